This design comes from an exercise in tuning for small area, a short achievable clock period and few clock cycles on the open sky130 flow, not from production work. RTL that was checked went through simulation tests only; none was proved equivalent to the original. The runs stand in the order in which they began. Some may have run side by side, so a run need not build on the results above it, and the first need not be the original design. Some runs may be left out. An edit can pass the tests and still lose a function that they never use. The RTL of runs 1, 4, 6 to 8, 10 to 15, 20 and 24 was laid out without a check of its function.

==> design/flow/design.v <==
module fww_macro_cpu (
    input  wire        clk,
    input  wire        rst,           
    input  wire        start,         
    input  wire [11:0] start_pc,
    input  wire        ext_allowed,   
    output wire        busy,
    output wire        done,
    output wire [2:0]  status_code,
    output wire [15:0] status_info,
    output wire [15:0] acc,
    output wire [15:0] pc,
    output wire [15:0] ir,
    output reg         mem_req,
    output reg         mem_we,
    output reg  [11:0] mem_addr,
    output reg  [15:0] mem_wdata,
    input  wire        mem_ack,
    input  wire [15:0] mem_rdata
);
    localparam [3:0] S_IDLE    = 4'd0,
                     S_FETCH   = 4'd1,
                     S_OPREAD  = 4'd2,
                     S_EXEC    = 4'd3,
                     S_WRITE   = 4'd4,
                     S_READ2   = 4'd5,
                     S_DIV     = 4'd6,
                     S_DIVFIN  = 4'd7,
                     S_DONE    = 4'd8;
    localparam [2:0] ST_RUNNING = 3'd0,
                     ST_HALTED  = 3'd1,
                     ST_DIVZERO = 3'd2,
                     ST_EXTDIS  = 3'd3,
                     ST_ADDROOR = 3'd4;
    localparam [3:0] OP_NOP = 4'd0,  OP_LOAD = 4'd1,  OP_STORE = 4'd2,
                     OP_ADD = 4'd3,  OP_SUB = 4'd4,   OP_MUL = 4'd5,
                     OP_DIV = 4'd6,  OP_JUMP = 4'd7,  OP_JZ = 4'd8,
                     OP_JN = 4'd9,   OP_JSUB = 4'd10, OP_RET = 4'd11,
                     OP_LOADI = 4'd12, OP_LOADID = 4'd13;
    reg [3:0]  state;
    reg [15:0] acc_r, pc_r, ir_r;
    reg [15:0] val_r;           
    reg [2:0]  st_code;
    reg [15:0] st_info;
    reg        ext_r;
    reg [4:0]  div_cnt;
    reg [15:0] div_q;           
    reg [16:0] div_rem;
    reg [15:0] div_d;           
    reg        div_neg;
    wire [3:0]  opcode  = ir_r[15:12];
    wire [11:0] operand = ir_r[11:0];
    wire [15:0] pc_inc  = pc_r + 16'd1;
    wire [15:0] prod    = acc_r * val_r;
    wire [15:0] acc_mag = acc_r[15] ? (~acc_r + 16'd1) : acc_r;
    wire [15:0] val_mag = val_r[15] ? (~val_r + 16'd1) : val_r;
    wire [16:0] rem_sh  = {div_rem[15:0], div_q[15]};
    wire [16:0] rem_sub = rem_sh - {1'b0, div_d};
    assign busy        = (state != S_IDLE) && (state != S_DONE);
    assign done        = (state == S_DONE);
    assign status_code = st_code;
    assign status_info = st_info;
    assign acc         = acc_r;
    assign pc          = pc_r;
    assign ir          = ir_r;
    always @(*) begin
        mem_req   = 1'b0;
        mem_we    = 1'b0;
        mem_addr  = 12'd0;
        mem_wdata = 16'd0;
        case (state)
            S_FETCH: begin
                mem_req  = (pc_r[15:12] == 4'd0);
                mem_addr = pc_r[11:0];
            end
            S_OPREAD: begin
                mem_req  = 1'b1;
                mem_addr = operand;
            end
            S_WRITE: begin
                mem_req   = 1'b1;
                mem_we    = 1'b1;
                mem_addr  = operand;
                mem_wdata = (opcode == OP_JSUB) ? pc_inc : acc_r;
            end
            S_READ2: begin
                mem_req  = 1'b1;
                mem_addr = val_r[11:0];
            end
            default: ;
        endcase
    end
    always @(posedge clk) begin
        if (rst) begin
            state   <= S_IDLE;
            acc_r   <= 16'd0;
            pc_r    <= 16'd0;
            ir_r    <= 16'd0;
            val_r   <= 16'd0;
            st_code <= ST_RUNNING;
            st_info <= 16'd0;
            ext_r   <= 1'b0;
            div_cnt <= 5'd0;
            div_q   <= 16'd0;
            div_rem <= 17'd0;
            div_d   <= 16'd0;
            div_neg <= 1'b0;
        end else begin
            case (state)
                S_IDLE, S_DONE: begin
                    if (start) begin
                        acc_r   <= 16'd0;
                        ir_r    <= 16'd0;
                        pc_r    <= {4'd0, start_pc};
                        ext_r   <= ext_allowed;
                        st_code <= ST_RUNNING;
                        st_info <= 16'd0;
                        state   <= S_FETCH;
                    end
                end
                S_FETCH: begin
                    if (pc_r[15:12] != 4'd0) begin
                        st_code <= ST_ADDROOR;
                        st_info <= pc_r;
                        state   <= S_DONE;
                    end else if (mem_ack) begin
                        ir_r <= mem_rdata;
                        if (mem_rdata == 16'd0) begin
                            st_code <= ST_HALTED;
                            st_info <= pc_r;
                            state   <= S_DONE;
                        end else begin
                            state <= S_OPREAD;
                        end
                    end
                end
                S_OPREAD: begin
                    if (mem_ack) begin
                        val_r <= mem_rdata;
                        state <= S_EXEC;
                    end
                end
                S_EXEC: begin
                    state <= S_FETCH;
                    case (opcode)
                        OP_LOAD: begin
                            acc_r <= val_r;
                            pc_r  <= pc_inc;
                        end
                        OP_STORE, OP_JSUB: begin
                            state <= S_WRITE;
                        end
                        OP_ADD: begin
                            acc_r <= acc_r + val_r;
                            pc_r  <= pc_inc;
                        end
                        OP_SUB: begin
                            acc_r <= acc_r - val_r;
                            pc_r  <= pc_inc;
                        end
                        OP_MUL: begin
                            acc_r <= prod;
                            pc_r  <= pc_inc;
                        end
                        OP_DIV: begin
                            if (val_r == 16'd0) begin
                                st_code <= ST_DIVZERO;
                                st_info <= {4'd0, operand};
                                state   <= S_DONE;
                            end else begin
                                div_q   <= acc_mag;
                                div_d   <= val_mag;
                                div_rem <= 17'd0;
                                div_neg <= acc_r[15] ^ val_r[15];
                                div_cnt <= 5'd16;
                                state   <= S_DIV;
                            end
                        end
                        OP_JUMP: pc_r <= {4'd0, operand};
                        OP_JZ:   pc_r <= (acc_r == 16'd0) ? {4'd0, operand} : pc_inc;
                        OP_JN:   pc_r <= acc_r[15] ? {4'd0, operand} : pc_inc;
                        OP_RET:  pc_r <= val_r;
                        OP_LOADI: begin
                            if (!ext_r) begin
                                st_code <= ST_EXTDIS;
                                st_info <= {12'd0, opcode};
                                state   <= S_DONE;
                            end else begin
                                acc_r <= {4'd0, operand};
                                pc_r  <= pc_inc;
                            end
                        end
                        OP_LOADID: begin
                            if (!ext_r) begin
                                st_code <= ST_EXTDIS;
                                st_info <= {12'd0, opcode};
                                state   <= S_DONE;
                            end else if (val_r[15:12] != 4'd0) begin
                                st_code <= ST_ADDROOR;
                                st_info <= val_r;
                                state   <= S_DONE;
                            end else begin
                                state <= S_READ2;
                            end
                        end
                        default: pc_r <= pc_inc;    
                    endcase
                end
                S_WRITE: begin
                    if (mem_ack) begin
                        if (opcode == OP_JSUB)
                            pc_r <= {4'd0, operand} + 16'd1;
                        else
                            pc_r <= pc_inc;
                        state <= S_FETCH;
                    end
                end
                S_READ2: begin
                    if (mem_ack) begin
                        acc_r <= mem_rdata;
                        pc_r  <= pc_inc;
                        state <= S_FETCH;
                    end
                end
                S_DIV: begin
                    if (rem_sub[16]) begin
                        div_rem <= rem_sh;
                        div_q   <= {div_q[14:0], 1'b0};
                    end else begin
                        div_rem <= rem_sub;
                        div_q   <= {div_q[14:0], 1'b1};
                    end
                    div_cnt <= div_cnt - 5'd1;
                    if (div_cnt == 5'd1)
                        state <= S_DIVFIN;
                end
                S_DIVFIN: begin
                    acc_r <= div_neg ? (~div_q + 16'd1) : div_q;
                    pc_r  <= pc_inc;
                    state <= S_FETCH;
                end
                default: state <= S_IDLE;
            endcase
        end
    end
endmodule
==> design/flow/run.sh <==
#!/bin/bash
# synth_recipe.tcl (not shown) runs the flow's synth.tcl, then flattens the netlist and writes it again
# the make line also repeats each setting of config.mk as NAME=value (left out here)
make -C /OpenROAD-flow-scripts/flow DESIGN_CONFIG=/design/flow/config.mk WORK_HOME=/design/flow/orfs CLKGATE_MAP_FILE= SYNTH_SCRIPT=/design/flow/synth_recipe.tcl finish
==> design/flow/config.mk <==
export PLATFORM = sky130hd
export DESIGN_NAME = fww_macro_cpu
export DESIGN_NICKNAME = fww_macro_cpu
export VERILOG_FILES = /design/flow/design.v
export SDC_FILE = /design/flow/constraint.sdc
export NUM_CORES = 4
export LEC_CHECK = 0
export CAP_MARGIN = 20
export CORE_MARGIN = 2
export CORE_UTILIZATION = 40
export SLEW_MARGIN = 20
==> design/flow/constraint.sdc <==
create_clock -name core_clock -period 8.0 [get_ports {clk}]
set_input_delay 1.6000 -clock core_clock [delete_from_list [all_inputs] [get_ports {clk}]]
set_output_delay 1.6000 -clock core_clock [all_outputs]
set_load 0.01 [all_outputs]
==> results.txt, run 1 <==
PostCTS Resize Cnt = 0
clock slew at reported path FFs = 0.07 ns
met2 Track Usage GR = 0.464
remaining routing DRC violations = 0
Req. time, crit path = 8.33 ns
DRT Wirelength = 59.4 mm
MaxCap Viol Count = 0
post-synthesis register bit count = 142
Netlist cell types = 81
area grow syn2layout = 15.4%
Crit. End Element = register
post-synthesis cell count = 1952
Compound-Gate Fraction of Synth Area = 0.206
critical path type = reg2reg
Setup-failing EPs final = 0
CP max FO = 17
initial antenna violation count = 2
Ports = 132
HP Class = reg2reg
H-tree depth = 4
Post-synth EDFFs = 0
post-synthesis sequential area ratio = 0.192
CTS tree = done
Simple-Gate Fraction of Synth Area = 0.222
Setup WS pre-CTS = 1.87 ns
Synth Area per Inst = 7.60 um2
first-pass GRT wire length = 89.9 mm
vias = 15000
post-route cell area = 17100 um2
status = timing/DRC/antenna clean
largest family of logic cells by synthesized area = simple AND/OR/NAND/NOR gates
clk root buf = clkbuf_16
fin. max-slew vios = 0
met1 GRT Util = 0.416
Final WS setup = 1.82 ns
Warnings, synthesis = 1
vias in the first global route = 14600
Final Skew = 0.0117 ns
vias per inst = 6.04
Mapped Area = 14800 um2
relative slew slack = 0.243
DIE HEIGHT = 197 um
die width = 197 um
CTS max path bufs = 2
CP arrival = 6.51 ns
DR WL/cell = 24.0 um
largest net degree at the start of global routing = 70
Total GRT Usage = 0.308
M3 GR Usage = 0.0708
1st-iter DRT viols = 1630
Placer Congestion = 1.00
grt peak-use layer = met2
crit share post-route = 0.773
Rows = 70
DRT Pass-1 Iters = 7
DRT antenna net count = 0
post-synthesis net count = 2156
CTS Buf Count = 17
adder-cell share of the synthesized area = 0.186
later-pin clock latency in the skew report = 0.44 ns
overflow left after global routing = 0
Slew @ Worst Pin = 1.13 ns
post-route setup TNS = 0 ns
RSZ-0062 raised after global routing = no
diode count = 0
Primary FF master, synth = dfxtp_1
Core ar. = 36500 um2
most common cell after layout, fill and taps aside = nand2_1
Final min period = 6.18 ns
Post-CTS Setup Bufs = 0
fraction of layout cells with a size suffix above 1 = 0.0502
xor-xnor portion of the synthesized cell area = 0.0801
post-place instance area = 16500 um2
Final Hold Vio Count = 0
CP Launch Type = register
Post-synth ARST share = 0
mux cell area share after synthesis = 0.0338
fmax = 162 MHz
die area = 38600 um2
CTS Hold Bufs = 0
commonest cells after routing, fill and taps aside = nand2_1, nor2_1, inv_1, dfxtp_1, clkdlybuf4s50_1
Final Net Count = 2201
hpwl dp = 43.7 mm
Initial Util = 0.406
buffers added on ports = 131
Final Util = 0.469
clock sink count = 142
-- critical path: stages, from the launching register on --
cell	delay (ns)
dfxtp_1	0.77
nand2_1	0.17
fa_1	0.55
fa_1	0.59
fa_1	0.45
fa_1	0.55
inv_1	0.06
fa_1	0.53
inv_1	0.06
fa_1	0.53
inv_1	0.05
ha_1	0.36
and3_1	0.18
a211o_1	0.32
o31ai_1	0.27
mux2i_1	0.22
nor4_1	0.06
a2111oi_0	0.35
-- per-stage QoR --
step	hold WS, ns	cells
6_report	0.460	2478
5_1_grt	0.480	2478
4_1_cts	0.465	2478
3_5_place_dp	0.453	2446
3_3_place_gp	0.446	2446
2_1_floorplan	0.442	1952
-- state kept, by name (all words and copies together) (netlist names) --
| name | cells |
|---|---|
| div_cnt | 5 |
| state | 4 |
| val_r | 16 |
| div_rem | 16 |
| div_neg | 1 |
| div_q | 16 |
| ext_r | 1 |
| pc_r | 16 |
| st_code | 3 |
| ir_r | 16 |
| st_info | 16 |
| acc_r | 16 |
| div_d | 16 |
-- logic make-up (layout without fill, tap and decap cells) --
group	Yosys count	count (layout)
compound gates	448	448
xor+xnor	134	134
fa+ha+maj	171	171
buf+inv	309	367
flops	142	142
mux	50	50
simple gates	698	698
-- cell type report --
cell class	count	area, um2
inverter	156	586
sequential	142	2840
clock inverter	12	135
multi-input combinational	1501	10800
tap	468	586
timing repair buffer	179	1670
clock buffer	20	457
fill	3636	19400
-- routing by layer --
metal / share of wire / vias up
li1: - / 6831
met1: 0.42 / 7221
met2: 0.43 / 782
met3: 0.099 / 144
met4: 0.049 / 0
met5: 0 / -
-- Yosys cell counts (all sizes together), types with 13 or more instances --
| cell type | n | area, um2 |
|---|---|---|
| xor2 | 64 | 561 |
| dfxtp | 142 | 2840 |
| a21o | 14 | 105 |
| a222oi | 23 | 230 |
| o21ai | 89 | 445 |
| inv | 156 | 586 |
| nor4 | 15 | 130 |
| o211ai | 15 | 113 |
| ha | 89 | 1110 |
| buf | 20 | 103 |
| mux2i | 50 | 500 |
| xnor2 | 69 | 604 |
| and3 | 17 | 106 |
| a221oi | 17 | 149 |
| nor2 | 201 | 754 |
| nand2 | 225 | 852 |
| nor3 | 43 | 231 |
| and2 | 77 | 482 |
| nand3 | 50 | 250 |
| a211oi | 51 | 383 |
| clkbuf | 133 | 499 |
| or3 | 13 | 81.3 |
| a21oi | 103 | 519 |
| fa | 82 | 1640 |
| nand2b | 13 | 81.3 |
| a22oi | 25 | 188 |
| o31ai | 23 | 173 |
-- worst paths after layout --
kind | endpoint | cells past startpoint | start | slack, ns
setup / recovery | acc_r[14] | 17 | acc_r[10] | 1.82
hold / removal | st_code[0] | 2 | st_code[0] | 0.46
setup reg to reg | acc_r[14] | 17 | acc_r[10] | 1.82
hold reg to reg | st_code[0] | 2 | st_code[0] | 0.46
Power of run 1 is not shown: the default activity estimate is doubtful for this run.
==> run 2, diff against run 1 <==
==> design/flow/design.v (replaced) <==
module fww_macro_cpu (
    input  wire        clk,
    input  wire        rst,           
    input  wire        start,         
    input  wire [11:0] start_pc,
    input  wire        ext_allowed,   
    output wire        busy,
    output wire        done,
    output wire [2:0]  status_code,
    output wire [15:0] status_info,
    output wire [15:0] acc,
    output wire [15:0] pc,
    output wire [15:0] ir,
    output reg         mem_req,
    output reg         mem_we,
    output reg  [11:0] mem_addr,
    output reg  [15:0] mem_wdata,
    input  wire        mem_ack,
    input  wire [15:0] mem_rdata
);
    localparam [3:0] S_IDLE    = 4'd0,
                     S_DONE    = 4'd1,
                     S_FETCH   = 4'd2,    
                     S_DECODE  = 4'd3,    
                     S_OPREAD  = 4'd4,    
                     S_WRITE   = 4'd5,    
                     S_READ2   = 4'd6,    
                     S_NEXT    = 4'd7,    
                     S_MUL     = 4'd8,
                     S_DIV     = 4'd9,
                     S_NEXTMD  = 4'd10,   
                     S_REFETCH = 4'd11;   
    localparam [2:0] ST_RUNNING = 3'd0,
                     ST_HALTED  = 3'd1,
                     ST_DIVZERO = 3'd2,
                     ST_EXTDIS  = 3'd3,
                     ST_ADDROOR = 3'd4;
    localparam [3:0] OP_LOAD = 4'd1,  OP_STORE = 4'd2,
                     OP_ADD = 4'd3,  OP_SUB = 4'd4,   OP_MUL = 4'd5,
                     OP_DIV = 4'd6,  OP_JUMP = 4'd7,  OP_JZ = 4'd8,
                     OP_JN = 4'd9,   OP_JSUB = 4'd10, OP_RET = 4'd11,
                     OP_LOADI = 4'd12, OP_LOADID = 4'd13;
    reg [3:0]  state;
    reg [15:0] acc_r, pc_r, ir_r;
    reg [15:0] v_r;             
    reg [2:0]  st_code;
    reg        ext_r;
    reg        neg_r;           
    reg [3:0]  cnt;
    wire [3:0]  opcode  = ir_r[15:12];
    wire [11:0] operand = ir_r[11:0];
    wire [15:0] pc_inc  = pc_r + 16'd1;
    wire        pc_last = (pc_r[11:0] == 12'hfff);    
    wire op_read  = (opcode == OP_LOAD) || (opcode == OP_ADD) || (opcode == OP_SUB) ||
                    (opcode == OP_MUL) || (opcode == OP_DIV) || (opcode == OP_RET) ||
                    (opcode == OP_LOADID);
    wire op_write = (opcode == OP_STORE) || (opcode == OP_JSUB);
    wire op_ext   = (opcode == OP_LOADI) || (opcode == OP_LOADID);
    wire taken    = (opcode == OP_JUMP) ||
                    ((opcode == OP_JZ) && (acc_r == 16'd0)) ||
                    ((opcode == OP_JN) && acc_r[15]);
    wire rdata_zero = (mem_rdata == 16'd0);
    reg         x_acc, x_inv, x_sh, y_en, y_inv, cin;
    wire [15:0] add_x = x_acc ? (acc_r ^ {16{x_inv}}) :
                        (x_sh ? {ir_r[14:0], acc_r[15]} : ir_r);
    wire [15:0] add_y = (v_r ^ {16{y_inv}}) & {16{y_en}};
    wire [16:0] add_s = {1'b0, add_x} + {1'b0, add_y} + {16'd0, cin};
    always @(*) begin
        x_acc = 1'b1; x_inv = 1'b0; x_sh = 1'b0;
        y_en  = 1'b1; y_inv = 1'b0; cin = 1'b0;
        case (state)
            S_NEXT: begin
                y_inv = (opcode == OP_SUB);
                cin   = (opcode == OP_SUB);
            end
            S_NEXTMD, S_OPREAD: begin    
                x_inv = 1'b1; y_en = 1'b0; cin = 1'b1;
            end
            S_MUL: begin
                x_acc = 1'b0; y_en = acc_r[0];
            end
            default: begin               
                x_acc = 1'b0; x_sh = 1'b1;
                y_inv = ~v_r[15]; cin = ~v_r[15];
            end
        endcase
    end
    assign busy        = (state != S_IDLE) && (state != S_DONE);
    assign done        = (state == S_DONE);
    assign status_code = st_code;
    assign status_info = (st_code == ST_DIVZERO) ? {4'd0, operand} :
                         (st_code == ST_EXTDIS)  ? {12'd0, opcode} :
                         ((st_code == ST_ADDROOR) && (pc_r[15:12] == 4'd0)) ? v_r :
                         pc_r;
    assign acc         = acc_r;
    assign pc          = pc_r;
    assign ir          = ir_r;
    always @(*) begin
        mem_req   = 1'b0;
        mem_we    = 1'b0;
        mem_addr  = operand;
        mem_wdata = (opcode == OP_JSUB) ? pc_inc : acc_r;
        case (state)
            S_FETCH, S_REFETCH: begin
                mem_req  = (pc_r[15:12] == 4'd0);
                mem_addr = pc_r[11:0];
            end
            S_DECODE: begin
                if (op_read) begin
                    mem_req = ~(op_ext & ~ext_r);
                end else if (op_write) begin
                    mem_req = 1'b1;
                    mem_we  = 1'b1;
                end else if (taken) begin
                    mem_req = 1'b1;
                end else begin
                    mem_req  = ~pc_last & ~((opcode == OP_LOADI) & ~ext_r);
                    mem_addr = pc_inc[11:0];
                end
            end
            S_OPREAD: begin
                mem_req  = 1'b1;
            end
            S_WRITE: begin
                mem_req  = 1'b1;
                mem_we   = 1'b1;
            end
            S_READ2: begin
                mem_req  = 1'b1;
                mem_addr = v_r[11:0];
            end
            S_NEXT, S_NEXTMD: begin
                mem_req  = ~pc_last;
                mem_addr = pc_inc[11:0];
            end
            default: ;
        endcase
    end
    always @(posedge clk) begin
        if (rst) begin
            state   <= S_IDLE;
            acc_r   <= 16'd0;
            pc_r    <= 16'd0;
            ir_r    <= 16'd0;
            v_r     <= 16'd0;
            st_code <= ST_RUNNING;
            ext_r   <= 1'b0;
            neg_r   <= 1'b0;
            cnt     <= 4'd0;
        end else begin
            case (state)
                S_IDLE, S_DONE: begin
                    if (start) begin
                        acc_r   <= 16'd0;
                        ir_r    <= 16'd0;
                        pc_r    <= {4'd0, start_pc};
                        ext_r   <= ext_allowed;
                        st_code <= ST_RUNNING;
                        state   <= S_FETCH;
                    end
                end
                S_FETCH: begin
                    if (pc_r[15:12] != 4'd0) begin
                        st_code <= ST_ADDROOR;
                        state   <= S_DONE;
                    end else if (mem_ack) begin
                        ir_r <= mem_rdata;
                        if (rdata_zero) begin
                            st_code <= ST_HALTED;
                            state   <= S_DONE;
                        end else begin
                            state <= S_DECODE;
                        end
                    end
                end
                S_DECODE: begin
                    if (op_ext && !ext_r) begin
                        st_code <= ST_EXTDIS;
                        state   <= S_DONE;
                    end else if (op_read) begin
                        state <= S_OPREAD;
                    end else if (op_write) begin
                        state <= S_WRITE;
                    end else begin
                        if (opcode == OP_LOADI)
                            acc_r <= {4'd0, operand};
                        pc_r  <= taken ? {4'd0, operand} : pc_inc;
                        state <= S_FETCH;
                    end
                end
                S_OPREAD: begin
                    if (mem_ack) begin
                        v_r   <= mem_rdata;
                        neg_r <= 1'b0;
                        state <= S_NEXT;
                        case (opcode)
                            OP_MUL: begin
                                ir_r  <= 16'd0;
                                state <= S_MUL;
                            end
                            OP_DIV: begin
                                if (rdata_zero) begin
                                    st_code <= ST_DIVZERO;
                                    state   <= S_DONE;
                                end else begin
                                    ir_r  <= 16'd0;
                                    neg_r <= acc_r[15] ^ mem_rdata[15];
                                    if (acc_r[15])
                                        acc_r <= add_s[15:0];
                                    cnt   <= 4'd15;
                                    state <= S_DIV;
                                end
                            end
                            OP_RET: begin
                                pc_r  <= mem_rdata;
                                state <= S_FETCH;
                            end
                            OP_LOADID: begin
                                if (mem_rdata[15:12] != 4'd0) begin
                                    st_code <= ST_ADDROOR;
                                    state   <= S_DONE;
                                end else begin
                                    state <= S_READ2;
                                end
                            end
                            default: ;
                        endcase
                    end
                end
                S_WRITE: begin
                    if (mem_ack) begin
                        if (opcode == OP_JSUB)
                            pc_r <= {4'd0, operand};
                        state <= S_NEXT;
                    end
                end
                S_READ2: begin
                    if (mem_ack) begin
                        v_r   <= mem_rdata;
                        state <= S_NEXT;
                    end
                end
                S_NEXT: begin
                    case (opcode)
                        OP_LOAD, OP_LOADID: acc_r <= v_r;
                        OP_ADD, OP_SUB:     acc_r <= add_s[15:0];
                        default: ;
                    endcase
                    pc_r  <= pc_inc;
                    state <= S_FETCH;
                end
                S_MUL: begin
                    if (acc_r[15:1] == 15'd0) begin
                        acc_r <= add_s[15:0];
                        state <= S_NEXTMD;
                    end else begin
                        ir_r  <= add_s[15:0];
                        acc_r <= {1'b0, acc_r[15:1]};
                        v_r   <= {v_r[14:0], 1'b0};
                    end
                end
                S_DIV: begin
                    if (add_s[16]) begin
                        ir_r  <= add_s[15:0];
                        acc_r <= {acc_r[14:0], 1'b1};
                    end else begin
                        ir_r  <= {ir_r[14:0], acc_r[15]};
                        acc_r <= {acc_r[14:0], 1'b0};
                    end
                    cnt <= cnt - 4'd1;
                    if (cnt == 4'd0)
                        state <= S_NEXTMD;
                end
                S_NEXTMD: begin
                    if (neg_r)
                        acc_r <= add_s[15:0];
                    if (pc_last) begin
                        state <= S_REFETCH;
                    end else begin
                        pc_r  <= pc_inc;
                        state <= S_FETCH;
                    end
                end
                S_REFETCH: begin
                    if (mem_ack) begin
                        ir_r  <= mem_rdata;
                        state <= S_NEXT;
                    end
                end
                default: state <= S_IDLE;
            endcase
        end
    end
endmodule
==> run 2 against run 1 <==
  * Routed wire length is 35% lower
  * First-iteration DRC count fell by 10%
  * Worst setup slack better by 0.49 ns
  * Critical path type unchanged
==> results.txt, run 2 <==
Final Skew = 0.0113 ns (was 0.0117 ns)
clock slew at reported path FFs = 0.07 ns (about the same)
MaxCap Viol Count = 0 (unchanged)
Synth top area share = 0.192 (about the same)
diode count = 0 (unchanged)
remaining routing DRC violations = 0 (unchanged)
CTS Hold Bufs = 0 (unchanged)
DR WL/cell = 25.1 um (was 24.0 um)
CP arrival = 5.97 ns (was 6.51 ns)
dominant cells by area after synthesis = dfxtp_1, a21oi_1, nor2_1 (was dfxtp_1, fa_1, ha_1)
Core ar. = 19600 um2 (was 36500 um2)
slowest CP cell = dfxtp_2 (was dfxtp_1)
DRT antenna net count = 0 (unchanged)
multi-input logic area = 5930 um2 (was 10800 um2)
die width = 146 um (was 197 um)
RR Endpoint = ir_r[15] (was acc_r[14])
Rows = 51 (was 70)
CP max FO = 38 (was 17)
count leader, synth = nor2_1 (was nand2_1)
RSZ-0062 raised after global routing = no (unchanged)
Final Net Count = 1319 (was 2201)
adder-cell share of the synthesized area = 0.0315 (was 0.186)
commonest cells after routing, fill and taps aside = nor2_1, a21oi_1, nand2_1, clkdlybuf4s50_1, o21ai_0 (was nand2_1, nor2_1, inv_1, dfxtp_1, clkdlybuf4s50_1)
vias in the first global route = 9215 (was 14600)
post-route setup TNS = 0 ns (unchanged)
H-tree depth = 3 (was 4)
largest net degree at the start of global routing = 56 (was 70)
Post-synth ARST share = 0 (unchanged)
initial antenna violation count = 0 (was 2)
leading area contributor after synthesis = dfxtp_1 (unchanged)
relative slew slack = 0.260 (was 0.243)
Mapped Area = 8030 um2 (was 14800 um2)
vias per inst = 6.59 (was 6.04)
Initial Util = 0.410 (was 0.406)
Req. time, crit path = 8.28 ns (was 8.33 ns)
Simple-Gate Fraction of Synth Area = 0.250 (was 0.222)
post-synthesis net count = 1267 (was 2156)
post-synthesis sequential area ratio = 0.192 (about the same)
Critical Path Stages = 17 (unchanged)
DIE HEIGHT = 146 um (was 197 um)
hpwl dp = 28.0 mm (was 43.7 mm)
Slew @ Worst Pin = 1.11 ns (was 1.13 ns)
R2R Path Start = state[1] (was acc_r[10])
Placer Congestion = 0.979 (was 1.00)
Compound-Gate Fraction of Synth Area = 0.383 (was 0.206)
Fillers = 2000 (was 3636)
die area = 21200 um2 (was 38600 um2)
most common cell after layout, fill and taps aside = nor2_1 (was nand2_1)
overflow left after global routing = 0 (unchanged)
status = timing/DRC/antenna clean (unchanged)
CTS max path bufs = 2 (unchanged)
clk root buf = clkbuf_16 (unchanged)
later-pin clock latency in the skew report = 0.36 ns (was 0.44 ns)
HP Class = reg2reg (unchanged)
CTS Buf Count = 9 (was 17)
hold worst-path end = neg_r (was st_code[0])
slowest cell delay on critical path = 0.71 ns (was 0.77 ns)
Warnings, synthesis = 1 (unchanged)
mux cell area share after synthesis = 0.0256 (was 0.0338)
Ports = 132 (unchanged)
CTS tree = done (unchanged)
Worst R2R Setup Slack = 2.31 ns (was 1.82 ns)
clock sink count = 77 (was 142)
largest family of logic cells by synthesized area = compound AO/OA/AOI/OAI gates (was simple AND/OR/NAND/NOR gates)
DRT Pass-1 Iters = 8 (was 7)
post-synthesis register bit count = 77 (was 142)
post-synthesis cell count = 1215 (was 1952)
1st-iter DRT viols = 1459 (was 1630)
first-pass GRT wire length = 57.4 mm (was 89.9 mm)
Commonest cells post-synth = nor2_1, a21oi_1, nand2_1 (was nand2_1, nor2_1, inv_1)
vias = 10100 (was 15000)
Setup-failing EPs final = 0 (unchanged)
hold_sp = neg_r (was st_code[0])
Reg2Reg Depth = 17 (unchanged)
Primary FF master, synth = dfxtp_1 (unchanged)
Post-CTS Setup Bufs = 0 (unchanged)
critical path type = reg2reg (unchanged)
worst hold path depth = 2 (unchanged)
fmax = 176 MHz (was 162 MHz)
area grow syn2layout = 21.9% (was 15.4%)
Netlist cell types = 67 (was 81)
Crit. End Element = register (unchanged)
buffers added on ports = 131 (unchanged)
xor-xnor portion of the synthesized cell area = 0.0458 (was 0.0801)
CP delay by family, top = compound AO/OA/AOI/OAI gates (was adder cells)
Final min period = 5.69 ns (was 6.18 ns)
Total GRT Usage = 0.347 (was 0.308)
fraction of layout cells with a size suffix above 1 = 0.0487 (was 0.0502)
ordered list of cells on the worst path = buf_4 > and2_1 > nand2_1 > nor3_1 > a21oi_2 > xnor2_1 > nand2b_1 > fa_1 > inv_1 > fa_1 > a211oi_1 > o21ai_0 > nand4_1 > a2111oi_0 > o21ba_2 > nand2_1 > o211ai_1 (was nand2_1 > fa_1 > fa_1 > fa_1 > fa_1 > inv_1 > fa_1 > inv_1 > fa_1 > inv_1 > ha_1 > and3_1 > a211o_1 > o31ai_1 > mux2i_1 > nor4_1 > a2111oi_0)
Post-synth EDFFs = 0 (unchanged)
DRT Wirelength = 38.5 mm (was 59.4 mm)
Synth Area per Inst = 6.61 um2 (was 7.60 um2)
Final Hold Vio Count = 0 (unchanged)
fin. max-slew vios = 0 (unchanged)
PostCTS Resize Cnt = 0 (unchanged)
Worst Path Buf+Inv = 2 (was 3)
register area = 1540 um2 (was 2840 um2)
crit share post-route = 0.712 (was 0.773)
CP Launch Type = register (unchanged)
## run 2: cell count changes after synthesis, moves of 25 or more
cell / before / now
nor2_1: 201 / 164
fa_1: 82 / 2
xnor2_1: 69 / 31
a21oi_1: 102 / 149
nand2_1: 224 / 130
mux2i_1: 50 / 16
dfxtp_1: 142 / 77
nand3_1: 50 / 21
clkbuf_1: 133 / 96
ha_1: 89 / 17
and2_1: 77 / 10
inv_1: 155 / 40
a211oi_1: 51 / 26
xor2_1: 64 / 11
## run 2: layout make-up
cell class | count | area share
flip-flops and latches | 77 | 0.158
inverters | 40 | 0.0153
clock inverters | 6 | 0.0121
multi-input cells | 986 | 0.606
clock buffers | 10 | 0.0244
repair buffers | 153 | 0.150
well taps | 265 | 0.0339
## run 2: cells by family after synthesis
family,after synthesis
AO/OA/AOI/OAI,469
AND/OR/NAND/NOR,436
buffers and inverters,152
flip-flops,77
XOR/XNOR,42
multiplexers,20
adder cells (fa/ha/maj),19
## run 2: stage by stage
stage          instance area (um2)  cells  hold slack, ns  setup slack [ns]  utilization
2_1_floorplan                 8030   1215           0.450              3.53            -
3_3_place_gp                  9420   1520           0.474              2.72        0.481
3_5_place_dp                  9420   1520           0.475              2.49        0.481
4_1_cts                       9780   1536           0.487              2.46        0.499
5_1_grt                       9790   1537           0.522              1.85        0.500
6_report                      9790   1537           0.488              2.31        0.500
## run 2: worst max-delay path by stage
stage | from | end | slack (ns)
6_report | state[1] | ir_r[15] | 2.31
5_1_grt | state[1] | ir_r[15] | 1.85
2_1_floorplan | state[2] | ir_r[13] | 3.53
4_1_cts | state[1] | ir_r[15] | 2.46
3_3_place_gp | state[1] | ir_r[11] | 2.72
3_5_place_dp | state[1] | ir_r[11] | 2.49
## run 2: tightest hold or removal path, stage by stage (launching register included)
cell	delay, ns
dfxtp_1	0.31
o21ai_0	0.07
a21oi_1	0.06
## run 2: per-layer routing
metal  vias to the layer above  GRT usage  share of wire
met1                      4694      0.462           0.40
li1                       4577          -              -
met2                       712      0.539           0.44
met4                         0      0.184          0.059
met5                         -          0              0
met3                       148     0.0558           0.10
Testbench counts for the RTL of run 2, summed over its fixed seeds: cycles 308,023.
Power of run 2 is not shown: the default activity estimate is doubtful for this run.
==> run 3, diff against run 2 <==
--- a/design/flow/config.mk
+++ b/design/flow/config.mk
@@ -5,7 +5,9 @@
 export SDC_FILE = /design/flow/constraint.sdc
 export NUM_CORES = 4
 export LEC_CHECK = 0
+export ABC_CLOCK_PERIOD_IN_PS = 3000
 export CAP_MARGIN = 20
 export CORE_MARGIN = 2
 export CORE_UTILIZATION = 40
+export SETUP_SLACK_MARGIN = 4
 export SLEW_MARGIN = 20
==> run 3 against run 2 <==
  * Worst setup slack better by 1.5 ns
  * Area after synthesis unchanged
  * Cell area grew 16%
  * Critical path type is now reg2out
==> results.txt, run 3 <==
DIE HEIGHT = 146 um (unchanged)
Crit. End Element = primary output (was register)
fmax = 238 MHz (was 176 MHz)
DRT Wirelength = 42.4 mm (was 38.5 mm)
Final Net Count = 1394 (was 1319)
area grow syn2layout = 41.1% (was 21.9%)
met1 GRT Util = 0.489 (was 0.462)
die width = 146 um (unchanged)
Ports = 132 (unchanged)
Req. time, crit path = 6.40 ns (was 8.28 ns)
RR Endpoint = acc_r[15] (was ir_r[15])
Post-synth ARST share = 0 (unchanged)
post-synthesis register bit count = 77 (unchanged)
count leader, synth = nor2_1 (unchanged)
Worst R2R Setup Slack = 4.14 ns (was 2.31 ns)
DRT antenna net count = 0 (unchanged)
mux cell area share after synthesis = 0.0256 (unchanged)
Synth top area share = 0.192 (unchanged)
DR WL/cell = 26.3 um (was 25.1 um)
Netlist cell types = 67 (unchanged)
Final Skew = 0.0120 ns (was 0.0113 ns)
remaining routing DRC violations = 0 (unchanged)
hold_sp = cnt[3] (was neg_r)
leading area contributor after synthesis = dfxtp_1 (unchanged)
Simple-Gate Fraction of Synth Area = 0.250 (unchanged)
post-synthesis net count = 1267 (unchanged)
post-synthesis sequential area ratio = 0.192 (unchanged)
Rows = 51 (unchanged)
grt peak-use layer = met2 (unchanged)
initial antenna violation count = 0 (unchanged)
crit share post-route = 0.525 (was 0.712)
CTS Buf Count = 9 (unchanged)
vias in the first global route = 9781 (was 9215)
critical path type = reg2out (was reg2reg)
hpwl dp = 28.4 mm (was 28.0 mm)
CP Launch Type = register (unchanged)
adder-cell share of the synthesized area = 0.0315 (unchanged)
Final Util = 0.579 (was 0.500)
CTS max path bufs = 2 (unchanged)
Initial Util = 0.410 (unchanged)
vias = 10900 (was 10100)
hold worst-path end = cnt[3] (was neg_r)
hold_ws = 0.496 ns (was 0.488 ns)
Mapped Area = 8030 um2 (unchanged)
later-pin clock latency in the skew report = 0.36 ns (about the same)
Core ar. = 19600 um2 (unchanged)
Warnings, synthesis = 1 (unchanged)
Final min period = 4.20 ns (was 5.69 ns)
post-synthesis cell count = 1215 (unchanged)
first-pass GRT wire length = 61.3 mm (was 57.4 mm)
HP Class = reg2reg (unchanged)
clk root buf = clkbuf_16 (unchanged)
Setup WS pre-CTS = 2.26 ns (was 2.49 ns)
worst hold path depth = 1 (was 2)
Reg2Reg Depth = 15 (was 17)
fraction of layout cells with a size suffix above 1 = 0.207 (was 0.0487)
vias per inst = 6.77 (was 6.59)
Placer Congestion = 0.945 (was 0.979)
Final WS setup = 3.80 ns (was 2.31 ns)
xor-xnor portion of the synthesized cell area = 0.0458 (unchanged)
CP max FO = 6 (was 38)
most common cell after layout, fill and taps aside = nor2_1 (unchanged)
Synth Area per Inst = 6.61 um2 (unchanged)
CTS tree = done (unchanged)
buffers added on ports = 131 (unchanged)
overflow left after global routing = 0 (unchanged)
die area = 21200 um2 (unchanged)
M3 GR Usage = 0.0815 (was 0.0558)
CP arrival = 2.60 ns (was 5.97 ns)
Post-synth EDFFs = 0 (unchanged)
Slew @ Worst Pin = 1.16 ns (was 1.11 ns)
commonest cells after routing, fill and taps aside = nor2_1, a21oi_1, nand2_1, clkdlybuf4s50_1, o21ai_0 (unchanged)
largest family of logic cells by synthesized area = compound AO/OA/AOI/OAI gates (unchanged)
largest net degree at the start of global routing = 53 (was 56)
clock slew at reported path FFs = 0.07 ns (about the same)
clock sink count = 77 (unchanged)
H-tree depth = 3 (unchanged)
met2 Track Usage GR = 0.571 (was 0.539)
post-route setup TNS = 0 ns (unchanged)
dominant cells by area after synthesis = dfxtp_1, a21oi_1, nor2_1 (unchanged)
Primary FF master, synth = dfxtp_1 (unchanged)
Setup-failing EPs final = 0 (unchanged)
relative slew slack = 0.218 (was 0.260)
DRT Pass-1 Iters = 9 (was 8)
Total GRT Usage = 0.373 (was 0.347)
CTS Hold Bufs = 0 (unchanged)
fin. max-slew vios = 0 (unchanged)
Compound-Gate Fraction of Synth Area = 0.383 (unchanged)
status = timing/DRC/antenna clean (unchanged)
Final Hold Vio Count = 0 (unchanged)
RSZ-0062 raised after global routing = yes (was no)
MaxCap Viol Count = 0 (unchanged)
Commonest cells post-synth = nor2_1, a21oi_1, nand2_1 (unchanged)
R2R Path Start = ir_r[14] (was state[1])
1st-iter DRT viols = 1653 (was 1459)
==> run 3: cell types whose count changed in the layout (fill, tap and decap cells not counted), sizes merged, moves of 5 or more <==
cell / before / now
clkdlybuf4s50: 130 / 90
dlygate4sd2: 0 / 12
buf: 23 / 101
dlymetal6s2s: 0 / 15
clkbuf: 10 / 15
clkinvlp: 0 / 5
==> run 3: through the flow <==
stage,std cells,area [um2]
detailed placement,1521,9480
floorplan,1215,8100
global placement,1521,9480
global route,1612,11300
finish,1613,11300
CTS,1586,10700
==> run 3: worst max-delay path by stage <==
stage,from,end,slack [ns],cells past startpoint
final,acc_r[11],mem_addr[6],3.80,10
after global routing,acc_r[11],mem_addr[6],3.77,10
after CTS,acc_r[11],mem_addr[5],3.87,10
after detailed placement,state[2],ir_r[11],2.26,14
after global placement,state[2],ir_r[11],2.42,14
after floorplan,state[2],ir_r[10],4.01,19
==> run 3: critical path: stages, from the launching register on <==
cell and delay, ns:
dfxtp_4 0.37, nor4_4 0.28, nand4_1 0.27, buf_4 0.23
o31a_4 0.31, buf_12 0.14, nand2_8 0.07, buf_6 0.12
o21ai_1 0.09, a2bb2oi_2 0.19, buf_2 0.15
==> run 3: layout make-up <==
| class | instances | area, um2 |
|---|---|---|
| clock inverter | 7 | 75.1 |
| antenna | 1 | 2.50 |
| sequential | 77 | 1630 |
| inverter | 40 | 158 |
| clock buffer | 9 | 225 |
| timing repair buffer | 226 | 2290 |
| tap | 265 | 332 |
| fill | 1883 | 8260 |
| multi-input combinational | 988 | 6620 |
==> run 3: routing by layer <==
layer / vias up / wire length [um]
li1: 4759 / -
met1: 5072 / 16200
met2: 881 / 18300
met3: 201 / 5160
met4: 0 / 2820
met5: - / 0
==> run 3: logic make-up (layout without fill, tap and decap cells) <==
logic type	after synthesis	in the layout
AO/OA/AOI/OAI	469	469
AND/OR/NAND/NOR	436	438
buffers and inverters	152	282
flip-flops	77	77
XOR/XNOR	42	42
multiplexers	20	20
adder cells (fa/ha/maj)	19	19
other	0	1
==> run 3: what timing repair did <==
action | in CTS | in global routing
gates cloned | 5 | 5
setup buffers | 44 | 21
gates resized for setup | 220 | 94
setup endpoints to repair | 81 | 66
endpoints found under the hold margin | 0 | 0
pin swaps | 29 | 32
Power of run 3 is not shown: the default activity estimate is doubtful for this run.
==> run 4, diff against run 3 <==
==> design/flow/design.v (replaced) <==
module fww_macro_cpu (
    input  wire        clk,
    input  wire        rst,           
    input  wire        start,         
    input  wire [11:0] start_pc,
    input  wire        ext_allowed,   
    output wire        busy,
    output wire        done,
    output wire [2:0]  status_code,
    output wire [15:0] status_info,
    output wire [15:0] acc,
    output wire [15:0] pc,
    output wire [15:0] ir,
    output wire        mem_req,
    output wire        mem_we,
    output wire [11:0] mem_addr,
    output wire [15:0] mem_wdata,
    input  wire        mem_ack,
    input  wire [15:0] mem_rdata
);
    localparam I_IDLE    = 0,
               I_DONE    = 1,
               I_FETCH   = 2,     
               I_DECODE  = 3,     
               I_OPREAD  = 4,     
               I_WRITE   = 5,     
               I_READ2   = 6,     
               I_NEXT    = 7,     
               I_MUL     = 8,
               I_DIV     = 9,
               I_NEXTMD  = 10,    
               I_REFETCH = 11;    
    localparam [2:0] ST_RUNNING = 3'd0,
                     ST_HALTED  = 3'd1,
                     ST_DIVZERO = 3'd2,
                     ST_EXTDIS  = 3'd3,
                     ST_ADDROOR = 3'd4;
    localparam [3:0] OP_LOAD = 4'd1,  OP_STORE = 4'd2,
                     OP_ADD = 4'd3,  OP_SUB = 4'd4,   OP_MUL = 4'd5,
                     OP_DIV = 4'd6,  OP_JUMP = 4'd7,  OP_JZ = 4'd8,
                     OP_JN = 4'd9,   OP_JSUB = 4'd10, OP_RET = 4'd11,
                     OP_LOADI = 4'd12, OP_LOADID = 4'd13;
    reg [11:0] st;
    reg [15:0] acc_r, pc_r, ir_r;
    reg [15:0] v_r;             
    reg [2:0]  st_code;
    reg        ext_r;
    reg        neg_r;           
    reg [3:0]  cnt;             
    wire s_idle = st[I_IDLE],   s_done = st[I_DONE],     s_fetch = st[I_FETCH];
    wire s_dec  = st[I_DECODE], s_opr  = st[I_OPREAD],   s_wr    = st[I_WRITE];
    wire s_rd2  = st[I_READ2],  s_next = st[I_NEXT],     s_mul   = st[I_MUL];
    wire s_div  = st[I_DIV],    s_nmd  = st[I_NEXTMD],   s_ref   = st[I_REFETCH];
    wire [3:0]  opcode  = ir_r[15:12];
    wire [11:0] operand = ir_r[11:0];
    wire [15:0] pc_inc  = pc_r + 16'd1;
    wire        pc_last = (pc_r[11:0] == 12'hfff);    
    wire        pc_ok   = (pc_r[15:12] == 4'd0);
    wire o_load  = (opcode == OP_LOAD);
    wire o_store = (opcode == OP_STORE);
    wire o_add   = (opcode == OP_ADD);
    wire o_sub   = (opcode == OP_SUB);
    wire o_mul   = (opcode == OP_MUL);
    wire o_div   = (opcode == OP_DIV);
    wire o_jsub  = (opcode == OP_JSUB);
    wire o_ret   = (opcode == OP_RET);
    wire o_loadi = (opcode == OP_LOADI);
    wire o_ldid  = (opcode == OP_LOADID);
    wire op_read  = o_load | o_add | o_sub | o_mul | o_div | o_ret | o_ldid;
    wire op_write = o_store | o_jsub;
    wire ext_bad  = (o_loadi | o_ldid) & ~ext_r;
    wire taken    = (opcode == OP_JUMP) ||
                    ((opcode == OP_JZ) && (acc_r == 16'd0)) ||
                    ((opcode == OP_JN) && acc_r[15]);
    wire seq      = ~op_read & ~op_write & ~taken;    
    wire rdata_zero = (mem_rdata == 16'd0);
    wire ack        = mem_ack;
    wire        x_ir  = s_mul | s_div;
    wire        x_inv = s_nmd | s_opr;
    wire        y_inv = (s_next & o_sub) | (s_div & ~v_r[15]);
    wire        y_en  = s_next | s_div | (s_mul & acc_r[0]);
    wire        cin   = y_inv | x_inv;
    wire [15:0] add_x = x_ir ? (s_div ? {ir_r[14:0], acc_r[15]} : ir_r)
                             : (acc_r ^ {16{x_inv}});
    wire [15:0] add_y = (v_r ^ {16{y_inv}}) & {16{y_en}};
    wire [16:0] add_s = {1'b0, add_x} + {1'b0, add_y} + {16'd0, cin};
    wire [15:0] dv_y   = v_r ^ {16{~v_r[15]}};
    wire [16:0] dv_cmp = {1'b0, ir_r[11:0], acc_r[15:12]} + {1'b0, dv_y} + {16'd0, ~v_r[15]};
    wire        skip4  = (ir_r[14:12] == 3'd0) && !dv_cmp[16] && (cnt >= 4'd3);
    wire        qbit   = add_s[16];
    wire mul_last = (acc_r[15:1] == 15'd0);
    assign busy        = ~s_idle & ~s_done;
    assign done        = s_done;
    assign status_code = st_code;
    assign status_info = (st_code == ST_DIVZERO) ? {4'd0, operand} :
                         (st_code == ST_EXTDIS)  ? {12'd0, opcode} :
                         ((st_code == ST_ADDROOR) && pc_ok) ? v_r :
                         pc_r;
    assign acc         = acc_r;
    assign pc          = pc_r;
    assign ir          = ir_r;
    wire addr_pc  = s_fetch | s_ref;
    wire addr_inc = s_next | s_nmd | (s_dec & seq);
    wire addr_v   = s_rd2;
    assign mem_req   = (s_fetch & pc_ok) | s_ref | s_opr | s_wr | s_rd2 |
                       ((s_next | s_nmd) & ~pc_last) |
                       (s_dec & ((op_read & ~ext_bad) | op_write | taken |
                                 (seq & ~pc_last & ~ext_bad)));
    assign mem_we    = s_wr | (s_dec & op_write);
    assign mem_addr  = ({12{addr_pc}}  & pc_r[11:0]) |
                       ({12{addr_inc}} & pc_inc[11:0]) |
                       ({12{addr_v}}   & v_r[11:0]) |
                       ({12{~addr_pc & ~addr_inc & ~addr_v}} & operand);
    assign mem_wdata = o_jsub ? pc_inc : acc_r;
    wire go     = (s_idle | s_done) & start;
    wire f_ack  = s_fetch & pc_ok & ack;
    wire f_bad  = s_fetch & ~pc_ok;
    wire o_ack  = s_opr & ack;
    wire div_z  = o_ack & o_div & rdata_zero;
    wire div_go = o_ack & o_div & ~rdata_zero;
    wire ld_bad = o_ack & o_ldid & (mem_rdata[15:12] != 4'd0);
    wire d_exe  = s_dec & ~op_read & ~op_write & ~ext_bad;    
    wire div_end = s_div & (skip4 ? (cnt == 4'd3) : (cnt == 4'd0));
    wire [11:0] st_n;
    assign st_n[I_IDLE]    = s_idle & ~start;
    assign st_n[I_DONE]    = (s_done & ~start) | f_bad | (f_ack & rdata_zero) |
                             (s_dec & ext_bad) | div_z | ld_bad;
    assign st_n[I_FETCH]   = go | (s_fetch & pc_ok & ~ack) | d_exe |
                             (o_ack & o_ret) | s_next | (s_nmd & ~pc_last);
    assign st_n[I_DECODE]  = f_ack & ~rdata_zero;
    assign st_n[I_OPREAD]  = (s_dec & op_read & ~ext_bad) | (s_opr & ~ack);
    assign st_n[I_WRITE]   = (s_dec & op_write) | (s_wr & ~ack);
    assign st_n[I_READ2]   = (o_ack & o_ldid & ~ld_bad) | (s_rd2 & ~ack);
    assign st_n[I_NEXT]    = (o_ack & (o_load | o_add | o_sub)) | (s_wr & ack) |
                             (s_rd2 & ack) | (s_ref & ack);
    assign st_n[I_MUL]     = (o_ack & o_mul) | (s_mul & ~mul_last);
    assign st_n[I_DIV]     = div_go | (s_div & ~div_end);
    assign st_n[I_NEXTMD]  = (s_mul & mul_last) | div_end;
    assign st_n[I_REFETCH] = (s_nmd & pc_last) | (s_ref & ~ack);
    always @(posedge clk) begin
        if (rst)
            st <= 12'd1 << I_IDLE;
        else
            st <= st_n;
    end
    always @(posedge clk) begin
        if (go)
            pc_r <= {4'd0, start_pc};
        else if ((s_dec & taken & ~op_read & ~op_write) | (s_wr & ack & o_jsub))
            pc_r <= {4'd0, operand};
        else if ((d_exe & ~taken) | s_next | (s_nmd & ~pc_last))
            pc_r <= pc_inc;
        else if (o_ack & o_ret)
            pc_r <= mem_rdata;
        if (go)
            acc_r <= 16'd0;
        else if (d_exe & o_loadi)
            acc_r <= {4'd0, operand};
        else if (s_next & (o_load | o_ldid))
            acc_r <= v_r;
        else if ((s_next & (o_add | o_sub)) | (div_go & acc_r[15]) | (s_nmd & neg_r) |
                 (s_mul & mul_last))
            acc_r <= add_s[15:0];
        else if (s_mul)
            acc_r <= {1'b0, acc_r[15:1]};
        else if (s_div)
            acc_r <= skip4 ? {acc_r[11:0], 4'd0} : {acc_r[14:0], qbit};
        if (go | (o_ack & (o_mul | (o_div & ~rdata_zero))))
            ir_r <= 16'd0;
        else if (f_ack | (s_ref & ack))
            ir_r <= mem_rdata;
        else if ((s_mul & ~mul_last) | (s_div & ~skip4 & qbit))
            ir_r <= add_s[15:0];
        else if (s_div)
            ir_r <= skip4 ? {ir_r[11:0], acc_r[15:12]} : {ir_r[14:0], acc_r[15]};
        if (o_ack | (s_rd2 & ack))
            v_r <= mem_rdata;
        else if (s_mul)
            v_r <= {v_r[14:0], 1'b0};
        if (go)
            st_code <= ST_RUNNING;
        else if (f_bad | ld_bad)
            st_code <= ST_ADDROOR;
        else if (f_ack & rdata_zero)
            st_code <= ST_HALTED;
        else if (s_dec & ext_bad)
            st_code <= ST_EXTDIS;
        else if (div_z)
            st_code <= ST_DIVZERO;
        if (go)
            ext_r <= ext_allowed;
        if (o_ack)
            neg_r <= o_div & (acc_r[15] ^ mem_rdata[15]);
        if (div_go)
            cnt <= 4'd15;
        else if (s_div)
            cnt <= cnt - (skip4 ? 4'd4 : 4'd1);
    end
endmodule
--- a/design/flow/config.mk
+++ b/design/flow/config.mk
@@ -5,7 +5,6 @@
 export SDC_FILE = /design/flow/constraint.sdc
 export NUM_CORES = 4
 export LEC_CHECK = 0
-export ABC_CLOCK_PERIOD_IN_PS = 3000
 export CAP_MARGIN = 20
 export CORE_MARGIN = 2
 export CORE_UTILIZATION = 40
==> run 4 against run 3 <==
  * Synthesized cell count shrank 11%
  * Critical path type unchanged
  * Via count shrank 10%
  * Die area grew 6.4%
==> results.txt, run 4 <==
status = timing/DRC/antenna clean (unchanged)
1st-iter DRT viols = 1346 (was 1653)
Reg2Reg Depth = 15 (unchanged)
Commonest cells post-synth = nor2_1, a21oi_1, nand2_1 (unchanged)
Final min period = 4.12 ns (was 4.20 ns)
Synth top area share = 0.129 (was 0.192)
DRT antenna net count = 0 (unchanged)
Cells after DPL = 1422 (was 1521)
clock slew at reported path FFs = 0.07 ns (about the same)
H-tree depth = 3 (unchanged)
CTS max path bufs = 2 (unchanged)
slowest cell delay on critical path = 0.52 ns (was 0.37 ns)
relative slew slack = 0.361 (was 0.218)
Core ar. = 21000 um2 (was 19600 um2)
CP arrival = 2.52 ns (was 2.60 ns)
clock sink count = 85 (was 77)
Critical Path Stages = 9 (was 10)
die area = 22600 um2 (was 21200 um2)
Total GRT Usage = 0.345 (was 0.373)
Final Util = 0.525 (was 0.579)
CP max FO = 6 (unchanged)
ordered list of cells on the worst path = buf_12 > or4_4 > a2bb2oi_4 > a21boi_4 > buf_6 > buf_6 > o21ai_2 > a221o_1 > buf_2 (was nor4_4 > nand4_1 > buf_4 > o31a_4 > buf_12 > nand2_8 > buf_6 > o21ai_1 > a2bb2oi_2 > buf_2)
multi-input logic area = 6290 um2 (was 6620 um2)
register area = 2050 um2 (was 1630 um2)
hpwl dp = 27.4 mm (was 28.4 mm)
Initial Util = 0.407 (was 0.410)
Final Net Count = 1286 (was 1394)
Req. time, crit path = 6.40 ns (about the same)
fraction of layout cells with a size suffix above 1 = 0.186 (was 0.207)
post-synthesis sequential area ratio = 0.234 (was 0.192)
post-synthesis register bit count = 85 (was 77)
CP delay by family, top = compound AO/OA/AOI/OAI gates (was buffers and inverters)
vias per inst = 6.55 (was 6.77)
most common cell after layout, fill and taps aside = nor2_1 (unchanged)
Setup-failing EPs final = 0 (unchanged)
fin. max-slew vios = 0 (unchanged)
Primary FF master, synth = dfxtp_1 (unchanged)
Final Hold Vio Count = 0 (unchanged)
first-pass GRT wire length = 57.6 mm (was 61.3 mm)
CP Launch Type = register (unchanged)
Worst path most repeated cell = buf_6
fmax = 243 MHz (was 238 MHz)
CTS tree = done (unchanged)
CTS Hold Bufs = 0 (unchanged)
vias in the first global route = 9012 (was 9781)
RSZ-0062 raised after global routing = yes (unchanged)
clk root buf = clkbuf_16 (unchanged)
DIE HEIGHT = 150 um (was 146 um)
initial antenna violation count = 0 (unchanged)
post-route setup TNS = 0 ns (unchanged)
post-synthesis net count = 1152 (was 1267)
Synth Area per Inst = 7.89 um2 (was 6.61 um2)
Post-synth ARST share = 0 (unchanged)
Fillers = 2008 (was 1883)
remaining routing DRC violations = 0 (unchanged)
crit share post-route = 0.515 (was 0.525)
post-synthesis cell count = 1084 (was 1215)
worst hold path depth = 2 (was 1)
slowest CP cell = or4_4 (was dfxtp_4)
die width = 150 um (was 146 um)
area grow syn2layout = 28.9% (was 41.1%)
Netlist cell types = 98 (was 67)
later-pin clock latency in the skew report = 0.37 ns (was 0.36 ns)
commonest cells after routing, fill and taps aside = nor2_1, a21oi_1, clkdlybuf4s50_1, nand2_1, buf_4 (was nor2_1, a21oi_1, nand2_1, clkdlybuf4s50_1, o21ai_0)
DRT Wirelength = 39.7 mm (was 42.4 mm)
critical path type = reg2out (unchanged)
Mapped Area = 8560 um2 (was 8030 um2)
final cell count without fillers = 1498 (was 1613)
vias = 9810 (was 10900)
largest net degree at the start of global routing = 56 (was 53)
Post-synth EDFFs = 30 (was 0)
leading area contributor after synthesis = dfxtp_1 (unchanged)
Warnings, synthesis = 1 (unchanged)
MaxCap Viol Count = 0 (unchanged)
overflow left after global routing = 0 (unchanged)
Final Skew = 0.0113 ns (was 0.0120 ns)
Ports = 132 (unchanged)
Rows = 53 (was 51)
Slew @ Worst Pin = 0.955 ns (was 1.16 ns)
buffers added on ports = 131 (unchanged)
Crit. End Element = primary output (unchanged)
Placer Congestion = 0.942 (was 0.945)
Worst Path Buf+Inv = 4 (unchanged)
dominant cells by area after synthesis = dfxtp_1, edfxtp_1, a21oi_1 (was dfxtp_1, a21oi_1, nor2_1)
HP Class = reg2reg (unchanged)
CTS Buf Count = 9 (unchanged)
count leader, synth = nor2_1 (unchanged)
DR WL/cell = 26.5 um (was 26.3 um)
DRT Pass-1 Iters = 6 (was 9)
diode count = 0 (was 1)
==> run 4: through the flow <==
step	area, um2	hold slack [ns]	setup WS, ns
global route	11000	0.511	3.84
finish	11000	0.495	3.88
global placement	9890	0.476	3.08
detailed placement	9890	0.471	3.04
floorplan	8570	0.452	4.01
CTS	10700	0.497	3.82
==> run 4: logic make-up after synthesis <==
family	after synthesis	share of synthesized area
simple gates	365	0.215
compound gates	345	0.280
buf+inv	122	0.0690
flops	85	0.234
xor+xnor	69	0.0706
mux	63	0.0781
fa+ha+maj	35	0.0529
==> run 4: area by class of cell <==
class,count,area share
multi-input cells,879,0.570
flip-flops and latches,85,0.186
repair buffers,204,0.173
well taps,275,0.0312
clock buffers,10,0.0227
inverters,39,0.0137
clock inverters,6,0.00386
==> run 4: worst paths after layout <==
| kind | startpoint | slack, ns | endpoint |
|---|---|---|---|
| max reg2reg | st[8] | 4.16 | ir_r[10] |
| max | ir_r[13] | 3.88 | mem_addr[7] |
| min reg2reg | cnt[3] | 0.50 | cnt[3] |
| min | cnt[3] | 0.50 | cnt[3] |
==> run 4: timing repair <==
action,CTS,global route
endpoints found under the setup margin,77,58
cloned,2,0
pin swaps,13,21
resized for setup,106,66
setup buffers,41,17
==> run 4: routing by layer <==
metal  part of all wire  up-vias  wire length [um]  global-route usage
met4              0.058        0              2280               0.156
met2               0.43      707             17100               0.522
li1                   -     4290                 -                   -
met3               0.11      177              4480              0.0685
met1               0.40     4636             15900               0.474
met5                  0        -                 0                   0
==> run 4: worst register-to-register path, cell delays in order (launching register included) <==
cell,delay [ns]
dfxtp_2,0.31
buf_4,0.50
nor2_1,0.14
a211oi_1,0.24
a21oi_1,0.10
fa_2,0.44
inv_1,0.08
fa_2,0.22
nor2b_2,0.05
o31a_1,0.37
o21ai_4,0.32
o211ai_4,0.16
a31oi_4,0.20
buf_12,0.16
mux2_4,0.30
o21a_1,0.16
Power of run 4 is not shown: the default activity estimate is doubtful for this run.
==> run 5, diff against run 4 <==
--- a/design/flow/design.v
+++ b/design/flow/design.v
@@ -47,13 +47,14 @@
     reg        ext_r;
     reg        neg_r;           
     reg [3:0]  cnt;             
+    reg        acc_z;           
     wire s_idle = st[I_IDLE],   s_done = st[I_DONE],     s_fetch = st[I_FETCH];
     wire s_dec  = st[I_DECODE], s_opr  = st[I_OPREAD],   s_wr    = st[I_WRITE];
     wire s_rd2  = st[I_READ2],  s_next = st[I_NEXT],     s_mul   = st[I_MUL];
     wire s_div  = st[I_DIV],    s_nmd  = st[I_NEXTMD],   s_ref   = st[I_REFETCH];
     wire [3:0]  opcode  = ir_r[15:12];
     wire [11:0] operand = ir_r[11:0];
-    wire [15:0] pc_inc  = pc_r + 16'd1;
+    wire [15:0] pc_inc  = {3'd0, {1'b0, pc_r[11:0]} + 13'd1};    
     wire        pc_last = (pc_r[11:0] == 12'hfff);    
     wire        pc_ok   = (pc_r[15:12] == 4'd0);
     wire o_load  = (opcode == OP_LOAD);
@@ -70,7 +71,7 @@
     wire op_write = o_store | o_jsub;
     wire ext_bad  = (o_loadi | o_ldid) & ~ext_r;
     wire taken    = (opcode == OP_JUMP) ||
-                    ((opcode == OP_JZ) && (acc_r == 16'd0)) ||
+                    ((opcode == OP_JZ) && acc_z) ||
                     ((opcode == OP_JN) && acc_r[15]);
     wire seq      = ~op_read & ~op_write & ~taken;    
     wire rdata_zero = (mem_rdata == 16'd0);
@@ -84,9 +85,6 @@
                              : (acc_r ^ {16{x_inv}});
     wire [15:0] add_y = (v_r ^ {16{y_inv}}) & {16{y_en}};
     wire [16:0] add_s = {1'b0, add_x} + {1'b0, add_y} + {16'd0, cin};
-    wire [15:0] dv_y   = v_r ^ {16{~v_r[15]}};
-    wire [16:0] dv_cmp = {1'b0, ir_r[11:0], acc_r[15:12]} + {1'b0, dv_y} + {16'd0, ~v_r[15]};
-    wire        skip4  = (ir_r[14:12] == 3'd0) && !dv_cmp[16] && (cnt >= 4'd3);
     wire        qbit   = add_s[16];
     wire mul_last = (acc_r[15:1] == 15'd0);
     assign busy        = ~s_idle & ~s_done;
@@ -120,7 +118,7 @@
     wire div_go = o_ack & o_div & ~rdata_zero;
     wire ld_bad = o_ack & o_ldid & (mem_rdata[15:12] != 4'd0);
     wire d_exe  = s_dec & ~op_read & ~op_write & ~ext_bad;    
-    wire div_end = s_div & (skip4 ? (cnt == 4'd3) : (cnt == 4'd0));
+    wire div_end = s_div & (cnt == 4'd0);
     wire [11:0] st_n;
     assign st_n[I_IDLE]    = s_idle & ~start;
     assign st_n[I_DONE]    = (s_done & ~start) | f_bad | (f_ack & rdata_zero) |
@@ -164,15 +162,15 @@
         else if (s_mul)
             acc_r <= {1'b0, acc_r[15:1]};
         else if (s_div)
-            acc_r <= skip4 ? {acc_r[11:0], 4'd0} : {acc_r[14:0], qbit};
+            acc_r <= {acc_r[14:0], qbit};
         if (go | (o_ack & (o_mul | (o_div & ~rdata_zero))))
             ir_r <= 16'd0;
         else if (f_ack | (s_ref & ack))
             ir_r <= mem_rdata;
-        else if ((s_mul & ~mul_last) | (s_div & ~skip4 & qbit))
+        else if ((s_mul & ~mul_last) | (s_div & qbit))
             ir_r <= add_s[15:0];
         else if (s_div)
-            ir_r <= skip4 ? {ir_r[11:0], acc_r[15:12]} : {ir_r[14:0], acc_r[15]};
+            ir_r <= {ir_r[14:0], acc_r[15]};
         if (o_ack | (s_rd2 & ack))
             v_r <= mem_rdata;
         else if (s_mul)
@@ -187,6 +185,7 @@
             st_code <= ST_EXTDIS;
         else if (div_z)
             st_code <= ST_DIVZERO;
+        acc_z <= (acc_r == 16'd0);
         if (go)
             ext_r <= ext_allowed;
         if (o_ack)
@@ -194,6 +193,6 @@
         if (div_go)
             cnt <= 4'd15;
         else if (s_div)
-            cnt <= cnt - (skip4 ? 4'd4 : 4'd1);
+            cnt <= cnt - 4'd1;
     end
 endmodule
==> run 5 against run 4 <==
  * Largest cell class unchanged
  * Hold slack got worse by 0.0081 ns
  * Cell count shrank 15%
  * Flip-flop and latch count grew 1
  * Routed wire length down 25%
  * Still clean on timing, DRC and antenna
  * Critical endpoint is now mem_addr[9]
  * Cell area decreased by 13%
  * First-iteration DRC count fell by 44%
  * Sequential share of layout area rose by 2.7 points
  * Non-clock buffer count fell by 17
  * Synthesized cell count down 16%
  * Fmax up 2.0%
==> results.txt, run 5 <==
post-synthesis sequential area ratio = 0.282 (was 0.234)
Total GRT Usage = 0.309 (was 0.345)
Netlist cell types = 74 (was 98)
Slew @ Worst Pin = 1.10 ns (was 0.955 ns)
slowest CP cell = or3b_1 (was or4_4)
Ports = 132 (unchanged)
RSZ-0062 raised after global routing = yes (unchanged)
H-tree depth = 3 (unchanged)
first-pass GRT wire length = 43.8 mm (was 57.6 mm)
initial antenna violation count = 0 (unchanged)
buffers added on ports = 131 (unchanged)
CP Launch Type = register (unchanged)
area grow syn2layout = 34.5% (was 28.9%)
post-synthesis register bit count = 86 (was 85)
DRT Wirelength = 29.9 mm (was 39.7 mm)
Warnings, synthesis = 1 (unchanged)
crit share post-route = 0.505 (was 0.515)
DRT Pass-1 Iters = 5 (was 6)
largest net degree at the start of global routing = 38 (was 56)
Core ar. = 17400 um2 (was 21000 um2)
Cells after DPL = 1215 (was 1422)
DR WL/cell = 23.4 um (was 26.5 um)
vias in the first global route = 7381 (was 9012)
Setup-failing EPs final = 0 (unchanged)
CTS max path bufs = 2 (unchanged)
Req. time, crit path = 6.40 ns (about the same)
Synth top area share = 0.157 (was 0.129)
Post-synth ARST share = 0 (unchanged)
CTS Buf Count = 9 (unchanged)
later-pin clock latency in the skew report = 0.35 ns (was 0.37 ns)
DRT antenna net count = 0 (unchanged)
diode count = 0 (unchanged)
die area = 19000 um2 (was 22600 um2)
vias per inst = 6.31 (was 6.55)
count leader, synth = nor2_1 (unchanged)
CP max FO = 13 (was 6)
fmax = 248 MHz (was 243 MHz)
relative slew slack = 0.266 (was 0.361)
CTS tree = done (unchanged)
Final min period = 4.04 ns (was 4.12 ns)
CTS Hold Bufs = 0 (unchanged)
Primary FF master, synth = dfxtp_1 (unchanged)
overflow left after global routing = 0 (unchanged)
leading area contributor after synthesis = dfxtp_1 (unchanged)
Fillers = 1655 (was 2008)
DIE HEIGHT = 138 um (was 150 um)
clk root buf = clkbuf_16 (unchanged)
fraction of layout cells with a size suffix above 1 = 0.169 (was 0.186)
status = timing/DRC/antenna clean (unchanged)
critical path type = reg2out (unchanged)
dominant cells by area after synthesis = dfxtp_1, edfxtp_1, nor2_1 (was dfxtp_1, edfxtp_1, a21oi_1)
Synth Area per Inst = 7.90 um2 (was 7.89 um2)
remaining routing DRC violations = 0 (unchanged)
post-route setup TNS = 0 ns (unchanged)
Final Hold Vio Count = 0 (unchanged)
Mapped Area = 7160 um2 (was 8560 um2)
post-synthesis net count = 959 (was 1152)
post-synthesis cell count = 906 (was 1084)
ordered list of cells on the worst path = or3b_1 > o2111ai_4 > buf_4 > o211a_4 > o21ai_0 > a221o_1 > dlygate4sd2_1 (was buf_12 > or4_4 > a2bb2oi_4 > a21boi_4 > buf_6 > buf_6 > o21ai_2 > a221o_1 > buf_2)
most common cell after layout, fill and taps aside = clkdlybuf4s50_1 (was nor2_1)
Rows = 48 (was 53)
commonest cells after routing, fill and taps aside = clkdlybuf4s50_1, nor2_1, nand2_1, a21oi_1, o21ai_0 (was nor2_1, a21oi_1, clkdlybuf4s50_1, nand2_1, buf_4)
fin. max-slew vios = 0 (unchanged)
Crit. End Element = primary output (unchanged)
Commonest cells post-synth = nor2_1, nand2_1, a21oi_1 (was nor2_1, a21oi_1, nand2_1)
vias = 8060 (was 9810)
clock sink count = 86 (was 85)
Post-synth EDFFs = 30 (unchanged)
Initial Util = 0.411 (was 0.407)
Final Skew = 0.00637 ns (was 0.0113 ns)
1st-iter DRT viols = 753 (was 1346)
final cell count without fillers = 1278 (was 1498)
HP Class = reg2reg (unchanged)
clock slew at reported path FFs = 0.06 ns (was 0.07 ns)
CP arrival = 2.44 ns (was 2.52 ns)
MaxCap Viol Count = 0 (unchanged)
Final Net Count = 1101 (was 1286)
Placer Congestion = 0.943 (was 0.942)
die width = 138 um (was 150 um)
hpwl dp = 20.6 mm (was 27.4 mm)
slowest cell delay on critical path = 0.46 ns (was 0.52 ns)
-- run 5: cell types whose count changed after synthesis, sizes merged, moves of 7 or more --
cell,previous run,this run
or3,12,3
inv,39,17
a21oi,102,68
nor2,118,109
a211oi,28,15
a22oi,2,14
xnor2,32,22
buf,38,11
ha,33,18
mux2,24,31
o221ai,30,13
-- run 5: through the flow --
stage | util | hold slack [ns] | cell area, um2 | setup slack (ns)
floorplan | - | 0.452 | 7160 | 4.07
global placement | 0.495 | 0.477 | 8630 | 3.20
detailed placement | 0.495 | 0.470 | 8630 | 3.07
CTS | 0.544 | 0.491 | 9470 | 3.91
global route | 0.553 | 0.541 | 9630 | 3.89
finish | 0.553 | 0.487 | 9630 | 3.96
-- run 5: path summary, 6_finish.rpt --
check,from,to,slack (ns),cells past startpoint
min reg2reg,cnt[3],cnt[3],0.49,2
min,cnt[3],cnt[3],0.49,2
max,ir_r[12],mem_addr[9],3.96,7
max reg2reg,ir_r[13],ir_r[8],4.24,14
-- run 5: layout make-up --
type | count | area, um2 | area share
Sequential cell | 86 | 2040 | 0.212
Clock inverter | 3 | 22.5 | 0.00234
Timing Repair Buffer | 187 | 1760 | 0.183
Clock buffer | 13 | 292 | 0.0303
Multi-Input combinational cell | 747 | 5170 | 0.537
Inverter | 17 | 63.8 | 0.00663
Tap cell | 225 | 282 | 0.0292
-- run 5: critical path, delay by kind of cell, from the launching register on --
family	cells	cell delay [ns]
flip-flops	1	0.40
AO/OA/AOI/OAI	4	0.72
buffers and inverters	2	0.50
AND/OR/NAND/NOR	1	0.46
-- run 5: cell families after synthesis --
logic type,count (synthesis),share of synthesized area
compound gates,265,0.244
xor+xnor,59,0.0722
fa+ha+maj,20,0.0370
buf+inv,77,0.0435
flops,86,0.282
mux,64,0.0949
simple gates,335,0.226
-- run 5: repair_timing --
action                     CTS  global route
setup endpoints to repair   74            61
gates resized for setup     68            35
setup buffers               29            14
cloned                       4             0
pin swaps                    5             7
-- run 5: per-layer routing --
metal  up-vias  wire length (um)  track usage
li1       3622                 -            -
met1      3896             12200        0.403
met2       456             13800        0.494
met3        86              2510       0.0640
met4         0              1300        0.138
met5         -                 0            0
Testbench counts for the RTL of run 5, summed over its fixed seeds: cycles 308,023.
Power of run 5 is not shown: the default activity estimate is doubtful for this run.
==> run 6, diff against run 5 <==
==> design/flow/design.v (replaced) <==
module fww_macro_cpu (
    input  wire        clk,
    input  wire        rst,           
    input  wire        start,         
    input  wire [11:0] start_pc,
    input  wire        ext_allowed,   
    output wire        busy,
    output wire        done,
    output wire [2:0]  status_code,
    output wire [15:0] status_info,
    output wire [15:0] acc,
    output wire [15:0] pc,
    output wire [15:0] ir,
    output wire        mem_req,
    output wire        mem_we,
    output wire [11:0] mem_addr,
    output wire [15:0] mem_wdata,
    input  wire        mem_ack,
    input  wire [15:0] mem_rdata
);
    localparam I_IDLE    = 0,
               I_DONE    = 1,
               I_FETCH   = 2,     
               I_DECODE  = 3,     
               I_OPREAD  = 4,     
               I_WRITE   = 5,     
               I_READ2   = 6,     
               I_NEXT    = 7,     
               I_MUL     = 8,
               I_DIV     = 9,
               I_NEXTMD  = 10,    
               I_REFETCH = 11,    
               I_JS2     = 12;    
    localparam [2:0] ST_RUNNING = 3'd0,
                     ST_HALTED  = 3'd1,
                     ST_DIVZERO = 3'd2,
                     ST_EXTDIS  = 3'd3,
                     ST_ADDROOR = 3'd4;
    localparam [3:0] OP_LOAD = 4'd1,  OP_STORE = 4'd2,
                     OP_ADD = 4'd3,  OP_SUB = 4'd4,   OP_MUL = 4'd5,
                     OP_DIV = 4'd6,  OP_JUMP = 4'd7,  OP_JZ = 4'd8,
                     OP_JN = 4'd9,   OP_JSUB = 4'd10, OP_RET = 4'd11,
                     OP_LOADI = 4'd12, OP_LOADID = 4'd13;
    reg [12:0] st;
    reg [15:0] acc_r, pc_r, ir_r;
    reg [15:0] v_r;             
    reg [2:0]  st_code;
    reg        ext_r;
    reg        neg_r;           
    reg        yinv_r;          
    reg [3:0]  cnt;             
    reg        rq_r, rw_r;      
    reg [11:0] ra_r;
    wire s_idle = st[I_IDLE],   s_done = st[I_DONE],     s_fetch = st[I_FETCH];
    wire s_dec  = st[I_DECODE], s_opr  = st[I_OPREAD],   s_wr    = st[I_WRITE];
    wire s_rd2  = st[I_READ2],  s_next = st[I_NEXT],     s_mul   = st[I_MUL];
    wire s_div  = st[I_DIV],    s_nmd  = st[I_NEXTMD],   s_ref   = st[I_REFETCH];
    wire s_js2  = st[I_JS2];
    function automatic is_read(input [3:0] op);
        is_read = (op == OP_LOAD) || (op == OP_ADD) || (op == OP_SUB) || (op == OP_MUL) ||
                  (op == OP_DIV) || (op == OP_RET) || (op == OP_LOADID);
    endfunction
    wire [3:0]  opcode  = ir_r[15:12];
    wire [11:0] operand = ir_r[11:0];
    wire [15:0] pc_inc  = {3'd0, {1'b0, pc_r[11:0]} + 13'd1};    
    wire        pc_last = (pc_r[11:0] == 12'hfff);    
    wire        pc_ok   = (pc_r[15:12] == 4'd0);
    wire        acc_zero = (acc_r == 16'd0);
    wire o_load  = (opcode == OP_LOAD);
    wire o_add   = (opcode == OP_ADD);
    wire o_sub   = (opcode == OP_SUB);
    wire o_mul   = (opcode == OP_MUL);
    wire o_div   = (opcode == OP_DIV);
    wire o_jsub  = (opcode == OP_JSUB);
    wire o_ret   = (opcode == OP_RET);
    wire o_loadi = (opcode == OP_LOADI);
    wire o_ldid  = (opcode == OP_LOADID);
    wire op_read  = is_read(opcode);
    wire op_write = (opcode == OP_STORE) || o_jsub;
    wire ext_bad  = (o_loadi | o_ldid) & ~ext_r;
    wire taken    = (opcode == OP_JUMP) ||
                    ((opcode == OP_JZ) && acc_zero) ||
                    ((opcode == OP_JN) && acc_r[15]);
    wire [3:0] r_op     = mem_rdata[15:12];
    wire       r_jsub   = (r_op == OP_JSUB);
    wire       r_store  = (r_op == OP_STORE);
    wire       r_extbad = ((r_op == OP_LOADI) || (r_op == OP_LOADID)) && !ext_r;
    wire       r_seq    = !is_read(r_op) && !r_store && !r_jsub &&
                          !(r_op == OP_JUMP) &&
                          !((r_op == OP_JZ) && acc_zero) &&
                          !((r_op == OP_JN) && acc_r[15]);
    wire rdata_zero = (mem_rdata == 16'd0);
    wire ack        = mem_ack;
    wire        x_ir  = s_mul | s_div;
    wire        x_inv = s_nmd | s_opr;
    wire        y_en  = s_next | s_div | (s_mul & acc_r[0]);
    wire        cin   = yinv_r | x_inv;
    wire [15:0] add_x = x_ir ? (s_div ? {ir_r[14:0], acc_r[15]} : ir_r)
                             : (acc_r ^ {16{x_inv}});
    wire [15:0] add_y = (v_r ^ {16{yinv_r}}) & {16{y_en}};
    wire [16:0] add_s = {1'b0, add_x} + {1'b0, add_y} + {16'd0, cin};
    wire        qbit  = add_s[16];
    wire mul_last = (acc_r[15:1] == 15'd0);
    assign busy        = ~s_idle & ~s_done;
    assign done        = s_done;
    assign status_code = st_code;
    assign status_info = (st_code == ST_DIVZERO) ? {4'd0, operand} :
                         (st_code == ST_EXTDIS)  ? {12'd0, opcode} :
                         ((st_code == ST_ADDROOR) && pc_ok) ? v_r :
                         pc_r;
    assign acc         = acc_r;
    assign pc          = pc_r;
    assign ir          = ir_r;
    assign mem_req     = rq_r;
    assign mem_we      = rw_r;
    assign mem_addr    = ra_r;
    assign mem_wdata   = o_jsub ? pc_r : acc_r;    
    wire go      = (s_idle | s_done) & start;
    wire f_ack   = s_fetch & pc_ok & ack;
    wire f_bad   = s_fetch & ~pc_ok;
    wire o_ack   = s_opr & ack;
    wire div_z   = o_ack & o_div & rdata_zero;
    wire div_go  = o_ack & o_div & ~rdata_zero;
    wire ld_bad  = o_ack & o_ldid & (mem_rdata[15:12] != 4'd0);
    wire d_exe   = s_dec & ~op_read & ~op_write & ~ext_bad;    
    wire div_end = s_div & (cnt == 4'd0);
    wire md_end  = (s_mul & mul_last) | div_end;
    wire to_next = (o_ack & (o_load | o_add | o_sub)) | (s_wr & ack & ~o_jsub) |
                   (s_rd2 & ack) | (s_ref & ack);
    wire [12:0] st_n;
    assign st_n[I_IDLE]    = s_idle & ~start;
    assign st_n[I_DONE]    = (s_done & ~start) | f_bad | (f_ack & rdata_zero) |
                             (s_dec & ext_bad) | div_z | ld_bad;
    assign st_n[I_FETCH]   = go | (s_fetch & pc_ok & ~ack) | d_exe |
                             (o_ack & o_ret) | s_next | (s_nmd & ~pc_last) | s_js2;
    assign st_n[I_DECODE]  = f_ack & ~rdata_zero;
    assign st_n[I_OPREAD]  = (s_dec & op_read & ~ext_bad) | (s_opr & ~ack);
    assign st_n[I_WRITE]   = (s_dec & op_write) | (s_wr & ~ack);
    assign st_n[I_READ2]   = (o_ack & o_ldid & ~ld_bad) | (s_rd2 & ~ack);
    assign st_n[I_NEXT]    = to_next;
    assign st_n[I_MUL]     = (o_ack & o_mul) | (s_mul & ~mul_last);
    assign st_n[I_DIV]     = div_go | (s_div & ~div_end);
    assign st_n[I_NEXTMD]  = md_end;
    assign st_n[I_REFETCH] = (s_nmd & pc_last) | (s_ref & ~ack);
    assign st_n[I_JS2]     = s_wr & ack & o_jsub;
    always @(posedge clk) begin
        if (rst)
            st <= 13'd1 << I_IDLE;
        else
            st <= st_n;
    end
    always @(posedge clk) begin
        if (rst) begin
            rq_r <= 1'b0;
            rw_r <= 1'b0;
        end else if (go) begin
            rq_r <= 1'b1;
            rw_r <= 1'b0;
        end else if (f_ack) begin
            rq_r <= ~rdata_zero & ~r_jsub & ~r_extbad & ~(r_seq & pc_last);
            rw_r <= r_store;
        end else if (s_dec & o_jsub) begin
            rq_r <= 1'b1;
            rw_r <= 1'b1;
        end else if (to_next | s_js2) begin
            rq_r <= ~pc_last;
            rw_r <= 1'b0;
        end else if (o_ack & o_ret) begin
            rq_r <= (mem_rdata[15:12] == 4'd0);
        end else if (o_ack & o_ldid) begin
            rq_r <= ~ld_bad;
        end else if (md_end) begin
            rq_r <= 1'b1;
        end else if (f_bad | (s_dec & ext_bad) | o_ack | (s_wr & ack)) begin
            rq_r <= 1'b0;
            rw_r <= 1'b0;
        end
    end
    always @(posedge clk) begin
        if (go)
            ra_r <= start_pc;
        else if ((f_ack & ~r_seq) | (o_ack & (o_ret | o_ldid)))
            ra_r <= mem_rdata[11:0];
        else if ((f_ack & r_seq) | to_next | s_js2)
            ra_r <= pc_inc[11:0];
        else if (md_end)
            ra_r <= pc_inc[11:0] | {12{pc_last}};    
    end
    always @(posedge clk) begin
        if (go)
            pc_r <= {4'd0, start_pc};
        else if ((s_dec & taken & ~op_read & ~op_write) | (s_wr & ack & o_jsub))
            pc_r <= {4'd0, operand};
        else if ((d_exe & ~taken) | (s_dec & o_jsub) | s_next | (s_nmd & ~pc_last) | s_js2)
            pc_r <= pc_inc;
        else if (o_ack & o_ret)
            pc_r <= mem_rdata;
        if (go)
            acc_r <= 16'd0;
        else if (d_exe & o_loadi)
            acc_r <= {4'd0, operand};
        else if (s_next & (o_load | o_ldid))
            acc_r <= v_r;
        else if ((s_next & (o_add | o_sub)) | (div_go & acc_r[15]) | (s_nmd & neg_r) |
                 (s_mul & mul_last))
            acc_r <= add_s[15:0];
        else if (s_mul)
            acc_r <= {1'b0, acc_r[15:1]};
        else if (s_div)
            acc_r <= {acc_r[14:0], qbit};
        if (go | (o_ack & (o_mul | (o_div & ~rdata_zero))))
            ir_r <= 16'd0;
        else if (f_ack | (s_ref & ack))
            ir_r <= mem_rdata;
        else if ((s_mul & ~mul_last) | (s_div & qbit))
            ir_r <= add_s[15:0];
        else if (s_div)
            ir_r <= {ir_r[14:0], acc_r[15]};
        if (o_ack | (s_rd2 & ack))
            v_r <= mem_rdata;
        else if (s_mul)
            v_r <= {v_r[14:0], 1'b0};
        if (o_ack)
            yinv_r <= o_sub | (o_div & ~mem_rdata[15]);
        if (go | busy)
            st_code <= {f_bad | ld_bad,
                        (s_dec & ext_bad) | div_z,
                        (f_ack & rdata_zero) | (s_dec & ext_bad)};
        if (go)
            ext_r <= ext_allowed;
        if (o_ack)
            neg_r <= o_div & (acc_r[15] ^ mem_rdata[15]);
        if (div_go)
            cnt <= 4'd15;
        else if (s_div)
            cnt <= cnt - 4'd1;
    end
endmodule
==> run 6 against run 5 <==
  * Die area rose by 10%
  * Cell count rose by 3.3%
  * Critical path depth is 4 lower
  * Synthesized cell count is 4.0% higher
  * Critical path type unchanged
==> results.txt, run 6 <==
1st-iter DRT viols = 935 (was 753)
Netlist cell types = 82 (was 74)
post-synthesis register bit count = 101 (was 86)
Placer Congestion = 0.897 (was 0.943)
fin. max-slew vios = 0 (unchanged)
Total GRT Usage = 0.307 (was 0.309)
Mapped Area = 7920 um2 (was 7160 um2)
clock sink count = 101 (was 86)
Final Net Count = 1102 (was 1101)
initial antenna violation count = 1 (was 0)
HP Class = reg2reg (unchanged)
Final min period = 3.94 ns (was 4.04 ns)
post-route setup TNS = 0 ns (unchanged)
hpwl dp = 22.9 mm (was 20.6 mm)
Crit. End Element = primary output (unchanged)
Warnings, synthesis = 1 (unchanged)
Primary FF master, synth = dfxtp_1 (unchanged)
Slew @ Worst Pin = 1.12 ns (was 1.10 ns)
DRT antenna net count = 0 (unchanged)
CTS tree = done (unchanged)
remaining routing DRC violations = 0 (unchanged)
vias in the first global route = 7658 (was 7381)
commonest cells after routing, fill and taps aside = clkdlybuf4s50_1, nand2_1, nor2_1, o21ai_0, dfxtp_1 (was clkdlybuf4s50_1, nor2_1, nand2_1, a21oi_1, o21ai_0)
DRT Wirelength = 32.6 mm (was 29.9 mm)
crit share post-route = 0.492 (was 0.505)
Rows = 51 (was 48)
Synth Area per Inst = 8.41 um2 (was 7.90 um2)
DR WL/cell = 24.7 um (was 23.4 um)
leading area contributor after synthesis = edfxtp_1 (was dfxtp_1)
status = timing/DRC/antenna clean (unchanged)
largest net degree at the start of global routing = 51 (was 38)
post-synthesis net count = 995 (was 959)
CTS Buf Count = 9 (unchanged)
fmax = 254 MHz (was 248 MHz)
Final Skew = 0.00933 ns (was 0.00637 ns)
CP arrival = 2.34 ns (was 2.44 ns)
clk root buf = clkbuf_16 (unchanged)
clock slew at reported path FFs = 0.07 ns (was 0.06 ns)
die area = 20900 um2 (was 19000 um2)
H-tree depth = 3 (unchanged)
CP max FO = 20 (was 13)
relative slew slack = 0.249 (was 0.266)
dominant cells by area after synthesis = edfxtp_1, dfxtp_1, mux2_2 (was dfxtp_1, edfxtp_1, nor2_1)
vias per inst = 6.32 (was 6.31)
DRT Pass-1 Iters = 8 (was 5)
die width = 145 um (was 138 um)
RSZ-0062 raised after global routing = yes (unchanged)
post-synthesis sequential area ratio = 0.313 (was 0.282)
first-pass GRT wire length = 47.7 mm (was 43.8 mm)
Ports = 132 (unchanged)
most common cell after layout, fill and taps aside = clkdlybuf4s50_1 (unchanged)
Initial Util = 0.407 (was 0.411)
Post-synth ARST share = 0 (unchanged)
DIE HEIGHT = 145 um (was 138 um)
buffers added on ports = 131 (unchanged)
Core ar. = 19500 um2 (was 17400 um2)
post-synthesis cell count = 942 (was 906)
Req. time, crit path = 6.40 ns (about the same)
CTS Hold Bufs = 0 (unchanged)
Final Hold Vio Count = 0 (unchanged)
MaxCap Viol Count = 0 (unchanged)
later-pin clock latency in the skew report = 0.36 ns (was 0.35 ns)
fraction of layout cells with a size suffix above 1 = 0.136 (was 0.169)
CTS max path bufs = 2 (unchanged)
Setup-failing EPs final = 0 (unchanged)
count leader, synth = nand2_1 (was nor2_1)
overflow left after global routing = 0 (unchanged)
Synth top area share = 0.174 (was 0.157)
vias = 8336 (was 8060)
Post-synth EDFFs = 46 (was 30)
area grow syn2layout = 27.1% (was 34.5%)
CP Launch Type = register (unchanged)
critical path type = reg2out (unchanged)
Commonest cells post-synth = nand2_1, nor2_1, dfxtp_1 (was nor2_1, nand2_1, a21oi_1)
run 6: area by class of cell:
type / instances / area (um2)
Fill cell: 1882 / 9400
Clock buffer: 14 / 295
Antenna cell: 1 / 2.50
Timing Repair Buffer: 152 / 1530
Clock inverter: 2 / 12.5
Multi-Input combinational cell: 766 / 5340
Sequential cell: 101 / 2490
Inverter: 19 / 71.3
Tap cell: 265 / 332
run 6: worst max-delay path, stage by stage (launching register included):
cell and delay [ns]:
dfxtp_2 0.63, and4bb_4 0.46, mux2_2 0.39, clkdlybuf4s50_1 0.49
run 6: cells by family after synthesis:
logic type      synth area share
buf+inv                   0.0444
xor+xnor                  0.0597
compound gates             0.215
flops                      0.313
simple gates               0.220
mux                        0.114
fa+ha+maj                 0.0335
run 6: path summary, 6_finish.rpt:
check / from / end / slack [ns] / depth (start not counted)
max: ir_r[15] / mem_wdata[3] / 4.06 / 3
min: st[5] / st[5] / 0.51 / 2
max reg2reg: st[10] / ir_r[6] / 4.08 / 15
min reg2reg: st[5] / st[5] / 0.51 / 2
run 6: routing by layer:
layer	track usage	vias to the layer above	share of wire
met3	0.0615	88	0.092
met4	0.0996	0	0.029
met5	0	-	0
met2	0.485	518	0.46
li1	-	3737	-
met1	0.422	3993	0.42
run 6: repair_timing:
action / in CTS / in global routing
gates cloned: 4 / 0
setup endpoints to repair: 73 / 72
pin swaps: 5 / 5
setup buffers: 7 / 6
gates resized for setup: 31 / 38
run 6: through the flow:
| stage | std cells | utilization | hold slack [ns] | setup slack (ns) | cell area (um2) |
|---|---|---|---|---|---|
| CTS | 1313 | 0.507 | 0.500 | 3.98 | 9870 |
| detailed placement | 1286 | 0.481 | 0.488 | 3.11 | 9350 |
| global placement | 1286 | 0.481 | 0.486 | 3.18 | 9350 |
| floorplan | 942 | - | 0.461 | 4.12 | 7920 |
| global route | 1320 | 0.517 | 0.531 | 4.00 | 10100 |
| finish | 1320 | 0.517 | 0.506 | 4.06 | 10100 |
Power of run 6 is not shown: the default activity estimate is doubtful for this run.
==> run 7, diff against run 6 <==
==> design/flow/design.v (replaced) <==
module fww_macro_cpu (
    input  wire        clk,
    input  wire        rst,           
    input  wire        start,         
    input  wire [11:0] start_pc,
    input  wire        ext_allowed,   
    output wire        busy,
    output wire        done,
    output wire [2:0]  status_code,
    output wire [15:0] status_info,
    output wire [15:0] acc,
    output wire [15:0] pc,
    output wire [15:0] ir,
    output wire        mem_req,
    output wire        mem_we,
    output wire [11:0] mem_addr,
    output wire [15:0] mem_wdata,
    input  wire        mem_ack,
    input  wire [15:0] mem_rdata
);
    localparam I_IDLE    = 0,
               I_DONE    = 1,
               I_FETCH   = 2,     
               I_DECODE  = 3,     
               I_OPREAD  = 4,     
               I_WRITE   = 5,     
               I_READ2   = 6,     
               I_NEXT    = 7,     
               I_MUL     = 8,
               I_DIV     = 9,
               I_NEXTMD  = 10,    
               I_NMDR    = 11,    
               I_REFETCH = 12,    
               I_JS2     = 13,    
               I_DZFIX   = 14,    
               I_DZREF   = 15;    
    localparam [2:0] ST_HALTED  = 3'd1,
                     ST_DIVZERO = 3'd2,
                     ST_EXTDIS  = 3'd3,
                     ST_ADDROOR = 3'd4;
    localparam [3:0] OP_LOAD = 4'd1,  OP_STORE = 4'd2,
                     OP_ADD = 4'd3,  OP_SUB = 4'd4,   OP_MUL = 4'd5,
                     OP_DIV = 4'd6,  OP_JUMP = 4'd7,  OP_JZ = 4'd8,
                     OP_JN = 4'd9,   OP_JSUB = 4'd10, OP_RET = 4'd11,
                     OP_LOADI = 4'd12, OP_LOADID = 4'd13;
    reg [15:0] st;
    reg [15:0] acc_r, pc_r, ir_r;
    reg [15:0] v_r;             
    reg [2:0]  st_code;
    reg        info_v;          
    reg        ext_r;
    reg        neg_r;           
    reg        yinv_r;          
    reg [3:0]  cnt;             
    reg        dsq_r;           
    reg        dreq_r;          
    reg        dwe_r;           
    wire s_idle = st[I_IDLE],   s_done = st[I_DONE],     s_fetch = st[I_FETCH];
    wire s_dec  = st[I_DECODE], s_opr  = st[I_OPREAD],   s_wr    = st[I_WRITE];
    wire s_rd2  = st[I_READ2],  s_next = st[I_NEXT],     s_mul   = st[I_MUL];
    wire s_div  = st[I_DIV],    s_nmd  = st[I_NEXTMD],   s_nmdr  = st[I_NMDR];
    wire s_ref  = st[I_REFETCH], s_js2 = st[I_JS2],      s_dzf   = st[I_DZFIX];
    wire s_dzr  = st[I_DZREF];
    function automatic is_read(input [3:0] op);
        is_read = (op == OP_LOAD) || (op == OP_ADD) || (op == OP_SUB) || (op == OP_MUL) ||
                  (op == OP_DIV) || (op == OP_RET) || (op == OP_LOADID);
    endfunction
    wire [3:0]  opcode  = ir_r[15:12];
    wire [11:0] operand = ir_r[11:0];
    wire [15:0] pc_inc  = {3'd0, {1'b0, pc_r[11:0]} + 13'd1};    
    wire        pc_last = (pc_r[11:0] == 12'hfff);    
    wire        pc_ok   = (pc_r[15:12] == 4'd0);
    wire        acc_zero = (acc_r == 16'd0);
    wire o_load  = (opcode == OP_LOAD);
    wire o_store = (opcode == OP_STORE);
    wire o_add   = (opcode == OP_ADD);
    wire o_sub   = (opcode == OP_SUB);
    wire o_mul   = (opcode == OP_MUL);
    wire o_div   = (opcode == OP_DIV);
    wire o_jsub  = (opcode == OP_JSUB);
    wire o_ret   = (opcode == OP_RET);
    wire o_loadi = (opcode == OP_LOADI);
    wire o_ldid  = (opcode == OP_LOADID);
    wire o_jump  = (opcode == OP_JUMP) || (opcode == OP_JZ) || (opcode == OP_JN);
    wire op_read  = is_read(opcode);
    wire op_write = o_store | o_jsub;
    wire ext_bad  = (o_loadi | o_ldid) & ~ext_r;
    wire [3:0] r_op     = mem_rdata[15:12];
    wire       r_store  = (r_op == OP_STORE);
    wire       r_jsub   = (r_op == OP_JSUB);
    wire       r_extbad = ((r_op == OP_LOADI) || (r_op == OP_LOADID)) && !ext_r;
    wire       r_taken  = (r_op == OP_JUMP) ||
                          ((r_op == OP_JZ) && acc_zero) ||
                          ((r_op == OP_JN) && acc_r[15]);
    wire       r_seq    = !is_read(r_op) && !r_store && !r_jsub && !r_taken && !r_extbad;
    wire       r_halt   = (mem_rdata == 16'd0);
    wire rdata_zero = r_halt;
    wire ack        = mem_ack;
    wire        x_ir  = s_mul | s_div;
    wire        x_inv = s_opr | s_nmd | s_nmdr | s_dzf;
    wire        y_en  = s_next | s_div | (s_mul & acc_r[0]);
    wire        cin   = yinv_r | x_inv;
    wire [15:0] add_x = x_ir ? (s_div ? {ir_r[14:0], acc_r[15]} : ir_r)
                             : (acc_r ^ {16{x_inv}});
    wire [15:0] add_y = (v_r ^ {16{yinv_r}}) & {16{y_en}};
    wire [16:0] add_s = {1'b0, add_x} + {1'b0, add_y} + {16'd0, cin};
    wire        qbit  = add_s[16];
    wire mul_last = (acc_r[15:1] == 15'd0);
    wire i_opnd = st_code[1] & ~st_code[0];    
    wire i_opc  = st_code[1] & st_code[0];     
    wire i_pc   = ~st_code[1] & ~info_v;       
    assign busy        = ~s_idle & ~s_done;
    assign done        = s_done;
    assign status_code = st_code;
    assign status_info = ({16{i_pc}}   & pc_r) |
                         ({16{info_v}} & v_r) |
                         ({16{i_opnd}} & {4'd0, operand}) |
                         ({16{i_opc}}  & {12'd0, opcode});
    assign acc         = acc_r;
    assign pc          = pc_r;
    assign ir          = ir_r;
    wire addr_pc = s_fetch | (s_dec & dsq_r) | s_next | s_nmd | s_nmdr | s_ref | s_dzf | s_dzr;
    assign mem_req   = ((s_fetch | s_next) & pc_ok) |
                       (s_dec & (dreq_r | (dsq_r & pc_ok))) |
                       s_opr | s_wr | s_rd2 | s_nmd | s_nmdr | s_ref | s_dzf | s_dzr;
    assign mem_we    = s_wr | (s_dec & dwe_r);
    assign mem_addr  = ({12{addr_pc}} & pc_r[11:0]) |
                       ({12{s_rd2}} & v_r[11:0]) |
                       ({12{~addr_pc & ~s_rd2}} & operand);
    assign mem_wdata = o_jsub ? pc_r : acc_r;    
    wire go      = (s_idle | s_done) & start;
    wire f_ack   = s_fetch & pc_ok & ack;
    wire f_bad   = s_fetch & ~pc_ok;
    wire o_ack   = s_opr & ack;
    wire ld_bad  = o_ack & o_ldid & (mem_rdata[15:12] != 4'd0);
    wire d_bad   = s_dec & ext_bad;
    wire div_end = s_div & (cnt == 4'd0);
    wire md_end  = (s_mul & mul_last) | div_end;
    wire [15:0] st_n;
    assign st_n[I_IDLE]    = s_idle & ~start;
    assign st_n[I_DONE]    = (s_done & ~start) | f_bad | (f_ack & r_halt) | d_bad | ld_bad |
                             (s_dzr & ack);
    assign st_n[I_FETCH]   = go | (s_fetch & pc_ok & ~ack) |
                             (s_dec & ~op_read & ~op_write & ~ext_bad) |
                             (o_ack & o_ret) | s_next | s_nmd | s_js2 | (s_ref & ack);
    assign st_n[I_DECODE]  = f_ack & ~r_halt;
    assign st_n[I_OPREAD]  = (s_dec & op_read & ~ext_bad) | (s_opr & ~ack);
    assign st_n[I_WRITE]   = (s_dec & op_write) | (s_wr & ~ack);
    assign st_n[I_READ2]   = (o_ack & o_ldid & ~ld_bad) | (s_rd2 & ~ack);
    assign st_n[I_NEXT]    = (o_ack & (o_load | o_add | o_sub)) | (s_wr & ack & ~o_jsub) |
                             (s_rd2 & ack);
    assign st_n[I_MUL]     = (o_ack & o_mul) | (s_mul & ~mul_last);
    assign st_n[I_DIV]     = (o_ack & o_div & ~rdata_zero) | (s_div & ~div_end);
    assign st_n[I_NEXTMD]  = md_end & ~pc_last;
    assign st_n[I_NMDR]    = md_end & pc_last;
    assign st_n[I_REFETCH] = s_nmdr | (s_ref & ~ack);
    assign st_n[I_JS2]     = s_wr & ack & o_jsub;
    assign st_n[I_DZFIX]   = o_ack & o_div & rdata_zero;
    assign st_n[I_DZREF]   = s_dzf | (s_dzr & ~ack);
    always @(posedge clk) begin
        if (rst)
            st <= 16'd1 << I_IDLE;
        else
            st <= st_n;
    end
    always @(posedge clk) begin
        if (go)
            pc_r <= {4'd0, start_pc};
        else if ((s_dec & o_jump & ~dsq_r) | (s_wr & ack & o_jsub))
            pc_r <= {4'd0, operand};
        else if ((f_ack & r_seq & ~r_halt) | (s_dec & o_jsub) |
                 (o_ack & (o_load | o_add | o_sub)) | (s_wr & ack & ~o_jsub) |
                 (s_rd2 & ack) | (md_end & ~pc_last) | (s_ref & ack) | s_js2)
            pc_r <= pc_inc;
        else if (o_ack & o_ret)
            pc_r <= mem_rdata;
        if (go)
            acc_r <= 16'd0;
        else if (s_dec & o_loadi & dsq_r)
            acc_r <= {4'd0, operand};
        else if (s_next & (o_load | o_ldid))
            acc_r <= v_r;
        else if ((s_next & (o_add | o_sub)) | (o_ack & o_div & acc_r[15]) |
                 ((s_nmd | s_nmdr | s_dzf) & neg_r) | (s_mul & mul_last))
            acc_r <= add_s[15:0];
        else if (s_mul)
            acc_r <= {1'b0, acc_r[15:1]};
        else if (s_div)
            acc_r <= {acc_r[14:0], qbit};
        if (o_ack & (o_mul | o_div))
            ir_r <= 16'd0;
        else if (f_ack | (s_ref & ack) | (s_dzr & ack))
            ir_r <= mem_rdata;
        else if ((s_mul & ~mul_last) | (s_div & qbit))
            ir_r <= add_s[15:0];
        else if (s_div)
            ir_r <= {ir_r[14:0], acc_r[15]};
        if (o_ack | (s_rd2 & ack))
            v_r <= mem_rdata;
        else if (s_mul)
            v_r <= {v_r[14:0], 1'b0};
        if (f_ack) begin
            dsq_r  <= r_seq;
            dreq_r <= (is_read(r_op) & ~r_extbad) | r_store | r_taken;
            dwe_r  <= r_store;
        end
        if (o_ack) begin
            yinv_r <= o_sub | (o_div & ~mem_rdata[15]);
            neg_r  <= o_div & (acc_r[15] ^ mem_rdata[15]);
        end
        if (go | busy) begin
            st_code <= {f_bad | ld_bad, d_bad | (s_dzr & ack), (f_ack & r_halt) | d_bad};
            info_v  <= ld_bad;
        end
        if (go)
            ext_r <= ext_allowed;
        if (o_ack & o_div)
            cnt <= 4'd15;
        else if (s_div)
            cnt <= cnt - 4'd1;
    end
endmodule
==> design/flow/flow/run.sh (new file) <==
#!/bin/bash
set -euo pipefail
cd "$(dirname "$0")/.."
export BUFFER_PORTS_ARGS="-buffer_cell sky130_fd_sc_hd__buf_1"
bash standard.sh > standard_make.log 2>&1
==> design/flow/standard.sh (new file) <==
#!/bin/bash
# synth_recipe.tcl (not shown) runs the flow's synth.tcl, then flattens the netlist and writes it again
# the make line also repeats each setting of config.mk as NAME=value (left out here)
make -C /OpenROAD-flow-scripts/flow DESIGN_CONFIG=/design/flow/config.mk WORK_HOME=/design/flow/orfs CLKGATE_MAP_FILE= SYNTH_SCRIPT=/design/flow/synth_recipe.tcl "${@:-finish}"
--- a/design/flow/config.mk
+++ b/design/flow/config.mk
@@ -8,5 +8,5 @@
 export CAP_MARGIN = 20
 export CORE_MARGIN = 2
 export CORE_UTILIZATION = 40
-export SETUP_SLACK_MARGIN = 4
+export SETUP_SLACK_MARGIN = 4.5
 export SLEW_MARGIN = 20
removed: design/flow/run.sh
==> run 7 against run 6 <==
  * Hold slack worse by 0.038 ns
  * Clock skew is 0.0014 ns lower
  * First-iteration DRC count is 5.7% higher
  * Die area is 2.6% lower
  * Synthesized cell count is 0.53% higher
  * Sequential share of layout area is 0.92 points lower
  * Routed wire length is 1.9% lower
  * Cell count is 1.7% higher
  * Clock-buffer cell count is 3 lower
  * Highest routed layer unchanged
  * Register-to-register slack better by 0.32 ns
  * Still clean
  * Global-route usage is 0.92 points lower
==> results.txt, run 7 <==
status = timing/DRC/antenna clean (unchanged)
buffers added on ports = 131 (unchanged)
relative slew slack = 0.248 (was 0.249)
area grow syn2layout = 23.6% (was 27.1%)
Setup-failing EPs final = 0 (unchanged)
post-route setup TNS = 0 ns (unchanged)
remaining routing DRC violations = 0 (unchanged)
fmax = 278 MHz (was 254 MHz)
Reg2Reg Depth = 17 (was 15)
post-place instance area = 8340 um2 (was 9350 um2)
CP delay by family, top = simple AND/OR/NAND/NOR gates (was flip-flops)
Synth Area per Inst = 8.14 um2 (was 8.41 um2)
Placer Congestion = 0.925 (was 0.897)
Final Net Count = 1130 (was 1102)
Warnings, synthesis = 1 (unchanged)
post-synthesis register bit count = 94 (was 101)
clk root buf = clkbuf_16 (unchanged)
mux cell area share after synthesis = 0.110 (was 0.114)
die width = 143 um (was 145 um)
Total GRT Usage = 0.298 (was 0.307)
Simple-Gate Fraction of Synth Area = 0.222 (was 0.220)
DR WL/cell = 23.8 um (was 24.7 um)
Req. time, crit path = 8.31 ns (was 6.40 ns)
later-pin clock latency in the skew report = 0.36 ns (about the same)
Post-synth ARST share = 0 (unchanged)
count leader, synth = nand2_1 (unchanged)
hpwl dp = 21.3 mm (was 22.9 mm)
CTS max path bufs = 2 (unchanged)
RR Endpoint = ir_r[0] (was ir_r[6])
worst hold path depth = 2 (unchanged)
slowest CP cell = or3_4 (was dfxtp_2)
CP arrival = 3.91 ns (was 2.34 ns)
DRT antenna net count = 0 (unchanged)
ordered list of cells on the worst path = or3_4 > nor2_4 > buf_6 > buf_6 > xnor2_1 > nand2_1 > o21ai_0 > ha_1 > a21o_1 > a21oi_4 > a21oi_4 > nor3_4 > buf_6 > a31oi_4 > clkbuf_16 > or3_1 > nand3_1 (was and4bb_4 > mux2_2 > clkdlybuf4s50_1)
Worst R2R Setup Slack = 4.40 ns (was 4.08 ns)
Mapped Area = 7710 um2 (was 7920 um2)
RSZ-0062 raised after global routing = yes (unchanged)
Critical Path Stages = 17 (was 3)
initial antenna violation count = 0 (was 1)
post-synthesis sequential area ratio = 0.293 (was 0.313)
Final Hold Vio Count = 0 (unchanged)
clock slew at reported path FFs = 0.07 ns (about the same)
vias = 8486 (was 8336)
Commonest cells post-synth = nand2_1, nor2_1, clkbuf_1 (was nand2_1, nor2_1, dfxtp_1)
Final Skew = 0.00789 ns (was 0.00933 ns)
Ports = 132 (unchanged)
critical path type = reg2reg (was reg2out)
MaxCap Viol Count = 0 (unchanged)
clock sink count = 94 (was 101)
Synth top area share = 0.148 (was 0.174)
HP Class = reg2reg (unchanged)
fin. max-slew vios = 0 (unchanged)
CP max FO = 7 (was 20)
post-route cell area = 9530 um2 (was 10100 um2)
post-synthesis cell count = 947 (was 942)
Final min period = 3.60 ns (was 3.94 ns)
dominant cells by area after synthesis = edfxtp_1, dfxtp_1, mux2_2 (unchanged)
fraction of layout cells with a size suffix above 1 = 0.211 (was 0.136)
xor-xnor portion of the synthesized cell area = 0.0648 (was 0.0597)
hold worst-path end = st[12] (was st[5])
overflow left after global routing = 0 (unchanged)
Worst Path Buf+Inv = 4 (was 1)
DRT Pass-1 Iters = 5 (was 8)
1st-iter DRT viols = 988 (was 935)
Primary FF master, synth = dfxtp_1 (unchanged)
CTS tree = done (unchanged)
adder-cell share of the synthesized area = 0.0344 (was 0.0335)
die area = 20400 um2 (was 20900 um2)
Fillers = 1869 (was 1882)
R2R Path Start = st[11] (was st[10])
leading area contributor after synthesis = edfxtp_1 (unchanged)
CP Launch Type = register (unchanged)
Crit. End Element = register (was primary output)
post-synthesis net count = 1000 (was 995)
Slew @ Worst Pin = 1.13 ns (was 1.12 ns)
crit share post-route = 0.450 (was 0.492)
DIE HEIGHT = 143 um (was 145 um)
Initial Util = 0.409 (was 0.407)
Rows = 50 (was 51)
vias per inst = 6.32 (about the same)
CTS Hold Bufs = 0 (unchanged)
diode count = 0 (was 1)
most common cell after layout, fill and taps aside = buf_1 (was clkdlybuf4s50_1)
largest family of logic cells by synthesized area = simple AND/OR/NAND/NOR gates (unchanged)
commonest cells after routing, fill and taps aside = buf_1, nand2_1, nor2_1, dfxtp_1, o21ai_0 (was clkdlybuf4s50_1, nand2_1, nor2_1, o21ai_0, dfxtp_1)
Core ar. = 18800 um2 (was 19500 um2)
DRT Wirelength = 32.0 mm (was 32.6 mm)
H-tree depth = 3 (unchanged)
slowest cell delay on critical path = 0.43 ns (was 0.63 ns)
hold_sp = st[11] (was st[5])
CTS Buf Count = 9 (unchanged)
Worst path most repeated cell = buf_6
vias in the first global route = 7501 (was 7658)
largest net degree at the start of global routing = 34 (was 51)
first-pass GRT wire length = 45.7 mm (was 47.7 mm)
Compound-Gate Fraction of Synth Area = 0.215 (about the same)
Netlist cell types = 80 (was 82)
Post-synth EDFFs = 38 (was 46)
[run 7: worst max path at each step]
stage	from	endpoint	slack (ns)
6_report	st[11]	ir_r[0]	4.40
5_1_grt	st[11]	acc_r[13]	4.25
4_1_cts	st[10]	mem_addr[4]	4.49
3_5_place_dp	st[14]	ir_r[2]	3.72
3_3_place_gp	st[14]	ir_r[2]	3.80
2_1_floorplan	st[14]	ir_r[4]	4.47
[run 7: worst reg2reg max path: stages, from the launching register on]
cell and delay, ns:
dfxtp_2 0.32, or3_4 0.43, nor2_4 0.25, buf_6 0.15, buf_6 0.12, xnor2_1 0.06
nand2_1 0.07, o21ai_0 0.12, ha_1 0.41, a21o_1 0.22, a21oi_4 0.19, a21oi_4 0.09
nor3_4 0.23, buf_6 0.13, a31oi_4 0.11, clkbuf_16 0.21, or3_1 0.35, nand3_1 0.08
[run 7: timing repair]
item                                    in CTS  in global routing
setup buffers                               21                 24
gates resized for setup                     41                 81
endpoints found under the setup margin      96                 77
pin swaps                                   12                 41
cloned                                       3                  4
[run 7: through the flow]
stage	utilization	std cells	hold WS, ns	setup slack [ns]
2_1_floorplan	-	947	0.430	4.47
5_1_grt	0.506	1342	0.492	4.25
3_3_place_gp	0.443	1274	0.438	3.80
6_report	0.506	1342	0.468	4.40
4_1_cts	0.477	1314	0.473	4.49
3_5_place_dp	0.443	1274	0.446	3.72
[run 7: layout make-up]
type	instances	area, um2	area share
Clock buffer	11	275	0.0289
Clock inverter	5	41.3	0.00433
Inverter	29	109	0.0114
Multi-Input combinational cell	753	5470	0.573
Sequential cell	94	2270	0.238
Tap cell	260	325	0.0341
Timing Repair Buffer	190	1040	0.109
[run 7: metal layers]
layer  share of wire  global-route usage
met5               0                   0
met4           0.035              0.0902
met3            0.12              0.0664
met2            0.45               0.476
met1            0.40               0.402
[run 7: logic make-up (layout without fill, tap and decap cells)]
logic type / count (synthesis) / in the layout
multiplexers: 80 / 80
flip-flops: 94 / 94
adder cells (fa/ha/maj): 20 / 20
XOR/XNOR: 57 / 57
AO/OA/AOI/OAI: 234 / 237
AND/OR/NAND/NOR: 356 / 359
buffers and inverters: 106 / 235
Power of run 7 is not shown: the default activity estimate is doubtful for this run.
==> run 8, diff against run 7 <==
--- a/design/flow/design.v
+++ b/design/flow/design.v
@@ -53,8 +53,13 @@
     reg        yinv_r;          
     reg [3:0]  cnt;             
     reg        dsq_r;           
-    reg        dreq_r;          
-    reg        dwe_r;           
+    reg        g_apc;           
+    reg        g_req;           
+    reg        g_reqpc;         
+    reg        g_we;            
+    reg        g_xinv;          
+    reg        g_xir;           
+    reg        g_yen;           
     wire s_idle = st[I_IDLE],   s_done = st[I_DONE],     s_fetch = st[I_FETCH];
     wire s_dec  = st[I_DECODE], s_opr  = st[I_OPREAD],   s_wr    = st[I_WRITE];
     wire s_rd2  = st[I_READ2],  s_next = st[I_NEXT],     s_mul   = st[I_MUL];
@@ -94,11 +99,12 @@
                           ((r_op == OP_JN) && acc_r[15]);
     wire       r_seq    = !is_read(r_op) && !r_store && !r_jsub && !r_taken && !r_extbad;
     wire       r_halt   = (mem_rdata == 16'd0);
+    wire       r_dreq   = (is_read(r_op) & ~r_extbad) | r_store | r_taken;
     wire rdata_zero = r_halt;
     wire ack        = mem_ack;
-    wire        x_ir  = s_mul | s_div;
-    wire        x_inv = s_opr | s_nmd | s_nmdr | s_dzf;
-    wire        y_en  = s_next | s_div | (s_mul & acc_r[0]);
+    wire        x_ir  = g_xir;
+    wire        x_inv = g_xinv;
+    wire        y_en  = g_yen | (s_mul & acc_r[0]);
     wire        cin   = yinv_r | x_inv;
     wire [15:0] add_x = x_ir ? (s_div ? {ir_r[14:0], acc_r[15]} : ir_r)
                              : (acc_r ^ {16{x_inv}});
@@ -119,14 +125,11 @@
     assign acc         = acc_r;
     assign pc          = pc_r;
     assign ir          = ir_r;
-    wire addr_pc = s_fetch | (s_dec & dsq_r) | s_next | s_nmd | s_nmdr | s_ref | s_dzf | s_dzr;
-    assign mem_req   = ((s_fetch | s_next) & pc_ok) |
-                       (s_dec & (dreq_r | (dsq_r & pc_ok))) |
-                       s_opr | s_wr | s_rd2 | s_nmd | s_nmdr | s_ref | s_dzf | s_dzr;
-    assign mem_we    = s_wr | (s_dec & dwe_r);
-    assign mem_addr  = ({12{addr_pc}} & pc_r[11:0]) |
+    assign mem_req   = g_req | (g_reqpc & pc_ok);
+    assign mem_we    = g_we;
+    assign mem_addr  = ({12{g_apc}} & pc_r[11:0]) |
                        ({12{s_rd2}} & v_r[11:0]) |
-                       ({12{~addr_pc & ~s_rd2}} & operand);
+                       ({12{~g_apc & ~s_rd2}} & operand);
     assign mem_wdata = o_jsub ? pc_r : acc_r;    
     wire go      = (s_idle | s_done) & start;
     wire f_ack   = s_fetch & pc_ok & ack;
@@ -158,10 +161,24 @@
     assign st_n[I_DZFIX]   = o_ack & o_div & rdata_zero;
     assign st_n[I_DZREF]   = s_dzf | (s_dzr & ~ack);
     always @(posedge clk) begin
-        if (rst)
-            st <= 16'd1 << I_IDLE;
-        else
-            st <= st_n;
+        if (rst) begin
+            st      <= 16'd1 << I_IDLE;
+            g_req   <= 1'b0;
+            g_reqpc <= 1'b0;
+            g_we    <= 1'b0;
+        end else begin
+            st      <= st_n;
+            g_req   <= st_n[I_OPREAD] | st_n[I_WRITE] | st_n[I_READ2] | st_n[I_NEXTMD] |
+                       st_n[I_NMDR] | st_n[I_REFETCH] | st_n[I_DZFIX] | st_n[I_DZREF] |
+                       (f_ack & ~r_halt & r_dreq);
+            g_reqpc <= st_n[I_FETCH] | st_n[I_NEXT] | (f_ack & ~r_halt & r_seq);
+            g_we    <= st_n[I_WRITE] | (f_ack & ~r_halt & r_store);
+        end
+        g_apc  <= st_n[I_FETCH] | st_n[I_NEXT] | st_n[I_NEXTMD] | st_n[I_NMDR] |
+                  st_n[I_REFETCH] | st_n[I_DZFIX] | st_n[I_DZREF] | (f_ack & r_seq);
+        g_xinv <= st_n[I_OPREAD] | st_n[I_NEXTMD] | st_n[I_NMDR] | st_n[I_DZFIX];
+        g_xir  <= st_n[I_MUL] | st_n[I_DIV];
+        g_yen  <= st_n[I_NEXT] | st_n[I_DIV];
     end
     always @(posedge clk) begin
         if (go)
@@ -199,11 +216,8 @@
             v_r <= mem_rdata;
         else if (s_mul)
             v_r <= {v_r[14:0], 1'b0};
-        if (f_ack) begin
-            dsq_r  <= r_seq;
-            dreq_r <= (is_read(r_op) & ~r_extbad) | r_store | r_taken;
-            dwe_r  <= r_store;
-        end
+        if (f_ack)
+            dsq_r <= r_seq;
         if (o_ack) begin
             yinv_r <= o_sub | (o_div & ~mem_rdata[15]);
             neg_r  <= o_div & (acc_r[15] ^ mem_rdata[15]);
==> run 8 against run 7 <==
  * Highest routed layer unchanged
  * Via count fell by 4.9%
  * Still clean on timing, DRC and antenna
  * Synthesized cell count did not move
  * Register-to-register slack improved by 0.23 ns
  * Die area rose by 1.2%
  * Non-clock buffer count fell by 32
  * Clock skew fell by 0.00057 ns
  * Cell area fell by 3.9%
  * Routed wire length fell by 5.0%
  * Cell count fell by 1.7%
  * Global-route usage fell by 0.66 points
==> results.txt, run 8 <==
status = timing/DRC/antenna clean (unchanged)
MaxCap Viol Count = 0 (unchanged)
post-synthesis net count = 1000 (unchanged)
post-place instance area = 8410 um2 (was 8340 um2)
fmax = 288 MHz (was 278 MHz)
Total GRT Usage = 0.291 (was 0.298)
DRT Wirelength = 30.4 mm (was 32.0 mm)
RSZ-0062 raised after global routing = no (was yes)
relative slew slack = 0.317 (was 0.248)
Final Net Count = 1103 (was 1130)
Post-synth EDFFs = 36 (was 38)
CTS max path bufs = 2 (unchanged)
CP arrival = 1.87 ns (was 3.91 ns)
Crit. End Element = primary output (was register)
Final min period = 3.47 ns (was 3.60 ns)
Mapped Area = 7810 um2 (was 7710 um2)
Final Skew = 0.00732 ns (was 0.00789 ns)
Slew @ Worst Pin = 1.02 ns (was 1.13 ns)
vias per inst = 6.12 (was 6.32)
clock slew at reported path FFs = 0.07 ns (about the same)
clk root buf = clkbuf_16 (unchanged)
die area = 20700 um2 (was 20400 um2)
first-pass GRT wire length = 45.2 mm (was 45.7 mm)
Req. time, crit path = 6.40 ns (was 8.31 ns)
Post-synth ARST share = 0 (unchanged)
count leader, synth = nand2_1 (unchanged)
Setup-failing EPs final = 0 (unchanged)
ordered list of cells on the worst path = and4bb_4 > mux2_2 > buf_1 (was or3_4 > nor2_4 > buf_6 > buf_6 > xnor2_1 > nand2_1 > o21ai_0 > ha_1 > a21o_1 > a21oi_4 > a21oi_4 > nor3_4 > buf_6 > a31oi_4 > clkbuf_16 > or3_1 > nand3_1)
die width = 144 um (was 143 um)
1st-iter DRT viols = 926 (was 988)
initial antenna violation count = 0 (unchanged)
largest net degree at the start of global routing = 36 (was 34)
diode count = 0 (unchanged)
overflow left after global routing = 0 (unchanged)
CTS Hold Bufs = 0 (unchanged)
post-synthesis sequential area ratio = 0.300 (was 0.293)
area grow syn2layout = 17.3% (was 23.6%)
hpwl dp = 21.8 mm (was 21.3 mm)
post-route setup TNS = 0 ns (unchanged)
DRT Pass-1 Iters = 6 (was 5)
crit share post-route = 0.434 (was 0.450)
fraction of layout cells with a size suffix above 1 = 0.138 (was 0.211)
Synth Area per Inst = 8.24 um2 (was 8.14 um2)
HP Class = reg2reg (unchanged)
Ports = 132 (unchanged)
post-synthesis cell count = 947 (unchanged)
Final Hold Vio Count = 0 (unchanged)
post-synthesis register bit count = 99 (was 94)
CP max FO = 25 (was 7)
Placer Congestion = 0.913 (was 0.925)
clock sink count = 99 (was 94)
vias in the first global route = 7344 (was 7501)
Fillers = 1933 (was 1869)
critical path type = reg2out (was reg2reg)
commonest cells after routing, fill and taps aside = buf_1, nand2_1, nor2_1, a21oi_1, dfxtp_1 (was buf_1, nand2_1, nor2_1, dfxtp_1, o21ai_0)
Primary FF master, synth = dfxtp_1 (unchanged)
CTS tree = done (unchanged)
slowest CP cell = and4bb_4 (was or3_4)
fin. max-slew vios = 0 (unchanged)
Warnings, synthesis = 1 (unchanged)
Commonest cells post-synth = nand2_1, nor2_1, a21oi_1 (was nand2_1, nor2_1, clkbuf_1)
DR WL/cell = 23.0 um (was 23.8 um)
slowest cell delay on critical path = 0.54 ns (was 0.43 ns)
post-route cell area = 9160 um2 (was 9530 um2)
DIE HEIGHT = 144 um (was 143 um)
Initial Util = 0.404 (was 0.409)
dominant cells by area after synthesis = dfxtp_1, edfxtp_1, mux2_2 (was edfxtp_1, dfxtp_1, mux2_2)
most common cell after layout, fill and taps aside = buf_1 (unchanged)
multi-input logic area = 5270 um2 (was 5470 um2)
CP Launch Type = register (unchanged)
buffers added on ports = 131 (unchanged)
leading area contributor after synthesis = dfxtp_1 (was edfxtp_1)
Netlist cell types = 81 (was 80)
later-pin clock latency in the skew report = 0.36 ns (about the same)
remaining routing DRC violations = 0 (unchanged)
Core ar. = 19300 um2 (was 18800 um2)
Rows = 51 (was 50)
DRT antenna net count = 0 (unchanged)
register area = 2370 um2 (was 2270 um2)
vias = 8069 (was 8486)
H-tree depth = 3 (unchanged)
Synth top area share = 0.162 (was 0.148)
CTS Buf Count = 9 (unchanged)
==> run 8: path summary, 6_finish.rpt <==
check | start | to | slack (ns) | cells past startpoint
max | ir_r[14] | mem_wdata[13] | 4.53 | 3
max reg2reg | st[8] | ir_r[6] | 4.63 | 14
min | cnt[3] | cnt[3] | 0.50 | 2
min reg2reg | cnt[3] | cnt[3] | 0.50 | 2
==> run 8: kinds of logic after synthesis <==
| group | count (synthesis) | share of synthesized area |
|---|---|---|
| and+or+nand+nor | 326 | 0.209 |
| AOI/OAI and AO/OA | 266 | 0.232 |
| buffers and inverters | 100 | 0.0534 |
| DFF | 99 | 0.300 |
| muxes | 78 | 0.106 |
| xor gates and xnor gates | 58 | 0.0651 |
| adders and majority gates | 20 | 0.0340 |
==> run 8: stage by stage <==
stage               hold slack [ns]  worst slack, ns  instances  utilization
global placement              0.484             3.35       1282        0.435
CTS                           0.505             4.50       1313        0.465
finish                        0.497             4.53       1319        0.474
global route                  0.539             4.45       1319        0.474
floorplan                     0.451             4.53        947            -
detailed placement            0.489             3.30       1282        0.435
==> run 8: critical path, delay by kind of cell (launching register included) <==
| family | cells | cell delay (ns) |
|---|---|---|
| buffers and inverters | 1 | 0.13 |
| AND/OR/NAND/NOR | 1 | 0.54 |
| flip-flops | 1 | 0.48 |
| multiplexers | 1 | 0.36 |
==> run 8: what timing repair did <==
item,4_1_cts,5_1_grt
setup buffers,13,4
resized for setup,45,23
gates cloned,3,2
endpoints found under the setup margin,87,59
pin swaps,5,10
==> run 8: layer usage <==
metal	track usage	share of wire	up-vias
met5	0	0	-
met4	0.112	0.033	0
met3	0.0553	0.10	77
met2	0.425	0.43	508
met1	0.423	0.43	3775
li1	-	-	3709
==> run 8: cell type report <==
type                    count  share of cell area
flip-flops and latches     99               0.259
well taps                 265              0.0362
inverters                  31              0.0132
clock buffers              13              0.0285
multi-input cells         751               0.575
repair buffers            158              0.0871
clock inverters             2             0.00137
Power of run 8 is not shown: the default activity estimate is doubtful for this run.
==> run 9, diff against run 8 <==
==> design/flow/design.v: back to that of run 5 <==
--- a/design/flow/config.mk
+++ b/design/flow/config.mk
@@ -8,5 +8,5 @@
 export CAP_MARGIN = 20
 export CORE_MARGIN = 2
 export CORE_UTILIZATION = 40
-export SETUP_SLACK_MARGIN = 4.5
+export SETUP_SLACK_MARGIN = 4
 export SLEW_MARGIN = 20
==> run 9 against run 8 <==
  * Largest cell class unchanged
  * First-iteration DRC count fell by 21%
  * Core utilization grew 0.86 points
  * Flip-flop and latch count fell by 13
  * Area after synthesis fell by 8.3%
  * Clock-buffer cell count rose by 1
  * Non-clock buffer count increased by 4
  * Sequential share of layout area is 1.6 points lower
==> results.txt, run 9 <==
Post-synth ARST share = 0 (unchanged)
clk root buf = clkbuf_16 (unchanged)
Final WS setup = 4.09 ns (was 4.53 ns)
Placer Congestion = 0.911 (was 0.913)
status = timing/DRC/antenna clean (unchanged)
overflow left after global routing = 0 (unchanged)
die width = 138 um (was 144 um)
later-pin clock latency in the skew report = 0.35 ns (was 0.36 ns)
hold worst-path end = cnt[3] (unchanged)
Final min period = 3.91 ns (was 3.47 ns)
Ports = 132 (unchanged)
diode count = 0 (unchanged)
clock slew at reported path FFs = 0.06 ns (was 0.07 ns)
post-synthesis register bit count = 86 (was 99)
Worst R2R Setup Slack = 4.19 ns (was 4.63 ns)
buffers added on ports = 131 (unchanged)
Post-synth EDFFs = 30 (was 36)
hold_sp = cnt[3] (unchanged)
relative slew slack = 0.326 (was 0.317)
Final Skew = 0.00844 ns (was 0.00732 ns)
Mapped Area = 7160 um2 (was 7810 um2)
Final Hold Vio Count = 0 (unchanged)
remaining routing DRC violations = 0 (unchanged)
Setup-failing EPs final = 0 (unchanged)
Rows = 48 (was 51)
initial antenna violation count = 0 (unchanged)
CTS Hold Bufs = 0 (unchanged)
fraction of layout cells with a size suffix above 1 = 0.124 (was 0.138)
die area = 19000 um2 (was 20700 um2)
DIE HEIGHT = 138 um (was 144 um)
post-route cell area = 8400 um2 (was 9160 um2)
Worst path most repeated cell = and3_1
post-place instance area = 7790 um2 (was 8410 um2)
first-pass GRT wire length = 41.7 mm (was 45.2 mm)
1st-iter DRT viols = 728 (was 926)
vias per inst = 6.19 (was 6.12)
post-route setup TNS = 0 ns (unchanged)
ordered list of cells on the worst path = and3_1 > and3_1 > nand3_1 > xor2_2 > o21ai_0 > a221o_1 > buf_1 (was and4bb_4 > mux2_2 > buf_1)
CP arrival = 2.31 ns (was 1.87 ns)
DRT Wirelength = 28.4 mm (was 30.4 mm)
crit share post-route = 0.489 (was 0.434)
slowest CP cell = edfxtp_1 (was and4bb_4)
CTS tree = done (unchanged)
Req. time, crit path = 6.40 ns (about the same)
RSZ-0062 raised after global routing = yes (was no)
Synth top area share = 0.157 (was 0.162)
post-synthesis cell count = 906 (was 947)
fin. max-slew vios = 0 (unchanged)
CP max FO = 5 (was 25)
commonest cells after routing, fill and taps aside = buf_1, nor2_1, nand2_1, a21oi_1, o21ai_0 (was buf_1, nand2_1, nor2_1, a21oi_1, dfxtp_1)
post-synthesis net count = 959 (was 1000)
critical path type = reg2out (unchanged)
fmax = 256 MHz (was 288 MHz)
Fillers = 1821 (was 1933)
MaxCap Viol Count = 0 (unchanged)
Slew @ Worst Pin = 1.01 ns (was 1.02 ns)
Crit. End Element = primary output (unchanged)
Final Net Count = 1073 (was 1103)
CTS max path bufs = 2 (unchanged)
largest net degree at the start of global routing = 38 (was 36)
CP Launch Type = register (unchanged)
hpwl dp = 20.1 mm (was 21.8 mm)
worst hold path depth = 2 (unchanged)
HP Class = reg2reg (unchanged)
vias in the first global route = 6992 (was 7344)
Reg2Reg Depth = 14 (unchanged)
dominant cells by area after synthesis = dfxtp_1, edfxtp_1, nor2_1 (was dfxtp_1, edfxtp_1, mux2_2)
Initial Util = 0.411 (was 0.404)
clock sink count = 86 (was 99)
CTS Buf Count = 9 (unchanged)
Synth Area per Inst = 7.90 um2 (was 8.24 um2)
count leader, synth = nor2_1 (was nand2_1)
Setup WS pre-CTS = 3.14 ns (was 3.30 ns)
DRT antenna net count = 0 (unchanged)
Netlist cell types = 74 (was 81)
vias = 7743 (was 8069)
R2R Path Start = ir_r[12] (was st[8])
Warnings, synthesis = 1 (unchanged)
post-synthesis sequential area ratio = 0.282 (was 0.300)
most common cell after layout, fill and taps aside = buf_1 (unchanged)
area grow syn2layout = 17.4% (was 17.3%)
slowest cell delay on critical path = 0.48 ns (was 0.54 ns)
Total GRT Usage = 0.292 (was 0.291)
RR Endpoint = ir_r[13] (was ir_r[6])
Commonest cells post-synth = nor2_1, nand2_1, a21oi_1 (was nand2_1, nor2_1, a21oi_1)
DRT Pass-1 Iters = 5 (was 6)
DR WL/cell = 22.7 um (was 23.0 um)
Primary FF master, synth = dfxtp_1 (unchanged)
H-tree depth = 3 (unchanged)
leading area contributor after synthesis = dfxtp_1 (unchanged)
Core ar. = 17400 um2 (was 19300 um2)
-- run 9: cell count changes after synthesis, sizes merged, moves of 8 or more --
cell    change
a31oi      +20
inv        -13
nand3      +12
nor2       +19
o21ai      +16
o221ai     +12
o22ai      -14
or3         -8
-- run 9: layout make-up --
cell class / instances / area, um2 / share of cell area
Inverter: 17 / 63.8 / 0.00759
Clock buffer: 14 / 258 / 0.0307
Tap cell: 225 / 282 / 0.0335
Sequential cell: 86 / 2040 / 0.242
Clock inverter: 2 / 16.3 / 0.00194
Multi-Input combinational cell: 744 / 5010 / 0.596
Timing Repair Buffer: 162 / 741 / 0.0881
-- run 9: worst max-delay path: cells and delay by family (launching register included) --
family | cells | cell delay, ns
simple gates | 3 | 0.66
flops | 1 | 0.48
compound gates | 2 | 0.42
xor+xnor | 1 | 0.26
buf+inv | 1 | 0.14
-- run 9: per-layer routing --
| metal | wire length [um] | part of all wire | track usage | up-vias |
|---|---|---|---|---|
| met5 | 0 | 0 | 0 | - |
| met4 | 730 | 0.026 | 0.0822 | 0 |
| met3 | 2360 | 0.083 | 0.0482 | 68 |
| met2 | 13100 | 0.46 | 0.472 | 436 |
| met1 | 12200 | 0.43 | 0.401 | 3684 |
| li1 | - | - | - | 3555 |
-- run 9: kinds of logic after synthesis --
kind of cell / share of synthesized area
and+or+nand+nor: 0.226
AOI/OAI and AO/OA: 0.244
DFF: 0.282
buffers and inverters: 0.0435
muxes: 0.0949
xor gates and xnor gates: 0.0722
adders and majority gates: 0.0370
-- run 9: worst max-delay path by stage --
stage | startpoint | endpoint | slack (ns) | cells past startpoint
CTS | pc_r[1] | mem_addr[8] | 3.96 | 7
global placement | ir_r[13] | ir_r[2] | 3.28 | 14
detailed placement | ir_r[13] | ir_r[2] | 3.14 | 14
floorplan | ir_r[13] | acc_r[12] | 4.07 | 14
finish | pc_r[4] | mem_addr[9] | 4.09 | 7
global route | ir_r[12] | ir_r[13] | 3.92 | 14
-- run 9: what timing repair did --
| item | 4_1_cts | 5_1_grt |
|---|---|---|
| setup endpoints to repair | 42 | 58 |
| hold endpoints to repair | 0 | 0 |
| setup buffers | 9 | 11 |
| cloned | 0 | 1 |
| pin swaps | 3 | 2 |
| resized for setup | 16 | 23 |
-- run 9: metrics by stage --
step	util	hold slack (ns)	instances
6_report	0.482	0.488	1250
5_1_grt	0.482	0.541	1250
4_1_cts	0.471	0.494	1238
3_5_place_dp	0.448	0.473	1213
3_3_place_gp	0.448	0.474	1213
2_1_floorplan	-	0.452	906
Testbench counts for the RTL of run 9, summed over its fixed seeds: cycles 308,023.
Power of run 9 is not shown: the default activity estimate is doubtful for this run.
==> run 10, diff against run 9 <==
==> design/flow/design.v (replaced) <==
module fww_macro_cpu (
    input  wire        clk,
    input  wire        rst,           
    input  wire        start,         
    input  wire [11:0] start_pc,
    input  wire        ext_allowed,   
    output wire        busy,
    output wire        done,
    output wire [2:0]  status_code,
    output wire [15:0] status_info,
    output wire [15:0] acc,
    output wire [15:0] pc,
    output wire [15:0] ir,
    output wire        mem_req,
    output wire        mem_we,
    output wire [11:0] mem_addr,
    output wire [15:0] mem_wdata,
    input  wire        mem_ack,
    input  wire [15:0] mem_rdata
);
    localparam I_IDLE    = 0,
               I_DONE    = 1,
               I_FETCH   = 2,     
               I_DECODE  = 3,     
               I_OPREAD  = 4,     
               I_WRITE   = 5,     
               I_READ2   = 6,     
               I_NEXT    = 7,     
               I_MUL     = 8,
               I_DIV     = 9,
               I_NEXTMD  = 10,    
               I_NMDR    = 11,    
               I_REFETCH = 12,    
               I_JS2     = 13,    
               I_DZFIX   = 14,    
               I_DZREF   = 15;    
    localparam [2:0] ST_HALTED  = 3'd1,
                     ST_DIVZERO = 3'd2,
                     ST_EXTDIS  = 3'd3,
                     ST_ADDROOR = 3'd4;
    localparam [3:0] OP_LOAD = 4'd1,  OP_STORE = 4'd2,
                     OP_ADD = 4'd3,  OP_SUB = 4'd4,   OP_MUL = 4'd5,
                     OP_DIV = 4'd6,  OP_JUMP = 4'd7,  OP_JZ = 4'd8,
                     OP_JN = 4'd9,   OP_JSUB = 4'd10, OP_RET = 4'd11,
                     OP_LOADI = 4'd12, OP_LOADID = 4'd13;
    reg [15:0] st;
    reg [15:0] acc_r, pc_r, ir_r;
    reg [15:0] v_r;             
    reg [2:0]  st_code;
    reg        info_v;          
    reg        ext_r;
    reg        neg_r;           
    reg        yinv_r;          
    reg [3:0]  cnt;             
    reg        dsq_r;           
    reg        g_apc;           
    reg        g_req;           
    reg        g_reqpc;         
    reg        g_we;            
    reg        g_xinv;          
    reg        g_xir;           
    reg        g_yen;           
    wire s_idle = st[I_IDLE],   s_done = st[I_DONE],     s_fetch = st[I_FETCH];
    wire s_dec  = st[I_DECODE], s_opr  = st[I_OPREAD],   s_wr    = st[I_WRITE];
    wire s_rd2  = st[I_READ2],  s_next = st[I_NEXT],     s_mul   = st[I_MUL];
    wire s_div  = st[I_DIV],    s_nmd  = st[I_NEXTMD],   s_nmdr  = st[I_NMDR];
    wire s_ref  = st[I_REFETCH], s_js2 = st[I_JS2],      s_dzf   = st[I_DZFIX];
    wire s_dzr  = st[I_DZREF];
    function automatic is_read(input [3:0] op);
        is_read = (op == OP_LOAD) || (op == OP_ADD) || (op == OP_SUB) || (op == OP_MUL) ||
                  (op == OP_DIV) || (op == OP_RET) || (op == OP_LOADID);
    endfunction
    wire [3:0]  opcode  = ir_r[15:12];
    wire [11:0] operand = ir_r[11:0];
    wire [15:0] pc_inc  = {3'd0, {1'b0, pc_r[11:0]} + 13'd1};    
    wire        pc_last = (pc_r[11:0] == 12'hfff);    
    wire        pc_ok   = (pc_r[15:12] == 4'd0);
    wire        acc_zero = (acc_r == 16'd0);
    wire o_load  = (opcode == OP_LOAD);
    wire o_store = (opcode == OP_STORE);
    wire o_add   = (opcode == OP_ADD);
    wire o_sub   = (opcode == OP_SUB);
    wire o_mul   = (opcode == OP_MUL);
    wire o_div   = (opcode == OP_DIV);
    wire o_jsub  = (opcode == OP_JSUB);
    wire o_ret   = (opcode == OP_RET);
    wire o_loadi = (opcode == OP_LOADI);
    wire o_ldid  = (opcode == OP_LOADID);
    wire o_jump  = (opcode == OP_JUMP) || (opcode == OP_JZ) || (opcode == OP_JN);
    wire op_read  = is_read(opcode);
    wire op_write = o_store | o_jsub;
    wire ext_bad  = (o_loadi | o_ldid) & ~ext_r;
    wire [3:0] r_op     = mem_rdata[15:12];
    wire       r_store  = (r_op == OP_STORE);
    wire       r_jsub   = (r_op == OP_JSUB);
    wire       r_extbad = ((r_op == OP_LOADI) || (r_op == OP_LOADID)) && !ext_r;
    wire       r_taken  = (r_op == OP_JUMP) ||
                          ((r_op == OP_JZ) && acc_zero) ||
                          ((r_op == OP_JN) && acc_r[15]);
    wire       r_seq    = !is_read(r_op) && !r_store && !r_jsub && !r_taken && !r_extbad;
    wire       r_halt   = (mem_rdata == 16'd0);
    wire       r_dreq   = (is_read(r_op) & ~r_extbad) | r_store | r_taken;
    wire rdata_zero = r_halt;
    wire ack        = mem_ack;
    wire        x_ir  = g_xir;
    wire        x_inv = g_xinv;
    wire        y_en  = g_yen | (s_mul & acc_r[0]);
    wire        cin   = yinv_r | x_inv;
    wire [15:0] add_x = x_ir ? (s_div ? {ir_r[14:0], acc_r[15]} : ir_r)
                             : (acc_r ^ {16{x_inv}});
    wire [15:0] add_y = (v_r ^ {16{yinv_r}}) & {16{y_en}};
    wire [16:0] add_s = {1'b0, add_x} + {1'b0, add_y} + {16'd0, cin};
    wire        qbit  = add_s[16];
    wire mul_last = (acc_r[15:1] == 15'd0);
    wire skip4    = (ir_r[14:0] == 15'd0) && (acc_r[15:12] == 4'd0) && (cnt >= 4'd3);
    wire i_opnd = st_code[1] & ~st_code[0];    
    wire i_opc  = st_code[1] & st_code[0];     
    wire i_pc   = ~st_code[1] & ~info_v;       
    assign busy        = ~s_idle & ~s_done;
    assign done        = s_done;
    assign status_code = st_code;
    assign status_info = ({16{i_pc}}   & pc_r) |
                         ({16{info_v}} & v_r) |
                         ({16{i_opnd}} & {4'd0, operand}) |
                         ({16{i_opc}}  & {12'd0, opcode});
    assign acc         = acc_r;
    assign pc          = pc_r;
    assign ir          = ir_r;
    assign mem_req   = g_req | (g_reqpc & pc_ok);
    assign mem_we    = g_we;
    assign mem_addr  = ({12{g_apc}} & pc_r[11:0]) |
                       ({12{s_rd2}} & v_r[11:0]) |
                       ({12{~g_apc & ~s_rd2}} & operand);
    assign mem_wdata = o_jsub ? pc_r : acc_r;    
    wire go      = (s_idle | s_done) & start;
    wire f_ack   = s_fetch & pc_ok & ack;
    wire f_bad   = s_fetch & ~pc_ok;
    wire o_ack   = s_opr & ack;
    wire ld_bad  = o_ack & o_ldid & (mem_rdata[15:12] != 4'd0);
    wire d_bad   = s_dec & ext_bad;
    wire div_end = s_div & (skip4 ? (cnt == 4'd3) : (cnt == 4'd0));
    wire md_end  = (s_mul & mul_last) | div_end;
    wire [15:0] st_n;
    assign st_n[I_IDLE]    = s_idle & ~start;
    assign st_n[I_DONE]    = (s_done & ~start) | f_bad | (f_ack & r_halt) | d_bad | ld_bad |
                             (s_dzr & ack);
    assign st_n[I_FETCH]   = go | (s_fetch & pc_ok & ~ack) |
                             (s_dec & ~op_read & ~op_write & ~ext_bad) |
                             (o_ack & o_ret) | s_next | s_nmd | s_js2 | (s_ref & ack);
    assign st_n[I_DECODE]  = f_ack & ~r_halt;
    assign st_n[I_OPREAD]  = (s_dec & op_read & ~ext_bad) | (s_opr & ~ack);
    assign st_n[I_WRITE]   = (s_dec & op_write) | (s_wr & ~ack);
    assign st_n[I_READ2]   = (o_ack & o_ldid & ~ld_bad) | (s_rd2 & ~ack);
    assign st_n[I_NEXT]    = (o_ack & (o_load | o_add | o_sub)) | (s_wr & ack & ~o_jsub) |
                             (s_rd2 & ack);
    assign st_n[I_MUL]     = (o_ack & o_mul) | (s_mul & ~mul_last);
    assign st_n[I_DIV]     = (o_ack & o_div & ~rdata_zero) | (s_div & ~div_end);
    assign st_n[I_NEXTMD]  = md_end & ~pc_last;
    assign st_n[I_NMDR]    = md_end & pc_last;
    assign st_n[I_REFETCH] = s_nmdr | (s_ref & ~ack);
    assign st_n[I_JS2]     = s_wr & ack & o_jsub;
    assign st_n[I_DZFIX]   = o_ack & o_div & rdata_zero;
    assign st_n[I_DZREF]   = s_dzf | (s_dzr & ~ack);
    always @(posedge clk) begin
        if (rst) begin
            st      <= 16'd1 << I_IDLE;
            g_req   <= 1'b0;
            g_reqpc <= 1'b0;
            g_we    <= 1'b0;
        end else begin
            st      <= st_n;
            g_req   <= st_n[I_OPREAD] | st_n[I_WRITE] | st_n[I_READ2] | st_n[I_NEXTMD] |
                       st_n[I_NMDR] | st_n[I_REFETCH] | st_n[I_DZFIX] | st_n[I_DZREF] |
                       (f_ack & ~r_halt & r_dreq);
            g_reqpc <= st_n[I_FETCH] | st_n[I_NEXT] | (f_ack & ~r_halt & r_seq);
            g_we    <= st_n[I_WRITE] | (f_ack & ~r_halt & r_store);
        end
        g_apc  <= st_n[I_FETCH] | st_n[I_NEXT] | st_n[I_NEXTMD] | st_n[I_NMDR] |
                  st_n[I_REFETCH] | st_n[I_DZFIX] | st_n[I_DZREF] | (f_ack & r_seq);
        g_xinv <= st_n[I_OPREAD] | st_n[I_NEXTMD] | st_n[I_NMDR] | st_n[I_DZFIX];
        g_xir  <= st_n[I_MUL] | st_n[I_DIV];
        g_yen  <= st_n[I_NEXT] | st_n[I_DIV];
    end
    always @(posedge clk) begin
        if (go)
            pc_r <= {4'd0, start_pc};
        else if ((s_dec & o_jump & ~dsq_r) | (s_wr & ack & o_jsub))
            pc_r <= {4'd0, operand};
        else if ((f_ack & r_seq & ~r_halt) | (s_dec & o_jsub) |
                 (o_ack & (o_load | o_add | o_sub)) | (s_wr & ack & ~o_jsub) |
                 (s_rd2 & ack) | (md_end & ~pc_last) | (s_ref & ack) | s_js2)
            pc_r <= pc_inc;
        else if (o_ack & o_ret)
            pc_r <= mem_rdata;
        if (go)
            acc_r <= 16'd0;
        else if (s_dec & o_loadi & dsq_r)
            acc_r <= {4'd0, operand};
        else if (s_next & (o_load | o_ldid))
            acc_r <= v_r;
        else if ((s_next & (o_add | o_sub)) | (o_ack & o_div & acc_r[15]) |
                 ((s_nmd | s_nmdr | s_dzf) & neg_r) | (s_mul & mul_last))
            acc_r <= add_s[15:0];
        else if (s_mul)
            acc_r <= {1'b0, acc_r[15:1]};
        else if (s_div)
            acc_r <= skip4 ? {acc_r[11:0], 4'd0} : {acc_r[14:0], qbit};
        if (o_ack & (o_mul | o_div))
            ir_r <= 16'd0;
        else if (f_ack | (s_ref & ack) | (s_dzr & ack))
            ir_r <= mem_rdata;
        else if ((s_mul & ~mul_last) | (s_div & ~skip4 & qbit))
            ir_r <= add_s[15:0];
        else if (s_div & ~skip4)
            ir_r <= {ir_r[14:0], acc_r[15]};
        if (o_ack | (s_rd2 & ack))
            v_r <= mem_rdata;
        else if (s_mul)
            v_r <= {v_r[14:0], 1'b0};
        if (f_ack)
            dsq_r <= r_seq;
        if (o_ack) begin
            yinv_r <= o_sub | (o_div & ~mem_rdata[15]);
            neg_r  <= o_div & (acc_r[15] ^ mem_rdata[15]);
        end
        if (go | busy) begin
            st_code <= {f_bad | ld_bad, d_bad | (s_dzr & ack), (f_ack & r_halt) | d_bad};
            info_v  <= ld_bad;
        end
        if (go)
            ext_r <= ext_allowed;
        if (o_ack & o_div)
            cnt <= 4'd15;
        else if (s_div)
            cnt <= cnt - (skip4 ? 4'd4 : 4'd1);
    end
endmodule
--- a/design/flow/config.mk
+++ b/design/flow/config.mk
@@ -8,5 +8,5 @@
 export CAP_MARGIN = 20
 export CORE_MARGIN = 2
 export CORE_UTILIZATION = 40
-export SETUP_SLACK_MARGIN = 4
+export SETUP_SLACK_MARGIN = 4.5
 export SLEW_MARGIN = 20
==> run 10 against run 9 <==
  * Core utilization up 0.38 points
  * Critical path depth increased by 7
  * Clock skew up 0.00097 ns
  * Still clean
  * Flip-flop and latch count grew 13
  * Area after synthesis rose by 9.4%
==> results.txt, run 10 <==
Worst Path Buf+Inv = 2 (was 1)
Rows = 51 (was 48)
CP Launch Type = register (unchanged)
Synth Area per Inst = 8.00 um2 (was 7.90 um2)
commonest cells after routing, fill and taps aside = buf_1, nand2_1, nor2_1, a21oi_1, dfxtp_1 (was buf_1, nor2_1, nand2_1, a21oi_1, o21ai_0)
HP Class = reg2reg (unchanged)
slowest cell delay on critical path = 0.52 ns (was 0.48 ns)
most common cell after layout, fill and taps aside = buf_1 (unchanged)
1st-iter DRT viols = 948 (was 728)
Setup-failing EPs final = 0 (unchanged)
DRT antenna net count = 0 (unchanged)
RSZ-0062 raised after global routing = yes (unchanged)
CTS max path bufs = 2 (unchanged)
Fillers = 1925 (was 1821)
fin. max-slew vios = 0 (unchanged)
largest net degree at the start of global routing = 33 (was 38)
Placer Congestion = 1.00 (was 0.911)
relative slew slack = 0.335 (was 0.326)
ordered list of cells on the worst path = xor2_2 > nand2b_1 > fa_2 > fa_2 > nor2b_2 > o211ai_1 > a211o_1 > a21o_1 > a21oi_4 > buf_12 > o21ai_4 > buf_12 > mux2i_1 > o22ai_1 (was and3_1 > and3_1 > nand3_1 > xor2_2 > o21ai_0 > a221o_1 > buf_1)
Total GRT Usage = 0.284 (was 0.292)
Crit. End Element = register (was primary output)
DR WL/cell = 22.1 um (was 22.7 um)
fraction of layout cells with a size suffix above 1 = 0.158 (was 0.124)
Post-synth ARST share = 0 (unchanged)
status = timing/DRC/antenna clean (unchanged)
grt peak-use layer = met2 (unchanged)
CTS Buf Count = 9 (unchanged)
post-synthesis cell count = 979 (was 906)
Core ar. = 19300 um2 (was 17400 um2)
dominant cells by area after synthesis = dfxtp_1, edfxtp_1, mux2_2 (was dfxtp_1, edfxtp_1, nor2_1)
DRT Pass-1 Iters = 7 (was 5)
clock sink count = 99 (was 86)
CP max FO = 8 (was 5)
H-tree depth = 3 (unchanged)
Synth top area share = 0.161 (was 0.157)
critical path type = reg2reg (was reg2out)
vias per inst = 6.07 (was 6.19)
buffers added on ports = 131 (unchanged)
die area = 20700 um2 (was 19000 um2)
post-synthesis register bit count = 99 (was 86)
first-pass GRT wire length = 44.7 mm (was 41.7 mm)
Initial Util = 0.405 (was 0.411)
post-route setup TNS = 0 ns (unchanged)
Netlist cell types = 72 (was 74)
Ports = 132 (unchanged)
initial antenna violation count = 0 (unchanged)
remaining routing DRC violations = 0 (unchanged)
hpwl dp = 21.3 mm (was 20.1 mm)
post-synthesis net count = 1033 (was 959)
DIE HEIGHT = 144 um (was 138 um)
area grow syn2layout = 20.0% (was 17.4%)
Commonest cells post-synth = nand2_1, nor2_1, dfxtp_1 (was nor2_1, nand2_1, a21oi_1)
leading area contributor after synthesis = dfxtp_1 (unchanged)
die width = 144 um (was 138 um)
clock slew at reported path FFs = 0.07 ns (was 0.06 ns)
M3 GR Usage = 0.0430 (was 0.0482)
Slew @ Worst Pin = 0.994 ns (was 1.01 ns)
CTS Hold Bufs = 0 (unchanged)
Primary FF master, synth = dfxtp_1 (unchanged)
fmax = 288 MHz (was 256 MHz)
DRT Wirelength = 30.2 mm (was 28.4 mm)
CP arrival = 3.68 ns (was 2.31 ns)
Warnings, synthesis = 1 (unchanged)
met2 Track Usage GR = 0.432 (was 0.472)
Post-synth EDFFs = 36 (was 30)
Final min period = 3.48 ns (was 3.91 ns)
Final Net Count = 1151 (was 1073)
met1 GRT Util = 0.407 (was 0.401)
CTS tree = done (unchanged)
vias = 8292 (was 7743)
CP delay by family, top = compound AO/OA/AOI/OAI gates (was simple AND/OR/NAND/NOR gates)
later-pin clock latency in the skew report = 0.35 ns (about the same)
clk root buf = clkbuf_16 (unchanged)
Final Skew = 0.00941 ns (was 0.00844 ns)
count leader, synth = nand2_1 (was nor2_1)
slowest CP cell = edfxtp_1 (unchanged)
overflow left after global routing = 0 (unchanged)
crit share post-route = 0.435 (was 0.489)
Mapped Area = 7840 um2 (was 7160 um2)
MaxCap Viol Count = 0 (unchanged)
diode count = 0 (unchanged)
Req. time, crit path = 8.21 ns (was 6.40 ns)
vias in the first global route = 7573 (was 6992)
post-synthesis sequential area ratio = 0.299 (was 0.282)
Final Hold Vio Count = 0 (unchanged)
==> run 10: per-layer routing <==
metal,share of wire,vias to the layer above
met2,0.44,494
met3,0.095,86
met1,0.43,3892
li1,-,3820
met4,0.034,0
met5,0,-
==> run 10: area by class of cell <==
type	count	area, um2	area share
Multi-Input combinational cell	767	5250	0.558
Sequential cell	99	2380	0.253
Timing Repair Buffer	188	1030	0.110
Tap cell	265	332	0.0353
Clock buffer	11	254	0.0270
Inverter	32	120	0.0128
Clock inverter	5	42.5	0.00452
==> run 10: metrics by stage <==
| step | hold WS (ns) | setup WS [ns] | area, um2 | std cells | utilization |
|---|---|---|---|---|---|
| final | 0.519 | 4.52 | 9400 | 1367 | 0.486 |
| after global routing | 0.553 | 4.43 | 9400 | 1367 | 0.486 |
| after CTS | 0.521 | 4.42 | 9070 | 1340 | 0.469 |
| after detailed placement | 0.503 | 3.85 | 8430 | 1304 | 0.436 |
| after global placement | 0.487 | 3.90 | 8430 | 1304 | 0.436 |
| after floorplan | 0.458 | 4.51 | 7880 | 979 | - |
==> run 10: logic make-up (layout without fill, tap and decap cells) <==
group | count (synthesis) | count (layout) | synth area share
adders and majority gates | 21 | 21 | 0.0354
and+or+nand+nor | 347 | 347 | 0.209
muxes | 73 | 73 | 0.0990
DFF | 99 | 99 | 0.299
AOI/OAI and AO/OA | 266 | 268 | 0.232
xor gates and xnor gates | 58 | 58 | 0.0648
buffers and inverters | 115 | 236 | 0.0605
==> run 10: worst min-delay path, stage by stage (launching register included) <==
cell     delay, ns
dfxtp_1       0.36
xor2_1        0.08
nand2_1       0.05
==> run 10: final timing paths <==
| kind | from | cells after the start | slack, ns | end |
|---|---|---|---|---|
| worst max-delay path | v_r[0] | 14 | 4.52 | ir_r[14] |
| worst min-delay path | cnt[3] | 2 | 0.52 | cnt[3] |
| worst max register to register | v_r[0] | 14 | 4.52 | ir_r[14] |
| worst min register to register | cnt[3] | 2 | 0.52 | cnt[3] |
==> run 10: repair_timing <==
action                                  CTS  global route
pin swaps                                 5            18
setup buffers                            17            27
cloned                                    3             0
gates resized for setup                  42            29
endpoints found under the setup margin   83            83
Power of run 10 is not shown: the default activity estimate is doubtful for this run.
==> run 11, diff against run 10 <==
--- a/design/flow/design.v
+++ b/design/flow/design.v
@@ -53,6 +53,7 @@
     reg        yinv_r;          
     reg [3:0]  cnt;             
     reg        dsq_r;           
+    reg        wd_pc;           
     reg        g_apc;           
     reg        g_req;           
     reg        g_reqpc;         
@@ -97,14 +98,15 @@
     wire       r_taken  = (r_op == OP_JUMP) ||
                           ((r_op == OP_JZ) && acc_zero) ||
                           ((r_op == OP_JN) && acc_r[15]);
-    wire       r_seq    = !is_read(r_op) && !r_store && !r_jsub && !r_taken && !r_extbad;
+    wire       r_seq    = (r_op != 4'd0) && !is_read(r_op) && !r_store && !r_jsub &&
+                          !r_taken && !r_extbad;
     wire       r_halt   = (mem_rdata == 16'd0);
     wire       r_dreq   = (is_read(r_op) & ~r_extbad) | r_store | r_taken;
     wire rdata_zero = r_halt;
     wire ack        = mem_ack;
     wire        x_ir  = g_xir;
     wire        x_inv = g_xinv;
-    wire        y_en  = g_yen | (s_mul & acc_r[0]);
+    wire        y_en  = g_yen;
     wire        cin   = yinv_r | x_inv;
     wire [15:0] add_x = x_ir ? (s_div ? {ir_r[14:0], acc_r[15]} : ir_r)
                              : (acc_r ^ {16{x_inv}});
@@ -131,7 +133,7 @@
     assign mem_addr  = ({12{g_apc}} & pc_r[11:0]) |
                        ({12{s_rd2}} & v_r[11:0]) |
                        ({12{~g_apc & ~s_rd2}} & operand);
-    assign mem_wdata = o_jsub ? pc_r : acc_r;    
+    assign mem_wdata = wd_pc ? pc_r : acc_r;    
     wire go      = (s_idle | s_done) & start;
     wire f_ack   = s_fetch & pc_ok & ack;
     wire f_bad   = s_fetch & ~pc_ok;
@@ -171,22 +173,23 @@
             st      <= st_n;
             g_req   <= st_n[I_OPREAD] | st_n[I_WRITE] | st_n[I_READ2] | st_n[I_NEXTMD] |
                        st_n[I_NMDR] | st_n[I_REFETCH] | st_n[I_DZFIX] | st_n[I_DZREF] |
-                       (f_ack & ~r_halt & r_dreq);
-            g_reqpc <= st_n[I_FETCH] | st_n[I_NEXT] | (f_ack & ~r_halt & r_seq);
-            g_we    <= st_n[I_WRITE] | (f_ack & ~r_halt & r_store);
+                       (f_ack & r_dreq);
+            g_reqpc <= st_n[I_FETCH] | st_n[I_NEXT] | (f_ack & r_seq);
+            g_we    <= st_n[I_WRITE] | (f_ack & r_store);
         end
         g_apc  <= st_n[I_FETCH] | st_n[I_NEXT] | st_n[I_NEXTMD] | st_n[I_NMDR] |
                   st_n[I_REFETCH] | st_n[I_DZFIX] | st_n[I_DZREF] | (f_ack & r_seq);
         g_xinv <= st_n[I_OPREAD] | st_n[I_NEXTMD] | st_n[I_NMDR] | st_n[I_DZFIX];
         g_xir  <= st_n[I_MUL] | st_n[I_DIV];
-        g_yen  <= st_n[I_NEXT] | st_n[I_DIV];
+        g_yen  <= st_n[I_NEXT] | st_n[I_DIV] | (o_ack & o_mul & acc_r[0]) |
+                  (s_mul & ~mul_last & acc_r[1]);
     end
     always @(posedge clk) begin
         if (go)
             pc_r <= {4'd0, start_pc};
         else if ((s_dec & o_jump & ~dsq_r) | (s_wr & ack & o_jsub))
             pc_r <= {4'd0, operand};
-        else if ((f_ack & r_seq & ~r_halt) | (s_dec & o_jsub) |
+        else if ((f_ack & r_seq) | (s_dec & (o_jsub | (opcode == 4'd0))) |
                  (o_ack & (o_load | o_add | o_sub)) | (s_wr & ack & ~o_jsub) |
                  (s_rd2 & ack) | (md_end & ~pc_last) | (s_ref & ack) | s_js2)
             pc_r <= pc_inc;
@@ -217,8 +220,10 @@
             v_r <= mem_rdata;
         else if (s_mul)
             v_r <= {v_r[14:0], 1'b0};
-        if (f_ack)
+        if (f_ack) begin
             dsq_r <= r_seq;
+            wd_pc <= r_jsub;
+        end
         if (o_ack) begin
             yinv_r <= o_sub | (o_div & ~mem_rdata[15]);
             neg_r  <= o_div & (acc_r[15] ^ mem_rdata[15]);
==> run 11 against run 10 <==
  * Routed wire length is 1.3% higher
  * Area after synthesis is 1.9% higher
  * Flip-flop and latch count is 1 higher
  * Critical endpoint is now mem_wdata[3]
  * Largest cell class unchanged
  * Sequential share of layout area is 0.80 points higher
  * Highest routed layer unchanged
  * Cell area is 2.7% lower
  * Clock-buffer cell count is 2 lower
  * Cell count is 2.3% lower
==> results.txt, run 11 <==
Final min period = 3.42 ns (was 3.48 ns)
hpwl dp = 22.1 mm (was 21.3 mm)
post-synthesis cell count = 980 (was 979)
vias in the first global route = 7714 (was 7573)
later-pin clock latency in the skew report = 0.37 ns (was 0.35 ns)
Warnings, synthesis = 1 (unchanged)
CP Launch Type = register (unchanged)
commonest cells after routing, fill and taps aside = buf_1, nand2_1, a21oi_1, nor2_1, dfxtp_1 (was buf_1, nand2_1, nor2_1, a21oi_1, dfxtp_1)
dominant cells by area after synthesis = dfxtp_1, edfxtp_1, nand2_1 (was dfxtp_1, edfxtp_1, mux2_2)
first-pass GRT wire length = 46.6 mm (was 44.7 mm)
clock sink count = 100 (was 99)
Mapped Area = 7980 um2 (was 7840 um2)
CP arrival = 1.82 ns (was 3.68 ns)
Final Util = 0.468 (was 0.486)
buffers added on ports = 131 (unchanged)
Slew @ Worst Pin = 0.861 ns (was 0.994 ns)
die width = 145 um (was 144 um)
overflow left after global routing = 0 (unchanged)
post-synthesis register bit count = 100 (was 99)
diode count = 0 (unchanged)
Worst R2R Setup Slack = 4.61 ns (was 4.52 ns)
R2R Path Start = yinv_r (was v_r[0])
fin. max-slew vios = 0 (unchanged)
post-route cell area = 9150 um2 (was 9400 um2)
Total GRT Usage = 0.281 (was 0.284)
Initial Util = 0.409 (was 0.405)
RSZ-0062 raised after global routing = yes (unchanged)
hold worst-path end = cnt[3] (unchanged)
post-synthesis net count = 1034 (was 1033)
status = timing/DRC/antenna clean (unchanged)
vias = 8247 (was 8292)
Final Skew = 0.00842 ns (was 0.00941 ns)
MaxCap Viol Count = 0 (unchanged)
Ports = 132 (unchanged)
hold_sp = cnt[3] (unchanged)
Post-synth EDFFs = 37 (was 36)
initial antenna violation count = 0 (unchanged)
count leader, synth = nand2_1 (unchanged)
Synth top area share = 0.158 (was 0.161)
vias per inst = 6.17 (was 6.07)
Synth Area per Inst = 8.15 um2 (was 8.00 um2)
Setup-failing EPs final = 0 (unchanged)
HP Class = reg2reg (unchanged)
Fillers = 2023 (was 1925)
Final Net Count = 1120 (was 1151)
leading area contributor after synthesis = dfxtp_1 (unchanged)
clock slew at reported path FFs = 0.08 ns (was 0.07 ns)
DRT Pass-1 Iters = 6 (was 7)
Commonest cells post-synth = nand2_1, a21oi_1, nor2_1 (was nand2_1, nor2_1, dfxtp_1)
largest net degree at the start of global routing = 33 (unchanged)
CTS tree = done (unchanged)
post-synthesis sequential area ratio = 0.297 (was 0.299)
Rows = 51 (unchanged)
relative slew slack = 0.426 (was 0.335)
CTS max path bufs = 2 (unchanged)
post-place instance area = 8570 um2 (was 8430 um2)
Netlist cell types = 82 (was 72)
worst hold path depth = 2 (unchanged)
fmax = 293 MHz (was 288 MHz)
DRT antenna net count = 0 (unchanged)
die area = 21100 um2 (was 20700 um2)
area grow syn2layout = 14.6% (was 20.0%)
DR WL/cell = 22.9 um (was 22.1 um)
most common cell after layout, fill and taps aside = buf_1 (unchanged)
critical path type = reg2out (was reg2reg)
CTS Buf Count = 9 (unchanged)
DIE HEIGHT = 145 um (was 144 um)
RR Endpoint = ir_r[14] (unchanged)
Crit. End Element = primary output (was register)
crit share post-route = 0.427 (was 0.435)
clk root buf = clkbuf_16 (unchanged)
Primary FF master, synth = dfxtp_1 (unchanged)
post-route setup TNS = 0 ns (unchanged)
fraction of layout cells with a size suffix above 1 = 0.122 (was 0.158)
Post-synth ARST share = 0 (unchanged)
Core ar. = 19500 um2 (was 19300 um2)
DRT Wirelength = 30.6 mm (was 30.2 mm)
H-tree depth = 3 (unchanged)
Placer Congestion = 0.939 (was 1.00)
CP max FO = 18 (was 8)
worst setup path start = wd_pc (was v_r[0])
remaining routing DRC violations = 0 (unchanged)
Reg2Reg Depth = 13 (was 14)
Final Hold Vio Count = 0 (unchanged)
1st-iter DRT viols = 1019 (was 948)
Req. time, crit path = 6.40 ns (was 8.21 ns)
==> run 11: timing repair <==
action / 4_1_cts / 5_1_grt
cloned: 1 / 0
endpoints found under the hold margin: 0 / 0
resized for setup: 17 / 21
setup buffers: 9 / 5
pin swaps: 3 / 7
setup endpoints to repair: 71 / 64
hold buffers: 0 / 0
==> run 11: area by class of cell <==
class,instances,area [um2],share of cell area
inverters,28,105,0.0115
well taps,265,332,0.0363
clock buffers,9,225,0.0246
repair buffers,155,728,0.0796
flip-flops and latches,100,2380,0.261
multi-input cells,772,5290,0.578
clock inverters,7,85.1,0.00930
==> run 11: worst max-delay path, cell delays in order, from the launching register on <==
cell      delay (ns)
edfxtp_1        0.89
mux2_2          0.42
buf_1           0.13
==> run 11: metrics by stage <==
step	instances	hold WS (ns)	setup WS, ns
6_report	1336	0.507	4.58
5_1_grt	1336	0.541	4.48
4_1_cts	1331	0.511	4.49
3_5_place_dp	1305	0.491	3.71
3_3_place_gp	1305	0.474	3.84
2_1_floorplan	980	0.454	4.50
==> run 11: cells by family (layout without fill, tap and decap cells) <==
group,Yosys count,in the layout,synth area share
flip-flops,100,100,0.297
AND/OR/NAND/NOR,336,336,0.211
adder cells (fa/ha/maj),21,21,0.0348
buffers and inverters,108,199,0.0553
multiplexers,71,71,0.0945
XOR/XNOR,60,60,0.0658
AO/OA/AOI/OAI,284,284,0.242
==> run 11: routing by layer <==
layer | GRT usage | wire length [um] | vias up | part of all wire
li1 | - | - | 3779 | -
met1 | 0.402 | 13000 | 3881 | 0.43
met2 | 0.432 | 13600 | 521 | 0.45
met3 | 0.0475 | 3250 | 66 | 0.11
met4 | 0.0892 | 709 | 0 | 0.023
met5 | 0 | 0 | - | 0
==> run 11: worst max-delay path by stage <==
stage                               to
after floorplan                pc_r[2]
after global placement         pc_r[7]
after detailed placement       pc_r[8]
after CTS                     ir_r[10]
after global routing          acc_r[6]
final                     mem_wdata[3]
Power of run 11 is not shown: the default activity estimate is doubtful for this run.
==> run 12, diff against run 11 <==
--- a/design/flow/config.mk
+++ b/design/flow/config.mk
@@ -8,5 +8,5 @@
 export CAP_MARGIN = 20
 export CORE_MARGIN = 2
 export CORE_UTILIZATION = 40
-export SETUP_SLACK_MARGIN = 4.5
+export SETUP_SLACK_MARGIN = 4.75
 export SLEW_MARGIN = 20
==> run 12 against run 11 <==
  * Cell count is 2.7% higher
  * Synthesized cell count stayed put
  * Still clean
  * Non-clock buffer count is 31 higher
  * Clock-buffer cell count is 1 higher
  * Routed wire length is 4.6% higher
  * Via count is 4.0% higher
  * Area after synthesis stayed put
  * Flip-flop and latch count stayed put
  * Critical path type unchanged
  * Critical path depth is 2 higher
  * Largest cell class unchanged
  * Fmax is 2.7% higher
  * Clock skew is 0.0012 ns lower
  * Register-to-register slack better by 0.09 ns
==> results.txt, run 12 <==
buffers added on ports = 131 (unchanged)
count leader, synth = nand2_1 (unchanged)
fmax = 301 MHz (was 293 MHz)
diode count = 0 (unchanged)
post-route setup TNS = 0 ns (unchanged)
CP arrival = 1.73 ns (was 1.82 ns)
Primary FF master, synth = dfxtp_1 (unchanged)
first-pass GRT wire length = 47.5 mm (was 46.6 mm)
clk root buf = clkbuf_16 (unchanged)
die width = 145 um (unchanged)
Final Net Count = 1156 (was 1120)
later-pin clock latency in the skew report = 0.36 ns (was 0.37 ns)
critical path type = reg2out (unchanged)
Initial Util = 0.409 (unchanged)
Final min period = 3.33 ns (was 3.42 ns)
post-place instance area = 8620 um2 (was 8570 um2)
CP max FO = 6 (was 18)
Final Hold Vio Count = 0 (unchanged)
H-tree depth = 3 (unchanged)
DRT Wirelength = 32.0 mm (was 30.6 mm)
Synth Area per Inst = 8.15 um2 (unchanged)
initial antenna violation count = 0 (unchanged)
hold_ws = 0.502 ns (was 0.507 ns)
post-synthesis register bit count = 100 (unchanged)
final cell count without fillers = 1372 (was 1336)
overflow left after global routing = 0 (unchanged)
xor-xnor portion of the synthesized cell area = 0.0658 (unchanged)
relative slew slack = 0.389 (was 0.426)
Post-synth EDFFs = 37 (unchanged)
Fillers = 1960 (was 2023)
RSZ-0062 raised after global routing = yes (unchanged)
Compound-Gate Fraction of Synth Area = 0.242 (unchanged)
Slew @ Worst Pin = 0.912 ns (was 0.861 ns)
vias in the first global route = 7882 (was 7714)
area grow syn2layout = 23.0% (was 14.6%)
DIE HEIGHT = 145 um (unchanged)
Simple-Gate Fraction of Synth Area = 0.211 (unchanged)
CTS tree = done (unchanged)
mux cell area share after synthesis = 0.0945 (unchanged)
adder-cell share of the synthesized area = 0.0348 (unchanged)
post-route cell area = 9820 um2 (was 9150 um2)
CTS Buf Count = 9 (unchanged)
clock sink count = 100 (unchanged)
worst hold path depth = 2 (unchanged)
Req. time, crit path = 6.40 ns (about the same)
Rows = 51 (unchanged)
crit share post-route = 0.416 (was 0.427)
Cells after DPL = 1305 (unchanged)
Final Skew = 0.00722 ns (was 0.00842 ns)
vias = 8574 (was 8247)
Crit. End Element = primary output (unchanged)
Placer Congestion = 0.928 (was 0.939)
DRT antenna net count = 0 (unchanged)
post-synthesis sequential area ratio = 0.297 (unchanged)
Warnings, synthesis = 1 (unchanged)
clock slew at reported path FFs = 0.07 ns (was 0.08 ns)
Setup-failing EPs final = 0 (unchanged)
CP Launch Type = register (unchanged)
hpwl dp = 22.2 mm (was 22.1 mm)
DR WL/cell = 23.3 um (was 22.9 um)
DRT Pass-1 Iters = 7 (was 6)
HP Class = reg2reg (unchanged)
Ports = 132 (unchanged)
dominant cells by area after synthesis = dfxtp_1, edfxtp_1, nand2_1 (unchanged)
largest family of logic cells by synthesized area = compound AO/OA/AOI/OAI gates (unchanged)
status = timing/DRC/antenna clean (unchanged)
vias per inst = 6.25 (was 6.17)
post-synthesis net count = 1034 (unchanged)
commonest cells after routing, fill and taps aside = buf_1, nand2_1, a21oi_1, nor2_1, dfxtp_1 (unchanged)
fin. max-slew vios = 0 (unchanged)
1st-iter DRT viols = 944 (was 1019)
Total GRT Usage = 0.288 (was 0.281)
largest net degree at the start of global routing = 33 (unchanged)
Reg2Reg Depth = 13 (unchanged)
Mapped Area = 7980 um2 (unchanged)
MaxCap Viol Count = 0 (unchanged)
Post-synth ARST share = 0 (unchanged)
die area = 21100 um2 (unchanged)
remaining routing DRC violations = 0 (unchanged)
Core ar. = 19500 um2 (unchanged)
leading area contributor after synthesis = dfxtp_1 (unchanged)
Commonest cells post-synth = nand2_1, a21oi_1, nor2_1 (unchanged)
CTS max path bufs = 2 (unchanged)
Netlist cell types = 82 (unchanged)
fraction of layout cells with a size suffix above 1 = 0.191 (was 0.122)
most common cell after layout, fill and taps aside = buf_1 (unchanged)
post-synthesis cell count = 980 (unchanged)
Synth top area share = 0.158 (unchanged)
Worst R2R Setup Slack = 4.70 ns (was 4.61 ns)
-- run 12: cell count changes in the layout (fill, tap and decap cells not counted), sizes merged --
| cell | change |
|---|---|
| buf | +28 |
| clkinvlp | +6 |
| inv | -5 |
| clkbuf | +4 |
| a21oi | +1 |
| bufinv | -1 |
| nor2 | +1 |
| o2bb2ai | +1 |
| or3 | +1 |
-- run 12: worst max-delay path: stages, from the launching register on --
cell and delay, ns:
edfxtp_1 0.57, nor2_2 0.38, a222oi_1 0.18, inv_1 0.09, buf_1 0.15
-- run 12: repair_timing --
item                                    CTS  global route
hold buffers                              0             0
gates resized for setup                  45            69
setup buffers                            30            14
endpoints found under the setup margin   99            77
cloned                                    4             3
pin swaps                                12            26
-- run 12: path summary, 6_finish.rpt --
check / end / start
worst min register to register: cnt[3] / cnt[3]
worst max-delay path: status_info[9] / st_code[1]
worst max register to register: ir_r[7] / v_r[0]
worst min-delay path: cnt[3] / cnt[3]
-- run 12: logic make-up after synthesis --
kind of cell | after synthesis
buffers and inverters | 108
XOR/XNOR | 60
multiplexers | 71
adder cells (fa/ha/maj) | 21
AND/OR/NAND/NOR | 336
AO/OA/AOI/OAI | 284
flip-flops | 100
-- run 12: cell type report --
| class | instances | area (um2) | share of cell area |
|---|---|---|---|
| Sequential cell | 100 | 2390 | 0.243 |
| Clock inverter | 6 | 47.5 | 0.00484 |
| Tap cell | 265 | 332 | 0.0338 |
| Clock buffer | 10 | 229 | 0.0233 |
| Inverter | 28 | 116 | 0.0119 |
| Timing Repair Buffer | 186 | 1100 | 0.112 |
| Timing Repair inverter | 1 | 5.00 | 0.000510 |
| Multi-Input combinational cell | 776 | 5600 | 0.570 |
-- run 12: per-layer routing --
| layer | track usage | wire length [um] | vias to the layer above |
|---|---|---|---|
| met2 | 0.454 | 14500 | 544 |
| met3 | 0.0538 | 3030 | 72 |
| met4 | 0.0956 | 908 | 0 |
| met5 | 0 | 0 | - |
| li1 | - | - | 3865 |
| met1 | 0.398 | 13600 | 4093 |
-- run 12: per-stage QoR --
step,utilization,worst slack [ns]
floorplan,-,4.65
global placement,0.441,3.95
detailed placement,0.441,3.88
CTS,0.480,4.69
global route,0.503,4.59
finish,0.503,4.67
Power of run 12 is not shown: the default activity estimate is doubtful for this run.
==> run 13, diff against run 12 <==
--- a/design/flow/config.mk
+++ b/design/flow/config.mk
@@ -7,6 +7,6 @@
 export LEC_CHECK = 0
 export CAP_MARGIN = 20
 export CORE_MARGIN = 2
-export CORE_UTILIZATION = 40
-export SETUP_SLACK_MARGIN = 4.75
+export CORE_UTILIZATION = 55
+export SETUP_SLACK_MARGIN = 4.5
 export SLEW_MARGIN = 20
==> run 13 against run 12 <==
  * Sequential share of layout area rose by 1.9 points
  * Cell count fell by 8.6%
  * Area after synthesis did not move
  * Highest routed layer unchanged
  * Via count fell by 2.8%
  * Still clean
  * Critical path depth rose by 8
  * Routed wire length fell by 5.9%
==> results.txt, run 13 <==
status = timing/DRC/antenna clean (unchanged)
later-pin clock latency in the skew report = 0.37 ns (was 0.36 ns)
CP arrival = 3.74 ns (was 1.73 ns)
Worst R2R Setup Slack = 4.55 ns (was 4.70 ns)
die width = 124 um (was 145 um)
MaxCap Viol Count = 0 (unchanged)
DRT Pass-1 Iters = 6 (was 7)
commonest cells after routing, fill and taps aside = buf_1, nand2_1, a21oi_1, nor2_1, dfxtp_1 (unchanged)
Synth top area share = 0.158 (unchanged)
clock sink count = 100 (unchanged)
CTS Buf Count = 9 (unchanged)
vias = 8335 (was 8574)
fin. max-slew vios = 0 (unchanged)
CP max FO = 5 (was 6)
Setup-failing EPs final = 0 (unchanged)
Ports = 132 (unchanged)
Post-synth ARST share = 0 (unchanged)
Slew @ Worst Pin = 0.889 ns (was 0.912 ns)
post-synthesis sequential area ratio = 0.297 (unchanged)
diode count = 0 (unchanged)
crit share post-route = 0.432 (was 0.416)
Final min period = 3.45 ns (was 3.33 ns)
Synth Area per Inst = 8.15 um2 (unchanged)
remaining routing DRC violations = 0 (unchanged)
Warnings, synthesis = 1 (unchanged)
vias per inst = 6.65 (was 6.25)
hold_sp = cnt[3] (unchanged)
post-synthesis cell count = 980 (unchanged)
DRT Wirelength = 30.1 mm (was 32.0 mm)
hold worst-path end = cnt[3] (unchanged)
clk root buf = clkbuf_16 (unchanged)
Rows = 44 (was 51)
overflow left after global routing = 0 (unchanged)
die area = 15500 um2 (was 21100 um2)
RR Endpoint = ir_r[10] (was ir_r[7])
Primary FF master, synth = dfxtp_1 (unchanged)
Core ar. = 14400 um2 (was 19500 um2)
fmax = 290 MHz (was 301 MHz)
Fillers = 1307 (was 1960)
Post-synth EDFFs = 37 (unchanged)
DRT antenna net count = 0 (unchanged)
Mapped Area = 7980 um2 (unchanged)
Placer Congestion = 0.965 (was 0.928)
post-route setup TNS = 0 ns (unchanged)
Total GRT Usage = 0.375 (was 0.288)
H-tree depth = 3 (unchanged)
hpwl dp = 21.4 mm (was 22.2 mm)
clock slew at reported path FFs = 0.07 ns (about the same)
Crit. End Element = register (was primary output)
Final Hold Vio Count = 0 (unchanged)
post-synthesis register bit count = 100 (unchanged)
Commonest cells post-synth = nand2_1, a21oi_1, nor2_1 (unchanged)
1st-iter DRT viols = 1006 (was 944)
Initial Util = 0.556 (was 0.409)
R2R Path Start = v_r[0] (unchanged)
initial antenna violation count = 0 (unchanged)
buffers added on ports = 131 (unchanged)
critical path type = reg2reg (was reg2out)
largest net degree at the start of global routing = 33 (unchanged)
dominant cells by area after synthesis = dfxtp_1, edfxtp_1, nand2_1 (unchanged)
CP Launch Type = register (unchanged)
CTS Hold Bufs = 0 (unchanged)
post-synthesis net count = 1034 (unchanged)
count leader, synth = nand2_1 (unchanged)
DR WL/cell = 24.0 um (was 23.3 um)
area grow syn2layout = 13.5% (was 23.0%)
fraction of layout cells with a size suffix above 1 = 0.124 (was 0.191)
RSZ-0062 raised after global routing = yes (unchanged)
leading area contributor after synthesis = dfxtp_1 (unchanged)
worst hold path depth = 2 (unchanged)
CTS max path bufs = 2 (unchanged)
HP Class = reg2reg (unchanged)
relative slew slack = 0.407 (was 0.389)
Final Skew = 0.0129 ns (was 0.00722 ns)
Reg2Reg Depth = 12 (was 13)
Netlist cell types = 82 (unchanged)
most common cell after layout, fill and taps aside = buf_1 (unchanged)
vias in the first global route = 7558 (was 7882)
CTS tree = done (unchanged)
first-pass GRT wire length = 45.3 mm (was 47.5 mm)
Final Net Count = 1119 (was 1156)
Req. time, crit path = 8.29 ns (was 6.40 ns)
DIE HEIGHT = 124 um (was 145 um)
run 13: cell count changes in the layout (fill, tap and decap cells not counted), moves of 5 or more:
cell     before  now
a21oi_2       5    0
buf_1       122  127
a21oi_1      77   82
dfxtp_1      53   58
buf_4        40   17
buf_6         9    0
run 13: area by class of cell:
| type | count | area (um2) | share of cell area |
|---|---|---|---|
| well taps | 184 | 230 | 0.0254 |
| clock inverters | 6 | 51.3 | 0.00566 |
| inverters | 28 | 109 | 0.0120 |
| repair buffers | 153 | 737 | 0.0813 |
| clock buffers | 10 | 239 | 0.0264 |
| multi-input cells | 773 | 5320 | 0.587 |
| flip-flops and latches | 100 | 2380 | 0.262 |
run 13: cell families after synthesis:
kind of cell | after synthesis | share of synthesized area
simple gates | 336 | 0.211
buf+inv | 108 | 0.0553
xor+xnor | 60 | 0.0658
flops | 100 | 0.297
fa+ha+maj | 21 | 0.0348
mux | 71 | 0.0945
compound gates | 284 | 0.242
run 13: through the flow:
step	hold WS, ns	setup WS [ns]	cells	utilization	cell area, um2
finish	0.500	4.55	1254	0.631	9060
global route	0.526	4.48	1254	0.631	9060
CTS	0.504	4.42	1247	0.620	8900
detailed placement	0.481	3.86	1223	0.589	8460
global placement	0.477	3.93	1223	0.589	8460
floorplan	0.454	4.50	980	-	8030
run 13: worst max-delay path by stage:
stage                        startpoint  endpoint  slack (ns)  depth (start not counted)
after floorplan           mem_rdata[14]   pc_r[2]        4.50                          9
after global placement    mem_rdata[15]   pc_r[7]        3.93                          7
after detailed placement  mem_rdata[15]   pc_r[7]        3.86                          7
after CTS                         st[9]  ir_r[10]        4.42                         13
after global routing            ir_r[7]  ir_r[10]        4.48                         11
final                            v_r[0]  ir_r[10]        4.55                         12
run 13: routing by layer:
layer  wire [um]  global-route usage  vias up
met4         759               0.104        0
li1            -                   -     3779
met5           0                   0        -
met3        3670              0.0700       83
met2       13000               0.558      627
met1       12700               0.555     3846
run 13: what timing repair did:
item / in CTS / in global routing
setup endpoints to repair: 74 / 66
pin swaps: 2 / 5
gates resized for setup: 15 / 26
setup buffers: 7 / 6
gates cloned: 1 / 1
run 13: critical path, stage by stage, from the launching register on:
cell and delay (ns):
edfxtp_1 0.53, xor2_1 0.19, and2_1 0.19, fa_2 0.38, fa_2 0.42, a211oi_4 0.24, o21ai_2 0.12, a221oi_2 0.26
buf_4 0.20, o2bb2ai_4 0.20, a21o_4 0.20, mux2_2 0.32, o21ai_1 0.12
Power of run 13 is not shown: the default activity estimate is doubtful for this run.
==> run 14, diff against run 13 <==
--- a/design/flow/design.v
+++ b/design/flow/design.v
@@ -107,14 +107,15 @@
     wire        x_ir  = g_xir;
     wire        x_inv = g_xinv;
     wire        y_en  = g_yen;
-    wire        cin   = yinv_r | x_inv;
+    wire        y_inv = yinv_r ^ (s_div & ir_r[15]);
+    wire        cin   = y_inv | x_inv;
     wire [15:0] add_x = x_ir ? (s_div ? {ir_r[14:0], acc_r[15]} : ir_r)
                              : (acc_r ^ {16{x_inv}});
-    wire [15:0] add_y = (v_r ^ {16{yinv_r}}) & {16{y_en}};
+    wire [15:0] add_y = (v_r ^ {16{y_inv}}) & {16{y_en}};
     wire [16:0] add_s = {1'b0, add_x} + {1'b0, add_y} + {16'd0, cin};
-    wire        qbit  = add_s[16];
+    wire        qbit  = ~add_s[15];    
     wire mul_last = (acc_r[15:1] == 15'd0);
-    wire skip4    = (ir_r[14:0] == 15'd0) && (acc_r[15:12] == 4'd0) && (cnt >= 4'd3);
+    wire skip4    = (ir_r == 16'd0) && (acc_r[15:12] == 4'd0) && (cnt >= 4'd3);
     wire i_opnd = st_code[1] & ~st_code[0];    
     wire i_opc  = st_code[1] & st_code[0];     
     wire i_pc   = ~st_code[1] & ~info_v;       
@@ -212,10 +213,8 @@
             ir_r <= 16'd0;
         else if (f_ack | (s_ref & ack) | (s_dzr & ack))
             ir_r <= mem_rdata;
-        else if ((s_mul & ~mul_last) | (s_div & ~skip4 & qbit))
+        else if ((s_mul & ~mul_last) | (s_div & ~skip4))
             ir_r <= add_s[15:0];
-        else if (s_div & ~skip4)
-            ir_r <= {ir_r[14:0], acc_r[15]};
         if (o_ack | (s_rd2 & ack))
             v_r <= mem_rdata;
         else if (s_mul)
--- a/design/flow/config.mk
+++ b/design/flow/config.mk
@@ -7,6 +7,6 @@
 export LEC_CHECK = 0
 export CAP_MARGIN = 20
 export CORE_MARGIN = 2
-export CORE_UTILIZATION = 55
+export CORE_UTILIZATION = 40
 export SETUP_SLACK_MARGIN = 4.5
 export SLEW_MARGIN = 20
==> run 14 against run 13 <==
  * Register-to-register slack better by 0.14 ns
  * Cell count is 5.3% higher
  * Core utilization fell by 17 points
  * Worst setup slack worse by 0.013 ns
  * Global-route usage is 8.6 points lower
  * Die area up 33%
  * Fmax fell by 0.36%
  * First-iteration DRC count is 22% lower
  * Critical endpoint is now g_yen
  * Highest routed layer unchanged
==> results.txt, run 14 <==
CTS max path bufs = 2 (unchanged)
die width = 144 um (was 124 um)
Setup-failing EPs final = 0 (unchanged)
Synth top area share = 0.162 (was 0.158)
first-pass GRT wire length = 44.6 mm (was 45.3 mm)
DR WL/cell = 22.8 um (was 24.0 um)
CTS Buf Count = 9 (unchanged)
HP Class = reg2reg (unchanged)
Total GRT Usage = 0.288 (was 0.375)
Synth Area per Inst = 8.12 um2 (was 8.15 um2)
Mapped Area = 7800 um2 (was 7980 um2)
Worst Path Buf+Inv = 1 (unchanged)
Warnings, synthesis = 1 (unchanged)
Crit. End Element = register (unchanged)
remaining routing DRC violations = 0 (unchanged)
post-synthesis cell count = 960 (was 980)
DIE HEIGHT = 144 um (was 124 um)
CTS Hold Bufs = 0 (unchanged)
post-synthesis net count = 1013 (was 1034)
CP Launch Type = primary input (was register)
die area = 20600 um2 (was 15500 um2)
dominant cells by area after synthesis = dfxtp_1, edfxtp_1, mux2i_1 (was dfxtp_1, edfxtp_1, nand2_1)
DR top layer = met4 (unchanged)
slowest cell delay on critical path = 0.77 ns (was 0.53 ns)
Post-synth EDFFs = 37 (unchanged)
CP max FO = 9 (was 5)
commonest cells after routing, fill and taps aside = buf_1, nand2_1, nor2_1, dfxtp_1, a21oi_1 (was buf_1, nand2_1, a21oi_1, nor2_1, dfxtp_1)
Slew @ Worst Pin = 1.09 ns (was 0.889 ns)
Initial Util = 0.405 (was 0.556)
diode count = 0 (unchanged)
RSZ-0062 raised after global routing = yes (unchanged)
area grow syn2layout = 14.0% (was 13.5%)
CP arrival = 3.67 ns (was 3.74 ns)
fraction of layout cells with a size suffix above 1 = 0.106 (was 0.124)
initial antenna violation count = 0 (unchanged)
status = timing/DRC/antenna clean (unchanged)
slowest CP cell = nor4_1 (was edfxtp_1)
Placer Congestion = 0.921 (was 0.965)
Primary FF master, synth = dfxtp_1 (unchanged)
Netlist cell types = 77 (was 82)
most common cell after layout, fill and taps aside = buf_1 (unchanged)
Final min period = 3.47 ns (was 3.45 ns)
DRT Wirelength = 30.1 mm (about the same)
vias per inst = 6.06 (was 6.65)
relative slew slack = 0.274 (was 0.407)
DRT antenna net count = 0 (unchanged)
met3 WL = 3.12 mm (was 3.67 mm)
H-tree depth = 3 (unchanged)
vias = 7997 (was 8335)
Rows = 51 (was 44)
clock slew at reported path FFs = 0.07 ns (about the same)
Post-synth ARST share = 0 (unchanged)
Ports = 132 (unchanged)
later-pin clock latency in the skew report = 0.37 ns (about the same)
MaxCap Viol Count = 0 (unchanged)
count leader, synth = nand2_1 (unchanged)
Commonest cells post-synth = nand2_1, nor2_1, dfxtp_1 (was nand2_1, a21oi_1, nor2_1)
1st-iter DRT viols = 789 (was 1006)
CP delay by family, top = simple AND/OR/NAND/NOR gates (was compound AO/OA/AOI/OAI gates)
hpwl dp = 21.8 mm (was 21.4 mm)
Core ar. = 19300 um2 (was 14400 um2)
vias in the first global route = 7332 (was 7558)
DRT Pass-1 Iters = 7 (was 6)
overflow left after global routing = 0 (unchanged)
Req. time, crit path = 8.21 ns (was 8.29 ns)
clk root buf = clkbuf_16 (unchanged)
CTS tree = done (unchanged)
ordered list of cells on the worst path = buf_1 > nor4_1 > nand4_1 > a21oi_1 > nand3_1 (was xor2_1 > and2_1 > fa_2 > fa_2 > a211oi_4 > o21ai_2 > a221oi_2 > buf_4 > o2bb2ai_4 > a21o_4 > mux2_2 > o21ai_1)
clock sink count = 100 (unchanged)
leading area contributor after synthesis = dfxtp_1 (unchanged)
post-route setup TNS = 0 ns (unchanged)
largest net degree at the start of global routing = 33 (unchanged)
fin. max-slew vios = 0 (unchanged)
buffers added on ports = 131 (unchanged)
critical path type = in2reg (was reg2reg)
Final Skew = 0.0119 ns (was 0.0129 ns)
Final Net Count = 1103 (was 1119)
crit share post-route = 0.433 (was 0.432)
DRT met1 WL = 13.0 mm (was 12.7 mm)
post-synthesis register bit count = 100 (unchanged)
post-synthesis sequential area ratio = 0.304 (was 0.297)
routed wl met2 = 13.1 mm (was 13.0 mm)
Final Hold Vio Count = 0 (unchanged)
fmax = 289 MHz (was 290 MHz)
[run 14: cell count changes after synthesis, sizes merged, moves of 12 or more]
cell	delta
a21oi	-30
nand3	+18
nor2	+18
xor2	-17
buf	-14
xnor2	+13
and3	-12
[run 14: repair_timing]
action | CTS | global route
setup buffers | 11 | 2
endpoints found under the setup margin | 70 | 31
gates resized for setup | 10 | 14
pin swaps | 1 | 0
[run 14: final timing paths]
path	startpoint	end	slack (ns)	depth (start not counted)
worst max-delay path	mem_rdata[13]	g_yen	4.53	5
worst min-delay path	cnt[3]	cnt[3]	0.52	2
worst max register to register	st[9]	acc_r[8]	4.69	13
worst min register to register	cnt[3]	cnt[3]	0.52	2
[run 14: layer usage]
metal	GRT usage	up-vias
met3	0.0440	72
met1	0.420	3716
met5	0	-
met4	0.0893	0
li1	-	3702
met2	0.438	507
[run 14: stage by stage]
step | cells | util | setup WS, ns | area, um2 | hold slack, ns
after floorplan | 960 | - | 4.48 | 7820 | 0.454
after global placement | 1291 | 0.437 | 3.86 | 8420 | 0.496
after global routing | 1320 | 0.461 | 4.49 | 8890 | 0.562
after CTS | 1318 | 0.458 | 4.52 | 8820 | 0.527
after detailed placement | 1291 | 0.437 | 3.75 | 8420 | 0.506
final | 1320 | 0.461 | 4.53 | 8890 | 0.525
[run 14: cell type report]
class	count	area, um2
timing repair buffer	154	673
clock inverter	7	63.8
tap	265	332
multi-input combinational	756	5110
clock buffer	9	225
sequential	100	2380
inverter	29	110
fill	2009	10400
[run 14: kinds of logic (layout without fill, tap and decap cells)]
group,after synthesis,count (layout),synth area share
simple gates,355,355,0.218
compound gates,245,245,0.218
buf+inv,104,199,0.0531
flops,100,100,0.304
mux,80,80,0.108
xor+xnor,56,56,0.0639
fa+ha+maj,20,20,0.0340
[run 14: worst min-delay path: stages, from the launching register on]
cell and delay, ns:
dfxtp_1 0.36, xor2_1 0.08, nand2_1 0.05
Power of run 14 is not shown: the default activity estimate is doubtful for this run.
==> run 15, diff against run 14 <==
--- a/design/flow/design.v
+++ b/design/flow/design.v
@@ -53,7 +53,6 @@
     reg        yinv_r;          
     reg [3:0]  cnt;             
     reg        dsq_r;           
-    reg        wd_pc;           
     reg        g_apc;           
     reg        g_req;           
     reg        g_reqpc;         
@@ -134,7 +133,7 @@
     assign mem_addr  = ({12{g_apc}} & pc_r[11:0]) |
                        ({12{s_rd2}} & v_r[11:0]) |
                        ({12{~g_apc & ~s_rd2}} & operand);
-    assign mem_wdata = wd_pc ? pc_r : acc_r;    
+    assign mem_wdata = acc_r;    
     wire go      = (s_idle | s_done) & start;
     wire f_ack   = s_fetch & pc_ok & ack;
     wire f_bad   = s_fetch & ~pc_ok;
@@ -190,7 +189,7 @@
             pc_r <= {4'd0, start_pc};
         else if ((s_dec & o_jump & ~dsq_r) | (s_wr & ack & o_jsub))
             pc_r <= {4'd0, operand};
-        else if ((f_ack & r_seq) | (s_dec & (o_jsub | (opcode == 4'd0))) |
+        else if ((f_ack & r_seq) | (s_dec & (opcode == 4'd0)) |
                  (o_ack & (o_load | o_add | o_sub)) | (s_wr & ack & ~o_jsub) |
                  (s_rd2 & ack) | (md_end & ~pc_last) | (s_ref & ack) | s_js2)
             pc_r <= pc_inc;
@@ -198,10 +197,11 @@
             pc_r <= mem_rdata;
         if (go)
             acc_r <= 16'd0;
-        else if (s_dec & o_loadi & dsq_r)
-            acc_r <= {4'd0, operand};
-        else if (s_next & (o_load | o_ldid))
+        else if ((s_dec & o_loadi & dsq_r) | (s_next & (o_load | o_ldid)) |
+                 (s_wr & ack & o_jsub))
             acc_r <= v_r;
+        else if (s_dec & o_jsub)
+            acc_r <= pc_inc;
         else if ((s_next & (o_add | o_sub)) | (o_ack & o_div & acc_r[15]) |
                  ((s_nmd | s_nmdr | s_dzf) & neg_r) | (s_mul & mul_last))
             acc_r <= add_s[15:0];
@@ -215,14 +215,16 @@
             ir_r <= mem_rdata;
         else if ((s_mul & ~mul_last) | (s_div & ~skip4))
             ir_r <= add_s[15:0];
-        if (o_ack | (s_rd2 & ack))
+        if (f_ack)
+            v_r <= {4'd0, mem_rdata[11:0]};
+        else if (o_ack | (s_rd2 & ack))
             v_r <= mem_rdata;
+        else if (s_dec & o_jsub)
+            v_r <= acc_r;
         else if (s_mul)
             v_r <= {v_r[14:0], 1'b0};
-        if (f_ack) begin
+        if (f_ack)
             dsq_r <= r_seq;
-            wd_pc <= r_jsub;
-        end
         if (o_ack) begin
             yinv_r <= o_sub | (o_div & ~mem_rdata[15]);
             neg_r  <= o_div & (acc_r[15] ^ mem_rdata[15]);
==> run 15 against run 14 <==
  * Area after synthesis grew 2.6%
  * Critical endpoint is now status_info[2]
  * Worst setup slack gained 0.019 ns
  * Clock skew is essentially flat
  * First-iteration DRC count grew 37%
  * Flip-flop and latch count shrank 1
  * Core utilization grew 0.083 points
  * Hold slack lost 0.029 ns
  * Fmax grew 0.54%
  * Register-to-register slack lost 0.05 ns
  * Critical path type is now reg2out
  * Highest routed layer unchanged
  * Global-route usage grew 1.9 points
  * Still clean on timing, DRC and antenna
==> results.txt, run 15 <==
fin. max-slew vios = 0 (unchanged)
CP endpoint = status_info[2] (was g_yen)
fraction of layout cells with a size suffix above 1 = 0.0738 (was 0.106)
largest net degree at the start of global routing = 35 (was 33)
CTS tree = done (unchanged)
Synth top area share = 0.168 (was 0.162)
Synth Area per Inst = 7.59 um2 (was 8.12 um2)
Post-synth EDFFs = 32 (was 37)
relative slew slack = 0.383 (was 0.274)
R2R Path Start = ir_r[0] (was st[9])
slowest cell delay on critical path = 0.86 ns (was 0.77 ns)
Req. time, crit path = 6.40 ns (was 8.21 ns)
DRT antenna net count = 0 (unchanged)
dominant cells by area after synthesis = dfxtp_1, edfxtp_1, nand2_1 (was dfxtp_1, edfxtp_1, mux2i_1)
count leader, synth = nand2_1 (unchanged)
critical path type = reg2out (was in2reg)
Reg2Reg Depth = 12 (was 13)
diode count = 0 (unchanged)
CTS Hold Bufs = 0 (unchanged)
status = timing/DRC/antenna clean (unchanged)
vias in the first global route = 7855 (was 7332)
Final Skew = 0.0118 ns (was 0.0119 ns)
Final Hold Vio Count = 0 (unchanged)
Fillers = 2050 (was 2009)
CP arrival = 1.85 ns (was 3.67 ns)
DR WL/cell = 24.0 um (was 22.8 um)
Placer Congestion = 0.952 (was 0.921)
Commonest cells post-synth = nand2_1, nor2_1, a21oi_1 (was nand2_1, nor2_1, dfxtp_1)
initial antenna violation count = 0 (unchanged)
hold_ws = 0.496 ns (was 0.525 ns)
later-pin clock latency in the skew report = 0.36 ns (was 0.37 ns)
Total GRT Usage = 0.307 (was 0.288)
hpwl dp = 23.9 mm (was 21.8 mm)
first-pass GRT wire length = 49.7 mm (was 44.6 mm)
DRT Pass-1 Iters = 6 (was 7)
Final Net Count = 1172 (was 1103)
Setup-failing EPs final = 0 (unchanged)
area grow syn2layout = 12.8% (was 14.0%)
CP delay by family, top = flip-flops (was simple AND/OR/NAND/NOR gates)
clock slew at reported path FFs = 0.07 ns (about the same)
die area = 21100 um2 (was 20600 um2)
H-tree depth = 3 (unchanged)
post-synthesis net count = 1107 (was 1013)
CP max FO = 17 (was 9)
Critical Path Stages = 4 (was 5)
overflow left after global routing = 0 (unchanged)
post-route cell area = 9020 um2 (was 8890 um2)
Primary FF master, synth = dfxtp_1 (unchanged)
Initial Util = 0.410 (was 0.405)
fmax = 290 MHz (was 289 MHz)
post-synthesis register bit count = 99 (was 100)
CP Launch Type = register (was primary input)
most common cell after layout, fill and taps aside = nand2_1 (was buf_1)
worst setup path start = ir_r[14] (was mem_rdata[13])
post-route setup TNS = 0 ns (unchanged)
CTS max path bufs = 2 (unchanged)
post-synthesis cell count = 1054 (was 960)
CTS Buf Count = 9 (unchanged)
post-place instance area = 8470 um2 (was 8420 um2)
Slew @ Worst Pin = 0.925 ns (was 1.09 ns)
Core ar. = 19500 um2 (was 19300 um2)
crit share post-route = 0.431 (was 0.433)
Worst path most repeated cell = nand2_1
MaxCap Viol Count = 0 (unchanged)
Netlist cell types = 76 (was 77)
remaining routing DRC violations = 0 (unchanged)
Final min period = 3.45 ns (was 3.47 ns)
1st-iter DRT viols = 1083 (was 789)
multi-input logic area = 5280 um2 (was 5110 um2)
DRT Wirelength = 33.4 mm (was 30.1 mm)
vias = 8665 (was 7997)
RSZ-0062 raised after global routing = yes (unchanged)
leading area contributor after synthesis = dfxtp_1 (unchanged)
RR Endpoint = ir_r[14] (was acc_r[8])
clock sink count = 99 (was 100)
DIE HEIGHT = 145 um (was 144 um)
Worst R2R Setup Slack = 4.64 ns (was 4.69 ns)
die width = 145 um (was 144 um)
clk root buf = clkbuf_16 (unchanged)
Post-synth ARST share = 0 (unchanged)
buffers added on ports = 131 (unchanged)
Mapped Area = 8000 um2 (was 7800 um2)
slowest CP cell = dfxtp_1 (was nor4_1)
Warnings, synthesis = 1 (unchanged)
ordered list of cells on the worst path = mux2_2 > nand2_1 > nand2_1 > buf_1 (was buf_1 > nor4_1 > nand4_1 > a21oi_1 > nand3_1)
register area = 2310 um2 (was 2380 um2)
post-synthesis sequential area ratio = 0.288 (was 0.304)
commonest cells after routing, fill and taps aside = nand2_1, buf_1, nor2_1, a21oi_1, dfxtp_1 (was buf_1, nand2_1, nor2_1, dfxtp_1, a21oi_1)
Worst Path Buf+Inv = 1 (unchanged)
HP Class = reg2reg (unchanged)
vias per inst = 6.24 (was 6.06)
Crit. End Element = primary output (was register)
Ports = 132 (unchanged)
Rows = 51 (unchanged)
## run 15: worst min-delay path by stage
stage | slack [ns] | from | endpoint | depth (start not counted)
floorplan | 0.44 | st[14] | g_apc | 2
global placement | 0.48 | cnt[3] | cnt[3] | 2
detailed placement | 0.48 | cnt[3] | cnt[3] | 2
CTS | 0.50 | cnt[3] | cnt[3] | 2
global route | 0.52 | cnt[3] | cnt[3] | 2
finish | 0.50 | cnt[3] | cnt[3] | 2
## run 15: timing repair
item / CTS / global route
hold endpoints to repair: 0 / 0
pin swaps: 1 / 2
resized for setup: 22 / 15
gates cloned: 1 / 0
endpoints found under the setup margin: 79 / 65
setup buffers: 6 / 1
## run 15: cell families (layout without fill, tap and decap cells)
kind of cell    count (synthesis)  in the layout  synth area share
mux                            43             43            0.0546
fa+ha+maj                      20             20            0.0332
simple gates                  428            428             0.262
compound gates                284            285             0.233
flops                          99             99             0.288
buf+inv                       126            195            0.0698
xor+xnor                       54             54            0.0601
## run 15: cell type report
type                    instances  share of cell area
clock inverters                 6             0.00888
repair buffers                148              0.0742
well taps                     265              0.0367
flip-flops and latches         99               0.256
multi-input cells             830               0.586
inverters                      31              0.0129
clock buffers                  10              0.0254
## run 15: worst register-to-register path: stages (launching register included)
cell       delay [ns]
dfxtp_1          0.63
mux2i_1          0.14
nand2_1          0.08
o21ai_0          0.13
fa_1             0.49
fa_1             0.44
nor2b_2          0.17
o2111ai_2        0.16
a211oi_2         0.34
or3_1            0.22
nand2_1          0.08
a211oi_2         0.25
o21ai_0          0.12
## run 15: layer usage
| layer | wire length, um | global-route usage |
|---|---|---|
| met5 | 0 | 0 |
| met4 | 1380 | 0.125 |
| met3 | 4000 | 0.0639 |
| met2 | 14400 | 0.460 |
| met1 | 13600 | 0.432 |
## run 15: metrics by stage
step                      utilization  std cells  worst slack (ns)
after floorplan                     -       1054              4.53
after global placement          0.434       1365              3.93
after detailed placement        0.434       1365              3.84
after CTS                       0.458       1388              4.52
after global routing            0.462       1389              4.42
final                           0.462       1389              4.55
Power of run 15 is not shown: the default activity estimate is doubtful for this run.
==> run 16, diff against run 15 <==
--- a/design/flow/design.v
+++ b/design/flow/design.v
@@ -53,6 +53,7 @@
     reg        yinv_r;          
     reg [3:0]  cnt;             
     reg        dsq_r;           
+    reg        wd_pc;           
     reg        g_apc;           
     reg        g_req;           
     reg        g_reqpc;         
@@ -133,7 +134,7 @@
     assign mem_addr  = ({12{g_apc}} & pc_r[11:0]) |
                        ({12{s_rd2}} & v_r[11:0]) |
                        ({12{~g_apc & ~s_rd2}} & operand);
-    assign mem_wdata = acc_r;    
+    assign mem_wdata = wd_pc ? pc_r : acc_r;    
     wire go      = (s_idle | s_done) & start;
     wire f_ack   = s_fetch & pc_ok & ack;
     wire f_bad   = s_fetch & ~pc_ok;
@@ -189,7 +190,7 @@
             pc_r <= {4'd0, start_pc};
         else if ((s_dec & o_jump & ~dsq_r) | (s_wr & ack & o_jsub))
             pc_r <= {4'd0, operand};
-        else if ((f_ack & r_seq) | (s_dec & (opcode == 4'd0)) |
+        else if ((f_ack & r_seq) | (s_dec & (o_jsub | (opcode == 4'd0))) |
                  (o_ack & (o_load | o_add | o_sub)) | (s_wr & ack & ~o_jsub) |
                  (s_rd2 & ack) | (md_end & ~pc_last) | (s_ref & ack) | s_js2)
             pc_r <= pc_inc;
@@ -197,11 +198,8 @@
             pc_r <= mem_rdata;
         if (go)
             acc_r <= 16'd0;
-        else if ((s_dec & o_loadi & dsq_r) | (s_next & (o_load | o_ldid)) |
-                 (s_wr & ack & o_jsub))
+        else if ((s_dec & o_loadi & dsq_r) | (s_next & (o_load | o_ldid)))
             acc_r <= v_r;
-        else if (s_dec & o_jsub)
-            acc_r <= pc_inc;
         else if ((s_next & (o_add | o_sub)) | (o_ack & o_div & acc_r[15]) |
                  ((s_nmd | s_nmdr | s_dzf) & neg_r) | (s_mul & mul_last))
             acc_r <= add_s[15:0];
@@ -219,12 +217,12 @@
             v_r <= {4'd0, mem_rdata[11:0]};
         else if (o_ack | (s_rd2 & ack))
             v_r <= mem_rdata;
-        else if (s_dec & o_jsub)
-            v_r <= acc_r;
         else if (s_mul)
             v_r <= {v_r[14:0], 1'b0};
-        if (f_ack)
+        if (f_ack) begin
             dsq_r <= r_seq;
+            wd_pc <= r_jsub;
+        end
         if (o_ack) begin
             yinv_r <= o_sub | (o_div & ~mem_rdata[15]);
             neg_r  <= o_div & (acc_r[15] ^ mem_rdata[15]);
==> run 16 against run 15 <==
  * Register-to-register slack got worse by 0.08 ns
  * Cell count fell by 8.4%
  * Critical path depth rose by 10
  * Critical path type is now reg2reg
  * Worst setup slack improved by 0.0027 ns
  * Clock-buffer cell count rose by 3
  * Fmax barely moved
  * Hold slack improved by 0.00094 ns
  * Global-route usage fell by 3.7 points
  * Synthesized cell count fell by 10%
  * Routed wire length fell by 16%
  * Non-clock buffer count fell by 3
  * Still clean
  * Flip-flop and latch count rose by 1
==> results.txt, run 16 <==
Compound-Gate Fraction of Synth Area = 0.216 (was 0.233)
largest net degree at the start of global routing = 33 (was 35)
status = timing/DRC/antenna clean (unchanged)
Ports = 132 (unchanged)
Final Skew = 0.00948 ns (was 0.0118 ns)
CP max FO = 4 (was 17)
CP Launch Type = register (unchanged)
vias = 7723 (was 8665)
Final min period = 3.44 ns (was 3.45 ns)
Final WS setup = 4.56 ns (was 4.55 ns)
Worst R2R Setup Slack = 4.56 ns (was 4.64 ns)
post-route setup TNS = 0 ns (unchanged)
post-synthesis cell count = 949 (was 1054)
Worst path most repeated cell = nand2_1 (unchanged)
remaining routing DRC violations = 0 (unchanged)
Synth top area share = 0.176 (was 0.168)
clk root buf = clkbuf_16 (unchanged)
Reg2Reg Depth = 14 (was 12)
xor-xnor portion of the synthesized cell area = 0.0690 (was 0.0601)
hold_ws = 0.496 ns (about the same)
Worst Path Buf+Inv = 0 (was 1)
vias per inst = 6.07 (was 6.24)
1st-iter DRT viols = 939 (was 1083)
count leader, synth = nand2_1 (unchanged)
slowest CP cell = fa_1 (was dfxtp_1)
CTS tree = done (unchanged)
Synth Area per Inst = 8.04 um2 (was 7.59 um2)
Req. time, crit path = 8.27 ns (was 6.40 ns)
Setup WS pre-CTS = 3.83 ns (was 3.84 ns)
Final Hold Vio Count = 0 (unchanged)
fmax = 290 MHz (about the same)
DRT Wirelength = 28.2 mm (was 33.4 mm)
adder-cell share of the synthesized area = 0.0348 (was 0.0332)
CTS max path bufs = 2 (unchanged)
Post-synth EDFFs = 33 (was 32)
die area = 20200 um2 (was 21100 um2)
fraction of layout cells with a size suffix above 1 = 0.106 (was 0.0738)
mux cell area share after synthesis = 0.0966 (was 0.0546)
dominant cells by area after synthesis = dfxtp_1, edfxtp_1, nand2_1 (unchanged)
die width = 142 um (was 145 um)
overflow left after global routing = 0 (unchanged)
CP delay by family, top = compound AO/OA/AOI/OAI gates (was flip-flops)
post-synthesis register bit count = 100 (was 99)
ordered list of cells on the worst path = nand2_1 > xor2_4 > xnor2_1 > nand2_1 > fa_2 > fa_1 > nor2b_2 > o2111ai_2 > a21oi_2 > o41ai_2 > o21ai_1 > xor2_1 > mux2i_1 > a211oi_1 (was mux2_2 > nand2_1 > nand2_1 > buf_1)
buffers added on ports = 131 (unchanged)
post-synthesis sequential area ratio = 0.306 (was 0.288)
initial antenna violation count = 0 (unchanged)
leading area contributor after synthesis = dfxtp_1 (unchanged)
RSZ-0062 raised after global routing = yes (unchanged)
Core ar. = 18700 um2 (was 19500 um2)
Slew @ Worst Pin = 1.14 ns (was 0.925 ns)
slowest cell delay on critical path = 0.42 ns (was 0.86 ns)
Setup-failing EPs final = 0 (unchanged)
area grow syn2layout = 14.4% (was 12.8%)
H-tree depth = 3 (unchanged)
HP Class = reg2reg (unchanged)
clock slew at reported path FFs = 0.07 ns (about the same)
commonest cells after routing, fill and taps aside = buf_1, nand2_1, nor2_1, dfxtp_1, a21oi_1 (was nand2_1, buf_1, nor2_1, a21oi_1, dfxtp_1)
first-pass GRT wire length = 41.8 mm (was 49.7 mm)
Commonest cells post-synth = nand2_1, nor2_1, dfxtp_1 (was nand2_1, nor2_1, a21oi_1)
Netlist cell types = 77 (was 76)
R2R Path Start = st[9] (was ir_r[0])
Mapped Area = 7630 um2 (was 8000 um2)
Placer Congestion = 0.903 (was 0.952)
Crit. End Element = register (was primary output)
Final Net Count = 1086 (was 1172)
RR Endpoint = ir_r[14] (unchanged)
DR WL/cell = 22.2 um (was 24.0 um)
Primary FF master, synth = dfxtp_1 (unchanged)
Total GRT Usage = 0.270 (was 0.307)
DRT Pass-1 Iters = 6 (unchanged)
post-synthesis net count = 1002 (was 1107)
worst hold path depth = 2 (unchanged)
most common cell after layout, fill and taps aside = buf_1 (was nand2_1)
later-pin clock latency in the skew report = 0.36 ns (about the same)
largest family of logic cells by synthesized area = simple AND/OR/NAND/NOR gates (unchanged)
Warnings, synthesis = 1 (unchanged)
fin. max-slew vios = 0 (unchanged)
hpwl dp = 20.4 mm (was 23.9 mm)
hold_sp = cnt[3] (unchanged)
crit share post-route = 0.430 (was 0.431)
relative slew slack = 0.235 (was 0.383)
vias in the first global route = 6998 (was 7855)
Rows = 50 (was 51)
diode count = 0 (unchanged)
Fillers = 1851 (was 2050)
MaxCap Viol Count = 0 (unchanged)
CP arrival = 3.72 ns (was 1.85 ns)
clock sink count = 100 (was 99)
critical path type = reg2reg (was reg2out)
Simple-Gate Fraction of Synth Area = 0.223 (was 0.262)
Post-synth ARST share = 0 (unchanged)
DRT antenna net count = 0 (unchanged)
Initial Util = 0.408 (was 0.410)
CTS Hold Bufs = 0 (unchanged)
DIE HEIGHT = 142 um (was 145 um)
hold worst-path end = cnt[3] (unchanged)
CTS Buf Count = 9 (unchanged)
[run 16: cell types whose count changed in the layout (fill, tap and decap cells not counted), sizes merged, moves of 12 or more]
cell    before  now
nand2      133  117
nor2       113   92
o211ai       6   18
nor3        25   10
a31oi       25    7
a21oi       84   62
mux2         5   29
[run 16: final cells by class]
class                           count  area (um2)  share of cell area
Clock buffer                       13         272              0.0311
Multi-Input combinational cell    748        5020               0.575
Timing Repair Buffer              145         644              0.0738
Sequential cell                   100        2340               0.269
Tap cell                          234         293              0.0335
Clock inverter                      3        42.5             0.00487
Inverter                           29         113              0.0129
[run 16: logic make-up (layout without fill, tap and decap cells)]
| family | Yosys count | count (layout) |
|---|---|---|
| compound gates | 243 | 244 |
| simple gates | 356 | 356 |
| flops | 100 | 100 |
| mux | 70 | 70 |
| xor+xnor | 58 | 58 |
| buf+inv | 102 | 190 |
| fa+ha+maj | 20 | 20 |
[run 16: what timing repair did]
action / in CTS / in global routing
gates cloned: 0 / 2
resized for setup: 18 / 30
setup buffers: 5 / 1
setup endpoints to repair: 80 / 61
pin swaps: 1 / 6
[run 16: layer usage]
layer  GRT usage  routed length [um]  vias to the layer above  share of wire
met2       0.401               12100                      435           0.43
met5           0                   0                        -              0
met4      0.0905                 838                        0          0.030
met1       0.395               12700                     3619           0.45
li1            -                   -                     3611              -
met3      0.0481                2460                       58          0.087
[run 16: tightest hold or removal path, stage by stage (launching register included)]
cell,delay [ns]
dfxtp_1,0.34
xor2_1,0.07
nand2_1,0.05
[run 16: stage by stage]
| step | cells | util | cell area [um2] |
|---|---|---|---|
| 2_1_floorplan | 949 | - | 7660 |
| 3_3_place_gp | 1248 | 0.437 | 8170 |
| 3_5_place_dp | 1248 | 0.437 | 8170 |
| 4_1_cts | 1269 | 0.459 | 8580 |
| 5_1_grt | 1272 | 0.467 | 8730 |
| 6_report | 1272 | 0.467 | 8730 |
[run 16: worst max path at each step]
stage | start | end | slack (ns) | cells after the start
after floorplan | ir_r[15] | ir_r[14] | 4.49 | 16
final | st[9] | ir_r[14] | 4.56 | 14
after CTS | st[9] | ir_r[14] | 4.43 | 14
after detailed placement | mem_ack | ir_r[11] | 3.83 | 7
after global routing | st[9] | ir_r[14] | 4.39 | 14
after global placement | mem_ack | acc_r[14] | 3.91 | 8
Testbench counts for the RTL of run 16, summed over its fixed seeds: cycles 296,501.
Power of run 16 is not shown: the default activity estimate is doubtful for this run.
==> run 17, diff against run 16 <==
--- a/design/flow/config.mk
+++ b/design/flow/config.mk
@@ -8,5 +8,7 @@
 export CAP_MARGIN = 20
 export CORE_MARGIN = 2
 export CORE_UTILIZATION = 40
+export CTS_CLUSTER_DIAMETER = 150
+export CTS_CLUSTER_SIZE = 40
 export SETUP_SLACK_MARGIN = 4.5
 export SLEW_MARGIN = 20
==> run 17 against run 16 <==
  * Clock skew is the same
  * Flip-flop and latch count is the same
  * Critical path depth is the same
  * First-iteration DRC count is the same
  * Largest cell class unchanged
  * Worst setup slack is the same
  * Critical endpoint unchanged
  * Critical path type unchanged
  * Cell count is the same
==> results.txt, run 17 <==
status = timing/DRC/antenna clean (unchanged)
die area = 20200 um2 (unchanged)
area grow syn2layout = 14.4% (unchanged)
clk root buf = clkbuf_16 (unchanged)
Warnings, synthesis = 1 (unchanged)
Final Skew = 0.00948 ns (unchanged)
leading area contributor after synthesis = dfxtp_1 (unchanged)
Setup-failing EPs final = 0 (unchanged)
vias = 7723 (unchanged)
vias in the first global route = 6998 (unchanged)
Primary FF master, synth = dfxtp_1 (unchanged)
DRT antenna net count = 0 (unchanged)
initial antenna violation count = 0 (unchanged)
vias per inst = 6.07 (unchanged)
CP max FO = 4 (unchanged)
most common cell after layout, fill and taps aside = buf_1 (unchanged)
fraction of layout cells with a size suffix above 1 = 0.106 (unchanged)
buffers added on ports = 131 (unchanged)
largest net degree at the start of global routing = 33 (unchanged)
fmax = 290 MHz (unchanged)
Post-synth ARST share = 0 (unchanged)
Fillers = 1851 (unchanged)
DRT Pass-1 Iters = 6 (unchanged)
CTS tree = done (unchanged)
CTS Hold Bufs = 0 (unchanged)
Total GRT Usage = 0.270 (unchanged)
Req. time, crit path = 8.27 ns (about the same)
Ports = 132 (unchanged)
Crit. End Element = register (unchanged)
DR WL/cell = 22.2 um (unchanged)
CP arrival = 3.72 ns (about the same)
DRT Wirelength = 28.2 mm (unchanged)
clock sink count = 100 (unchanged)
relative slew slack = 0.235 (unchanged)
worst hold path depth = 2 (unchanged)
HP Class = reg2reg (unchanged)
Mapped Area = 7630 um2 (unchanged)
Synth top area share = 0.176 (unchanged)
Initial Util = 0.408 (unchanged)
Worst R2R Setup Slack = 4.56 ns (about the same)
CTS Buf Count = 9 (unchanged)
Core ar. = 18700 um2 (unchanged)
overflow left after global routing = 0 (unchanged)
clock slew at reported path FFs = 0.07 ns (about the same)
Netlist cell types = 77 (unchanged)
Final Net Count = 1086 (unchanged)
Synth Area per Inst = 8.04 um2 (unchanged)
Final Hold Vio Count = 0 (unchanged)
die width = 142 um (unchanged)
critical path type = reg2reg (unchanged)
Commonest cells post-synth = nand2_1, nor2_1, dfxtp_1 (unchanged)
remaining routing DRC violations = 0 (unchanged)
diode count = 0 (unchanged)
post-synthesis register bit count = 100 (unchanged)
CP Launch Type = register (unchanged)
Reg2Reg Depth = 14 (unchanged)
count leader, synth = nand2_1 (unchanged)
commonest cells after routing, fill and taps aside = buf_1, nand2_1, nor2_1, dfxtp_1, a21oi_1 (unchanged)
crit share post-route = 0.430 (unchanged)
Rows = 50 (unchanged)
H-tree depth = 3 (unchanged)
first-pass GRT wire length = 41.8 mm (unchanged)
post-synthesis cell count = 949 (unchanged)
post-route setup TNS = 0 ns (unchanged)
hpwl dp = 20.4 mm (unchanged)
later-pin clock latency in the skew report = 0.36 ns (about the same)
DIE HEIGHT = 142 um (unchanged)
dominant cells by area after synthesis = dfxtp_1, edfxtp_1, nand2_1 (unchanged)
fin. max-slew vios = 0 (unchanged)
Placer Congestion = 0.903 (unchanged)
Slew @ Worst Pin = 1.14 ns (unchanged)
Post-synth EDFFs = 33 (unchanged)
post-synthesis net count = 1002 (unchanged)
post-synthesis sequential area ratio = 0.306 (unchanged)
MaxCap Viol Count = 0 (unchanged)
1st-iter DRT viols = 939 (unchanged)
RSZ-0062 raised after global routing = yes (unchanged)
CTS max path bufs = 2 (unchanged)
Final min period = 3.44 ns (unchanged)
[run 17: cell counts in the layout (fill, tap and decap cells not counted)]
No cell type changed its count.
[run 17: critical path: stages (launching register included)]
cell	delay [ns]
dfxtp_2	0.39
nand2_1	0.15
xor2_4	0.28
xnor2_1	0.16
nand2_1	0.10
fa_2	0.40
fa_1	0.42
nor2b_2	0.17
o2111ai_2	0.17
a21oi_2	0.23
o41ai_2	0.12
o21ai_1	0.17
xor2_1	0.25
mux2i_1	0.11
a211oi_1	0.24
[run 17: kinds of logic (layout without fill, tap and decap cells)]
family	count (synthesis)	in the layout	share of synthesized area
xor gates and xnor gates	58	58	0.0690
and+or+nand+nor	356	356	0.223
AOI/OAI and AO/OA	243	244	0.216
DFF	100	100	0.306
adders and majority gates	20	20	0.0348
muxes	70	70	0.0966
buffers and inverters	102	190	0.0553
[run 17: final timing paths]
check	startpoint	end
worst max register to register	st[9]	ir_r[14]
worst min-delay path	cnt[3]	cnt[3]
worst max-delay path	st[9]	ir_r[14]
worst min register to register	cnt[3]	cnt[3]
[run 17: layout make-up]
| class | instances | area, um2 | area share |
|---|---|---|---|
| multi-input cells | 748 | 5020 | 0.575 |
| repair buffers | 145 | 644 | 0.0738 |
| flip-flops and latches | 100 | 2340 | 0.269 |
| well taps | 234 | 293 | 0.0335 |
| inverters | 29 | 113 | 0.0129 |
| clock buffers | 13 | 272 | 0.0311 |
| clock inverters | 3 | 42.5 | 0.00487 |
[run 17: per-layer routing]
layer  track usage  vias up  share of wire
met5             0        -              0
met4        0.0905        0          0.030
met3        0.0481       58          0.087
met2         0.401      435           0.43
met1         0.395     3619           0.45
li1              -     3611              -
[run 17: what timing repair did]
action | 4_1_cts | 5_1_grt
pin swaps | 1 | 6
setup buffers | 5 | 1
cloned | 0 | 2
setup endpoints to repair | 80 | 61
resized for setup | 18 | 30
hold endpoints to repair | 0 | 0
[run 17: through the flow]
| step | util | std cells | setup slack (ns) | area, um2 | hold WS, ns |
|---|---|---|---|---|---|
| 2_1_floorplan | - | 949 | 4.49 | 7660 | 0.444 |
| 3_3_place_gp | 0.437 | 1248 | 3.91 | 8170 | 0.477 |
| 3_5_place_dp | 0.437 | 1248 | 3.83 | 8170 | 0.490 |
| 4_1_cts | 0.459 | 1269 | 4.43 | 8580 | 0.507 |
| 5_1_grt | 0.467 | 1272 | 4.39 | 8730 | 0.541 |
| 6_report | 0.467 | 1272 | 4.56 | 8730 | 0.496 |
Power of run 17 is not shown: the default activity estimate is doubtful for this run.
==> run 18, diff against run 17 <==
==> design/flow/config.mk (replaced) <==
export PLATFORM = sky130hd
export DESIGN_NAME = fww_macro_cpu
export DESIGN_NICKNAME = fww_macro_cpu
export VERILOG_FILES = /design/flow/design.v
export SDC_FILE = /design/flow/constraint.sdc
export NUM_CORES = 4
export LEC_CHECK = 0
export CAP_MARGIN = 5
export CORE_MARGIN = 2
export CORE_UTILIZATION = 40
export SETUP_SLACK_MARGIN = 4.5
export SLEW_MARGIN = 5
==> run 18 against run 17 <==
  * Still clean on timing, DRC and antenna
  * Cell area is the same
  * Non-clock buffer count stayed put
  * Critical path depth unchanged
  * Flip-flop and latch count unchanged
  * Clock skew unchanged
  * Die area unchanged
  * Fmax stayed put
  * Hold slack did not move
  * Cell count did not move
  * Global-route usage is the same
  * Core utilization unchanged
  * Critical endpoint unchanged
  * Largest cell class unchanged
==> results.txt, run 18 <==
status = timing/DRC/antenna clean (unchanged)
Crit. End Element = register (unchanged)
Commonest cells post-synth = nand2_1, nor2_1, dfxtp_1 (unchanged)
Synth top area share = 0.176 (unchanged)
dominant cells by area after synthesis = dfxtp_1, edfxtp_1, nand2_1 (unchanged)
register area = 2340 um2 (unchanged)
Final Net Count = 1086 (unchanged)
count leader, synth = nand2_1 (unchanged)
RSZ-0062 raised after global routing = yes (unchanged)
buffers added on ports = 131 (unchanged)
CTS Hold Bufs = 0 (unchanged)
CTS max path bufs = 2 (unchanged)
DRT antenna net count = 0 (unchanged)
Req. time, crit path = 8.27 ns (about the same)
DRT Pass-1 Iters = 6 (unchanged)
crit share post-route = 0.430 (unchanged)
post-place instance area = 8170 um2 (unchanged)
vias per inst = 6.07 (unchanged)
first-pass GRT wire length = 41.8 mm (unchanged)
remaining routing DRC violations = 0 (unchanged)
DR WL/cell = 22.2 um (unchanged)
CP arrival = 3.72 ns (about the same)
Mapped Area = 7630 um2 (unchanged)
Placer Congestion = 0.903 (unchanged)
Primary FF master, synth = dfxtp_1 (unchanged)
later-pin clock latency in the skew report = 0.36 ns (about the same)
commonest cells after routing, fill and taps aside = buf_1, nand2_1, nor2_1, dfxtp_1, a21oi_1 (unchanged)
vias in the first global route = 6998 (unchanged)
Worst R2R Setup Slack = 4.56 ns (about the same)
MaxCap Viol Count = 0 (unchanged)
Fillers = 1851 (unchanged)
Total GRT Usage = 0.270 (unchanged)
hold worst-path end = cnt[3] (unchanged)
DIE HEIGHT = 142 um (unchanged)
Warnings, synthesis = 1 (unchanged)
post-synthesis sequential area ratio = 0.306 (unchanged)
largest net degree at the start of global routing = 33 (unchanged)
worst hold path depth = 2 (unchanged)
overflow left after global routing = 0 (unchanged)
post-route setup TNS = 0 ns (unchanged)
fmax = 290 MHz (unchanged)
Ports = 132 (unchanged)
diode count = 0 (unchanged)
Core ar. = 18700 um2 (unchanged)
H-tree depth = 3 (unchanged)
post-route cell area = 8730 um2 (unchanged)
vias = 7723 (unchanged)
Setup-failing EPs final = 0 (unchanged)
critical path type = reg2reg (unchanged)
Post-synth ARST share = 0 (unchanged)
fraction of layout cells with a size suffix above 1 = 0.106 (unchanged)
RR Endpoint = ir_r[14] (unchanged)
leading area contributor after synthesis = dfxtp_1 (unchanged)
HP Class = reg2reg (unchanged)
CTS Buf Count = 9 (unchanged)
clock slew at reported path FFs = 0.07 ns (about the same)
initial antenna violation count = 0 (unchanged)
Final min period = 3.44 ns (unchanged)
die area = 20200 um2 (unchanged)
post-synthesis net count = 1002 (unchanged)
DRT Wirelength = 28.2 mm (unchanged)
Netlist cell types = 77 (unchanged)
1st-iter DRT viols = 939 (unchanged)
CP max FO = 4 (unchanged)
Final Hold Vio Count = 0 (unchanged)
Final Skew = 0.00948 ns (unchanged)
Rows = 50 (unchanged)
hold_ws = 0.496 ns (unchanged)
post-synthesis cell count = 949 (unchanged)
post-synthesis register bit count = 100 (unchanged)
relative slew slack = 0.235 (unchanged)
Initial Util = 0.408 (unchanged)
clock sink count = 100 (unchanged)
CP Launch Type = register (unchanged)
Reg2Reg Depth = 14 (unchanged)
area grow syn2layout = 14.4% (unchanged)
Synth Area per Inst = 8.04 um2 (unchanged)
multi-input logic area = 5020 um2 (unchanged)
clk root buf = clkbuf_16 (unchanged)
CTS tree = done (unchanged)
die width = 142 um (unchanged)
hpwl dp = 20.4 mm (unchanged)
Slew @ Worst Pin = 1.14 ns (unchanged)
most common cell after layout, fill and taps aside = buf_1 (unchanged)
R2R Path Start = st[9] (unchanged)
Post-synth EDFFs = 33 (unchanged)
fin. max-slew vios = 0 (unchanged)
hold_sp = cnt[3] (unchanged)
==> run 18: cell counts in the layout (fill, tap and decap cells not counted) <==
Identical to the previous run, type by type.
==> run 18: through the flow <==
stage	utilization	setup WS (ns)	std cells
finish	0.467	4.56	1272
global route	0.467	4.39	1272
CTS	0.459	4.43	1269
detailed placement	0.437	3.83	1248
global placement	0.437	3.91	1248
floorplan	-	4.49	949
==> run 18: worst max path at each step <==
stage               cells after the start     start         to
detailed placement                      7   mem_ack   ir_r[11]
floorplan                              16  ir_r[15]   ir_r[14]
global placement                        8   mem_ack  acc_r[14]
CTS                                    14     st[9]   ir_r[14]
finish                                 14     st[9]   ir_r[14]
global route                           14     st[9]   ir_r[14]
==> run 18: timing repair <==
item	CTS	global route
cloned	0	2
setup buffers	5	1
pin swaps	1	6
endpoints found under the setup margin	80	61
gates resized for setup	18	30
==> run 18: critical path, cell delays in order (launching register included) <==
cell and delay (ns):
dfxtp_2 0.39, nand2_1 0.15, xor2_4 0.28, xnor2_1 0.16, nand2_1 0.10, fa_2 0.40, fa_1 0.42, nor2b_2 0.17
o2111ai_2 0.17, a21oi_2 0.23, o41ai_2 0.12, o21ai_1 0.17, xor2_1 0.25, mux2i_1 0.11, a211oi_1 0.24
==> run 18: routing by layer <==
metal,GRT usage,vias up,share of wire
met5,0,-,0
met4,0.0905,0,0.030
met3,0.0481,58,0.087
met2,0.401,435,0.43
met1,0.395,3619,0.45
li1,-,3611,-
==> run 18: final cells by class <==
cell class | instances | area share
Multi-Input combinational cell | 748 | 0.575
Clock buffer | 13 | 0.0311
Inverter | 29 | 0.0129
Sequential cell | 100 | 0.269
Timing Repair Buffer | 145 | 0.0738
Tap cell | 234 | 0.0335
Clock inverter | 3 | 0.00487
==> run 18: cell families (layout without fill, tap and decap cells) <==
| group | after synthesis | after routing | synth area share |
|---|---|---|---|
| xor+xnor | 58 | 58 | 0.0690 |
| simple gates | 356 | 356 | 0.223 |
| buf+inv | 102 | 190 | 0.0553 |
| fa+ha+maj | 20 | 20 | 0.0348 |
| flops | 100 | 100 | 0.306 |
| compound gates | 243 | 244 | 0.216 |
| mux | 70 | 70 | 0.0966 |
Power of run 18 is not shown: the default activity estimate is doubtful for this run.
==> run 19, diff against run 18 <==
==> design/flow/config.mk (replaced) <==
export PLATFORM = sky130hd
export DESIGN_NAME = fww_macro_cpu
export DESIGN_NICKNAME = fww_macro_cpu
export VERILOG_FILES = /design/flow/design.v
export SDC_FILE = /design/flow/constraint.sdc
export NUM_CORES = 4
export LEC_CHECK = 0
export CAP_MARGIN = 20
export CORE_MARGIN = 2
export CORE_UTILIZATION = 40
export SETUP_SLACK_MARGIN = 4.6
export SLEW_MARGIN = 20
==> run 19 against run 18 <==
  * Global-route usage is 0.30 points higher
  * Cell area is 2.7% higher
  * Fmax is 0.78% higher
  * Core utilization is 1.3 points higher
  * Largest cell class unchanged
  * Highest routed layer unchanged
==> results.txt, run 19 <==
status = timing/DRC/antenna clean (unchanged)
leading area contributor after synthesis = dfxtp_1 (unchanged)
Post-synth EDFFs = 33 (unchanged)
critical path type = in2reg (was reg2reg)
R2R Path Start = yinv_r (was st[9])
CTS Hold Bufs = 0 (unchanged)
fmax = 293 MHz (was 290 MHz)
dominant cells by area after synthesis = dfxtp_1, edfxtp_1, nand2_1 (unchanged)
remaining routing DRC violations = 0 (unchanged)
count leader, synth = nand2_1 (unchanged)
Crit. End Element = register (unchanged)
HP Class = reg2reg (unchanged)
CTS tree = done (unchanged)
post-route setup TNS = 0 ns (unchanged)
Final Net Count = 1106 (was 1086)
slowest CP cell = nor4_1 (was fa_1)
Worst path most repeated cell = nor4_1 (was nand2_1)
Mapped Area = 7630 um2 (unchanged)
Placer Congestion = 0.911 (was 0.903)
most common cell after layout, fill and taps aside = buf_1 (unchanged)
first-pass GRT wire length = 42.4 mm (was 41.8 mm)
Warnings, synthesis = 1 (unchanged)
hold_sp = cnt[3] (unchanged)
largest net degree at the start of global routing = 33 (unchanged)
CTS max path bufs = 2 (unchanged)
Slew @ Worst Pin = 1.12 ns (was 1.14 ns)
DRT Pass-1 Iters = 5 (was 6)
Final min period = 3.42 ns (was 3.44 ns)
fraction of layout cells with a size suffix above 1 = 0.130 (was 0.106)
CP max FO = 10 (was 4)
DRT Wirelength = 28.4 mm (was 28.2 mm)
buffers added on ports = 131 (unchanged)
CP arrival = 3.70 ns (was 3.72 ns)
Worst Path Buf+Inv = 1 (was 0)
ordered list of cells on the worst path = buf_2 > nor4_1 > nand4_1 > nand2b_1 > nand2_1 > nor4_1 > a21oi_1 (was nand2_1 > xor2_4 > xnor2_1 > nand2_1 > fa_2 > fa_1 > nor2b_2 > o2111ai_2 > a21oi_2 > o41ai_2 > o21ai_1 > xor2_1 > mux2i_1 > a211oi_1)
diode count = 0 (unchanged)
post-synthesis register bit count = 100 (unchanged)
fin. max-slew vios = 0 (unchanged)
overflow left after global routing = 0 (unchanged)
clk root buf = clkbuf_16 (unchanged)
relative slew slack = 0.253 (was 0.235)
Final Hold Vio Count = 0 (unchanged)
die area = 20200 um2 (unchanged)
DIE HEIGHT = 142 um (unchanged)
commonest cells after routing, fill and taps aside = buf_1, nand2_1, nor2_1, a21oi_1, dfxtp_1 (was buf_1, nand2_1, nor2_1, dfxtp_1, a21oi_1)
MaxCap Viol Count = 0 (unchanged)
worst setup path start = mem_rdata[15] (was st[9])
Total GRT Usage = 0.274 (was 0.270)
Setup-failing EPs final = 0 (unchanged)
slowest cell delay on critical path = 0.76 ns (was 0.42 ns)
Final Skew = 0.0137 ns (was 0.00948 ns)
Initial Util = 0.408 (unchanged)
Core ar. = 18700 um2 (unchanged)
Req. time, crit path = 8.28 ns (was 8.27 ns)
Primary FF master, synth = dfxtp_1 (unchanged)
die width = 142 um (unchanged)
vias = 7743 (was 7723)
Netlist cell types = 77 (unchanged)
later-pin clock latency in the skew report = 0.37 ns (was 0.36 ns)
CTS Buf Count = 9 (unchanged)
initial antenna violation count = 0 (unchanged)
post-synthesis net count = 1002 (unchanged)
RSZ-0062 raised after global routing = yes (unchanged)
CP Launch Type = primary input (was register)
Ports = 132 (unchanged)
Rows = 50 (unchanged)
crit share post-route = 0.427 (was 0.430)
area grow syn2layout = 17.5% (was 14.4%)
post-synthesis sequential area ratio = 0.306 (unchanged)
Synth top area share = 0.176 (unchanged)
Synth Area per Inst = 8.04 um2 (unchanged)
post-synthesis cell count = 949 (unchanged)
vias per inst = 5.99 (was 6.07)
Commonest cells post-synth = nand2_1, nor2_1, dfxtp_1 (unchanged)
hpwl dp = 20.5 mm (was 20.4 mm)
clock sink count = 100 (unchanged)
CP delay by family, top = simple AND/OR/NAND/NOR gates (was compound AO/OA/AOI/OAI gates)
DR WL/cell = 22.0 um (was 22.2 um)
clock slew at reported path FFs = 0.07 ns (about the same)
Post-synth ARST share = 0 (unchanged)
H-tree depth = 3 (unchanged)
DRT antenna net count = 0 (unchanged)
1st-iter DRT viols = 813 (was 939)
vias in the first global route = 7152 (was 6998)
[run 19: cell counts after synthesis]
Identical to the previous run, type by type.
[run 19: worst paths after layout]
| path | cells past startpoint | endpoint | slack (ns) |
|---|---|---|---|
| setup / recovery | 7 | g_req | 4.58 |
| setup reg to reg | 15 | ir_r[13] | 4.59 |
| hold / removal | 2 | cnt[3] | 0.51 |
| hold reg to reg | 2 | cnt[3] | 0.51 |
[run 19: per-stage QoR]
step                utilization  std cells  area, um2  setup WS, ns  hold WS [ns]
floorplan                     -        949       7670          4.54         0.444
global placement          0.437       1248       8180          3.93         0.480
detailed placement        0.437       1248       8180          3.78         0.486
CTS                       0.461       1271       8630          4.49         0.509
global route              0.480       1292       8970          4.45         0.538
finish                    0.480       1292       8970          4.58         0.506
[run 19: cell type report]
class,instances,area (um2)
sequential,100,2350
clock inverter,7,75.1
multi-input combinational,747,5080
timing repair buffer,166,845
clock buffer,9,225
tap,234,293
inverter,29,110
fill,1842,9740
[run 19: timing repair]
item / in CTS / in global routing
endpoints found under the setup margin: 86 / 71
pin swaps: 3 / 14
setup buffers: 7 / 19
resized for setup: 26 / 33
endpoints found under the hold margin: 0 / 0
cloned: 0 / 2
[run 19: per-layer routing]
layer / GRT usage / wire length [um] / vias to the layer above
met3: 0.0404 / 2480 / 39
met1: 0.405 / 12800 / 3669
met2: 0.409 / 12500 / 398
met5: 0 / 0 / -
li1: - / - / 3637
met4: 0.0826 / 631 / 0
[run 19: worst min-delay path: stages (launching register included)]
cell     delay (ns)
dfxtp_1        0.35
xor2_1         0.07
nand2_1        0.05
[run 19: cell families after synthesis]
group                    after synthesis  synth area share
AO/OA/AOI/OAI                        243             0.216
XOR/XNOR                              58            0.0690
adder cells (fa/ha/maj)               20            0.0348
buffers and inverters                102            0.0553
flip-flops                           100             0.306
multiplexers                          70            0.0966
AND/OR/NAND/NOR                      356             0.223
Power of run 19 is not shown: the default activity estimate is doubtful for this run.
==> run 20, diff against run 19 <==
--- a/design/flow/design.v
+++ b/design/flow/design.v
@@ -48,6 +48,9 @@
     reg [15:0] v_r;             
     reg [2:0]  st_code;
     reg        info_v;          
+    reg        info_opnd;       
+    reg        info_opc;        
+    reg        info_pc;         
     reg        ext_r;
     reg        neg_r;           
     reg        yinv_r;          
@@ -116,16 +119,13 @@
     wire        qbit  = ~add_s[15];    
     wire mul_last = (acc_r[15:1] == 15'd0);
     wire skip4    = (ir_r == 16'd0) && (acc_r[15:12] == 4'd0) && (cnt >= 4'd3);
-    wire i_opnd = st_code[1] & ~st_code[0];    
-    wire i_opc  = st_code[1] & st_code[0];     
-    wire i_pc   = ~st_code[1] & ~info_v;       
     assign busy        = ~s_idle & ~s_done;
     assign done        = s_done;
     assign status_code = st_code;
-    assign status_info = ({16{i_pc}}   & pc_r) |
-                         ({16{info_v}} & v_r) |
-                         ({16{i_opnd}} & {4'd0, operand}) |
-                         ({16{i_opc}}  & {12'd0, opcode});
+    assign status_info = ({16{info_pc}}   & pc_r) |
+                         ({16{info_v}}    & v_r) |
+                         ({16{info_opnd}} & {4'd0, operand}) |
+                         ({16{info_opc}}  & {12'd0, opcode});
     assign acc         = acc_r;
     assign pc          = pc_r;
     assign ir          = ir_r;
@@ -229,7 +229,10 @@
         end
         if (go | busy) begin
             st_code <= {f_bad | ld_bad, d_bad | (s_dzr & ack), (f_ack & r_halt) | d_bad};
-            info_v  <= ld_bad;
+            info_v    <= ld_bad;
+            info_opnd <= s_dzr & ack;
+            info_opc  <= d_bad;
+            info_pc   <= ~ld_bad & ~(s_dzr & ack) & ~d_bad;
         end
         if (go)
             ext_r <= ext_allowed;
--- a/design/flow/config.mk
+++ b/design/flow/config.mk
@@ -8,5 +8,5 @@
 export CAP_MARGIN = 20
 export CORE_MARGIN = 2
 export CORE_UTILIZATION = 40
-export SETUP_SLACK_MARGIN = 4.6
+export SETUP_SLACK_MARGIN = 4.5
 export SLEW_MARGIN = 20
==> run 20 against run 19 <==
  * Hold slack got worse by 0.0062 ns
  * Synthesized cell count fell by 1.6%
  * Non-clock buffer count fell by 18
  * Routed wire length rose by 0.73%
  * Cell count fell by 2.2%
  * Global-route usage rose by 0.20 points
  * Sequential share of layout area rose by 1.5 points
  * Clock-buffer cell count did not move
  * First-iteration DRC count rose by 0.37%
==> results.txt, run 20 <==
leading area contributor after synthesis = dfxtp_1 (unchanged)
vias = 7694 (was 7743)
ordered list of cells on the worst path = mux2_2 > buf_1 (was buf_2 > nor4_1 > nand4_1 > nand2b_1 > nand2_1 > nor4_1 > a21oi_1)
Placer Congestion = 0.945 (was 0.911)
xor-xnor portion of the synthesized cell area = 0.0705 (was 0.0690)
buffers added on ports = 131 (unchanged)
CP delay by family, top = flip-flops (was simple AND/OR/NAND/NOR gates)
Simple-Gate Fraction of Synth Area = 0.213 (was 0.223)
DRT Pass-1 Iters = 9 (was 5)
adder-cell share of the synthesized area = 0.0345 (was 0.0348)
clk root buf = clkbuf_16 (unchanged)
RSZ-0062 raised after global routing = yes (unchanged)
die width = 143 um (was 142 um)
Initial Util = 0.410 (was 0.408)
largest net degree at the start of global routing = 33 (unchanged)
Req. time, crit path = 6.40 ns (was 8.28 ns)
Final Net Count = 1078 (was 1106)
area grow syn2layout = 14.3% (was 17.5%)
Final Skew = 0.0162 ns (was 0.0137 ns)
remaining routing DRC violations = 0 (unchanged)
CTS Buf Count = 9 (unchanged)
DRT antenna net count = 0 (unchanged)
Post-synth EDFFs = 36 (was 33)
status = timing/DRC/antenna clean (unchanged)
MaxCap Viol Count = 0 (unchanged)
hpwl dp = 20.5 mm (about the same)
CP Launch Type = register (was primary input)
crit share post-route = 0.433 (was 0.427)
1st-iter DRT viols = 816 (was 813)
Post-synth ARST share = 0 (unchanged)
Setup-failing EPs final = 0 (unchanged)
slowest CP cell = edfxtp_1 (was nor4_1)
post-synthesis net count = 987 (was 1002)
Slew @ Worst Pin = 0.922 ns (was 1.12 ns)
hold_ws = 0.500 ns (was 0.506 ns)
clock slew at reported path FFs = 0.09 ns (was 0.07 ns)
later-pin clock latency in the skew report = 0.37 ns (about the same)
vias in the first global route = 7154 (was 7152)
H-tree depth = 3 (unchanged)
Netlist cell types = 72 (was 77)
post-synthesis sequential area ratio = 0.315 (was 0.306)
CP max FO = 16 (was 10)
Commonest cells post-synth = nand2_1, nor2_1, dfxtp_1 (unchanged)
relative slew slack = 0.379 (was 0.253)
diode count = 0 (unchanged)
Mapped Area = 7690 um2 (was 7630 um2)
DR WL/cell = 22.6 um (was 22.0 um)
Rows = 50 (unchanged)
most common cell after layout, fill and taps aside = buf_1 (unchanged)
mux cell area share after synthesis = 0.0968 (was 0.0966)
Worst Path Buf+Inv = 1 (unchanged)
Crit. End Element = primary output (was register)
post-synthesis cell count = 934 (was 949)
CTS max path bufs = 2 (unchanged)
Synth Area per Inst = 8.23 um2 (was 8.04 um2)
post-synthesis register bit count = 103 (was 100)
Core ar. = 18800 um2 (was 18700 um2)
CTS Hold Bufs = 0 (unchanged)
DRT Wirelength = 28.6 mm (was 28.4 mm)
CTS tree = done (unchanged)
slowest cell delay on critical path = 0.92 ns (was 0.76 ns)
initial antenna violation count = 0 (unchanged)
critical path type = reg2out (was in2reg)
Synth top area share = 0.174 (was 0.176)
vias per inst = 6.09 (was 5.99)
Primary FF master, synth = dfxtp_1 (unchanged)
overflow left after global routing = 0 (unchanged)
Final min period = 3.47 ns (was 3.42 ns)
Warnings, synthesis = 1 (unchanged)
largest family of logic cells by synthesized area = compound AO/OA/AOI/OAI gates (was simple AND/OR/NAND/NOR gates)
clock sink count = 103 (was 100)
DIE HEIGHT = 143 um (was 142 um)
Compound-Gate Fraction of Synth Area = 0.214 (was 0.216)
post-route setup TNS = 0 ns (unchanged)
fmax = 288 MHz (was 293 MHz)
HP Class = reg2reg (unchanged)
CP arrival = 1.87 ns (was 3.70 ns)
fraction of layout cells with a size suffix above 1 = 0.0990 (was 0.130)
Final Hold Vio Count = 0 (unchanged)
Total GRT Usage = 0.275 (was 0.274)
count leader, synth = nand2_1 (unchanged)
first-pass GRT wire length = 42.6 mm (was 42.4 mm)
fin. max-slew vios = 0 (unchanged)
commonest cells after routing, fill and taps aside = buf_1, nand2_1, nor2_1, dfxtp_1, a21oi_1 (was buf_1, nand2_1, nor2_1, a21oi_1, dfxtp_1)
die area = 20400 um2 (was 20200 um2)
Ports = 132 (unchanged)
dominant cells by area after synthesis = dfxtp_1, edfxtp_1, mux2i_1 (was dfxtp_1, edfxtp_1, nand2_1)
## run 20: cell types whose count changed after synthesis, sizes merged, moves of 5 or more
cell / before / now
nor2: 92 / 85
nand2b: 18 / 8
clkbuf: 55 / 44
o221ai: 10 / 0
a22o: 0 / 5
nor3: 10 / 32
o211ai: 18 / 5
a221oi: 2 / 7
buf: 18 / 25
a211oi: 15 / 24
nand2: 117 / 93
## run 20: path summary, 6_finish.rpt
path	startpoint	endpoint	slack, ns	depth (start not counted)
setup / recovery	wd_pc	mem_wdata[13]	4.53	2
hold / removal	cnt[3]	cnt[3]	0.50	2
setup reg to reg	st[9]	ir_r[14]	4.59	15
hold reg to reg	cnt[3]	cnt[3]	0.50	2
## run 20: worst min-delay path, stage by stage (launching register included)
cell     delay [ns]
dfxtp_1        0.35
xor2_1         0.07
nand2_1        0.05
## run 20: layout make-up
class	instances	area (um2)
multi-input combinational	734	4960
sequential	103	2430
inverter	29	109
clock buffer	9	225
tap	234	293
fill	1930	9980
timing repair buffer	148	682
clock inverter	7	91.3
## run 20: what timing repair did
item | 4_1_cts | 5_1_grt
setup endpoints to repair | 67 | 60
pin swaps | 2 | 5
setup buffers | 3 | 3
gates resized for setup | 18 | 16
cloned | 1 | 1
## run 20: routing by layer
metal	GRT usage	up-vias	routed length, um
li1	-	3595	-
met5	0	-	0
met4	0.0865	0	636
met3	0.0530	54	2860
met1	0.398	3638	12400
met2	0.415	407	12600
## run 20: logic make-up (layout without fill, tap and decap cells)
group,Yosys count,count (layout)
AOI/OAI and AO/OA,245,246
muxes,71,71
buffers and inverters,98,193
adders and majority gates,20,20
and+or+nand+nor,336,336
DFF,103,103
xor gates and xnor gates,61,61
## run 20: metrics by stage
stage | util | setup WS [ns] | cells | instance area [um2]
6_report | 0.468 | 4.53 | 1264 | 8790
5_1_grt | 0.468 | 4.38 | 1264 | 8790
3_3_place_gp | 0.440 | 3.79 | 1240 | 8260
2_1_floorplan | - | 4.51 | 934 | 7710
3_5_place_dp | 0.440 | 3.68 | 1240 | 8260
4_1_cts | 0.463 | 4.47 | 1260 | 8680
Power of run 20 is not shown: the default activity estimate is doubtful for this run.
==> run 21, diff against run 20 <==
--- a/design/flow/design.v
+++ b/design/flow/design.v
@@ -48,9 +48,6 @@
     reg [15:0] v_r;             
     reg [2:0]  st_code;
     reg        info_v;          
-    reg        info_opnd;       
-    reg        info_opc;        
-    reg        info_pc;         
     reg        ext_r;
     reg        neg_r;           
     reg        yinv_r;          
@@ -119,13 +116,16 @@
     wire        qbit  = ~add_s[15];    
     wire mul_last = (acc_r[15:1] == 15'd0);
     wire skip4    = (ir_r == 16'd0) && (acc_r[15:12] == 4'd0) && (cnt >= 4'd3);
+    wire i_opnd = st_code[1] & ~st_code[0];    
+    wire i_opc  = st_code[1] & st_code[0];     
+    wire i_pc   = ~st_code[1] & ~info_v;       
     assign busy        = ~s_idle & ~s_done;
     assign done        = s_done;
     assign status_code = st_code;
-    assign status_info = ({16{info_pc}}   & pc_r) |
-                         ({16{info_v}}    & v_r) |
-                         ({16{info_opnd}} & {4'd0, operand}) |
-                         ({16{info_opc}}  & {12'd0, opcode});
+    assign status_info = ({16{i_pc}}   & pc_r) |
+                         ({16{info_v}} & v_r) |
+                         ({16{i_opnd}} & {4'd0, operand}) |
+                         ({16{i_opc}}  & {12'd0, opcode});
     assign acc         = acc_r;
     assign pc          = pc_r;
     assign ir          = ir_r;
@@ -229,10 +229,7 @@
         end
         if (go | busy) begin
             st_code <= {f_bad | ld_bad, d_bad | (s_dzr & ack), (f_ack & r_halt) | d_bad};
-            info_v    <= ld_bad;
-            info_opnd <= s_dzr & ack;
-            info_opc  <= d_bad;
-            info_pc   <= ~ld_bad & ~(s_dzr & ack) & ~d_bad;
+            info_v  <= ld_bad;
         end
         if (go)
             ext_r <= ext_allowed;
--- a/design/flow/config.mk
+++ b/design/flow/config.mk
@@ -8,5 +8,5 @@
 export CAP_MARGIN = 20
 export CORE_MARGIN = 2
 export CORE_UTILIZATION = 40
-export SETUP_SLACK_MARGIN = 4.5
+export SETUP_SLACK_MARGIN = 4.4
 export SLEW_MARGIN = 20
==> run 21 against run 20 <==
  * Still clean on timing, DRC and antenna
  * Die area down 0.75%
  * Critical path depth up 5
  * Area after synthesis down 0.76%
  * Worst setup slack worse by 0.040 ns
  * Global-route usage down 0.34 points
  * Clock-buffer cell count up 4
  * Hold slack better by 0.0047 ns
  * Largest cell class unchanged
==> results.txt, run 21 <==
DR WL/cell = 21.9 um (was 22.6 um)
remaining routing DRC violations = 0 (unchanged)
HP Class = reg2reg (unchanged)
count leader, synth = nand2_1 (unchanged)
post-synthesis net count = 1002 (was 987)
Initial Util = 0.408 (was 0.410)
DRT Wirelength = 27.9 mm (was 28.6 mm)
fraction of layout cells with a size suffix above 1 = 0.102 (was 0.0990)
post-route cell area = 8730 um2 (was 8790 um2)
Worst Path Buf+Inv = 1 (unchanged)
diode count = 0 (unchanged)
Ports = 132 (unchanged)
Netlist cell types = 77 (was 72)
MaxCap Viol Count = 0 (unchanged)
leading area contributor after synthesis = dfxtp_1 (unchanged)
CTS tree = done (unchanged)
CTS Buf Count = 9 (unchanged)
clock slew at reported path FFs = 0.07 ns (was 0.09 ns)
Total GRT Usage = 0.272 (was 0.275)
Final Skew = 0.00714 ns (was 0.0162 ns)
critical path type = in2reg (was reg2out)
area grow syn2layout = 14.4% (was 14.3%)
fin. max-slew vios = 0 (unchanged)
slowest CP cell = or3_4 (was edfxtp_1)
die area = 20200 um2 (was 20400 um2)
CTS Hold Bufs = 0 (unchanged)
vias per inst = 6.03 (was 6.09)
Post-synth ARST share = 0 (unchanged)
RSZ-0062 raised after global routing = no (was yes)
status = timing/DRC/antenna clean (unchanged)
post-synthesis sequential area ratio = 0.306 (was 0.315)
vias in the first global route = 7157 (was 7154)
Final min period = 3.51 ns (was 3.47 ns)
clk root buf = clkbuf_16 (unchanged)
post-route setup TNS = 0 ns (unchanged)
Warnings, synthesis = 1 (unchanged)
DIE HEIGHT = 142 um (was 143 um)
Synth Area per Inst = 8.04 um2 (was 8.23 um2)
die width = 142 um (was 143 um)
fmax = 285 MHz (was 288 MHz)
Final Net Count = 1087 (was 1078)
relative slew slack = 0.300 (was 0.379)
ordered list of cells on the worst path = buf_2 > nor2b_1 > o2bb2ai_1 > a32oi_1 > a31oi_2 > o21ai_4 > or3_4 (was mux2_2 > buf_1)
Final Util = 0.467 (was 0.468)
largest net degree at the start of global routing = 33 (unchanged)
Synth top area share = 0.176 (was 0.174)
CP Launch Type = primary input (was register)
crit share post-route = 0.438 (was 0.433)
Fillers = 1896 (was 1930)
DRT antenna net count = 0 (unchanged)
Slew @ Worst Pin = 1.05 ns (was 0.922 ns)
Req. time, crit path = 8.09 ns (was 6.40 ns)
vias = 7675 (was 7694)
post-place instance area = 8180 um2 (was 8260 um2)
clock sink count = 100 (was 103)
Crit. End Element = register (was primary output)
Rows = 50 (unchanged)
slowest cell delay on critical path = 0.54 ns (was 0.92 ns)
later-pin clock latency in the skew report = 0.35 ns (was 0.37 ns)
most common cell after layout, fill and taps aside = buf_1 (unchanged)
overflow left after global routing = 0 (unchanged)
Setup-failing EPs final = 0 (unchanged)
H-tree depth = 3 (unchanged)
hpwl dp = 20.4 mm (was 20.5 mm)
dominant cells by area after synthesis = dfxtp_1, edfxtp_1, nand2_1 (was dfxtp_1, edfxtp_1, mux2i_1)
Final Hold Vio Count = 0 (unchanged)
1st-iter DRT viols = 867 (was 816)
CP max FO = 25 (was 16)
Mapped Area = 7630 um2 (was 7690 um2)
Placer Congestion = 0.896 (was 0.945)
Primary FF master, synth = dfxtp_1 (unchanged)
Core ar. = 18700 um2 (was 18800 um2)
Worst R2R Setup Slack = 4.51 ns (was 4.59 ns)
first-pass GRT wire length = 42.6 mm (about the same)
Commonest cells post-synth = nand2_1, nor2_1, dfxtp_1 (unchanged)
post-synthesis register bit count = 100 (was 103)
CP delay by family, top = simple AND/OR/NAND/NOR gates (was flip-flops)
Post-synth EDFFs = 33 (was 36)
post-synthesis cell count = 949 (was 934)
CP arrival = 3.60 ns (was 1.87 ns)
buffers added on ports = 131 (unchanged)
CTS max path bufs = 2 (unchanged)
commonest cells after routing, fill and taps aside = buf_1, nand2_1, nor2_1, dfxtp_1, a21oi_1 (unchanged)
initial antenna violation count = 0 (unchanged)
DRT Pass-1 Iters = 5 (was 9)
-- run 21: changes by cell type after synthesis, sizes merged, moves of 9 or more --
cell | previous run | this run
o211ai | 5 | 18
nor3 | 32 | 10
o221ai | 0 | 10
nand2b | 8 | 18
nand2 | 93 | 117
a211oi | 24 | 15
clkbuf | 44 | 55
-- run 21: per-layer routing --
metal / vias to the layer above / wire length [um] / global-route usage
met2: 407 / 12100 / 0.412
met5: - / 0 / 0
met4: 0 / 633 / 0.0853
li1: 3601 / - / -
met3: 37 / 2390 / 0.0289
met1: 3630 / 12800 / 0.405
-- run 21: cells by family after synthesis --
family / share of synthesized area
AO/OA/AOI/OAI: 0.216
XOR/XNOR: 0.0690
adder cells (fa/ha/maj): 0.0348
buffers and inverters: 0.0553
flip-flops: 0.306
multiplexers: 0.0966
AND/OR/NAND/NOR: 0.223
-- run 21: layout make-up --
type,count,area (um2),share of cell area
Clock buffer,13,314,0.0360
Tap cell,234,293,0.0335
Timing Repair Buffer,147,652,0.0747
Clock inverter,3,45.0,0.00516
Multi-Input combinational cell,747,4970,0.570
Sequential cell,100,2340,0.268
Inverter,29,109,0.0125
-- run 21: worst register-to-register path: stages (launching register included) --
cell	delay [ns]
dfxtp_2	0.39
nand2_2	0.11
xor2_4	0.21
buf_6	0.17
xnor2_1	0.12
and2_1	0.16
ha_1	0.36
a2111oi_0	0.47
a21oi_1	0.12
o21ai_2	0.13
o21ai_2	0.13
a211o_1	0.32
mux2i_2	0.24
o21ai_0	0.21
a311oi_1	0.29
-- run 21: path summary, 6_finish.rpt --
| check | start | end | cells after the start |
|---|---|---|---|
| max reg2reg | st[9] | ir_r[13] | 14 |
| max | mem_rdata[15] | pc_r[6] | 7 |
| min | cnt[3] | cnt[3] | 2 |
| min reg2reg | cnt[3] | cnt[3] | 2 |
-- run 21: repair_timing --
item / 4_1_cts / 5_1_grt
gates resized for setup: 14 / 24
setup endpoints to repair: 68 / 59
pin swaps: 4 / 4
setup buffers: 4 / 2
cloned: 0 / 1
-- run 21: stage by stage --
step                setup WS, ns  hold WS [ns]  instances
floorplan                   4.41         0.444        949
global placement            3.94         0.484       1250
detailed placement          3.76         0.479       1250
CTS                         4.33         0.505       1270
global route                4.21         0.540       1273
finish                      4.49         0.504       1273
Testbench counts for the RTL of run 21, summed over its fixed seeds: cycles 296,501.
Power of run 21 is not shown: the default activity estimate is doubtful for this run.
==> run 22, diff against run 21 <==
--- a/design/flow/config.mk
+++ b/design/flow/config.mk
@@ -8,5 +8,6 @@
 export CAP_MARGIN = 20
 export CORE_MARGIN = 2
 export CORE_UTILIZATION = 40
-export SETUP_SLACK_MARGIN = 4.4
+export PLACE_DENSITY = 0.75
+export SETUP_SLACK_MARGIN = 4.5
 export SLEW_MARGIN = 20
==> run 22 against run 21 <==
  * Still clean
  * Flip-flop and latch count unchanged
  * Die area unchanged
  * Clock skew up 0.0027 ns
  * Fmax increased by 0.71%
  * Clock-buffer cell count down 2
  * Register-to-register slack about the same
  * Global-route usage down 0.73 points
  * Sequential share of layout area up 0.053 points
  * Cell count hardly changed
  * Cell area shrank 0.14%
  * Routed wire length fell by 0.76%
  * Critical path type is now reg2reg
  * Critical endpoint is now ir_r[14]
==> results.txt, run 22 <==
status = timing/DRC/antenna clean (unchanged)
Slew @ Worst Pin = 0.945 ns (was 1.05 ns)
Final min period = 3.48 ns (was 3.51 ns)
most common cell after layout, fill and taps aside = buf_1 (unchanged)
CP endpoint = ir_r[14] (was pc_r[6])
commonest cells after routing, fill and taps aside = buf_1, nand2_1, nor2_1, a21oi_1, dfxtp_1 (was buf_1, nand2_1, nor2_1, dfxtp_1, a21oi_1)
dominant cells by area after synthesis = dfxtp_1, edfxtp_1, nand2_1 (unchanged)
DIE HEIGHT = 142 um (unchanged)
count leader, synth = nand2_1 (unchanged)
Primary FF master, synth = dfxtp_1 (unchanged)
Netlist cell types = 77 (unchanged)
Final Hold Vio Count = 0 (unchanged)
Total GRT Usage = 0.265 (was 0.272)
Ports = 132 (unchanged)
1st-iter DRT viols = 1046 (was 867)
CP Launch Type = register (was primary input)
Req. time, crit path = 8.27 ns (was 8.09 ns)
vias in the first global route = 7137 (was 7157)
fmax = 287 MHz (was 285 MHz)
leading area contributor after synthesis = dfxtp_1 (unchanged)
overflow left after global routing = 0 (unchanged)
Critical Path Stages = 13 (was 7)
post-route cell area = 8720 um2 (was 8730 um2)
DRT Wirelength = 27.7 mm (was 27.9 mm)
Worst R2R Setup Slack = 4.52 ns (was 4.51 ns)
Placer Congestion = 0.964 (was 0.896)
fraction of layout cells with a size suffix above 1 = 0.110 (was 0.102)
DRT Pass-1 Iters = 7 (was 5)
clock sink count = 100 (unchanged)
Final Skew = 0.00980 ns (was 0.00714 ns)
Worst path most repeated cell = fa_1
CP delay by family, top = compound AO/OA/AOI/OAI gates (was simple AND/OR/NAND/NOR gates)
slowest cell delay on critical path = 0.47 ns (was 0.54 ns)
Core ar. = 18700 um2 (unchanged)
post-synthesis sequential area ratio = 0.306 (unchanged)
R2R Path Start = yinv_r (was st[9])
post-synthesis net count = 1002 (unchanged)
Worst Path Buf+Inv = 1 (unchanged)
MaxCap Viol Count = 0 (unchanged)
ordered list of cells on the worst path = xor2_4 > buf_4 > nor2b_1 > fa_1 > fa_1 > nor2b_2 > o2111ai_2 > a21oi_2 > o41ai_2 > o21ai_1 > xor2_1 > mux2i_1 > a211oi_2 (was buf_2 > nor2b_1 > o2bb2ai_1 > a32oi_1 > a31oi_2 > o21ai_4 > or3_4)
Post-synth ARST share = 0 (unchanged)
Synth top area share = 0.176 (unchanged)
RR Endpoint = ir_r[14] (was ir_r[13])
Rows = 50 (unchanged)
Mapped Area = 7630 um2 (unchanged)
Setup-failing EPs final = 0 (unchanged)
first-pass GRT wire length = 41.8 mm (was 42.6 mm)
DRT antenna net count = 0 (unchanged)
post-route setup TNS = 0 ns (unchanged)
Initial Util = 0.408 (unchanged)
Warnings, synthesis = 1 (unchanged)
initial antenna violation count = 0 (unchanged)
clk root buf = clkbuf_16 (unchanged)
Post-synth EDFFs = 33 (unchanged)
worst setup path start = yinv_r (was mem_rdata[15])
vias per inst = 6.26 (was 6.03)
post-place instance area = 8150 um2 (was 8180 um2)
vias = 7974 (was 7675)
hpwl dp = 19.8 mm (was 20.4 mm)
clock slew at reported path FFs = 0.07 ns (about the same)
Commonest cells post-synth = nand2_1, nor2_1, dfxtp_1 (unchanged)
die area = 20200 um2 (unchanged)
largest net degree at the start of global routing = 33 (unchanged)
fin. max-slew vios = 0 (unchanged)
remaining routing DRC violations = 0 (unchanged)
Final Net Count = 1088 (was 1087)
die width = 142 um (unchanged)
slowest CP cell = edfxtp_1 (was or3_4)
area grow syn2layout = 14.2% (was 14.4%)
Synth Area per Inst = 8.04 um2 (unchanged)
CP max FO = 7 (was 25)
buffers added on ports = 131 (unchanged)
CTS max path bufs = 2 (unchanged)
crit share post-route = 0.435 (was 0.438)
CP arrival = 3.75 ns (was 3.60 ns)
H-tree depth = 3 (unchanged)
Reg2Reg Depth = 13 (was 14)
critical path type = reg2reg (was in2reg)
RSZ-0062 raised after global routing = yes (was no)
later-pin clock latency in the skew report = 0.35 ns (about the same)
post-synthesis cell count = 949 (unchanged)
CTS Buf Count = 9 (unchanged)
CTS Hold Bufs = 0 (unchanged)
Crit. End Element = register (unchanged)
diode count = 0 (unchanged)
post-synthesis register bit count = 100 (unchanged)
DR WL/cell = 21.7 um (was 21.9 um)
CTS tree = done (unchanged)
HP Class = reg2reg (unchanged)
relative slew slack = 0.365 (was 0.300)
## run 22: worst min path at each step
stage	endpoint	depth (start not counted)	start
2_1_floorplan	g_apc	2	st[14]
3_3_place_gp	st[12]	2	st[11]
3_5_place_dp	st[15]	2	st[14]
4_1_cts	st[12]	2	st[11]
5_1_grt	st[12]	2	st[11]
6_report	st[12]	2	st[11]
## run 22: routing by layer
metal  share of wire  vias to the layer above  global-route usage
met4           0.035                        0              0.0832
met5               0                        -                   0
met3            0.11                       72              0.0384
li1                -                     3604                   -
met2            0.44                      539               0.407
met1            0.41                     3759               0.383
## run 22: through the flow
stage | setup WS (ns) | hold WS, ns | cells | util
floorplan | 4.49 | 0.444 | 949 | -
global placement | 3.83 | 0.480 | 1246 | 0.436
detailed placement | 3.73 | 0.484 | 1246 | 0.436
CTS | 4.44 | 0.505 | 1269 | 0.458
global route | 4.36 | 0.526 | 1274 | 0.466
finish | 4.52 | 0.506 | 1274 | 0.466
## run 22: cells by family after synthesis
group           synth area share
compound gates             0.216
buf+inv                   0.0553
fa+ha+maj                 0.0348
simple gates               0.223
xor+xnor                  0.0690
flops                      0.306
mux                       0.0966
## run 22: what timing repair did
action / 4_1_cts / 5_1_grt
gates resized for setup: 20 / 27
setup buffers: 7 / 4
endpoints found under the setup margin: 81 / 71
pin swaps: 0 / 6
gates cloned: 0 / 1
## run 22: area by class of cell
type,instances,area [um2]
Inverter,29,113
Sequential cell,100,2340
Clock buffer,11,243
Timing Repair Buffer,147,634
Tap cell,234,293
Clock inverter,5,60.1
Multi-Input combinational cell,748,5030
Fill cell,1784,9990
## run 22: worst reg2reg max path: stages, from the launching register on
cell       delay (ns)
edfxtp_1         0.47
xor2_4           0.22
buf_4            0.20
nor2b_1          0.15
fa_1             0.41
fa_1             0.44
nor2b_2          0.17
o2111ai_2        0.16
a21oi_2          0.24
o41ai_2          0.13
o21ai_1          0.18
xor2_1           0.26
mux2i_1          0.14
a211oi_2         0.24
Power of run 22 is not shown: the default activity estimate is doubtful for this run.
==> run 23, diff against run 22 <==
--- a/design/flow/config.mk
+++ b/design/flow/config.mk
@@ -5,9 +5,9 @@
 export SDC_FILE = /design/flow/constraint.sdc
 export NUM_CORES = 4
 export LEC_CHECK = 0
+export ABC_AREA = 1
 export CAP_MARGIN = 20
 export CORE_MARGIN = 2
 export CORE_UTILIZATION = 40
-export PLACE_DENSITY = 0.75
 export SETUP_SLACK_MARGIN = 4.5
 export SLEW_MARGIN = 20
==> run 23 against run 22 <==
  * Worst setup slack better by 0.031 ns
  * Hold slack worse by 0.035 ns
  * Clock-buffer cell count is 2 lower
  * Flip-flop and latch count stayed put
  * Sequential share of layout area is 0.57 points lower
  * Routed wire length is 20% higher
  * Critical path depth is 10 lower
  * Critical endpoint is now mem_addr[0]
  * First-iteration DRC count is 9.9% higher
  * Largest cell class unchanged
==> results.txt, run 23 <==
RSZ-0062 raised after global routing = yes (unchanged)
remaining routing DRC violations = 0 (unchanged)
fmax = 290 MHz (was 287 MHz)
later-pin clock latency in the skew report = 0.37 ns (was 0.35 ns)
initial antenna violation count = 0 (unchanged)
vias per inst = 5.80 (was 6.26)
post-route setup TNS = 0 ns (unchanged)
Mapped Area = 7840 um2 (was 7630 um2)
crit share post-route = 0.431 (was 0.435)
fraction of layout cells with a size suffix above 1 = 0.0737 (was 0.110)
most common cell after layout, fill and taps aside = nand2_1 (was buf_1)
count leader, synth = nand2_1 (unchanged)
Core ar. = 19300 um2 (was 18700 um2)
Commonest cells post-synth = nand2_1, o21ai_0, a21oi_1, inv_1, nor2_1 (was nand2_1, nor2_1, dfxtp_1)
clock slew at reported path FFs = 0.09 ns (was 0.07 ns)
1st-iter DRT viols = 1150 (was 1046)
post-synthesis net count = 1262 (was 1002)
register area = 2340 um2 (unchanged)
hpwl dp = 25.1 mm (was 19.8 mm)
Slew @ Worst Pin = 1.01 ns (was 0.945 ns)
Final Hold Vio Count = 0 (unchanged)
clk root buf = clkbuf_16 (unchanged)
worst hold path depth = 2 (unchanged)
DR WL/cell = 20.9 um (was 21.7 um)
Warnings, synthesis = 1 (unchanged)
critical path type = reg2out (was reg2reg)
post-synthesis sequential area ratio = 0.298 (was 0.306)
post-synthesis cell count = 1209 (was 949)
CTS Hold Bufs = 0 (unchanged)
HP Class = reg2reg (unchanged)
Rows = 51 (was 50)
Initial Util = 0.405 (was 0.408)
post-synthesis register bit count = 100 (unchanged)
DIE HEIGHT = 144 um (was 142 um)
Synth top area share = 0.171 (was 0.176)
Req. time, crit path = 6.40 ns (was 8.27 ns)
buffers added on ports = 131 (unchanged)
Placer Congestion = 0.963 (was 0.964)
Final min period = 3.45 ns (was 3.48 ns)
hold_sp = st[0] (was st[11])
RR Endpoint = ir_r[8] (was ir_r[14])
Post-synth EDFFs = 33 (unchanged)
DRT Pass-1 Iters = 7 (unchanged)
Reg2Reg Depth = 18 (was 13)
vias in the first global route = 8019 (was 7137)
Primary FF master, synth = dfxtp_1 (unchanged)
dominant cells by area after synthesis = dfxtp_1, nand2_1, edfxtp_1 (was dfxtp_1, edfxtp_1, nand2_1)
CTS max path bufs = 2 (unchanged)
Setup-failing EPs final = 0 (unchanged)
multi-input logic area = 4750 um2 (was 5030 um2)
DRT antenna net count = 0 (unchanged)
hold worst-path end = st[0] (was st[12])
CP Launch Type = register (unchanged)
commonest cells after routing, fill and taps aside = nand2_1, o21ai_0, a21oi_1, inv_1, buf_1 (was buf_1, nand2_1, nor2_1, a21oi_1, dfxtp_1)
R2R Path Start = st[9] (was yinv_r)
largest net degree at the start of global routing = 32 (was 33)
Total GRT Usage = 0.314 (was 0.265)
Final Skew = 0.0132 ns (was 0.00980 ns)
area grow syn2layout = 13.6% (was 14.2%)
vias = 9169 (was 7974)
H-tree depth = 3 (unchanged)
CP max FO = 8 (was 7)
Synth Area per Inst = 6.48 um2 (was 8.04 um2)
Crit. End Element = primary output (was register)
status = timing/DRC/antenna clean (unchanged)
leading area contributor after synthesis = dfxtp_1 (unchanged)
die width = 144 um (was 142 um)
Fillers = 2114 (was 1784)
Post-synth ARST share = 0 (unchanged)
overflow left after global routing = 0 (unchanged)
Netlist cell types = 48 (was 77)
fin. max-slew vios = 0 (unchanged)
relative slew slack = 0.324 (was 0.365)
Final Util = 0.461 (was 0.466)
Ports = 132 (unchanged)
CP arrival = 1.85 ns (was 3.75 ns)
DRT Wirelength = 33.1 mm (was 27.7 mm)
clock sink count = 100 (unchanged)
first-pass GRT wire length = 48.5 mm (was 41.8 mm)
die area = 20700 um2 (was 20200 um2)
CTS tree = done (unchanged)
diode count = 0 (unchanged)
CTS Buf Count = 9 (unchanged)
Final Net Count = 1364 (was 1088)
MaxCap Viol Count = 0 (unchanged)
Worst R2R Setup Slack = 4.65 ns (was 4.52 ns)
run 23: how the worst max path moves through the flow:
stage                   from           to  slack, ns
2_1_floorplan  mem_rdata[14]      pc_r[0]       4.71
3_3_place_gp           st[9]      ir_r[8]       3.50
3_5_place_dp           st[9]    acc_r[14]       3.39
4_1_cts              mem_ack      ir_r[8]       4.53
5_1_grt                st[9]      ir_r[8]       4.45
6_report               st[6]  mem_addr[0]       4.55
run 23: metrics by stage:
step           setup WS (ns)  instance area (um2)  cells  hold WS (ns)
2_1_floorplan           4.71                 7840   1209         0.435
3_3_place_gp            3.50                 8380   1550         0.454
3_5_place_dp            3.39                 8380   1550         0.455
4_1_cts                 4.53                 8750   1569         0.467
5_1_grt                 4.45                 8900   1581         0.516
6_report                4.55                 8900   1581         0.471
run 23: kinds of logic (layout without fill, tap and decap cells):
logic type / after synthesis / count (layout) / synth area share
adders and majority gates: 20 / 20 / 0.0339
DFF: 100 / 100 / 0.298
and+or+nand+nor: 522 / 523 / 0.294
AOI/OAI and AO/OA: 347 / 347 / 0.244
xor gates and xnor gates: 22 / 22 / 0.0246
buffers and inverters: 198 / 304 / 0.105
run 23: layout make-up:
| class | count | area share |
|---|---|---|
| Multi-Input combinational cell | 912 | 0.534 |
| Clock inverter | 7 | 0.00829 |
| Timing Repair inverter | 1 | 0.000562 |
| Sequential cell | 100 | 0.263 |
| Timing Repair Buffer | 146 | 0.0707 |
| Inverter | 141 | 0.0610 |
| Clock buffer | 9 | 0.0253 |
| Tap cell | 265 | 0.0372 |
run 23: what timing repair did:
action	in CTS	in global routing
gates resized for setup	19	11
pin swaps	1	2
gates cloned	1	1
endpoints found under the setup margin	97	65
setup buffers	2	10
run 23: worst max-delay path: stages, from the launching register on:
cell and delay [ns]:
dfxtp_1 0.63, inv_1 0.28, o21ai_0 0.37, buf_1 0.19
run 23: layer usage:
metal | GRT usage | vias to the layer above | share of wire
li1 | - | 4282 | -
met1 | 0.471 | 4252 | 0.44
met2 | 0.451 | 581 | 0.42
met3 | 0.0630 | 54 | 0.11
met4 | 0.0929 | 0 | 0.021
met5 | 0 | - | 0
Power of run 23 is not shown: the default activity estimate is doubtful for this run.
==> run 24, diff against run 23 <==
--- a/design/flow/design.v
+++ b/design/flow/design.v
@@ -115,7 +115,7 @@
     wire [16:0] add_s = {1'b0, add_x} + {1'b0, add_y} + {16'd0, cin};
     wire        qbit  = ~add_s[15];    
     wire mul_last = (acc_r[15:1] == 15'd0);
-    wire skip4    = (ir_r == 16'd0) && (acc_r[15:12] == 4'd0) && (cnt >= 4'd3);
+    wire skip4    = 1'b0;
     wire i_opnd = st_code[1] & ~st_code[0];    
     wire i_opc  = st_code[1] & st_code[0];     
     wire i_pc   = ~st_code[1] & ~info_v;       
--- a/design/flow/config.mk
+++ b/design/flow/config.mk
@@ -5,7 +5,6 @@
 export SDC_FILE = /design/flow/constraint.sdc
 export NUM_CORES = 4
 export LEC_CHECK = 0
-export ABC_AREA = 1
 export CAP_MARGIN = 20
 export CORE_MARGIN = 2
 export CORE_UTILIZATION = 40
==> run 24 against run 23 <==
  * Still clean on timing, DRC and antenna
  * Cell count shrank 19%
  * Non-clock buffer count grew 3
  * Flip-flop and latch count is the same
  * Via count shrank 13%
  * Routed wire length shrank 12%
  * Synthesized cell count shrank 21%
  * Core utilization grew 0.57 points
  * Critical path depth grew 4
  * Clock-buffer cell count grew 2
  * Critical path type is now in2reg
  * Critical endpoint is now g_req
==> results.txt, run 24 <==
Warnings, synthesis = 1 (unchanged)
CP arrival = 3.77 ns (was 1.85 ns)
vias in the first global route = 7347 (was 8019)
Synth top area share = 0.175 (was 0.171)
Primary FF master, synth = dfxtp_1 (unchanged)
die area = 20300 um2 (was 20700 um2)
multi-input logic area = 5040 um2 (was 4750 um2)
ordered list of cells on the worst path = buf_2 > nor4_1 > nand4_1 > or2_2 > nand2_1 > nor4_1 > a31oi_1 (was inv_1 > o21ai_0 > buf_1)
Worst path most repeated cell = nor4_1
Fillers = 1936 (was 2114)
most common cell after layout, fill and taps aside = buf_1 (was nand2_1)
Total GRT Usage = 0.284 (was 0.314)
Final Net Count = 1094 (was 1364)
leading area contributor after synthesis = dfxtp_1 (unchanged)
Reg2Reg Depth = 14 (was 18)
Slew @ Worst Pin = 1.07 ns (was 1.01 ns)
Post-synth EDFFs = 33 (unchanged)
RR Endpoint = acc_r[15] (was ir_r[8])
die width = 142 um (was 144 um)
post-synthesis register bit count = 100 (unchanged)
count leader, synth = nand2_1 (unchanged)
1st-iter DRT viols = 1018 (was 1150)
hold_ws = 0.517 ns (was 0.471 ns)
DRT antenna net count = 0 (unchanged)
CTS max path bufs = 2 (unchanged)
dominant cells by area after synthesis = dfxtp_1, edfxtp_1, mux2i_1 (was dfxtp_1, nand2_1, edfxtp_1)
Post-synth ARST share = 0 (unchanged)
status = timing/DRC/antenna clean (unchanged)
DRT Pass-1 Iters = 5 (was 7)
area grow syn2layout = 14.2% (was 13.6%)
Setup-failing EPs final = 0 (unchanged)
CP endpoint = g_req (was mem_addr[0])
vias per inst = 6.21 (was 5.80)
first-pass GRT wire length = 43.9 mm (was 48.5 mm)
slowest CP cell = nor4_1 (was dfxtp_1)
Crit. End Element = register (was primary output)
clock sink count = 100 (unchanged)
Commonest cells post-synth = nand2_1, nor2_1, a21oi_1 (was nand2_1, o21ai_0, a21oi_1, inv_1, nor2_1)
CP Launch Type = primary input (was register)
Final Hold Vio Count = 0 (unchanged)
clock slew at reported path FFs = 0.07 ns (was 0.09 ns)
Synth Area per Inst = 8.03 um2 (was 6.48 um2)
post-place instance area = 8200 um2 (was 8380 um2)
fraction of layout cells with a size suffix above 1 = 0.100 (was 0.0737)
commonest cells after routing, fill and taps aside = buf_1, nand2_1, nor2_1, a21oi_1, dfxtp_1 (was nand2_1, o21ai_0, a21oi_1, inv_1, buf_1)
CTS Buf Count = 9 (unchanged)
Ports = 132 (unchanged)
remaining routing DRC violations = 0 (unchanged)
register area = 2340 um2 (about the same)
Req. time, crit path = 8.28 ns (was 6.40 ns)
Critical Path Stages = 7 (was 3)
CP delay by family, top = simple AND/OR/NAND/NOR gates (was flip-flops)
crit share post-route = 0.437 (was 0.431)
worst setup path start = mem_rdata[15] (was st[6])
H-tree depth = 3 (unchanged)
diode count = 0 (unchanged)
DIE HEIGHT = 142 um (was 144 um)
Placer Congestion = 0.911 (was 0.963)
overflow left after global routing = 0 (unchanged)
Worst R2R Setup Slack = 4.64 ns (was 4.65 ns)
critical path type = in2reg (was reg2out)
post-route cell area = 8750 um2 (was 8900 um2)
R2R Path Start = st[9] (unchanged)
hpwl dp = 20.3 mm (was 25.1 mm)
later-pin clock latency in the skew report = 0.36 ns (was 0.37 ns)
post-route setup TNS = 0 ns (unchanged)
initial antenna violation count = 0 (unchanged)
Rows = 50 (was 51)
Final min period = 3.49 ns (was 3.45 ns)
relative slew slack = 0.280 (was 0.324)
buffers added on ports = 131 (unchanged)
Worst Path Buf+Inv = 1 (was 2)
CP max FO = 11 (was 8)
post-synthesis net count = 1006 (was 1262)
vias = 7961 (was 9169)
slowest cell delay on critical path = 0.73 ns (was 0.63 ns)
DR WL/cell = 22.8 um (was 20.9 um)
largest net degree at the start of global routing = 39 (was 32)
post-synthesis sequential area ratio = 0.304 (was 0.298)
clk root buf = clkbuf_16 (unchanged)
Initial Util = 0.408 (was 0.405)
DRT Wirelength = 29.2 mm (was 33.1 mm)
fin. max-slew vios = 0 (unchanged)
post-synthesis cell count = 954 (was 1209)
HP Class = reg2reg (unchanged)
Final Skew = 0.0101 ns (was 0.0132 ns)
MaxCap Viol Count = 0 (unchanged)
fmax = 286 MHz (was 290 MHz)
Core ar. = 18800 um2 (was 19300 um2)
RSZ-0062 raised after global routing = yes (unchanged)
CTS tree = done (unchanged)
Netlist cell types = 74 (was 48)
Mapped Area = 7660 um2 (was 7840 um2)
==> run 24: through the flow <==
stage	util	worst slack [ns]	std cells
floorplan	-	4.51	954
global placement	0.437	3.88	1251
detailed placement	0.437	3.83	1251
CTS	0.459	4.50	1274
global route	0.466	4.49	1281
finish	0.466	4.51	1281
==> run 24: cell type report <==
class                           instances  area share
Multi-Input combinational cell        753       0.576
Sequential cell                       100       0.267
Timing Repair Buffer                  149      0.0795
Tap cell                              234      0.0335
Clock buffer                           11      0.0277
Inverter                               29      0.0124
Clock inverter                          5     0.00386
==> run 24: per-layer routing <==
layer,global-route usage,up-vias,share of wire
li1,-,3642,-
met5,0,-,0
met1,0.382,3795,0.41
met4,0.0776,0,0.023
met2,0.461,460,0.47
met3,0.0606,64,0.099
==> run 24: worst min-delay path, stage by stage, from the launching register on <==
cell,delay (ns)
dfxtp_1,0.35
o21ai_0,0.08
nand2_1,0.06
==> run 24: how the worst min path moves through the flow <==
stage,startpoint,to,slack [ns],cells past startpoint
6_report,cnt[1],cnt[1],0.52,2
5_1_grt,cnt[1],cnt[1],0.54,2
4_1_cts,st[11],st[12],0.52,2
3_5_place_dp,cnt[3],cnt[3],0.50,2
3_3_place_gp,cnt[3],cnt[3],0.49,2
2_1_floorplan,st[11],g_apc,0.45,2
==> run 24: cells by family (layout without fill, tap and decap cells) <==
kind of cell,Yosys count,count (layout),synth area share
flops,100,100,0.304
compound gates,241,243,0.208
buf+inv,103,194,0.0547
simple gates,355,355,0.226
xor+xnor,57,57,0.0661
mux,79,79,0.108
fa+ha+maj,19,19,0.0330
==> run 24: what timing repair did <==
action | in CTS | in global routing
pin swaps | 5 | 6
setup buffers | 4 | 7
setup endpoints to repair | 80 | 78
gates cloned | 3 | 0
hold buffers | 0 | 0
resized for setup | 17 | 19
Power of run 24 is not shown: the default activity estimate is doubtful for this run.
==> run 25, diff against run 24 <==
--- a/design/flow/design.v
+++ b/design/flow/design.v
@@ -47,7 +47,6 @@
     reg [15:0] acc_r, pc_r, ir_r;
     reg [15:0] v_r;             
     reg [2:0]  st_code;
-    reg        info_v;          
     reg        ext_r;
     reg        neg_r;           
     reg        yinv_r;          
@@ -115,17 +114,11 @@
     wire [16:0] add_s = {1'b0, add_x} + {1'b0, add_y} + {16'd0, cin};
     wire        qbit  = ~add_s[15];    
     wire mul_last = (acc_r[15:1] == 15'd0);
-    wire skip4    = 1'b0;
-    wire i_opnd = st_code[1] & ~st_code[0];    
-    wire i_opc  = st_code[1] & st_code[0];     
-    wire i_pc   = ~st_code[1] & ~info_v;       
+    wire skip4    = (ir_r == 16'd0) && (acc_r[15:12] == 4'd0) && (cnt >= 4'd3);
     assign busy        = ~s_idle & ~s_done;
     assign done        = s_done;
     assign status_code = st_code;
-    assign status_info = ({16{i_pc}}   & pc_r) |
-                         ({16{info_v}} & v_r) |
-                         ({16{i_opnd}} & {4'd0, operand}) |
-                         ({16{i_opc}}  & {12'd0, opcode});
+    assign status_info = v_r;
     assign acc         = acc_r;
     assign pc          = pc_r;
     assign ir          = ir_r;
@@ -213,12 +206,16 @@
             ir_r <= mem_rdata;
         else if ((s_mul & ~mul_last) | (s_div & ~skip4))
             ir_r <= add_s[15:0];
-        if (f_ack)
+        if ((f_ack & r_halt) | f_bad)
+            v_r <= pc_r;
+        else if (f_ack | (s_dzr & ack))
             v_r <= {4'd0, mem_rdata[11:0]};
         else if (o_ack | (s_rd2 & ack))
             v_r <= mem_rdata;
         else if (s_mul)
             v_r <= {v_r[14:0], 1'b0};
+        else if (d_bad)
+            v_r <= {12'd0, opcode};
         if (f_ack) begin
             dsq_r <= r_seq;
             wd_pc <= r_jsub;
@@ -229,7 +226,6 @@
         end
         if (go | busy) begin
             st_code <= {f_bad | ld_bad, d_bad | (s_dzr & ack), (f_ack & r_halt) | d_bad};
-            info_v  <= ld_bad;
         end
         if (go)
             ext_r <= ext_allowed;
==> run 25 against run 24 <==
  * Critical path type is now reg2out
  * Sequential share of layout area grew 0.56 points
  * Die area fell by 1.5%
  * Still clean on timing, DRC and antenna
  * Routed wire length shrank 3.6%
  * Register-to-register slack improved by 0.04 ns
  * Highest routed layer unchanged
  * First-iteration DRC count is 17% lower
  * Cell area decreased by 1.6%
  * Critical endpoint is now mem_wdata[11]
  * Clock-buffer cell count stayed put
  * Area after synthesis is 1.5% lower
  * Hold slack got worse by 0.013 ns
==> results.txt, run 25 <==
CTS Hold Bufs = 0 (unchanged)
Setup-failing EPs final = 0 (unchanged)
H-tree depth = 3 (unchanged)
final cell count without fillers = 1250 (was 1281)
Commonest cells post-synth = nand2_1, a21oi_1, nor2_1 (was nand2_1, nor2_1, a21oi_1)
fmax = 290 MHz (was 286 MHz)
Final Skew = 0.00678 ns (was 0.0101 ns)
buffers added on ports = 131 (unchanged)
Netlist cell types = 76 (was 74)
Primary FF master, synth = dfxtp_1 (unchanged)
diode count = 0 (unchanged)
Final Net Count = 1064 (was 1094)
die area = 20000 um2 (was 20300 um2)
MaxCap Viol Count = 0 (unchanged)
status = timing/DRC/antenna clean (unchanged)
post-synthesis cell count = 920 (was 954)
CP max FO = 18 (was 11)
initial antenna violation count = 0 (unchanged)
crit share post-route = 0.431 (was 0.437)
die width = 141 um (was 142 um)
Slew @ Worst Pin = 0.933 ns (was 1.07 ns)
RSZ-0062 raised after global routing = yes (unchanged)
Synth Area per Inst = 8.20 um2 (was 8.03 um2)
1st-iter DRT viols = 848 (was 1018)
multi-input logic area = 4920 um2 (was 5040 um2)
Final min period = 3.45 ns (was 3.49 ns)
CP arrival = 1.85 ns (was 3.77 ns)
dominant cells by area after synthesis = dfxtp_1, edfxtp_1, mux2i_1 (unchanged)
Warnings, synthesis = 1 (unchanged)
vias = 7621 (was 7961)
later-pin clock latency in the skew report = 0.37 ns (was 0.36 ns)
Final Util = 0.464 (was 0.466)
first-pass GRT wire length = 42.6 mm (was 43.9 mm)
DIE HEIGHT = 141 um (was 142 um)
critical path type = reg2out (was in2reg)
Final Hold Vio Count = 0 (unchanged)
post-synthesis sequential area ratio = 0.310 (was 0.304)
Worst Path Buf+Inv = 1 (unchanged)
DR WL/cell = 22.5 um (was 22.8 um)
CP Launch Type = register (was primary input)
post-synthesis register bit count = 99 (was 100)
vias in the first global route = 6937 (was 7347)
Post-synth ARST share = 0 (unchanged)
CTS tree = done (unchanged)
Req. time, crit path = 6.40 ns (was 8.28 ns)
Synth top area share = 0.167 (was 0.175)
Placer Congestion = 0.938 (was 0.911)
hpwl dp = 20.6 mm (was 20.3 mm)
area grow syn2layout = 14.1% (was 14.2%)
fin. max-slew vios = 0 (unchanged)
CTS Buf Count = 9 (unchanged)
relative slew slack = 0.377 (was 0.280)
post-route setup TNS = 0 ns (unchanged)
vias per inst = 6.10 (was 6.21)
largest net degree at the start of global routing = 33 (was 39)
Post-synth EDFFs = 36 (was 33)
hold_ws = 0.503 ns (was 0.517 ns)
slowest CP cell = edfxtp_1 (was nor4_1)
clk root buf = clkbuf_16 (unchanged)
overflow left after global routing = 0 (unchanged)
Fillers = 1861 (was 1936)
DRT antenna net count = 0 (unchanged)
post-synthesis net count = 973 (was 1006)
Ports = 132 (unchanged)
Mapped Area = 7550 um2 (was 7660 um2)
Core ar. = 18600 um2 (was 18800 um2)
HP Class = reg2reg (unchanged)
fraction of layout cells with a size suffix above 1 = 0.0925 (was 0.100)
clock slew at reported path FFs = 0.07 ns (about the same)
Crit. End Element = primary output (was register)
Total GRT Usage = 0.278 (was 0.284)
remaining routing DRC violations = 0 (unchanged)
commonest cells after routing, fill and taps aside = buf_1, nand2_1, a21oi_1, nor2_1, dfxtp_1 (was buf_1, nand2_1, nor2_1, a21oi_1, dfxtp_1)
leading area contributor after synthesis = dfxtp_1 (unchanged)
Initial Util = 0.406 (was 0.408)
DRT Pass-1 Iters = 6 (was 5)
ordered list of cells on the worst path = mux2_2 > buf_1 (was buf_2 > nor4_1 > nand4_1 > or2_2 > nand2_1 > nor4_1 > a31oi_1)
clock sink count = 99 (was 100)
DRT Wirelength = 28.2 mm (was 29.2 mm)
Cells after DPL = 1224 (was 1251)
register area = 2350 um2 (was 2340 um2)
CP delay by family, top = flip-flops (was simple AND/OR/NAND/NOR gates)
CTS max path bufs = 2 (unchanged)
most common cell after layout, fill and taps aside = buf_1 (unchanged)
Rows = 50 (unchanged)
count leader, synth = nand2_1 (unchanged)
slowest cell delay on critical path = 0.89 ns (was 0.73 ns)
run 25: changes by cell type after synthesis, sizes merged, moves of 8 or more:
cell    previous run  this run
nand3             32        18
o21ai             42        62
xnor2             23        32
mux2              32        14
mux2i             47        55
a222oi             8         0
nor2              93        66
a211oi            20        12
run 25: cell type report:
class,instances,area share
Clock inverter,5,0.00683
Multi-Input combinational cell,729,0.571
Timing Repair Buffer,150,0.0779
Inverter,22,0.00959
Sequential cell,99,0.273
Tap cell,234,0.0340
Clock buffer,11,0.0282
run 25: cells by family (layout without fill, tap and decap cells):
group,Yosys count,after routing,synth area share
mux,69,69,0.0938
xor+xnor,60,60,0.0706
fa+ha+maj,20,20,0.0351
buf+inv,92,188,0.0527
simple gates,322,322,0.213
compound gates,258,258,0.224
flops,99,99,0.310
run 25: repair_timing:
action,in CTS,in global routing
resized for setup,11,19
setup buffers,8,2
pin swaps,2,3
setup endpoints to repair,78,69
run 25: layer usage:
metal | up-vias | part of all wire | GRT usage
li1 | 3546 | - | -
met2 | 434 | 0.43 | 0.411
met5 | - | 0 | 0
met3 | 50 | 0.094 | 0.0442
met1 | 3591 | 0.45 | 0.410
met4 | 0 | 0.027 | 0.101
run 25: metrics by stage:
stage	setup slack (ns)	cell area (um2)
after CTS	4.52	8530
after detailed placement	3.73	8110
after global placement	3.73	8110
after floorplan	4.51	7580
final	4.55	8610
after global routing	4.50	8610
run 25: path summary, 6_finish.rpt:
check              start            end  slack [ns]  cells past startpoint
hold / removal    cnt[3]         cnt[3]        0.50                      2
setup reg to reg  yinv_r       ir_r[15]        4.68                     12
setup / recovery   wd_pc  mem_wdata[11]        4.55                      2
hold reg to reg   cnt[3]         cnt[3]        0.50                      2
run 25: worst register-to-register path, cell delays in order (launching register included):
cell	delay, ns
edfxtp_1	0.48
xor2_4	0.24
buf_12	0.16
xnor2_1	0.12
and2_1	0.17
ha_1	0.33
a21o_1	0.24
a21oi_1	0.29
nand4_1	0.23
a31oi_1	0.26
a21oi_1	0.11
xnor2_1	0.21
o41ai_1	0.38
Testbench counts for the RTL of run 25, summed over its fixed seeds: cycles 296,501.
Power of run 25 is not shown: the default activity estimate is doubtful for this run.
==> run 26, diff against run 25 <==
--- a/design/flow/config.mk
+++ b/design/flow/config.mk
@@ -8,5 +8,5 @@
 export CAP_MARGIN = 20
 export CORE_MARGIN = 2
 export CORE_UTILIZATION = 40
-export SETUP_SLACK_MARGIN = 4.5
+export SETUP_SLACK_MARGIN = 4.6
 export SLEW_MARGIN = 20
==> run 26 against run 25 <==
  * Fmax up 4.6%
  * Flip-flop and latch count unchanged
  * Cell count up 0.24%
  * Die area unchanged
==> results.txt, run 26 <==
met2 Track Usage GR = 0.416 (was 0.411)
Req. time, crit path = 8.09 ns (was 6.40 ns)
HP Class = reg2reg (unchanged)
Setup-failing EPs final = 0 (unchanged)
Primary FF master, synth = dfxtp_1 (unchanged)
DIE HEIGHT = 141 um (unchanged)
Warnings, synthesis = 1 (unchanged)
Final Skew = 0.0127 ns (was 0.00678 ns)
fmax = 303 MHz (was 290 MHz)
MaxCap Viol Count = 0 (unchanged)
status = timing/DRC/antenna clean (unchanged)
post-synthesis sequential area ratio = 0.310 (unchanged)
relative slew slack = 0.353 (was 0.377)
CTS Hold Bufs = 0 (unchanged)
DRT antenna net count = 0 (unchanged)
Synth Area per Inst = 8.20 um2 (unchanged)
Core ar. = 18600 um2 (unchanged)
Final Hold Vio Count = 0 (unchanged)
remaining routing DRC violations = 0 (unchanged)
CP arrival = 3.38 ns (was 1.85 ns)
overflow left after global routing = 0 (unchanged)
count leader, synth = nand2_1 (unchanged)
later-pin clock latency in the skew report = 0.36 ns (was 0.37 ns)
die width = 141 um (unchanged)
CP Launch Type = primary input (was register)
die area = 20000 um2 (unchanged)
Netlist cell types = 76 (unchanged)
initial antenna violation count = 1 (was 0)
diode count = 0 (unchanged)
first-pass GRT wire length = 43.0 mm (was 42.6 mm)
Total GRT Usage = 0.280 (was 0.278)
vias per inst = 6.23 (was 6.10)
buffers added on ports = 131 (unchanged)
Mapped Area = 7550 um2 (unchanged)
fraction of layout cells with a size suffix above 1 = 0.105 (was 0.0925)
RSZ-0062 raised after global routing = no (was yes)
Worst Path Buf+Inv = 1 (unchanged)
grt peak-use layer = met1 (was met2)
Final min period = 3.30 ns (was 3.45 ns)
Synth top area share = 0.167 (unchanged)
Ports = 132 (unchanged)
post-synthesis register bit count = 99 (unchanged)
DRT Wirelength = 28.7 mm (was 28.2 mm)
critical path type = in2reg (was reg2out)
vias in the first global route = 6922 (was 6937)
Commonest cells post-synth = nand2_1, a21oi_1, nor2_1 (unchanged)
clk root buf = clkbuf_16 (unchanged)
Placer Congestion = 0.920 (was 0.938)
Crit. End Element = register (was primary output)
CP delay by family, top = simple AND/OR/NAND/NOR gates (was flip-flops)
1st-iter DRT viols = 877 (was 848)
DR WL/cell = 22.9 um (was 22.5 um)
DRT Pass-1 Iters = 7 (was 6)
Post-synth ARST share = 0 (unchanged)
slowest CP cell = or3_4 (was edfxtp_1)
M3 GR Usage = 0.0277 (was 0.0442)
ordered list of cells on the worst path = buf_2 > nand2b_1 > nor4_2 > a221oi_2 > a211oi_2 > o21ai_4 > or3_4 (was mux2_2 > buf_1)
CP max FO = 12 (was 18)
Rows = 50 (unchanged)
post-route setup TNS = 0 ns (unchanged)
leading area contributor after synthesis = dfxtp_1 (unchanged)
largest net degree at the start of global routing = 33 (unchanged)
clock slew at reported path FFs = 0.07 ns (about the same)
CTS Buf Count = 9 (unchanged)
CTS tree = done (unchanged)
fin. max-slew vios = 0 (unchanged)
slowest cell delay on critical path = 0.50 ns (was 0.89 ns)
vias = 7801 (was 7621)
most common cell after layout, fill and taps aside = buf_1 (unchanged)
clock sink count = 99 (unchanged)
Slew @ Worst Pin = 0.968 ns (was 0.933 ns)
hpwl dp = 20.7 mm (was 20.6 mm)
crit share post-route = 0.412 (was 0.431)
Post-synth EDFFs = 36 (unchanged)
post-synthesis cell count = 920 (unchanged)
Final Net Count = 1067 (was 1064)
H-tree depth = 3 (unchanged)
area grow syn2layout = 15.8% (was 14.1%)
CTS max path bufs = 2 (unchanged)
dominant cells by area after synthesis = dfxtp_1, edfxtp_1, mux2i_1 (unchanged)
post-synthesis net count = 973 (unchanged)
Initial Util = 0.406 (unchanged)
met1 GRT Util = 0.428 (was 0.410)
commonest cells after routing, fill and taps aside = buf_1, nand2_1, a21oi_1, nor2_1, dfxtp_1 (unchanged)
run 26: cell counts after synthesis:
No cell type changed its count.
run 26: worst paths after layout:
| check | start | cells after the start | end | slack [ns] |
|---|---|---|---|---|
| worst max register to register | st[9] | 14 | ir_r[15] | 4.74 |
| worst max-delay path | mem_rdata[13] | 7 | pc_r[7] | 4.70 |
| worst min-delay path | st[11] | 2 | st[12] | 0.50 |
| worst min register to register | st[11] | 2 | st[12] | 0.50 |
run 26: final cells by class:
| class | instances | area (um2) |
|---|---|---|
| Clock inverter | 6 | 90.1 |
| Sequential cell | 99 | 2350 |
| Timing Repair Buffer | 153 | 728 |
| Clock buffer | 10 | 229 |
| Fill cell | 1842 | 9840 |
| Multi-Input combinational cell | 729 | 4970 |
| Tap cell | 234 | 293 |
| Inverter | 22 | 82.6 |
run 26: worst register-to-register path, stage by stage (launching register included):
cell       delay [ns]
dfxtp_2          0.36
buf_12           0.17
nand2_2          0.10
xor2_4           0.18
buf_4            0.18
buf_4            0.16
xnor2_1          0.11
and2_1           0.16
ha_1             0.43
o2111ai_2        0.20
nand4_1          0.23
a31oi_2          0.12
a21oi_1          0.25
xnor2_2          0.16
o41ai_2          0.36
run 26: cells by family (layout without fill, tap and decap cells):
kind of cell	Yosys count	after routing	share of synthesized area
fa+ha+maj	20	20	0.0351
mux	69	69	0.0938
buf+inv	92	191	0.0527
xor+xnor	60	60	0.0706
compound gates	258	258	0.224
simple gates	322	322	0.213
flops	99	99	0.310
run 26: layer usage:
layer / vias to the layer above / wire length, um
met4: 0 / 613
li1: 3555 / -
met5: - / 0
met2: 468 / 12400
met3: 48 / 2670
met1: 3730 / 13000
run 26: what timing repair did:
action / CTS / global route
pin swaps: 3 / 9
cloned: 1 / 0
endpoints found under the setup margin: 100 / 48
resized for setup: 18 / 20
setup buffers: 10 / 2
run 26: metrics by stage:
| step | instances | util | worst slack [ns] | cell area [um2] | hold slack [ns] |
|---|---|---|---|---|---|
| 3_5_place_dp | 1224 | 0.438 | 3.85 | 8130 | 0.491 |
| 4_1_cts | 1251 | 0.465 | 4.63 | 8640 | 0.506 |
| 2_1_floorplan | 920 | - | 4.58 | 7620 | 0.453 |
| 6_report | 1253 | 0.470 | 4.70 | 8740 | 0.503 |
| 3_3_place_gp | 1224 | 0.438 | 3.85 | 8130 | 0.483 |
| 5_1_grt | 1253 | 0.470 | 4.54 | 8740 | 0.526 |
Power of run 26 is not shown: the default activity estimate is doubtful for this run.
==> run 27, diff against run 26 <==
--- a/design/flow/config.mk
+++ b/design/flow/config.mk
@@ -8,5 +8,5 @@
 export CAP_MARGIN = 20
 export CORE_MARGIN = 2
 export CORE_UTILIZATION = 40
-export SETUP_SLACK_MARGIN = 4.6
+export SETUP_SLACK_MARGIN = 4.75
 export SLEW_MARGIN = 20
==> run 27 against run 26 <==
  * Still clean on timing, DRC and antenna
  * Fmax shrank 0.53%
  * Core utilization grew 0.69 points
  * Flip-flop and latch count is the same
  * Area after synthesis is the same
  * Clock skew is essentially flat
  * Sequential share of layout area shrank 0.32 points
  * Register-to-register slack gained 0.13 ns
  * Worst setup slack lost 0.018 ns
  * Critical path depth shrank 1
  * Non-clock buffer count grew 7
  * Global-route usage shrank 0.21 points
  * Critical path type unchanged
  * Largest cell class unchanged
  * Highest routed layer unchanged
==> results.txt, run 27 <==
status = timing/DRC/antenna clean (unchanged)
clock slew at reported path FFs = 0.07 ns (about the same)
vias per inst = 6.23 (about the same)
Worst R2R Setup Slack = 4.87 ns (was 4.74 ns)
most common cell after layout, fill and taps aside = buf_1 (unchanged)
count leader, synth = nand2_1 (unchanged)
leading area contributor after synthesis = dfxtp_1 (unchanged)
Cells after DPL = 1222 (was 1224)
Post-synth EDFFs = 36 (unchanged)
first-pass GRT wire length = 42.8 mm (was 43.0 mm)
area grow syn2layout = 17.5% (was 15.8%)
Final Hold Vio Count = 0 (unchanged)
post-synthesis cell count = 920 (unchanged)
ordered list of cells on the worst path = buf_2 > nor4_2 > and4_1 > nand2_1 > nand2_4 > o21ai_0 (was buf_2 > nand2b_1 > nor4_2 > a221oi_2 > a211oi_2 > o21ai_4 > or3_4)
largest family of logic cells by synthesized area = compound AO/OA/AOI/OAI gates (unchanged)
Placer Congestion = 0.915 (was 0.920)
DRT antenna net count = 0 (unchanged)
Final Net Count = 1076 (was 1067)
CTS Buf Count = 9 (unchanged)
final cell count without fillers = 1263 (was 1253)
Commonest cells post-synth = nand2_1, a21oi_1, nor2_1 (unchanged)
CP Launch Type = primary input (unchanged)
adder-cell share of the synthesized area = 0.0351 (unchanged)
relative slew slack = 0.365 (was 0.353)
H-tree depth = 3 (unchanged)
xor-xnor portion of the synthesized cell area = 0.0706 (unchanged)
commonest cells after routing, fill and taps aside = buf_1, nand2_1, a21oi_1, nor2_1, dfxtp_1 (unchanged)
Post-synth ARST share = 0 (unchanged)
RSZ-0062 raised after global routing = yes (was no)
DR WL/cell = 22.7 um (was 22.9 um)
fin. max-slew vios = 0 (unchanged)
Ports = 132 (unchanged)
hpwl dp = 20.6 mm (was 20.7 mm)
Total GRT Usage = 0.278 (was 0.280)
CTS tree = done (unchanged)
post-synthesis net count = 973 (unchanged)
Core ar. = 18600 um2 (unchanged)
Synth top area share = 0.167 (unchanged)
DIE HEIGHT = 141 um (unchanged)
mux cell area share after synthesis = 0.0938 (unchanged)
CTS max path bufs = 2 (unchanged)
Synth Area per Inst = 8.20 um2 (unchanged)
Setup-failing EPs final = 0 (unchanged)
vias in the first global route = 7050 (was 6922)
initial antenna violation count = 0 (was 1)
Netlist cell types = 76 (unchanged)
Final min period = 3.31 ns (was 3.30 ns)
die width = 141 um (unchanged)
Final Util = 0.477 (was 0.470)
Req. time, crit path = 8.09 ns (about the same)
Warnings, synthesis = 1 (unchanged)
Worst Path Buf+Inv = 1 (unchanged)
overflow left after global routing = 0 (unchanged)
fraction of layout cells with a size suffix above 1 = 0.126 (was 0.105)
remaining routing DRC violations = 0 (unchanged)
CP arrival = 3.40 ns (was 3.38 ns)
Slew @ Worst Pin = 0.953 ns (was 0.968 ns)
Final Skew = 0.0131 ns (was 0.0127 ns)
later-pin clock latency in the skew report = 0.36 ns (about the same)
CTS Hold Bufs = 0 (unchanged)
critical path type = in2reg (unchanged)
Rows = 50 (unchanged)
fmax = 302 MHz (was 303 MHz)
post-route setup TNS = 0 ns (unchanged)
clock sink count = 99 (unchanged)
1st-iter DRT viols = 948 (was 877)
DRT Wirelength = 28.7 mm (about the same)
clk root buf = clkbuf_16 (unchanged)
HP Class = reg2reg (unchanged)
vias = 7870 (was 7801)
die area = 20000 um2 (unchanged)
dominant cells by area after synthesis = dfxtp_1, edfxtp_1, mux2i_1 (unchanged)
Crit. End Element = register (unchanged)
post-synthesis sequential area ratio = 0.310 (unchanged)
CP delay by family, top = simple AND/OR/NAND/NOR gates (unchanged)
largest net degree at the start of global routing = 33 (unchanged)
buffers added on ports = 131 (unchanged)
MaxCap Viol Count = 0 (unchanged)
crit share post-route = 0.414 (was 0.412)
post-synthesis register bit count = 99 (unchanged)
Compound-Gate Fraction of Synth Area = 0.224 (unchanged)
Mapped Area = 7550 um2 (unchanged)
Primary FF master, synth = dfxtp_1 (unchanged)
hold_ws = 0.499 ns (was 0.503 ns)
DRT Pass-1 Iters = 6 (was 7)
slowest cell delay on critical path = 0.55 ns (was 0.50 ns)
Fillers = 1846 (was 1842)
Initial Util = 0.406 (unchanged)
slowest CP cell = nor4_2 (was or3_4)
CP max FO = 24 (was 12)
Simple-Gate Fraction of Synth Area = 0.213 (unchanged)
-- run 27: layout make-up --
class | instances | area, um2 | share of cell area
inverters | 22 | 82.6 | 0.00931
diodes | 1 | 2.50 | 0.000282
well taps | 234 | 293 | 0.0330
flip-flops and latches | 99 | 2360 | 0.266
clock buffers | 9 | 225 | 0.0254
multi-input cells | 731 | 5040 | 0.569
clock inverters | 7 | 60.1 | 0.00677
repair buffers | 160 | 806 | 0.0909
-- run 27: kinds of logic (layout without fill, tap and decap cells) --
family	Yosys count	count (layout)
and+or+nand+nor	322	324
buffers and inverters	92	198
AOI/OAI and AO/OA	258	258
DFF	99	99
adders and majority gates	20	20
xor gates and xnor gates	60	60
other	0	1
muxes	69	69
-- run 27: tightest hold or removal path: stages (launching register included) --
cell and delay [ns]:
dfxtp_1 0.35, xor2_1 0.07, nand2_1 0.05
-- run 27: timing repair --
action | CTS | global route
gates cloned | 2 | 1
setup endpoints to repair | 115 | 76
setup buffers | 15 | 6
resized for setup | 24 | 28
pin swaps | 3 | 13
endpoints found under the hold margin | 0 | 0
-- run 27: stage by stage --
step / instance area [um2] / setup WS, ns
2_1_floorplan: 7680 / 4.60
3_3_place_gp: 8150 / 3.67
3_5_place_dp: 8150 / 3.66
4_1_cts: 8690 / 4.64
5_1_grt: 8860 / 4.65
6_report: 8870 / 4.69
-- run 27: final timing paths --
kind | start | to | cells after the start
min | cnt[3] | cnt[3] | 2
max reg2reg | yinv_r | acc_r[13] | 13
max | mem_rdata[13] | v_r[6] | 6
min reg2reg | cnt[3] | cnt[3] | 2
-- run 27: routing by layer --
metal,vias to the layer above,part of all wire,wire length (um),global-route usage
li1,3569,-,-,-
met2,485,0.44,12600,0.411
met3,60,0.10,2930,0.0526
met1,3756,0.44,12500,0.411
met5,-,0,0,0
met4,0,0.023,653,0.0821
Power of run 27 is not shown: the default activity estimate is doubtful for this run.

-- static timing again, ports no longer ideal --
No port has a modelled driver above. Below, the same layouts with a new extraction and two added sets of constraints.
Step 1, drivers: a clkbuf_16 drives clk and a buf_2 each remaining input, both assumed.
Step 2 adds t to the input delays and takes it off the output delays; t is the mean of the earliest and latest rising clock arrival at the registers after step 1. Input paths then give back, and output paths get back, about the clock's delay inside the block.
Three values: no drivers, after step 1, after step 2; two values: the first two.
| run | t, ns | slack for setup (ns) | clock arrival spread, ns | slew at the worst register clock pin (ns) |
|---|---|---|---|---|
| run 1 | 0.490 | 1.816 / 1.816 / 1.816 | 0.012 / 0.012 | 0.07 / 0.07 |
| run 2 | 0.399 | 2.307 / 2.307 / 2.307 | 0.012 / 0.011 | 0.07 / 0.07 |
| run 3 | 0.403 | 3.803 / 3.756 / 3.592 | 0.013 / 0.012 | 0.07 / 0.07 |
| run 4 | 0.410 | 3.881 / 3.832 / 3.622 | 0.012 / 0.011 | 0.08 / 0.08 |
| run 5 | 0.395 | 3.961 / 3.917 / 3.736 | 0.007 / 0.008 | 0.07 / 0.07 |
| run 6 | 0.403 | 4.063 / 4.015 / 3.714 | 0.009 / 0.009 | 0.07 / 0.07 |
| run 7 | 0.403 | 4.400 / 4.400 / 4.085 | 0.008 / 0.008 | 0.07 / 0.07 |
| run 8 | 0.396 | 4.528 / 4.489 / 4.180 | 0.007 / 0.007 | 0.07 / 0.07 |
| run 9 | 0.391 | 4.086 / 4.042 / 3.798 | 0.008 / 0.008 | 0.06 / 0.06 |
| run 10 | 0.387 | 4.523 / 4.517 / 4.212 | 0.010 / 0.010 | 0.07 / 0.07 |
| run 11 | 0.402 | 4.584 / 4.544 / 4.262 | 0.009 / 0.009 | 0.08 / 0.08 |
| run 12 | 0.401 | 4.674 / 4.633 / 4.374 | 0.007 / 0.007 | 0.08 / 0.08 |
| run 13 | 0.402 | 4.547 / 4.524 / 4.257 | 0.013 / 0.013 | 0.08 / 0.08 |
| run 14 | 0.406 | 4.535 / 4.516 / 4.151 | 0.013 / 0.012 | 0.08 / 0.08 |
| run 15 | 0.397 | 4.553 / 4.506 / 4.194 | 0.012 / 0.012 | 0.08 / 0.08 |
| run 16 | 0.396 | 4.556 / 4.522 / 4.225 | 0.009 / 0.010 | 0.07 / 0.07 |
| run 17 | 0.396 | 4.556 / 4.522 / 4.225 | 0.009 / 0.010 | 0.07 / 0.07 |
| run 18 | 0.396 | 4.556 / 4.522 / 4.225 | 0.009 / 0.010 | 0.07 / 0.07 |
| run 19 | 0.409 | 4.583 / 4.569 / 4.202 | 0.014 / 0.014 | 0.08 / 0.08 |
| run 20 | 0.407 | 4.533 / 4.490 / 4.242 | 0.017 / 0.017 | 0.09 / 0.09 |
| run 21 | 0.395 | 4.493 / 4.497 / 4.122 | 0.007 / 0.007 | 0.07 / 0.07 |
| run 22 | 0.388 | 4.518 / 4.518 / 4.247 | 0.010 / 0.010 | 0.07 / 0.07 |
| run 23 | 0.408 | 4.549 / 4.506 / 4.317 | 0.014 / 0.014 | 0.09 / 0.09 |
| run 24 | 0.405 | 4.507 / 4.533 / 4.128 | 0.011 / 0.010 | 0.08 / 0.08 |
| run 25 | 0.404 | 4.551 / 4.509 / 4.248 | 0.006 / 0.007 | 0.07 / 0.07 |
| run 26 | 0.395 | 4.704 / 4.687 / 4.330 | 0.014 / 0.014 | 0.08 / 0.08 |
| run 27 | 0.400 | 4.686 / 4.711 / 4.311 | 0.013 / 0.013 | 0.08 / 0.08 |
After both steps every run listed still meets setup and hold. For run 14, which loses most, drivers alone change the setup slack by -0.019 ns; drivers and shift together by -0.384 ns.
